Background: an optimization exercise with open tools, aiming at small area, a short achievable clock period and few clock cycles per item. Do not read the settings as production practice.
Where RTL was checked, it was by simulation tests only, not by an equivalence proof against the original.
Runs are listed by start time; runs that overlapped did not see each other's results, and the first one shown may already differ from the original design.
Some runs may be left out. An edit can pass the tests and still lose a function that they never use.
For runs 2 to 5, 16 to 20, 27 and 28, only the layout was checked, not whether the RTL still works.
Power is estimated from default activity; no workload was simulated.

===== flow/design.v =====
module ate1_pixel_unit (
    input  wire        clk,
    input  wire        rst,         
    input  wire        in_valid,
    output wire        in_ready,
    input  wire [3:0]  in_op,
    input  wire [63:0] in_d,
    input  wire [63:0] in_s,
    input  wire [16:0] in_t,
    output reg         out_valid,
    input  wire        out_ready,
    output reg  [63:0] out_p
);
    localparam OP_ADD      = 4'd0;
    localparam OP_SUB      = 4'd1;
    localparam OP_MULC     = 4'd2;
    localparam OP_MIN      = 4'd3;
    localparam OP_MAX      = 4'd4;
    localparam OP_SETALPHA = 4'd5;
    localparam OP_PREALPHA = 4'd6;
    localparam OP_OVER     = 4'd7;
    localparam OP_MULTIPLY = 4'd8;
    localparam OP_SCREEN   = 4'd9;
    localparam OP_DARKEN   = 4'd10;
    localparam OP_LIGHTEN  = 4'd11;
    localparam OP_LERP     = 4'd12;
    localparam OP_INIT32   = 4'd13;
    localparam OP_TLERP    = 4'd14;
    localparam OP_TSEL     = 4'd15;
    function [15:0] mul_intens;
        input [15:0] a;
        input [15:0] b;
        reg   [32:0] x;
        reg   [32:0] y;
        begin
            x = {1'b0, a} * {1'b0, b} + 33'h8000;
            y = x + (x >> 16);
            mul_intens = y[31:16];
        end
    endfunction
    function [15:0] sat;
        input signed [18:0] v;
        begin
            if (v < 0)
                sat = 16'd0;
            else if (v > 19'sd65535)
                sat = 16'hffff;
            else
                sat = v[15:0];
        end
    endfunction
    function signed [18:0] ext;
        input [15:0] v;
        begin
            ext = {3'b000, v};
        end
    endfunction
    function [15:0] lerp;
        input [16:0] t;
        input [15:0] a;
        input [15:0] b;
        reg signed [17:0] diff;
        reg signed [35:0] prod;
        reg signed [35:0] sum;
        begin
            diff = $signed({2'b00, b}) - $signed({2'b00, a});
            prod = $signed({1'b0, t}) * diff;
            sum  = $signed({20'd0, a}) + (prod >>> 16);
            lerp = sum[15:0];
        end
    endfunction
    reg        s1_valid;
    reg [3:0]  s1_op;
    reg [63:0] s1_d;
    reg [63:0] s1_s;
    reg [16:0] s1_t;
    wire advance = out_ready || !out_valid;
    assign in_ready = advance;
    always @(posedge clk) begin
        if (rst) begin
            s1_valid <= 1'b0;
        end else if (advance) begin
            s1_valid <= in_valid;
            s1_op    <= in_op;
            s1_d     <= in_d;
            s1_s     <= in_s;
            s1_t     <= in_t;
        end
    end
    wire [15:0] da = s1_d[63:48];
    wire [15:0] sa = s1_s[63:48];
    wire [15:0] sr = s1_s[15:0];
    wire [15:0] k  = s1_t[15:0];
    wire [15:0] ta = sat(ext(da) + ext(mul_intens(sa, ~da)));
    wire [15:0] init_a = {s1_s[31:24], s1_s[31:24]};
    wire [15:0] init_r = mul_intens({s1_s[23:16], s1_s[23:16]}, init_a);
    wire [15:0] init_g = mul_intens({s1_s[15:8],  s1_s[15:8]},  init_a);
    wire [15:0] init_b = mul_intens({s1_s[7:0],   s1_s[7:0]},   init_a);
    wire [63:0] init_p = {init_a, init_b, init_g, init_r};
    reg [63:0] result;
    integer c;
    reg [15:0] dc, sc, rc;
    always @(*) begin
        result = 64'd0;
        for (c = 0; c < 4; c = c + 1) begin
            dc = s1_d[16*c +: 16];
            sc = s1_s[16*c +: 16];
            case (s1_op)
                OP_ADD:      rc = sat(ext(dc) + ext(sc));
                OP_SUB:      rc = sat(ext(dc) - ext(sc));
                OP_MULC:     rc = mul_intens(dc, sc);
                OP_MIN:      rc = (dc < sc) ? dc : sc;
                OP_MAX:      rc = (dc > sc) ? dc : sc;
                OP_SETALPHA: rc = (c == 3) ? sr : dc;
                OP_PREALPHA: rc = (c == 3) ? sr : mul_intens(dc, sr);
                OP_OVER:     rc = sat(ext(mul_intens(~sa, dc)) + ext(sc));
                OP_MULTIPLY: rc = (c == 3) ? ta :
                                  sat(ext(mul_intens(~sa, dc)) + ext(mul_intens(~da, sc)) +
                                      ext(mul_intens(sc, dc)));
                OP_SCREEN:   rc = sat(ext(dc) + ext(mul_intens(sc, ~dc)));
                OP_DARKEN:   rc = (c == 3) ? ta :
                                  sat(ext(dc) + ext(sc) -
                                      ((mul_intens(sc, da) > mul_intens(dc, sa)) ?
                                       ext(mul_intens(sc, da)) : ext(mul_intens(dc, sa))));
                OP_LIGHTEN:  rc = (c == 3) ? ta :
                                  sat(ext(dc) + ext(sc) -
                                      ((mul_intens(sc, da) < mul_intens(dc, sa)) ?
                                       ext(mul_intens(sc, da)) : ext(mul_intens(dc, sa))));
                OP_LERP:     rc = lerp(s1_t, dc, sc);
                OP_INIT32:   rc = init_p[16*c +: 16];
                OP_TLERP:    rc = sat(ext(mul_intens(~k, dc)) + ext(mul_intens(k, sc)));
                default:     rc = k[15] ? sc : dc;    
            endcase
            result[16*c +: 16] = rc;
        end
    end
    always @(posedge clk) begin
        if (rst) begin
            out_valid <= 1'b0;
        end else if (advance) begin
            out_valid <= s1_valid;
            out_p     <= result;
        end
    end
endmodule

===== flow/run.sh =====
#!/bin/bash
# synth_recipe.tcl (not shown) runs the flow's synth.tcl, then flattens the netlist and writes it again
# the make line also repeats each setting of config.mk as NAME=value (left out here)
make -C /OpenROAD-flow-scripts/flow DESIGN_CONFIG=/design/flow/config.mk WORK_HOME=/design/flow/orfs CLKGATE_MAP_FILE= SYNTH_SCRIPT=/design/flow/synth_recipe.tcl finish

===== flow/config.mk =====
export PLATFORM = sky130hd
export DESIGN_NAME = ate1_pixel_unit
export DESIGN_NICKNAME = ate1_pixel_unit
export VERILOG_FILES = /design/flow/design.v
export SDC_FILE = /design/flow/constraint.sdc
export NUM_CORES = 8
export LEC_CHECK = 0
export CAP_MARGIN = 20
export CORE_MARGIN = 2
export CORE_UTILIZATION = 35
export SLEW_MARGIN = 20

===== flow/constraint.sdc =====
create_clock -name core_clock -period 16.0 [get_ports {clk}]
set_input_delay 3.2000 -clock core_clock [delete_from_list [all_inputs] [get_ports {clk}]]
set_output_delay 3.2000 -clock core_clock [all_outputs]
set_load 0.01 [all_outputs]

==> results of run 1 <==
==> worst max-delay path, delay by kind of cell (launching register included) <==
family	cells	cell delay, ns
AOI/OAI and AO/OA	17	4.48
buffers and inverters	7	1.93
adders and majority gates	10	4.57
DFF	1	0.38
xor gates and xnor gates	2	1.23
and+or+nand+nor	12	2.42
==> area by class of cell <==
type / count / share of cell area [%]
multi-input combinational: 34510 / 81.41
inverter: 10130 / 9.210
clock inverter: 38 / 0.1165
clock buffer: 56 / 0.3073
antenna: 224 / 0.1352
timing repair buffer: 1271 / 2.803
sequential: 215 / 1.553
tap: 14780 / 4.461
==> layer usage <==
metal | wire [µm] | GRT usage, %
met5 | 673 | 0
met4 | 95720 | 13.46
met3 | 166900 | 6.826
met2 | 670200 | 42.33
met1 | 632500 | 36.68
==> placed cells by master (no fill, tap or decap), types with 58 or more instances in the layout <==
master           count
a221oi_1            81
o31a_1              65
and3_1             180
o21bai_1           180
clkdlybuf4s50_1    218
nor2_1            4034
a2111oi_0           83
or2_2              142
nand2_1           5653
nor4_1              92
nor3_1             418
o2111ai_1          105
edfxtp_1           213
a211o_1             74
o21a_1             358
nor2b_1            349
diode_2            224
and4_1              61
nor3b_1             58
and2_1             875
a21o_1             637
or3_1              132
ha_1              5684
a31oi_1            179
xnor2_1           1204
buf_4              927
fa_1              7514
xor2_1             557
a211oi_1           237
o31ai_1             91
buf_12             121
o211ai_1           165
mux2i_1            145
a21oi_1           1445
nand4_1            225
o21ai_0           1155
nand3_1            434
inv_1            10010
nand2b_1           900
==> stage by stage <==
step	utilization [%]	setup TNS (ns)	setup WS [ns]
final	37.34	0	0.6998
after global routing	37.31	-0.04151	-0.02686
after CTS	37.27	0	0.4982
after detailed placement	37.12	0	0.5735
after global placement	37.11	0	0.5382
after floorplan	-	0	1.529
==> sequential cells by signal (all words and copies together), names as in the netlist <==
signal	cells
out_valid	1
s1_valid	1
s1_s	64
s1_d	64
out_p	64
s1_t	17
s1_op	4
==> worst min-delay path by stage <==
stage                     startpoint       end  slack (ns)  depth (start not counted)
after floorplan             s1_valid  s1_valid        0.43                          2
after global placement      s1_valid  s1_valid        0.45                          2
after detailed placement    s1_valid  s1_valid        0.45                          2
after CTS                   s1_valid  s1_valid        0.46                          2
after global routing        s1_valid  s1_valid        0.50                          2
final                       s1_valid  s1_valid        0.47                          2
==> what timing repair did <==
| action | CTS | global route |
|---|---|---|
| gates resized for setup | 0 | 13 |
| hold buffers | 0 | 0 |
| endpoints found under the setup margin | 0 | 25 |
| setup buffers | 0 | 4 |
==> cell families after synthesis <==
kind of cell / Yosys count / synth area share (%)
AND/OR/NAND/NOR: 13830 / 15.90
adder cells (fa/ha/maj): 13200 / 56.84
buffers and inverters: 12350 / 11.90
AO/OA/AOI/OAI: 5547 / 9.303
XOR/XNOR: 1782 / 4.008
flip-flops: 215 / 1.651
multiplexers: 152 / 0.3926
==> summary.txt, run 1 <==
Fmax achieved - 65.36 MHz
Post-DP HPWL - 1255 mm
r2r worst-path depth - 48
ys async rst share - 0%
Yosys top cell area share - 38.59%
placed instance area - 412,100 µm²
die area - 1,122,000 µm²
Worst Path Required - 16.64 ns
Layout Cells excl Fill - 61,220
GR Util All Layers - 27.69%
Seq/Total Area, Yosys - 1.651%
mapped cell area - 389,800 µm²
Detail Route Antenna Nets - 0
end of the critical path - out_p[1]
CTS root buffer - clkbuf_16
Startpoint Class - register
clock buffer depth - 3
Mapped Cells - 47,070
critical path class - register to register
register area - 6436 µm²
crit path DAT - 15.94 ns
post-route minimum period - 15.30 ns
Yosys top cell by area - fa_1
First-pass DRT Iterations - 10
IO buf count - 218
Clock Sinks - 215
share of layout cells above drive strength 1 - 3.440%
Core Box Area - 1,110,000 µm²
Setup crit start - s1_s[56]
Slew @ Worst Pin - 1.287 ns
Final Hold Vio Count - 0
post-route design area - 414,600 µm²
height of the die - 1.059 mm
Crit Path Max Fanout - 24
Post-synth EDFFs - 213
DP Cell Count - 60,900
DRT Wirelength - 1566 mm
peak per-stage delay on the critical path - 0.90 ns
DIE WIDTH - 1.059 mm
crit share post-route - 95.63%
CTS tree - done
#FFs+latches synth - 215
Most used DFF post-synth - edfxtp_1
most frequent CP cell - fa_1
Area growth syn-to-layout - 6.361%
largest net degree at the start of global routing - 80
r2r setup slk - 0.70 ns
RR Startpoint - s1_s[56]
H-Tree Level Count - 2
final setup vio count - 0
Post-synth top cells - inv_1, fa_1, ha_1
DR vias - 329,500
DR DRC count - 0
crit path capture type - register
Fill cells - 115,200
clock-pin slew of the registers on the worst-case setup and hold paths - 0.06 ns
total grt overflow - 0
r2r endpoint - out_p[1]
Initial Util - 35.10%
unique cell type count in the Yosys netlist - 112
relative slew slack - 13.55%
WHS - 0.4679 ns
synthesized area per cell - 8.280 µm²
multi-input combinational cell area - 337,500 µm²
vias in the first global route - 333,800
outcome - finished clean
RSZ-0062 raised after global routing - yes
wire per inst - 25.58 µm
vias per inst - 5.382
Maximum Capacitance Violations - 0
# IOs - 219
FP Rows - 387
worst clock skew - 0.08033 ns
top-count cell post-synth - inv_1
GP Congestion - 0.9881
cts bufs inserted - 50
crit path max-delay cell type - xnor2_1
most area-consuming cells after synthesis - fa_1, ha_1, inv_1
YS warnings - 1
initial antenna violation count - 217
Clock Latency Late Sink - 0.89 ns
first-pass GRT wire length - 2294 mm
worst hold path class - register to register
final net count - 59,530
Slew Limit Fails - 0
initial drt markers - 33,280
Testbench counts, summed over its fixed seeds: cycles 32,016, items 32,000.
Power of run 1 is not shown: default switching activity piles up to over one toggle a cycle in this logic, so the estimate is an artifact.
==> run 2: changes to the inputs <==
==> flow/design.v (replaced) <==
module ate1_pixel_unit (
    input  wire        clk,
    input  wire        rst,         
    input  wire        in_valid,
    output wire        in_ready,
    input  wire [3:0]  in_op,
    input  wire [63:0] in_d,
    input  wire [63:0] in_s,
    input  wire [16:0] in_t,
    output reg         out_valid,
    input  wire        out_ready,
    output reg  [63:0] out_p
);
    localparam OP_ADD      = 4'd0;
    localparam OP_SUB      = 4'd1;
    localparam OP_MULC     = 4'd2;
    localparam OP_MIN      = 4'd3;
    localparam OP_MAX      = 4'd4;
    localparam OP_SETALPHA = 4'd5;
    localparam OP_PREALPHA = 4'd6;
    localparam OP_OVER     = 4'd7;
    localparam OP_MULTIPLY = 4'd8;
    localparam OP_SCREEN   = 4'd9;
    localparam OP_DARKEN   = 4'd10;
    localparam OP_LIGHTEN  = 4'd11;
    localparam OP_LERP     = 4'd12;
    localparam OP_INIT32   = 4'd13;
    localparam OP_TLERP    = 4'd14;
    localparam OP_TSEL     = 4'd15;
    localparam A_ONES = 3'd0, A_DC = 3'd1, A_NDC = 3'd2, A_DA = 3'd3, A_NDA = 3'd4,
               A_DIFF = 3'd5, A_BYTE = 3'd6, A_K = 3'd7;
    localparam B_SC = 3'd0, B_SR = 3'd1, B_SA = 3'd2, B_NSA = 3'd3, B_K = 3'd4,
               B_NK = 3'd5, B_AA = 3'd6;
    localparam D_ZERO = 3'd0, D_DC = 3'd1, D_SC = 3'd2, D_DCSC = 3'd3, D_DA = 3'd4,
               D_ACC = 3'd5;
    localparam R_SAT = 3'd0, R_WRAP = 3'd1, R_PICKA = 3'd2, R_PICKM = 3'd3,
               R_MIN = 3'd4, R_MAX = 3'd5, R_DARK = 3'd6, R_LIGHT = 3'd7;
    reg        ir_valid;
    reg [1:0]  ir_pass;
    reg [3:0]  ir_op;
    reg [63:0] ir_d;
    reg [63:0] ir_s;
    reg [16:0] ir_t;
    reg        hold;            
    wire adv = !hold;
    reg [1:0] ir_npass;
    always @(*) begin
        case (ir_op)
            OP_MULTIPLY:                      ir_npass = 2'd2;
            OP_DARKEN, OP_LIGHTEN, OP_TLERP:  ir_npass = 2'd1;
            default:                          ir_npass = 2'd0;
        endcase
    end
    wire ir_last = (ir_pass == ir_npass);
    wire ir_free = !ir_valid || ir_last;
    assign in_ready = adv && ir_free;
    always @(posedge clk) begin
        if (rst) begin
            ir_valid <= 1'b0;
        end else if (adv) begin
            if (ir_free) begin
                ir_valid <= in_valid;
            end
        end
        if (adv) begin
            if (ir_free) ir_pass <= 2'd0;
            else         ir_pass <= ir_pass + 2'd1;
        end
        if (in_ready) begin
            ir_op <= in_op;
            ir_d  <= in_d;
            ir_s  <= in_s;
            ir_t  <= in_t;
        end
    end
    wire [15:0] da = ir_d[63:48];
    wire [15:0] sa = ir_s[63:48];
    wire [15:0] sr = ir_s[15:0];
    wire [15:0] k  = ir_t[15:0];
    wire [15:0] aa = {ir_s[31:24], ir_s[31:24]};
    reg        p_valid;
    reg        p_last;
    reg [131:0] p_prod;
    reg [67:0]  p_add;
    reg [3:0]   p_rnd;
    reg [3:0]   p_sub;
    reg [3:0]   p_acc;
    reg [11:0]  p_res;
    integer c;
    reg [2:0]  asel, bsel, dsel, rsel;
    reg        rnd, sub;
    reg [15:0] dc, sc, byte2;
    reg signed [16:0] av;
    reg [15:0] bv;
    reg [16:0] dv;
    reg signed [32:0] prod;
    reg        alpha;
    always @(posedge clk) begin
        if (rst) begin
            p_valid <= 1'b0;
        end else if (adv) begin
            p_valid <= ir_valid;
        end
        if (adv) begin
            p_last <= ir_last;
            for (c = 0; c < 4; c = c + 1) begin
                alpha = (c == 3);
                dc = ir_d[16*c +: 16];
                sc = ir_s[16*c +: 16];
                byte2 = alpha ? aa : {ir_s[8*(2-c) +: 8], ir_s[8*(2-c) +: 8]};
                asel = A_ONES; bsel = B_SC; dsel = D_ZERO; rsel = R_SAT; rnd = 1'b1; sub = 1'b0;
                case (ir_op)
                    OP_ADD:      begin dsel = D_DC; end
                    OP_SUB:      begin dsel = D_DC; sub = 1'b1; end
                    OP_MULC:     begin asel = A_DC; end
                    OP_MIN:      begin dsel = D_DC; sub = 1'b1; rsel = R_MIN; end
                    OP_MAX:      begin dsel = D_DC; sub = 1'b1; rsel = R_MAX; end
                    OP_SETALPHA: begin
                        if (alpha) begin bsel = B_SR; end
                        else begin dsel = D_DC; rsel = R_PICKA; end
                    end
                    OP_PREALPHA: begin
                        bsel = B_SR;
                        if (!alpha) asel = A_DC;
                    end
                    OP_OVER:     begin asel = A_DC; bsel = B_NSA; dsel = D_SC; end
                    OP_MULTIPLY: begin
                        if (alpha) begin
                            asel = A_NDA; bsel = B_SA; dsel = D_DA;
                        end else begin
                            case (ir_pass)
                                2'd0:    begin asel = A_DC;  bsel = B_NSA; end
                                2'd1:    begin asel = A_NDA; bsel = B_SC; dsel = D_ACC; end
                                default: begin asel = A_DC;  bsel = B_SC; dsel = D_ACC; end
                            endcase
                        end
                    end
                    OP_SCREEN:   begin asel = A_NDC; dsel = D_DC; end
                    OP_DARKEN, OP_LIGHTEN: begin
                        if (alpha) begin
                            asel = A_NDA; bsel = B_SA; dsel = D_DA;
                        end else begin
                            dsel = D_DCSC; sub = 1'b1;
                            if (ir_pass == 2'd0) begin asel = A_DA; end
                            else begin
                                asel = A_DC; bsel = B_SA;
                                rsel = (ir_op == OP_DARKEN) ? R_DARK : R_LIGHT;
                            end
                        end
                    end
                    OP_LERP:     begin
                        if (ir_t[16]) begin rsel = R_PICKM; end
                        else begin asel = A_DIFF; bsel = B_K; rnd = 1'b0; dsel = D_DC; rsel = R_WRAP; end
                    end
                    OP_INIT32:   begin
                        bsel = B_AA;
                        if (!alpha) asel = A_BYTE;
                    end
                    OP_TLERP:    begin
                        if (ir_pass == 2'd0) begin asel = A_DC; bsel = B_NK; end
                        else begin asel = A_K; dsel = D_ACC; end
                    end
                    default:     begin    
                        dsel = D_DC; rsel = k[15] ? R_PICKM : R_PICKA;
                    end
                endcase
                case (asel)
                    A_ONES:  av = 17'sh0ffff;
                    A_DC:    av = {1'b0, dc};
                    A_NDC:   av = {1'b0, ~dc};
                    A_DA:    av = {1'b0, da};
                    A_NDA:   av = {1'b0, ~da};
                    A_DIFF:  av = $signed({1'b0, sc}) - $signed({1'b0, dc});
                    A_BYTE:  av = {1'b0, byte2};
                    default: av = {1'b0, k};
                endcase
                case (bsel)
                    B_SC:    bv = sc;
                    B_SR:    bv = sr;
                    B_SA:    bv = sa;
                    B_NSA:   bv = ~sa;
                    B_K:     bv = k;
                    B_NK:    bv = ~k;
                    default: bv = aa;
                endcase
                case (dsel)
                    D_DC:    dv = {1'b0, dc};
                    D_SC:    dv = {1'b0, sc};
                    D_DCSC:  dv = {1'b0, dc} + {1'b0, sc};
                    D_DA:    dv = {1'b0, da};
                    default: dv = 17'd0;
                endcase
                prod = av * $signed({1'b0, bv}) + (rnd ? 33'sh8000 : 33'sh0);
                p_prod[33*c +: 33] <= prod;
                p_add[17*c +: 17]  <= dv;
                p_rnd[c]  <= rnd;
                p_sub[c]  <= sub;
                p_acc[c]  <= (dsel == D_ACC);
                p_res[3*c +: 3] <= rsel;
            end
        end
    end
    reg [75:0] acc;
    reg [75:0] y_s;
    reg [63:0] y_res;
    reg [32:0] x;
    reg [16:0] lo, pa;
    reg [15:0] m;
    reg signed [18:0] aop, s, s2, ac;
    reg [15:0] r;
    reg [2:0] rs;
    always @(*) begin
        for (c = 0; c < 4; c = c + 1) begin
            x  = p_prod[33*c +: 33];
            pa = p_add[17*c +: 17];
            ac = acc[19*c +: 19];
            rs = p_res[3*c +: 3];
            lo = {1'b0, x[15:0]} + {1'b0, x[31:16]};
            m  = x[31:16] + {15'd0, p_rnd[c] & lo[16]};
            aop = p_acc[c] ? ac : $signed({2'b00, pa});
            s  = p_sub[c] ? aop - $signed({3'b000, m}) : aop + $signed({3'b000, m});
            case (rs)
                R_DARK:  s2 = (s < ac) ? s : ac;
                R_LIGHT: s2 = (s > ac) ? s : ac;
                default: s2 = s;
            endcase
            case (rs)
                R_WRAP:  r = s[15:0];
                R_PICKA: r = pa[15:0];
                R_PICKM: r = m;
                R_MIN:   r = s[18] ? pa[15:0] : m;
                R_MAX:   r = s[18] ? m : pa[15:0];
                default: r = s2[18] ? 16'd0 : (|s2[17:16]) ? 16'hffff : s2[15:0];
            endcase
            y_s[19*c +: 19] = s;
            y_res[16*c +: 16] = r;
        end
    end
    wire y_done = p_valid && p_last && adv;
    wire out_free = !out_valid || out_ready;
    always @(posedge clk) begin
        if (rst) begin
            out_valid <= 1'b0;
            hold      <= 1'b0;
        end else begin
            if (hold) begin
                if (out_ready) hold <= 1'b0;
            end else if (y_done && !out_free) begin
                hold <= 1'b1;
            end
            if (hold || y_done)
                out_valid <= 1'b1;
            else if (out_ready)
                out_valid <= 1'b0;
        end
        if (hold) begin
            if (out_ready) out_p <= {acc[72:57], acc[53:38], acc[34:19], acc[15:0]};
        end else if (y_done && out_free) begin
            out_p <= y_res;
        end
        if (adv && p_valid) begin
            for (c = 0; c < 4; c = c + 1)
                acc[19*c +: 19] <= p_last ? {3'b000, y_res[16*c +: 16]} : y_s[19*c +: 19];
        end
    end
endmodule
==> run 2 against run 1 <==
Sequential share of layout area increased by 15 points. Register-to-register slack better by 3.8 ns. Core utilization up 1.3 points. Clock-buffer cell count up 26. Maximum frequency up 33%. Design area fell by 79%. Via count down 80%. Flip-flop and latch count is 288 higher. Critical endpoint is now p_prod[30].
==> summary.txt, run 2 <==
outcome - finished clean
Maximum Capacitance Violations - 0
worst hold path class - register to register
crit path capture type - register
crit path max-delay cell type - a211oi_1
mapped cell area - 80,570 µm²
clock-pin slew of the registers on the worst-case setup and hold paths - 0.06 ns
final setup vio count - 0
synthesized area per cell - 8.997 µm²
Fill cells - 22,970
GP Congestion - 0.9895
first-pass GRT wire length - 434.2 mm
Top reg by flops - p_prod
vias per inst - 5.554
initial drt markers - 7,159
IO buf count - 218
crit share post-route - 71.93%
First-pass DRT Iterations - 7
GR Util All Layers - 24.57%
critical path class - register to register
crit path DAT - 11.97 ns
Post-synth top cells - inv_1, nor2_1, fa_1
Slew Limit Fails - 0
Post-DP HPWL - 234.2 mm
Clock Sinks - 503
Post-CTS Repair Setup Buffers - 0
ys async rst share - 0%
Area growth syn-to-layout - 10.03%
peak per-stage delay on the critical path - 0.99 ns
multi-input combinational cell area - 58,880 µm²
max FFs per register - 128
DR DRC count - 0
commonest non-fill, non-tap cell in the layout - inv_1
most frequent CP cell - fa_1
Fmax achieved - 86.89 MHz
CTS root buffer - clkbuf_16
Post-synth EDFFs - 499
most frequent cells in the layout - inv_1, fa_1, nor2_1
FP Rows - 176
largest net degree at the start of global routing - 116
RSZ-0062 raised after global routing - no
Core Box Area - 229,500 µm²
DR vias - 67,200
Setup TNS - 0 ns
Most used DFF post-synth - edfxtp_1
Startpoint Class - register
top-count cell post-synth - inv_1
share of layout cells above drive strength 1 - 5.271%
wire per inst - 24.04 µm
unique cell type count in the Yosys netlist - 93
Slew @ Worst Pin - 1.306 ns
Worst Path Required - 16.46 ns
DIE WIDTH - 483.8 µm
H-Tree Level Count - 3
Seq/Total Area, Yosys - 18.70%
#FFs+latches synth - 503
initial antenna violation count - 23
height of the die - 483.8 µm
Crit Path Max Fanout - 26
Final Hold Vio Count - 0
Initial Util - 35.11%
cts hold-fix bufs - 0
die area - 234,100 µm²
Yosys top cell area share - 26.81%
Yosys top cell by area - fa_1
vias in the first global route - 67,240
post-route minimum period - 11.51 ns
Mapped Cells - 8,956
final net count - 10,980
CTS tree - done
Detail Route Antenna Nets - 0
relative slew slack - 12.04%
YS warnings - 1
DRT Wirelength - 290.8 mm
biggest regs - p_prod (128), acc (76), p_add (68)
worst clock skew - 0.04341 ns
# IOs - 219
clock buffer depth - 3
cts bufs inserted - 69
register area - 15,070 µm²
total grt overflow - 0
Clock Latency Late Sink - 0.72 ns
post-cts sizing count - 0
most area-consuming cells after synthesis - fa_1, edfxtp_1, ha_1
==> run 2: worst paths after layout <==
check,startpoint,end,slack (ns),cells after the start
worst max-delay path,ir_op[3],p_prod[30],4.49,33
worst min-delay path,out_valid,out_valid,0.51,2
worst max register to register,ir_op[3],p_prod[30],4.49,33
worst min register to register,out_valid,out_valid,0.51,2
==> run 2: metal layers <==
layer	vias up	share of wire (%)	wire (µm)	track usage (%)
met4	10	5.8	16930	12.55
met5	-	0.025	73	0
met1	33760	42	122700	33.45
met3	581	8.6	25040	4.556
li1	29950	-	-	-
met2	2894	43	126100	37.24
==> run 2: per-stage QoR <==
step	hold slack (ns)	util [%]	instance area, µm²	setup WS, ns	std cells
2_1_floorplan	0.4732	-	80570	3.818	8956
3_3_place_gp	0.4975	37.61	86290	5.103	11970
3_5_place_dp	0.5080	37.61	86300	4.789	11970
4_1_cts	0.5199	38.62	88630	4.734	12090
5_1_grt	0.5548	38.63	88650	4.026	12100
6_report	0.5125	38.64	88660	4.491	12100
==> run 2: kinds of logic after synthesis <==
group / after synthesis / share of synthesized area, %
XOR/XNOR: 415 / 4.586
buffers and inverters: 1793 / 8.393
other: 1 / 0.004654
adder cells (fa/ha/maj): 1809 / 38.14
flip-flops: 503 / 18.70
multiplexers: 146 / 1.992
AND/OR/NAND/NOR: 2645 / 14.39
AO/OA/AOI/OAI: 1644 / 13.80
==> run 2: final cells by class <==
type,instances,share of cell area (%)
antenna,5,0.01411
clock inverter,43,0.5828
clock buffer,82,2.038
timing repair buffer,357,3.658
tap,3026,4.270
sequential,503,16.99
multi-input combinational,6660,66.41
inverter,1423,6.033
==> run 2: worst max-delay path: cells and delay by family, from the launching register on <==
kind / cells / cell delay, ns
compound gates: 12 / 4.17
xor+xnor: 1 / 0.08
fa+ha+maj: 7 / 3.00
buf+inv: 5 / 0.78
flops: 1 / 0.87
simple gates: 8 / 2.32
Power of run 2 is left out for the same reason.
==> run 3: changes to the inputs <==
==> flow/design.v (replaced) <==
module ate1_pixel_unit (
    input  wire        clk,
    input  wire        rst,         
    input  wire        in_valid,
    output wire        in_ready,
    input  wire [3:0]  in_op,
    input  wire [63:0] in_d,
    input  wire [63:0] in_s,
    input  wire [16:0] in_t,
    output reg         out_valid,
    input  wire        out_ready,
    output reg  [63:0] out_p
);
    localparam OP_ADD      = 4'd0;
    localparam OP_SUB      = 4'd1;
    localparam OP_MULC     = 4'd2;
    localparam OP_MIN      = 4'd3;
    localparam OP_MAX      = 4'd4;
    localparam OP_SETALPHA = 4'd5;
    localparam OP_PREALPHA = 4'd6;
    localparam OP_OVER     = 4'd7;
    localparam OP_MULTIPLY = 4'd8;
    localparam OP_SCREEN   = 4'd9;
    localparam OP_DARKEN   = 4'd10;
    localparam OP_LIGHTEN  = 4'd11;
    localparam OP_LERP     = 4'd12;
    localparam OP_INIT32   = 4'd13;
    localparam OP_TLERP    = 4'd14;
    localparam OP_TSEL     = 4'd15;
    localparam CW = 27;
    localparam A_ONES = 0, A_DC = 1, A_NDC = 2, A_DA = 3, A_NDA = 4, A_DIFF = 5,
               A_BYTE = 6, A_K = 7;                                    
    localparam B_SC = 8, B_SR = 9, B_SA = 10, B_NSA = 11, B_K = 12, B_NK = 13,
               B_AA = 14;                                             
    localparam D_DC = 15, D_SC = 16, D_DCSC = 17, D_DA = 18, D_MIN = 19,
               D_MAX = 20;                                            
    localparam C_RND = 21, C_SUB = 22, C_ACC = 23, C_WRAP = 24, C_DARK = 25,
               C_LIGHT = 26;                                          
    function [CW-1:0] decode;
        input [3:0] op;
        input [1:0] pass;
        input       alpha;
        input       t15;
        input       t16;
        reg [CW-1:0] w;
        begin
            w = {CW{1'b0}};
            w[C_RND] = 1'b1;
            case (op)
                OP_ADD:      begin w[A_ONES] = 1; w[B_SC] = 1; w[D_DC] = 1; end
                OP_SUB:      begin w[A_ONES] = 1; w[B_SC] = 1; w[D_DC] = 1; w[C_SUB] = 1; end
                OP_MULC:     begin w[A_DC] = 1; w[B_SC] = 1; end
                OP_MIN:      begin w[D_MIN] = 1; end
                OP_MAX:      begin w[D_MAX] = 1; end
                OP_SETALPHA: begin
                    if (alpha) begin w[A_ONES] = 1; w[B_SR] = 1; end
                    else       begin w[D_DC] = 1; end
                end
                OP_PREALPHA: begin
                    w[B_SR] = 1;
                    if (alpha) w[A_ONES] = 1; else w[A_DC] = 1;
                end
                OP_OVER:     begin w[A_DC] = 1; w[B_NSA] = 1; w[D_SC] = 1; end
                OP_MULTIPLY: begin
                    if (alpha) begin w[A_NDA] = 1; w[B_SA] = 1; w[D_DA] = 1; end
                    else case (pass)
                        2'd0:    begin w[A_DC] = 1; w[B_NSA] = 1; end
                        2'd1:    begin w[A_NDA] = 1; w[B_SC] = 1; w[C_ACC] = 1; end
                        default: begin w[A_DC] = 1; w[B_SC] = 1; w[C_ACC] = 1; end
                    endcase
                end
                OP_SCREEN:   begin w[A_NDC] = 1; w[B_SC] = 1; w[D_DC] = 1; end
                OP_DARKEN, OP_LIGHTEN: begin
                    if (alpha) begin w[A_NDA] = 1; w[B_SA] = 1; w[D_DA] = 1; end
                    else begin
                        w[D_DCSC] = 1; w[C_SUB] = 1;
                        if (pass == 2'd0) begin w[A_DA] = 1; w[B_SC] = 1; end
                        else begin
                            w[A_DC] = 1; w[B_SA] = 1;
                            if (op == OP_DARKEN) w[C_DARK] = 1; else w[C_LIGHT] = 1;
                        end
                    end
                end
                OP_LERP:     begin
                    if (t16) begin w[A_ONES] = 1; w[B_SC] = 1; end
                    else begin
                        w[A_DIFF] = 1; w[B_K] = 1; w[D_DC] = 1; w[C_RND] = 0; w[C_WRAP] = 1;
                    end
                end
                OP_INIT32:   begin
                    w[B_AA] = 1;
                    if (alpha) w[A_ONES] = 1; else w[A_BYTE] = 1;
                end
                OP_TLERP:    begin
                    if (pass == 2'd0) begin w[A_DC] = 1; w[B_NK] = 1; end
                    else begin w[A_K] = 1; w[B_SC] = 1; w[C_ACC] = 1; end
                end
                default:     begin    
                    if (t15) begin w[A_ONES] = 1; w[B_SC] = 1; end
                    else     begin w[D_DC] = 1; end
                end
            endcase
            decode = w;
        end
    endfunction
    function [1:0] last_pass;
        input [3:0] op;
        begin
            case (op)
                OP_MULTIPLY:                     last_pass = 2'd2;
                OP_DARKEN, OP_LIGHTEN, OP_TLERP: last_pass = 2'd1;
                default:                         last_pass = 2'd0;
            endcase
        end
    endfunction
    reg        ir_valid;
    reg        ir_last;
    reg [1:0]  ir_pass;
    reg [3:0]  ir_op;
    reg [63:0] ir_d;
    reg [63:0] ir_s;
    reg [16:0] ir_t;
    reg [CW-1:0] ir_cw_rgb;
    reg [CW-1:0] ir_cw_a;
    reg        hold;            
    wire adv     = !hold;
    wire ir_free = !ir_valid || ir_last;
    assign in_ready = adv && ir_free;
    wire [3:0] nx_op   = ir_free ? in_op : ir_op;
    wire [1:0] nx_pass = ir_free ? 2'd0 : ir_pass + 2'd1;
    wire       nx_t15  = ir_free ? in_t[15] : ir_t[15];
    wire       nx_t16  = ir_free ? in_t[16] : ir_t[16];
    always @(posedge clk) begin
        if (rst) begin
            ir_valid <= 1'b0;
        end else if (adv && ir_free) begin
            ir_valid <= in_valid;
        end
        if (adv) begin
            ir_pass   <= nx_pass;
            ir_last   <= (nx_pass == last_pass(nx_op));
            ir_cw_rgb <= decode(nx_op, nx_pass, 1'b0, nx_t15, nx_t16);
            ir_cw_a   <= decode(nx_op, nx_pass, 1'b1, nx_t15, nx_t16);
        end
        if (in_ready) begin
            ir_op <= in_op;
            ir_d  <= in_d;
            ir_s  <= in_s;
            ir_t  <= in_t;
        end
    end
    wire [15:0] da = ir_d[63:48];
    wire [15:0] sa = ir_s[63:48];
    wire [15:0] sr = ir_s[15:0];
    wire [15:0] k  = ir_t[15:0];
    wire [15:0] aa = {ir_s[31:24], ir_s[31:24]};
    reg          p1_valid, p1_last;
    reg  [127:0] p1_s, p1_c;
    reg  [67:0]  p1_add;
    reg  [23:0]  p1_ctl;         
    wire [131:0] x_s, x_c;       
    wire [67:0]  x_a;
    wire [63:0]  x_b;
    wire [67:0]  x_add;
    wire [3:0]   x_rnd;
    genvar g;
    generate
        for (g = 0; g < 4; g = g + 1) begin : lane_x
            wire [CW-1:0] w  = (g == 3) ? ir_cw_a : ir_cw_rgb;
            wire [15:0] dc = ir_d[16*g +: 16];
            wire [15:0] sc = ir_s[16*g +: 16];
            wire [15:0] by = (g == 3) ? aa : {ir_s[8*(2-g) +: 8], ir_s[8*(2-g) +: 8]};
            wire [16:0] diff = {1'b0, sc} - {1'b0, dc};
            wire        lt = dc < sc;
            wire [16:0] av = {17{w[A_ONES]}} & 17'h0ffff
                           | {17{w[A_DC]}}   & {1'b0, dc}
                           | {17{w[A_NDC]}}  & {1'b0, ~dc}
                           | {17{w[A_DA]}}   & {1'b0, da}
                           | {17{w[A_NDA]}}  & {1'b0, ~da}
                           | {17{w[A_DIFF]}} & diff
                           | {17{w[A_BYTE]}} & {1'b0, by}
                           | {17{w[A_K]}}    & {1'b0, k};
            wire [15:0] bv = {16{w[B_SC]}}  & sc
                           | {16{w[B_SR]}}  & sr
                           | {16{w[B_SA]}}  & sa
                           | {16{w[B_NSA]}} & ~sa
                           | {16{w[B_K]}}   & k
                           | {16{w[B_NK]}}  & ~k
                           | {16{w[B_AA]}}  & aa;
            wire [16:0] dv = {17{w[D_DC]}}   & {1'b0, dc}
                           | {17{w[D_SC]}}   & {1'b0, sc}
                           | {17{w[D_DCSC]}} & ({1'b0, dc} + {1'b0, sc})
                           | {17{w[D_DA]}}   & {1'b0, da}
                           | {17{w[D_MIN]}}  & {1'b0, lt ? dc : sc}
                           | {17{w[D_MAX]}}  & {1'b0, lt ? sc : dc};
            assign x_a[17*g +: 17] = av;
            assign x_b[16*g +: 16] = bv;
            assign x_add[17*g +: 17] = dv;
            assign x_rnd[g] = w[C_RND];
            ate1_mul mul (.a(av), .b(bv), .rnd(w[C_RND]),
                          .s(x_s[33*g +: 32]), .c(x_c[33*g +: 32]));
            assign x_s[33*g+32] = 1'b0;
            assign x_c[33*g+32] = 1'b0;
        end
    endgenerate
    integer c;
    always @(posedge clk) begin
        if (rst) begin
            p1_valid <= 1'b0;
        end else if (adv) begin
            p1_valid <= ir_valid;
        end
        if (adv) begin
            p1_last <= ir_last;
            for (c = 0; c < 4; c = c + 1) begin
                p1_s[32*c +: 32] <= x_s[33*c +: 32];
                p1_c[32*c +: 32] <= x_c[33*c +: 32];
            end
            p1_add <= x_add;
            p1_ctl <= {ir_cw_a[C_LIGHT:C_RND], ir_cw_rgb[C_LIGHT:C_RND],
                       ir_cw_rgb[C_LIGHT:C_RND], ir_cw_rgb[C_LIGHT:C_RND]};
        end
    end
    reg         p2_valid, p2_last;
    reg  [75:0] p2_v;
    reg  [3:0]  p2_cy;
    reg  [19:0] p2_ctl;          
    reg  [31:0] y1_x;
    reg  [16:0] y1_lo;
    reg  [75:0] y1_v;
    reg  [3:0]  y1_cy;
    reg  [5:0]  ct;
    always @(*) begin
        for (c = 0; c < 4; c = c + 1) begin
            ct = p1_ctl[6*c +: 6];
            y1_x = p1_s[32*c +: 32] + p1_c[32*c +: 32];
            y1_lo = {1'b0, y1_x[15:0]} + {1'b0, y1_x[31:16]};
            y1_cy[c] = ct[0] & y1_lo[16];
            if (ct[1])
                y1_v[19*c +: 19] = {2'b00, p1_add[17*c +: 17]} - {3'b000, y1_x[31:16]};
            else
                y1_v[19*c +: 19] = {2'b00, p1_add[17*c +: 17]} + {3'b000, y1_x[31:16]};
        end
    end
    always @(posedge clk) begin
        if (rst) begin
            p2_valid <= 1'b0;
        end else if (adv) begin
            p2_valid <= p1_valid;
        end
        if (adv) begin
            p2_last <= p1_last;
            p2_v    <= y1_v;
            p2_cy   <= y1_cy;
            for (c = 0; c < 4; c = c + 1)
                p2_ctl[5*c +: 5] <= p1_ctl[6*c+1 +: 5];
        end
    end
    reg  [75:0] acc;
    reg  [75:0] y2_s;
    reg  [63:0] y2_r;
    reg  [4:0]  cq;
    reg  signed [18:0] base, sv, s2, ac;
    always @(*) begin
        for (c = 0; c < 4; c = c + 1) begin
            cq = p2_ctl[5*c +: 5];       
            ac = acc[19*c +: 19];
            if (cq[1])
                base = ac;
            else if (cq[0] & p2_cy[c])
                base = -19'sd1;
            else
                base = 19'sd0;
            sv = base + $signed(p2_v[19*c +: 19]) + $signed({18'd0, ~cq[0] & p2_cy[c]});
            if (cq[3])
                s2 = (sv < ac) ? sv : ac;
            else if (cq[4])
                s2 = (sv > ac) ? sv : ac;
            else
                s2 = sv;
            y2_s[19*c +: 19] = sv;
            if (cq[2])
                y2_r[16*c +: 16] = sv[15:0];
            else
                y2_r[16*c +: 16] = s2[18] ? 16'd0 : (|s2[17:16]) ? 16'hffff : s2[15:0];
        end
    end
    wire y_done   = p2_valid && p2_last && adv;
    wire out_free = !out_valid || out_ready;
    always @(posedge clk) begin
        if (rst) begin
            out_valid <= 1'b0;
            hold      <= 1'b0;
        end else begin
            if (hold) begin
                if (out_ready) hold <= 1'b0;
            end else if (y_done && !out_free) begin
                hold <= 1'b1;
            end
            if (hold || y_done)
                out_valid <= 1'b1;
            else if (out_ready)
                out_valid <= 1'b0;
        end
        if (hold) begin
            if (out_ready) out_p <= {acc[72:57], acc[53:38], acc[34:19], acc[15:0]};
        end else if (y_done && out_free) begin
            out_p <= y2_r;
        end
        if (adv && p2_valid) begin
            for (c = 0; c < 4; c = c + 1)
                acc[19*c +: 19] <= p2_last ? {3'b000, y2_r[16*c +: 16]} : y2_s[19*c +: 19];
        end
    end
endmodule
module ate1_mul (
    input  wire [16:0] a,
    input  wire [15:0] b,
    input  wire        rnd,
    output wire [31:0] s,
    output wire [31:0] c
);
    wire pp0_0 = a[0] & b[0];
    wire pp0_1 = a[0] & b[1];
    wire pp0_2 = a[0] & b[2];
    wire pp0_3 = a[0] & b[3];
    wire pp0_4 = a[0] & b[4];
    wire pp0_5 = a[0] & b[5];
    wire pp0_6 = a[0] & b[6];
    wire pp0_7 = a[0] & b[7];
    wire pp0_8 = a[0] & b[8];
    wire pp0_9 = a[0] & b[9];
    wire pp0_10 = a[0] & b[10];
    wire pp0_11 = a[0] & b[11];
    wire pp0_12 = a[0] & b[12];
    wire pp0_13 = a[0] & b[13];
    wire pp0_14 = a[0] & b[14];
    wire pp0_15 = a[0] & b[15];
    wire pp1_0 = a[1] & b[0];
    wire pp1_1 = a[1] & b[1];
    wire pp1_2 = a[1] & b[2];
    wire pp1_3 = a[1] & b[3];
    wire pp1_4 = a[1] & b[4];
    wire pp1_5 = a[1] & b[5];
    wire pp1_6 = a[1] & b[6];
    wire pp1_7 = a[1] & b[7];
    wire pp1_8 = a[1] & b[8];
    wire pp1_9 = a[1] & b[9];
    wire pp1_10 = a[1] & b[10];
    wire pp1_11 = a[1] & b[11];
    wire pp1_12 = a[1] & b[12];
    wire pp1_13 = a[1] & b[13];
    wire pp1_14 = a[1] & b[14];
    wire pp1_15 = a[1] & b[15];
    wire pp2_0 = a[2] & b[0];
    wire pp2_1 = a[2] & b[1];
    wire pp2_2 = a[2] & b[2];
    wire pp2_3 = a[2] & b[3];
    wire pp2_4 = a[2] & b[4];
    wire pp2_5 = a[2] & b[5];
    wire pp2_6 = a[2] & b[6];
    wire pp2_7 = a[2] & b[7];
    wire pp2_8 = a[2] & b[8];
    wire pp2_9 = a[2] & b[9];
    wire pp2_10 = a[2] & b[10];
    wire pp2_11 = a[2] & b[11];
    wire pp2_12 = a[2] & b[12];
    wire pp2_13 = a[2] & b[13];
    wire pp2_14 = a[2] & b[14];
    wire pp2_15 = a[2] & b[15];
    wire pp3_0 = a[3] & b[0];
    wire pp3_1 = a[3] & b[1];
    wire pp3_2 = a[3] & b[2];
    wire pp3_3 = a[3] & b[3];
    wire pp3_4 = a[3] & b[4];
    wire pp3_5 = a[3] & b[5];
    wire pp3_6 = a[3] & b[6];
    wire pp3_7 = a[3] & b[7];
    wire pp3_8 = a[3] & b[8];
    wire pp3_9 = a[3] & b[9];
    wire pp3_10 = a[3] & b[10];
    wire pp3_11 = a[3] & b[11];
    wire pp3_12 = a[3] & b[12];
    wire pp3_13 = a[3] & b[13];
    wire pp3_14 = a[3] & b[14];
    wire pp3_15 = a[3] & b[15];
    wire pp4_0 = a[4] & b[0];
    wire pp4_1 = a[4] & b[1];
    wire pp4_2 = a[4] & b[2];
    wire pp4_3 = a[4] & b[3];
    wire pp4_4 = a[4] & b[4];
    wire pp4_5 = a[4] & b[5];
    wire pp4_6 = a[4] & b[6];
    wire pp4_7 = a[4] & b[7];
    wire pp4_8 = a[4] & b[8];
    wire pp4_9 = a[4] & b[9];
    wire pp4_10 = a[4] & b[10];
    wire pp4_11 = a[4] & b[11];
    wire pp4_12 = a[4] & b[12];
    wire pp4_13 = a[4] & b[13];
    wire pp4_14 = a[4] & b[14];
    wire pp4_15 = a[4] & b[15];
    wire pp5_0 = a[5] & b[0];
    wire pp5_1 = a[5] & b[1];
    wire pp5_2 = a[5] & b[2];
    wire pp5_3 = a[5] & b[3];
    wire pp5_4 = a[5] & b[4];
    wire pp5_5 = a[5] & b[5];
    wire pp5_6 = a[5] & b[6];
    wire pp5_7 = a[5] & b[7];
    wire pp5_8 = a[5] & b[8];
    wire pp5_9 = a[5] & b[9];
    wire pp5_10 = a[5] & b[10];
    wire pp5_11 = a[5] & b[11];
    wire pp5_12 = a[5] & b[12];
    wire pp5_13 = a[5] & b[13];
    wire pp5_14 = a[5] & b[14];
    wire pp5_15 = a[5] & b[15];
    wire pp6_0 = a[6] & b[0];
    wire pp6_1 = a[6] & b[1];
    wire pp6_2 = a[6] & b[2];
    wire pp6_3 = a[6] & b[3];
    wire pp6_4 = a[6] & b[4];
    wire pp6_5 = a[6] & b[5];
    wire pp6_6 = a[6] & b[6];
    wire pp6_7 = a[6] & b[7];
    wire pp6_8 = a[6] & b[8];
    wire pp6_9 = a[6] & b[9];
    wire pp6_10 = a[6] & b[10];
    wire pp6_11 = a[6] & b[11];
    wire pp6_12 = a[6] & b[12];
    wire pp6_13 = a[6] & b[13];
    wire pp6_14 = a[6] & b[14];
    wire pp6_15 = a[6] & b[15];
    wire pp7_0 = a[7] & b[0];
    wire pp7_1 = a[7] & b[1];
    wire pp7_2 = a[7] & b[2];
    wire pp7_3 = a[7] & b[3];
    wire pp7_4 = a[7] & b[4];
    wire pp7_5 = a[7] & b[5];
    wire pp7_6 = a[7] & b[6];
    wire pp7_7 = a[7] & b[7];
    wire pp7_8 = a[7] & b[8];
    wire pp7_9 = a[7] & b[9];
    wire pp7_10 = a[7] & b[10];
    wire pp7_11 = a[7] & b[11];
    wire pp7_12 = a[7] & b[12];
    wire pp7_13 = a[7] & b[13];
    wire pp7_14 = a[7] & b[14];
    wire pp7_15 = a[7] & b[15];
    wire pp8_0 = a[8] & b[0];
    wire pp8_1 = a[8] & b[1];
    wire pp8_2 = a[8] & b[2];
    wire pp8_3 = a[8] & b[3];
    wire pp8_4 = a[8] & b[4];
    wire pp8_5 = a[8] & b[5];
    wire pp8_6 = a[8] & b[6];
    wire pp8_7 = a[8] & b[7];
    wire pp8_8 = a[8] & b[8];
    wire pp8_9 = a[8] & b[9];
    wire pp8_10 = a[8] & b[10];
    wire pp8_11 = a[8] & b[11];
    wire pp8_12 = a[8] & b[12];
    wire pp8_13 = a[8] & b[13];
    wire pp8_14 = a[8] & b[14];
    wire pp8_15 = a[8] & b[15];
    wire pp9_0 = a[9] & b[0];
    wire pp9_1 = a[9] & b[1];
    wire pp9_2 = a[9] & b[2];
    wire pp9_3 = a[9] & b[3];
    wire pp9_4 = a[9] & b[4];
    wire pp9_5 = a[9] & b[5];
    wire pp9_6 = a[9] & b[6];
    wire pp9_7 = a[9] & b[7];
    wire pp9_8 = a[9] & b[8];
    wire pp9_9 = a[9] & b[9];
    wire pp9_10 = a[9] & b[10];
    wire pp9_11 = a[9] & b[11];
    wire pp9_12 = a[9] & b[12];
    wire pp9_13 = a[9] & b[13];
    wire pp9_14 = a[9] & b[14];
    wire pp9_15 = a[9] & b[15];
    wire pp10_0 = a[10] & b[0];
    wire pp10_1 = a[10] & b[1];
    wire pp10_2 = a[10] & b[2];
    wire pp10_3 = a[10] & b[3];
    wire pp10_4 = a[10] & b[4];
    wire pp10_5 = a[10] & b[5];
    wire pp10_6 = a[10] & b[6];
    wire pp10_7 = a[10] & b[7];
    wire pp10_8 = a[10] & b[8];
    wire pp10_9 = a[10] & b[9];
    wire pp10_10 = a[10] & b[10];
    wire pp10_11 = a[10] & b[11];
    wire pp10_12 = a[10] & b[12];
    wire pp10_13 = a[10] & b[13];
    wire pp10_14 = a[10] & b[14];
    wire pp10_15 = a[10] & b[15];
    wire pp11_0 = a[11] & b[0];
    wire pp11_1 = a[11] & b[1];
    wire pp11_2 = a[11] & b[2];
    wire pp11_3 = a[11] & b[3];
    wire pp11_4 = a[11] & b[4];
    wire pp11_5 = a[11] & b[5];
    wire pp11_6 = a[11] & b[6];
    wire pp11_7 = a[11] & b[7];
    wire pp11_8 = a[11] & b[8];
    wire pp11_9 = a[11] & b[9];
    wire pp11_10 = a[11] & b[10];
    wire pp11_11 = a[11] & b[11];
    wire pp11_12 = a[11] & b[12];
    wire pp11_13 = a[11] & b[13];
    wire pp11_14 = a[11] & b[14];
    wire pp11_15 = a[11] & b[15];
    wire pp12_0 = a[12] & b[0];
    wire pp12_1 = a[12] & b[1];
    wire pp12_2 = a[12] & b[2];
    wire pp12_3 = a[12] & b[3];
    wire pp12_4 = a[12] & b[4];
    wire pp12_5 = a[12] & b[5];
    wire pp12_6 = a[12] & b[6];
    wire pp12_7 = a[12] & b[7];
    wire pp12_8 = a[12] & b[8];
    wire pp12_9 = a[12] & b[9];
    wire pp12_10 = a[12] & b[10];
    wire pp12_11 = a[12] & b[11];
    wire pp12_12 = a[12] & b[12];
    wire pp12_13 = a[12] & b[13];
    wire pp12_14 = a[12] & b[14];
    wire pp12_15 = a[12] & b[15];
    wire pp13_0 = a[13] & b[0];
    wire pp13_1 = a[13] & b[1];
    wire pp13_2 = a[13] & b[2];
    wire pp13_3 = a[13] & b[3];
    wire pp13_4 = a[13] & b[4];
    wire pp13_5 = a[13] & b[5];
    wire pp13_6 = a[13] & b[6];
    wire pp13_7 = a[13] & b[7];
    wire pp13_8 = a[13] & b[8];
    wire pp13_9 = a[13] & b[9];
    wire pp13_10 = a[13] & b[10];
    wire pp13_11 = a[13] & b[11];
    wire pp13_12 = a[13] & b[12];
    wire pp13_13 = a[13] & b[13];
    wire pp13_14 = a[13] & b[14];
    wire pp13_15 = a[13] & b[15];
    wire pp14_0 = a[14] & b[0];
    wire pp14_1 = a[14] & b[1];
    wire pp14_2 = a[14] & b[2];
    wire pp14_3 = a[14] & b[3];
    wire pp14_4 = a[14] & b[4];
    wire pp14_5 = a[14] & b[5];
    wire pp14_6 = a[14] & b[6];
    wire pp14_7 = a[14] & b[7];
    wire pp14_8 = a[14] & b[8];
    wire pp14_9 = a[14] & b[9];
    wire pp14_10 = a[14] & b[10];
    wire pp14_11 = a[14] & b[11];
    wire pp14_12 = a[14] & b[12];
    wire pp14_13 = a[14] & b[13];
    wire pp14_14 = a[14] & b[14];
    wire pp14_15 = a[14] & b[15];
    wire pp15_0 = a[15] & b[0];
    wire pp15_1 = a[15] & b[1];
    wire pp15_2 = a[15] & b[2];
    wire pp15_3 = a[15] & b[3];
    wire pp15_4 = a[15] & b[4];
    wire pp15_5 = a[15] & b[5];
    wire pp15_6 = a[15] & b[6];
    wire pp15_7 = a[15] & b[7];
    wire pp15_8 = a[15] & b[8];
    wire pp15_9 = a[15] & b[9];
    wire pp15_10 = a[15] & b[10];
    wire pp15_11 = a[15] & b[11];
    wire pp15_12 = a[15] & b[12];
    wire pp15_13 = a[15] & b[13];
    wire pp15_14 = a[15] & b[14];
    wire pp15_15 = a[15] & b[15];
    wire ng0 = a[16] & ~b[0];
    wire ng1 = a[16] & ~b[1];
    wire ng2 = a[16] & ~b[2];
    wire ng3 = a[16] & ~b[3];
    wire ng4 = a[16] & ~b[4];
    wire ng5 = a[16] & ~b[5];
    wire ng6 = a[16] & ~b[6];
    wire ng7 = a[16] & ~b[7];
    wire ng8 = a[16] & ~b[8];
    wire ng9 = a[16] & ~b[9];
    wire ng10 = a[16] & ~b[10];
    wire ng11 = a[16] & ~b[11];
    wire ng12 = a[16] & ~b[12];
    wire ng13 = a[16] & ~b[13];
    wire ng14 = a[16] & ~b[14];
    wire ng15 = a[16] & ~b[15];
    wire t1 = pp0_13 ^ pp1_12;
    wire t2 = pp0_13 & pp1_12;
    wire t3 = pp0_14 ^ pp1_13 ^ pp2_12;
    wire t4 = (pp0_14 & pp1_13) | (pp0_14 & pp2_12) | (pp1_13 & pp2_12);
    wire t5 = pp3_11 ^ pp4_10;
    wire t6 = pp3_11 & pp4_10;
    wire t7 = pp0_15 ^ pp1_14 ^ pp2_13;
    wire t8 = (pp0_15 & pp1_14) | (pp0_15 & pp2_13) | (pp1_14 & pp2_13);
    wire t9 = pp3_12 ^ pp4_11 ^ pp5_10;
    wire t10 = (pp3_12 & pp4_11) | (pp3_12 & pp5_10) | (pp4_11 & pp5_10);
    wire t11 = pp6_9 ^ pp7_8 ^ pp8_7;
    wire t12 = (pp6_9 & pp7_8) | (pp6_9 & pp8_7) | (pp7_8 & pp8_7);
    wire t13 = pp1_15 ^ pp2_14 ^ pp3_13;
    wire t14 = (pp1_15 & pp2_14) | (pp1_15 & pp3_13) | (pp2_14 & pp3_13);
    wire t15 = pp4_12 ^ pp5_11 ^ pp6_10;
    wire t16 = (pp4_12 & pp5_11) | (pp4_12 & pp6_10) | (pp5_11 & pp6_10);
    wire t17 = pp7_9 ^ pp8_8 ^ pp9_7;
    wire t18 = (pp7_9 & pp8_8) | (pp7_9 & pp9_7) | (pp8_8 & pp9_7);
    wire t19 = pp10_6 ^ pp11_5;
    wire t20 = pp10_6 & pp11_5;
    wire t21 = pp2_15 ^ pp3_14 ^ pp4_13;
    wire t22 = (pp2_15 & pp3_14) | (pp2_15 & pp4_13) | (pp3_14 & pp4_13);
    wire t23 = pp5_12 ^ pp6_11 ^ pp7_10;
    wire t24 = (pp5_12 & pp6_11) | (pp5_12 & pp7_10) | (pp6_11 & pp7_10);
    wire t25 = pp8_9 ^ pp9_8 ^ pp10_7;
    wire t26 = (pp8_9 & pp9_8) | (pp8_9 & pp10_7) | (pp9_8 & pp10_7);
    wire t27 = pp3_15 ^ pp4_14 ^ pp5_13;
    wire t28 = (pp3_15 & pp4_14) | (pp3_15 & pp5_13) | (pp4_14 & pp5_13);
    wire t29 = pp6_12 ^ pp7_11 ^ pp8_10;
    wire t30 = (pp6_12 & pp7_11) | (pp6_12 & pp8_10) | (pp7_11 & pp8_10);
    wire t31 = pp4_15 ^ pp5_14 ^ pp6_13;
    wire t32 = (pp4_15 & pp5_14) | (pp4_15 & pp6_13) | (pp5_14 & pp6_13);
    wire t33 = pp0_9 ^ pp1_8;
    wire t34 = pp0_9 & pp1_8;
    wire t35 = pp0_10 ^ pp1_9 ^ pp2_8;
    wire t36 = (pp0_10 & pp1_9) | (pp0_10 & pp2_8) | (pp1_9 & pp2_8);
    wire t37 = pp3_7 ^ pp4_6;
    wire t38 = pp3_7 & pp4_6;
    wire t39 = pp0_11 ^ pp1_10 ^ pp2_9;
    wire t40 = (pp0_11 & pp1_10) | (pp0_11 & pp2_9) | (pp1_10 & pp2_9);
    wire t41 = pp3_8 ^ pp4_7 ^ pp5_6;
    wire t42 = (pp3_8 & pp4_7) | (pp3_8 & pp5_6) | (pp4_7 & pp5_6);
    wire t43 = pp6_5 ^ pp7_4;
    wire t44 = pp6_5 & pp7_4;
    wire t45 = pp0_12 ^ pp1_11 ^ pp2_10;
    wire t46 = (pp0_12 & pp1_11) | (pp0_12 & pp2_10) | (pp1_11 & pp2_10);
    wire t47 = pp3_9 ^ pp4_8 ^ pp5_7;
    wire t48 = (pp3_9 & pp4_8) | (pp3_9 & pp5_7) | (pp4_8 & pp5_7);
    wire t49 = pp6_6 ^ pp7_5 ^ pp8_4;
    wire t50 = (pp6_6 & pp7_5) | (pp6_6 & pp8_4) | (pp7_5 & pp8_4);
    wire t51 = pp9_3 ^ pp10_2;
    wire t52 = pp9_3 & pp10_2;
    wire t53 = pp2_11 ^ pp3_10 ^ pp4_9;
    wire t54 = (pp2_11 & pp3_10) | (pp2_11 & pp4_9) | (pp3_10 & pp4_9);
    wire t55 = pp5_8 ^ pp6_7 ^ pp7_6;
    wire t56 = (pp5_8 & pp6_7) | (pp5_8 & pp7_6) | (pp6_7 & pp7_6);
    wire t57 = pp8_5 ^ pp9_4 ^ pp10_3;
    wire t58 = (pp8_5 & pp9_4) | (pp8_5 & pp10_3) | (pp9_4 & pp10_3);
    wire t59 = pp11_2 ^ pp12_1 ^ pp13_0;
    wire t60 = (pp11_2 & pp12_1) | (pp11_2 & pp13_0) | (pp12_1 & pp13_0);
    wire t61 = pp5_9 ^ pp6_8 ^ pp7_7;
    wire t62 = (pp5_9 & pp6_8) | (pp5_9 & pp7_7) | (pp6_8 & pp7_7);
    wire t63 = pp8_6 ^ pp9_5 ^ pp10_4;
    wire t64 = (pp8_6 & pp9_5) | (pp8_6 & pp10_4) | (pp9_5 & pp10_4);
    wire t65 = pp11_3 ^ pp12_2 ^ pp13_1;
    wire t66 = (pp11_3 & pp12_2) | (pp11_3 & pp13_1) | (pp12_2 & pp13_1);
    wire t67 = pp14_0 ^ t3 ^ t5;
    wire t68 = (pp14_0 & t3) | (pp14_0 & t5) | (t3 & t5);
    wire t69 = pp9_6 ^ pp10_5 ^ pp11_4;
    wire t70 = (pp9_6 & pp10_5) | (pp9_6 & pp11_4) | (pp10_5 & pp11_4);
    wire t71 = pp12_3 ^ pp13_2 ^ pp14_1;
    wire t72 = (pp12_3 & pp13_2) | (pp12_3 & pp14_1) | (pp13_2 & pp14_1);
    wire t73 = pp15_0 ^ rnd ^ t7;
    wire t74 = (pp15_0 & rnd) | (pp15_0 & t7) | (rnd & t7);
    wire t75 = t9 ^ t11 ^ t4;
    wire t76 = (t9 & t11) | (t9 & t4) | (t11 & t4);
    wire t77 = pp12_4 ^ pp13_3 ^ pp14_2;
    wire t78 = (pp12_4 & pp13_3) | (pp12_4 & pp14_2) | (pp13_3 & pp14_2);
    wire t79 = pp15_1 ^ ng0 ^ a[16];
    wire t80 = (pp15_1 & ng0) | (pp15_1 & a[16]) | (ng0 & a[16]);
    wire t81 = t13 ^ t15 ^ t17;
    wire t82 = (t13 & t15) | (t13 & t17) | (t15 & t17);
    wire t83 = t19 ^ t8 ^ t10;
    wire t84 = (t19 & t8) | (t19 & t10) | (t8 & t10);
    wire t85 = pp11_6 ^ pp12_5 ^ pp13_4;
    wire t86 = (pp11_6 & pp12_5) | (pp11_6 & pp13_4) | (pp12_5 & pp13_4);
    wire t87 = pp14_3 ^ pp15_2 ^ ng1;
    wire t88 = (pp14_3 & pp15_2) | (pp14_3 & ng1) | (pp15_2 & ng1);
    wire t89 = t21 ^ t23 ^ t25;
    wire t90 = (t21 & t23) | (t21 & t25) | (t23 & t25);
    wire t91 = t14 ^ t16 ^ t18;
    wire t92 = (t14 & t16) | (t14 & t18) | (t16 & t18);
    wire t93 = pp9_9 ^ pp10_8 ^ pp11_7;
    wire t94 = (pp9_9 & pp10_8) | (pp9_9 & pp11_7) | (pp10_8 & pp11_7);
    wire t95 = pp12_6 ^ pp13_5 ^ pp14_4;
    wire t96 = (pp12_6 & pp13_5) | (pp12_6 & pp14_4) | (pp13_5 & pp14_4);
    wire t97 = pp15_3 ^ ng2 ^ t27;
    wire t98 = (pp15_3 & ng2) | (pp15_3 & t27) | (ng2 & t27);
    wire t99 = t29 ^ t22 ^ t24;
    wire t100 = (t29 & t22) | (t29 & t24) | (t22 & t24);
    wire t101 = pp7_12 ^ pp8_11 ^ pp9_10;
    wire t102 = (pp7_12 & pp8_11) | (pp7_12 & pp9_10) | (pp8_11 & pp9_10);
    wire t103 = pp10_9 ^ pp11_8 ^ pp12_7;
    wire t104 = (pp10_9 & pp11_8) | (pp10_9 & pp12_7) | (pp11_8 & pp12_7);
    wire t105 = pp13_6 ^ pp14_5 ^ pp15_4;
    wire t106 = (pp13_6 & pp14_5) | (pp13_6 & pp15_4) | (pp14_5 & pp15_4);
    wire t107 = ng3 ^ t31 ^ t28;
    wire t108 = (ng3 & t31) | (ng3 & t28) | (t31 & t28);
    wire t109 = pp5_15 ^ pp6_14 ^ pp7_13;
    wire t110 = (pp5_15 & pp6_14) | (pp5_15 & pp7_13) | (pp6_14 & pp7_13);
    wire t111 = pp8_12 ^ pp9_11 ^ pp10_10;
    wire t112 = (pp8_12 & pp9_11) | (pp8_12 & pp10_10) | (pp9_11 & pp10_10);
    wire t113 = pp11_9 ^ pp12_8 ^ pp13_7;
    wire t114 = (pp11_9 & pp12_8) | (pp11_9 & pp13_7) | (pp12_8 & pp13_7);
    wire t115 = pp14_6 ^ pp15_5 ^ ng4;
    wire t116 = (pp14_6 & pp15_5) | (pp14_6 & ng4) | (pp15_5 & ng4);
    wire t117 = pp6_15 ^ pp7_14 ^ pp8_13;
    wire t118 = (pp6_15 & pp7_14) | (pp6_15 & pp8_13) | (pp7_14 & pp8_13);
    wire t119 = pp9_12 ^ pp10_11 ^ pp11_10;
    wire t120 = (pp9_12 & pp10_11) | (pp9_12 & pp11_10) | (pp10_11 & pp11_10);
    wire t121 = pp12_9 ^ pp13_8 ^ pp14_7;
    wire t122 = (pp12_9 & pp13_8) | (pp12_9 & pp14_7) | (pp13_8 & pp14_7);
    wire t123 = pp7_15 ^ pp8_14 ^ pp9_13;
    wire t124 = (pp7_15 & pp8_14) | (pp7_15 & pp9_13) | (pp8_14 & pp9_13);
    wire t125 = pp10_12 ^ pp11_11 ^ pp12_10;
    wire t126 = (pp10_12 & pp11_11) | (pp10_12 & pp12_10) | (pp11_11 & pp12_10);
    wire t127 = pp8_15 ^ pp9_14 ^ pp10_13;
    wire t128 = (pp8_15 & pp9_14) | (pp8_15 & pp10_13) | (pp9_14 & pp10_13);
    wire t129 = pp0_6 ^ pp1_5;
    wire t130 = pp0_6 & pp1_5;
    wire t131 = pp0_7 ^ pp1_6 ^ pp2_5;
    wire t132 = (pp0_7 & pp1_6) | (pp0_7 & pp2_5) | (pp1_6 & pp2_5);
    wire t133 = pp3_4 ^ pp4_3;
    wire t134 = pp3_4 & pp4_3;
    wire t135 = pp0_8 ^ pp1_7 ^ pp2_6;
    wire t136 = (pp0_8 & pp1_7) | (pp0_8 & pp2_6) | (pp1_7 & pp2_6);
    wire t137 = pp3_5 ^ pp4_4 ^ pp5_3;
    wire t138 = (pp3_5 & pp4_4) | (pp3_5 & pp5_3) | (pp4_4 & pp5_3);
    wire t139 = pp6_2 ^ pp7_1;
    wire t140 = pp6_2 & pp7_1;
    wire t141 = pp2_7 ^ pp3_6 ^ pp4_5;
    wire t142 = (pp2_7 & pp3_6) | (pp2_7 & pp4_5) | (pp3_6 & pp4_5);
    wire t143 = pp5_4 ^ pp6_3 ^ pp7_2;
    wire t144 = (pp5_4 & pp6_3) | (pp5_4 & pp7_2) | (pp6_3 & pp7_2);
    wire t145 = pp8_1 ^ pp9_0 ^ t33;
    wire t146 = (pp8_1 & pp9_0) | (pp8_1 & t33) | (pp9_0 & t33);
    wire t147 = pp5_5 ^ pp6_4 ^ pp7_3;
    wire t148 = (pp5_5 & pp6_4) | (pp5_5 & pp7_3) | (pp6_4 & pp7_3);
    wire t149 = pp8_2 ^ pp9_1 ^ pp10_0;
    wire t150 = (pp8_2 & pp9_1) | (pp8_2 & pp10_0) | (pp9_1 & pp10_0);
    wire t151 = t35 ^ t37 ^ t34;
    wire t152 = (t35 & t37) | (t35 & t34) | (t37 & t34);
    wire t153 = pp8_3 ^ pp9_2 ^ pp10_1;
    wire t154 = (pp8_3 & pp9_2) | (pp8_3 & pp10_1) | (pp9_2 & pp10_1);
    wire t155 = pp11_0 ^ t39 ^ t41;
    wire t156 = (pp11_0 & t39) | (pp11_0 & t41) | (t39 & t41);
    wire t157 = t43 ^ t36 ^ t38;
    wire t158 = (t43 & t36) | (t43 & t38) | (t36 & t38);
    wire t159 = pp11_1 ^ pp12_0 ^ t45;
    wire t160 = (pp11_1 & pp12_0) | (pp11_1 & t45) | (pp12_0 & t45);
    wire t161 = t47 ^ t49 ^ t51;
    wire t162 = (t47 & t49) | (t47 & t51) | (t49 & t51);
    wire t163 = t40 ^ t42 ^ t44;
    wire t164 = (t40 & t42) | (t40 & t44) | (t42 & t44);
    wire t165 = t1 ^ t53 ^ t55;
    wire t166 = (t1 & t53) | (t1 & t55) | (t53 & t55);
    wire t167 = t57 ^ t59 ^ t46;
    wire t168 = (t57 & t59) | (t57 & t46) | (t59 & t46);
    wire t169 = t48 ^ t50 ^ t52;
    wire t170 = (t48 & t50) | (t48 & t52) | (t50 & t52);
    wire t171 = t2 ^ t61 ^ t63;
    wire t172 = (t2 & t61) | (t2 & t63) | (t61 & t63);
    wire t173 = t65 ^ t67 ^ t54;
    wire t174 = (t65 & t67) | (t65 & t54) | (t67 & t54);
    wire t175 = t56 ^ t58 ^ t60;
    wire t176 = (t56 & t58) | (t56 & t60) | (t58 & t60);
    wire t177 = t6 ^ t69 ^ t71;
    wire t178 = (t6 & t69) | (t6 & t71) | (t69 & t71);
    wire t179 = t73 ^ t75 ^ t62;
    wire t180 = (t73 & t75) | (t73 & t62) | (t75 & t62);
    wire t181 = t64 ^ t66 ^ t68;
    wire t182 = (t64 & t66) | (t64 & t68) | (t66 & t68);
    wire t183 = t12 ^ t77 ^ t79;
    wire t184 = (t12 & t77) | (t12 & t79) | (t77 & t79);
    wire t185 = t81 ^ t83 ^ t70;
    wire t186 = (t81 & t83) | (t81 & t70) | (t83 & t70);
    wire t187 = t72 ^ t74 ^ t76;
    wire t188 = (t72 & t74) | (t72 & t76) | (t74 & t76);
    wire t189 = t20 ^ t85 ^ t87;
    wire t190 = (t20 & t85) | (t20 & t87) | (t85 & t87);
    wire t191 = t89 ^ t91 ^ t78;
    wire t192 = (t89 & t91) | (t89 & t78) | (t91 & t78);
    wire t193 = t80 ^ t82 ^ t84;
    wire t194 = (t80 & t82) | (t80 & t84) | (t82 & t84);
    wire t195 = t26 ^ t93 ^ t95;
    wire t196 = (t26 & t93) | (t26 & t95) | (t93 & t95);
    wire t197 = t97 ^ t99 ^ t86;
    wire t198 = (t97 & t99) | (t97 & t86) | (t99 & t86);
    wire t199 = t88 ^ t90 ^ t92;
    wire t200 = (t88 & t90) | (t88 & t92) | (t90 & t92);
    wire t201 = t30 ^ t101 ^ t103;
    wire t202 = (t30 & t101) | (t30 & t103) | (t101 & t103);
    wire t203 = t105 ^ t107 ^ t94;
    wire t204 = (t105 & t107) | (t105 & t94) | (t107 & t94);
    wire t205 = t96 ^ t98 ^ t100;
    wire t206 = (t96 & t98) | (t96 & t100) | (t98 & t100);
    wire t207 = t32 ^ t109 ^ t111;
    wire t208 = (t32 & t109) | (t32 & t111) | (t109 & t111);
    wire t209 = t113 ^ t115 ^ t102;
    wire t210 = (t113 & t115) | (t113 & t102) | (t115 & t102);
    wire t211 = t104 ^ t106 ^ t108;
    wire t212 = (t104 & t106) | (t104 & t108) | (t106 & t108);
    wire t213 = pp15_6 ^ ng5 ^ t117;
    wire t214 = (pp15_6 & ng5) | (pp15_6 & t117) | (ng5 & t117);
    wire t215 = t119 ^ t121 ^ t110;
    wire t216 = (t119 & t121) | (t119 & t110) | (t121 & t110);
    wire t217 = t112 ^ t114 ^ t116;
    wire t218 = (t112 & t114) | (t112 & t116) | (t114 & t116);
    wire t219 = pp13_9 ^ pp14_8 ^ pp15_7;
    wire t220 = (pp13_9 & pp14_8) | (pp13_9 & pp15_7) | (pp14_8 & pp15_7);
    wire t221 = ng6 ^ t123 ^ t125;
    wire t222 = (ng6 & t123) | (ng6 & t125) | (t123 & t125);
    wire t223 = t118 ^ t120 ^ t122;
    wire t224 = (t118 & t120) | (t118 & t122) | (t120 & t122);
    wire t225 = pp11_12 ^ pp12_11 ^ pp13_10;
    wire t226 = (pp11_12 & pp12_11) | (pp11_12 & pp13_10) | (pp12_11 & pp13_10);
    wire t227 = pp14_9 ^ pp15_8 ^ ng7;
    wire t228 = (pp14_9 & pp15_8) | (pp14_9 & ng7) | (pp15_8 & ng7);
    wire t229 = t127 ^ t124 ^ t126;
    wire t230 = (t127 & t124) | (t127 & t126) | (t124 & t126);
    wire t231 = pp9_15 ^ pp10_14 ^ pp11_13;
    wire t232 = (pp9_15 & pp10_14) | (pp9_15 & pp11_13) | (pp10_14 & pp11_13);
    wire t233 = pp12_12 ^ pp13_11 ^ pp14_10;
    wire t234 = (pp12_12 & pp13_11) | (pp12_12 & pp14_10) | (pp13_11 & pp14_10);
    wire t235 = pp15_9 ^ ng8 ^ t128;
    wire t236 = (pp15_9 & ng8) | (pp15_9 & t128) | (ng8 & t128);
    wire t237 = pp10_15 ^ pp11_14 ^ pp12_13;
    wire t238 = (pp10_15 & pp11_14) | (pp10_15 & pp12_13) | (pp11_14 & pp12_13);
    wire t239 = pp13_12 ^ pp14_11 ^ pp15_10;
    wire t240 = (pp13_12 & pp14_11) | (pp13_12 & pp15_10) | (pp14_11 & pp15_10);
    wire t241 = pp11_15 ^ pp12_14 ^ pp13_13;
    wire t242 = (pp11_15 & pp12_14) | (pp11_15 & pp13_13) | (pp12_14 & pp13_13);
    wire t243 = pp0_4 ^ pp1_3;
    wire t244 = pp0_4 & pp1_3;
    wire t245 = pp0_5 ^ pp1_4 ^ pp2_3;
    wire t246 = (pp0_5 & pp1_4) | (pp0_5 & pp2_3) | (pp1_4 & pp2_3);
    wire t247 = pp3_2 ^ pp4_1;
    wire t248 = pp3_2 & pp4_1;
    wire t249 = pp2_4 ^ pp3_3 ^ pp4_2;
    wire t250 = (pp2_4 & pp3_3) | (pp2_4 & pp4_2) | (pp3_3 & pp4_2);
    wire t251 = pp5_1 ^ pp6_0 ^ t129;
    wire t252 = (pp5_1 & pp6_0) | (pp5_1 & t129) | (pp6_0 & t129);
    wire t253 = pp5_2 ^ pp6_1 ^ pp7_0;
    wire t254 = (pp5_2 & pp6_1) | (pp5_2 & pp7_0) | (pp6_1 & pp7_0);
    wire t255 = t131 ^ t133 ^ t130;
    wire t256 = (t131 & t133) | (t131 & t130) | (t133 & t130);
    wire t257 = pp8_0 ^ t135 ^ t137;
    wire t258 = (pp8_0 & t135) | (pp8_0 & t137) | (t135 & t137);
    wire t259 = t139 ^ t132 ^ t134;
    wire t260 = (t139 & t132) | (t139 & t134) | (t132 & t134);
    wire t261 = t141 ^ t143 ^ t145;
    wire t262 = (t141 & t143) | (t141 & t145) | (t143 & t145);
    wire t263 = t136 ^ t138 ^ t140;
    wire t264 = (t136 & t138) | (t136 & t140) | (t138 & t140);
    wire t265 = t147 ^ t149 ^ t151;
    wire t266 = (t147 & t149) | (t147 & t151) | (t149 & t151);
    wire t267 = t142 ^ t144 ^ t146;
    wire t268 = (t142 & t144) | (t142 & t146) | (t144 & t146);
    wire t269 = t153 ^ t155 ^ t157;
    wire t270 = (t153 & t155) | (t153 & t157) | (t155 & t157);
    wire t271 = t148 ^ t150 ^ t152;
    wire t272 = (t148 & t150) | (t148 & t152) | (t150 & t152);
    wire t273 = t159 ^ t161 ^ t163;
    wire t274 = (t159 & t161) | (t159 & t163) | (t161 & t163);
    wire t275 = t154 ^ t156 ^ t158;
    wire t276 = (t154 & t156) | (t154 & t158) | (t156 & t158);
    wire t277 = t165 ^ t167 ^ t169;
    wire t278 = (t165 & t167) | (t165 & t169) | (t167 & t169);
    wire t279 = t160 ^ t162 ^ t164;
    wire t280 = (t160 & t162) | (t160 & t164) | (t162 & t164);
    wire t281 = t171 ^ t173 ^ t175;
    wire t282 = (t171 & t173) | (t171 & t175) | (t173 & t175);
    wire t283 = t166 ^ t168 ^ t170;
    wire t284 = (t166 & t168) | (t166 & t170) | (t168 & t170);
    wire t285 = t177 ^ t179 ^ t181;
    wire t286 = (t177 & t179) | (t177 & t181) | (t179 & t181);
    wire t287 = t172 ^ t174 ^ t176;
    wire t288 = (t172 & t174) | (t172 & t176) | (t174 & t176);
    wire t289 = t183 ^ t185 ^ t187;
    wire t290 = (t183 & t185) | (t183 & t187) | (t185 & t187);
    wire t291 = t178 ^ t180 ^ t182;
    wire t292 = (t178 & t180) | (t178 & t182) | (t180 & t182);
    wire t293 = t189 ^ t191 ^ t193;
    wire t294 = (t189 & t191) | (t189 & t193) | (t191 & t193);
    wire t295 = t184 ^ t186 ^ t188;
    wire t296 = (t184 & t186) | (t184 & t188) | (t186 & t188);
    wire t297 = t195 ^ t197 ^ t199;
    wire t298 = (t195 & t197) | (t195 & t199) | (t197 & t199);
    wire t299 = t190 ^ t192 ^ t194;
    wire t300 = (t190 & t192) | (t190 & t194) | (t192 & t194);
    wire t301 = t201 ^ t203 ^ t205;
    wire t302 = (t201 & t203) | (t201 & t205) | (t203 & t205);
    wire t303 = t196 ^ t198 ^ t200;
    wire t304 = (t196 & t198) | (t196 & t200) | (t198 & t200);
    wire t305 = t207 ^ t209 ^ t211;
    wire t306 = (t207 & t209) | (t207 & t211) | (t209 & t211);
    wire t307 = t202 ^ t204 ^ t206;
    wire t308 = (t202 & t204) | (t202 & t206) | (t204 & t206);
    wire t309 = t213 ^ t215 ^ t217;
    wire t310 = (t213 & t215) | (t213 & t217) | (t215 & t217);
    wire t311 = t208 ^ t210 ^ t212;
    wire t312 = (t208 & t210) | (t208 & t212) | (t210 & t212);
    wire t313 = t219 ^ t221 ^ t223;
    wire t314 = (t219 & t221) | (t219 & t223) | (t221 & t223);
    wire t315 = t214 ^ t216 ^ t218;
    wire t316 = (t214 & t216) | (t214 & t218) | (t216 & t218);
    wire t317 = t225 ^ t227 ^ t229;
    wire t318 = (t225 & t227) | (t225 & t229) | (t227 & t229);
    wire t319 = t220 ^ t222 ^ t224;
    wire t320 = (t220 & t222) | (t220 & t224) | (t222 & t224);
    wire t321 = t231 ^ t233 ^ t235;
    wire t322 = (t231 & t233) | (t231 & t235) | (t233 & t235);
    wire t323 = t226 ^ t228 ^ t230;
    wire t324 = (t226 & t228) | (t226 & t230) | (t228 & t230);
    wire t325 = ng9 ^ t237 ^ t239;
    wire t326 = (ng9 & t237) | (ng9 & t239) | (t237 & t239);
    wire t327 = t232 ^ t234 ^ t236;
    wire t328 = (t232 & t234) | (t232 & t236) | (t234 & t236);
    wire t329 = pp14_12 ^ pp15_11 ^ ng10;
    wire t330 = (pp14_12 & pp15_11) | (pp14_12 & ng10) | (pp15_11 & ng10);
    wire t331 = t241 ^ t238 ^ t240;
    wire t332 = (t241 & t238) | (t241 & t240) | (t238 & t240);
    wire t333 = pp12_15 ^ pp13_14 ^ pp14_13;
    wire t334 = (pp12_15 & pp13_14) | (pp12_15 & pp14_13) | (pp13_14 & pp14_13);
    wire t335 = pp15_12 ^ ng11 ^ t242;
    wire t336 = (pp15_12 & ng11) | (pp15_12 & t242) | (ng11 & t242);
    wire t337 = pp13_15 ^ pp14_14 ^ pp15_13;
    wire t338 = (pp13_15 & pp14_14) | (pp13_15 & pp15_13) | (pp14_14 & pp15_13);
    wire t339 = pp0_3 ^ pp1_2;
    wire t340 = pp0_3 & pp1_2;
    wire t341 = pp2_2 ^ pp3_1 ^ pp4_0;
    wire t342 = (pp2_2 & pp3_1) | (pp2_2 & pp4_0) | (pp3_1 & pp4_0);
    wire t343 = pp5_0 ^ t245 ^ t247;
    wire t344 = (pp5_0 & t245) | (pp5_0 & t247) | (t245 & t247);
    wire t345 = t249 ^ t251 ^ t246;
    wire t346 = (t249 & t251) | (t249 & t246) | (t251 & t246);
    wire t347 = t253 ^ t255 ^ t250;
    wire t348 = (t253 & t255) | (t253 & t250) | (t255 & t250);
    wire t349 = t257 ^ t259 ^ t254;
    wire t350 = (t257 & t259) | (t257 & t254) | (t259 & t254);
    wire t351 = t261 ^ t263 ^ t258;
    wire t352 = (t261 & t263) | (t261 & t258) | (t263 & t258);
    wire t353 = t265 ^ t267 ^ t262;
    wire t354 = (t265 & t267) | (t265 & t262) | (t267 & t262);
    wire t355 = t269 ^ t271 ^ t266;
    wire t356 = (t269 & t271) | (t269 & t266) | (t271 & t266);
    wire t357 = t273 ^ t275 ^ t270;
    wire t358 = (t273 & t275) | (t273 & t270) | (t275 & t270);
    wire t359 = t277 ^ t279 ^ t274;
    wire t360 = (t277 & t279) | (t277 & t274) | (t279 & t274);
    wire t361 = t281 ^ t283 ^ t278;
    wire t362 = (t281 & t283) | (t281 & t278) | (t283 & t278);
    wire t363 = t285 ^ t287 ^ t282;
    wire t364 = (t285 & t287) | (t285 & t282) | (t287 & t282);
    wire t365 = t289 ^ t291 ^ t286;
    wire t366 = (t289 & t291) | (t289 & t286) | (t291 & t286);
    wire t367 = t293 ^ t295 ^ t290;
    wire t368 = (t293 & t295) | (t293 & t290) | (t295 & t290);
    wire t369 = t297 ^ t299 ^ t294;
    wire t370 = (t297 & t299) | (t297 & t294) | (t299 & t294);
    wire t371 = t301 ^ t303 ^ t298;
    wire t372 = (t301 & t303) | (t301 & t298) | (t303 & t298);
    wire t373 = t305 ^ t307 ^ t302;
    wire t374 = (t305 & t307) | (t305 & t302) | (t307 & t302);
    wire t375 = t309 ^ t311 ^ t306;
    wire t376 = (t309 & t311) | (t309 & t306) | (t311 & t306);
    wire t377 = t313 ^ t315 ^ t310;
    wire t378 = (t313 & t315) | (t313 & t310) | (t315 & t310);
    wire t379 = t317 ^ t319 ^ t314;
    wire t380 = (t317 & t319) | (t317 & t314) | (t319 & t314);
    wire t381 = t321 ^ t323 ^ t318;
    wire t382 = (t321 & t323) | (t321 & t318) | (t323 & t318);
    wire t383 = t325 ^ t327 ^ t322;
    wire t384 = (t325 & t327) | (t325 & t322) | (t327 & t322);
    wire t385 = t329 ^ t331 ^ t326;
    wire t386 = (t329 & t331) | (t329 & t326) | (t331 & t326);
    wire t387 = t333 ^ t335 ^ t330;
    wire t388 = (t333 & t335) | (t333 & t330) | (t335 & t330);
    wire t389 = ng12 ^ t337 ^ t334;
    wire t390 = (ng12 & t337) | (ng12 & t334) | (t337 & t334);
    wire t391 = pp14_15 ^ pp15_14 ^ ng13;
    wire t392 = (pp14_15 & pp15_14) | (pp14_15 & ng13) | (pp15_14 & ng13);
    wire t393 = pp0_2 ^ pp1_1;
    wire t394 = pp0_2 & pp1_1;
    wire t395 = pp2_1 ^ pp3_0 ^ t339;
    wire t396 = (pp2_1 & pp3_0) | (pp2_1 & t339) | (pp3_0 & t339);
    wire t397 = t243 ^ t341 ^ t340;
    wire t398 = (t243 & t341) | (t243 & t340) | (t341 & t340);
    wire t399 = t244 ^ t343 ^ t342;
    wire t400 = (t244 & t343) | (t244 & t342) | (t343 & t342);
    wire t401 = t248 ^ t345 ^ t344;
    wire t402 = (t248 & t345) | (t248 & t344) | (t345 & t344);
    wire t403 = t252 ^ t347 ^ t346;
    wire t404 = (t252 & t347) | (t252 & t346) | (t347 & t346);
    wire t405 = t256 ^ t349 ^ t348;
    wire t406 = (t256 & t349) | (t256 & t348) | (t349 & t348);
    wire t407 = t260 ^ t351 ^ t350;
    wire t408 = (t260 & t351) | (t260 & t350) | (t351 & t350);
    wire t409 = t264 ^ t353 ^ t352;
    wire t410 = (t264 & t353) | (t264 & t352) | (t353 & t352);
    wire t411 = t268 ^ t355 ^ t354;
    wire t412 = (t268 & t355) | (t268 & t354) | (t355 & t354);
    wire t413 = t272 ^ t357 ^ t356;
    wire t414 = (t272 & t357) | (t272 & t356) | (t357 & t356);
    wire t415 = t276 ^ t359 ^ t358;
    wire t416 = (t276 & t359) | (t276 & t358) | (t359 & t358);
    wire t417 = t280 ^ t361 ^ t360;
    wire t418 = (t280 & t361) | (t280 & t360) | (t361 & t360);
    wire t419 = t284 ^ t363 ^ t362;
    wire t420 = (t284 & t363) | (t284 & t362) | (t363 & t362);
    wire t421 = t288 ^ t365 ^ t364;
    wire t422 = (t288 & t365) | (t288 & t364) | (t365 & t364);
    wire t423 = t292 ^ t367 ^ t366;
    wire t424 = (t292 & t367) | (t292 & t366) | (t367 & t366);
    wire t425 = t296 ^ t369 ^ t368;
    wire t426 = (t296 & t369) | (t296 & t368) | (t369 & t368);
    wire t427 = t300 ^ t371 ^ t370;
    wire t428 = (t300 & t371) | (t300 & t370) | (t371 & t370);
    wire t429 = t304 ^ t373 ^ t372;
    wire t430 = (t304 & t373) | (t304 & t372) | (t373 & t372);
    wire t431 = t308 ^ t375 ^ t374;
    wire t432 = (t308 & t375) | (t308 & t374) | (t375 & t374);
    wire t433 = t312 ^ t377 ^ t376;
    wire t434 = (t312 & t377) | (t312 & t376) | (t377 & t376);
    wire t435 = t316 ^ t379 ^ t378;
    wire t436 = (t316 & t379) | (t316 & t378) | (t379 & t378);
    wire t437 = t320 ^ t381 ^ t380;
    wire t438 = (t320 & t381) | (t320 & t380) | (t381 & t380);
    wire t439 = t324 ^ t383 ^ t382;
    wire t440 = (t324 & t383) | (t324 & t382) | (t383 & t382);
    wire t441 = t328 ^ t385 ^ t384;
    wire t442 = (t328 & t385) | (t328 & t384) | (t385 & t384);
    wire t443 = t332 ^ t387 ^ t386;
    wire t444 = (t332 & t387) | (t332 & t386) | (t387 & t386);
    wire t445 = t336 ^ t389 ^ t388;
    wire t446 = (t336 & t389) | (t336 & t388) | (t389 & t388);
    wire t447 = t338 ^ t391 ^ t390;
    wire t448 = (t338 & t391) | (t338 & t390) | (t391 & t390);
    wire t449 = pp15_15 ^ ng14 ^ t392;
    wire t450 = (pp15_15 & ng14) | (pp15_15 & t392) | (ng14 & t392);
    assign s = {ng15, t449, t447, t445, t443, t441, t439, t437, t435, t433, t431, t429, t427, t425, t423, t421, t419, t417, t415, t413, t411, t409, t407, t405, t403, t401, t399, t397, t395, pp2_0, pp0_1, pp0_0};
    assign c = {t450, t448, t446, t444, t442, t440, t438, t436, t434, t432, t430, t428, t426, t424, t422, t420, t418, t416, t414, t412, t410, t408, t406, t404, t402, t400, t398, t396, t394, t393, pp1_0, 1'b0};
endmodule
==> run 3 against run 2 <==
Non-clock buffer count increased by 21. Via count fell by 0.64%. Global-route usage increased by 0.49 points. Hold slack lost 0.10 ns. Core utilization up 0.46 points. Design area rose by 2.6%. Register-to-register slack gained 3.9 ns. Maximum frequency rose by 52%. Clock-buffer cell count up 27. First-iteration DRC count up 6.5%. Die area rose by 1.5%. Critical endpoint is now out_p[4]. Synthesized cell count decreased by 4.1%.
==> summary.txt, run 3 <==
post-route minimum period - 7.580 ns
die area - 237,500 µm²
Mapped Cells - 8,586
Seq/Total Area, Yosys - 27.19%
Core Box Area - 232,500 µm²
top-count cell post-synth - inv_1
IO buf count - 218
share of layout cells above drive strength 1 - 6.356%
crit path DAT - 8.20 ns
FP Rows - 177
worst hold path class - register to register
max FFs per register - 128
Post-synth top cells - inv_1, nor2_1, fa_1
total grt overflow - 0
first-pass GRT wire length - 442.6 mm
Layout Cells excl Fill - 11,820
Leak - 39.80 nW
PwrDens - 220.3 nW/µm²
compound-cell area share of the yosys netlist - 15.46%
GP Congestion - 0.9816
Final Power - 20.03 mW
worst clock skew - 0.07568 ns
Worst path depth - 26
synthesized area per cell - 9.522 µm²
GR Util All Layers - 25.06%
Post-CTS Repair Setup Buffers - 0
utilization after layout - 39.10%
unique cell type count in the Yosys netlist - 117
initial antenna violation count - 21
commonest non-fill, non-tap cell in the layout - inv_1
Post-DP HPWL - 234.7 mm
DR vias - 66,760
YS warnings - 1
Maximum Capacitance Violations - 0
Startpoint Class - register
vias in the first global route - 66,310
Yosys top cell by area - edfxtp_1
Simple-Gate Fraction of Synth Area - 13.95%
post-synthesis xor/xnor area fraction - 3.502%
met3 usage - 6.066%
Yosys top cell area share - 27.07%
height of the die - 487.3 µm
First-pass DRT Iterations - 8
relative slew slack - 21.18%
GRT Max-Usage Layer - met2
Setup TNS - 0 ns
Area growth syn-to-layout - 11.22%
main combinational cell family by area after synthesis - adder cells
wire per inst - 25.54 µm
Fmax achieved - 131.9 MHz
CTS root buffer - clkbuf_16
post-cts sizing count - 0
# IOs - 219
cts bufs inserted - 95
initial drt markers - 7,625
Final Hold Vio Count - 0
RSZ-0062 raised after global routing - no
final net count - 10,320
Slew Limit Fails - 0
DR DRC count - 0
Clock Sinks - 742
DRT Wirelength - 301.7 mm
WHS - 0.4089 ns
clock-pin slew of the registers on the worst-case setup and hold paths - 0.06 ns
DP Cell Count - 11,630
met2 Use GR - 36.58%
mux share of post-synthesis cell area - 2.294%
r2r worst-path depth - 26
most frequent cells in the layout - inv_1, nor2_1, fa_1
ys async rst share - 0%
crit path max-delay cell type - edfxtp_1
crit share post-route - 47.37%
biggest regs - p1_s (128), p1_c (124), acc (76)
final setup vio count - 0
Worst Path Required - 16.62 ns
most area-consuming cells after synthesis - edfxtp_1, fa_1, ha_1
Worst path top cell family by delay - compound AO/OA/AOI/OAI gates
DIE WIDTH - 487.3 µm
vias per inst - 5.650
Crit Path Max Fanout - 41
peak per-stage delay on the critical path - 0.75 ns
crit path capture type - register
outcome - finished clean
Detail Route Antenna Nets - 0
CTS tree - done
VDD IR-drop max - 0.1814 mV
worst hold path depth - 0
cts hold-fix bufs - 0
#FFs+latches synth - 742
clock buffer depth - 3
Worst Path Buf+Inv - 3
Adder-Cell Fraction of Synth Area - 30.53%
mapped cell area - 81,760 µm²
Initial Util - 35.16%
met1 Resource Use GR - 33.97%
Top reg by flops - p1_s
largest net degree at the start of global routing - 127
Clock Latency Late Sink - 0.77 ns
H-Tree Level Count - 3
Post-synth EDFFs - 737
Slew @ Worst Pin - 1.182 ns
Most used DFF post-synth - edfxtp_1
critical path class - register to register
[run 3: changes by cell type after synthesis, moves of 72 or more]
cell and change:
a21oi_1 +143, mux2i_1 +126, xnor2_1 -72, nand2_1 -168, fa_1 -212, inv_1 -277
nor2_1 -103, ha_1 -122, a21o_1 +85, edfxtp_1 +238, mux2_2 -88
[run 3: metrics by stage]
| step | setup slack (ns) | instance area, µm² |
|---|---|---|
| after floorplan | 1.416 | 81760 |
| after global placement | 8.701 | 87650 |
| after detailed placement | 8.647 | 87660 |
| after CTS | 8.605 | 90890 |
| after global routing | 8.006 | 90910 |
| final | 8.420 | 90930 |
[run 3: final cells by class]
cell class                 instances  area [µm²]
clock inverter                    64       797.0
inverter                        1145        4305
fill                           22880      141600
antenna                           11       27.53
multi-input combinational       6325       53950
clock buffer                     109        2430
sequential                       742       22230
tap                             3043        3807
timing repair buffer             378        3383
[run 3: kinds of logic after synthesis]
| kind of cell | count (synthesis) |
|---|---|
| simple gates | 2497 |
| compound gates | 1843 |
| buf+inv | 1519 |
| fa+ha+maj | 1475 |
| flops | 742 |
| xor+xnor | 326 |
| mux | 184 |
[run 3: worst register-to-register path, delay by kind of cell (launching register included)]
| kind | cells | cell delay, ns |
|---|---|---|
| compound gates | 13 | 3.22 |
| fa+ha+maj | 2 | 0.63 |
| buf+inv | 3 | 0.83 |
| flops | 1 | 0.75 |
| simple gates | 8 | 2.01 |
[run 3: layer usage]
metal	wire length, µm	share of wire (%)	up-vias
met1	125700	42	33030
met4	19010	6.3	2
met5	13	0.0043	-
met3	30730	10	635
li1	-	-	29640
met2	126300	42	3456
[run 3: worst paths after layout]
check	start	to	slack, ns
worst min-delay path	ir_cw_rgb[25]	p1_ctl[16]	0.41
worst max register to register	p2_ctl[11]	out_p[4]	8.42
worst max-delay path	p2_ctl[11]	out_p[4]	8.42
worst min register to register	ir_cw_rgb[25]	p1_ctl[16]	0.41
[run 3: where the power goes]
group	total [mW]	internal (mW)	switching, mW
clock	2.26	1.31	0.948
combinational	14.0	5.40	8.57
sequential	3.80	3.45	0.345
==> run 4: changes to the inputs <==
--- a/flow/design.v
+++ b/flow/design.v
@@ -29,11 +29,11 @@
     localparam OP_TSEL     = 4'd15;
-    localparam CW = 27;
-    localparam A_ONES = 0, A_DC = 1, A_NDC = 2, A_DA = 3, A_NDA = 4, A_DIFF = 5,
-               A_BYTE = 6, A_K = 7;                                    
+    localparam CW = 28;
+    localparam A_ONES = 0, A_DC = 1, A_NDC = 2, A_DA = 3, A_NDA = 4, A_S17 = 5,
+               A_BYTE = 6, A_K = 7;                                   
     localparam B_SC = 8, B_SR = 9, B_SA = 10, B_NSA = 11, B_K = 12, B_NK = 13,
-               B_AA = 14;                                             
-    localparam D_DC = 15, D_SC = 16, D_DCSC = 17, D_DA = 18, D_MIN = 19,
-               D_MAX = 20;                                            
-    localparam C_RND = 21, C_SUB = 22, C_ACC = 23, C_WRAP = 24, C_DARK = 25,
-               C_LIGHT = 26;                                          
+               B_AA = 14;                                
+    localparam D_DC = 16, D_SC = 17, D_DCSC = 18, D_DA = 19, D_MIN = 20,
+               D_MAX = 21;                                            
+    localparam C_RND = 22, C_SUB = 23, C_ACC = 24, C_DL = 25, C_LIGHT = 26,
+               C_WRAP = 27;                                           
     function [CW-1:0] decode;
@@ -78,4 +78,4 @@
                         else begin
-                            w[A_DC] = 1; w[B_SA] = 1;
-                            if (op == OP_DARKEN) w[C_DARK] = 1; else w[C_LIGHT] = 1;
+                            w[A_DC] = 1; w[B_SA] = 1; w[C_DL] = 1;
+                            if (op == OP_LIGHTEN) w[C_LIGHT] = 1;
                         end
@@ -86,3 +86,3 @@
                     else begin
-                        w[A_DIFF] = 1; w[B_K] = 1; w[D_DC] = 1; w[C_RND] = 0; w[C_WRAP] = 1;
+                        w[A_S17] = 1; w[B_K] = 1; w[D_DC] = 1; w[C_RND] = 0; w[C_WRAP] = 1;
                     end
@@ -120,3 +120,3 @@
     reg [63:0] ir_d;
-    reg [63:0] ir_s;
+    reg [67:0] ir_s;            
     reg [16:0] ir_t;
@@ -128,6 +128,18 @@
     assign in_ready = adv && ir_free;
-    wire [3:0] nx_op   = ir_free ? in_op : ir_op;
-    wire [1:0] nx_pass = ir_free ? 2'd0 : ir_pass + 2'd1;
-    wire       nx_t15  = ir_free ? in_t[15] : ir_t[15];
-    wire       nx_t16  = ir_free ? in_t[16] : ir_t[16];
+    wire [1:0] nx_pass = ir_pass + 2'd1;
+    wire [CW-1:0] cw_rgb_in  = decode(in_op, 2'd0, 1'b0, in_t[15], in_t[16]);
+    wire [CW-1:0] cw_a_in    = decode(in_op, 2'd0, 1'b1, in_t[15], in_t[16]);
+    wire [CW-1:0] cw_rgb_nx  = decode(ir_op, nx_pass, 1'b0, ir_t[15], ir_t[16]);
+    wire [CW-1:0] cw_a_nx    = decode(ir_op, nx_pass, 1'b1, ir_t[15], ir_t[16]);
+    wire in_lerp = (in_op == OP_LERP) && !in_t[16];
+    reg  [67:0] s_in;
+    integer c;
+    always @(*) begin
+        for (c = 0; c < 4; c = c + 1) begin
+            if (in_lerp)
+                s_in[17*c +: 17] = {1'b0, in_s[16*c +: 16]} - {1'b0, in_d[16*c +: 16]};
+            else
+                s_in[17*c +: 17] = {1'b0, in_s[16*c +: 16]};
+        end
+    end
     always @(posedge clk) begin
@@ -139,6 +151,13 @@
         if (adv) begin
-            ir_pass   <= nx_pass;
-            ir_last   <= (nx_pass == last_pass(nx_op));
-            ir_cw_rgb <= decode(nx_op, nx_pass, 1'b0, nx_t15, nx_t16);
-            ir_cw_a   <= decode(nx_op, nx_pass, 1'b1, nx_t15, nx_t16);
+            if (ir_free) begin
+                ir_pass   <= 2'd0;
+                ir_last   <= (last_pass(in_op) == 2'd0);
+                ir_cw_rgb <= cw_rgb_in;
+                ir_cw_a   <= cw_a_in;
+            end else begin
+                ir_pass   <= nx_pass;
+                ir_last   <= (nx_pass == last_pass(ir_op));
+                ir_cw_rgb <= cw_rgb_nx;
+                ir_cw_a   <= cw_a_nx;
+            end
         end
@@ -147,3 +166,3 @@
             ir_d  <= in_d;
-            ir_s  <= in_s;
+            ir_s  <= s_in;
             ir_t  <= in_t;
@@ -152,6 +171,6 @@
     wire [15:0] da = ir_d[63:48];
-    wire [15:0] sa = ir_s[63:48];
+    wire [15:0] sa = ir_s[66:51];
     wire [15:0] sr = ir_s[15:0];
     wire [15:0] k  = ir_t[15:0];
-    wire [15:0] aa = {ir_s[31:24], ir_s[31:24]};
+    wire [15:0] aa = {ir_s[32:25], ir_s[32:25]};    
     reg          p1_valid, p1_last;
@@ -160,7 +179,4 @@
     reg  [23:0]  p1_ctl;         
-    wire [131:0] x_s, x_c;       
-    wire [67:0]  x_a;
-    wire [63:0]  x_b;
+    wire [127:0] x_s, x_c;
     wire [67:0]  x_add;
-    wire [3:0]   x_rnd;
     genvar g;
@@ -169,6 +185,10 @@
             wire [CW-1:0] w  = (g == 3) ? ir_cw_a : ir_cw_rgb;
-            wire [15:0] dc = ir_d[16*g +: 16];
-            wire [15:0] sc = ir_s[16*g +: 16];
-            wire [15:0] by = (g == 3) ? aa : {ir_s[8*(2-g) +: 8], ir_s[8*(2-g) +: 8]};
-            wire [16:0] diff = {1'b0, sc} - {1'b0, dc};
+            wire [15:0] dc  = ir_d[16*g +: 16];
+            wire [16:0] s17 = ir_s[17*g +: 17];
+            wire [15:0] sc  = s17[15:0];
+            wire [15:0] by;
+            if (g == 0)      assign by = {ir_s[17+7:17+0], ir_s[17+7:17+0]};      
+            else if (g == 1) assign by = {ir_s[15:8], ir_s[15:8]};                
+            else if (g == 2) assign by = {ir_s[7:0], ir_s[7:0]};                  
+            else             assign by = aa;
             wire        lt = dc < sc;
@@ -179,3 +199,3 @@
                            | {17{w[A_NDA]}}  & {1'b0, ~da}
-                           | {17{w[A_DIFF]}} & diff
+                           | {17{w[A_S17]}}  & s17
                            | {17{w[A_BYTE]}} & {1'b0, by}
@@ -195,13 +215,7 @@
                            | {17{w[D_MAX]}}  & {1'b0, lt ? sc : dc};
-            assign x_a[17*g +: 17] = av;
-            assign x_b[16*g +: 16] = bv;
             assign x_add[17*g +: 17] = dv;
-            assign x_rnd[g] = w[C_RND];
             ate1_mul mul (.a(av), .b(bv), .rnd(w[C_RND]),
-                          .s(x_s[33*g +: 32]), .c(x_c[33*g +: 32]));
-            assign x_s[33*g+32] = 1'b0;
-            assign x_c[33*g+32] = 1'b0;
+                          .s(x_s[32*g +: 32]), .c(x_c[32*g +: 32]));
         end
     endgenerate
-    integer c;
     always @(posedge clk) begin
@@ -214,9 +228,7 @@
             p1_last <= ir_last;
-            for (c = 0; c < 4; c = c + 1) begin
-                p1_s[32*c +: 32] <= x_s[33*c +: 32];
-                p1_c[32*c +: 32] <= x_c[33*c +: 32];
-            end
-            p1_add <= x_add;
-            p1_ctl <= {ir_cw_a[C_LIGHT:C_RND], ir_cw_rgb[C_LIGHT:C_RND],
-                       ir_cw_rgb[C_LIGHT:C_RND], ir_cw_rgb[C_LIGHT:C_RND]};
+            p1_s    <= x_s;
+            p1_c    <= x_c;
+            p1_add  <= x_add;
+            p1_ctl  <= {ir_cw_a[C_WRAP:C_RND], ir_cw_rgb[C_WRAP:C_RND],
+                        ir_cw_rgb[C_WRAP:C_RND], ir_cw_rgb[C_WRAP:C_RND]};
         end
@@ -224,20 +236,36 @@
     reg         p2_valid, p2_last;
-    reg  [75:0] p2_v;
-    reg  [3:0]  p2_cy;
-    reg  [19:0] p2_ctl;          
+    reg  [71:0] p2_h;            
+    reg  [7:0]  p2_cs;           
+    reg  [67:0] p2_add;
+    reg  [7:0]  p2_ctl;          
     reg  [31:0] y1_x;
     reg  [16:0] y1_lo;
-    reg  [75:0] y1_v;
-    reg  [3:0]  y1_cy;
+    reg  [71:0] y1_h;
+    reg  [7:0]  y1_cs;
     reg  [5:0]  ct;
+    reg  [15:0] xh;
+    reg         cy, gt, pick1;
+    reg  [17:0] h0;
+    reg  [1:0]  cs0;
     always @(*) begin
         for (c = 0; c < 4; c = c + 1) begin
-            ct = p1_ctl[6*c +: 6];
-            y1_x = p1_s[32*c +: 32] + p1_c[32*c +: 32];
-            y1_lo = {1'b0, y1_x[15:0]} + {1'b0, y1_x[31:16]};
-            y1_cy[c] = ct[0] & y1_lo[16];
-            if (ct[1])
-                y1_v[19*c +: 19] = {2'b00, p1_add[17*c +: 17]} - {3'b000, y1_x[31:16]};
-            else
-                y1_v[19*c +: 19] = {2'b00, p1_add[17*c +: 17]} + {3'b000, y1_x[31:16]};
+            ct    = p1_ctl[6*c +: 6];    
+            h0    = p2_h[18*c +: 18];
+            cs0   = p2_cs[2*c +: 2];
+            y1_x  = p1_s[32*c +: 32] + p1_c[32*c +: 32];
+            xh    = y1_x[31:16];
+            y1_lo = {1'b0, y1_x[15:0]} + {1'b0, xh};
+            cy    = ct[0] & y1_lo[16];
+            gt    = (xh > h0[15:0]) || (xh == h0[15:0] && cy && !cs0[0]);
+            pick1 = ct[4] ? !gt : gt;
+            if (ct[2]) begin
+                y1_h[18*c +: 18] = h0 + {2'b00, xh};
+                y1_cs[2*c +: 2]  = cs0 + {1'b0, cy};
+            end else if (ct[3] && !pick1) begin
+                y1_h[18*c +: 18] = h0;
+                y1_cs[2*c +: 2]  = cs0;
+            end else begin
+                y1_h[18*c +: 18] = {2'b00, xh};
+                y1_cs[2*c +: 2]  = {1'b0, cy};
+            end
         end
@@ -252,37 +280,29 @@
             p2_last <= p1_last;
-            p2_v    <= y1_v;
-            p2_cy   <= y1_cy;
+            p2_h    <= y1_h;
+            p2_cs   <= y1_cs;
+            p2_add  <= p1_add;
             for (c = 0; c < 4; c = c + 1)
-                p2_ctl[5*c +: 5] <= p1_ctl[6*c+1 +: 5];
+                p2_ctl[2*c +: 2] <= {p1_ctl[6*c+5], p1_ctl[6*c+1]};
         end
     end
-    reg  [75:0] acc;
-    reg  [75:0] y2_s;
     reg  [63:0] y2_r;
-    reg  [4:0]  cq;
-    reg  signed [18:0] base, sv, s2, ac;
+    reg  [18:0] sv, hv;
+    reg  [16:0] ae;
+    reg         ci, sb;
+    reg  [1:0]  cq;
     always @(*) begin
         for (c = 0; c < 4; c = c + 1) begin
-            cq = p2_ctl[5*c +: 5];       
-            ac = acc[19*c +: 19];
-            if (cq[1])
-                base = ac;
-            else if (cq[0] & p2_cy[c])
-                base = -19'sd1;
-            else
-                base = 19'sd0;
-            sv = base + $signed(p2_v[19*c +: 19]) + $signed({18'd0, ~cq[0] & p2_cy[c]});
-            if (cq[3])
-                s2 = (sv < ac) ? sv : ac;
-            else if (cq[4])
-                s2 = (sv > ac) ? sv : ac;
-            else
-                s2 = sv;
-            y2_s[19*c +: 19] = sv;
-            if (cq[2])
+            sb = p2_ctl[2*c];
+            cq = p2_cs[2*c +: 2];
+            ae = p2_add[17*c +: 17] | {15'd0, cq[1], 1'b0};
+            hv = sb ? ~{1'b0, p2_h[18*c +: 18]} : {1'b0, p2_h[18*c +: 18]};
+            ci = sb ? !cq[0] : cq[0];
+            sv = {2'b00, ae} + hv + {18'd0, ci};
+            if (p2_ctl[2*c+1])
                 y2_r[16*c +: 16] = sv[15:0];
             else
-                y2_r[16*c +: 16] = s2[18] ? 16'd0 : (|s2[17:16]) ? 16'hffff : s2[15:0];
+                y2_r[16*c +: 16] = sv[18] ? 16'd0 : (|sv[17:16]) ? 16'hffff : sv[15:0];
         end
     end
+    reg  [63:0] park;
     wire y_done   = p2_valid && p2_last && adv;
@@ -305,3 +325,3 @@
         if (hold) begin
-            if (out_ready) out_p <= {acc[72:57], acc[53:38], acc[34:19], acc[15:0]};
+            if (out_ready) out_p <= park;
         end else if (y_done && out_free) begin
@@ -309,6 +329,3 @@
         end
-        if (adv && p2_valid) begin
-            for (c = 0; c < 4; c = c + 1)
-                acc[19*c +: 19] <= p2_last ? {3'b000, y2_r[16*c +: 16]} : y2_s[19*c +: 19];
-        end
+        if (!hold) park <= y2_r;
     end
==> run 4 against run 3 <==
Wire length down 5.6%. Hold slack improved by 0.0046 ns. Core utilization rose by 0.10 points. Clock skew down 0.031 ns. First-iteration DRC count down 6.9%. Flip-flop and latch count rose by 55. Critical path depth rose by 2. Maximum frequency up 4.8%. Synthesized cell count is 4.3% lower. Worst setup slack better by 0.35 ns. Largest cell class unchanged.
==> summary.txt, run 4 <==
#FFs+latches synth - 797
CTS root buffer - clkbuf_16
clock-pin slew of the registers on the worst-case setup and hold paths - 0.06 ns
mapped cell area - 80,590 µm²
worst clock skew - 0.04504 ns
DR DRC count - 0
Top reg by flops - p1_s
First-pass DRT Iterations - 7
vias in the first global route - 62,210
synthesized area per cell - 9.803 µm²
# IOs - 219
relative slew slack - 11.54%
Maximum Capacitance Violations - 0
register area - 23,880 µm²
Seq/Total Area, Yosys - 29.64%
initial drt markers - 7,097
Final Hold Vio Count - 0
IO buf count - 218
Setup crit start - p1_s[33]
largest net degree at the start of global routing - 146
most frequent cells in the layout - inv_1, nor2_1, fa_1
utilization after layout - 39.21%
Post-DP HPWL - 223.8 mm
height of the die - 483.8 µm
Startpoint Class - register
Crit Path Max Fanout - 14
Clock Latency Late Sink - 0.77 ns
worst hold path depth - 0
worst hold path class - register to register
max FFs per register - 128
Slew @ Worst Pin - 1.327 ns
DIE WIDTH - 483.8 µm
ys async rst share - 0%
commonest non-fill, non-tap cell in the layout - inv_1
cts hold-fix bufs - 0
vias per inst - 5.530
RR Startpoint - p1_s[33]
Fmax achieved - 138.3 MHz
cts bufs inserted - 97
r2r worst-path depth - 28
crit path capture type - register
multi-input combinational cell area - 51,730 µm²
RSZ-0062 raised after global routing - no
Slew Limit Fails - 0
peak per-stage delay on the critical path - 0.62 ns
Clock Sinks - 797
outcome - finished clean
Setup TNS - 0 ns
Initial Util - 35.12%
Hold Crit Start - p1_add[4]
Yosys top cell by area - edfxtp_1
crit share post-route - 45.19%
final net count - 9,925
GP Congestion - 1.002
final setup vio count - 0
Detail Route Antenna Nets - 0
Area growth syn-to-layout - 11.63%
total grt overflow - 0
CTS tree - done
FP Rows - 176
Most used DFF post-synth - edfxtp_1
biggest regs - p1_s (128), p1_c (124), p2_h (72)
DRT Wirelength - 285.0 mm
Core Box Area - 229,500 µm²
post-cts sizing count - 0
top-count cell post-synth - inv_1
Yosys top cell area share - 29.51%
share of layout cells above drive strength 1 - 6.295%
first-pass GRT wire length - 414.3 mm
Post-synth EDFFs - 792
Post-CTS Repair Setup Buffers - 0
clock buffer depth - 3
Post-synth top cells - inv_1, nor2_1, fa_1
GR Util All Layers - 23.82%
post-route minimum period - 7.231 ns
YS warnings - 1
wire per inst - 24.91 µm
Fill cells - 22,570
H-Tree Level Count - 3
DR vias - 63,280
die area - 234,100 µm²
crit path DAT - 7.68 ns
crit path max-delay cell type - xnor2_1
Mapped Cells - 8,221
most area-consuming cells after synthesis - edfxtp_1, fa_1, ha_1
Hold EP - p2_add[4]
initial antenna violation count - 37
r2r endpoint - p2_h[22]
Worst Path Required - 16.45 ns
critical path class - register to register
r2r setup slk - 8.77 ns
unique cell type count in the Yosys netlist - 100
[run 4: changes by cell type in the layout (fill, tap and decap cells not counted), sizes merged, moves of 30 or more]
cell and delta:
edfxtp +55, nand3 -40, mux2 +74, and2 +30, a22oi -40, nand2 +148
inv -76, xor2 +58, nor3 -70, a21oi -165, nor2 -65
[run 4: cells by family after synthesis]
logic type	share of synthesized area [%]
and+or+nand+nor	13.70
buffers and inverters	6.671
AOI/OAI and AO/OA	12.26
xor gates and xnor gates	4.135
DFF	29.64
muxes	3.001
adders and majority gates	30.59
[run 4: worst max path at each step]
stage	endpoint	slack, ns	cells past startpoint
floorplan	out_p[54]	0.25	3
global placement	ir_s[14]	8.89	15
detailed placement	ir_s[14]	8.95	15
CTS	p2_h[23]	8.94	28
global route	p2_h[24]	8.50	28
finish	p2_h[22]	8.77	28
[run 4: per-layer routing]
layer / global-route usage, % / part of all wire, % / vias up
li1: - / - / 27980
met1: 32.90 / 42 / 31440
met2: 34.06 / 41 / 3196
met3: 6.409 / 11 / 646
met4: 12.19 / 5.9 / 16
met5: 0.1837 / 0.056 / -
[run 4: layout make-up]
| cell class | count | share of cell area [%] |
|---|---|---|
| Inverter | 1072 | 4.481 |
| Tap cell | 3026 | 4.209 |
| Clock buffer | 105 | 2.732 |
| Multi-Input combinational cell | 6001 | 57.50 |
| Sequential cell | 797 | 26.55 |
| Antenna cell | 13 | 0.03616 |
| Clock inverter | 77 | 0.8915 |
| Timing Repair Buffer | 352 | 3.599 |
[run 4: worst max-delay path: cells and delay by family, from the launching register on]
| family | cells | cell delay [ns] |
|---|---|---|
| flip-flops | 1 | 0.33 |
| AND/OR/NAND/NOR | 4 | 0.38 |
| AO/OA/AOI/OAI | 18 | 4.21 |
| XOR/XNOR | 1 | 0.62 |
| buffers and inverters | 2 | 0.40 |
| adder cells (fa/ha/maj) | 3 | 0.95 |
[run 4: through the flow]
step / worst slack, ns / instance area (µm²) / hold slack, ns / instances
detailed placement: 8.948 / 86660 / 0.4045 / 11250
global placement: 8.892 / 86650 / 0.4022 / 11250
global route: 8.496 / 89940 / 0.4180 / 11430
CTS: 8.938 / 89920 / 0.4131 / 11430
floorplan: 0.2538 / 80590 / 0.4003 / 8221
finish: 8.769 / 89960 / 0.4135 / 11440
Power of run 4 is not shown: the default activity estimate is doubtful for this run.
==> run 5: changes to the inputs <==
==> flow/flow/run.sh (new file) <==
#!/bin/bash
# Standard layout (bash standard.sh), with timing repair aiming at a
# tighter setup target than the 16 ns clock: repair_timing is asked to leave
# SETUP_SLACK_MARGIN ns of setup slack. The SDC is the design's, unchanged.
set -euo pipefail
export SETUP_SLACK_MARGIN=$(cat flow/setup_margin)
bash standard.sh > flow_make.log 2>&1
==> flow/flow/setup_margin (new file) <==
10.5
==> flow/standard.sh (new file) <==
#!/bin/bash
# synth_recipe.tcl (not shown) runs the flow's synth.tcl, then flattens the netlist and writes it again
# the make line also repeats each setting of config.mk as NAME=value (left out here)
make -C /OpenROAD-flow-scripts/flow DESIGN_CONFIG=/design/flow/config.mk WORK_HOME=/design/flow/orfs CLKGATE_MAP_FILE= SYNTH_SCRIPT=/design/flow/synth_recipe.tcl "${@:-finish}"
removed: flow/run.sh
==> run 5 against run 4 <==
Global-route usage increased by 0.40 points. First-iteration DRC count increased by 3.1%. Clock-buffer cell count increased by 16. Via count increased by 2.9%. Cell count increased by 2.1%. Sequential share of layout area decreased by 1.3 points. Register-to-register slack improved by 1.7 ns. Critical path depth decreased by 17. Wire length increased by 2.9%. Die area unchanged.
==> summary.txt, run 5 <==
outcome - finished clean
r2r worst-path depth - 11
Crit Path Max Fanout - 7
first-pass GRT wire length - 423.9 mm
DIE WIDTH - 483.8 µm
vias in the first global route - 64,220
cts bufs inserted - 101
mapped cell area - 80,590 µm²
Startpoint Class - register
commonest non-fill, non-tap cell in the layout - inv_1
synthesized area per cell - 9.803 µm²
Top reg by flops - p1_s
ys async rst share - 0%
Post-DP HPWL - 223.4 mm
GP Congestion - 0.9889
initial antenna violation count - 28
total grt overflow - 0
crit path DAT - 6.03 ns
most frequent CP cell - fa_1
max FFs per register - 128
top-count cell post-synth - inv_1
vias per inst - 5.574
initial drt markers - 7,314
final setup vio count - 0
wire per inst - 25.09 µm
DR DRC count - 0
height of the die - 483.8 µm
most area-consuming cells after synthesis - edfxtp_1, fa_1, ha_1
worst hold path class - register to register
Maximum Capacitance Violations - 0
Yosys top cell area share - 29.51%
Detail Route Antenna Nets - 0
share of layout cells above drive strength 1 - 12.65%
IO buf count - 218
Seq/Total Area, Yosys - 29.64%
die area - 234,100 µm²
Post-synth top cells - inv_1, nor2_1, fa_1
# IOs - 219
Worst Path Buf+Inv - 2
Hold Crit Start - p1_add[35]
#FFs+latches synth - 797
Final Hold Vio Count - 0
clock buffer depth - 3
DR vias - 65,130
GR Util All Layers - 24.22%
CTS root buffer - clkbuf_16
post-route design area - 94,610 µm²
Mapped Cells - 8,221
VDD IR-drop max - 0.1879 mV
crit share post-route - 34.50%
Leak - 41.07 nW
Most used DFF post-synth - edfxtp_1
Hold EP - p2_add[35]
clock-pin slew of the registers on the worst-case setup and hold paths - 0.06 ns
Worst Path Required - 16.51 ns
crit path capture type - register
biggest regs - p1_s (128), p1_c (124), p2_h (72)
post-route minimum period - 5.520 ns
worst hold path depth - 0
Core Box Area - 229,500 µm²
Area growth syn-to-layout - 17.40%
Clock Sinks - 797
largest net degree at the start of global routing - 154
Fmax achieved - 181.2 MHz
Slew @ Worst Pin - 1.391 ns
crit path max-delay cell type - a2111oi_4
Yosys top cell by area - edfxtp_1
placed instance area - 86,830 µm²
Clock Latency Late Sink - 0.80 ns
Critical Path, Cell by Cell - nor2b_1 > a2111oi_4 > and4_1 > nor2_1 > fa_1 > inv_1 > fa_1 > fa_1 > inv_1 > fa_1 > fa_1
r2r endpoint - p1_s[78]
unique cell type count in the Yosys netlist - 100
RSZ-0062 raised after global routing - yes
DRT Wirelength - 293.1 mm
relative slew slack - 6.307%
Post-synth EDFFs - 792
YS warnings - 1
PwrDens - 219.6 nW/µm²
Setup TNS - 0 ns
Worst path top cell family by delay - adder cells
H-Tree Level Count - 3
CTS tree - done
critical path class - register to register
peak per-stage delay on the critical path - 1.02 ns
r2r setup slk - 10.48 ns
First-pass DRT Iterations - 10
RR Startpoint - ir_d[60]
final net count - 10,170
worst clock skew - 0.05580 ns
most frequent cells in the layout - inv_1, nor2_1, fa_1
FP Rows - 176
Initial Util - 35.12%
Slew Limit Fails - 0
-- run 5: per-stage QoR --
stage	instances	hold slack (ns)	setup WS (ns)	total power, mW	util, %
finish	11680	0.3896	10.48	20.78	41.23
global route	11680	0.4124	10.33	22.67	41.22
CTS	11540	0.3998	10.46	20.22	40.24
detailed placement	11240	0.4045	9.290	17.40	37.84
global placement	11240	0.4035	9.396	17.07	37.84
floorplan	8221	0.4003	9.793	13.14	-
-- run 5: what timing repair did --
item	CTS	global route
gates resized for setup	232	267
hold buffers	0	0
pin swaps	78	137
setup endpoints to repair	250	220
setup buffers	106	124
cloned	5	7
endpoints found under the hold margin	0	0
-- run 5: cell families (layout without fill, tap and decap cells) --
family | after synthesis | count (layout) | synth area share [%]
simple gates | 2457 | 2460 | 13.70
compound gates | 1484 | 1485 | 12.26
fa+ha+maj | 1453 | 1453 | 30.59
buf+inv | 1423 | 1848 | 6.671
flops | 797 | 797 | 29.64
xor+xnor | 378 | 378 | 4.135
mux | 229 | 229 | 3.001
other cells | 0 | 8 | 0
-- run 5: layout make-up --
| class | instances | area (µm²) |
|---|---|---|
| well taps | 3026 | 3786 |
| clock inverters | 69 | 918.4 |
| repair buffers | 586 | 5499 |
| clock buffers | 121 | 2653 |
| diodes | 8 | 20.02 |
| fillers | 22110 | 134900 |
| inverters | 1072 | 4081 |
| flip-flops and latches | 797 | 23890 |
| multi-input cells | 6005 | 53760 |
-- run 5: how the worst max path moves through the flow --
| stage | startpoint | to | slack (ns) | cells past startpoint |
|---|---|---|---|---|
| 4_1_cts | ir_cw_rgb[7] | p1_s[19] | 10.46 | 15 |
| 3_5_place_dp | ir_cw_a[12] | p1_s[19] | 9.29 | 13 |
| 6_report | ir_d[60] | p1_s[78] | 10.48 | 11 |
| 3_3_place_gp | ir_cw_a[12] | p1_s[50] | 9.40 | 13 |
| 2_1_floorplan | hold | in_ready | 9.79 | 3 |
| 5_1_grt | p1_c[33] | p2_h[26] | 10.33 | 28 |
-- run 5: power by group --
part	switching (mW)	internal (mW)
Combinational	8.44	5.88
Sequential	0.393	3.60
Clock	1.04	1.42
Total	9.87	10.9
-- run 5: metal layers --
| metal | wire length, µm | global-route usage (%) |
|---|---|---|
| met1 | 121100 | 32.84 |
| met4 | 14860 | 9.868 |
| met3 | 32940 | 6.985 |
| met2 | 124200 | 36.18 |
| met5 | 97 | 0 |
## Run 6: large edit since run 5, in outline
flow/design.v: 1064 -> 1070 lines; modules unchanged: 0
  ate1_pixel_unit: edited, 332 -> 1060 lines, shown in part
  ate1_fa: new, 10 lines
  removed: ate1_mul
==> module ate1_pixel_unit, changes in run 6, first 44 of 752 lines <==
@@ -135,2 +135,3 @@
     reg  [67:0] s_in;
+    reg  [16:0] df;
     integer c;
@@ -138,6 +139,7 @@
         for (c = 0; c < 4; c = c + 1) begin
+            df = {1'b0, in_s[16*c +: 16]} - {1'b0, in_d[16*c +: 16]};
             if (in_lerp)
-                s_in[17*c +: 17] = {1'b0, in_s[16*c +: 16]} - {1'b0, in_d[16*c +: 16]};
+                s_in[17*c +: 17] = df;
             else
-                s_in[17*c +: 17] = {1'b0, in_s[16*c +: 16]};
+                s_in[17*c +: 17] = {df[16], in_s[16*c +: 16]};
         end
@@ -193,3 +195,3 @@
             else             assign by = aa;
-            wire        lt = dc < sc;
+            wire        lt = !s17[16];       
             wire [16:0] av = {17{w[A_ONES]}} & 17'h0ffff
@@ -216,4 +218,730 @@
             assign x_add[17*g +: 17] = dv;
-            ate1_mul mul (.a(av), .b(bv), .rnd(w[C_RND]),
-                          .s(x_s[32*g +: 32]), .c(x_c[32*g +: 32]));
+            wire        rnd = w[C_RND];
+            wire [31:0] ts, tc;
+            wire pp0_0 = av[0] & bv[0];
+            wire pp0_1 = av[0] & bv[1];
+            wire pp0_2 = av[0] & bv[2];
+            wire pp0_3 = av[0] & bv[3];
+            wire pp0_4 = av[0] & bv[4];
+            wire pp0_5 = av[0] & bv[5];
+            wire pp0_6 = av[0] & bv[6];
+            wire pp0_7 = av[0] & bv[7];
+            wire pp0_8 = av[0] & bv[8];
+            wire pp0_9 = av[0] & bv[9];
+            wire pp0_10 = av[0] & bv[10];
+            wire pp0_11 = av[0] & bv[11];
+            wire pp0_12 = av[0] & bv[12];
+            wire pp0_13 = av[0] & bv[13];
+            wire pp0_14 = av[0] & bv[14];
+            wire pp0_15 = av[0] & bv[15];
+            wire pp1_0 = av[1] & bv[0];
+            wire pp1_1 = av[1] & bv[1];
+            wire pp1_2 = av[1] & bv[2];
==> module ate1_fa as of run 6 <==
module ate1_fa (
    input  wire a,
    input  wire b,
    input  wire c,
    output wire s,
    output wire co
);
    assign s  = a ^ b ^ c;
    assign co = (a & b) | (a & c) | (b & c);
endmodule
==> flow/flow/run.sh (replaced) <==
#!/bin/bash
# Standard layout (bash standard.sh) with two changes to how it is made:
# - timing repair aims to leave flow/setup_margin ns of setup slack, so it
#   works towards a shorter period than the 16 ns clock (the SDC is unchanged);
# - the port buffers that buffer_ports inserts are buf_2 cells.
# The make output goes to flow_make.log; ORFS's own logs are under orfs/logs.
set -euo pipefail
export SETUP_SLACK_MARGIN=$(cat flow/setup_margin)
export BUFFER_PORTS_ARGS="-buffer_cell sky130_fd_sc_hd__buf_2"
bash standard.sh > flow_make.log 2>&1
--- a/flow/config.mk
+++ b/flow/config.mk
@@ -10,2 +10,5 @@
 export CORE_UTILIZATION = 35
+export CTS_CLUSTER_DIAMETER = 200
+export CTS_CLUSTER_SIZE = 20
 export SLEW_MARGIN = 20
+export SYNTH_HIERARCHICAL = 1
==> run 6 against run 5 <==
Core utilization is 2.2 points lower. Via count fell by 15%. Combinational power decreased by 18%. Critical path type unchanged. Critical endpoint is now p1_s[49]. Highest routed layer unchanged.
==> summary.txt, run 6 <==
outcome - finished clean
IO buf count - 218
worst clock skew - 0.04645 ns
final setup vio count - 0
crit share post-route - 33.84%
unique cell type count in the Yosys netlist - 95
cts bufs inserted - 45
Top reg by flops - p1_s
ys async rst share - 0%
die area - 215,100 µm²
Yosys top cell by area - edfxtp_1
Detail Route Antenna Nets - 0
Leak - 36.33 nW
Core Box Area - 209,800 µm²
synthesized area per cell - 10.68 µm²
DR vias - 55,440
# IOs - 219
relative slew slack - 18.46%
#FFs+latches synth - 797
Startpoint Class - register
Worst Path Required - 16.47 ns
Slew Limit Fails - 0
Setup TNS - 0 ns
Clock Sinks - 797
Most used DFF post-synth - edfxtp_1
critical path class - register to register
Crit Path Max Fanout - 16
Post-DP HPWL - 178.9 mm
crit path DAT - 5.88 ns
Mapped Cells - 6,925
share of layout cells above drive strength 1 - 12.20%
commonest non-fill, non-tap cell in the layout - nor2_1
largest net degree at the start of global routing - 167
initial drt markers - 5,691
FP Rows - 168
Post-synth EDFFs - 792
Final Power - 16.79 mW
wire per inst - 23.99 µm
first-pass GRT wire length - 355.2 mm
VDD IR-drop max - 0.1875 mV
max FFs per register - 128
Area growth syn-to-layout - 10.77%
initial antenna violation count - 28
DIE WIDTH - 463.7 µm
GP Congestion - 0.9663
crit path capture type - register
YS warnings - 7
total grt overflow - 0
WHS - 0.4077 ns
height of the die - 463.7 µm
Seq/Total Area, Yosys - 32.29%
Final Hold Vio Count - 0
GR Util All Layers - 21.75%
Post-synth top cells - nor2_1, fa_1, edfxtp_1
mapped cell area - 73,970 µm²
PwrDens - 204.9 nW/µm²
DR DRC count - 0
cts hold-fix bufs - 0
clock-pin slew of the registers on the worst-case setup and hold paths - 0.11 ns
Initial Util - 35.26%
Slew @ Worst Pin - 1.223 ns
biggest regs - p1_s (128), p1_c (124), p2_h (72)
top-count cell post-synth - nor2_1
most area-consuming cells after synthesis - edfxtp_1, fa_1, ha_1
post-route minimum period - 5.414 ns
vias per inst - 5.574
clock buffer depth - 3
Clock Latency Late Sink - 0.73 ns
CTS root buffer - clkbuf_16
DRT Wirelength - 238.7 mm
H-Tree Level Count - 2
Fmax achieved - 184.7 MHz
most frequent cells in the layout - nor2_1, fa_1, edfxtp_1
Yosys top cell area share - 32.15%
First-pass DRT Iterations - 13
Maximum Capacitance Violations - 0
CTS tree - done
final net count - 8,665
vias in the first global route - 56,200
RSZ-0062 raised after global routing - yes
worst hold path class - register to register
==> run 6: cell count changes in the layout (fill, tap and decap cells not counted), moves of 50 or more <==
| cell | change |
|---|---|
| inv_1 | -728 |
| nand2_1 | -490 |
| nor2_1 | +396 |
| buf_2 | +218 |
| clkdlybuf4s50_1 | -190 |
| buf_4 | -103 |
| mux2i_1 | -58 |
| clkbuf_16 | -57 |
| or2_2 | -51 |
| nand2b_1 | -50 |
==> run 6: layout make-up <==
class,count,area [µm²]
fill,20390,127800
multi-input combinational,5501,49130
sequential,797,23880
tap,2805,3510
timing repair buffer,440,2924
inverter,335,1265
clock buffer,57,1171
clock inverter,4,41.29
antenna,8,20.02
==> run 6: Yosys stat by module (local to each module, per instance) <==
module	times used	cells inside	area, µm²	flops+latches
ate1_fa	844	1	20.02	0
ate1_pixel_unit	1	6081	57080	797
==> run 6: path summary, 6_finish.rpt <==
path | slack, ns | start | endpoint | cells after the start
max | 10.59 | ir_cw_rgb[7] | p1_s[49] | 12
min | 0.41 | p1_add[9] | p2_add[9] | 0
max reg2reg | 10.59 | ir_cw_rgb[7] | p1_s[49] | 12
min reg2reg | 0.41 | p1_add[9] | p2_add[9] | 0
==> run 6: kinds of logic after synthesis <==
family                   count (synthesis)  share of synthesized area (%)
AND/OR/NAND/NOR                       2234                          13.16
AO/OA/AOI/OAI                         1302                          11.64
adder cells (fa/ha/maj)               1393                          32.36
multiplexers                           195                          2.872
XOR/XNOR                               375                          4.477
buffers and inverters                  629                          3.217
flip-flops                             797                          32.29
==> run 6: metrics by stage <==
stage	util [%]	cell area (µm²)	setup slack [ns]	cells
floorplan	-	74100	9.936	6925
global placement	37.64	78960	9.414	9801
detailed placement	37.64	78970	9.326	9801
CTS	38.56	80880	10.50	9902
global route	39.06	81940	10.42	9947
finish	39.06	81940	10.59	9947
==> run 6: power breakdown <==
group	internal (mW)	switching, mW	total, mW
Sequential	3.47	0.355	3.82
Combinational	5.11	6.59	11.7
Clock	0.519	0.751	1.27
Total	9.10	7.69	16.8
==> run 6: what timing repair did <==
item | 4_1_cts | 5_1_grt
setup buffers | 39 | 32
gates resized for setup | 69 | 132
setup endpoints to repair | 216 | 201
cloned | 1 | 4
pin swaps | 21 | 73
hold endpoints to repair | 0 | 0
==> run 6: critical path, cell delays in order (launching register included) <==
cell and delay, ns:
edfxtp_1 0.40, buf_4 0.18, nand2_1 0.17, nand2_1 0.41, a2111oi_2 0.42, buf_4 0.36, nor2_1 0.12, fa_1 0.59
fa_1 0.46, fa_1 0.57, fa_1 0.45, fa_1 0.59, fa_1 0.42
==> run 6: metal layers <==
layer | track usage (%) | up-vias | routed length [µm]
met4 | 12.93 | 30 | 16740
met1 | 27.66 | 27790 | 94380
li1 | - | 24530 | -
met3 | 5.235 | 565 | 21560
met5 | 0 | - | 187
met2 | 33.61 | 2528 | 105800
Testbench counts for the RTL of run 6, summed over its fixed seeds: cycles 42,153, items 32,000.
==> run 7: changes to the inputs <==
==> flow/flow/setup_margin (replaced) <==
11.0
==> run 7 against run 6 <==
Register-to-register slack improved by 0.12 ns. Non-clock buffer count grew 429. Highest routed layer unchanged. Critical path type unchanged. Global-route usage rose by 0.39 points. Synthesized cell count stayed put. Total power up 7.8%. Flip-flop and latch count unchanged. Clock skew grew 0.020 ns. Largest cell class unchanged. Largest power group unchanged. Sequential power hardly changed. Still clean on timing, DRC and antenna.
==> summary.txt, run 7 <==
outcome - finished clean
DR vias - 58,100
ys async rst share - 0%
Clock Latency Late Sink - 0.72 ns
crit share post-route - 33.10%
mapped cell area - 73,970 µm²
most area-consuming cells after synthesis - edfxtp_1, fa_1, ha_1
# IOs - 219
commonest non-fill, non-tap cell in the layout - nor2_1
initial drt markers - 5,546
total grt overflow - 0
GR Util All Layers - 22.14%
clock-pin slew of the registers on the worst-case setup and hold paths - 0.10 ns
max FFs per register - 128
Core Box Area - 209,800 µm²
Setup TNS - 0 ns
Post-synth top cells - nor2_1, fa_1, edfxtp_1
Critical Path, Cell by Cell - ha_1 > nor2b_1 > o21a_1 > o21ai_2 > a211oi_2 > o21a_1 > o31a_1 > o21a_1 > a311oi_2 > xnor2_2 > ha_1 > a21o_1 > a21o_1 > a21o_1 > a21o_1 > a21o_1 > a21o_1 > a21o_1 > a211oi_2 > a211o_1 > xor2_4 > a21oi_4 > buf_6
peak per-stage delay on the critical path - 0.39 ns
share of layout cells above drive strength 1 - 21.62%
worst clock skew - 0.06639 ns
IO buf count - 218
vias in the first global route - 58,410
biggest regs - p1_s (128), p1_c (124), p2_h (72)
crit path DAT - 5.73 ns
height of the die - 463.7 µm
worst hold path class - register to register
GP Congestion - 0.9257
Seq/Total Area, Yosys - 32.29%
Fmax achieved - 188.8 MHz
vias per inst - 5.594
Yosys top cell area share - 32.15%
Slew @ Worst Pin - 1.188 ns
FP Rows - 168
post-route minimum period - 5.297 ns
Hold Crit Start - p1_add[12]
CTS root buffer - clkbuf_16
Post-DP HPWL - 177.2 mm
RSZ-0062 raised after global routing - yes
initial antenna violation count - 17
unique cell type count in the Yosys netlist - 95
First-pass DRT Iterations - 8
wire per inst - 23.88 µm
die area - 215,100 µm²
Setup crit start - p1_s[35]
final net count - 9,099
cts hold-fix bufs - 0
H-Tree Level Count - 2
WHS - 0.3812 ns
critical path class - register to register
DR DRC count - 0
most frequent cells in the layout - nor2_1, edfxtp_1, fa_1
cts bufs inserted - 46
Most used DFF post-synth - edfxtp_1
DIE WIDTH - 463.7 µm
largest net degree at the start of global routing - 154
Yosys top cell by area - edfxtp_1
Leak - 39.14 nW
Clock Sinks - 797
DRT Wirelength - 248.0 mm
Worst Path Required - 16.43 ns
crit path capture type - register
final setup vio count - 0
first-pass GRT wire length - 362.9 mm
Detail Route Antenna Nets - 0
RR Startpoint - p1_s[35]
CTS tree - done
crit path max-delay cell type - edfxtp_1
Mapped Cells - 6,925
Maximum Capacitance Violations - 0
#FFs+latches synth - 797
YS warnings - 7
Slew Limit Fails - 0
Area growth syn-to-layout - 20.26%
Top reg by flops - p1_s
synthesized area per cell - 10.68 µm²
Final Hold Vio Count - 0
VDD IR-drop max - 0.1263 mV
clock buffer depth - 3
Post-synth EDFFs - 792
Startpoint Class - register
most frequent CP cell - a21o_1
Initial Util - 35.26%
Crit Path Max Fanout - 4
top-count cell post-synth - nor2_1
PwrDens - 203.4 nW/µm²
relative slew slack - 20.79%
==> run 7: cell count changes in the layout (fill, tap and decap cells not counted), moves of 38 or more <==
cell and delta:
a21oi_2 +41, fa_2 +91, fa_1 -91, buf_12 +38, buf_4 +255, buf_6 +125
a21oi_1 -65
==> run 7: critical path, delay by kind of cell (launching register included) <==
kind | cells | cell delay (ns)
XOR/XNOR | 2 | 0.28
AO/OA/AOI/OAI | 17 | 3.39
flip-flops | 1 | 0.39
buffers and inverters | 1 | 0.15
adder cells (fa/ha/maj) | 2 | 0.62
AND/OR/NAND/NOR | 1 | 0.15
==> run 7: metrics by stage <==
stage                     utilization, %  worst slack, ns  cell area (µm²)  power [mW]  instances
after global placement             37.93            9.411            79570       14.87       9781
final                              42.41            10.70            88960       18.10      10390
after CTS                          41.04            10.77            86090       17.38      10250
after global routing               42.41            10.51            88960       19.68      10380
after detailed placement           37.93            9.480            79580       15.22       9782
after floorplan                        -            9.936            75170       11.98       6925
==> run 7: final cells by class <==
| cell class | instances | area [µm²] |
|---|---|---|
| Clock inverter | 6 | 82.58 |
| Sequential cell | 797 | 23880 |
| Multi-Input combinational cell | 5505 | 51540 |
| Antenna cell | 14 | 35.03 |
| Timing Repair Buffer | 869 | 7431 |
| Fill cell | 19750 | 120800 |
| Tap cell | 2805 | 3510 |
| Clock buffer | 55 | 1206 |
| Inverter | 335 | 1270 |
==> run 7: power by group <==
part	switching [mW]	internal [mW]	leakage [nW]	total [mW]
logic	7.09	5.88	29.8	13.0
clock network	0.761	0.554	0.629	1.32
registers	0.349	3.47	8.71	3.82
total	8.20	9.90	39.1	18.1
==> run 7: cells by family after synthesis <==
kind of cell	count (synthesis)	share of synthesized area, %
flops	797	32.29
buf+inv	629	3.217
compound gates	1302	11.64
xor+xnor	375	4.477
simple gates	2234	13.16
mux	195	2.872
fa+ha+maj	1393	32.36
==> run 7: modules after synthesis (local to each module, per instance) <==
| module | times used | flops+latches |
|---|---|---|
| ate1_pixel_unit | 1 | 797 |
| ate1_fa | 844 | 0 |
==> run 7: metal layers <==
metal / GRT usage (%) / vias to the layer above / part of all wire [%]
met5: 0 / - / 0.047
met4: 12.08 / 16 / 6.3
met3: 7.434 / 702 / 11
li1: - / 25440 / -
met2: 33.87 / 2865 / 44
met1: 27.52 / 29080 / 39
==> run 7: final timing paths <==
path | to | slack, ns | cells past startpoint
min | p2_add[12] | 0.38 | 0
max | p2_h[33] | 10.70 | 23
min reg2reg | p2_add[12] | 0.38 | 0
max reg2reg | p2_h[33] | 10.70 | 23
==> run 7: timing repair <==
item / CTS / global route
hold endpoints to repair: 0 / 0
gates resized for setup: 381 / 415
gates cloned: 9 / 10
setup buffers: 396 / 114
setup endpoints to repair: 330 / 272
pin swaps: 251 / 327
==> run 8: changes to the inputs <==
--- a/flow/design.v
+++ b/flow/design.v
@@ -492,454 +492,468 @@
             wire ng15 = av[16] & ~bv[15];
-            wire t1 = pp0_13 ^ pp1_12;
-            wire t2 = pp0_13 & pp1_12;
+            wire t1 = pp0_1 ^ pp1_0;
+            wire t2 = pp0_1 & pp1_0;
             wire t3, t4;
-            ate1_fa ft3 (.a(pp0_14), .b(pp1_13), .c(pp2_12), .s(t3), .co(t4));
-            wire t5 = pp3_11 ^ pp4_10;
-            wire t6 = pp3_11 & pp4_10;
+            ate1_fa ft3 (.a(pp0_2), .b(pp1_1), .c(pp2_0), .s(t3), .co(t4));
+            wire t5 = t2 ^ t3;
+            wire t6 = t2 & t3;
             wire t7, t8;
-            ate1_fa ft7 (.a(pp0_15), .b(pp1_14), .c(pp2_13), .s(t7), .co(t8));
+            ate1_fa ft7 (.a(pp0_3), .b(pp1_2), .c(pp2_1), .s(t7), .co(t8));
             wire t9, t10;
-            ate1_fa ft9 (.a(pp3_12), .b(pp4_11), .c(pp5_10), .s(t9), .co(t10));
-            wire t11, t12;
-            ate1_fa ft11 (.a(pp6_9), .b(pp7_8), .c(pp8_7), .s(t11), .co(t12));
+            ate1_fa ft9 (.a(pp3_0), .b(t4), .c(t7), .s(t9), .co(t10));
+            wire t11 = t6 ^ t9;
+            wire t12 = t6 & t9;
             wire t13, t14;
-            ate1_fa ft13 (.a(pp1_15), .b(pp2_14), .c(pp3_13), .s(t13), .co(t14));
+            ate1_fa ft13 (.a(pp0_4), .b(pp1_3), .c(pp2_2), .s(t13), .co(t14));
             wire t15, t16;
-            ate1_fa ft15 (.a(pp4_12), .b(pp5_11), .c(pp6_10), .s(t15), .co(t16));
+            ate1_fa ft15 (.a(pp3_1), .b(pp4_0), .c(t8), .s(t15), .co(t16));
             wire t17, t18;
-            ate1_fa ft17 (.a(pp7_9), .b(pp8_8), .c(pp9_7), .s(t17), .co(t18));
-            wire t19 = pp10_6 ^ pp11_5;
-            wire t20 = pp10_6 & pp11_5;
+            ate1_fa ft17 (.a(t13), .b(t10), .c(t15), .s(t17), .co(t18));
+            wire t19 = t12 ^ t17;
+            wire t20 = t12 & t17;
             wire t21, t22;
-            ate1_fa ft21 (.a(pp2_15), .b(pp3_14), .c(pp4_13), .s(t21), .co(t22));
+            ate1_fa ft21 (.a(pp0_5), .b(pp1_4), .c(pp2_3), .s(t21), .co(t22));
             wire t23, t24;
-            ate1_fa ft23 (.a(pp5_12), .b(pp6_11), .c(pp7_10), .s(t23), .co(t24));
+            ate1_fa ft23 (.a(pp3_2), .b(pp4_1), .c(pp5_0), .s(t23), .co(t24));
             wire t25, t26;
-            ate1_fa ft25 (.a(pp8_9), .b(pp9_8), .c(pp10_7), .s(t25), .co(t26));
+            ate1_fa ft25 (.a(t14), .b(t21), .c(t23), .s(t25), .co(t26));
             wire t27, t28;
-            ate1_fa ft27 (.a(pp3_15), .b(pp4_14), .c(pp5_13), .s(t27), .co(t28));
-            wire t29, t30;
-            ate1_fa ft29 (.a(pp6_12), .b(pp7_11), .c(pp8_10), .s(t29), .co(t30));
+            ate1_fa ft27 (.a(t16), .b(t25), .c(t18), .s(t27), .co(t28));
+            wire t29 = t20 ^ t27;
+            wire t30 = t20 & t27;
             wire t31, t32;
-            ate1_fa ft31 (.a(pp4_15), .b(pp5_14), .c(pp6_13), .s(t31), .co(t32));
-            wire t33 = pp0_9 ^ pp1_8;
-            wire t34 = pp0_9 & pp1_8;
+            ate1_fa ft31 (.a(pp0_6), .b(pp1_5), .c(pp2_4), .s(t31), .co(t32));
+            wire t33, t34;
+            ate1_fa ft33 (.a(pp3_3), .b(pp4_2), .c(pp5_1), .s(t33), .co(t34));
             wire t35, t36;
-            ate1_fa ft35 (.a(pp0_10), .b(pp1_9), .c(pp2_8), .s(t35), .co(t36));
-            wire t37 = pp3_7 ^ pp4_6;
-            wire t38 = pp3_7 & pp4_6;
+            ate1_fa ft35 (.a(pp6_0), .b(t22), .c(t24), .s(t35), .co(t36));
+            wire t37, t38;
+            ate1_fa ft37 (.a(t31), .b(t33), .c(t35), .s(t37), .co(t38));
             wire t39, t40;
-            ate1_fa ft39 (.a(pp0_11), .b(pp1_10), .c(pp2_9), .s(t39), .co(t40));
-            wire t41, t42;
-            ate1_fa ft41 (.a(pp3_8), .b(pp4_7), .c(pp5_6), .s(t41), .co(t42));
-            wire t43 = pp6_5 ^ pp7_4;
-            wire t44 = pp6_5 & pp7_4;
+            ate1_fa ft39 (.a(t26), .b(t37), .c(t28), .s(t39), .co(t40));
+            wire t41 = t30 ^ t39;
+            wire t42 = t30 & t39;
+            wire t43, t44;
+            ate1_fa ft43 (.a(pp0_7), .b(pp1_6), .c(pp2_5), .s(t43), .co(t44));
             wire t45, t46;
-            ate1_fa ft45 (.a(pp0_12), .b(pp1_11), .c(pp2_10), .s(t45), .co(t46));
+            ate1_fa ft45 (.a(pp3_4), .b(pp4_3), .c(pp5_2), .s(t45), .co(t46));
             wire t47, t48;
-            ate1_fa ft47 (.a(pp3_9), .b(pp4_8), .c(pp5_7), .s(t47), .co(t48));
+            ate1_fa ft47 (.a(pp6_1), .b(pp7_0), .c(t32), .s(t47), .co(t48));
             wire t49, t50;
-            ate1_fa ft49 (.a(pp6_6), .b(pp7_5), .c(pp8_4), .s(t49), .co(t50));
-            wire t51 = pp9_3 ^ pp10_2;
-            wire t52 = pp9_3 & pp10_2;
+            ate1_fa ft49 (.a(t34), .b(t43), .c(t45), .s(t49), .co(t50));
+            wire t51, t52;
+            ate1_fa ft51 (.a(t36), .b(t47), .c(t49), .s(t51), .co(t52));
             wire t53, t54;
-            ate1_fa ft53 (.a(pp2_11), .b(pp3_10), .c(pp4_9), .s(t53), .co(t54));
-            wire t55, t56;
-            ate1_fa ft55 (.a(pp5_8), .b(pp6_7), .c(pp7_6), .s(t55), .co(t56));
+            ate1_fa ft53 (.a(t38), .b(t51), .c(t40), .s(t53), .co(t54));
+            wire t55 = t42 ^ t53;
+            wire t56 = t42 & t53;
             wire t57, t58;
-            ate1_fa ft57 (.a(pp8_5), .b(pp9_4), .c(pp10_3), .s(t57), .co(t58));
+            ate1_fa ft57 (.a(pp0_8), .b(pp1_7), .c(pp2_6), .s(t57), .co(t58));
             wire t59, t60;
-            ate1_fa ft59 (.a(pp11_2), .b(pp12_1), .c(pp13_0), .s(t59), .co(t60));
+            ate1_fa ft59 (.a(pp3_5), .b(pp4_4), .c(pp5_3), .s(t59), .co(t60));
             wire t61, t62;
-            ate1_fa ft61 (.a(pp5_9), .b(pp6_8), .c(pp7_7), .s(t61), .co(t62));
+            ate1_fa ft61 (.a(pp6_2), .b(pp7_1), .c(pp8_0), .s(t61), .co(t62));
             wire t63, t64;
-            ate1_fa ft63 (.a(pp8_6), .b(pp9_5), .c(pp10_4), .s(t63), .co(t64));
+            ate1_fa ft63 (.a(t44), .b(t46), .c(t57), .s(t63), .co(t64));
             wire t65, t66;
-            ate1_fa ft65 (.a(pp11_3), .b(pp12_2), .c(pp13_1), .s(t65), .co(t66));
+            ate1_fa ft65 (.a(t59), .b(t61), .c(t48), .s(t65), .co(t66));
             wire t67, t68;
-            ate1_fa ft67 (.a(pp14_0), .b(t3), .c(t5), .s(t67), .co(t68));
+            ate1_fa ft67 (.a(t50), .b(t63), .c(t65), .s(t67), .co(t68));
             wire t69, t70;
-            ate1_fa ft69 (.a(pp9_6), .b(pp10_5), .c(pp11_4), .s(t69), .co(t70));
+            ate1_fa ft69 (.a(t52), .b(t67), .c(t54), .s(t69), .co(t70));
             wire t71, t72;
-            ate1_fa ft71 (.a(pp12_3), .b(pp13_2), .c(pp14_1), .s(t71), .co(t72));
+            ate1_fa ft71 (.a(pp0_9), .b(pp1_8), .c(pp2_7), .s(t71), .co(t72));
             wire t73, t74;
-            ate1_fa ft73 (.a(pp15_0), .b(rnd), .c(t7), .s(t73), .co(t74));
+            ate1_fa ft73 (.a(pp3_6), .b(pp4_5), .c(pp5_4), .s(t73), .co(t74));
             wire t75, t76;
-            ate1_fa ft75 (.a(t9), .b(t11), .c(t4), .s(t75), .co(t76));
+            ate1_fa ft75 (.a(pp6_3), .b(pp7_2), .c(pp8_1), .s(t75), .co(t76));
             wire t77, t78;
-            ate1_fa ft77 (.a(pp12_4), .b(pp13_3), .c(pp14_2), .s(t77), .co(t78));
+            ate1_fa ft77 (.a(pp9_0), .b(t58), .c(t60), .s(t77), .co(t78));
             wire t79, t80;
-            ate1_fa ft79 (.a(pp15_1), .b(ng0), .c(av[16]), .s(t79), .co(t80));
+            ate1_fa ft79 (.a(t62), .b(t71), .c(t73), .s(t79), .co(t80));
             wire t81, t82;
-            ate1_fa ft81 (.a(t13), .b(t15), .c(t17), .s(t81), .co(t82));
+            ate1_fa ft81 (.a(t75), .b(t64), .c(t77), .s(t81), .co(t82));
             wire t83, t84;
-            ate1_fa ft83 (.a(t19), .b(t8), .c(t10), .s(t83), .co(t84));
-            wire t85, t86;
-            ate1_fa ft85 (.a(pp11_6), .b(pp12_5), .c(pp13_4), .s(t85), .co(t86));
+            ate1_fa ft83 (.a(t79), .b(t66), .c(t81), .s(t83), .co(t84));
+            wire t85 = t68 ^ t83;
+            wire t86 = t68 & t83;
             wire t87, t88;
-            ate1_fa ft87 (.a(pp14_3), .b(pp15_2), .c(ng1), .s(t87), .co(t88));
+            ate1_fa ft87 (.a(pp0_10), .b(pp1_9), .c(pp2_8), .s(t87), .co(t88));
             wire t89, t90;
-            ate1_fa ft89 (.a(t21), .b(t23), .c(t25), .s(t89), .co(t90));
+            ate1_fa ft89 (.a(pp3_7), .b(pp4_6), .c(pp5_5), .s(t89), .co(t90));
             wire t91, t92;
-            ate1_fa ft91 (.a(t14), .b(t16), .c(t18), .s(t91), .co(t92));
+            ate1_fa ft91 (.a(pp6_4), .b(pp7_3), .c(pp8_2), .s(t91), .co(t92));
             wire t93, t94;
-            ate1_fa ft93 (.a(pp9_9), .b(pp10_8), .c(pp11_7), .s(t93), .co(t94));
+            ate1_fa ft93 (.a(pp9_1), .b(pp10_0), .c(t72), .s(t93), .co(t94));
             wire t95, t96;
-            ate1_fa ft95 (.a(pp12_6), .b(pp13_5), .c(pp14_4), .s(t95), .co(t96));
+            ate1_fa ft95 (.a(t74), .b(t76), .c(t87), .s(t95), .co(t96));
             wire t97, t98;
-            ate1_fa ft97 (.a(pp15_3), .b(ng2), .c(t27), .s(t97), .co(t98));
+            ate1_fa ft97 (.a(t89), .b(t91), .c(t78), .s(t97), .co(t98));
             wire t99, t100;
-            ate1_fa ft99 (.a(t29), .b(t22), .c(t24), .s(t99), .co(t100));
+            ate1_fa ft99 (.a(t93), .b(t80), .c(t95), .s(t99), .co(t100));
             wire t101, t102;
-            ate1_fa ft101 (.a(pp7_12), .b(pp8_11), .c(pp9_10), .s(t101), .co(t102));
-            wire t103, t104;
-            ate1_fa ft103 (.a(pp10_9), .b(pp11_8), .c(pp12_7), .s(t103), .co(t104));
+            ate1_fa ft101 (.a(t82), .b(t97), .c(t99), .s(t101), .co(t102));
+            wire t103 = t84 ^ t101;
+            wire t104 = t84 & t101;
             wire t105, t106;
-            ate1_fa ft105 (.a(pp13_6), .b(pp14_5), .c(pp15_4), .s(t105), .co(t106));
+            ate1_fa ft105 (.a(pp0_11), .b(pp1_10), .c(pp2_9), .s(t105), .co(t106));
             wire t107, t108;
-            ate1_fa ft107 (.a(ng3), .b(t31), .c(t28), .s(t107), .co(t108));
+            ate1_fa ft107 (.a(pp3_8), .b(pp4_7), .c(pp5_6), .s(t107), .co(t108));
             wire t109, t110;
-            ate1_fa ft109 (.a(pp5_15), .b(pp6_14), .c(pp7_13), .s(t109), .co(t110));
+            ate1_fa ft109 (.a(pp6_5), .b(pp7_4), .c(pp8_3), .s(t109), .co(t110));
             wire t111, t112;
-            ate1_fa ft111 (.a(pp8_12), .b(pp9_11), .c(pp10_10), .s(t111), .co(t112));
+            ate1_fa ft111 (.a(pp9_2), .b(pp10_1), .c(pp11_0), .s(t111), .co(t112));
             wire t113, t114;
-            ate1_fa ft113 (.a(pp11_9), .b(pp12_8), .c(pp13_7), .s(t113), .co(t114));
+            ate1_fa ft113 (.a(t88), .b(t90), .c(t92), .s(t113), .co(t114));
             wire t115, t116;
-            ate1_fa ft115 (.a(pp14_6), .b(pp15_5), .c(ng4), .s(t115), .co(t116));
+            ate1_fa ft115 (.a(t105), .b(t107), .c(t109), .s(t115), .co(t116));
             wire t117, t118;
-            ate1_fa ft117 (.a(pp6_15), .b(pp7_14), .c(pp8_13), .s(t117), .co(t118));
+            ate1_fa ft117 (.a(t111), .b(t94), .c(t96), .s(t117), .co(t118));
             wire t119, t120;
-            ate1_fa ft119 (.a(pp9_12), .b(pp10_11), .c(pp11_10), .s(t119), .co(t120));
+            ate1_fa ft119 (.a(t113), .b(t115), .c(t98), .s(t119), .co(t120));
             wire t121, t122;
-            ate1_fa ft121 (.a(pp12_9), .b(pp13_8), .c(pp14_7), .s(t121), .co(t122));
-            wire t123, t124;
-            ate1_fa ft123 (.a(pp7_15), .b(pp8_14), .c(pp9_13), .s(t123), .co(t124));
+            ate1_fa ft121 (.a(t100), .b(t117), .c(t119), .s(t121), .co(t122));
+            wire t123 = t102 ^ t121;
+            wire t124 = t102 & t121;
             wire t125, t126;
-            ate1_fa ft125 (.a(pp10_12), .b(pp11_11), .c(pp12_10), .s(t125), .co(t126));
+            ate1_fa ft125 (.a(pp0_12), .b(pp1_11), .c(pp2_10), .s(t125), .co(t126));
             wire t127, t128;
-            ate1_fa ft127 (.a(pp8_15), .b(pp9_14), .c(pp10_13), .s(t127), .co(t128));
-            wire t129 = pp0_6 ^ pp1_5;
-            wire t130 = pp0_6 & pp1_5;
+            ate1_fa ft127 (.a(pp3_9), .b(pp4_8), .c(pp5_7), .s(t127), .co(t128));
+            wire t129, t130;
+            ate1_fa ft129 (.a(pp6_6), .b(pp7_5), .c(pp8_4), .s(t129), .co(t130));
             wire t131, t132;
-            ate1_fa ft131 (.a(pp0_7), .b(pp1_6), .c(pp2_5), .s(t131), .co(t132));
-            wire t133 = pp3_4 ^ pp4_3;
-            wire t134 = pp3_4 & pp4_3;
+            ate1_fa ft131 (.a(pp9_3), .b(pp10_2), .c(pp11_1), .s(t131), .co(t132));
+            wire t133, t134;
+            ate1_fa ft133 (.a(pp12_0), .b(t106), .c(t108), .s(t133), .co(t134));
             wire t135, t136;
-            ate1_fa ft135 (.a(pp0_8), .b(pp1_7), .c(pp2_6), .s(t135), .co(t136));
+            ate1_fa ft135 (.a(t110), .b(t112), .c(t125), .s(t135), .co(t136));
             wire t137, t138;
-            ate1_fa ft137 (.a(pp3_5), .b(pp4_4), .c(pp5_3), .s(t137), .co(t138));
-            wire t139 = pp6_2 ^ pp7_1;
-            wire t140 = pp6_2 & pp7_1;
+            ate1_fa ft137 (.a(t127), .b(t129), .c(t131), .s(t137), .co(t138));
+            wire t139, t140;
+            ate1_fa ft139 (.a(t114), .b(t133), .c(t116), .s(t139), .co(t140));
             wire t141, t142;
-            ate1_fa ft141 (.a(pp2_7), .b(pp3_6), .c(pp4_5), .s(t141), .co(t142));
+            ate1_fa ft141 (.a(t135), .b(t137), .c(t118), .s(t141), .co(t142));
             wire t143, t144;
-            ate1_fa ft143 (.a(pp5_4), .b(pp6_3), .c(pp7_2), .s(t143), .co(t144));
-            wire t145, t146;
-            ate1_fa ft145 (.a(pp8_1), .b(pp9_0), .c(t33), .s(t145), .co(t146));
+            ate1_fa ft143 (.a(t139), .b(t120), .c(t141), .s(t143), .co(t144));
+            wire t145 = t122 ^ t143;
+            wire t146 = t122 & t143;
             wire t147, t148;
-            ate1_fa ft147 (.a(pp5_5), .b(pp6_4), .c(pp7_3), .s(t147), .co(t148));
+            ate1_fa ft147 (.a(pp0_13), .b(pp1_12), .c(pp2_11), .s(t147), .co(t148));
             wire t149, t150;
-            ate1_fa ft149 (.a(pp8_2), .b(pp9_1), .c(pp10_0), .s(t149), .co(t150));
+            ate1_fa ft149 (.a(pp3_10), .b(pp4_9), .c(pp5_8), .s(t149), .co(t150));
             wire t151, t152;
-            ate1_fa ft151 (.a(t35), .b(t37), .c(t34), .s(t151), .co(t152));
+            ate1_fa ft151 (.a(pp6_7), .b(pp7_6), .c(pp8_5), .s(t151), .co(t152));
             wire t153, t154;
-            ate1_fa ft153 (.a(pp8_3), .b(pp9_2), .c(pp10_1), .s(t153), .co(t154));
+            ate1_fa ft153 (.a(pp9_4), .b(pp10_3), .c(pp11_2), .s(t153), .co(t154));
             wire t155, t156;
-            ate1_fa ft155 (.a(pp11_0), .b(t39), .c(t41), .s(t155), .co(t156));
+            ate1_fa ft155 (.a(pp12_1), .b(pp13_0), .c(t126), .s(t155), .co(t156));
             wire t157, t158;
-            ate1_fa ft157 (.a(t43), .b(t36), .c(t38), .s(t157), .co(t158));
+            ate1_fa ft157 (.a(t128), .b(t130), .c(t132), .s(t157), .co(t158));
             wire t159, t160;
-            ate1_fa ft159 (.a(pp11_1), .b(pp12_0), .c(t45), .s(t159), .co(t160));
+            ate1_fa ft159 (.a(t147), .b(t149), .c(t151), .s(t159), .co(t160));
             wire t161, t162;
-            ate1_fa ft161 (.a(t47), .b(t49), .c(t51), .s(t161), .co(t162));
+            ate1_fa ft161 (.a(t153), .b(t134), .c(t136), .s(t161), .co(t162));
             wire t163, t164;
-            ate1_fa ft163 (.a(t40), .b(t42), .c(t44), .s(t163), .co(t164));
+            ate1_fa ft163 (.a(t155), .b(t138), .c(t157), .s(t163), .co(t164));
             wire t165, t166;
-            ate1_fa ft165 (.a(t1), .b(t53), .c(t55), .s(t165), .co(t166));
+            ate1_fa ft165 (.a(t159), .b(t140), .c(t161), .s(t165), .co(t166));
             wire t167, t168;
-            ate1_fa ft167 (.a(t57), .b(t59), .c(t46), .s(t167), .co(t168));
-            wire t169, t170;
-            ate1_fa ft169 (.a(t48), .b(t50), .c(t52), .s(t169), .co(t170));
+            ate1_fa ft167 (.a(t163), .b(t142), .c(t165), .s(t167), .co(t168));
+            wire t169 = t144 ^ t167;
+            wire t170 = t144 & t167;
             wire t171, t172;
-            ate1_fa ft171 (.a(t2), .b(t61), .c(t63), .s(t171), .co(t172));
+            ate1_fa ft171 (.a(pp0_14), .b(pp1_13), .c(pp2_12), .s(t171), .co(t172));
             wire t173, t174;
-            ate1_fa ft173 (.a(t65), .b(t67), .c(t54), .s(t173), .co(t174));
+            ate1_fa ft173 (.a(pp3_11), .b(pp4_10), .c(pp5_9), .s(t173), .co(t174));
             wire t175, t176;
-            ate1_fa ft175 (.a(t56), .b(t58), .c(t60), .s(t175), .co(t176));
+            ate1_fa ft175 (.a(pp6_8), .b(pp7_7), .c(pp8_6), .s(t175), .co(t176));
             wire t177, t178;
-            ate1_fa ft177 (.a(t6), .b(t69), .c(t71), .s(t177), .co(t178));
+            ate1_fa ft177 (.a(pp9_5), .b(pp10_4), .c(pp11_3), .s(t177), .co(t178));
             wire t179, t180;
-            ate1_fa ft179 (.a(t73), .b(t75), .c(t62), .s(t179), .co(t180));
+            ate1_fa ft179 (.a(pp12_2), .b(pp13_1), .c(pp14_0), .s(t179), .co(t180));
             wire t181, t182;
-            ate1_fa ft181 (.a(t64), .b(t66), .c(t68), .s(t181), .co(t182));
+            ate1_fa ft181 (.a(t148), .b(t150), .c(t152), .s(t181), .co(t182));
             wire t183, t184;
-            ate1_fa ft183 (.a(t12), .b(t77), .c(t79), .s(t183), .co(t184));
+            ate1_fa ft183 (.a(t154), .b(t171), .c(t173), .s(t183), .co(t184));
             wire t185, t186;
-            ate1_fa ft185 (.a(t81), .b(t83), .c(t70), .s(t185), .co(t186));
+            ate1_fa ft185 (.a(t175), .b(t177), .c(t179), .s(t185), .co(t186));
             wire t187, t188;
-            ate1_fa ft187 (.a(t72), .b(t74), .c(t76), .s(t187), .co(t188));
+            ate1_fa ft187 (.a(t156), .b(t158), .c(t160), .s(t187), .co(t188));
             wire t189, t190;
-            ate1_fa ft189 (.a(t20), .b(t85), .c(t87), .s(t189), .co(t190));
+            ate1_fa ft189 (.a(t181), .b(t183), .c(t185), .s(t189), .co(t190));
             wire t191, t192;
-            ate1_fa ft191 (.a(t89), .b(t91), .c(t78), .s(t191), .co(t192));
+            ate1_fa ft191 (.a(t162), .b(t164), .c(t187), .s(t191), .co(t192));
             wire t193, t194;
-            ate1_fa ft193 (.a(t80), .b(t82), .c(t84), .s(t193), .co(t194));
-            wire t195, t196;
-            ate1_fa ft195 (.a(t26), .b(t93), .c(t95), .s(t195), .co(t196));
+            ate1_fa ft193 (.a(t189), .b(t166), .c(t191), .s(t193), .co(t194));
+            wire t195 = t168 ^ t193;
+            wire t196 = t168 & t193;
             wire t197, t198;
-            ate1_fa ft197 (.a(t97), .b(t99), .c(t86), .s(t197), .co(t198));
+            ate1_fa ft197 (.a(pp0_15), .b(pp1_14), .c(pp2_13), .s(t197), .co(t198));
             wire t199, t200;
-            ate1_fa ft199 (.a(t88), .b(t90), .c(t92), .s(t199), .co(t200));
+            ate1_fa ft199 (.a(pp3_12), .b(pp4_11), .c(pp5_10), .s(t199), .co(t200));
             wire t201, t202;
-            ate1_fa ft201 (.a(t30), .b(t101), .c(t103), .s(t201), .co(t202));
+            ate1_fa ft201 (.a(pp6_9), .b(pp7_8), .c(pp8_7), .s(t201), .co(t202));
             wire t203, t204;
-            ate1_fa ft203 (.a(t105), .b(t107), .c(t94), .s(t203), .co(t204));
+            ate1_fa ft203 (.a(pp9_6), .b(pp10_5), .c(pp11_4), .s(t203), .co(t204));
             wire t205, t206;
-            ate1_fa ft205 (.a(t96), .b(t98), .c(t100), .s(t205), .co(t206));
+            ate1_fa ft205 (.a(pp12_3), .b(pp13_2), .c(pp14_1), .s(t205), .co(t206));
             wire t207, t208;
-            ate1_fa ft207 (.a(t32), .b(t109), .c(t111), .s(t207), .co(t208));
+            ate1_fa ft207 (.a(pp15_0), .b(rnd), .c(t172), .s(t207), .co(t208));
             wire t209, t210;
-            ate1_fa ft209 (.a(t113), .b(t115), .c(t102), .s(t209), .co(t210));
+            ate1_fa ft209 (.a(t174), .b(t176), .c(t178), .s(t209), .co(t210));
             wire t211, t212;
-            ate1_fa ft211 (.a(t104), .b(t106), .c(t108), .s(t211), .co(t212));
+            ate1_fa ft211 (.a(t180), .b(t197), .c(t199), .s(t211), .co(t212));
             wire t213, t214;
-            ate1_fa ft213 (.a(pp15_6), .b(ng5), .c(t117), .s(t213), .co(t214));
+            ate1_fa ft213 (.a(t201), .b(t203), .c(t205), .s(t213), .co(t214));
             wire t215, t216;
-            ate1_fa ft215 (.a(t119), .b(t121), .c(t110), .s(t215), .co(t216));
+            ate1_fa ft215 (.a(t182), .b(t207), .c(t184), .s(t215), .co(t216));
             wire t217, t218;
-            ate1_fa ft217 (.a(t112), .b(t114), .c(t116), .s(t217), .co(t218));
+            ate1_fa ft217 (.a(t186), .b(t209), .c(t211), .s(t217), .co(t218));
             wire t219, t220;
-            ate1_fa ft219 (.a(pp13_9), .b(pp14_8), .c(pp15_7), .s(t219), .co(t220));
+            ate1_fa ft219 (.a(t213), .b(t188), .c(t215), .s(t219), .co(t220));
             wire t221, t222;
-            ate1_fa ft221 (.a(ng6), .b(t123), .c(t125), .s(t221), .co(t222));
+            ate1_fa ft221 (.a(t190), .b(t217), .c(t192), .s(t221), .co(t222));
             wire t223, t224;
-            ate1_fa ft223 (.a(t118), .b(t120), .c(t122), .s(t223), .co(t224));
+            ate1_fa ft223 (.a(t219), .b(t194), .c(t221), .s(t223), .co(t224));
             wire t225, t226;
-            ate1_fa ft225 (.a(pp11_12), .b(pp12_11), .c(pp13_10), .s(t225), .co(t226));
+            ate1_fa ft225 (.a(pp1_15), .b(pp2_14), .c(pp3_13), .s(t225), .co(t226));
             wire t227, t228;
-            ate1_fa ft227 (.a(pp14_9), .b(pp15_8), .c(ng7), .s(t227), .co(t228));
+            ate1_fa ft227 (.a(pp4_12), .b(pp5_11), .c(pp6_10), .s(t227), .co(t228));
             wire t229, t230;
-            ate1_fa ft229 (.a(t127), .b(t124), .c(t126), .s(t229), .co(t230));
+            ate1_fa ft229 (.a(pp7_9), .b(pp8_8), .c(pp9_7), .s(t229), .co(t230));
             wire t231, t232;
-            ate1_fa ft231 (.a(pp9_15), .b(pp10_14), .c(pp11_13), .s(t231), .co(t232));
+            ate1_fa ft231 (.a(pp10_6), .b(pp11_5), .c(pp12_4), .s(t231), .co(t232));
             wire t233, t234;
-            ate1_fa ft233 (.a(pp12_12), .b(pp13_11), .c(pp14_10), .s(t233), .co(t234));
+            ate1_fa ft233 (.a(pp13_3), .b(pp14_2), .c(pp15_1), .s(t233), .co(t234));
             wire t235, t236;
-            ate1_fa ft235 (.a(pp15_9), .b(ng8), .c(t128), .s(t235), .co(t236));
+            ate1_fa ft235 (.a(ng0), .b(av[16]), .c(t198), .s(t235), .co(t236));
             wire t237, t238;
-            ate1_fa ft237 (.a(pp10_15), .b(pp11_14), .c(pp12_13), .s(t237), .co(t238));
+            ate1_fa ft237 (.a(t200), .b(t202), .c(t204), .s(t237), .co(t238));
             wire t239, t240;
-            ate1_fa ft239 (.a(pp13_12), .b(pp14_11), .c(pp15_10), .s(t239), .co(t240));
+            ate1_fa ft239 (.a(t206), .b(t225), .c(t227), .s(t239), .co(t240));
             wire t241, t242;
-            ate1_fa ft241 (.a(pp11_15), .b(pp12_14), .c(pp13_13), .s(t241), .co(t242));
-            wire t243 = pp0_4 ^ pp1_3;
-            wire t244 = pp0_4 & pp1_3;
+            ate1_fa ft241 (.a(t229), .b(t231), .c(t233), .s(t241), .co(t242));
+            wire t243, t244;
+            ate1_fa ft243 (.a(t208), .b(t210), .c(t235), .s(t243), .co(t244));
             wire t245, t246;
-            ate1_fa ft245 (.a(pp0_5), .b(pp1_4), .c(pp2_3), .s(t245), .co(t246));
-            wire t247 = pp3_2 ^ pp4_1;
-            wire t248 = pp3_2 & pp4_1;
+            ate1_fa ft245 (.a(t212), .b(t214), .c(t237), .s(t245), .co(t246));
+            wire t247, t248;
+            ate1_fa ft247 (.a(t239), .b(t241), .c(t216), .s(t247), .co(t248));
             wire t249, t250;
-            ate1_fa ft249 (.a(pp2_4), .b(pp3_3), .c(pp4_2), .s(t249), .co(t250));
+            ate1_fa ft249 (.a(t243), .b(t218), .c(t245), .s(t249), .co(t250));
             wire t251, t252;
-            ate1_fa ft251 (.a(pp5_1), .b(pp6_0), .c(t129), .s(t251), .co(t252));
-            wire t253, t254;
-            ate1_fa ft253 (.a(pp5_2), .b(pp6_1), .c(pp7_0), .s(t253), .co(t254));
+            ate1_fa ft251 (.a(t220), .b(t247), .c(t249), .s(t251), .co(t252));
+            wire t253 = t222 ^ t251;
+            wire t254 = t222 & t251;
             wire t255, t256;
-            ate1_fa ft255 (.a(t131), .b(t133), .c(t130), .s(t255), .co(t256));
+            ate1_fa ft255 (.a(pp2_15), .b(pp3_14), .c(pp4_13), .s(t255), .co(t256));
             wire t257, t258;
-            ate1_fa ft257 (.a(pp8_0), .b(t135), .c(t137), .s(t257), .co(t258));
+            ate1_fa ft257 (.a(pp5_12), .b(pp6_11), .c(pp7_10), .s(t257), .co(t258));
             wire t259, t260;
-            ate1_fa ft259 (.a(t139), .b(t132), .c(t134), .s(t259), .co(t260));
+            ate1_fa ft259 (.a(pp8_9), .b(pp9_8), .c(pp10_7), .s(t259), .co(t260));
             wire t261, t262;
-            ate1_fa ft261 (.a(t141), .b(t143), .c(t145), .s(t261), .co(t262));
+            ate1_fa ft261 (.a(pp11_6), .b(pp12_5), .c(pp13_4), .s(t261), .co(t262));
             wire t263, t264;
-            ate1_fa ft263 (.a(t136), .b(t138), .c(t140), .s(t263), .co(t264));
+            ate1_fa ft263 (.a(pp14_3), .b(pp15_2), .c(ng1), .s(t263), .co(t264));
             wire t265, t266;
-            ate1_fa ft265 (.a(t147), .b(t149), .c(t151), .s(t265), .co(t266));
+            ate1_fa ft265 (.a(t226), .b(t228), .c(t230), .s(t265), .co(t266));
             wire t267, t268;
-            ate1_fa ft267 (.a(t142), .b(t144), .c(t146), .s(t267), .co(t268));
+            ate1_fa ft267 (.a(t232), .b(t234), .c(t255), .s(t267), .co(t268));
             wire t269, t270;
-            ate1_fa ft269 (.a(t153), .b(t155), .c(t157), .s(t269), .co(t270));
+            ate1_fa ft269 (.a(t257), .b(t259), .c(t261), .s(t269), .co(t270));
             wire t271, t272;
-            ate1_fa ft271 (.a(t148), .b(t150), .c(t152), .s(t271), .co(t272));
+            ate1_fa ft271 (.a(t263), .b(t236), .c(t238), .s(t271), .co(t272));
             wire t273, t274;
-            ate1_fa ft273 (.a(t159), .b(t161), .c(t163), .s(t273), .co(t274));
+            ate1_fa ft273 (.a(t240), .b(t242), .c(t265), .s(t273), .co(t274));
             wire t275, t276;
-            ate1_fa ft275 (.a(t154), .b(t156), .c(t158), .s(t275), .co(t276));
+            ate1_fa ft275 (.a(t267), .b(t269), .c(t244), .s(t275), .co(t276));
             wire t277, t278;
-            ate1_fa ft277 (.a(t165), .b(t167), .c(t169), .s(t277), .co(t278));
+            ate1_fa ft277 (.a(t271), .b(t246), .c(t273), .s(t277), .co(t278));
             wire t279, t280;
-            ate1_fa ft279 (.a(t160), .b(t162), .c(t164), .s(t279), .co(t280));
+            ate1_fa ft279 (.a(t248), .b(t275), .c(t250), .s(t279), .co(t280));
             wire t281, t282;
-            ate1_fa ft281 (.a(t171), .b(t173), .c(t175), .s(t281), .co(t282));
+            ate1_fa ft281 (.a(t277), .b(t252), .c(t279), .s(t281), .co(t282));
             wire t283, t284;
-            ate1_fa ft283 (.a(t166), .b(t168), .c(t170), .s(t283), .co(t284));
+            ate1_fa ft283 (.a(pp3_15), .b(pp4_14), .c(pp5_13), .s(t283), .co(t284));
             wire t285, t286;
-            ate1_fa ft285 (.a(t177), .b(t179), .c(t181), .s(t285), .co(t286));
+            ate1_fa ft285 (.a(pp6_12), .b(pp7_11), .c(pp8_10), .s(t285), .co(t286));
             wire t287, t288;
-            ate1_fa ft287 (.a(t172), .b(t174), .c(t176), .s(t287), .co(t288));
+            ate1_fa ft287 (.a(pp9_9), .b(pp10_8), .c(pp11_7), .s(t287), .co(t288));
             wire t289, t290;
-            ate1_fa ft289 (.a(t183), .b(t185), .c(t187), .s(t289), .co(t290));
+            ate1_fa ft289 (.a(pp12_6), .b(pp13_5), .c(pp14_4), .s(t289), .co(t290));
             wire t291, t292;
-            ate1_fa ft291 (.a(t178), .b(t180), .c(t182), .s(t291), .co(t292));
+            ate1_fa ft291 (.a(pp15_3), .b(ng2), .c(t256), .s(t291), .co(t292));
             wire t293, t294;
-            ate1_fa ft293 (.a(t189), .b(t191), .c(t193), .s(t293), .co(t294));
+            ate1_fa ft293 (.a(t258), .b(t260), .c(t262), .s(t293), .co(t294));
             wire t295, t296;
-            ate1_fa ft295 (.a(t184), .b(t186), .c(t188), .s(t295), .co(t296));
+            ate1_fa ft295 (.a(t264), .b(t283), .c(t285), .s(t295), .co(t296));
             wire t297, t298;
-            ate1_fa ft297 (.a(t195), .b(t197), .c(t199), .s(t297), .co(t298));
+            ate1_fa ft297 (.a(t287), .b(t289), .c(t266), .s(t297), .co(t298));
             wire t299, t300;
-            ate1_fa ft299 (.a(t190), .b(t192), .c(t194), .s(t299), .co(t300));
+            ate1_fa ft299 (.a(t268), .b(t291), .c(t270), .s(t299), .co(t300));
             wire t301, t302;
-            ate1_fa ft301 (.a(t201), .b(t203), .c(t205), .s(t301), .co(t302));
+            ate1_fa ft301 (.a(t293), .b(t295), .c(t272), .s(t301), .co(t302));
             wire t303, t304;
-            ate1_fa ft303 (.a(t196), .b(t198), .c(t200), .s(t303), .co(t304));
+            ate1_fa ft303 (.a(t297), .b(t274), .c(t299), .s(t303), .co(t304));
             wire t305, t306;
-            ate1_fa ft305 (.a(t207), .b(t209), .c(t211), .s(t305), .co(t306));
+            ate1_fa ft305 (.a(t276), .b(t301), .c(t278), .s(t305), .co(t306));
             wire t307, t308;
-            ate1_fa ft307 (.a(t202), .b(t204), .c(t206), .s(t307), .co(t308));
+            ate1_fa ft307 (.a(t303), .b(t280), .c(t305), .s(t307), .co(t308));
             wire t309, t310;
-            ate1_fa ft309 (.a(t213), .b(t215), .c(t217), .s(t309), .co(t310));
+            ate1_fa ft309 (.a(pp4_15), .b(pp5_14), .c(pp6_13), .s(t309), .co(t310));
             wire t311, t312;
-            ate1_fa ft311 (.a(t208), .b(t210), .c(t212), .s(t311), .co(t312));
+            ate1_fa ft311 (.a(pp7_12), .b(pp8_11), .c(pp9_10), .s(t311), .co(t312));
             wire t313, t314;
-            ate1_fa ft313 (.a(t219), .b(t221), .c(t223), .s(t313), .co(t314));
+            ate1_fa ft313 (.a(pp10_9), .b(pp11_8), .c(pp12_7), .s(t313), .co(t314));
             wire t315, t316;
-            ate1_fa ft315 (.a(t214), .b(t216), .c(t218), .s(t315), .co(t316));
+            ate1_fa ft315 (.a(pp13_6), .b(pp14_5), .c(pp15_4), .s(t315), .co(t316));
             wire t317, t318;
-            ate1_fa ft317 (.a(t225), .b(t227), .c(t229), .s(t317), .co(t318));
+            ate1_fa ft317 (.a(ng3), .b(t284), .c(t286), .s(t317), .co(t318));
             wire t319, t320;
-            ate1_fa ft319 (.a(t220), .b(t222), .c(t224), .s(t319), .co(t320));
+            ate1_fa ft319 (.a(t288), .b(t290), .c(t309), .s(t319), .co(t320));
             wire t321, t322;
-            ate1_fa ft321 (.a(t231), .b(t233), .c(t235), .s(t321), .co(t322));
+            ate1_fa ft321 (.a(t311), .b(t313), .c(t315), .s(t321), .co(t322));
             wire t323, t324;
-            ate1_fa ft323 (.a(t226), .b(t228), .c(t230), .s(t323), .co(t324));
+            ate1_fa ft323 (.a(t292), .b(t294), .c(t317), .s(t323), .co(t324));
             wire t325, t326;
-            ate1_fa ft325 (.a(ng9), .b(t237), .c(t239), .s(t325), .co(t326));
+            ate1_fa ft325 (.a(t296), .b(t319), .c(t321), .s(t325), .co(t326));
             wire t327, t328;
-            ate1_fa ft327 (.a(t232), .b(t234), .c(t236), .s(t327), .co(t328));
+            ate1_fa ft327 (.a(t298), .b(t300), .c(t323), .s(t327), .co(t328));
             wire t329, t330;
-            ate1_fa ft329 (.a(pp14_12), .b(pp15_11), .c(ng10), .s(t329), .co(t330));
+            ate1_fa ft329 (.a(t325), .b(t302), .c(t304), .s(t329), .co(t330));
             wire t331, t332;
-            ate1_fa ft331 (.a(t241), .b(t238), .c(t240), .s(t331), .co(t332));
+            ate1_fa ft331 (.a(t327), .b(t306), .c(t329), .s(t331), .co(t332));
             wire t333, t334;
-            ate1_fa ft333 (.a(pp12_15), .b(pp13_14), .c(pp14_13), .s(t333), .co(t334));
+            ate1_fa ft333 (.a(pp5_15), .b(pp6_14), .c(pp7_13), .s(t333), .co(t334));
             wire t335, t336;
-            ate1_fa ft335 (.a(pp15_12), .b(ng11), .c(t242), .s(t335), .co(t336));
+            ate1_fa ft335 (.a(pp8_12), .b(pp9_11), .c(pp10_10), .s(t335), .co(t336));
             wire t337, t338;
-            ate1_fa ft337 (.a(pp13_15), .b(pp14_14), .c(pp15_13), .s(t337), .co(t338));
-            wire t339 = pp0_3 ^ pp1_2;
-            wire t340 = pp0_3 & pp1_2;
+            ate1_fa ft337 (.a(pp11_9), .b(pp12_8), .c(pp13_7), .s(t337), .co(t338));
+            wire t339, t340;
+            ate1_fa ft339 (.a(pp14_6), .b(pp15_5), .c(ng4), .s(t339), .co(t340));
             wire t341, t342;
-            ate1_fa ft341 (.a(pp2_2), .b(pp3_1), .c(pp4_0), .s(t341), .co(t342));
+            ate1_fa ft341 (.a(t310), .b(t312), .c(t314), .s(t341), .co(t342));
             wire t343, t344;
-            ate1_fa ft343 (.a(pp5_0), .b(t245), .c(t247), .s(t343), .co(t344));
+            ate1_fa ft343 (.a(t316), .b(t333), .c(t335), .s(t343), .co(t344));
             wire t345, t346;
-            ate1_fa ft345 (.a(t249), .b(t251), .c(t246), .s(t345), .co(t346));
+            ate1_fa ft345 (.a(t337), .b(t339), .c(t318), .s(t345), .co(t346));
             wire t347, t348;
-            ate1_fa ft347 (.a(t253), .b(t255), .c(t250), .s(t347), .co(t348));
+            ate1_fa ft347 (.a(t320), .b(t322), .c(t341), .s(t347), .co(t348));
             wire t349, t350;
-            ate1_fa ft349 (.a(t257), .b(t259), .c(t254), .s(t349), .co(t350));
+            ate1_fa ft349 (.a(t343), .b(t324), .c(t345), .s(t349), .co(t350));
             wire t351, t352;
-            ate1_fa ft351 (.a(t261), .b(t263), .c(t258), .s(t351), .co(t352));
+            ate1_fa ft351 (.a(t326), .b(t347), .c(t328), .s(t351), .co(t352));
             wire t353, t354;
-            ate1_fa ft353 (.a(t265), .b(t267), .c(t262), .s(t353), .co(t354));
+            ate1_fa ft353 (.a(t349), .b(t330), .c(t351), .s(t353), .co(t354));
             wire t355, t356;
-            ate1_fa ft355 (.a(t269), .b(t271), .c(t266), .s(t355), .co(t356));
+            ate1_fa ft355 (.a(pp6_15), .b(pp7_14), .c(pp8_13), .s(t355), .co(t356));
             wire t357, t358;
-            ate1_fa ft357 (.a(t273), .b(t275), .c(t270), .s(t357), .co(t358));
+            ate1_fa ft357 (.a(pp9_12), .b(pp10_11), .c(pp11_10), .s(t357), .co(t358));
             wire t359, t360;
-            ate1_fa ft359 (.a(t277), .b(t279), .c(t274), .s(t359), .co(t360));
+            ate1_fa ft359 (.a(pp12_9), .b(pp13_8), .c(pp14_7), .s(t359), .co(t360));
             wire t361, t362;
-            ate1_fa ft361 (.a(t281), .b(t283), .c(t278), .s(t361), .co(t362));
+            ate1_fa ft361 (.a(pp15_6), .b(ng5), .c(t334), .s(t361), .co(t362));
             wire t363, t364;
-            ate1_fa ft363 (.a(t285), .b(t287), .c(t282), .s(t363), .co(t364));
+            ate1_fa ft363 (.a(t336), .b(t338), .c(t340), .s(t363), .co(t364));
             wire t365, t366;
-            ate1_fa ft365 (.a(t289), .b(t291), .c(t286), .s(t365), .co(t366));
+            ate1_fa ft365 (.a(t355), .b(t357), .c(t359), .s(t365), .co(t366));
             wire t367, t368;
-            ate1_fa ft367 (.a(t293), .b(t295), .c(t290), .s(t367), .co(t368));
+            ate1_fa ft367 (.a(t342), .b(t361), .c(t344), .s(t367), .co(t368));
             wire t369, t370;
-            ate1_fa ft369 (.a(t297), .b(t299), .c(t294), .s(t369), .co(t370));
+            ate1_fa ft369 (.a(t363), .b(t365), .c(t346), .s(t369), .co(t370));
             wire t371, t372;
-            ate1_fa ft371 (.a(t301), .b(t303), .c(t298), .s(t371), .co(t372));
+            ate1_fa ft371 (.a(t348), .b(t367), .c(t369), .s(t371), .co(t372));
             wire t373, t374;
-            ate1_fa ft373 (.a(t305), .b(t307), .c(t302), .s(t373), .co(t374));
+            ate1_fa ft373 (.a(t350), .b(t352), .c(t371), .s(t373), .co(t374));
             wire t375, t376;
-            ate1_fa ft375 (.a(t309), .b(t311), .c(t306), .s(t375), .co(t376));
+            ate1_fa ft375 (.a(pp7_15), .b(pp8_14), .c(pp9_13), .s(t375), .co(t376));
             wire t377, t378;
-            ate1_fa ft377 (.a(t313), .b(t315), .c(t310), .s(t377), .co(t378));
+            ate1_fa ft377 (.a(pp10_12), .b(pp11_11), .c(pp12_10), .s(t377), .co(t378));
             wire t379, t380;
-            ate1_fa ft379 (.a(t317), .b(t319), .c(t314), .s(t379), .co(t380));
+            ate1_fa ft379 (.a(pp13_9), .b(pp14_8), .c(pp15_7), .s(t379), .co(t380));
             wire t381, t382;
-            ate1_fa ft381 (.a(t321), .b(t323), .c(t318), .s(t381), .co(t382));
+            ate1_fa ft381 (.a(ng6), .b(t356), .c(t358), .s(t381), .co(t382));
             wire t383, t384;
-            ate1_fa ft383 (.a(t325), .b(t327), .c(t322), .s(t383), .co(t384));
+            ate1_fa ft383 (.a(t360), .b(t375), .c(t377), .s(t383), .co(t384));
             wire t385, t386;
-            ate1_fa ft385 (.a(t329), .b(t331), .c(t326), .s(t385), .co(t386));
+            ate1_fa ft385 (.a(t379), .b(t362), .c(t364), .s(t385), .co(t386));
             wire t387, t388;
-            ate1_fa ft387 (.a(t333), .b(t335), .c(t330), .s(t387), .co(t388));
+            ate1_fa ft387 (.a(t381), .b(t366), .c(t383), .s(t387), .co(t388));
             wire t389, t390;
-            ate1_fa ft389 (.a(ng12), .b(t337), .c(t334), .s(t389), .co(t390));
+            ate1_fa ft389 (.a(t368), .b(t385), .c(t387), .s(t389), .co(t390));
             wire t391, t392;
-            ate1_fa ft391 (.a(pp14_15), .b(pp15_14), .c(ng13), .s(t391), .co(t392));
-            wire t393 = pp0_2 ^ pp1_1;
-            wire t394 = pp0_2 & pp1_1;
+            ate1_fa ft391 (.a(t370), .b(t389), .c(t372), .s(t391), .co(t392));
+            wire t393, t394;
+            ate1_fa ft393 (.a(pp8_15), .b(pp9_14), .c(pp10_13), .s(t393), .co(t394));
             wire t395, t396;
-            ate1_fa ft395 (.a(pp2_1), .b(pp3_0), .c(t339), .s(t395), .co(t396));
+            ate1_fa ft395 (.a(pp11_12), .b(pp12_11), .c(pp13_10), .s(t395), .co(t396));
             wire t397, t398;
-            ate1_fa ft397 (.a(t243), .b(t341), .c(t340), .s(t397), .co(t398));
+            ate1_fa ft397 (.a(pp14_9), .b(pp15_8), .c(ng7), .s(t397), .co(t398));
             wire t399, t400;
-            ate1_fa ft399 (.a(t244), .b(t343), .c(t342), .s(t399), .co(t400));
+            ate1_fa ft399 (.a(t376), .b(t378), .c(t380), .s(t399), .co(t400));
             wire t401, t402;
-            ate1_fa ft401 (.a(t248), .b(t345), .c(t344), .s(t401), .co(t402));
+            ate1_fa ft401 (.a(t393), .b(t395), .c(t397), .s(t401), .co(t402));
             wire t403, t404;
-            ate1_fa ft403 (.a(t252), .b(t347), .c(t346), .s(t403), .co(t404));
+            ate1_fa ft403 (.a(t382), .b(t384), .c(t399), .s(t403), .co(t404));
             wire t405, t406;
-            ate1_fa ft405 (.a(t256), .b(t349), .c(t348), .s(t405), .co(t406));
+            ate1_fa ft405 (.a(t401), .b(t386), .c(t388), .s(t405), .co(t406));
             wire t407, t408;
-            ate1_fa ft407 (.a(t260), .b(t351), .c(t350), .s(t407), .co(t408));
+            ate1_fa ft407 (.a(t403), .b(t390), .c(t405), .s(t407), .co(t408));
             wire t409, t410;
-            ate1_fa ft409 (.a(t264), .b(t353), .c(t352), .s(t409), .co(t410));
+            ate1_fa ft409 (.a(pp9_15), .b(pp10_14), .c(pp11_13), .s(t409), .co(t410));
             wire t411, t412;
-            ate1_fa ft411 (.a(t268), .b(t355), .c(t354), .s(t411), .co(t412));
+            ate1_fa ft411 (.a(pp12_12), .b(pp13_11), .c(pp14_10), .s(t411), .co(t412));
             wire t413, t414;
-            ate1_fa ft413 (.a(t272), .b(t357), .c(t356), .s(t413), .co(t414));
+            ate1_fa ft413 (.a(pp15_9), .b(ng8), .c(t394), .s(t413), .co(t414));
             wire t415, t416;
-            ate1_fa ft415 (.a(t276), .b(t359), .c(t358), .s(t415), .co(t416));
+            ate1_fa ft415 (.a(t396), .b(t398), .c(t409), .s(t415), .co(t416));
             wire t417, t418;
-            ate1_fa ft417 (.a(t280), .b(t361), .c(t360), .s(t417), .co(t418));
+            ate1_fa ft417 (.a(t411), .b(t400), .c(t413), .s(t417), .co(t418));
             wire t419, t420;
-            ate1_fa ft419 (.a(t284), .b(t363), .c(t362), .s(t419), .co(t420));
+            ate1_fa ft419 (.a(t402), .b(t415), .c(t404), .s(t419), .co(t420));
             wire t421, t422;
-            ate1_fa ft421 (.a(t288), .b(t365), .c(t364), .s(t421), .co(t422));
+            ate1_fa ft421 (.a(t417), .b(t406), .c(t419), .s(t421), .co(t422));
             wire t423, t424;
-            ate1_fa ft423 (.a(t292), .b(t367), .c(t366), .s(t423), .co(t424));
+            ate1_fa ft423 (.a(pp10_15), .b(pp11_14), .c(pp12_13), .s(t423), .co(t424));
             wire t425, t426;
-            ate1_fa ft425 (.a(t296), .b(t369), .c(t368), .s(t425), .co(t426));
+            ate1_fa ft425 (.a(pp13_12), .b(pp14_11), .c(pp15_10), .s(t425), .co(t426));
             wire t427, t428;
-            ate1_fa ft427 (.a(t300), .b(t371), .c(t370), .s(t427), .co(t428));
+            ate1_fa ft427 (.a(ng9), .b(t410), .c(t412), .s(t427), .co(t428));
             wire t429, t430;
-            ate1_fa ft429 (.a(t304), .b(t373), .c(t372), .s(t429), .co(t430));
+            ate1_fa ft429 (.a(t423), .b(t425), .c(t414), .s(t429), .co(t430));
             wire t431, t432;
-            ate1_fa ft431 (.a(t308), .b(t375), .c(t374), .s(t431), .co(t432));
+            ate1_fa ft431 (.a(t416), .b(t427), .c(t418), .s(t431), .co(t432));
             wire t433, t434;
-            ate1_fa ft433 (.a(t312), .b(t377), .c(t376), .s(t433), .co(t434));
+            ate1_fa ft433 (.a(t429), .b(t420), .c(t431), .s(t433), .co(t434));
             wire t435, t436;
-            ate1_fa ft435 (.a(t316), .b(t379), .c(t378), .s(t435), .co(t436));
+            ate1_fa ft435 (.a(pp11_15), .b(pp12_14), .c(pp13_13), .s(t435), .co(t436));
             wire t437, t438;
-            ate1_fa ft437 (.a(t320), .b(t381), .c(t380), .s(t437), .co(t438));
+            ate1_fa ft437 (.a(pp14_12), .b(pp15_11), .c(ng10), .s(t437), .co(t438));
             wire t439, t440;
-            ate1_fa ft439 (.a(t324), .b(t383), .c(t382), .s(t439), .co(t440));
+            ate1_fa ft439 (.a(t424), .b(t426), .c(t435), .s(t439), .co(t440));
             wire t441, t442;
-            ate1_fa ft441 (.a(t328), .b(t385), .c(t384), .s(t441), .co(t442));
+            ate1_fa ft441 (.a(t437), .b(t428), .c(t439), .s(t441), .co(t442));
             wire t443, t444;
-            ate1_fa ft443 (.a(t332), .b(t387), .c(t386), .s(t443), .co(t444));
+            ate1_fa ft443 (.a(t430), .b(t441), .c(t432), .s(t443), .co(t444));
             wire t445, t446;
-            ate1_fa ft445 (.a(t336), .b(t389), .c(t388), .s(t445), .co(t446));
+            ate1_fa ft445 (.a(pp12_15), .b(pp13_14), .c(pp14_13), .s(t445), .co(t446));
             wire t447, t448;
-            ate1_fa ft447 (.a(t338), .b(t391), .c(t390), .s(t447), .co(t448));
+            ate1_fa ft447 (.a(pp15_12), .b(ng11), .c(t436), .s(t447), .co(t448));
             wire t449, t450;
-            ate1_fa ft449 (.a(pp15_15), .b(ng14), .c(t392), .s(t449), .co(t450));
-            assign ts = {ng15, t449, t447, t445, t443, t441, t439, t437, t435, t433, t431, t429, t427, t425, t423, t421, t419, t417, t415, t413, t411, t409, t407, t405, t403, t401, t399, t397, t395, pp2_0, pp0_1, pp0_0};
-            assign tc = {t450, t448, t446, t444, t442, t440, t438, t436, t434, t432, t430, t428, t426, t424, t422, t420, t418, t416, t414, t412, t410, t408, t406, t404, t402, t400, t398, t396, t394, t393, pp1_0, 1'b0};
+            ate1_fa ft449 (.a(t438), .b(t445), .c(t440), .s(t449), .co(t450));
+            wire t451, t452;
+            ate1_fa ft451 (.a(t447), .b(t442), .c(t449), .s(t451), .co(t452));
+            wire t453, t454;
+            ate1_fa ft453 (.a(pp13_15), .b(pp14_14), .c(pp15_13), .s(t453), .co(t454));
+            wire t455, t456;
+            ate1_fa ft455 (.a(ng12), .b(t446), .c(t453), .s(t455), .co(t456));
+            wire t457, t458;
+            ate1_fa ft457 (.a(t448), .b(t455), .c(t450), .s(t457), .co(t458));
+            wire t459, t460;
+            ate1_fa ft459 (.a(pp14_15), .b(pp15_14), .c(ng13), .s(t459), .co(t460));
+            wire t461, t462;
+            ate1_fa ft461 (.a(t454), .b(t459), .c(t456), .s(t461), .co(t462));
+            wire t463, t464;
+            ate1_fa ft463 (.a(pp15_15), .b(ng14), .c(t460), .s(t463), .co(t464));
+            assign ts = {ng15, t463, t461, t457, t451, t434, t422, t408, t407, t391, t354, t332, t308, t282, t254, t224, t196, t170, t146, t124, t104, t86, t85, t56, t55, t41, t29, t19, t11, t5, t1, pp0_0};
+            assign tc = {t464, t462, t458, t452, t444, t443, t433, t421, t392, t374, t373, t353, t331, t307, t281, t253, t223, t195, t169, t145, t123, t103, t70, t69, 1'b0, 1'b0, 1'b0, 1'b0, 1'b0, 1'b0, 1'b0, 1'b0};
             assign x_s[32*g +: 32] = ts;
==> flow/flow/setup_margin (replaced) <==
10.5
==> run 8 against run 7 <==
Design area is 9.6% lower. Flip-flop and latch count is 28 lower. Combinational power is 12% lower. Die area is 1.9% lower. Maximum frequency is 1.5% lower. Via count is 6.3% lower. Critical endpoint is now p1_c[17].
==> summary.txt, run 8 <==
outcome - finished clean
Yosys top cell area share - 31.61%
max FFs per register - 128
first-pass GRT wire length - 347.3 mm
crit path DAT - 5.81 ns
initial drt markers - 5,607
GR Util All Layers - 21.72%
Setup crit start - ir_cw_a[12]
Critical Path, Cell by Cell - buf_6 > buf_12 > a221oi_1 > nand3_2 > a21oi_1 > buf_4 > nor2_1 > fa_1 > fa_1 > fa_1 > fa_1 > fa_1 > fa_1
Slew @ Worst Pin - 1.063 ns
Mapped Cells - 6,770
crit path capture type - register
synthesized area per cell - 10.72 µm²
Crit Path Max Fanout - 50
critical path class - register to register
Post-synth EDFFs - 764
most frequent CP cell - fa_1
Setup WS post-layout - 10.62 ns
Fill cells - 19,910
Post-DP HPWL - 176.5 mm
crit path max-delay cell type - fa_1
most area-consuming cells after synthesis - edfxtp_1, fa_1, ha_1
utilization after layout - 38.92%
clock buffer depth - 3
Clock Latency Late Sink - 0.71 ns
Clock Sinks - 769
# IOs - 219
Layout Cells excl Fill - 9,710
DR DRC count - 0
#FFs+latches synth - 769
main combinational cell family by area after synthesis - adder cells
multi-input combinational cell area - 48,410 µm²
Final Hold Vio Count - 0
compound-cell area share of the yosys netlist - 11.89%
post-synthesis xor/xnor area fraction - 3.928%
WHS - 0.4131 ns
DRT Wirelength - 233.2 mm
Startpoint Class - register
crit share post-route - 33.61%
height of the die - 459.3 µm
Core Box Area - 206,700 µm²
vias per inst - 5.608
Leak - 35.41 nW
biggest regs - p1_s (128), p1_c (96), p2_h (72)
share of layout cells above drive strength 1 - 12.47%
Most used DFF post-synth - edfxtp_1
VDD IR-drop max - 0.1759 mV
FP Rows - 167
unique cell type count in the Yosys netlist - 92
First-pass DRT Iterations - 9
GP Congestion - 0.9374
Detail Route Antenna Nets - 0
RR Startpoint - ir_cw_a[12]
Seq/Total Area, Yosys - 31.75%
vias in the first global route - 55,340
top-count cell post-synth - nor2_1
final net count - 8,520
DP Cell Count - 9,529
CTS tree - done
r2r endpoint - p1_c[17]
Area growth syn-to-layout - 10.83%
Top reg by flops - p1_s
initial antenna violation count - 24
post-route minimum period - 5.378 ns
Worst Path Required - 16.43 ns
clock-pin slew of the registers on the worst-case setup and hold paths - 0.11 ns
r2r setup slk - 10.62 ns
total grt overflow - 0
mapped cell area - 72,570 µm²
wire per inst - 24.02 µm
Simple-Gate Fraction of Synth Area - 13.55%
final setup vio count - 0
RSZ-0062 raised after global routing - yes
register area - 23,050 µm²
IO buf count - 218
DIE WIDTH - 459.3 µm
Slew Limit Fails - 0
Post-synth top cells - nor2_1, fa_1, edfxtp_1
DR vias - 54,450
peak per-stage delay on the critical path - 0.54 ns
PwrDens - 204.6 nW/µm²
most frequent cells in the layout - nor2_1, fa_1, edfxtp_1
Maximum Capacitance Violations - 0
post-route design area - 80,430 µm²
CTS root buffer - clkbuf_16
Worst Path Buf+Inv - 3
Setup TNS - 0 ns
end of the critical path - p1_c[17]
Place WS - 9.424 ns
Fmax achieved - 185.9 MHz
mux share of post-synthesis cell area - 2.336%
Worst path depth - 13
Adder-Cell Fraction of Synth Area - 33.29%
worst hold path class - register to register
ys async rst share - 0%
Worst path top cell family by delay - adder cells
placed instance area - 77,380 µm²
Initial Util - 35.12%
largest net degree at the start of global routing - 90
die area - 211,000 µm²
r2r worst-path depth - 13
commonest non-fill, non-tap cell in the layout - nor2_1
worst clock skew - 0.04587 ns
cts bufs inserted - 44
YS warnings - 7
Yosys top cell by area - edfxtp_1
worst hold path depth - 0
relative slew slack - 29.15%
H-Tree Level Count - 2
Final Power - 16.45 mW
-- run 8: cells by family (layout without fill, tap and decap cells) --
| kind of cell | Yosys count | in the layout |
|---|---|---|
| simple gates | 2266 | 2266 |
| fa+ha+maj | 1394 | 1394 |
| compound gates | 1239 | 1240 |
| flops | 769 | 769 |
| buf+inv | 622 | 842 |
| xor+xnor | 323 | 323 |
| mux | 157 | 157 |
| other cells | 0 | 15 |
-- run 8: cell type report --
class	instances	share of cell area, %
Antenna cell	15	0.04667
Timing Repair Buffer	449	3.841
Sequential cell	769	28.65
Clock buffer	61	1.475
Multi-Input combinational cell	5380	60.19
Tap cell	2704	4.206
Clock inverter	3	0.04200
Inverter	329	1.545
-- run 8: worst register-to-register path, cell delays in order, from the launching register on --
cell and delay (ns):
edfxtp_1 0.39, buf_6 0.25, buf_12 0.33, a221oi_1 0.42
nand3_2 0.26, a21oi_1 0.20, buf_4 0.33, nor2_1 0.15
fa_1 0.50, fa_1 0.45, fa_1 0.54, fa_1 0.44
fa_1 0.41, fa_1 0.47
-- run 8: how the worst min path moves through the flow --
stage | from | end | slack (ns)
6_report | p1_add[61] | p2_add[61] | 0.41
5_1_grt | p1_add[45] | p2_add[45] | 0.41
4_1_cts | p1_add[45] | p2_add[45] | 0.42
3_5_place_dp | p1_add[13] | p2_add[13] | 0.40
3_3_place_gp | p1_ctl[17] | p2_ctl[5] | 0.40
2_1_floorplan | ir_cw_rgb[23] | p1_ctl[13] | 0.40
-- run 8: modules after synthesis (local to each module, per instance) --
module | flip-flops and latches | cell area [µm²] | copies in the design | cells inside
ate1_pixel_unit | 769 | 55110 | 1 | 5898
ate1_fa | 0 | 20.02 | 872 | 1
-- run 8: timing repair --
item,4_1_cts,5_1_grt
pin swaps,14,40
hold buffers,0,0
resized for setup,63,103
endpoints found under the setup margin,180,174
setup buffers,65,35
gates cloned,1,0
-- run 8: routing by layer --
metal,up-vias,GRT usage [%],part of all wire (%)
met1,27380,28.08,40
met5,-,0,0.088
met2,2538,34.03,45
met4,12,11.34,6.0
met3,553,4.895,9.2
li1,23970,-,-
-- run 8: power by group --
group,internal [mW],switching [mW],total [mW]
clock,0.521,0.720,1.24
combinational,4.91,6.56,11.5
sequential,3.40,0.339,3.74
total,8.83,7.62,16.5
Testbench counts for the RTL of run 8, summed over its fixed seeds: cycles 42,153, items 32,000.
==> run 9: changes to the inputs <==
--- a/flow/config.mk
+++ b/flow/config.mk
@@ -12,2 +12,3 @@
 export CTS_CLUSTER_SIZE = 20
+export PLACE_DENSITY = 0.75
 export SLEW_MARGIN = 20
==> run 9 against run 8 <==
Worst setup slack got worse by 0.095 ns. Still clean. Sequential power about the same. Critical endpoint is now p1_c[81]. Total power increased by 0.36%. Clock power about the same. Area after synthesis unchanged. Clock-buffer cell count decreased by 9.
==> summary.txt, run 9 <==
height of the die - 459.3 µm
most frequent cells in the layout - nor2_1, fa_1, edfxtp_1
Setup WS post-layout - 10.53 ns
Initial Util - 35.12%
commonest non-fill, non-tap cell in the layout - nor2_1
# IOs - 219
placed instance area - 77,310 µm²
mapped cell area - 72,570 µm²
Mapped Cells - 6,770
Slew Limit Fails - 0
Clock Latency Late Sink - 0.72 ns
compound-cell area share of the yosys netlist - 11.89%
VDD IR-drop max - 0.1439 mV
final net count - 8,508
unique cell type count in the Yosys netlist - 92
DIE WIDTH - 459.3 µm
mux share of post-synthesis cell area - 2.336%
CTS tree - done
Place WS - 8.986 ns
post-route design area - 80,550 µm²
vias in the first global route - 56,530
YS warnings - 7
ys async rst share - 0%
met2 Use GR - 32.69%
Startpoint Class - register
Switch Pwr - 7.662 mW
post-synthesis xor/xnor area fraction - 3.928%
Final Hold Vio Count - 0
Leak - 35.36 nW
Critical Path, Cell by Cell - buf_8 > a221oi_2 > nand3_2 > a21oi_1 > buf_4 > nor2_1 > fa_1 > fa_1 > fa_1 > fa_1 > fa_1 > fa_1
max FFs per register - 128
Worst path top cell family by delay - adder cells
die area - 211,000 µm²
met1 Resource Use GR - 27.12%
DRT Wirelength - 230.6 mm
synthesized area per cell - 10.72 µm²
CTS root buffer - clkbuf_16
GRT Max-Usage Layer - met2
DR DRC count - 0
Clock Sinks - 769
critical path class - register to register
Yosys top cell by area - edfxtp_1
Post-synth EDFFs - 764
PwrDens - 205.0 nW/µm²
biggest regs - p1_s (128), p1_c (96), p2_h (72)
sw frac - 46.40%
main combinational cell family by area after synthesis - adder cells
Crit Path Max Fanout - 68
Worst Path Required - 16.43 ns
combinational share of power - 69.9%
worst hold path class - register to register
initial antenna violation count - 28
RSZ-0062 raised after global routing - yes
crit path capture type - register
Area growth syn-to-layout - 11.00%
Clk pwr share - 7.3%
most area-consuming cells after synthesis - edfxtp_1, fa_1, ha_1
IO buf count - 218
crit share post-route - 34.21%
Maximum Capacitance Violations - 0
crit path max-delay cell type - fa_1
H-Tree Level Count - 2
top-count cell post-synth - nor2_1
share of layout cells above drive strength 1 - 12.45%
crit path DAT - 5.90 ns
initial drt markers - 5,867
P_int - 8.852 mW
First-pass DRT Iterations - 9
FP Rows - 167
worst clock skew - 0.07980 ns
post-route minimum period - 5.473 ns
final setup vio count - 0
Simple-Gate Fraction of Synth Area - 13.55%
first-pass GRT wire length - 343.8 mm
DR vias - 55,480
most frequent CP cell - fa_1
cts bufs inserted - 44
wire per inst - 23.81 µm
Seq pwr share - 22.7%
largest net degree at the start of global routing - 153
outcome - finished clean
GP Congestion - 0.9472
GR Util All Layers - 21.31%
Adder-Cell Fraction of Synth Area - 33.29%
Core Box Area - 206,700 µm²
relative slew slack - 28.42%
Slew @ Worst Pin - 1.074 ns
met3 usage - 6.005%
vias per inst - 5.728
clock-pin slew of the registers on the worst-case setup and hold paths - 0.12 ns
Fmax achieved - 182.7 MHz
Top reg by flops - p1_s
Setup TNS - 0 ns
peak per-stage delay on the critical path - 0.57 ns
Most used DFF post-synth - edfxtp_1
#FFs+latches synth - 769
Detail Route Antenna Nets - 0
Post-DP HPWL - 173.5 mm
Yosys top cell area share - 31.61%
Worst Path Buf+Inv - 2
Post-synth top cells - nor2_1, fa_1, edfxtp_1
Seq/Total Area, Yosys - 31.75%
clock buffer depth - 3
total grt overflow - 0
[run 9: power groups by stage]
stage / logic, mW / registers [mW] / clock network [mW]
after floorplan: 8.11 / 3.62 / 0
after global placement: 10.6 / 3.77 / 0
after detailed placement: 11.1 / 3.79 / 0
after CTS: 11.3 / 3.74 / 1.24
after global routing: 12.9 / 3.80 / 1.30
final: 11.6 / 3.75 / 1.21
[run 9: repair_timing]
item | 4_1_cts | 5_1_grt
hold endpoints to repair | 0 | 0
resized for setup | 62 | 106
gates cloned | 2 | 1
setup endpoints to repair | 230 | 201
pin swaps | 5 | 30
hold buffers | 0 | 0
setup buffers | 71 | 35
[run 9: Yosys stat by module, one instance, submodules excluded]
module | times used | cell area (µm²) | flops+latches
ate1_pixel_unit | 1 | 55110 | 769
ate1_fa | 872 | 20.02 | 0
[run 9: cells by family after synthesis]
logic type                 count (synthesis)
AOI/OAI and AO/OA                       1239
xor gates and xnor gates                 323
and+or+nand+nor                         2266
buffers and inverters                    622
adders and majority gates               1394
muxes                                    157
DFF                                      769
[run 9: per-layer routing]
layer | vias to the layer above | part of all wire, %
met1 | 27530 | 39
met2 | 3209 | 44
met5 | - | 0.023
li1 | 23950 | -
met4 | 8 | 6.1
met3 | 781 | 11
[run 9: final timing paths]
| path | from | endpoint | slack [ns] | cells past startpoint |
|---|---|---|---|---|
| worst max-delay path | ir_cw_a[12] | p1_c[81] | 10.53 | 12 |
| worst max register to register | ir_cw_a[12] | p1_c[81] | 10.53 | 12 |
| worst min register to register | p1_add[17] | p2_add[17] | 0.40 | 0 |
| worst min-delay path | p1_add[17] | p2_add[17] | 0.40 | 0 |
[run 9: cell type report]
cell class | count | area, µm²
well taps | 2704 | 3383
multi-input cells | 5381 | 48600
repair buffers | 436 | 3075
inverters | 329 | 1242
clock buffers | 52 | 1131
clock inverters | 3 | 41.29
fillers | 19440 | 126100
flip-flops and latches | 769 | 23050
diodes | 11 | 27.53
[run 9: worst reg2reg max path: cells and delay by family (launching register included)]
kind                     cells  cell delay [ns]
AO/OA/AOI/OAI                2             0.83
adder cells (fa/ha/maj)      6             2.86
buffers and inverters        2             0.61
flip-flops                   1             0.44
AND/OR/NAND/NOR              2             0.47
[run 9: through the flow]
| stage | instances | power [mW] | hold WS [ns] | util (%) |
|---|---|---|---|---|
| after global routing | 9683 | 17.98 | 0.4146 | 38.98 |
| after detailed placement | 9509 | 14.86 | 0.4054 | 37.41 |
| after CTS | 9637 | 16.27 | 0.4086 | 38.53 |
| after global placement | 9509 | 14.36 | 0.4016 | 37.39 |
| after floorplan | 6770 | 11.72 | 0.4003 | - |
| final | 9685 | 16.51 | 0.4031 | 38.98 |
==> run 10: changes to the inputs <==
==> flow/flow/setup_margin (replaced) <==
10.7
--- a/flow/config.mk
+++ b/flow/config.mk
@@ -12,3 +12,2 @@
 export CTS_CLUSTER_SIZE = 20
-export PLACE_DENSITY = 0.75
 export SLEW_MARGIN = 20
==> run 10 against run 9 <==
Global-route usage up 0.50 points. Synthesized cell count unchanged. Via count down 1.2%. Total power up 1.2%. Design area up 0.94%. Clock skew down 0.024 ns. Flip-flop and latch count unchanged. Non-clock buffer count up 70. Critical endpoint is now p2_h[3].
==> summary.txt, run 10 <==
crit path DAT - 5.66 ns
ys async rst share - 0%
mux share of post-synthesis cell area - 2.336%
Yosys top cell by area - edfxtp_1
Clock Latency Late Sink - 0.71 ns
r2r endpoint - p2_h[3]
vias per inst - 5.617
Slew @ Worst Pin - 1.229 ns
Worst Path Required - 16.40 ns
Area growth syn-to-layout - 12.04%
Seq/Total Area, Yosys - 31.75%
critical path class - register to register
outcome - finished clean
Critical Path, Cell by Cell - ha_1 > and3_1 > a31o_2 > a21oi_1 > o21a_2 > o21ai_1 > a21oi_1 > o21bai_1 > a21o_1 > a31oi_2 > xnor2_2 > buf_12 > ha_4 > nand4_1 > nor2_2 > nand2_1 > or3_4 > nor3_4 > and2_4 > a211oi_4 > buf_4 > a211oi_4 > buf_6 > clkbuf_16
clock-pin slew of the registers on the worst-case setup and hold paths - 0.10 ns
mapped cell area - 72,570 µm²
main combinational cell family by area after synthesis - adder cells
Clock Sinks - 769
YS warnings - 7
Top reg by flops - p1_s
Leak - 35.77 nW
final setup vio count - 0
synthesized area per cell - 10.72 µm²
Mapped Cells - 6,770
max FFs per register - 128
CTS tree - done
WHS - 0.4163 ns
Startpoint Class - register
FP Rows - 167
Worst Path Buf+Inv - 4
sw frac - 46.21%
wire per inst - 24.00 µm
VDD IR-drop max - 0.1480 mV
r2r setup slk - 10.73 ns
compound-cell area share of the yosys netlist - 11.89%
worst clock skew - 0.05565 ns
DIE WIDTH - 459.3 µm
crit share post-route - 32.91%
total grt overflow - 0
DRT Wirelength - 234.3 mm
CTS root buffer - clkbuf_16
Post-DP HPWL - 176.3 mm
Hold EP - p2_add[36]
Final Power - 16.72 mW
IO buf count - 218
clock buffer depth - 3
initial antenna violation count - 29
Most used DFF post-synth - edfxtp_1
cts bufs inserted - 44
DR DRC count - 0
Crit Path Max Fanout - 5
unique cell type count in the Yosys netlist - 92
largest net degree at the start of global routing - 89
# IOs - 219
#FFs+latches synth - 769
Post-synth EDFFs - 764
share of layout cells above drive strength 1 - 14.05%
vias in the first global route - 55,950
post-route minimum period - 5.266 ns
Hold Crit Start - p1_add[36]
First-pass DRT Iterations - 12
Switch Pwr - 7.725 mW
commonest non-fill, non-tap cell in the layout - nor2_1
Setup TNS - 0 ns
Detail Route Antenna Nets - 0
Fmax achieved - 189.9 MHz
r2r worst-path depth - 24
GR Util All Layers - 21.80%
die area - 211,000 µm²
DR vias - 54,820
worst hold path class - register to register
post-synthesis xor/xnor area fraction - 3.928%
final net count - 8,576
relative slew slack - 18.04%
initial drt markers - 5,247
Simple-Gate Fraction of Synth Area - 13.55%
Seq pwr share - 22.5%
top-count cell post-synth - nor2_1
Adder-Cell Fraction of Synth Area - 33.29%
Core Box Area - 206,700 µm²
worst hold path depth - 0
Maximum Capacitance Violations - 0
crit path capture type - register
Post-synth top cells - nor2_1, fa_1, edfxtp_1
P_int - 8.990 mW
height of the die - 459.3 µm
combinational share of power - 70.2%
Initial Util - 35.12%
Worst path top cell family by delay - compound AO/OA/AOI/OAI gates
H-Tree Level Count - 2
Worst path depth - 24
RR Startpoint - p1_s[19]
Yosys top cell area share - 31.61%
most area-consuming cells after synthesis - edfxtp_1, fa_1, ha_1
Clk pwr share - 7.3%
most frequent cells in the layout - nor2_1, fa_1, edfxtp_1
first-pass GRT wire length - 350.0 mm
biggest regs - p1_s (128), p1_c (96), p2_h (72)
Slew Limit Fails - 0
crit path max-delay cell type - ha_1
GP Congestion - 0.9286
Final Hold Vio Count - 0
peak per-stage delay on the critical path - 0.43 ns
PwrDens - 205.6 nW/µm²
RSZ-0062 raised after global routing - yes
-- run 10: worst max path at each step --
stage,start,slack (ns),end
after floorplan,ir_valid,9.93,in_ready
after global placement,ir_cw_a[12],10.03,p1_c[17]
after detailed placement,ir_cw_a[12],10.02,p1_c[49]
after CTS,ir_cw_a[12],10.70,p1_c[72]
after global routing,p1_c[9],10.55,p2_h[3]
final,p1_s[19],10.73,p2_h[3]
-- run 10: cell families after synthesis --
family                     count (synthesis)
xor gates and xnor gates                 323
AOI/OAI and AO/OA                       1239
buffers and inverters                    622
and+or+nand+nor                         2266
muxes                                    157
adders and majority gates               1394
DFF                                      769
-- run 10: repair_timing --
action,in CTS,in global routing
gates cloned,1,3
hold buffers,0,0
setup buffers,106,51
resized for setup,70,146
pin swaps,25,49
setup endpoints to repair,182,197
-- run 10: power by group through the flow --
stage / clock network (mW) / logic [mW] / registers [mW]
6_report: 1.22 / 11.7 / 3.76
5_1_grt: 1.32 / 13.2 / 3.81
4_1_cts: 1.27 / 11.4 / 3.75
3_5_place_dp: 0 / 11.2 / 3.80
3_3_place_gp: 0 / 10.9 / 3.78
2_1_floorplan: 0 / 8.12 / 3.62
-- run 10: layout make-up --
type                       count  area (µm²)
fill                       19790      125300
multi-input combinational   5379       48780
sequential                   769       23050
timing repair buffer         506        3622
tap                         2704        3383
inverter                     329        1242
clock buffer                  53        1135
clock inverter                 4       61.31
antenna                       16       40.04
-- run 10: modules after synthesis, one instance, submodules excluded --
module           times used  flip-flops and latches
ate1_pixel_unit           1                     769
ate1_fa                 872                       0
-- run 10: layer usage --
metal	vias to the layer above	track usage, %	routed length (µm)
met1	27470	28.54	95110
li1	24090	-	-
met4	10	11.53	13040
met2	2670	33.22	103400
met3	584	5.484	22630
met5	-	0	68
-- run 10: metrics by stage --
stage	instance area [µm²]	util, %	cells	setup WS (ns)
detailed placement	77440	37.47	9526	10.02
finish	81310	39.35	9760	10.73
CTS	80040	38.73	9690	10.70
global placement	77400	37.45	9524	10.03
global route	81300	39.34	9758	10.55
floorplan	72790	-	6770	9.934
==> run 11: changes to the inputs <==
==> flow/flow/setup_margin (replaced) <==
10.9
==> run 11 against run 10 <==
Worst setup slack gained 0.076 ns. Die area is the same. Combinational power grew 4%. Sequential power is essentially flat. Clock power is essentially flat. Critical endpoint is now p2_h[2].
==> summary.txt, run 11 <==
outcome - finished clean
GRT Max-Usage Layer - met2
vias in the first global route - 56,180
DP Cell Count - 9,528
top-count cell post-synth - nor2_1
Slew Limit Fails - 0
RR Startpoint - p1_s[10]
vias per inst - 5.691
PwrDens - 203.5 nW/µm²
max FFs per register - 128
most frequent CP cell - o21ai_2
Maximum Capacitance Violations - 0
Final Hold Vio Count - 0
crit path max-delay cell type - a2111o_1
Initial Util - 35.12%
DRT Wirelength - 240.1 mm
Core Box Area - 206,700 µm²
IO buf count - 218
#FFs+latches synth - 769
first-pass GRT wire length - 350.7 mm
Yosys top cell by area - edfxtp_1
CTS tree - done
critical path class - register to register
Clock Latency Late Sink - 0.71 ns
post-route minimum period - 5.189 ns
Area growth syn-to-layout - 16.07%
Most used DFF post-synth - edfxtp_1
Mapped Cells - 6,770
Worst path top cell family by delay - compound AO/OA/AOI/OAI gates
worst hold path depth - 0
initial antenna violation count - 23
Setup TNS - 0 ns
unique cell type count in the Yosys netlist - 92
r2r worst-path depth - 23
VDD IR-drop max - 0.1176 mV
Fmax achieved - 192.7 MHz
Worst path depth - 23
First-pass DRT Iterations - 10
crit path capture type - register
Layout Cells excl Fill - 9,927
met3 usage - 4.993%
met1 Resource Use GR - 29.19%
final net count - 8,751
worst hold path class - register to register
initial drt markers - 5,929
crit share post-route - 32.43%
worst clock skew - 0.05955 ns
Hold Crit Start - p1_add[22]
clock-pin slew of the registers on the worst-case setup and hold paths - 0.10 ns
Yosys top cell area share - 31.61%
Worst Path Buf+Inv - 3
DR vias - 56,490
peak per-stage delay on the critical path - 0.44 ns
Final Power - 17.14 mW
relative slew slack - 13.56%
share of layout cells above drive strength 1 - 17.97%
Post-DP HPWL - 177.5 mm
Leak - 36.94 nW
Critical Path, Cell by Cell - ha_1 > o21ai_2 > o21ai_2 > a2111o_1 > a31oi_4 > o31ai_4 > a21oi_1 > nor2_1 > o41ai_2 > o21ai_2 > xnor2_2 > ha_4 > nand4_1 > nor2_2 > nand2_1 > or3_4 > nor3_4 > and2_4 > a211oi_4 > buf_4 > a211oi_4 > buf_6 > buf_12
r2r setup slk - 10.81 ns
total grt overflow - 0
Worst Path Required - 16.39 ns
clock buffer depth - 3
crit path DAT - 5.58 ns
mapped cell area - 72,570 µm²
largest net degree at the start of global routing - 94
Setup WS post-layout - 10.81 ns
cts bufs inserted - 44
# IOs - 219
FP Rows - 167
GP Congestion - 0.9531
Setup crit start - p1_s[10]
biggest regs - p1_s (128), p1_c (96), p2_h (72)
Seq/Total Area, Yosys - 31.75%
most area-consuming cells after synthesis - edfxtp_1, fa_1, ha_1
height of the die - 459.3 µm
GR Util All Layers - 21.79%
met2 Use GR - 32.98%
Slew @ Worst Pin - 1.297 ns
final setup vio count - 0
Fill cells - 19,510
ys async rst share - 0%
wire per inst - 24.18 µm
YS warnings - 7
Top reg by flops - p1_s
Post-synth top cells - nor2_1, fa_1, edfxtp_1
DR DRC count - 0
Detail Route Antenna Nets - 0
Place WS - 10.05 ns
Clock Sinks - 769
CTS root buffer - clkbuf_16
die area - 211,000 µm²
most frequent cells in the layout - nor2_1, fa_1, edfxtp_1
Post-synth EDFFs - 764
Startpoint Class - register
synthesized area per cell - 10.72 µm²
DIE WIDTH - 459.3 µm
H-Tree Level Count - 2
commonest non-fill, non-tap cell in the layout - nor2_1
Crit Path Max Fanout - 6
RSZ-0062 raised after global routing - yes
-- run 11: cell counts after synthesis --
No cell type changed its count.
-- run 11: what timing repair did --
| item | CTS | global route |
|---|---|---|
| resized for setup | 127 | 317 |
| endpoints found under the hold margin | 0 | 0 |
| setup buffers | 130 | 173 |
| pin swaps | 48 | 120 |
| gates cloned | 4 | 20 |
| hold buffers | 0 | 0 |
| setup endpoints to repair | 267 | 218 |
-- run 11: per-layer routing --
metal | wire [µm] | share of wire, %
met1 | 97240 | 41
met2 | 104400 | 43
met3 | 24080 | 10
met4 | 14270 | 5.9
met5 | 69 | 0.029
-- run 11: kinds of logic after synthesis --
| logic type | after synthesis | share of synthesized area, % |
|---|---|---|
| and+or+nand+nor | 2266 | 13.55 |
| adders and majority gates | 1394 | 33.29 |
| AOI/OAI and AO/OA | 1239 | 11.89 |
| DFF | 769 | 31.75 |
| buffers and inverters | 622 | 3.259 |
| xor gates and xnor gates | 323 | 3.928 |
| muxes | 157 | 2.336 |
-- run 11: worst register-to-register path, stage by stage (launching register included) --
cell and delay (ns):
edfxtp_1 0.37, ha_1 0.37, o21ai_2 0.21, o21ai_2 0.10, a2111o_1 0.44, a31oi_4 0.23, o31ai_4 0.08, a21oi_1 0.14
nor2_1 0.08, o41ai_2 0.36, o21ai_2 0.13, xnor2_2 0.19, ha_4 0.34, nand4_1 0.13, nor2_2 0.17, nand2_1 0.10
or3_4 0.36, nor3_4 0.20, and2_4 0.19, a211oi_4 0.05, buf_4 0.16, a211oi_4 0.24, buf_6 0.17, buf_12 0.13
-- run 11: report_power, final --
group	switching (mW)	total (mW)	internal (mW)
clock network	0.714	1.22	0.506
logic	6.84	12.2	5.33
registers	0.355	3.75	3.40
total	7.91	17.1	9.23
-- run 11: through the flow --
step | hold WS (ns) | utilization (%) | cell area (µm²)
6_report | 0.4030 | 40.76 | 84230
5_1_grt | 0.4218 | 40.76 | 84220
4_1_cts | 0.4111 | 39.20 | 81000
3_5_place_dp | 0.4045 | 37.69 | 77880
3_3_place_gp | 0.4006 | 37.67 | 77840
2_1_floorplan | 0.4003 | - | 73210
-- run 11: modules after synthesis (local to each module, per instance) --
| module | flip-flops and latches | cells | area, µm² | copies in the design |
|---|---|---|---|---|
| ate1_pixel_unit | 769 | 5898 | 55110 | 1 |
| ate1_fa | 0 | 1 | 20.02 | 872 |
-- run 11: area by class of cell --
type	count	area, µm²	share of cell area (%)
multi-input combinational	5381	49820	59.14
tap	2704	3383	4.017
clock buffer	52	1131	1.343
clock inverter	4	65.06	0.07724
antenna	9	22.52	0.02674
timing repair buffer	679	5500	6.530
inverter	329	1267	1.505
sequential	769	23050	27.36
-- run 11: final timing paths --
kind / endpoint
worst max-delay path: p2_h[2]
worst min-delay path: p2_add[22]
worst max register to register: p2_h[2]
worst min register to register: p2_add[22]
==> run 12: changes to the inputs <==
==> flow/flow/setup_margin (replaced) <==
10.7
--- a/flow/config.mk
+++ b/flow/config.mk
@@ -10,4 +10,4 @@
 export CORE_UTILIZATION = 35
-export CTS_CLUSTER_DIAMETER = 200
-export CTS_CLUSTER_SIZE = 20
+export CTS_CLUSTER_DIAMETER = 150
+export CTS_CLUSTER_SIZE = 25
 export SLEW_MARGIN = 20
==> run 12 against run 11 <==
Sequential share of layout area increased by 0.96 points. First-iteration DRC count decreased by 4.9%. Via count decreased by 2.9%. Global-route usage about the same. Worst setup slack got worse by 0.058 ns. Die area unchanged. Maximum frequency decreased by 1.1%. Critical path depth decreased by 1. Total power decreased by 2.4%. Combinational power decreased by 3%. Register-to-register slack got worse by 0.06 ns. Largest cell class unchanged. Highest routed layer unchanged.
==> summary.txt, run 12 <==
outcome - finished clean
worst hold path depth - 0
ys async rst share - 0%
biggest regs - p1_s (128), p1_c (96), p2_h (72)
PwrDens - 205.5 nW/µm²
RR Startpoint - p1_c[9]
share of layout cells above drive strength 1 - 14.09%
Initial Util - 35.12%
critical path class - register to register
worst hold path class - register to register
Core Box Area - 206,700 µm²
Startpoint Class - register
RSZ-0062 raised after global routing - yes
height of the die - 459.3 µm
Worst Path Required - 16.39 ns
First-pass DRT Iterations - 9
Setup TNS - 0 ns
final setup vio count - 0
most frequent cells in the layout - nor2_1, fa_1, edfxtp_1
DR DRC count - 0
Clock Sinks - 769
Most used DFF post-synth - edfxtp_1
crit share post-route - 32.79%
IO buf count - 218
Fmax achieved - 190.6 MHz
DR vias - 54,850
crit path DAT - 5.64 ns
Maximum Capacitance Violations - 0
H-Tree Level Count - 2
DRT Wirelength - 233.8 mm
Leak - 35.80 nW
commonest non-fill, non-tap cell in the layout - nor2_1
initial antenna violation count - 29
most frequent CP cell - a211oi_4
clock buffer depth - 3
Slew @ Worst Pin - 1.269 ns
die area - 211,000 µm²
most area-consuming cells after synthesis - edfxtp_1, fa_1, ha_1
top-count cell post-synth - nor2_1
worst clock skew - 0.06712 ns
r2r worst-path depth - 22
GP Congestion - 0.9286
Top reg by flops - p1_s
#FFs+latches synth - 769
Critical Path, Cell by Cell - ha_4 > a211oi_4 > o21ai_2 > a2111o_1 > a31oi_4 > o31ai_4 > a21oi_2 > nor2_2 > o41ai_2 > buf_4 > xnor2_4 > ha_1 > a21o_1 > a221o_1 > a21oi_2 > o41ai_2 > and2_4 > a211oi_4 > nor2_2 > a211oi_4 > buf_6 > clkbuf_16
Hold Crit Start - p1_add[14]
wire per inst - 23.96 µm
CTS tree - done
Yosys top cell by area - edfxtp_1
Fill cells - 19,780
cts bufs inserted - 39
vias in the first global route - 55,840
DIE WIDTH - 459.3 µm
FP Rows - 167
crit path capture type - register
cts hold-fix bufs - 0
post-route design area - 81,380 µm²
Clock Latency Late Sink - 0.70 ns
synthesized area per cell - 10.72 µm²
crit path max-delay cell type - a2111o_1
final net count - 8,573
CTS root buffer - clkbuf_16
GR Util All Layers - 21.75%
post-route minimum period - 5.247 ns
Crit Path Max Fanout - 5
Seq/Total Area, Yosys - 31.75%
placed instance area - 77,440 µm²
r2r endpoint - p2_h[17]
Area growth syn-to-layout - 12.14%
total grt overflow - 0
Mapped Cells - 6,770
relative slew slack - 15.43%
Post-synth EDFFs - 764
vias per inst - 5.621
Yosys top cell area share - 31.61%
largest net degree at the start of global routing - 89
peak per-stage delay on the critical path - 0.49 ns
mapped cell area - 72,570 µm²
Post-DP HPWL - 176.3 mm
VDD IR-drop max - 0.1419 mV
Final Hold Vio Count - 0
clock-pin slew of the registers on the worst-case setup and hold paths - 0.10 ns
r2r setup slk - 10.75 ns
YS warnings - 7
first-pass GRT wire length - 349.3 mm
Post-synth top cells - nor2_1, fa_1, edfxtp_1
# IOs - 219
Detail Route Antenna Nets - 0
initial drt markers - 5,637
Slew Limit Fails - 0
unique cell type count in the Yosys netlist - 92
Hold EP - p2_add[14]
max FFs per register - 128
run 12: changes by cell type in the layout (fill, tap and decap cells not counted), moves of 18 or more:
cell	previous run	this run
o21ai_0	200	218
buf_4	322	242
fa_2	45	6
a2111oi_2	25	46
a2111oi_4	24	2
fa_1	850	889
buf_6	56	20
run 12: critical path: cells and delay by family, from the launching register on:
family / cells / cell delay [ns]
buf+inv: 3 / 0.50
simple gates: 3 / 0.31
flops: 1 / 0.45
xor+xnor: 1 / 0.14
fa+ha+maj: 2 / 0.56
compound gates: 13 / 3.02
run 12: worst max path at each step:
stage                     slack (ns)   startpoint  depth (start not counted)       end
after floorplan                 9.93     ir_valid                          3  in_ready
after global placement         10.03  ir_cw_a[12]                         11  p1_c[17]
after detailed placement       10.02  ir_cw_a[12]                         11  p1_c[49]
after CTS                      10.69  ir_cw_a[12]                         13  p1_c[72]
after global routing           10.54      p1_c[9]                         22   p2_h[0]
final                          10.75      p1_c[9]                         22  p2_h[17]
run 12: timing repair:
item	CTS	global route
gates resized for setup	73	151
setup endpoints to repair	183	194
setup buffers	115	44
gates cloned	1	3
pin swaps	28	50
run 12: power by group:
part | switching [mW] | internal, mW
Combinational | 6.67 | 5.09
Sequential | 0.361 | 3.40
Clock | 0.720 | 0.488
run 12: logic make-up after synthesis:
| kind of cell | count (synthesis) | share of synthesized area, % |
|---|---|---|
| flip-flops | 769 | 31.75 |
| XOR/XNOR | 323 | 3.928 |
| AO/OA/AOI/OAI | 1239 | 11.89 |
| buffers and inverters | 622 | 3.259 |
| adder cells (fa/ha/maj) | 1394 | 33.29 |
| multiplexers | 157 | 2.336 |
| AND/OR/NAND/NOR | 2266 | 13.55 |
run 12: modules after synthesis, one instance, submodules excluded:
module	copies in the design	cells inside	cell area, µm²
ate1_fa	872	1	20.02
ate1_pixel_unit	1	5898	55110
run 12: stage by stage:
step	instances	hold WS, ns	power (mW)	setup slack (ns)	util [%]
floorplan	6770	0.4003	11.74	9.934	-
global placement	9524	0.4015	14.67	10.03	37.45
detailed placement	9526	0.4045	14.98	10.02	37.47
CTS	9697	0.4243	16.41	10.69	38.78
global route	9758	0.4331	18.29	10.54	39.38
finish	9758	0.4255	16.72	10.75	39.38
run 12: per-layer routing:
metal	GRT usage [%]	vias to the layer above	share of wire, %
met2	33.19	2736	44
met3	4.944	577	9.6
met1	28.85	27440	41
met4	11.31	8	5.4
met5	0	-	0.024
li1	-	24090	-
run 12: cell type report:
cell class,count,area [µm²],area share [%]
Multi-Input combinational cell,5379,48840,60.01
Inverter,329,1242,1.527
Sequential cell,769,23050,28.32
Timing Repair Buffer,508,3671,4.511
Clock buffer,44,1016,1.248
Clock inverter,11,148.9,0.1830
Antenna cell,14,35.03,0.04305
Tap cell,2704,3383,4.157
==> run 13: changes to the inputs <==
==> flow/flow/run.sh (replaced) <==
#!/bin/bash
# Standard layout (bash standard.sh) with two changes to how it is made:
# - timing repair aims to leave flow/setup_margin ns of setup slack, so it
#   works towards a shorter period than the 16 ns clock (the SDC is unchanged);
# - the port buffers that buffer_ports inserts are buf_1 cells.
# The make output goes to flow_make.log; ORFS's own logs are under orfs/logs.
set -euo pipefail
export SETUP_SLACK_MARGIN=$(cat flow/setup_margin)
export BUFFER_PORTS_ARGS="-buffer_cell sky130_fd_sc_hd__buf_1"
bash standard.sh > flow_make.log 2>&1
--- a/flow/config.mk
+++ b/flow/config.mk
@@ -9,5 +9,5 @@
 export CORE_MARGIN = 2
-export CORE_UTILIZATION = 35
-export CTS_CLUSTER_DIAMETER = 150
-export CTS_CLUSTER_SIZE = 25
+export CORE_UTILIZATION = 45
+export CTS_CLUSTER_DIAMETER = 200
+export CTS_CLUSTER_SIZE = 20
 export SLEW_MARGIN = 20
==> run 13 against run 12 <==
Critical path type is now register to primary output. First-iteration DRC count decreased by 5.3%. Cell count fell by 6.1%. Wire length down 2.0%. Sequential share of layout area grew 0.56 points. Die area fell by 22%. Combinational power about the same. Highest routed layer unchanged. Synthesized cell count stayed put. Sequential power barely moved. Critical endpoint is now in_ready. Critical path depth down 18. Clock power hardly changed. Non-clock buffer count fell by 45.
==> summary.txt, run 13 <==
Final Hold Vio Count - 0
Mapped Cells - 6,770
total grt overflow - 0
Switch Pwr - 7.659 mW
DIE WIDTH - 405.6 µm
combinational share of power - 70.1%
ys async rst share - 0%
Post-DP HPWL - 171.8 mm
RSZ-0062 raised after global routing - yes
met1 Resource Use GR - 37.93%
Setup TNS - 0 ns
unique cell type count in the Yosys netlist - 92
Seq pwr share - 22.6%
Fill cells - 14,360
Yosys top cell area share - 31.61%
crit path capture type - primary output
DR DRC count - 0
IO buf count - 218
crit share post-route - 32.76%
met3 usage - 7.117%
final net count - 8,534
worst hold path class - register to register
Leak - 34.96 nW
clock-pin slew of the registers on the worst-case setup and hold paths - 0.09 ns
Core Box Area - 160,400 µm²
Place WS - 9.816 ns
clock buffer depth - 3
end of the critical path - in_ready
Critical Path, Cell by Cell - nor2b_4 > nor2_4 > buf_12 > buf_1
DR vias - 54,350
most area-consuming cells after synthesis - edfxtp_1, fa_1, ha_1
Clk pwr share - 7.3%
WHS - 0.4219 ns
DRT Wirelength - 229.2 mm
most frequent cells in the layout - nor2_1, fa_1, edfxtp_1
met2 Use GR - 41.60%
r2r worst-path depth - 12
mapped cell area - 72,570 µm²
CTS tree - done
Initial Util - 45.25%
First-pass DRT Iterations - 9
outcome - finished clean
max FFs per register - 128
Detail Route Antenna Nets - 0
Slew @ Worst Pin - 1.173 ns
Yosys top cell by area - edfxtp_1
Setup WS post-layout - 10.76 ns
peak per-stage delay on the critical path - 0.54 ns
# IOs - 219
Clock Latency Late Sink - 0.69 ns
P_int - 8.934 mW
GRT Max-Usage Layer - met2
worst clock skew - 0.05164 ns
VDD IR-drop max - 0.1238 mV
Post-synth top cells - nor2_1, fa_1, edfxtp_1
vias per inst - 5.932
Area growth syn-to-layout - 9.979%
RR Startpoint - ir_cw_rgb[0]
r2r setup slk - 10.81 ns
critical path class - register to primary output
Post-synth EDFFs - 764
crit path max-delay cell type - edfxtp_1
Crit Path Max Fanout - 23
FP Rows - 147
initial drt markers - 5,337
relative slew slack - 21.78%
share of layout cells above drive strength 1 - 10.60%
crit path DAT - 2.04 ns
top-count cell post-synth - nor2_1
#FFs+latches synth - 769
Startpoint Class - register
Slew Limit Fails - 0
r2r endpoint - p1_c[82]
cts hold-fix bufs - 0
die area - 164,500 µm²
YS warnings - 7
vias in the first global route - 54,700
height of the die - 405.6 µm
final setup vio count - 0
Fmax achieved - 190.8 MHz
initial antenna violation count - 30
post-route minimum period - 5.242 ns
first-pass GRT wire length - 342.5 mm
H-Tree Level Count - 2
Clock Sinks - 769
synthesized area per cell - 10.72 µm²
Most used DFF post-synth - edfxtp_1
Worst Path Required - 12.80 ns
CTS root buffer - clkbuf_16
largest net degree at the start of global routing - 181
GP Congestion - 0.9431
Maximum Capacitance Violations - 0
Setup crit start - ir_last
Top reg by flops - p1_s
biggest regs - p1_s (128), p1_c (96), p2_h (72)
Seq/Total Area, Yosys - 31.75%
commonest non-fill, non-tap cell in the layout - nor2_1
PwrDens - 207.9 nW/µm²
sw frac - 46.16%
wire per inst - 25.02 µm
cts bufs inserted - 44
GR Util All Layers - 27.73%
-- run 13: cell counts after synthesis --
No cell type changed its count.
-- run 13: how the worst min path moves through the flow --
stage	cells past startpoint	slack, ns	from	end
2_1_floorplan	0	0.40	ir_cw_rgb[23]	p1_ctl[13]
3_3_place_gp	0	0.40	ir_cw_rgb[23]	p1_ctl[13]
3_5_place_dp	0	0.40	p1_add[27]	p2_add[27]
4_1_cts	0	0.42	p1_add[39]	p2_add[39]
5_1_grt	0	0.43	p1_add[27]	p2_add[27]
6_report	0	0.42	p1_add[39]	p2_add[39]
-- run 13: critical path, delay by kind of cell (launching register included) --
kind | cells | cell delay (ns)
flops | 1 | 0.54
simple gates | 2 | 0.40
buf+inv | 2 | 0.37
-- run 13: timing repair --
item                       in CTS  in global routing
pin swaps                      19                 54
resized for setup              75                175
setup endpoints to repair     230                187
cloned                          2                  3
setup buffers                  60                 32
-- run 13: power groups by stage --
stage,sequential [mW],clock (mW),combinational [mW]
floorplan,3.62,0,8.12
global placement,3.78,0,10.9
detailed placement,3.79,0,11.2
CTS,3.75,1.26,11.3
global route,3.80,1.31,13.1
finish,3.75,1.21,11.6
-- run 13: kinds of logic (layout without fill, tap and decap cells) --
family          after synthesis  in the layout  share of synthesized area [%]
simple gates               2266           2266                          13.55
fa+ha+maj                  1394           1394                          33.29
compound gates             1239           1240                          11.89
flops                       769            769                          31.75
buf+inv                     622            848                          3.259
xor+xnor                    323            323                          3.928
mux                         157            157                          2.336
other cells                   0              5                              0
-- run 13: per-layer routing --
| metal | wire, µm | vias to the layer above | share of wire, % |
|---|---|---|---|
| li1 | - | 24010 | - |
| met1 | 94950 | 27140 | 41 |
| met2 | 99550 | 2588 | 43 |
| met3 | 22440 | 595 | 9.8 |
| met4 | 12120 | 26 | 5.3 |
| met5 | 170 | - | 0.074 |
-- run 13: stage by stage --
stage	instances	area, µm²	utilization [%]	power, mW
2_1_floorplan	6770	72790	-	11.74
3_5_place_dp	9000	76570	47.74	14.95
3_3_place_gp	8999	76560	47.74	14.68
5_1_grt	9161	79810	49.76	18.22
4_1_cts	9118	78580	49.00	16.32
6_report	9162	79810	49.76	16.59
-- run 13: final cells by class --
| type | count | area, µm² | share of cell area, % |
|---|---|---|---|
| clock buffer | 52 | 1152 | 1.444 |
| sequential | 769 | 23050 | 28.88 |
| inverter | 329 | 1242 | 1.557 |
| tap | 2160 | 2703 | 3.386 |
| timing repair buffer | 463 | 2885 | 3.615 |
| clock inverter | 4 | 31.28 | 0.03919 |
| multi-input combinational | 5380 | 48740 | 61.07 |
| antenna | 5 | 12.51 | 0.01568 |
-- run 13: per-module statistics from Yosys, one instance, submodules excluded --
module	cells inside	area, µm²	flip-flops and latches
ate1_fa	1	20.02	0
ate1_pixel_unit	5898	55110	769
==> run 14: changes to the inputs <==
--- a/flow/config.mk
+++ b/flow/config.mk
@@ -9,3 +9,3 @@
 export CORE_MARGIN = 2
-export CORE_UTILIZATION = 45
+export CORE_UTILIZATION = 55
 export CTS_CLUSTER_DIAMETER = 200
==> run 14 against run 13 <==
Cell count is 3.8% lower. Hold slack got worse by 0.0085 ns. Non-clock buffer count grew 43. Via count up 0.75%. Critical path depth increased by 10. Critical path type is now input port to register.
==> summary.txt, run 14 <==
clock buffer depth - 3
DRT Wirelength - 224.2 mm
largest net degree at the start of global routing - 112
first-pass GRT wire length - 338.0 mm
worst hold path class - register to register
max FFs per register - 128
cts hold-fix bufs - 0
outcome - finished clean
vias in the first global route - 54,950
Most used DFF post-synth - edfxtp_1
clock-pin slew of the registers on the worst-case setup and hold paths - 0.10 ns
multi-input combinational cell area - 48,860 µm²
RR Startpoint - ir_s[26]
Setup TNS - 0 ns
Setup crit start - in_d[18]
VDD IR-drop max - 0.1416 mV
H-Tree Level Count - 2
Startpoint Class - input port
IO buf count - 218
relative slew slack - 26.15%
Mapped Cells - 6,770
RSZ-0062 raised after global routing - yes
Post-synth top cells - nor2_1, fa_1, edfxtp_1
cts bufs inserted - 44
FP Rows - 133
height of the die - 367.2 µm
#FFs+latches synth - 769
most frequent cells in the layout - nor2_1, fa_1, edfxtp_1
wire per inst - 25.44 µm
First-pass DRT Iterations - 9
ys async rst share - 0%
final setup vio count - 0
Clock Latency Late Sink - 0.69 ns
Final Hold Vio Count - 0
Fmax achieved - 192.3 MHz
biggest regs - p1_s (128), p1_c (96), p2_h (72)
critical path class - input port to register
crit share post-route - 32.51%
GR Util All Layers - 33.14%
YS warnings - 7
Crit Path Max Fanout - 3
Post-synth EDFFs - 764
Detail Route Antenna Nets - 0
Yosys top cell area share - 31.61%
GP Congestion - 0.9491
Final Power - 16.80 mW
Clock Sinks - 769
Layout Cells excl Fill - 8,811
vias per inst - 6.215
initial drt markers - 5,731
total grt overflow - 0
Yosys top cell by area - edfxtp_1
Seq/Total Area, Yosys - 31.75%
Fill cells - 10,870
DR DRC count - 0
DR vias - 54,760
post-route minimum period - 5.201 ns
PwrDens - 210.1 nW/µm²
final net count - 8,577
CTS root buffer - clkbuf_16
Maximum Capacitance Violations - 0
Initial Util - 55.27%
most area-consuming cells after synthesis - edfxtp_1, fa_1, ha_1
# IOs - 219
Leak - 35.22 nW
Core Box Area - 131,300 µm²
utilization after layout - 60.90%
synthesized area per cell - 10.72 µm²
initial antenna violation count - 22
DIE WIDTH - 367.2 µm
unique cell type count in the Yosys netlist - 92
share of layout cells above drive strength 1 - 11.22%
mapped cell area - 72,570 µm²
DP Cell Count - 8,595
Hold Crit Start - p1_ctl[19]
Area growth syn-to-layout - 10.18%
worst clock skew - 0.03910 ns
Worst Path Required - 16.40 ns
die area - 134,900 µm²
Top reg by flops - p1_s
Slew Limit Fails - 0
register area - 23,050 µm²
crit path DAT - 5.60 ns
crit path capture type - register
Slew @ Worst Pin - 1.108 ns
top-count cell post-synth - nor2_1
commonest non-fill, non-tap cell in the layout - nor2_1
CTS tree - done
Post-DP HPWL - 167.0 mm
[run 14: cell count changes in the layout (fill, tap and decap cells not counted), sizes merged]
cell / delta
buf: +49
inv: -1
bufbuf: -1
clkbuf: +6
diode: +1
[run 14: per-module statistics from Yosys, one instance, submodules excluded]
module / cell area, µm² / times used / flops+latches
ate1_fa: 20.02 / 872 / 0
ate1_pixel_unit: 55110 / 1 / 769
[run 14: area by class of cell]
class | count | share of cell area [%]
Inverter | 329 | 1.554
Clock buffer | 63 | 1.493
Tap cell | 1755 | 2.746
Sequential cell | 769 | 28.82
Antenna cell | 6 | 0.01878
Timing Repair Buffer | 506 | 4.220
Multi-Input combinational cell | 5380 | 61.10
Clock inverter | 3 | 0.04225
[run 14: what timing repair did]
item                                   CTS  global route
pin swaps                               30            61
endpoints found under the hold margin    0             0
resized for setup                      119           140
cloned                                   4             2
setup endpoints to repair              212           166
setup buffers                           68            70
[run 14: critical path, cell delays in order]
cell,delay [ns]
buf_1,0.12
inv_1,0.06
ha_1,0.32
nor2b_1,0.15
o21ai_1,0.24
a21boi_1,0.13
o21ai_0,0.21
nand2b_1,0.14
a21oi_2,0.23
o2111ai_2,0.19
a31o_2,0.24
a21oi_2,0.16
xnor2_1,0.13
o21ai_0,0.08
[run 14: metal layers]
metal | up-vias | wire length, µm | GRT usage [%]
met3 | 537 | 22290 | 7.482
met1 | 27410 | 92140 | 46.34
met4 | 24 | 10050 | 13.33
li1 | 24100 | - | -
met2 | 2683 | 99500 | 50.27
met5 | - | 207 | 0
[run 14: path summary, 6_finish.rpt]
path / slack, ns / to / cells after the start
setup reg to reg: 10.81 / p1_c[8] / 13
hold reg to reg: 0.41 / p2_ctl[6] / 0
setup / recovery: 10.80 / ir_s[31] / 14
hold / removal: 0.41 / p2_ctl[6] / 0
[run 14: power breakdown]
part	internal, mW	total, mW	switching, mW
Clock	0.522	1.23	0.711
Sequential	3.40	3.74	0.343
Combinational	5.12	11.8	6.71
[run 14: logic make-up after synthesis]
logic type	after synthesis	share of synthesized area, %
simple gates	2266	13.55
fa+ha+maj	1394	33.29
compound gates	1239	11.89
flops	769	31.75
buf+inv	622	3.259
xor+xnor	323	3.928
mux	157	2.336
[run 14: metrics by stage]
step,setup slack [ns],area (µm²),hold slack (ns)
floorplan,9.934,72790,0.4003
global placement,9.834,76080,0.4007
detailed placement,9.809,76090,0.4045
CTS,10.67,78610,0.4229
global route,10.67,79950,0.4257
finish,10.80,79960,0.4134
==> run 15: changes to the inputs <==
==> flow/flow/setup_margin (replaced) <==
10.8
--- a/flow/config.mk
+++ b/flow/config.mk
@@ -9,3 +9,3 @@
 export CORE_MARGIN = 2
-export CORE_UTILIZATION = 55
+export CORE_UTILIZATION = 45
 export CTS_CLUSTER_DIAMETER = 200
==> run 15 against run 14 <==
Largest cell class unchanged. Critical path depth decreased by 1. Worst setup slack improved by 0.059 ns. Flip-flop and latch count did not move. Critical endpoint is now p1_c[81]. Still clean. Global-route usage decreased by 4.8 points.
==> summary.txt, run 15 <==
top routing layer used - met5
total grt overflow - 0
met2 routed WL - 103.0 mm
first-pass GRT wire length - 349.4 mm
synthesized area per cell - 10.72 µm²
crit path DAT - 5.56 ns
Crit Path Max Fanout - 8
r2r worst-path depth - 13
worst hold path class - register to register
critical path class - register to register
end of the critical path - p1_c[81]
initial drt markers - 6,107
wire per inst - 25.45 µm
r2r endpoint - p1_c[81]
DR DRC count - 0
CTS tree - done
initial antenna violation count - 22
combinational share of power - 70.3%
Setup TNS - 0 ns
Post-synth top cells - nor2_1, fa_1, edfxtp_1
peak per-stage delay on the critical path - 0.55 ns
placed instance area - 76,800 µm²
r2r setup slk - 10.86 ns
Final Hold Vio Count - 0
height of the die - 405.6 µm
Worst Path Required - 16.42 ns
Setup crit start - ir_cw_rgb[3]
Seq/Total Area, Yosys - 31.75%
Seq pwr share - 22.4%
Fill cells - 14,410
most frequent cells in the layout - nor2_1, fa_1, edfxtp_1
clock-pin slew of the registers on the worst-case setup and hold paths - 0.10 ns
clock buffer depth - 3
sw frac - 45.89%
final setup vio count - 0
Maximum Capacitance Violations - 0
worst clock skew - 0.05200 ns
Area growth syn-to-layout - 12.17%
RSZ-0062 raised after global routing - yes
Core Box Area - 160,400 µm²
commonest non-fill, non-tap cell in the layout - nor2_1
Post-DP HPWL - 174.6 mm
Post-synth EDFFs - 764
utilization after layout - 50.75%
CTS root buffer - clkbuf_16
most frequent CP cell - fa_1
# IOs - 219
biggest regs - p1_s (128), p1_c (96), p2_h (72)
Critical Path, Cell by Cell - buf_4 > mux2i_1 > nand3b_1 > buf_4 > a2111oi_4 > clkbuf_8 > nor2_1 > fa_1 > fa_1 > fa_1 > fa_1 > fa_1 > fa_1
relative slew slack - 21.33%
Worst path depth - 13
Top reg by flops - p1_s
post-route minimum period - 5.142 ns
#FFs+latches synth - 769
vias in the first global route - 55,510
Setup WS post-layout - 10.86 ns
Place WS - 9.701 ns
H-Tree Level Count - 2
Leak - 35.44 nW
register area - 23,050 µm²
PwrDens - 206.7 nW/µm²
P_int - 9.102 mW
IO buf count - 218
FP Rows - 147
YS warnings - 7
First-pass DRT Iterations - 9
max FFs per register - 128
die area - 164,500 µm²
share of layout cells above drive strength 1 - 12.28%
mapped cell area - 72,570 µm²
GP Congestion - 0.9478
GR Util All Layers - 28.38%
unique cell type count in the Yosys netlist - 92
Switch Pwr - 7.719 mW
crit share post-route - 32.14%
multi-input combinational cell area - 49,540 µm²
metal3 WL - 24.66 mm
top-count cell post-synth - nor2_1
Mapped Cells - 6,770
Most used DFF post-synth - edfxtp_1
crit path capture type - register
VDD IR-drop max - 0.1361 mV
ys async rst share - 0%
crit path max-delay cell type - fa_1
RR Startpoint - ir_cw_rgb[3]
Worst path top cell family by delay - adder cells
met1 wire length - 96.43 mm
Detail Route Antenna Nets - 0
Worst Path Buf+Inv - 3
largest net degree at the start of global routing - 162
post-route design area - 81,400 µm²
Clk pwr share - 7.3%
Clock Latency Late Sink - 0.70 ns
Startpoint Class - register
vias per inst - 5.952
Initial Util - 45.25%
DR vias - 54,900
DRT Wirelength - 234.7 mm
Yosys top cell by area - edfxtp_1
Yosys top cell area share - 31.61%
final net count - 8,587
outcome - finished clean
cts bufs inserted - 44
Slew @ Worst Pin - 1.180 ns
Clock Sinks - 769
Final Power - 16.82 mW
DIE WIDTH - 405.6 µm
cts hold-fix bufs - 0
most area-consuming cells after synthesis - edfxtp_1, fa_1, ha_1
Slew Limit Fails - 0
Fmax achieved - 194.5 MHz
==> run 15: cell counts after synthesis <==
Identical to the previous run, type by type.
==> run 15: layout make-up <==
class / instances / area share, %
timing repair buffer: 515 / 4.472
inverter: 329 / 1.526
sequential: 769 / 28.31
multi-input combinational: 5381 / 60.86
antenna: 13 / 0.03997
clock inverter: 3 / 0.04150
clock buffer: 54 / 1.425
tap: 2160 / 3.320
==> run 15: per-stage QoR <==
| step | cells | hold WS [ns] |
|---|---|---|
| 5_1_grt | 9216 | 0.4283 |
| 6_report | 9224 | 0.4213 |
| 3_5_place_dp | 8996 | 0.4045 |
| 3_3_place_gp | 8995 | 0.4010 |
| 4_1_cts | 9136 | 0.4236 |
| 2_1_floorplan | 6770 | 0.4003 |
==> run 15: power by group through the flow <==
stage | Clock (mW) | Combinational (mW) | Sequential [mW]
2_1_floorplan | 0 | 8.14 | 3.62
3_3_place_gp | 0 | 10.8 | 3.79
3_5_place_dp | 0 | 11.1 | 3.80
4_1_cts | 1.27 | 11.4 | 3.75
5_1_grt | 1.33 | 13.3 | 3.81
6_report | 1.23 | 11.8 | 3.76
==> run 15: worst min path at each step <==
| stage | slack (ns) | from | to | cells past startpoint |
|---|---|---|---|---|
| floorplan | 0.40 | ir_cw_rgb[23] | p1_ctl[13] | 0 |
| global placement | 0.40 | p1_ctl[13] | p2_ctl[4] | 0 |
| detailed placement | 0.40 | p1_add[12] | p2_add[12] | 0 |
| CTS | 0.42 | p1_add[2] | p2_add[2] | 0 |
| global route | 0.43 | p1_add[13] | p2_add[13] | 0 |
| finish | 0.42 | p1_add[12] | p2_add[12] | 0 |
==> run 15: repair_timing <==
action / CTS / global route
pin swaps: 32 / 70
endpoints found under the setup margin: 216 / 241
setup buffers: 80 / 66
resized for setup: 112 / 242
cloned: 3 / 7
==> run 15: logic make-up (layout without fill, tap and decap cells) <==
| kind of cell | Yosys count | in the layout | share of synthesized area, % |
|---|---|---|---|
| XOR/XNOR | 323 | 323 | 3.928 |
| other | 0 | 13 | 0 |
| AND/OR/NAND/NOR | 2266 | 2267 | 13.55 |
| AO/OA/AOI/OAI | 1239 | 1240 | 11.89 |
| adder cells (fa/ha/maj) | 1394 | 1394 | 33.29 |
| buffers and inverters | 622 | 901 | 3.259 |
| flip-flops | 769 | 769 | 31.75 |
| multiplexers | 157 | 157 | 2.336 |
==> run 15: modules after synthesis (local to each module, per instance) <==
module | times used | cells | area [µm²] | flip-flops and latches
ate1_fa | 872 | 1 | 20.02 | 0
ate1_pixel_unit | 1 | 5898 | 55110 | 769
==> run 15: worst reg2reg max path, delay by kind of cell (launching register included) <==
kind	cells	cell delay, ns
AOI/OAI and AO/OA	1	0.42
adders and majority gates	6	2.86
buffers and inverters	3	0.73
DFF	1	0.54
muxes	1	0.15
and+or+nand+nor	2	0.17
==> run 15: layer usage <==
layer,track usage (%),up-vias
met5,0,-
met4,10.84,14
met1,39.22,27530
li1,-,24110
met3,7.093,523
met2,43.03,2723
==> run 16: changes to the inputs <==
--- a/flow/design.v
+++ b/flow/design.v
@@ -35,3 +35,3 @@
     localparam D_DC = 16, D_SC = 17, D_DCSC = 18, D_DA = 19, D_MIN = 20,
-               D_MAX = 21;                                            
+               D_MAX = 21, D_DCK = 15;                                
     localparam C_RND = 22, C_SUB = 23, C_ACC = 24, C_DL = 25, C_LIGHT = 26,
@@ -86,3 +86,3 @@
                     else begin
-                        w[A_S17] = 1; w[B_K] = 1; w[D_DC] = 1; w[C_RND] = 0; w[C_WRAP] = 1;
+                        w[A_S17] = 1; w[B_K] = 1; w[D_DCK] = 1; w[C_RND] = 0; w[C_WRAP] = 1;
                     end
@@ -196,10 +196,13 @@
             wire        lt = !s17[16];       
-            wire [16:0] av = {17{w[A_ONES]}} & 17'h0ffff
-                           | {17{w[A_DC]}}   & {1'b0, dc}
-                           | {17{w[A_NDC]}}  & {1'b0, ~dc}
-                           | {17{w[A_DA]}}   & {1'b0, da}
-                           | {17{w[A_NDA]}}  & {1'b0, ~da}
-                           | {17{w[A_S17]}}  & s17
-                           | {17{w[A_BYTE]}} & {1'b0, by}
-                           | {17{w[A_K]}}    & {1'b0, k};
+            wire        kn   = w[D_DCK] & s17[16];
+            wire [17:0] dsw  = {1'b0, dc, 1'b1} + {{17{w[D_DCSC]}} & {1'b0, sc} | {17{kn}} & {1'b1, ~k}, kn};
+            wire [16:0] dsum = dsw[17:1];
+            wire [15:0] av = {16{w[A_ONES]}}
+                           | {16{w[A_DC]}}   & dc
+                           | {16{w[A_NDC]}}  & ~dc
+                           | {16{w[A_DA]}}   & da
+                           | {16{w[A_NDA]}}  & ~da
+                           | {16{w[A_S17]}}  & s17[15:0]
+                           | {16{w[A_BYTE]}} & by
+                           | {16{w[A_K]}}    & k;
             wire [15:0] bv = {16{w[B_SC]}}  & sc
@@ -213,3 +216,3 @@
                            | {17{w[D_SC]}}   & {1'b0, sc}
-                           | {17{w[D_DCSC]}} & ({1'b0, dc} + {1'b0, sc})
+                           | {17{w[D_DCSC] | w[D_DCK]}} & dsum
                            | {17{w[D_DA]}}   & {1'b0, da}
@@ -476,18 +479,2 @@
             wire pp15_15 = av[15] & bv[15];
-            wire ng0 = av[16] & ~bv[0];
-            wire ng1 = av[16] & ~bv[1];
-            wire ng2 = av[16] & ~bv[2];
-            wire ng3 = av[16] & ~bv[3];
-            wire ng4 = av[16] & ~bv[4];
-            wire ng5 = av[16] & ~bv[5];
-            wire ng6 = av[16] & ~bv[6];
-            wire ng7 = av[16] & ~bv[7];
-            wire ng8 = av[16] & ~bv[8];
-            wire ng9 = av[16] & ~bv[9];
-            wire ng10 = av[16] & ~bv[10];
-            wire ng11 = av[16] & ~bv[11];
-            wire ng12 = av[16] & ~bv[12];
-            wire ng13 = av[16] & ~bv[13];
-            wire ng14 = av[16] & ~bv[14];
-            wire ng15 = av[16] & ~bv[15];
             wire t1 = pp0_1 ^ pp1_0;
@@ -727,233 +714,203 @@
             wire t235, t236;
-            ate1_fa ft235 (.a(ng0), .b(av[16]), .c(t198), .s(t235), .co(t236));
+            ate1_fa ft235 (.a(t198), .b(t200), .c(t202), .s(t235), .co(t236));
             wire t237, t238;
-            ate1_fa ft237 (.a(t200), .b(t202), .c(t204), .s(t237), .co(t238));
+            ate1_fa ft237 (.a(t204), .b(t206), .c(t225), .s(t237), .co(t238));
             wire t239, t240;
-            ate1_fa ft239 (.a(t206), .b(t225), .c(t227), .s(t239), .co(t240));
+            ate1_fa ft239 (.a(t227), .b(t229), .c(t231), .s(t239), .co(t240));
             wire t241, t242;
-            ate1_fa ft241 (.a(t229), .b(t231), .c(t233), .s(t241), .co(t242));
+            ate1_fa ft241 (.a(t233), .b(t208), .c(t210), .s(t241), .co(t242));
             wire t243, t244;
-            ate1_fa ft243 (.a(t208), .b(t210), .c(t235), .s(t243), .co(t244));
+            ate1_fa ft243 (.a(t212), .b(t214), .c(t235), .s(t243), .co(t244));
             wire t245, t246;
-            ate1_fa ft245 (.a(t212), .b(t214), .c(t237), .s(t245), .co(t246));
+            ate1_fa ft245 (.a(t237), .b(t239), .c(t216), .s(t245), .co(t246));
             wire t247, t248;
-            ate1_fa ft247 (.a(t239), .b(t241), .c(t216), .s(t247), .co(t248));
+            ate1_fa ft247 (.a(t241), .b(t218), .c(t243), .s(t247), .co(t248));
             wire t249, t250;
-            ate1_fa ft249 (.a(t243), .b(t218), .c(t245), .s(t249), .co(t250));
-            wire t251, t252;
-            ate1_fa ft251 (.a(t220), .b(t247), .c(t249), .s(t251), .co(t252));
-            wire t253 = t222 ^ t251;
-            wire t254 = t222 & t251;
+            ate1_fa ft249 (.a(t220), .b(t245), .c(t247), .s(t249), .co(t250));
+            wire t251 = t222 ^ t249;
+            wire t252 = t222 & t249;
+            wire t253, t254;
+            ate1_fa ft253 (.a(pp2_15), .b(pp3_14), .c(pp4_13), .s(t253), .co(t254));
             wire t255, t256;
-            ate1_fa ft255 (.a(pp2_15), .b(pp3_14), .c(pp4_13), .s(t255), .co(t256));
+            ate1_fa ft255 (.a(pp5_12), .b(pp6_11), .c(pp7_10), .s(t255), .co(t256));
             wire t257, t258;
-            ate1_fa ft257 (.a(pp5_12), .b(pp6_11), .c(pp7_10), .s(t257), .co(t258));
+            ate1_fa ft257 (.a(pp8_9), .b(pp9_8), .c(pp10_7), .s(t257), .co(t258));
             wire t259, t260;
-            ate1_fa ft259 (.a(pp8_9), .b(pp9_8), .c(pp10_7), .s(t259), .co(t260));
+            ate1_fa ft259 (.a(pp11_6), .b(pp12_5), .c(pp13_4), .s(t259), .co(t260));
             wire t261, t262;
-            ate1_fa ft261 (.a(pp11_6), .b(pp12_5), .c(pp13_4), .s(t261), .co(t262));
+            ate1_fa ft261 (.a(pp14_3), .b(pp15_2), .c(t226), .s(t261), .co(t262));
             wire t263, t264;
-            ate1_fa ft263 (.a(pp14_3), .b(pp15_2), .c(ng1), .s(t263), .co(t264));
+            ate1_fa ft263 (.a(t228), .b(t230), .c(t232), .s(t263), .co(t264));
             wire t265, t266;
-            ate1_fa ft265 (.a(t226), .b(t228), .c(t230), .s(t265), .co(t266));
+            ate1_fa ft265 (.a(t234), .b(t253), .c(t255), .s(t265), .co(t266));
             wire t267, t268;
-            ate1_fa ft267 (.a(t232), .b(t234), .c(t255), .s(t267), .co(t268));
+            ate1_fa ft267 (.a(t257), .b(t259), .c(t236), .s(t267), .co(t268));
             wire t269, t270;
-            ate1_fa ft269 (.a(t257), .b(t259), .c(t261), .s(t269), .co(t270));
+            ate1_fa ft269 (.a(t238), .b(t261), .c(t240), .s(t269), .co(t270));
             wire t271, t272;
-            ate1_fa ft271 (.a(t263), .b(t236), .c(t238), .s(t271), .co(t272));
+            ate1_fa ft271 (.a(t263), .b(t265), .c(t242), .s(t271), .co(t272));
             wire t273, t274;
-            ate1_fa ft273 (.a(t240), .b(t242), .c(t265), .s(t273), .co(t274));
+            ate1_fa ft273 (.a(t267), .b(t244), .c(t269), .s(t273), .co(t274));
             wire t275, t276;
-            ate1_fa ft275 (.a(t267), .b(t269), .c(t244), .s(t275), .co(t276));
+            ate1_fa ft275 (.a(t246), .b(t271), .c(t248), .s(t275), .co(t276));
             wire t277, t278;
-            ate1_fa ft277 (.a(t271), .b(t246), .c(t273), .s(t277), .co(t278));
+            ate1_fa ft277 (.a(t273), .b(t250), .c(t275), .s(t277), .co(t278));
             wire t279, t280;
-            ate1_fa ft279 (.a(t248), .b(t275), .c(t250), .s(t279), .co(t280));
+            ate1_fa ft279 (.a(pp3_15), .b(pp4_14), .c(pp5_13), .s(t279), .co(t280));
             wire t281, t282;
-            ate1_fa ft281 (.a(t277), .b(t252), .c(t279), .s(t281), .co(t282));
+            ate1_fa ft281 (.a(pp6_12), .b(pp7_11), .c(pp8_10), .s(t281), .co(t282));
             wire t283, t284;
-            ate1_fa ft283 (.a(pp3_15), .b(pp4_14), .c(pp5_13), .s(t283), .co(t284));
+            ate1_fa ft283 (.a(pp9_9), .b(pp10_8), .c(pp11_7), .s(t283), .co(t284));
             wire t285, t286;
-            ate1_fa ft285 (.a(pp6_12), .b(pp7_11), .c(pp8_10), .s(t285), .co(t286));
+            ate1_fa ft285 (.a(pp12_6), .b(pp13_5), .c(pp14_4), .s(t285), .co(t286));
             wire t287, t288;
-            ate1_fa ft287 (.a(pp9_9), .b(pp10_8), .c(pp11_7), .s(t287), .co(t288));
+            ate1_fa ft287 (.a(pp15_3), .b(t254), .c(t256), .s(t287), .co(t288));
             wire t289, t290;
-            ate1_fa ft289 (.a(pp12_6), .b(pp13_5), .c(pp14_4), .s(t289), .co(t290));
+            ate1_fa ft289 (.a(t258), .b(t260), .c(t279), .s(t289), .co(t290));
             wire t291, t292;
-            ate1_fa ft291 (.a(pp15_3), .b(ng2), .c(t256), .s(t291), .co(t292));
+            ate1_fa ft291 (.a(t281), .b(t283), .c(t285), .s(t291), .co(t292));
             wire t293, t294;
-            ate1_fa ft293 (.a(t258), .b(t260), .c(t262), .s(t293), .co(t294));
+            ate1_fa ft293 (.a(t262), .b(t264), .c(t287), .s(t293), .co(t294));
             wire t295, t296;
-            ate1_fa ft295 (.a(t264), .b(t283), .c(t285), .s(t295), .co(t296));
+            ate1_fa ft295 (.a(t266), .b(t289), .c(t291), .s(t295), .co(t296));
             wire t297, t298;
-            ate1_fa ft297 (.a(t287), .b(t289), .c(t266), .s(t297), .co(t298));
+            ate1_fa ft297 (.a(t268), .b(t270), .c(t293), .s(t297), .co(t298));
             wire t299, t300;
-            ate1_fa ft299 (.a(t268), .b(t291), .c(t270), .s(t299), .co(t300));
+            ate1_fa ft299 (.a(t295), .b(t272), .c(t274), .s(t299), .co(t300));
             wire t301, t302;
-            ate1_fa ft301 (.a(t293), .b(t295), .c(t272), .s(t301), .co(t302));
+            ate1_fa ft301 (.a(t297), .b(t276), .c(t299), .s(t301), .co(t302));
             wire t303, t304;
-            ate1_fa ft303 (.a(t297), .b(t274), .c(t299), .s(t303), .co(t304));
+            ate1_fa ft303 (.a(pp4_15), .b(pp5_14), .c(pp6_13), .s(t303), .co(t304));
             wire t305, t306;
-            ate1_fa ft305 (.a(t276), .b(t301), .c(t278), .s(t305), .co(t306));
+            ate1_fa ft305 (.a(pp7_12), .b(pp8_11), .c(pp9_10), .s(t305), .co(t306));
             wire t307, t308;
-            ate1_fa ft307 (.a(t303), .b(t280), .c(t305), .s(t307), .co(t308));
+            ate1_fa ft307 (.a(pp10_9), .b(pp11_8), .c(pp12_7), .s(t307), .co(t308));
             wire t309, t310;
-            ate1_fa ft309 (.a(pp4_15), .b(pp5_14), .c(pp6_13), .s(t309), .co(t310));
+            ate1_fa ft309 (.a(pp13_6), .b(pp14_5), .c(pp15_4), .s(t309), .co(t310));
             wire t311, t312;
-            ate1_fa ft311 (.a(pp7_12), .b(pp8_11), .c(pp9_10), .s(t311), .co(t312));
+            ate1_fa ft311 (.a(t280), .b(t282), .c(t284), .s(t311), .co(t312));
             wire t313, t314;
-            ate1_fa ft313 (.a(pp10_9), .b(pp11_8), .c(pp12_7), .s(t313), .co(t314));
+            ate1_fa ft313 (.a(t286), .b(t303), .c(t305), .s(t313), .co(t314));
             wire t315, t316;
-            ate1_fa ft315 (.a(pp13_6), .b(pp14_5), .c(pp15_4), .s(t315), .co(t316));
+            ate1_fa ft315 (.a(t307), .b(t309), .c(t288), .s(t315), .co(t316));
             wire t317, t318;
-            ate1_fa ft317 (.a(ng3), .b(t284), .c(t286), .s(t317), .co(t318));
+            ate1_fa ft317 (.a(t290), .b(t292), .c(t311), .s(t317), .co(t318));
             wire t319, t320;
-            ate1_fa ft319 (.a(t288), .b(t290), .c(t309), .s(t319), .co(t320));
+            ate1_fa ft319 (.a(t313), .b(t294), .c(t315), .s(t319), .co(t320));
             wire t321, t322;
-            ate1_fa ft321 (.a(t311), .b(t313), .c(t315), .s(t321), .co(t322));
+            ate1_fa ft321 (.a(t296), .b(t317), .c(t298), .s(t321), .co(t322));
             wire t323, t324;
-            ate1_fa ft323 (.a(t292), .b(t294), .c(t317), .s(t323), .co(t324));
+            ate1_fa ft323 (.a(t319), .b(t300), .c(t321), .s(t323), .co(t324));
             wire t325, t326;
-            ate1_fa ft325 (.a(t296), .b(t319), .c(t321), .s(t325), .co(t326));
+            ate1_fa ft325 (.a(pp5_15), .b(pp6_14), .c(pp7_13), .s(t325), .co(t326));
             wire t327, t328;
-            ate1_fa ft327 (.a(t298), .b(t300), .c(t323), .s(t327), .co(t328));
+            ate1_fa ft327 (.a(pp8_12), .b(pp9_11), .c(pp10_10), .s(t327), .co(t328));
             wire t329, t330;
-            ate1_fa ft329 (.a(t325), .b(t302), .c(t304), .s(t329), .co(t330));
+            ate1_fa ft329 (.a(pp11_9), .b(pp12_8), .c(pp13_7), .s(t329), .co(t330));
             wire t331, t332;
-            ate1_fa ft331 (.a(t327), .b(t306), .c(t329), .s(t331), .co(t332));
+            ate1_fa ft331 (.a(pp14_6), .b(pp15_5), .c(t304), .s(t331), .co(t332));
             wire t333, t334;
-            ate1_fa ft333 (.a(pp5_15), .b(pp6_14), .c(pp7_13), .s(t333), .co(t334));
+            ate1_fa ft333 (.a(t306), .b(t308), .c(t310), .s(t333), .co(t334));
             wire t335, t336;
-            ate1_fa ft335 (.a(pp8_12), .b(pp9_11), .c(pp10_10), .s(t335), .co(t336));
+            ate1_fa ft335 (.a(t325), .b(t327), .c(t329), .s(t335), .co(t336));
             wire t337, t338;
-            ate1_fa ft337 (.a(pp11_9), .b(pp12_8), .c(pp13_7), .s(t337), .co(t338));
+            ate1_fa ft337 (.a(t312), .b(t331), .c(t314), .s(t337), .co(t338));
             wire t339, t340;
-            ate1_fa ft339 (.a(pp14_6), .b(pp15_5), .c(ng4), .s(t339), .co(t340));
+            ate1_fa ft339 (.a(t333), .b(t335), .c(t316), .s(t339), .co(t340));
             wire t341, t342;
-            ate1_fa ft341 (.a(t310), .b(t312), .c(t314), .s(t341), .co(t342));
+            ate1_fa ft341 (.a(t318), .b(t337), .c(t339), .s(t341), .co(t342));
             wire t343, t344;
-            ate1_fa ft343 (.a(t316), .b(t333), .c(t335), .s(t343), .co(t344));
+            ate1_fa ft343 (.a(t320), .b(t322), .c(t341), .s(t343), .co(t344));
             wire t345, t346;
-            ate1_fa ft345 (.a(t337), .b(t339), .c(t318), .s(t345), .co(t346));
+            ate1_fa ft345 (.a(pp6_15), .b(pp7_14), .c(pp8_13), .s(t345), .co(t346));
             wire t347, t348;
-            ate1_fa ft347 (.a(t320), .b(t322), .c(t341), .s(t347), .co(t348));
+            ate1_fa ft347 (.a(pp9_12), .b(pp10_11), .c(pp11_10), .s(t347), .co(t348));
             wire t349, t350;
-            ate1_fa ft349 (.a(t343), .b(t324), .c(t345), .s(t349), .co(t350));
+            ate1_fa ft349 (.a(pp12_9), .b(pp13_8), .c(pp14_7), .s(t349), .co(t350));
             wire t351, t352;
-            ate1_fa ft351 (.a(t326), .b(t347), .c(t328), .s(t351), .co(t352));
+            ate1_fa ft351 (.a(pp15_6), .b(t326), .c(t328), .s(t351), .co(t352));
             wire t353, t354;
-            ate1_fa ft353 (.a(t349), .b(t330), .c(t351), .s(t353), .co(t354));
+            ate1_fa ft353 (.a(t330), .b(t345), .c(t347), .s(t353), .co(t354));
             wire t355, t356;
-            ate1_fa ft355 (.a(pp6_15), .b(pp7_14), .c(pp8_13), .s(t355), .co(t356));
+            ate1_fa ft355 (.a(t349), .b(t332), .c(t334), .s(t355), .co(t356));
             wire t357, t358;
-            ate1_fa ft357 (.a(pp9_12), .b(pp10_11), .c(pp11_10), .s(t357), .co(t358));
+            ate1_fa ft357 (.a(t351), .b(t336), .c(t353), .s(t357), .co(t358));
             wire t359, t360;
-            ate1_fa ft359 (.a(pp12_9), .b(pp13_8), .c(pp14_7), .s(t359), .co(t360));
+            ate1_fa ft359 (.a(t338), .b(t355), .c(t357), .s(t359), .co(t360));
             wire t361, t362;
-            ate1_fa ft361 (.a(pp15_6), .b(ng5), .c(t334), .s(t361), .co(t362));
+            ate1_fa ft361 (.a(t340), .b(t359), .c(t342), .s(t361), .co(t362));
             wire t363, t364;
-            ate1_fa ft363 (.a(t336), .b(t338), .c(t340), .s(t363), .co(t364));
+            ate1_fa ft363 (.a(pp7_15), .b(pp8_14), .c(pp9_13), .s(t363), .co(t364));
             wire t365, t366;
-            ate1_fa ft365 (.a(t355), .b(t357), .c(t359), .s(t365), .co(t366));
+            ate1_fa ft365 (.a(pp10_12), .b(pp11_11), .c(pp12_10), .s(t365), .co(t366));
             wire t367, t368;
-            ate1_fa ft367 (.a(t342), .b(t361), .c(t344), .s(t367), .co(t368));
+            ate1_fa ft367 (.a(pp13_9), .b(pp14_8), .c(pp15_7), .s(t367), .co(t368));
             wire t369, t370;
-            ate1_fa ft369 (.a(t363), .b(t365), .c(t346), .s(t369), .co(t370));
+            ate1_fa ft369 (.a(t346), .b(t348), .c(t350), .s(t369), .co(t370));
             wire t371, t372;
-            ate1_fa ft371 (.a(t348), .b(t367), .c(t369), .s(t371), .co(t372));
+            ate1_fa ft371 (.a(t363), .b(t365), .c(t367), .s(t371), .co(t372));
             wire t373, t374;
-            ate1_fa ft373 (.a(t350), .b(t352), .c(t371), .s(t373), .co(t374));
+            ate1_fa ft373 (.a(t352), .b(t354), .c(t369), .s(t373), .co(t374));
             wire t375, t376;
-            ate1_fa ft375 (.a(pp7_15), .b(pp8_14), .c(pp9_13), .s(t375), .co(t376));
+            ate1_fa ft375 (.a(t371), .b(t356), .c(t358), .s(t375), .co(t376));
             wire t377, t378;
-            ate1_fa ft377 (.a(pp10_12), .b(pp11_11), .c(pp12_10), .s(t377), .co(t378));
+            ate1_fa ft377 (.a(t373), .b(t360), .c(t375), .s(t377), .co(t378));
             wire t379, t380;
-            ate1_fa ft379 (.a(pp13_9), .b(pp14_8), .c(pp15_7), .s(t379), .co(t380));
+            ate1_fa ft379 (.a(pp8_15), .b(pp9_14), .c(pp10_13), .s(t379), .co(t380));
             wire t381, t382;
-            ate1_fa ft381 (.a(ng6), .b(t356), .c(t358), .s(t381), .co(t382));
+            ate1_fa ft381 (.a(pp11_12), .b(pp12_11), .c(pp13_10), .s(t381), .co(t382));
             wire t383, t384;
-            ate1_fa ft383 (.a(t360), .b(t375), .c(t377), .s(t383), .co(t384));
+            ate1_fa ft383 (.a(pp14_9), .b(pp15_8), .c(t364), .s(t383), .co(t384));
             wire t385, t386;
-            ate1_fa ft385 (.a(t379), .b(t362), .c(t364), .s(t385), .co(t386));
+            ate1_fa ft385 (.a(t366), .b(t368), .c(t379), .s(t385), .co(t386));
             wire t387, t388;
-            ate1_fa ft387 (.a(t381), .b(t366), .c(t383), .s(t387), .co(t388));
+            ate1_fa ft387 (.a(t381), .b(t370), .c(t383), .s(t387), .co(t388));
             wire t389, t390;
-            ate1_fa ft389 (.a(t368), .b(t385), .c(t387), .s(t389), .co(t390));
+            ate1_fa ft389 (.a(t372), .b(t385), .c(t374), .s(t389), .co(t390));
             wire t391, t392;
-            ate1_fa ft391 (.a(t370), .b(t389), .c(t372), .s(t391), .co(t392));
+            ate1_fa ft391 (.a(t387), .b(t376), .c(t389), .s(t391), .co(t392));
             wire t393, t394;
-            ate1_fa ft393 (.a(pp8_15), .b(pp9_14), .c(pp10_13), .s(t393), .co(t394));
+            ate1_fa ft393 (.a(pp9_15), .b(pp10_14), .c(pp11_13), .s(t393), .co(t394));
             wire t395, t396;
-            ate1_fa ft395 (.a(pp11_12), .b(pp12_11), .c(pp13_10), .s(t395), .co(t396));
+            ate1_fa ft395 (.a(pp12_12), .b(pp13_11), .c(pp14_10), .s(t395), .co(t396));
             wire t397, t398;
-            ate1_fa ft397 (.a(pp14_9), .b(pp15_8), .c(ng7), .s(t397), .co(t398));
+            ate1_fa ft397 (.a(pp15_9), .b(t380), .c(t382), .s(t397), .co(t398));
             wire t399, t400;
-            ate1_fa ft399 (.a(t376), .b(t378), .c(t380), .s(t399), .co(t400));
+            ate1_fa ft399 (.a(t393), .b(t395), .c(t384), .s(t399), .co(t400));
             wire t401, t402;
-            ate1_fa ft401 (.a(t393), .b(t395), .c(t397), .s(t401), .co(t402));
+            ate1_fa ft401 (.a(t386), .b(t397), .c(t388), .s(t401), .co(t402));
             wire t403, t404;
-            ate1_fa ft403 (.a(t382), .b(t384), .c(t399), .s(t403), .co(t404));
+            ate1_fa ft403 (.a(t399), .b(t390), .c(t401), .s(t403), .co(t404));
             wire t405, t406;
-            ate1_fa ft405 (.a(t401), .b(t386), .c(t388), .s(t405), .co(t406));
+            ate1_fa ft405 (.a(pp10_15), .b(pp11_14), .c(pp12_13), .s(t405), .co(t406));
             wire t407, t408;
-            ate1_fa ft407 (.a(t403), .b(t390), .c(t405), .s(t407), .co(t408));
+            ate1_fa ft407 (.a(pp13_12), .b(pp14_11), .c(pp15_10), .s(t407), .co(t408));
             wire t409, t410;
-            ate1_fa ft409 (.a(pp9_15), .b(pp10_14), .c(pp11_13), .s(t409), .co(t410));
+            ate1_fa ft409 (.a(t394), .b(t396), .c(t405), .s(t409), .co(t410));
             wire t411, t412;
-            ate1_fa ft411 (.a(pp12_12), .b(pp13_11), .c(pp14_10), .s(t411), .co(t412));
+            ate1_fa ft411 (.a(t407), .b(t398), .c(t409), .s(t411), .co(t412));
             wire t413, t414;
-            ate1_fa ft413 (.a(pp15_9), .b(ng8), .c(t394), .s(t413), .co(t414));
+            ate1_fa ft413 (.a(t400), .b(t411), .c(t402), .s(t413), .co(t414));
             wire t415, t416;
-            ate1_fa ft415 (.a(t396), .b(t398), .c(t409), .s(t415), .co(t416));
+            ate1_fa ft415 (.a(pp11_15), .b(pp12_14), .c(pp13_13), .s(t415), .co(t416));
             wire t417, t418;
-            ate1_fa ft417 (.a(t411), .b(t400), .c(t413), .s(t417), .co(t418));
+            ate1_fa ft417 (.a(pp14_12), .b(pp15_11), .c(t406), .s(t417), .co(t418));
             wire t419, t420;
-            ate1_fa ft419 (.a(t402), .b(t415), .c(t404), .s(t419), .co(t420));
+            ate1_fa ft419 (.a(t408), .b(t415), .c(t410), .s(t419), .co(t420));
             wire t421, t422;
-            ate1_fa ft421 (.a(t417), .b(t406), .c(t419), .s(t421), .co(t422));
+            ate1_fa ft421 (.a(t417), .b(t412), .c(t419), .s(t421), .co(t422));
             wire t423, t424;
-            ate1_fa ft423 (.a(pp10_15), .b(pp11_14), .c(pp12_13), .s(t423), .co(t424));
+            ate1_fa ft423 (.a(pp12_15), .b(pp13_14), .c(pp14_13), .s(t423), .co(t424));
             wire t425, t426;
-            ate1_fa ft425 (.a(pp13_12), .b(pp14_11), .c(pp15_10), .s(t425), .co(t426));
+            ate1_fa ft425 (.a(pp15_12), .b(t416), .c(t423), .s(t425), .co(t426));
             wire t427, t428;
-            ate1_fa ft427 (.a(ng9), .b(t410), .c(t412), .s(t427), .co(t428));
+            ate1_fa ft427 (.a(t418), .b(t425), .c(t420), .s(t427), .co(t428));
             wire t429, t430;
-            ate1_fa ft429 (.a(t423), .b(t425), .c(t414), .s(t429), .co(t430));
+            ate1_fa ft429 (.a(pp13_15), .b(pp14_14), .c(pp15_13), .s(t429), .co(t430));
             wire t431, t432;
-            ate1_fa ft431 (.a(t416), .b(t427), .c(t418), .s(t431), .co(t432));
+            ate1_fa ft431 (.a(t424), .b(t429), .c(t426), .s(t431), .co(t432));
             wire t433, t434;
-            ate1_fa ft433 (.a(t429), .b(t420), .c(t431), .s(t433), .co(t434));
-            wire t435, t436;
-            ate1_fa ft435 (.a(pp11_15), .b(pp12_14), .c(pp13_13), .s(t435), .co(t436));
-            wire t437, t438;
-            ate1_fa ft437 (.a(pp14_12), .b(pp15_11), .c(ng10), .s(t437), .co(t438));
-            wire t439, t440;
-            ate1_fa ft439 (.a(t424), .b(t426), .c(t435), .s(t439), .co(t440));
-            wire t441, t442;
-            ate1_fa ft441 (.a(t437), .b(t428), .c(t439), .s(t441), .co(t442));
-            wire t443, t444;
-            ate1_fa ft443 (.a(t430), .b(t441), .c(t432), .s(t443), .co(t444));
-            wire t445, t446;
-            ate1_fa ft445 (.a(pp12_15), .b(pp13_14), .c(pp14_13), .s(t445), .co(t446));
-            wire t447, t448;
-            ate1_fa ft447 (.a(pp15_12), .b(ng11), .c(t436), .s(t447), .co(t448));
-            wire t449, t450;
-            ate1_fa ft449 (.a(t438), .b(t445), .c(t440), .s(t449), .co(t450));
-            wire t451, t452;
-            ate1_fa ft451 (.a(t447), .b(t442), .c(t449), .s(t451), .co(t452));
-            wire t453, t454;
-            ate1_fa ft453 (.a(pp13_15), .b(pp14_14), .c(pp15_13), .s(t453), .co(t454));
-            wire t455, t456;
-            ate1_fa ft455 (.a(ng12), .b(t446), .c(t453), .s(t455), .co(t456));
-            wire t457, t458;
-            ate1_fa ft457 (.a(t448), .b(t455), .c(t450), .s(t457), .co(t458));
-            wire t459, t460;
-            ate1_fa ft459 (.a(pp14_15), .b(pp15_14), .c(ng13), .s(t459), .co(t460));
-            wire t461, t462;
-            ate1_fa ft461 (.a(t454), .b(t459), .c(t456), .s(t461), .co(t462));
-            wire t463, t464;
-            ate1_fa ft463 (.a(pp15_15), .b(ng14), .c(t460), .s(t463), .co(t464));
-            assign ts = {ng15, t463, t461, t457, t451, t434, t422, t408, t407, t391, t354, t332, t308, t282, t254, t224, t196, t170, t146, t124, t104, t86, t85, t56, t55, t41, t29, t19, t11, t5, t1, pp0_0};
-            assign tc = {t464, t462, t458, t452, t444, t443, t433, t421, t392, t374, t373, t353, t331, t307, t281, t253, t223, t195, t169, t145, t123, t103, t70, t69, 1'b0, 1'b0, 1'b0, 1'b0, 1'b0, 1'b0, 1'b0, 1'b0};
+            ate1_fa ft433 (.a(pp14_15), .b(pp15_14), .c(t430), .s(t433), .co(t434));
+            assign ts = {1'b0, pp15_15, t433, t431, t427, t421, t404, t392, t378, t377, t361, t324, t302, t278, t252, t224, t196, t170, t146, t124, t104, t86, t85, t56, t55, t41, t29, t19, t11, t5, t1, pp0_0};
+            assign tc = {1'b0, t434, t432, t428, t422, t414, t413, t403, t391, t362, t344, t343, t323, t301, t277, t251, t223, t195, t169, t145, t123, t103, t70, t69, 1'b0, 1'b0, 1'b0, 1'b0, 1'b0, 1'b0, 1'b0, 1'b0};
             assign x_s[32*g +: 32] = ts;
==> run 16 against run 15 <==
Still clean on timing, DRC and antenna. Combinational power about the same. Critical path depth down 2. Die area down 0.83%. Total power up 0.25%. Clock power about the same. Design area down 0.21%. Flip-flop and latch count down 6. First-iteration DRC count down 9.1%. Hold slack worse by 0.0025 ns.
==> summary.txt, run 16 <==
outcome - finished clean
clock buffer depth - 3
Final Hold Vio Count - 0
FP Rows - 146
post-route minimum period - 5.175 ns
Core Box Area - 158,600 µm²
commonest non-fill, non-tap cell in the layout - nor2_1
Fmax achieved - 193.2 MHz
vias in the first global route - 55,690
max FFs per register - 124
Post-synth EDFFs - 758
# IOs - 219
Yosys top cell by area - edfxtp_1
Mapped Cells - 6,785
r2r endpoint - p1_c[17]
unique cell type count in the Yosys netlist - 93
r2r setup slk - 10.83 ns
crit path DAT - 5.59 ns
CTS tree - done
DRT Wirelength - 239.8 mm
RR Startpoint - ir_s[27]
synthesized area per cell - 10.61 µm²
worst clock skew - 0.03702 ns
Clock Sinks - 763
worst hold path class - register to register
Initial Util - 45.38%
Seq pwr share - 22.1%
clock-pin slew of the registers on the worst-case setup and hold paths - 0.09 ns
ys async rst share - 0%
height of the die - 403.9 µm
PwrDens - 207.6 nW/µm²
YS warnings - 7
Leak - 35.20 nW
H-Tree Level Count - 2
DIE WIDTH - 403.9 µm
Startpoint Class - register
cts hold-fix bufs - 0
IO buf count - 218
top-count cell post-synth - nor2_1
DR DRC count - 0
most frequent CP cell - fa_1
RSZ-0062 raised after global routing - yes
Slew Limit Fails - 0
peak per-stage delay on the critical path - 0.70 ns
final net count - 8,604
largest net degree at the start of global routing - 130
Crit Path Max Fanout - 16
Post-DP HPWL - 178.5 mm
DR vias - 55,470
Hold Crit Start - p1_add[39]
Switch Pwr - 7.777 mW
crit share post-route - 32.34%
Setup crit start - ir_s[27]
CTS root buffer - clkbuf_16
most area-consuming cells after synthesis - edfxtp_1, fa_1, ha_1
initial antenna violation count - 12
#FFs+latches synth - 763
die area - 163,100 µm²
final setup vio count - 0
Setup TNS - 0 ns
first-pass GRT wire length - 353.3 mm
WHS - 0.4188 ns
Worst Path Required - 16.41 ns
Clock Latency Late Sink - 0.69 ns
Maximum Capacitance Violations - 0
Top reg by flops - p1_s
r2r worst-path depth - 11
sw frac - 46.12%
combinational share of power - 70.7%
end of the critical path - p1_c[17]
vias per inst - 6.034
share of layout cells above drive strength 1 - 13.26%
GR Util All Layers - 28.97%
mapped cell area - 71,960 µm²
utilization after layout - 51.23%
most frequent cells in the layout - nor2_1, fa_1, edfxtp_1
biggest regs - p1_s (124), p1_c (92), p2_h (72)
Most used DFF post-synth - edfxtp_1
critical path class - register to register
Detail Route Antenna Nets - 0
initial drt markers - 5,552
post-route design area - 81,220 µm²
VDD IR-drop max - 0.1497 mV
Clk pwr share - 7.3%
Slew @ Worst Pin - 1.083 ns
Area growth syn-to-layout - 12.87%
Seq/Total Area, Yosys - 31.77%
Post-synth top cells - nor2_1, fa_1, edfxtp_1
relative slew slack - 27.81%
GP Congestion - 0.9483
total grt overflow - 0
Yosys top cell area share - 31.63%
crit path max-delay cell type - edfxtp_1
First-pass DRT Iterations - 7
wire per inst - 26.09 µm
worst hold path depth - 0
placed instance area - 76,190 µm²
Critical Path, Cell by Cell - a221oi_2 > nand3_2 > a21oi_1 > buf_4 > nor2_1 > fa_1 > fa_1 > fa_1 > fa_1 > fa_1 > fa_1
crit path capture type - register
cts bufs inserted - 44
P_int - 9.085 mW
run 16: cell types whose count changed in the layout (fill, tap and decap cells not counted), moves of 57 or more:
cell / before / now
o21ai_0: 206 / 268
o21a_1: 53 / 110
buf_4: 213 / 283
and2_1: 98 / 36
fa_1: 888 / 826
nor2_1: 1338 / 1257
run 16: cell type report:
class / count / area, µm²
diodes: 2 / 5.005
clock inverters: 3 / 37.54
clock buffers: 62 / 1190
well taps: 2072 / 2592
inverters: 295 / 1115
repair buffers: 565 / 4031
multi-input cells: 5430 / 49390
flip-flops and latches: 763 / 22860
fillers: 14180 / 77340
run 16: through the flow:
| stage | power (mW) | worst slack [ns] | instances |
|---|---|---|---|
| 3_3_place_gp | 14.65 | 9.729 | 8912 |
| 2_1_floorplan | 11.53 | 9.899 | 6785 |
| 6_report | 16.86 | 10.83 | 9192 |
| 5_1_grt | 18.37 | 10.66 | 9192 |
| 4_1_cts | 16.42 | 10.77 | 9113 |
| 3_5_place_dp | 14.88 | 9.657 | 8914 |
run 16: worst max-delay path: cells and delay by family (launching register included):
kind	cells	cell delay, ns
adders and majority gates	6	2.79
DFF	1	0.70
AOI/OAI and AO/OA	2	0.64
and+or+nand+nor	2	0.44
buffers and inverters	1	0.32
run 16: cells by family after synthesis:
group / after synthesis / synth area share, %
simple gates: 2205 / 13.34
fa+ha+maj: 1352 / 32.23
compound gates: 1321 / 12.23
flops: 763 / 31.77
buf+inv: 594 / 3.140
xor+xnor: 344 / 4.187
mux: 206 / 3.107
run 16: repair_timing:
item                                    4_1_cts  5_1_grt
endpoints found under the setup margin      276      251
pin swaps                                    36      106
gates cloned                                  6        6
setup buffers                               128       71
resized for setup                           144      220
run 16: power groups by stage:
stage	clock, mW	sequential (mW)	combinational [mW]
3_3_place_gp	0	3.76	10.9
4_1_cts	1.25	3.71	11.5
3_5_place_dp	0	3.77	11.1
6_report	1.22	3.72	11.9
5_1_grt	1.31	3.77	13.3
2_1_floorplan	0	3.57	7.95
run 16: layer usage:
| metal | share of wire, % | up-vias | GRT usage, % | wire length (µm) |
|---|---|---|---|---|
| met3 | 10 | 519 | 6.695 | 24200 |
| met1 | 42 | 27830 | 41.18 | 101600 |
| li1 | - | 24360 | - | - |
| met4 | 4.3 | 12 | 11.05 | 10290 |
| met2 | 43 | 2747 | 43.04 | 103600 |
| met5 | 0.031 | - | 0 | 74 |
run 16: Yosys stat by module, one instance, submodules excluded:
module | copies in the design | flops+latches | cells
ate1_pixel_unit | 1 | 763 | 5973
ate1_fa | 812 | 0 | 1
run 16: worst min path at each step:
stage                            end  slack, ns
after floorplan           p1_ctl[13]       0.40
after global placement     p2_ctl[5]       0.40
after detailed placement  p2_add[32]       0.40
after CTS                 p2_add[67]       0.42
after global routing       p2_add[7]       0.43
final                     p2_add[39]       0.42
==> run 17: changes to the inputs <==
--- a/flow/design.v
+++ b/flow/design.v
@@ -62,5 +62,5 @@
                 end
-                OP_OVER:     begin w[A_DC] = 1; w[B_NSA] = 1; w[D_SC] = 1; end
+                OP_OVER:     begin w[A_DC] = 1; w[B_SA] = 1; w[D_DCSC] = 1; w[C_SUB] = 1; end
                 OP_MULTIPLY: begin
-                    if (alpha) begin w[A_NDA] = 1; w[B_SA] = 1; w[D_DA] = 1; end
+                    if (alpha) begin w[A_DC] = 1; w[B_SA] = 1; w[D_DCSC] = 1; w[C_SUB] = 1; end
                     else case (pass)
@@ -71,5 +71,5 @@
                 end
-                OP_SCREEN:   begin w[A_NDC] = 1; w[B_SC] = 1; w[D_DC] = 1; end
+                OP_SCREEN:   begin w[A_DC] = 1; w[B_SC] = 1; w[D_DCSC] = 1; w[C_SUB] = 1; end
                 OP_DARKEN, OP_LIGHTEN: begin
-                    if (alpha) begin w[A_NDA] = 1; w[B_SA] = 1; w[D_DA] = 1; end
+                    if (alpha) begin w[A_DC] = 1; w[B_SA] = 1; w[D_DCSC] = 1; w[C_SUB] = 1; end
                     else begin
@@ -201,3 +201,2 @@
                            | {16{w[A_DC]}}   & dc
-                           | {16{w[A_NDC]}}  & ~dc
                            | {16{w[A_DA]}}   & da
@@ -215,5 +214,3 @@
             wire [16:0] dv = {17{w[D_DC]}}   & {1'b0, dc}
-                           | {17{w[D_SC]}}   & {1'b0, sc}
                            | {17{w[D_DCSC] | w[D_DCK]}} & dsum
-                           | {17{w[D_DA]}}   & {1'b0, da}
                            | {17{w[D_MIN]}}  & {1'b0, lt ? dc : sc}
==> run 17 against run 16 <==
Die area is 1.7% higher. Worst setup slack worse by 0.069 ns. Sequential share of layout area hardly changed. Wire length is 1.0% higher. Flip-flop and latch count stayed put. Critical path type unchanged. Critical endpoint unchanged. Highest routed layer unchanged.
==> summary.txt, run 17 <==
Clock Latency Late Sink - 0.73 ns
Most used DFF post-synth - edfxtp_1
Startpoint Class - register
worst hold path class - register to register
outcome - finished clean
DRT Wirelength - 242.3 mm
Final Hold Vio Count - 0
utilization after layout - 50.05%
CTS tree - done
Slew @ Worst Pin - 1.113 ns
Post-DP HPWL - 178.9 mm
Clk pwr share - 7.6%
critical path class - register to register
H-Tree Level Count - 2
synthesized area per cell - 10.44 µm²
sw frac - 46.50%
PwrDens - 200.4 nW/µm²
Switch Pwr - 7.564 mW
crit path capture type - register
# IOs - 219
Final Power - 16.27 mW
GR Util All Layers - 28.34%
cts bufs inserted - 44
crit share post-route - 32.77%
CTS root buffer - clkbuf_16
Worst Path Buf+Inv - 0
biggest regs - p1_s (124), p1_c (92), p2_h (72)
clock buffer depth - 3
Seq pwr share - 22.7%
VDD IR-drop max - 0.1039 mV
WHS - 0.4105 ns
Leak - 34.71 nW
first-pass GRT wire length - 356.6 mm
Maximum Capacitance Violations - 0
IO buf count - 218
crit path max-delay cell type - edfxtp_1
top-count cell post-synth - nor2_1
Setup WS post-layout - 10.76 ns
Clock Sinks - 763
Detail Route Antenna Nets - 0
GP Congestion - 0.9781
peak per-stage delay on the critical path - 0.74 ns
most frequent cells in the layout - nor2_1, fa_1, edfxtp_1
Initial Util - 45.13%
final setup vio count - 0
DP Cell Count - 9,149
#FFs+latches synth - 763
Yosys top cell area share - 31.09%
combinational share of power - 69.7%
initial antenna violation count - 17
Top reg by flops - p1_s
Setup TNS - 0 ns
P_int - 8.705 mW
Mapped Cells - 7,011
ys async rst share - 0%
Seq/Total Area, Yosys - 31.23%
Worst path top cell family by delay - adder cells
relative slew slack - 25.82%
RSZ-0062 raised after global routing - yes
most area-consuming cells after synthesis - edfxtp_1, fa_1, ha_1
wire per inst - 25.74 µm
vias in the first global route - 56,430
total grt overflow - 0
DR DRC count - 0
worst clock skew - 0.07035 ns
Worst Path Required - 16.43 ns
Post-synth top cells - nor2_1, fa_1, edfxtp_1
initial drt markers - 6,689
YS warnings - 7
First-pass DRT Iterations - 9
Critical Path, Cell by Cell - a21oi_1 > and3_2 > nor2_1 > fa_1 > fa_1 > fa_1 > fa_1 > fa_1 > fa_1
commonest non-fill, non-tap cell in the layout - nor2_1
Place WS - 9.957 ns
post-route design area - 81,190 µm²
Post-synth EDFFs - 758
share of layout cells above drive strength 1 - 12.20%
clock-pin slew of the registers on the worst-case setup and hold paths - 0.09 ns
FP Rows - 148
die area - 165,900 µm²
unique cell type count in the Yosys netlist - 91
Area growth syn-to-layout - 10.92%
max FFs per register - 124
final net count - 8,718
Layout Cells excl Fill - 9,412
post-route minimum period - 5.243 ns
Yosys top cell by area - edfxtp_1
Core Box Area - 162,200 µm²
mapped cell area - 73,200 µm²
DR vias - 57,500
vias per inst - 6.109
crit path DAT - 5.67 ns
placed instance area - 76,740 µm²
Slew Limit Fails - 0
Fmax achieved - 190.7 MHz
height of the die - 407.3 µm
largest net degree at the start of global routing - 154
Fill cells - 14,650
DIE WIDTH - 407.3 µm
most frequent CP cell - fa_1
Crit Path Max Fanout - 17
## run 17: changes by cell type after synthesis, sizes merged, moves of 26 or more
cell	previous run	this run
a211oi	23	58
clkbuf	275	320
nand3	97	63
nand2	367	400
mux2	139	174
o21ai	319	368
buf	24	51
nor2	1266	1297
o21a	110	57
a222oi	15	84
a21oi	346	394
nor3	102	76
a2111oi	54	10
nor2b	90	56
## run 17: what timing repair did
item	4_1_cts	5_1_grt
hold buffers	0	0
endpoints found under the setup margin	233	200
setup buffers	68	109
gates resized for setup	96	236
pin swaps	26	54
gates cloned	2	12
## run 17: routing by layer
metal | share of wire (%) | global-route usage, % | up-vias
li1 | - | - | 25090
met1 | 42 | 40.26 | 28500
met2 | 42 | 40.94 | 3266
met3 | 12 | 7.483 | 637
met4 | 4.9 | 11.85 | 6
met5 | 0.016 | 0 | -
## run 17: layout make-up
class | instances | area (µm²) | share of cell area (%)
multi-input combinational | 5591 | 49610 | 61.10
tap | 2175 | 2721 | 3.352
antenna | 6 | 15.01 | 0.01849
clock buffer | 61 | 1186 | 1.461
clock inverter | 3 | 60.06 | 0.07397
inverter | 291 | 1112 | 1.370
sequential | 763 | 22860 | 28.16
timing repair buffer | 522 | 3628 | 4.469
## run 17: final timing paths
path,start,to,slack [ns],depth (start not counted)
worst max-delay path,ir_cw_rgb[0],p1_c[17],10.76,9
worst min-delay path,p1_add[41],p2_add[41],0.41,0
worst max register to register,ir_cw_rgb[0],p1_c[17],10.76,9
worst min register to register,p1_add[41],p2_add[41],0.41,0
## run 17: per-module statistics from Yosys (local to each module, per instance)
module / times used / area [µm²] / cells / flops+latches
ate1_pixel_unit: 1 / 56950 / 6199 / 763
ate1_fa: 812 / 20.02 / 1 / 0
## run 17: power by group through the flow
stage	logic, mW	registers (mW)	clock network [mW]
after global placement	10.4	3.72	0
after floorplan	7.84	3.52	0
after CTS	10.9	3.69	1.27
after detailed placement	10.7	3.74	0
after global routing	12.7	3.74	1.32
final	11.3	3.69	1.23
## run 17: kinds of logic (layout without fill, tap and decap cells)
kind of cell	count (synthesis)	count (layout)	share of synthesized area [%]
and+or+nand+nor	2208	2210	12.97
AOI/OAI and AO/OA	1451	1454	13.10
muxes	243	243	3.620
buffers and inverters	662	877	3.430
other	0	6	0
adders and majority gates	1352	1352	31.68
xor gates and xnor gates	332	332	3.972
DFF	763	763	31.23
## run 17: worst register-to-register path: stages, from the launching register on
cell and delay, ns:
edfxtp_1 0.74, a21oi_1 0.68, and3_2 0.64, nor2_1 0.13
fa_1 0.48, fa_1 0.44, fa_1 0.49, fa_1 0.50
fa_1 0.41, fa_1 0.46
==> run 18: changes to the inputs <==
--- a/flow/design.v
+++ b/flow/design.v
@@ -62,5 +62,5 @@
                 end
-                OP_OVER:     begin w[A_DC] = 1; w[B_SA] = 1; w[D_DCSC] = 1; w[C_SUB] = 1; end
+                OP_OVER:     begin w[A_DC] = 1; w[B_NSA] = 1; w[D_SC] = 1; end
                 OP_MULTIPLY: begin
-                    if (alpha) begin w[A_DC] = 1; w[B_SA] = 1; w[D_DCSC] = 1; w[C_SUB] = 1; end
+                    if (alpha) begin w[A_NDA] = 1; w[B_SA] = 1; w[D_DA] = 1; end
                     else case (pass)
@@ -71,5 +71,5 @@
                 end
-                OP_SCREEN:   begin w[A_DC] = 1; w[B_SC] = 1; w[D_DCSC] = 1; w[C_SUB] = 1; end
+                OP_SCREEN:   begin w[A_NDC] = 1; w[B_SC] = 1; w[D_DC] = 1; end
                 OP_DARKEN, OP_LIGHTEN: begin
-                    if (alpha) begin w[A_DC] = 1; w[B_SA] = 1; w[D_DCSC] = 1; w[C_SUB] = 1; end
+                    if (alpha) begin w[A_NDA] = 1; w[B_SA] = 1; w[D_DA] = 1; end
                     else begin
@@ -201,2 +201,3 @@
                            | {16{w[A_DC]}}   & dc
+                           | {16{w[A_NDC]}}  & ~dc
                            | {16{w[A_DA]}}   & da
@@ -214,3 +215,5 @@
             wire [16:0] dv = {17{w[D_DC]}}   & {1'b0, dc}
+                           | {17{w[D_SC]}}   & {1'b0, sc}
                            | {17{w[D_DCSC] | w[D_DCK]}} & dsum
+                           | {17{w[D_DA]}}   & {1'b0, da}
                            | {17{w[D_MIN]}}  & {1'b0, lt ? dc : sc}
==> flow/flow/setup_margin (replaced) <==
10.9
==> run 18 against run 17 <==
Via count shrank 3.0%. Design area grew 1.7%. Clock skew shrank 0.013 ns. Largest cell class unchanged.
==> summary.txt, run 18 <==
outcome - finished clean
final setup vio count - 0
GR Util All Layers - 28.81%
H-Tree Level Count - 2
#FFs+latches synth - 763
register area - 22,860 µm²
DRT Wirelength - 238.0 mm
crit path DAT - 5.63 ns
clock buffer depth - 3
Yosys top cell by area - edfxtp_1
metal3 WL - 24.33 mm
initial drt markers - 5,930
cts bufs inserted - 44
Seq/Total Area, Yosys - 31.77%
top routing layer used - met5
CTS root buffer - clkbuf_16
top-count cell post-synth - nor2_1
Maximum Capacitance Violations - 0
RSZ-0062 raised after global routing - yes
total grt overflow - 0
Top reg by flops - p1_s
Slew Limit Fails - 0
critical path class - register to register
die area - 163,100 µm²
synthesized area per cell - 10.61 µm²
post-route minimum period - 5.248 ns
Simple-Gate Fraction of Synth Area - 13.34%
Worst path top cell family by delay - simple AND/OR/NAND/NOR gates
crit share post-route - 32.80%
ys async rst share - 0%
Mapped Cells - 6,785
GP Congestion - 0.9601
PwrDens - 204.9 nW/µm²
Post-synth EDFFs - 758
biggest regs - p1_s (124), p1_c (92), p2_h (72)
DIE WIDTH - 403.9 µm
vias per inst - 6.033
Startpoint Class - register
most frequent cells in the layout - nor2_1, fa_1, edfxtp_1
Post-DP HPWL - 175.2 mm
Post-synth top cells - nor2_1, fa_1, edfxtp_1
Clock Sinks - 763
clock-pin slew of the registers on the worst-case setup and hold paths - 0.09 ns
Fill cells - 14,030
worst hold path class - register to register
crit path max-delay cell type - edfxtp_1
Adder-Cell Fraction of Synth Area - 32.23%
Detail Route Antenna Nets - 0
unique cell type count in the Yosys netlist - 93
worst clock skew - 0.05737 ns
DR vias - 55,780
first-pass GRT wire length - 352.4 mm
Leak - 35.76 nW
wire per inst - 25.74 µm
most area-consuming cells after synthesis - edfxtp_1, fa_1, ha_1
Area growth syn-to-layout - 14.77%
# IOs - 219
First-pass DRT Iterations - 6
commonest non-fill, non-tap cell in the layout - nor2_1
Clock Latency Late Sink - 0.71 ns
met2 routed WL - 102.6 mm
Worst Path Buf+Inv - 5
CTS tree - done
height of the die - 403.9 µm
share of layout cells above drive strength 1 - 15.16%
Slew @ Worst Pin - 1.156 ns
Initial Util - 45.38%
compound-cell area share of the yosys netlist - 12.23%
Setup TNS - 0 ns
Final Hold Vio Count - 0
initial antenna violation count - 16
crit path capture type - register
met1 wire length - 99.76 mm
max FFs per register - 124
Core Box Area - 158,600 µm²
main combinational cell family by area after synthesis - adder cells
mapped cell area - 71,960 µm²
VDD IR-drop max - 0.1320 mV
mux share of post-synthesis cell area - 3.107%
worst hold path depth - 0
Place WS - 9.580 ns
IO buf count - 218
vias in the first global route - 55,360
Worst path depth - 25
YS warnings - 7
relative slew slack - 22.95%
Yosys top cell area share - 31.63%
Fmax achieved - 190.5 MHz
peak per-stage delay on the critical path - 0.45 ns
Setup WS post-layout - 10.75 ns
final net count - 8,662
r2r worst-path depth - 25
Worst Path Required - 16.38 ns
Crit Path Max Fanout - 4
Most used DFF post-synth - edfxtp_1
post-synthesis xor/xnor area fraction - 4.187%
largest net degree at the start of global routing - 154
DR DRC count - 0
FP Rows - 146
multi-input combinational cell area - 49,970 µm²
[run 18: kinds of logic after synthesis]
family                   count (synthesis)
flip-flops                             763
adder cells (fa/ha/maj)               1352
XOR/XNOR                               344
AO/OA/AOI/OAI                         1321
AND/OR/NAND/NOR                       2205
buffers and inverters                  594
multiplexers                           206
[run 18: what timing repair did]
item | CTS | global route
cloned | 5 | 3
setup buffers | 196 | 77
hold buffers | 0 | 0
pin swaps | 93 | 124
endpoints found under the setup margin | 304 | 204
resized for setup | 239 | 249
[run 18: layout make-up]
type	instances	area share (%)
antenna	6	0.01818
timing repair buffer	624	5.814
tap	2072	3.139
multi-input combinational	5429	60.50
clock inverter	3	0.04545
inverter	295	1.395
clock buffer	54	1.404
sequential	763	27.68
[run 18: metal layers]
metal | vias up | global-route usage, %
li1 | 24470 | -
met1 | 27980 | 40.52
met2 | 2794 | 43.10
met3 | 521 | 6.746
met4 | 10 | 11.23
met5 | - | 0
[run 18: where the power goes]
part           total (mW)  switching [mW]  internal (mW)  leakage, nW
combinational        12.0            6.67           5.31         26.9
sequential           3.72           0.361           3.36         8.28
clock                1.22           0.709          0.515        0.584
total                16.9            7.74           9.19         35.8
[run 18: path summary, 6_finish.rpt]
kind,from,end,slack [ns]
max,p1_c[72],p2_h[48],10.75
min,p1_add[48],p2_add[48],0.42
max reg2reg,p1_c[72],p2_h[48],10.75
min reg2reg,p1_add[48],p2_add[48],0.42
[run 18: modules after synthesis, one instance, submodules excluded]
module           cells inside  copies in the design  area [µm²]  flip-flops and latches
ate1_fa                     1                   812       20.02                       0
ate1_pixel_unit          5973                     1       55700                     763
[run 18: stage by stage]
| stage | hold WS [ns] | power, mW | std cells | util [%] | cell area, µm² |
|---|---|---|---|---|---|
| floorplan | 0.4003 | 11.55 | 6785 | - | 73000 |
| global placement | 0.4021 | 14.43 | 8901 | 48.24 | 76490 |
| detailed placement | 0.4045 | 14.68 | 8902 | 48.26 | 76520 |
| CTS | 0.4231 | 16.48 | 9160 | 51.01 | 80880 |
| global route | 0.4368 | 18.51 | 9240 | 52.08 | 82580 |
| finish | 0.4239 | 16.93 | 9246 | 52.09 | 82590 |
==> run 19: changes to the inputs <==
==> flow/flow/setup_margin (replaced) <==
11.0
==> run 19 against run 18 <==
Critical path depth shrank 2. Sequential share of layout area shrank 0.88 points. Via count grew 0.79%. Core utilization grew 1.7 points. Non-clock buffer count grew 162. Total power grew 3.4%. Wire length grew 1.1%. Area after synthesis is the same. Clock power is essentially flat. First-iteration DRC count shrank 5.0%. Synthesized cell count is the same.
==> summary.txt, run 19 <==
wire per inst - 25.59 µm
Final Power - 17.51 mW
share of layout cells above drive strength 1 - 19.12%
CTS tree - done
crit share post-route - 32.48%
crit path capture type - register
Core Box Area - 158,600 µm²
sw frac - 45.58%
initial antenna violation count - 11
post-synthesis xor/xnor area fraction - 4.187%
final net count - 8,824
Crit Path Max Fanout - 9
Worst Path Required - 16.38 ns
max FFs per register - 124
# IOs - 219
Area growth syn-to-layout - 18.53%
multi-input combinational cell area - 50,900 µm²
largest net degree at the start of global routing - 156
Final Hold Vio Count - 0
Worst Path Buf+Inv - 6
#FFs+latches synth - 763
height of the die - 403.9 µm
biggest regs - p1_s (124), p1_c (92), p2_h (72)
critical path class - register to register
Fmax achieved - 192.4 MHz
ys async rst share - 0%
Initial Util - 45.38%
worst hold path class - register to register
clock-pin slew of the registers on the worst-case setup and hold paths - 0.09 ns
crit path max-delay cell type - edfxtp_1
crit path DAT - 5.58 ns
Seq/Total Area, Yosys - 31.77%
cts hold-fix bufs - 0
clock buffer depth - 3
die area - 163,100 µm²
synthesized area per cell - 10.61 µm²
FP Rows - 146
Worst path top cell family by delay - compound AO/OA/AOI/OAI gates
Critical Path, Cell by Cell - ha_4 > a211oi_4 > o21ai_2 > a2111oi_4 > buf_4 > nor3_4 > a21bo_2 > a21oi_2 > o21bai_2 > a31oi_2 > o21ai_0 > a21o_2 > buf_12 > ha_4 > and4_1 > nand3_2 > buf_6 > nor3_4 > nor4b_4 > a311oi_4 > buf_6 > buf_12 > buf_16
unique cell type count in the Yosys netlist - 93
Post-synth top cells - nor2_1, fa_1, edfxtp_1
GR Util All Layers - 29.03%
Slew @ Worst Pin - 1.110 ns
Top reg by flops - p1_s
Maximum Capacitance Violations - 0
Yosys top cell by area - edfxtp_1
VDD IR-drop max - 0.1259 mV
Clk pwr share - 6.9%
DR DRC count - 0
IO buf count - 218
cts bufs inserted - 44
Startpoint Class - register
First-pass DRT Iterations - 9
peak per-stage delay on the critical path - 0.46 ns
Clock Sinks - 763
outcome - finished clean
CTS root buffer - clkbuf_16
final setup vio count - 0
Yosys top cell area share - 31.63%
combinational share of power - 71.9%
compound-cell area share of the yosys netlist - 12.23%
Clock Latency Late Sink - 0.71 ns
Leak - 36.69 nW
Mapped Cells - 6,785
placed instance area - 76,500 µm²
PwrDens - 205.3 nW/µm²
post-route minimum period - 5.197 ns
Post-synth EDFFs - 758
DIE WIDTH - 403.9 µm
H-Tree Level Count - 2
initial drt markers - 5,631
top-count cell post-synth - nor2_1
Setup TNS - 0 ns
Adder-Cell Fraction of Synth Area - 32.23%
Switch Pwr - 7.980 mW
utilization after layout - 53.79%
RSZ-0062 raised after global routing - yes
P_int - 9.528 mW
first-pass GRT wire length - 355.5 mm
worst clock skew - 0.07673 ns
YS warnings - 7
mapped cell area - 71,960 µm²
total grt overflow - 0
Simple-Gate Fraction of Synth Area - 13.34%
Detail Route Antenna Nets - 0
DR vias - 56,220
Seq pwr share - 21.2%
Fill cells - 13,590
relative slew slack - 26.02%
post-route design area - 85,290 µm²
Post-DP HPWL - 173.8 mm
most area-consuming cells after synthesis - edfxtp_1, fa_1, ha_1
vias per inst - 5.979
main combinational cell family by area after synthesis - adder cells
Setup WS post-layout - 10.80 ns
Slew Limit Fails - 0
Place WS - 9.381 ns
GP Congestion - 0.9685
mux share of post-synthesis cell area - 3.107%
commonest non-fill, non-tap cell in the layout - nor2_1
vias in the first global route - 56,180
Most used DFF post-synth - edfxtp_1
register area - 22,860 µm²
most frequent cells in the layout - nor2_1, edfxtp_1, fa_1
DRT Wirelength - 240.6 mm
## run 19: per-stage QoR
| step | cells | hold WS, ns |
|---|---|---|
| finish | 9402 | 0.4232 |
| global route | 9400 | 0.4282 |
| CTS | 9252 | 0.4209 |
| detailed placement | 8881 | 0.4056 |
| global placement | 8880 | 0.4048 |
| floorplan | 6785 | 0.4003 |
## run 19: cell type report
cell class	count	area share (%)
sequential	763	26.81
tap	2072	3.040
clock buffer	51	1.322
antenna	3	0.008802
multi-input combinational	5429	59.67
inverter	295	1.375
timing repair buffer	786	7.725
clock inverter	3	0.05281
## run 19: path summary, 6_finish.rpt
check	to	startpoint	cells after the start	slack, ns
worst min register to register	p2_add[16]	p1_add[16]	0	0.42
worst max register to register	p2_cs[5]	p1_s[73]	23	10.80
worst min-delay path	p2_add[16]	p1_add[16]	0	0.42
worst max-delay path	p2_cs[5]	p1_s[73]	23	10.80
## run 19: logic make-up (layout without fill, tap and decap cells)
group,Yosys count,count (layout)
simple gates,2205,2205
fa+ha+maj,1352,1352
compound gates,1321,1322
flops,763,763
buf+inv,594,1135
xor+xnor,344,344
mux,206,206
other cells,0,3
## run 19: timing repair
item,CTS,global route
gates resized for setup,325,354
endpoints found under the hold margin,0,0
setup buffers,307,145
endpoints found under the setup margin,375,281
gates cloned,10,1
pin swaps,128,188
## run 19: power by group through the flow
stage | logic, mW | registers [mW] | clock network [mW]
after floorplan | 8.00 | 3.58 | 0
after global placement | 10.7 | 3.75 | 0
after detailed placement | 11.0 | 3.76 | 0
after CTS | 11.8 | 3.71 | 1.25
after global routing | 14.0 | 3.76 | 1.30
final | 12.6 | 3.72 | 1.20
## run 19: layer usage
layer,wire length (µm),vias up,GRT usage [%]
met5,24,-,0
li1,-,24790,-
met4,11770,4,12.29
met2,105100,2804,43.83
met1,98830,28090,40.11
met3,24860,533,6.837
## run 19: per-module statistics from Yosys, one instance, submodules excluded
module	area, µm²	flip-flops and latches
ate1_pixel_unit	55700	763
ate1_fa	20.02	0
==> run 20: changes to the inputs <==
--- a/flow/design.v
+++ b/flow/design.v
@@ -35,3 +35,3 @@
     localparam D_DC = 16, D_SC = 17, D_DCSC = 18, D_DA = 19, D_MIN = 20,
-               D_MAX = 21, D_DCK = 15;                                
+               D_MAX = 21;                                            
     localparam C_RND = 22, C_SUB = 23, C_ACC = 24, C_DL = 25, C_LIGHT = 26,
@@ -86,3 +86,3 @@
                     else begin
-                        w[A_S17] = 1; w[B_K] = 1; w[D_DCK] = 1; w[C_RND] = 0; w[C_WRAP] = 1;
+                        w[A_S17] = 1; w[B_K] = 1; w[D_DC] = 1; w[C_RND] = 0; w[C_WRAP] = 1;
                     end
@@ -196,13 +196,10 @@
             wire        lt = !s17[16];       
-            wire        kn   = w[D_DCK] & s17[16];
-            wire [17:0] dsw  = {1'b0, dc, 1'b1} + {{17{w[D_DCSC]}} & {1'b0, sc} | {17{kn}} & {1'b1, ~k}, kn};
-            wire [16:0] dsum = dsw[17:1];
-            wire [15:0] av = {16{w[A_ONES]}}
-                           | {16{w[A_DC]}}   & dc
-                           | {16{w[A_NDC]}}  & ~dc
-                           | {16{w[A_DA]}}   & da
-                           | {16{w[A_NDA]}}  & ~da
-                           | {16{w[A_S17]}}  & s17[15:0]
-                           | {16{w[A_BYTE]}} & by
-                           | {16{w[A_K]}}    & k;
+            wire [16:0] av = {17{w[A_ONES]}} & 17'h0ffff
+                           | {17{w[A_DC]}}   & {1'b0, dc}
+                           | {17{w[A_NDC]}}  & {1'b0, ~dc}
+                           | {17{w[A_DA]}}   & {1'b0, da}
+                           | {17{w[A_NDA]}}  & {1'b0, ~da}
+                           | {17{w[A_S17]}}  & s17
+                           | {17{w[A_BYTE]}} & {1'b0, by}
+                           | {17{w[A_K]}}    & {1'b0, k};
             wire [15:0] bv = {16{w[B_SC]}}  & sc
@@ -216,3 +213,3 @@
                            | {17{w[D_SC]}}   & {1'b0, sc}
-                           | {17{w[D_DCSC] | w[D_DCK]}} & dsum
+                           | {17{w[D_DCSC]}} & ({1'b0, dc} + {1'b0, sc})
                            | {17{w[D_DA]}}   & {1'b0, da}
@@ -479,2 +476,18 @@
             wire pp15_15 = av[15] & bv[15];
+            wire ng0 = av[16] & ~bv[0];
+            wire ng1 = av[16] & ~bv[1];
+            wire ng2 = av[16] & ~bv[2];
+            wire ng3 = av[16] & ~bv[3];
+            wire ng4 = av[16] & ~bv[4];
+            wire ng5 = av[16] & ~bv[5];
+            wire ng6 = av[16] & ~bv[6];
+            wire ng7 = av[16] & ~bv[7];
+            wire ng8 = av[16] & ~bv[8];
+            wire ng9 = av[16] & ~bv[9];
+            wire ng10 = av[16] & ~bv[10];
+            wire ng11 = av[16] & ~bv[11];
+            wire ng12 = av[16] & ~bv[12];
+            wire ng13 = av[16] & ~bv[13];
+            wire ng14 = av[16] & ~bv[14];
+            wire ng15 = av[16] & ~bv[15];
             wire t1 = pp0_1 ^ pp1_0;
@@ -714,203 +727,233 @@
             wire t235, t236;
-            ate1_fa ft235 (.a(t198), .b(t200), .c(t202), .s(t235), .co(t236));
+            ate1_fa ft235 (.a(ng0), .b(av[16]), .c(t198), .s(t235), .co(t236));
             wire t237, t238;
-            ate1_fa ft237 (.a(t204), .b(t206), .c(t225), .s(t237), .co(t238));
+            ate1_fa ft237 (.a(t200), .b(t202), .c(t204), .s(t237), .co(t238));
             wire t239, t240;
-            ate1_fa ft239 (.a(t227), .b(t229), .c(t231), .s(t239), .co(t240));
+            ate1_fa ft239 (.a(t206), .b(t225), .c(t227), .s(t239), .co(t240));
             wire t241, t242;
-            ate1_fa ft241 (.a(t233), .b(t208), .c(t210), .s(t241), .co(t242));
+            ate1_fa ft241 (.a(t229), .b(t231), .c(t233), .s(t241), .co(t242));
             wire t243, t244;
-            ate1_fa ft243 (.a(t212), .b(t214), .c(t235), .s(t243), .co(t244));
+            ate1_fa ft243 (.a(t208), .b(t210), .c(t235), .s(t243), .co(t244));
             wire t245, t246;
-            ate1_fa ft245 (.a(t237), .b(t239), .c(t216), .s(t245), .co(t246));
+            ate1_fa ft245 (.a(t212), .b(t214), .c(t237), .s(t245), .co(t246));
             wire t247, t248;
-            ate1_fa ft247 (.a(t241), .b(t218), .c(t243), .s(t247), .co(t248));
+            ate1_fa ft247 (.a(t239), .b(t241), .c(t216), .s(t247), .co(t248));
             wire t249, t250;
-            ate1_fa ft249 (.a(t220), .b(t245), .c(t247), .s(t249), .co(t250));
-            wire t251 = t222 ^ t249;
-            wire t252 = t222 & t249;
-            wire t253, t254;
-            ate1_fa ft253 (.a(pp2_15), .b(pp3_14), .c(pp4_13), .s(t253), .co(t254));
+            ate1_fa ft249 (.a(t243), .b(t218), .c(t245), .s(t249), .co(t250));
+            wire t251, t252;
+            ate1_fa ft251 (.a(t220), .b(t247), .c(t249), .s(t251), .co(t252));
+            wire t253 = t222 ^ t251;
+            wire t254 = t222 & t251;
             wire t255, t256;
-            ate1_fa ft255 (.a(pp5_12), .b(pp6_11), .c(pp7_10), .s(t255), .co(t256));
+            ate1_fa ft255 (.a(pp2_15), .b(pp3_14), .c(pp4_13), .s(t255), .co(t256));
             wire t257, t258;
-            ate1_fa ft257 (.a(pp8_9), .b(pp9_8), .c(pp10_7), .s(t257), .co(t258));
+            ate1_fa ft257 (.a(pp5_12), .b(pp6_11), .c(pp7_10), .s(t257), .co(t258));
             wire t259, t260;
-            ate1_fa ft259 (.a(pp11_6), .b(pp12_5), .c(pp13_4), .s(t259), .co(t260));
+            ate1_fa ft259 (.a(pp8_9), .b(pp9_8), .c(pp10_7), .s(t259), .co(t260));
             wire t261, t262;
-            ate1_fa ft261 (.a(pp14_3), .b(pp15_2), .c(t226), .s(t261), .co(t262));
+            ate1_fa ft261 (.a(pp11_6), .b(pp12_5), .c(pp13_4), .s(t261), .co(t262));
             wire t263, t264;
-            ate1_fa ft263 (.a(t228), .b(t230), .c(t232), .s(t263), .co(t264));
+            ate1_fa ft263 (.a(pp14_3), .b(pp15_2), .c(ng1), .s(t263), .co(t264));
             wire t265, t266;
-            ate1_fa ft265 (.a(t234), .b(t253), .c(t255), .s(t265), .co(t266));
+            ate1_fa ft265 (.a(t226), .b(t228), .c(t230), .s(t265), .co(t266));
             wire t267, t268;
-            ate1_fa ft267 (.a(t257), .b(t259), .c(t236), .s(t267), .co(t268));
+            ate1_fa ft267 (.a(t232), .b(t234), .c(t255), .s(t267), .co(t268));
             wire t269, t270;
-            ate1_fa ft269 (.a(t238), .b(t261), .c(t240), .s(t269), .co(t270));
+            ate1_fa ft269 (.a(t257), .b(t259), .c(t261), .s(t269), .co(t270));
             wire t271, t272;
-            ate1_fa ft271 (.a(t263), .b(t265), .c(t242), .s(t271), .co(t272));
+            ate1_fa ft271 (.a(t263), .b(t236), .c(t238), .s(t271), .co(t272));
             wire t273, t274;
-            ate1_fa ft273 (.a(t267), .b(t244), .c(t269), .s(t273), .co(t274));
+            ate1_fa ft273 (.a(t240), .b(t242), .c(t265), .s(t273), .co(t274));
             wire t275, t276;
-            ate1_fa ft275 (.a(t246), .b(t271), .c(t248), .s(t275), .co(t276));
+            ate1_fa ft275 (.a(t267), .b(t269), .c(t244), .s(t275), .co(t276));
             wire t277, t278;
-            ate1_fa ft277 (.a(t273), .b(t250), .c(t275), .s(t277), .co(t278));
+            ate1_fa ft277 (.a(t271), .b(t246), .c(t273), .s(t277), .co(t278));
             wire t279, t280;
-            ate1_fa ft279 (.a(pp3_15), .b(pp4_14), .c(pp5_13), .s(t279), .co(t280));
+            ate1_fa ft279 (.a(t248), .b(t275), .c(t250), .s(t279), .co(t280));
             wire t281, t282;
-            ate1_fa ft281 (.a(pp6_12), .b(pp7_11), .c(pp8_10), .s(t281), .co(t282));
+            ate1_fa ft281 (.a(t277), .b(t252), .c(t279), .s(t281), .co(t282));
             wire t283, t284;
-            ate1_fa ft283 (.a(pp9_9), .b(pp10_8), .c(pp11_7), .s(t283), .co(t284));
+            ate1_fa ft283 (.a(pp3_15), .b(pp4_14), .c(pp5_13), .s(t283), .co(t284));
             wire t285, t286;
-            ate1_fa ft285 (.a(pp12_6), .b(pp13_5), .c(pp14_4), .s(t285), .co(t286));
+            ate1_fa ft285 (.a(pp6_12), .b(pp7_11), .c(pp8_10), .s(t285), .co(t286));
             wire t287, t288;
-            ate1_fa ft287 (.a(pp15_3), .b(t254), .c(t256), .s(t287), .co(t288));
+            ate1_fa ft287 (.a(pp9_9), .b(pp10_8), .c(pp11_7), .s(t287), .co(t288));
             wire t289, t290;
-            ate1_fa ft289 (.a(t258), .b(t260), .c(t279), .s(t289), .co(t290));
+            ate1_fa ft289 (.a(pp12_6), .b(pp13_5), .c(pp14_4), .s(t289), .co(t290));
             wire t291, t292;
-            ate1_fa ft291 (.a(t281), .b(t283), .c(t285), .s(t291), .co(t292));
+            ate1_fa ft291 (.a(pp15_3), .b(ng2), .c(t256), .s(t291), .co(t292));
             wire t293, t294;
-            ate1_fa ft293 (.a(t262), .b(t264), .c(t287), .s(t293), .co(t294));
+            ate1_fa ft293 (.a(t258), .b(t260), .c(t262), .s(t293), .co(t294));
             wire t295, t296;
-            ate1_fa ft295 (.a(t266), .b(t289), .c(t291), .s(t295), .co(t296));
+            ate1_fa ft295 (.a(t264), .b(t283), .c(t285), .s(t295), .co(t296));
             wire t297, t298;
-            ate1_fa ft297 (.a(t268), .b(t270), .c(t293), .s(t297), .co(t298));
+            ate1_fa ft297 (.a(t287), .b(t289), .c(t266), .s(t297), .co(t298));
             wire t299, t300;
-            ate1_fa ft299 (.a(t295), .b(t272), .c(t274), .s(t299), .co(t300));
+            ate1_fa ft299 (.a(t268), .b(t291), .c(t270), .s(t299), .co(t300));
             wire t301, t302;
-            ate1_fa ft301 (.a(t297), .b(t276), .c(t299), .s(t301), .co(t302));
+            ate1_fa ft301 (.a(t293), .b(t295), .c(t272), .s(t301), .co(t302));
             wire t303, t304;
-            ate1_fa ft303 (.a(pp4_15), .b(pp5_14), .c(pp6_13), .s(t303), .co(t304));
+            ate1_fa ft303 (.a(t297), .b(t274), .c(t299), .s(t303), .co(t304));
             wire t305, t306;
-            ate1_fa ft305 (.a(pp7_12), .b(pp8_11), .c(pp9_10), .s(t305), .co(t306));
+            ate1_fa ft305 (.a(t276), .b(t301), .c(t278), .s(t305), .co(t306));
             wire t307, t308;
-            ate1_fa ft307 (.a(pp10_9), .b(pp11_8), .c(pp12_7), .s(t307), .co(t308));
+            ate1_fa ft307 (.a(t303), .b(t280), .c(t305), .s(t307), .co(t308));
             wire t309, t310;
-            ate1_fa ft309 (.a(pp13_6), .b(pp14_5), .c(pp15_4), .s(t309), .co(t310));
+            ate1_fa ft309 (.a(pp4_15), .b(pp5_14), .c(pp6_13), .s(t309), .co(t310));
             wire t311, t312;
-            ate1_fa ft311 (.a(t280), .b(t282), .c(t284), .s(t311), .co(t312));
+            ate1_fa ft311 (.a(pp7_12), .b(pp8_11), .c(pp9_10), .s(t311), .co(t312));
             wire t313, t314;
-            ate1_fa ft313 (.a(t286), .b(t303), .c(t305), .s(t313), .co(t314));
+            ate1_fa ft313 (.a(pp10_9), .b(pp11_8), .c(pp12_7), .s(t313), .co(t314));
             wire t315, t316;
-            ate1_fa ft315 (.a(t307), .b(t309), .c(t288), .s(t315), .co(t316));
+            ate1_fa ft315 (.a(pp13_6), .b(pp14_5), .c(pp15_4), .s(t315), .co(t316));
             wire t317, t318;
-            ate1_fa ft317 (.a(t290), .b(t292), .c(t311), .s(t317), .co(t318));
+            ate1_fa ft317 (.a(ng3), .b(t284), .c(t286), .s(t317), .co(t318));
             wire t319, t320;
-            ate1_fa ft319 (.a(t313), .b(t294), .c(t315), .s(t319), .co(t320));
+            ate1_fa ft319 (.a(t288), .b(t290), .c(t309), .s(t319), .co(t320));
             wire t321, t322;
-            ate1_fa ft321 (.a(t296), .b(t317), .c(t298), .s(t321), .co(t322));
+            ate1_fa ft321 (.a(t311), .b(t313), .c(t315), .s(t321), .co(t322));
             wire t323, t324;
-            ate1_fa ft323 (.a(t319), .b(t300), .c(t321), .s(t323), .co(t324));
+            ate1_fa ft323 (.a(t292), .b(t294), .c(t317), .s(t323), .co(t324));
             wire t325, t326;
-            ate1_fa ft325 (.a(pp5_15), .b(pp6_14), .c(pp7_13), .s(t325), .co(t326));
+            ate1_fa ft325 (.a(t296), .b(t319), .c(t321), .s(t325), .co(t326));
             wire t327, t328;
-            ate1_fa ft327 (.a(pp8_12), .b(pp9_11), .c(pp10_10), .s(t327), .co(t328));
+            ate1_fa ft327 (.a(t298), .b(t300), .c(t323), .s(t327), .co(t328));
             wire t329, t330;
-            ate1_fa ft329 (.a(pp11_9), .b(pp12_8), .c(pp13_7), .s(t329), .co(t330));
+            ate1_fa ft329 (.a(t325), .b(t302), .c(t304), .s(t329), .co(t330));
             wire t331, t332;
-            ate1_fa ft331 (.a(pp14_6), .b(pp15_5), .c(t304), .s(t331), .co(t332));
+            ate1_fa ft331 (.a(t327), .b(t306), .c(t329), .s(t331), .co(t332));
             wire t333, t334;
-            ate1_fa ft333 (.a(t306), .b(t308), .c(t310), .s(t333), .co(t334));
+            ate1_fa ft333 (.a(pp5_15), .b(pp6_14), .c(pp7_13), .s(t333), .co(t334));
             wire t335, t336;
-            ate1_fa ft335 (.a(t325), .b(t327), .c(t329), .s(t335), .co(t336));
+            ate1_fa ft335 (.a(pp8_12), .b(pp9_11), .c(pp10_10), .s(t335), .co(t336));
             wire t337, t338;
-            ate1_fa ft337 (.a(t312), .b(t331), .c(t314), .s(t337), .co(t338));
+            ate1_fa ft337 (.a(pp11_9), .b(pp12_8), .c(pp13_7), .s(t337), .co(t338));
             wire t339, t340;
-            ate1_fa ft339 (.a(t333), .b(t335), .c(t316), .s(t339), .co(t340));
+            ate1_fa ft339 (.a(pp14_6), .b(pp15_5), .c(ng4), .s(t339), .co(t340));
             wire t341, t342;
-            ate1_fa ft341 (.a(t318), .b(t337), .c(t339), .s(t341), .co(t342));
+            ate1_fa ft341 (.a(t310), .b(t312), .c(t314), .s(t341), .co(t342));
             wire t343, t344;
-            ate1_fa ft343 (.a(t320), .b(t322), .c(t341), .s(t343), .co(t344));
+            ate1_fa ft343 (.a(t316), .b(t333), .c(t335), .s(t343), .co(t344));
             wire t345, t346;
-            ate1_fa ft345 (.a(pp6_15), .b(pp7_14), .c(pp8_13), .s(t345), .co(t346));
+            ate1_fa ft345 (.a(t337), .b(t339), .c(t318), .s(t345), .co(t346));
             wire t347, t348;
-            ate1_fa ft347 (.a(pp9_12), .b(pp10_11), .c(pp11_10), .s(t347), .co(t348));
+            ate1_fa ft347 (.a(t320), .b(t322), .c(t341), .s(t347), .co(t348));
             wire t349, t350;
-            ate1_fa ft349 (.a(pp12_9), .b(pp13_8), .c(pp14_7), .s(t349), .co(t350));
+            ate1_fa ft349 (.a(t343), .b(t324), .c(t345), .s(t349), .co(t350));
             wire t351, t352;
-            ate1_fa ft351 (.a(pp15_6), .b(t326), .c(t328), .s(t351), .co(t352));
+            ate1_fa ft351 (.a(t326), .b(t347), .c(t328), .s(t351), .co(t352));
             wire t353, t354;
-            ate1_fa ft353 (.a(t330), .b(t345), .c(t347), .s(t353), .co(t354));
+            ate1_fa ft353 (.a(t349), .b(t330), .c(t351), .s(t353), .co(t354));
             wire t355, t356;
-            ate1_fa ft355 (.a(t349), .b(t332), .c(t334), .s(t355), .co(t356));
+            ate1_fa ft355 (.a(pp6_15), .b(pp7_14), .c(pp8_13), .s(t355), .co(t356));
             wire t357, t358;
-            ate1_fa ft357 (.a(t351), .b(t336), .c(t353), .s(t357), .co(t358));
+            ate1_fa ft357 (.a(pp9_12), .b(pp10_11), .c(pp11_10), .s(t357), .co(t358));
             wire t359, t360;
-            ate1_fa ft359 (.a(t338), .b(t355), .c(t357), .s(t359), .co(t360));
+            ate1_fa ft359 (.a(pp12_9), .b(pp13_8), .c(pp14_7), .s(t359), .co(t360));
             wire t361, t362;
-            ate1_fa ft361 (.a(t340), .b(t359), .c(t342), .s(t361), .co(t362));
+            ate1_fa ft361 (.a(pp15_6), .b(ng5), .c(t334), .s(t361), .co(t362));
             wire t363, t364;
-            ate1_fa ft363 (.a(pp7_15), .b(pp8_14), .c(pp9_13), .s(t363), .co(t364));
+            ate1_fa ft363 (.a(t336), .b(t338), .c(t340), .s(t363), .co(t364));
             wire t365, t366;
-            ate1_fa ft365 (.a(pp10_12), .b(pp11_11), .c(pp12_10), .s(t365), .co(t366));
+            ate1_fa ft365 (.a(t355), .b(t357), .c(t359), .s(t365), .co(t366));
             wire t367, t368;
-            ate1_fa ft367 (.a(pp13_9), .b(pp14_8), .c(pp15_7), .s(t367), .co(t368));
+            ate1_fa ft367 (.a(t342), .b(t361), .c(t344), .s(t367), .co(t368));
             wire t369, t370;
-            ate1_fa ft369 (.a(t346), .b(t348), .c(t350), .s(t369), .co(t370));
+            ate1_fa ft369 (.a(t363), .b(t365), .c(t346), .s(t369), .co(t370));
             wire t371, t372;
-            ate1_fa ft371 (.a(t363), .b(t365), .c(t367), .s(t371), .co(t372));
+            ate1_fa ft371 (.a(t348), .b(t367), .c(t369), .s(t371), .co(t372));
             wire t373, t374;
-            ate1_fa ft373 (.a(t352), .b(t354), .c(t369), .s(t373), .co(t374));
+            ate1_fa ft373 (.a(t350), .b(t352), .c(t371), .s(t373), .co(t374));
             wire t375, t376;
-            ate1_fa ft375 (.a(t371), .b(t356), .c(t358), .s(t375), .co(t376));
+            ate1_fa ft375 (.a(pp7_15), .b(pp8_14), .c(pp9_13), .s(t375), .co(t376));
             wire t377, t378;
-            ate1_fa ft377 (.a(t373), .b(t360), .c(t375), .s(t377), .co(t378));
+            ate1_fa ft377 (.a(pp10_12), .b(pp11_11), .c(pp12_10), .s(t377), .co(t378));
             wire t379, t380;
-            ate1_fa ft379 (.a(pp8_15), .b(pp9_14), .c(pp10_13), .s(t379), .co(t380));
+            ate1_fa ft379 (.a(pp13_9), .b(pp14_8), .c(pp15_7), .s(t379), .co(t380));
             wire t381, t382;
-            ate1_fa ft381 (.a(pp11_12), .b(pp12_11), .c(pp13_10), .s(t381), .co(t382));
+            ate1_fa ft381 (.a(ng6), .b(t356), .c(t358), .s(t381), .co(t382));
             wire t383, t384;
-            ate1_fa ft383 (.a(pp14_9), .b(pp15_8), .c(t364), .s(t383), .co(t384));
+            ate1_fa ft383 (.a(t360), .b(t375), .c(t377), .s(t383), .co(t384));
             wire t385, t386;
-            ate1_fa ft385 (.a(t366), .b(t368), .c(t379), .s(t385), .co(t386));
+            ate1_fa ft385 (.a(t379), .b(t362), .c(t364), .s(t385), .co(t386));
             wire t387, t388;
-            ate1_fa ft387 (.a(t381), .b(t370), .c(t383), .s(t387), .co(t388));
+            ate1_fa ft387 (.a(t381), .b(t366), .c(t383), .s(t387), .co(t388));
             wire t389, t390;
-            ate1_fa ft389 (.a(t372), .b(t385), .c(t374), .s(t389), .co(t390));
+            ate1_fa ft389 (.a(t368), .b(t385), .c(t387), .s(t389), .co(t390));
             wire t391, t392;
-            ate1_fa ft391 (.a(t387), .b(t376), .c(t389), .s(t391), .co(t392));
+            ate1_fa ft391 (.a(t370), .b(t389), .c(t372), .s(t391), .co(t392));
             wire t393, t394;
-            ate1_fa ft393 (.a(pp9_15), .b(pp10_14), .c(pp11_13), .s(t393), .co(t394));
+            ate1_fa ft393 (.a(pp8_15), .b(pp9_14), .c(pp10_13), .s(t393), .co(t394));
             wire t395, t396;
-            ate1_fa ft395 (.a(pp12_12), .b(pp13_11), .c(pp14_10), .s(t395), .co(t396));
+            ate1_fa ft395 (.a(pp11_12), .b(pp12_11), .c(pp13_10), .s(t395), .co(t396));
             wire t397, t398;
-            ate1_fa ft397 (.a(pp15_9), .b(t380), .c(t382), .s(t397), .co(t398));
+            ate1_fa ft397 (.a(pp14_9), .b(pp15_8), .c(ng7), .s(t397), .co(t398));
             wire t399, t400;
-            ate1_fa ft399 (.a(t393), .b(t395), .c(t384), .s(t399), .co(t400));
+            ate1_fa ft399 (.a(t376), .b(t378), .c(t380), .s(t399), .co(t400));
             wire t401, t402;
-            ate1_fa ft401 (.a(t386), .b(t397), .c(t388), .s(t401), .co(t402));
+            ate1_fa ft401 (.a(t393), .b(t395), .c(t397), .s(t401), .co(t402));
             wire t403, t404;
-            ate1_fa ft403 (.a(t399), .b(t390), .c(t401), .s(t403), .co(t404));
+            ate1_fa ft403 (.a(t382), .b(t384), .c(t399), .s(t403), .co(t404));
             wire t405, t406;
-            ate1_fa ft405 (.a(pp10_15), .b(pp11_14), .c(pp12_13), .s(t405), .co(t406));
+            ate1_fa ft405 (.a(t401), .b(t386), .c(t388), .s(t405), .co(t406));
             wire t407, t408;
-            ate1_fa ft407 (.a(pp13_12), .b(pp14_11), .c(pp15_10), .s(t407), .co(t408));
+            ate1_fa ft407 (.a(t403), .b(t390), .c(t405), .s(t407), .co(t408));
             wire t409, t410;
-            ate1_fa ft409 (.a(t394), .b(t396), .c(t405), .s(t409), .co(t410));
+            ate1_fa ft409 (.a(pp9_15), .b(pp10_14), .c(pp11_13), .s(t409), .co(t410));
             wire t411, t412;
-            ate1_fa ft411 (.a(t407), .b(t398), .c(t409), .s(t411), .co(t412));
+            ate1_fa ft411 (.a(pp12_12), .b(pp13_11), .c(pp14_10), .s(t411), .co(t412));
             wire t413, t414;
-            ate1_fa ft413 (.a(t400), .b(t411), .c(t402), .s(t413), .co(t414));
+            ate1_fa ft413 (.a(pp15_9), .b(ng8), .c(t394), .s(t413), .co(t414));
             wire t415, t416;
-            ate1_fa ft415 (.a(pp11_15), .b(pp12_14), .c(pp13_13), .s(t415), .co(t416));
+            ate1_fa ft415 (.a(t396), .b(t398), .c(t409), .s(t415), .co(t416));
             wire t417, t418;
-            ate1_fa ft417 (.a(pp14_12), .b(pp15_11), .c(t406), .s(t417), .co(t418));
+            ate1_fa ft417 (.a(t411), .b(t400), .c(t413), .s(t417), .co(t418));
             wire t419, t420;
-            ate1_fa ft419 (.a(t408), .b(t415), .c(t410), .s(t419), .co(t420));
+            ate1_fa ft419 (.a(t402), .b(t415), .c(t404), .s(t419), .co(t420));
             wire t421, t422;
-            ate1_fa ft421 (.a(t417), .b(t412), .c(t419), .s(t421), .co(t422));
+            ate1_fa ft421 (.a(t417), .b(t406), .c(t419), .s(t421), .co(t422));
             wire t423, t424;
-            ate1_fa ft423 (.a(pp12_15), .b(pp13_14), .c(pp14_13), .s(t423), .co(t424));
+            ate1_fa ft423 (.a(pp10_15), .b(pp11_14), .c(pp12_13), .s(t423), .co(t424));
             wire t425, t426;
-            ate1_fa ft425 (.a(pp15_12), .b(t416), .c(t423), .s(t425), .co(t426));
+            ate1_fa ft425 (.a(pp13_12), .b(pp14_11), .c(pp15_10), .s(t425), .co(t426));
             wire t427, t428;
-            ate1_fa ft427 (.a(t418), .b(t425), .c(t420), .s(t427), .co(t428));
+            ate1_fa ft427 (.a(ng9), .b(t410), .c(t412), .s(t427), .co(t428));
             wire t429, t430;
-            ate1_fa ft429 (.a(pp13_15), .b(pp14_14), .c(pp15_13), .s(t429), .co(t430));
+            ate1_fa ft429 (.a(t423), .b(t425), .c(t414), .s(t429), .co(t430));
             wire t431, t432;
-            ate1_fa ft431 (.a(t424), .b(t429), .c(t426), .s(t431), .co(t432));
+            ate1_fa ft431 (.a(t416), .b(t427), .c(t418), .s(t431), .co(t432));
             wire t433, t434;
-            ate1_fa ft433 (.a(pp14_15), .b(pp15_14), .c(t430), .s(t433), .co(t434));
-            assign ts = {1'b0, pp15_15, t433, t431, t427, t421, t404, t392, t378, t377, t361, t324, t302, t278, t252, t224, t196, t170, t146, t124, t104, t86, t85, t56, t55, t41, t29, t19, t11, t5, t1, pp0_0};
-            assign tc = {1'b0, t434, t432, t428, t422, t414, t413, t403, t391, t362, t344, t343, t323, t301, t277, t251, t223, t195, t169, t145, t123, t103, t70, t69, 1'b0, 1'b0, 1'b0, 1'b0, 1'b0, 1'b0, 1'b0, 1'b0};
+            ate1_fa ft433 (.a(t429), .b(t420), .c(t431), .s(t433), .co(t434));
+            wire t435, t436;
+            ate1_fa ft435 (.a(pp11_15), .b(pp12_14), .c(pp13_13), .s(t435), .co(t436));
+            wire t437, t438;
+            ate1_fa ft437 (.a(pp14_12), .b(pp15_11), .c(ng10), .s(t437), .co(t438));
+            wire t439, t440;
+            ate1_fa ft439 (.a(t424), .b(t426), .c(t435), .s(t439), .co(t440));
+            wire t441, t442;
+            ate1_fa ft441 (.a(t437), .b(t428), .c(t439), .s(t441), .co(t442));
+            wire t443, t444;
+            ate1_fa ft443 (.a(t430), .b(t441), .c(t432), .s(t443), .co(t444));
+            wire t445, t446;
+            ate1_fa ft445 (.a(pp12_15), .b(pp13_14), .c(pp14_13), .s(t445), .co(t446));
+            wire t447, t448;
+            ate1_fa ft447 (.a(pp15_12), .b(ng11), .c(t436), .s(t447), .co(t448));
+            wire t449, t450;
+            ate1_fa ft449 (.a(t438), .b(t445), .c(t440), .s(t449), .co(t450));
+            wire t451, t452;
+            ate1_fa ft451 (.a(t447), .b(t442), .c(t449), .s(t451), .co(t452));
+            wire t453, t454;
+            ate1_fa ft453 (.a(pp13_15), .b(pp14_14), .c(pp15_13), .s(t453), .co(t454));
+            wire t455, t456;
+            ate1_fa ft455 (.a(ng12), .b(t446), .c(t453), .s(t455), .co(t456));
+            wire t457, t458;
+            ate1_fa ft457 (.a(t448), .b(t455), .c(t450), .s(t457), .co(t458));
+            wire t459, t460;
+            ate1_fa ft459 (.a(pp14_15), .b(pp15_14), .c(ng13), .s(t459), .co(t460));
+            wire t461, t462;
+            ate1_fa ft461 (.a(t454), .b(t459), .c(t456), .s(t461), .co(t462));
+            wire t463, t464;
+            ate1_fa ft463 (.a(pp15_15), .b(ng14), .c(t460), .s(t463), .co(t464));
+            assign ts = {ng15, t463, t461, t457, t451, t434, t422, t408, t407, t391, t354, t332, t308, t282, t254, t224, t196, t170, t146, t124, t104, t86, t85, t56, t55, t41, t29, t19, t11, t5, t1, pp0_0};
+            assign tc = {t464, t462, t458, t452, t444, t443, t433, t421, t392, t374, t373, t353, t331, t307, t281, t253, t223, t195, t169, t145, t123, t103, t70, t69, 1'b0, 1'b0, 1'b0, 1'b0, 1'b0, 1'b0, 1'b0, 1'b0};
             assign x_s[32*g +: 32] = ts;
@@ -945,3 +988,3 @@
     reg  [15:0] xh;
-    reg         cy, gt, pick1;
+    reg         cy, gt, lt, keep0;
     reg  [17:0] h0;
@@ -957,4 +1000,5 @@
             cy    = ct[0] & y1_lo[16];
-            gt    = (xh > h0[15:0]) || (xh == h0[15:0] && cy && !cs0[0]);
-            pick1 = ct[4] ? !gt : gt;
+            gt    = xh > h0[15:0];
+            lt    = xh < h0[15:0];
+            keep0 = ct[3] && (ct[4] ? gt : lt);
             if (ct[2]) begin
@@ -962,5 +1006,8 @@
                 y1_cs[2*c +: 2]  = cs0 + {1'b0, cy};
-            end else if (ct[3] && !pick1) begin
+            end else if (keep0) begin
                 y1_h[18*c +: 18] = h0;
                 y1_cs[2*c +: 2]  = cs0;
+            end else if (ct[3] && !gt && !lt) begin
+                y1_h[18*c +: 18] = h0;
+                y1_cs[2*c +: 2]  = {1'b0, ct[4] ? (cy & cs0[0]) : (cy | cs0[0])};
             end else begin
==> flow/flow/setup_margin (replaced) <==
10.8
==> run 20 against run 19 <==
Worst setup slack better by 0.047 ns. Flip-flop and latch count is 6 higher. Sequential power hardly changed. First-iteration DRC count is 3.2% lower. Via count is 1.9% lower. Area after synthesis is 1.5% higher. Non-clock buffer count is 281 lower. Clock skew is 0.0040 ns lower. Register-to-register slack better by 0.09 ns.
==> summary.txt, run 20 <==
combinational share of power - 69.7%
Post-DP HPWL - 170.1 mm
initial antenna violation count - 20
cts hold-fix bufs - 0
ys async rst share - 0%
Yosys top cell by area - edfxtp_1
wire per inst - 24.88 µm
crit path DAT - 5.58 ns
CTS root buffer - clkbuf_16
Slew Limit Fails - 0
DR DRC count - 0
clock buffer depth - 3
Clock Sinks - 769
Layout Cells excl Fill - 9,265
sw frac - 45.80%
Top reg by flops - p1_s
Worst Path Required - 16.43 ns
outcome - finished clean
Leak - 35.45 nW
final setup vio count - 0
YS warnings - 7
total grt overflow - 0
Worst Path Buf+Inv - 2
Clock Latency Late Sink - 0.71 ns
commonest non-fill, non-tap cell in the layout - nor2_1
Setup TNS - 0 ns
most area-consuming cells after synthesis - edfxtp_1, fa_1, ha_1
Critical Path, Cell by Cell - buf_1 > inv_1 > ha_1 > or3_1 > o21ai_0 > a21oi_2 > a21o_1 > a21oi_2 > nor3_1 > or3b_4
final net count - 8,638
Detail Route Antenna Nets - 0
crit path max-delay cell type - buf_1
most frequent cells in the layout - nor2_1, fa_1, edfxtp_1
vias per inst - 5.954
crit path capture type - register
# IOs - 219
Seq pwr share - 22.8%
First-pass DRT Iterations - 7
RSZ-0062 raised after global routing - yes
first-pass GRT wire length - 343.8 mm
share of layout cells above drive strength 1 - 11.20%
most frequent CP cell - a21oi_2
DRT Wirelength - 230.5 mm
Final Hold Vio Count - 0
Maximum Capacitance Violations - 0
DR vias - 55,160
worst clock skew - 0.07276 ns
peak per-stage delay on the critical path - 0.38 ns
crit share post-route - 32.18%
worst hold path class - register to register
Slew @ Worst Pin - 1.234 ns
Post-synth top cells - nor2_1, fa_1, edfxtp_1
critical path class - input port to register
VDD IR-drop max - 0.1051 mV
DP Cell Count - 9,033
Post-synth EDFFs - 764
post-route design area - 81,380 µm²
Seq/Total Area, Yosys - 31.54%
FP Rows - 147
GR Util All Layers - 27.63%
synthesized area per cell - 10.68 µm²
r2r worst-path depth - 13
relative slew slack - 17.73%
cts bufs inserted - 44
biggest regs - p1_s (128), p1_c (96), p2_h (72)
IO buf count - 218
worst hold path depth - 0
Mapped Cells - 6,841
Area growth syn-to-layout - 11.41%
Clk pwr share - 7.5%
placed instance area - 77,390 µm²
Fmax achieved - 194.2 MHz
initial drt markers - 5,452
Setup WS post-layout - 10.85 ns
unique cell type count in the Yosys netlist - 98
Yosys top cell area share - 31.41%
P_int - 8.862 mW
#FFs+latches synth - 769
Worst path top cell family by delay - simple AND/OR/NAND/NOR gates
CTS tree - done
largest net degree at the start of global routing - 141
post-route minimum period - 5.150 ns
mapped cell area - 73,050 µm²
die area - 165,600 µm²
Worst path depth - 10
Crit Path Max Fanout - 5
max FFs per register - 128
H-Tree Level Count - 2
Initial Util - 45.39%
vias in the first global route - 55,890
Most used DFF post-synth - edfxtp_1
clock-pin slew of the registers on the worst-case setup and hold paths - 0.10 ns
top-count cell post-synth - nor2_1
GP Congestion - 0.9743
DIE WIDTH - 406.9 µm
PwrDens - 200.9 nW/µm²
height of the die - 406.9 µm
Switch Pwr - 7.490 mW
Startpoint Class - input port
Core Box Area - 160,900 µm²
Place WS - 9.711 ns
[run 20: logic make-up (layout without fill, tap and decap cells)]
| logic type | count (synthesis) | count (layout) | share of synthesized area, % |
|---|---|---|---|
| XOR/XNOR | 344 | 344 | 4.124 |
| other | 0 | 8 | 0 |
| AND/OR/NAND/NOR | 2277 | 2277 | 13.65 |
| flip-flops | 769 | 769 | 31.54 |
| buffers and inverters | 606 | 862 | 3.186 |
| adder cells (fa/ha/maj) | 1398 | 1398 | 33.14 |
| multiplexers | 156 | 156 | 2.295 |
| AO/OA/AOI/OAI | 1291 | 1291 | 12.06 |
[run 20: cell type report]
cell class | count | area (µm²)
fill | 14520 | 79550
multi-input combinational | 5466 | 49690
sequential | 769 | 23050
timing repair buffer | 505 | 3525
tap | 2160 | 2703
inverter | 301 | 1206
clock buffer | 53 | 1156
clock inverter | 3 | 33.78
antenna | 8 | 20.02
[run 20: power groups by stage]
| stage | combinational (mW) | clock (mW) | sequential, mW |
|---|---|---|---|
| 2_1_floorplan | 8.18 | 0 | 3.60 |
| 3_3_place_gp | 10.8 | 0 | 3.77 |
| 3_5_place_dp | 11.0 | 0 | 3.78 |
| 4_1_cts | 11.2 | 1.27 | 3.73 |
| 5_1_grt | 12.9 | 1.32 | 3.78 |
| 6_report | 11.4 | 1.22 | 3.73 |
[run 20: repair_timing]
action | in CTS | in global routing
setup buffers | 128 | 37
gates resized for setup | 93 | 128
cloned | 1 | 2
endpoints found under the setup margin | 212 | 171
pin swaps | 13 | 33
[run 20: metrics by stage]
step                utilization (%)  hold WS (ns)  power [mW]
CTS                           49.95        0.4176       16.22
floorplan                         -        0.4003       11.78
global placement              48.05        0.4021       14.52
global route                  50.56        0.4273       17.99
detailed placement            48.09        0.4045       14.79
finish                        50.57        0.4151       16.35
[run 20: final timing paths]
check                                    from         end  slack [ns]
worst max-delay path                 in_d[10]    ir_s[15]       10.85
worst min-delay path            ir_cw_rgb[24]  p1_ctl[14]        0.42
worst max register to register    ir_cw_a[14]    p1_c[72]       10.89
worst min register to register  ir_cw_rgb[24]  p1_ctl[14]        0.42
[run 20: metal layers]
layer	part of all wire (%)	GRT usage, %	vias up
li1	-	-	24330
met1	42	38.03	27640
met2	44	42.33	2614
met3	9.5	6.521	565
met4	4.4	10.57	20
met5	0.065	0	-
[run 20: Yosys stat by module, one instance, submodules excluded]
module / copies in the design / cells inside
ate1_pixel_unit: 1 / 5969
ate1_fa: 872 / 1
==> run 21: changes to the inputs <==
--- a/flow/design.v
+++ b/flow/design.v
@@ -988,3 +988,3 @@
     reg  [15:0] xh;
-    reg         cy, gt, lt, keep0;
+    reg         cy, gt, pick1;
     reg  [17:0] h0;
@@ -1000,5 +1000,4 @@
             cy    = ct[0] & y1_lo[16];
-            gt    = xh > h0[15:0];
-            lt    = xh < h0[15:0];
-            keep0 = ct[3] && (ct[4] ? gt : lt);
+            gt    = (xh > h0[15:0]) || (xh == h0[15:0] && cy && !cs0[0]);
+            pick1 = ct[4] ? !gt : gt;
             if (ct[2]) begin
@@ -1006,8 +1005,5 @@
                 y1_cs[2*c +: 2]  = cs0 + {1'b0, cy};
-            end else if (keep0) begin
+            end else if (ct[3] && !pick1) begin
                 y1_h[18*c +: 18] = h0;
                 y1_cs[2*c +: 2]  = cs0;
-            end else if (ct[3] && !gt && !lt) begin
-                y1_h[18*c +: 18] = h0;
-                y1_cs[2*c +: 2]  = {1'b0, ct[4] ? (cy & cs0[0]) : (cy | cs0[0])};
             end else begin
--- a/flow/config.mk
+++ b/flow/config.mk
@@ -10,3 +10,3 @@
 export CORE_UTILIZATION = 45
-export CTS_CLUSTER_DIAMETER = 200
+export CTS_CLUSTER_DIAMETER = 150
 export CTS_CLUSTER_SIZE = 20
==> run 21 against run 20 <==
Die area is 0.65% lower. Clock power is essentially flat. Synthesized cell count is 1.0% lower. Sequential share of layout area rose by 0.15 points. Critical path depth grew 12. Core utilization decreased by 0.097 points. Flip-flop and latch count unchanged. Wire length up 1.6%. Combinational power increased by 4%. Critical endpoint is now p2_h[1]. Largest power group unchanged.
==> summary.txt, run 21 <==
top-count cell post-synth - nor2_1
mapped cell area - 72,570 µm²
DP Cell Count - 8,996
Slew Limit Fails - 0
Mapped Cells - 6,770
Layout Cells excl Fill - 9,218
largest net degree at the start of global routing - 162
placed instance area - 76,800 µm²
Post-DP HPWL - 174.6 mm
Maximum Capacitance Violations - 0
vias per inst - 5.950
first-pass GRT wire length - 349.3 mm
IO buf count - 218
final setup vio count - 0
synthesized area per cell - 10.72 µm²
outcome - finished clean
share of layout cells above drive strength 1 - 12.08%
H-Tree Level Count - 2
Seq/Total Area, Yosys - 31.75%
Fill cells - 14,400
Clock Latency Late Sink - 0.68 ns
GR Util All Layers - 28.34%
Clock Sinks - 769
Most used DFF post-synth - edfxtp_1
Post-synth EDFFs - 764
Post-synth top cells - nor2_1, fa_1, edfxtp_1
#FFs+latches synth - 769
commonest non-fill, non-tap cell in the layout - nor2_1
post-route minimum period - 5.236 ns
CTS root buffer - clkbuf_16
Setup TNS - 0 ns
worst clock skew - 0.04336 ns
# IOs - 219
DR vias - 54,850
clock buffer depth - 3
crit share post-route - 32.73%
post-route design area - 80,950 µm²
most frequent cells in the layout - nor2_1, fa_1, edfxtp_1
Detail Route Antenna Nets - 0
GP Congestion - 0.9478
relative slew slack - 21.06%
DR DRC count - 0
vias in the first global route - 55,590
RSZ-0062 raised after global routing - yes
First-pass DRT Iterations - 7
worst hold path class - register to register
Crit Path Max Fanout - 5
Final Hold Vio Count - 0
crit path DAT - 5.60 ns
crit path capture type - register
Worst Path Required - 16.37 ns
DIE WIDTH - 405.6 µm
die area - 164,500 µm²
ys async rst share - 0%
wire per inst - 25.41 µm
Core Box Area - 160,400 µm²
PwrDens - 206.8 nW/µm²
Final Power - 16.74 mW
FP Rows - 147
Area growth syn-to-layout - 11.55%
DRT Wirelength - 234.2 mm
VDD IR-drop max - 0.1365 mV
Yosys top cell by area - edfxtp_1
Slew @ Worst Pin - 1.184 ns
unique cell type count in the Yosys netlist - 92
Startpoint Class - register
clock-pin slew of the registers on the worst-case setup and hold paths - 0.09 ns
Initial Util - 45.25%
initial drt markers - 5,719
CTS tree - done
final net count - 8,579
cts bufs inserted - 44
max FFs per register - 128
Leak - 35.31 nW
most area-consuming cells after synthesis - edfxtp_1, fa_1, ha_1
Top reg by flops - p1_s
critical path class - register to register
biggest regs - p1_s (128), p1_c (96), p2_h (72)
initial antenna violation count - 21
total grt overflow - 0
YS warnings - 7
height of the die - 405.6 µm
Yosys top cell area share - 31.61%
r2r setup slk - 10.76 ns
Fmax achieved - 191.0 MHz
-- run 21: cell types whose count changed after synthesis, sizes merged, moves of 22 or more --
cell | previous run | this run
a21oi | 361 | 329
nand3 | 66 | 97
inv | 300 | 328
o31ai | 45 | 79
nand2b | 74 | 48
o21bai | 34 | 56
-- run 21: final timing paths --
path	end	start	cells after the start
hold reg to reg	p2_add[25]	p1_add[25]	0
hold / removal	p2_add[25]	p1_add[25]	0
setup reg to reg	p2_h[1]	p1_s[9]	22
setup / recovery	p2_h[1]	p1_s[9]	22
-- run 21: Yosys stat by module (local to each module, per instance) --
module / flops+latches / cell area (µm²) / times used
ate1_pixel_unit: 769 / 55110 / 1
ate1_fa: 0 / 20.02 / 872
-- run 21: power by group --
group | switching (mW) | internal (mW)
registers | 0.356 | 3.40
clock network | 0.709 | 0.515
logic | 6.63 | 5.13
total | 7.69 | 9.05
-- run 21: layout make-up --
| type | instances | area (µm²) | share of cell area, % |
|---|---|---|---|
| multi-input cells | 5381 | 49280 | 60.88 |
| inverters | 329 | 1242 | 1.535 |
| diodes | 13 | 32.53 | 0.04019 |
| clock buffers | 55 | 1164 | 1.437 |
| flip-flops and latches | 769 | 23050 | 28.47 |
| repair buffers | 507 | 3446 | 4.257 |
| clock inverters | 4 | 31.28 | 0.03864 |
| well taps | 2160 | 2703 | 3.339 |
-- run 21: kinds of logic after synthesis --
| group | count (synthesis) | synth area share [%] |
|---|---|---|
| adder cells (fa/ha/maj) | 1394 | 33.29 |
| XOR/XNOR | 323 | 3.928 |
| AO/OA/AOI/OAI | 1239 | 11.89 |
| AND/OR/NAND/NOR | 2266 | 13.55 |
| flip-flops | 769 | 31.75 |
| buffers and inverters | 622 | 3.259 |
| multiplexers | 157 | 2.336 |
-- run 21: per-stage QoR --
stage	utilization [%]	hold WS (ns)	worst slack, ns
CTS	49.49	0.4151	10.73
global placement	47.88	0.4010	9.783
global route	50.46	0.4212	10.58
floorplan	-	0.4003	9.934
finish	50.47	0.4148	10.76
detailed placement	47.88	0.4045	9.701
-- run 21: critical path, stage by stage (launching register included) --
cell and delay (ns):
edfxtp_1 0.44, ha_4 0.28, a211oi_4 0.27, o21ai_2 0.11
a2111o_1 0.45, a31oi_4 0.22, o31ai_4 0.09, a21oi_1 0.18
nor2_1 0.08, o41ai_2 0.38, buf_4 0.21, xnor2_4 0.18
ha_4 0.26, a21o_1 0.17, a221o_1 0.34, a21oi_1 0.17
o41ai_1 0.13, and2_4 0.17, a211oi_4 0.29, nor2_4 0.09
a211oi_4 0.18, buf_6 0.16, buf_12 0.12
-- run 21: repair_timing --
| item | 4_1_cts | 5_1_grt |
|---|---|---|
| cloned | 3 | 6 |
| setup buffers | 74 | 65 |
| endpoints found under the hold margin | 0 | 0 |
| pin swaps | 40 | 66 |
| resized for setup | 116 | 183 |
| setup endpoints to repair | 217 | 235 |
| hold buffers | 0 | 0 |
-- run 21: layer usage --
| layer | part of all wire [%] | wire (µm) | global-route usage, % |
|---|---|---|---|
| met1 | 41 | 96270 | 38.91 |
| met2 | 44 | 102800 | 43.21 |
| met3 | 11 | 24890 | 7.278 |
| met4 | 4.4 | 10210 | 10.64 |
| met5 | 0.025 | 59 | 0 |
Testbench counts for the RTL of run 21, summed over its fixed seeds: cycles 42,153, items 32,000.
==> run 22: changes to the inputs <==
--- a/flow/config.mk
+++ b/flow/config.mk
@@ -10,4 +10,5 @@
 export CORE_UTILIZATION = 45
-export CTS_CLUSTER_DIAMETER = 150
+export CTS_CLUSTER_DIAMETER = 200
 export CTS_CLUSTER_SIZE = 20
+export GPL_ROUTABILITY_DRIVEN = 0
 export SLEW_MARGIN = 20
==> run 22 against run 21 <==
Synthesized cell count is the same. Sequential share of layout area hardly changed. Area after synthesis unchanged. Via count is essentially flat. Register-to-register slack improved by 0.09 ns.
==> summary.txt, run 22 <==
outcome - finished clean
critical path class - register to register
Critical Path, Cell by Cell - clkbuf_16 > a221oi_4 > nand3_4 > a21oi_2 > buf_6 > nor2_1 > fa_1 > fa_1 > fa_1 > fa_1 > fa_1 > fa_1
Mapped Cells - 6,770
relative slew slack - 21.01%
most frequent CP cell - fa_1
DRT Wirelength - 228.6 mm
r2r setup slk - 10.85 ns
mapped cell area - 72,570 µm²
Seq/Total Area, Yosys - 31.75%
Initial Util - 45.25%
metal3 WL - 25.88 mm
clock-pin slew of the registers on the worst-case setup and hold paths - 0.11 ns
P_int - 9.111 mW
YS warnings - 7
worst hold path depth - 0
vias in the first global route - 55,290
final net count - 8,568
FP Rows - 147
RR Startpoint - ir_cw_a[12]
Yosys top cell area share - 31.61%
clock buffer depth - 3
most frequent cells in the layout - nor2_1, fa_1, edfxtp_1
GR Util All Layers - 27.67%
initial drt markers - 5,415
Setup WS post-layout - 10.85 ns
Slew @ Worst Pin - 1.180 ns
first-pass GRT wire length - 343.2 mm
Crit Path Max Fanout - 24
Core Box Area - 160,400 µm²
Startpoint Class - register
Setup TNS - 0 ns
Yosys top cell by area - edfxtp_1
Fmax achieved - 194.2 MHz
Worst Path Required - 16.42 ns
crit path max-delay cell type - fa_1
combinational share of power - 70.6%
DR DRC count - 0
Post-DP HPWL - 171.0 mm
Hold EP - p2_add[51]
Place WS - 9.955 ns
#FFs+latches synth - 769
share of layout cells above drive strength 1 - 11.76%
CTS tree - done
die area - 164,500 µm²
top-count cell post-synth - nor2_1
Post-synth EDFFs - 764
met1 wire length - 92.78 mm
Switch Pwr - 7.793 mW
H-Tree Level Count - 2
unique cell type count in the Yosys netlist - 92
r2r worst-path depth - 12
largest net degree at the start of global routing - 125
DIE WIDTH - 405.6 µm
top routing layer used - met5
commonest non-fill, non-tap cell in the layout - nor2_1
# IOs - 219
First-pass DRT Iterations - 10
ys async rst share - 0%
crit share post-route - 32.18%
Slew Limit Fails - 0
worst clock skew - 0.07050 ns
Final Hold Vio Count - 0
Leak - 35.30 nW
wire per inst - 24.84 µm
Detail Route Antenna Nets - 0
vias per inst - 5.964
IO buf count - 218
PwrDens - 209.0 nW/µm²
Post-synth top cells - nor2_1, fa_1, edfxtp_1
RSZ-0062 raised after global routing - yes
initial antenna violation count - 24
height of the die - 405.6 µm
Maximum Capacitance Violations - 0
Clock Sinks - 769
crit path DAT - 5.57 ns
Area growth syn-to-layout - 11.48%
most area-consuming cells after synthesis - edfxtp_1, fa_1, ha_1
r2r endpoint - p1_c[52]
sw frac - 46.10%
Top reg by flops - p1_s
worst hold path class - register to register
CTS root buffer - clkbuf_16
Clock Latency Late Sink - 0.71 ns
post-route minimum period - 5.148 ns
VDD IR-drop max - 0.1692 mV
biggest regs - p1_s (128), p1_c (96), p2_h (72)
crit path capture type - register
utilization after layout - 50.44%
peak per-stage delay on the critical path - 0.58 ns
Final Power - 16.90 mW
met2 routed WL - 96.89 mm
Most used DFF post-synth - edfxtp_1
max FFs per register - 128
cts hold-fix bufs - 0
final setup vio count - 0
Seq pwr share - 22.2%
Clk pwr share - 7.2%
total grt overflow - 0
Hold Crit Start - p1_add[51]
cts bufs inserted - 44
synthesized area per cell - 10.72 µm²
DR vias - 54,880
==> run 22: final cells by class <==
cell class,count,area [µm²]
antenna,8,20.02
clock buffer,55,1164
clock inverter,3,28.78
fill,14540,79490
inverter,329,1242
multi-input combinational,5381,49260
sequential,769,23050
tap,2160,2703
timing repair buffer,496,3433
==> run 22: worst max path at each step <==
stage,start,to,slack [ns]
global placement,in_d[17],ir_s[30],9.91
finish,ir_cw_a[12],p1_c[52],10.85
global route,p1_s[9],p2_cs[0],10.66
floorplan,ir_valid,in_ready,9.93
CTS,p1_c[9],p2_cs[1],10.69
detailed placement,in_d[17],ir_s[30],9.96
==> run 22: repair_timing <==
item / 4_1_cts / 5_1_grt
gates resized for setup: 107 / 211
hold endpoints to repair: 0 / 0
pin swaps: 39 / 70
cloned: 3 / 5
setup endpoints to repair: 250 / 203
setup buffers: 68 / 65
==> run 22: stage by stage <==
step / hold slack (ns) / std cells / cell area (µm²)
global route: 0.4235 / 9195 / 80880
CTS: 0.4094 / 9119 / 79140
finish: 0.3985 / 9201 / 80900
floorplan: 0.4003 / 6770 / 73070
detailed placement: 0.4045 / 8990 / 76750
global placement: 0.4022 / 8990 / 76750
==> run 22: power groups by stage <==
stage	Combinational [mW]	Sequential (mW)	Clock [mW]
final	11.9	3.75	1.22
after global routing	13.4	3.80	1.31
after CTS	11.5	3.74	1.26
after detailed placement	11.3	3.79	0
after global placement	11.0	3.77	0
after floorplan	8.14	3.62	0
==> run 22: cell families (layout without fill, tap and decap cells) <==
family | Yosys count | after routing | share of synthesized area (%)
simple gates | 2266 | 2267 | 13.55
fa+ha+maj | 1394 | 1394 | 33.29
compound gates | 1239 | 1240 | 11.89
flops | 769 | 769 | 31.75
buf+inv | 622 | 883 | 3.259
xor+xnor | 323 | 323 | 3.928
mux | 157 | 157 | 2.336
other cells | 0 | 8 | 0
==> run 22: critical path, delay by kind of cell, from the launching register on <==
kind / cells / cell delay (ns)
AOI/OAI and AO/OA: 2 / 0.58
adders and majority gates: 6 / 2.90
buffers and inverters: 2 / 0.53
DFF: 1 / 0.49
and+or+nand+nor: 2 / 0.32
==> run 22: routing by layer <==
layer	vias up	track usage, %
met1	27240	37.38
met5	-	0
met4	20	13.44
met2	2907	40.59
met3	643	8.267
li1	24060	-
==> run 22: modules after synthesis (local to each module, per instance) <==
module           cells  cell area [µm²]  flip-flops and latches
ate1_fa              1            20.02                       0
ate1_pixel_unit   5898            55110                     769
==> run 23: changes to the inputs <==
--- a/flow/flow/run.sh
+++ b/flow/flow/run.sh
@@ -4,2 +4,4 @@
 #   works towards a shorter period than the 16 ns clock (the SDC is unchanged);
+# - the buffers ABC inserted are removed before placement instead of a
+#   first timing repair at floorplan;
 # - the port buffers that buffer_ports inserts are buf_1 cells.
@@ -8,2 +10,3 @@
 export SETUP_SLACK_MARGIN=$(cat flow/setup_margin)
+export REMOVE_ABC_BUFFERS=1
 export BUFFER_PORTS_ARGS="-buffer_cell sky130_fd_sc_hd__buf_1"
==> run 23 against run 22 <==
Cell count increased by 0.38%. Highest routed layer unchanged. Via count up 0.64%. Maximum frequency is 3.0% lower. Wire length grew 1.1%. Design area barely moved.
==> summary.txt, run 23 <==
Setup TNS - 0 ns
mapped cell area - 72,570 µm²
GR Util All Layers - 27.74%
outcome - finished clean
DIE WIDTH - 405.6 µm
First-pass DRT Iterations - 9
PwrDens - 206.9 nW/µm²
FP Rows - 147
biggest regs - p1_s (128), p1_c (96), p2_h (72)
synthesized area per cell - 10.72 µm²
placed instance area - 76,460 µm²
CTS tree - done
r2r setup slk - 10.69 ns
Clock Latency Late Sink - 0.69 ns
initial drt markers - 5,612
Top reg by flops - p1_s
clock-pin slew of the registers on the worst-case setup and hold paths - 0.10 ns
worst clock skew - 0.04591 ns
DR vias - 55,230
unique cell type count in the Yosys netlist - 92
YS warnings - 7
DP Cell Count - 9,006
Fmax achieved - 188.4 MHz
top-count cell post-synth - nor2_1
# IOs - 219
post-route design area - 80,940 µm²
Post-DP HPWL - 168.4 mm
wire per inst - 25.02 µm
max FFs per register - 128
Crit Path Max Fanout - 5
IO buf count - 218
Worst Path Required - 16.39 ns
Initial Util - 45.25%
DR DRC count - 0
die area - 164,500 µm²
Core Box Area - 160,400 µm²
first-pass GRT wire length - 342.9 mm
critical path class - register to register
relative slew slack - 37.26%
Area growth syn-to-layout - 11.53%
Post-synth EDFFs - 764
vias per inst - 5.979
Yosys top cell by area - edfxtp_1
most area-consuming cells after synthesis - edfxtp_1, fa_1, ha_1
post-route minimum period - 5.308 ns
#FFs+latches synth - 769
Fill cells - 14,500
Seq/Total Area, Yosys - 31.75%
clock buffer depth - 3
crit path capture type - register
Maximum Capacitance Violations - 0
DRT Wirelength - 231.1 mm
RSZ-0062 raised after global routing - yes
Startpoint Class - register
cts bufs inserted - 44
final net count - 8,595
Leak - 35.35 nW
CTS root buffer - clkbuf_16
VDD IR-drop max - 0.1255 mV
commonest non-fill, non-tap cell in the layout - nor2_1
final setup vio count - 0
H-Tree Level Count - 2
Final Hold Vio Count - 0
total grt overflow - 0
Yosys top cell area share - 31.61%
worst hold path class - register to register
height of the die - 405.6 µm
Clock Sinks - 769
ys async rst share - 0%
Slew @ Worst Pin - 0.9411 ns
Detail Route Antenna Nets - 0
crit share post-route - 33.18%
largest net degree at the start of global routing - 111
initial antenna violation count - 38
Slew Limit Fails - 0
Post-synth top cells - nor2_1, fa_1, edfxtp_1
vias in the first global route - 55,010
Most used DFF post-synth - edfxtp_1
Mapped Cells - 6,770
crit path DAT - 5.70 ns
Layout Cells excl Fill - 9,236
share of layout cells above drive strength 1 - 11.86%
most frequent cells in the layout - nor2_1, fa_1, edfxtp_1
[run 23: cell counts after synthesis]
No cell type changed its count.
[run 23: critical path, stage by stage (launching register included)]
cell	delay (ns)
edfxtp_1	0.45
ha_4	0.29
a211oi_4	0.29
o21ai_2	0.11
a2111o_1	0.49
a31oi_4	0.24
o31ai_4	0.12
a21oi_2	0.13
nor2_1	0.07
o41ai_2	0.27
buf_4	0.20
xnor2_4	0.16
ha_4	0.25
a21o_1	0.17
a221o_1	0.34
a21oi_2	0.14
o41ai_2	0.10
and2_4	0.16
a211oi_4	0.36
nor2_4	0.09
a211oi_4	0.38
clkbuf_16	0.23
[run 23: worst paths after layout]
path / start / depth (start not counted) / to
worst max-delay path: p1_c[9] / 21 / p2_h[2]
worst min-delay path: p1_add[43] / 0 / p2_add[43]
worst max register to register: p1_c[9] / 21 / p2_h[2]
worst min register to register: p1_add[43] / 0 / p2_add[43]
[run 23: layout make-up]
class	instances	area (µm²)	share of cell area [%]
flip-flops and latches	769	23050	28.47
clock inverters	3	33.78	0.04174
clock buffers	55	1164	1.438
repair buffers	524	3545	4.380
well taps	2160	2703	3.339
multi-input cells	5380	49160	60.74
inverters	329	1242	1.535
diodes	16	40.04	0.04947
[run 23: logic make-up after synthesis]
family	Yosys count	synth area share, %
multiplexers	157	2.336
XOR/XNOR	323	3.928
buffers and inverters	622	3.259
AO/OA/AOI/OAI	1239	11.89
AND/OR/NAND/NOR	2266	13.55
flip-flops	769	31.75
adder cells (fa/ha/maj)	1394	33.29
[run 23: modules after synthesis (local to each module, per instance)]
module | cells | flip-flops and latches | copies in the design
ate1_fa | 1 | 0 | 872
ate1_pixel_unit | 5898 | 769 | 1
[run 23: where the power goes]
group	internal [mW]	switching, mW
logic	5.15	6.62
registers	3.40	0.345
clock network	0.515	0.719
total	9.06	7.68
[run 23: metrics by stage]
| step | total power, mW | setup slack [ns] | util (%) | hold WS [ns] |
|---|---|---|---|---|
| 2_1_floorplan | 11.68 | -0.3216 | - | 0.4003 |
| 3_3_place_gp | 14.51 | 9.286 | 47.67 | 0.4004 |
| 3_5_place_dp | 14.83 | 9.248 | 47.67 | 0.4045 |
| 4_1_cts | 16.29 | 10.67 | 49.11 | 0.4026 |
| 5_1_grt | 18.36 | 10.51 | 50.45 | 0.4103 |
| 6_report | 16.74 | 10.69 | 50.46 | 0.4185 |
[run 23: timing repair]
| action | 4_1_cts | 5_1_grt |
|---|---|---|
| hold buffers | 0 | 0 |
| gates cloned | 4 | 8 |
| resized for setup | 138 | 264 |
| hold endpoints to repair | 0 | 0 |
| setup endpoints to repair | 220 | 218 |
| setup buffers | 67 | 77 |
| pin swaps | 45 | 90 |
[run 23: layer usage]
metal	routed length [µm]	vias up	track usage, %
li1	-	24140	-
met1	91700	27650	37.21
met2	103800	2819	42.99
met5	299	-	0
met4	10840	44	11.28
met3	24460	569	6.991
==> run 24: changes to the inputs <==
--- a/flow/flow/run.sh
+++ b/flow/flow/run.sh
@@ -4,4 +4,2 @@
 #   works towards a shorter period than the 16 ns clock (the SDC is unchanged);
-# - the buffers ABC inserted are removed before placement instead of a
-#   first timing repair at floorplan;
 # - the port buffers that buffer_ports inserts are buf_1 cells.
@@ -10,3 +8,3 @@
 export SETUP_SLACK_MARGIN=$(cat flow/setup_margin)
-export REMOVE_ABC_BUFFERS=1
+export SKIP_CTS_REPAIR_TIMING=1
 export BUFFER_PORTS_ARGS="-buffer_cell sky130_fd_sc_hd__buf_1"
==> run 24 against run 23 <==
Still clean on timing, DRC and antenna. Design area down 0.38%. Area after synthesis unchanged. Synthesized cell count did not move. Critical path type unchanged. Highest routed layer unchanged.
==> summary.txt, run 24 <==
outcome - finished clean
WHS - 0.4057 ns
RSZ-0062 raised after global routing - yes
Yosys top cell by area - edfxtp_1
FP Rows - 147
r2r setup slk - 10.77 ns
Initial Util - 45.25%
Area growth syn-to-layout - 11.11%
PwrDens - 209.6 nW/µm²
Hold Crit Start - p1_add[51]
final setup vio count - 0
relative slew slack - 19.87%
mapped cell area - 72,570 µm²
critical path class - register to register
synthesized area per cell - 10.72 µm²
VDD IR-drop max - 0.1690 mV
DR vias - 54,640
Startpoint Class - register
DR DRC count - 0
CTS tree - done
cts bufs inserted - 44
crit path capture type - register
Slew Limit Fails - 0
top-count cell post-synth - nor2_1
clock-pin slew of the registers on the worst-case setup and hold paths - 0.11 ns
ys async rst share - 0%
Fmax achieved - 191.3 MHz
final net count - 8,529
first-pass GRT wire length - 340.4 mm
wire per inst - 24.87 µm
initial drt markers - 5,938
Leak - 35.07 nW
Setup TNS - 0 ns
IO buf count - 218
Detail Route Antenna Nets - 0
vias per inst - 5.965
RR Startpoint - p1_c[9]
worst hold path class - register to register
r2r worst-path depth - 22
r2r endpoint - p2_h[4]
total grt overflow - 0
Worst Path Required - 16.38 ns
clock buffer depth - 3
unique cell type count in the Yosys netlist - 92
Core Box Area - 160,400 µm²
Post-synth EDFFs - 764
#FFs+latches synth - 769
Hold EP - p2_add[51]
Seq/Total Area, Yosys - 31.75%
Mapped Cells - 6,770
commonest non-fill, non-tap cell in the layout - nor2_1
Clock Latency Late Sink - 0.71 ns
Crit Path Max Fanout - 5
Final Hold Vio Count - 0
worst hold path depth - 0
DIE WIDTH - 405.6 µm
max FFs per register - 128
initial antenna violation count - 25
crit path DAT - 5.61 ns
Slew @ Worst Pin - 1.202 ns
Clock Sinks - 769
Maximum Capacitance Violations - 0
die area - 164,500 µm²
Most used DFF post-synth - edfxtp_1
DRT Wirelength - 227.8 mm
H-Tree Level Count - 2
most frequent cells in the layout - nor2_1, fa_1, edfxtp_1
worst clock skew - 0.06380 ns
multi-input combinational cell area - 49,380 µm²
Post-DP HPWL - 171.0 mm
Yosys top cell area share - 31.61%
biggest regs - p1_s (128), p1_c (96), p2_h (72)
Setup crit start - p1_c[9]
crit share post-route - 32.67%
First-pass DRT Iterations - 9
GR Util All Layers - 27.47%
post-route minimum period - 5.227 ns
vias in the first global route - 54,550
largest net degree at the start of global routing - 125
# IOs - 219
height of the die - 405.6 µm
CTS root buffer - clkbuf_16
Fill cells - 14,520
share of layout cells above drive strength 1 - 11.38%
most area-consuming cells after synthesis - edfxtp_1, fa_1, ha_1
register area - 23,050 µm²
Top reg by flops - p1_s
Post-synth top cells - nor2_1, fa_1, edfxtp_1
YS warnings - 7
[run 24: cell counts after synthesis]
Identical to the previous run, type by type.
[run 24: how the worst max path moves through the flow]
stage	to	slack [ns]	cells after the start
6_report	p2_h[4]	10.77	22
5_1_grt	p2_h[6]	10.59	22
4_1_cts	p2_h[29]	9.96	18
3_5_place_dp	ir_s[30]	9.96	14
3_3_place_gp	ir_s[30]	9.91	14
2_1_floorplan	in_ready	9.93	3
[run 24: final cells by class]
type                    instances  area share [%]
flip-flops and latches        769           28.58
well taps                    2160           3.352
clock inverters                 3         0.03569
clock buffers                  55           1.443
repair buffers                458           3.782
diodes                          5         0.01552
multi-input cells            5380           61.25
inverters                     329           1.541
[run 24: through the flow]
stage | worst slack [ns] | utilization [%] | area [µm²] | instances | power, mW
floorplan | 9.934 | - | 73070 | 6770 | 11.76
global placement | 9.909 | 47.86 | 76750 | 8990 | 14.76
detailed placement | 9.955 | 47.86 | 76750 | 8990 | 15.07
CTS | 9.961 | 48.60 | 77950 | 9048 | 16.34
global route | 10.59 | 50.27 | 80620 | 9157 | 18.50
finish | 10.77 | 50.27 | 80630 | 9159 | 16.90
[run 24: per-module statistics from Yosys (local to each module, per instance)]
module | flip-flops and latches | area [µm²]
ate1_fa | 0 | 20.02
ate1_pixel_unit | 769 | 55110
[run 24: cell families (layout without fill, tap and decap cells)]
| kind of cell | Yosys count | in the layout | share of synthesized area (%) |
|---|---|---|---|
| other | 0 | 5 | 0 |
| adder cells (fa/ha/maj) | 1394 | 1394 | 33.29 |
| AND/OR/NAND/NOR | 2266 | 2266 | 13.55 |
| AO/OA/AOI/OAI | 1239 | 1240 | 11.89 |
| multiplexers | 157 | 157 | 2.336 |
| XOR/XNOR | 323 | 323 | 3.928 |
| buffers and inverters | 622 | 845 | 3.259 |
| flip-flops | 769 | 769 | 31.75 |
[run 24: power breakdown]
| part | internal [mW] | switching, mW |
|---|---|---|
| sequential | 3.40 | 0.350 |
| clock | 0.514 | 0.706 |
| combinational | 5.18 | 6.74 |
[run 24: critical path, stage by stage, from the launching register on]
cell and delay, ns:
edfxtp_1 0.44, ha_4 0.28, a211oi_4 0.23, o21ai_2 0.09, a2111o_1 0.49, a31oi_4 0.24, o31ai_4 0.11, a21oi_2 0.16
nor2_2 0.07, o41ai_2 0.22, buf_4 0.22, o21ai_4 0.08, xnor2_4 0.18, ha_4 0.32, nand4_1 0.12, nor2_2 0.15
nand2_1 0.08, or3_4 0.36, o21a_1 0.14, a211oi_4 0.34, nor2_4 0.07, a211oi_4 0.35, clkbuf_16 0.22
[run 24: layer usage]
metal / track usage, % / vias up / wire length, µm
met4: 12.63 / 22 / 11830
met1: 37.85 / 27140 / 93020
met2: 40.34 / 2888 / 96890
met5: 0 / - / 149
met3: 7.432 / 608 / 25890
li1: - / 23980 / -
==> run 25: changes to the inputs <==
--- a/flow/flow/run.sh
+++ b/flow/flow/run.sh
@@ -8,3 +8,2 @@
 export SETUP_SLACK_MARGIN=$(cat flow/setup_margin)
-export SKIP_CTS_REPAIR_TIMING=1
 export BUFFER_PORTS_ARGS="-buffer_cell sky130_fd_sc_hd__buf_1"
--- a/flow/config.mk
+++ b/flow/config.mk
@@ -15 +15,2 @@
 export SYNTH_HIERARCHICAL = 1
+export TNS_END_PERCENT = 50
==> run 25 against run 24 <==
Maximum frequency fell by 1.6%. Register-to-register slack got worse by 0.03 ns. Total power fell by 0.66%. Critical path type is now input port to register.
==> summary.txt, run 25 <==
largest net degree at the start of global routing - 152
DP Cell Count - 8,998
commonest non-fill, non-tap cell in the layout - nor2_1
clock buffer depth - 3
die area - 164,500 µm²
Detail Route Antenna Nets - 0
post-route minimum period - 5.313 ns
biggest regs - p1_s (128), p1_c (96), p2_h (72)
Clock Sinks - 769
final setup vio count - 0
cts bufs inserted - 44
Post-synth top cells - nor2_1, fa_1, edfxtp_1
most frequent cells in the layout - nor2_1, fa_1, edfxtp_1
final net count - 8,565
most area-consuming cells after synthesis - edfxtp_1, fa_1, ha_1
relative slew slack - 20.48%
Post-DP HPWL - 173.9 mm
met1 wire length - 94.04 mm
top-count cell post-synth - nor2_1
Initial Util - 45.25%
Final Hold Vio Count - 0
Yosys top cell by area - edfxtp_1
#FFs+latches synth - 769
height of the die - 405.6 µm
unique cell type count in the Yosys netlist - 92
Maximum Capacitance Violations - 0
DR vias - 55,240
VDD IR-drop max - 0.1434 mV
Setup WS post-layout - 10.69 ns
met2 routed WL - 99.26 mm
DR DRC count - 0
vias per inst - 6.008
Crit Path Max Fanout - 3
YS warnings - 7
DIE WIDTH - 405.6 µm
Fmax achieved - 188.2 MHz
RSZ-0062 raised after global routing - yes
Place WS - 9.300 ns
Post-synth EDFFs - 764
cts hold-fix bufs - 0
Most used DFF post-synth - edfxtp_1
vias in the first global route - 55,420
Slew @ Worst Pin - 1.188 ns
crit share post-route - 33.21%
Layout Cells excl Fill - 9,194
initial drt markers - 5,974
CTS root buffer - clkbuf_16
IO buf count - 218
total grt overflow - 0
critical path class - input port to register
crit path DAT - 5.71 ns
outcome - finished clean
Yosys top cell area share - 31.61%
Mapped Cells - 6,770
ys async rst share - 0%
mapped cell area - 72,570 µm²
initial antenna violation count - 20
synthesized area per cell - 10.72 µm²
PwrDens - 208.5 nW/µm²
Area growth syn-to-layout - 10.93%
DRT Wirelength - 233.4 mm
Worst Path Required - 16.40 ns
max FFs per register - 128
crit path capture type - register
Core Box Area - 160,400 µm²
metal3 WL - 26.82 mm
wire per inst - 25.39 µm
worst clock skew - 0.05703 ns
# IOs - 219
Seq/Total Area, Yosys - 31.75%
CTS tree - done
first-pass GRT wire length - 348.2 mm
Leak - 35.22 nW
H-Tree Level Count - 2
Clock Latency Late Sink - 0.71 ns
GR Util All Layers - 28.20%
share of layout cells above drive strength 1 - 11.52%
worst hold path class - register to register
clock-pin slew of the registers on the worst-case setup and hold paths - 0.09 ns
top routing layer used - met5
Startpoint Class - input port
WHS - 0.4169 ns
Slew Limit Fails - 0
FP Rows - 147
First-pass DRT Iterations - 9
Top reg by flops - p1_s
Setup TNS - 0 ns
-- run 25: stage by stage --
step	power, mW	util, %	cell area (µm²)
3_5_place_dp	14.89	47.66	76440
5_1_grt	18.39	50.19	80490
6_report	16.78	50.19	80500
3_3_place_gp	14.60	47.65	76430
2_1_floorplan	11.72	-	72620
4_1_cts	16.35	49.14	78820
-- run 25: worst paths after layout --
path / startpoint / to / slack, ns / depth (start not counted)
hold reg to reg: ir_cw_rgb[24] / p1_ctl[14] / 0.42 / 0
setup reg to reg: ir_d[63] / p1_c[82] / 10.74 / 11
setup / recovery: in_d[16] / ir_s[31] / 10.69 / 14
hold / removal: ir_cw_rgb[24] / p1_ctl[14] / 0.42 / 0
-- run 25: cell type report --
| class | instances | area, µm² |
|---|---|---|
| clock buffer | 53 | 1135 |
| clock inverter | 5 | 83.83 |
| timing repair buffer | 494 | 3281 |
| tap | 2160 | 2703 |
| multi-input combinational | 5380 | 49000 |
| antenna | 4 | 10.01 |
| inverter | 329 | 1242 |
| fill | 14400 | 79890 |
| sequential | 769 | 23050 |
-- run 25: power breakdown --
part	total (mW)	leakage, nW	switching (mW)	internal [mW]
registers	3.74	8.35	0.343	3.40
clock network	1.24	0.593	0.714	0.524
logic	11.8	26.3	6.69	5.12
-- run 25: cell families (layout without fill, tap and decap cells) --
logic type	Yosys count	count (layout)	synth area share (%)
AOI/OAI and AO/OA	1239	1239	11.89
xor gates and xnor gates	323	323	3.928
adders and majority gates	1394	1394	33.29
buffers and inverters	622	881	3.259
DFF	769	769	31.75
muxes	157	157	2.336
other	0	4	0
and+or+nand+nor	2266	2267	13.55
-- run 25: per-layer routing --
metal	vias up	GRT usage, %
met5	-	0
met1	27700	38.78
li1	24050	-
met2	2841	41.40
met4	22	13.30
met3	618	7.590
-- run 25: what timing repair did --
action,4_1_cts,5_1_grt
cloned,3,4
setup endpoints to repair,291,306
pin swaps,42,103
gates resized for setup,152,228
setup buffers,64,63
-- run 25: critical path: stages --
cell	delay, ns
buf_2	0.19
ha_1	0.28
fa_1	0.24
nor2b_1	0.06
o21ai_1	0.18
a21boi_1	0.12
o21ai_0	0.19
nand2b_1	0.19
a21oi_4	0.21
o2111ai_2	0.17
a31o_2	0.28
a21oi_2	0.17
xnor2_1	0.13
o21ai_0	0.09
-- run 25: Yosys stat by module (local to each module, per instance) --
module,copies in the design,flip-flops and latches,cells inside
ate1_pixel_unit,1,769,5898
ate1_fa,872,0,1
==> run 26: changes to the inputs <==
==> flow/flow/setup_margin (replaced) <==
11.0
==> run 26 against run 25 <==
Still clean. Area after synthesis did not move. Total power rose by 4.1%. Hold slack barely moved. Flip-flop and latch count did not move. Combinational power rose by 6%. Die area did not move. Wire length rose by 3.8%. Design area rose by 4.0%. Critical path depth rose by 9. Global-route usage rose by 0.24 points.
==> summary.txt, run 26 <==
FP Rows - 147
DIE WIDTH - 405.6 µm
Seq/Total Area, Yosys - 31.75%
First-pass DRT Iterations - 11
Post-synth top cells - nor2_1, fa_1, edfxtp_1
crit path DAT - 5.62 ns
commonest non-fill, non-tap cell in the layout - nor2_1
Critical Path, Cell by Cell - ha_1 > a211oi_2 > o21ai_2 > a2111o_1 > a31oi_4 > o31ai_4 > a21oi_2 > nor2_2 > o41ai_2 > o21ai_1 > xnor2_2 > ha_2 > nand4_1 > nor2_2 > nand2_1 > or3_4 > nor3_4 > and2_4 > a211oi_2 > a211oi_2 > buf_4 > buf_12 > buf_16
DRT Wirelength - 242.2 mm
Post-DP HPWL - 173.3 mm
Fmax achieved - 191.2 MHz
RSZ-0062 raised after global routing - yes
Top reg by flops - p1_s
r2r worst-path depth - 23
YS warnings - 7
mapped cell area - 72,570 µm²
initial antenna violation count - 15
outcome - finished clean
Mapped Cells - 6,770
Core Box Area - 160,400 µm²
Final Hold Vio Count - 0
final net count - 8,784
relative slew slack - 23.12%
Initial Util - 45.25%
initial drt markers - 6,139
wire per inst - 25.74 µm
CTS root buffer - clkbuf_16
vias per inst - 5.999
worst clock skew - 0.04224 ns
Most used DFF post-synth - edfxtp_1
crit path max-delay cell type - a2111o_1
most area-consuming cells after synthesis - edfxtp_1, fa_1, ha_1
Slew @ Worst Pin - 1.153 ns
post-route minimum period - 5.229 ns
VDD IR-drop max - 0.1166 mV
H-Tree Level Count - 2
Worst Path Buf+Inv - 3
top-count cell post-synth - nor2_1
crit share post-route - 32.68%
clock-pin slew of the registers on the worst-case setup and hold paths - 0.08 ns
Area growth syn-to-layout - 15.39%
IO buf count - 218
Yosys top cell by area - edfxtp_1
largest net degree at the start of global routing - 140
#FFs+latches synth - 769
most frequent cells in the layout - nor2_1, fa_1, edfxtp_1
peak per-stage delay on the critical path - 0.47 ns
DR DRC count - 0
Hold Crit Start - p1_add[37]
max FFs per register - 128
ys async rst share - 0%
clock buffer depth - 3
CTS tree - done
biggest regs - p1_s (128), p1_c (96), p2_h (72)
Setup TNS - 0 ns
Slew Limit Fails - 0
# IOs - 219
height of the die - 405.6 µm
vias in the first global route - 56,260
die area - 164,500 µm²
DR vias - 56,460
Hold EP - p2_add[37]
cts bufs inserted - 44
share of layout cells above drive strength 1 - 16.20%
Crit Path Max Fanout - 5
Yosys top cell area share - 31.61%
Startpoint Class - register
first-pass GRT wire length - 351.1 mm
RR Startpoint - p1_c[9]
WHS - 0.4164 ns
Leak - 36.55 nW
synthesized area per cell - 10.72 µm²
r2r setup slk - 10.77 ns
final setup vio count - 0
r2r endpoint - p2_h[1]
critical path class - register to register
Fill cells - 14,150
Detail Route Antenna Nets - 0
Post-synth EDFFs - 764
most frequent CP cell - a211oi_2
Clock Latency Late Sink - 0.70 ns
Worst Path Required - 16.39 ns
Worst path depth - 23
Maximum Capacitance Violations - 0
crit path capture type - register
worst hold path class - register to register
cts hold-fix bufs - 0
PwrDens - 208.7 nW/µm²
Clock Sinks - 769
GR Util All Layers - 28.44%
unique cell type count in the Yosys netlist - 92
worst hold path depth - 0
total grt overflow - 0
Worst path top cell family by delay - compound AO/OA/AOI/OAI gates
[run 26: cell counts after synthesis]
Identical to the previous run, type by type.
[run 26: per-module statistics from Yosys, one instance, submodules excluded]
module           cells  flops+latches  copies in the design
ate1_pixel_unit   5898            769                     1
ate1_fa              1              0                   872
[run 26: per-stage QoR]
stage / power [mW] / setup slack, ns / util [%] / std cells / area (µm²)
after detailed placement: 14.97 / 9.331 / 47.66 / 8999 / 76450
after global placement: 14.66 / 9.278 / 47.66 / 8999 / 76430
after global routing: 19.05 / 10.56 / 52.21 / 9409 / 83730
final: 17.47 / 10.77 / 52.21 / 9411 / 83740
after CTS: 16.56 / 10.65 / 49.97 / 9210 / 80140
after floorplan: 11.72 / 9.934 / - / 6770 / 72620
[run 26: cell families after synthesis]
| logic type | after synthesis | synth area share (%) |
|---|---|---|
| AND/OR/NAND/NOR | 2266 | 13.55 |
| adder cells (fa/ha/maj) | 1394 | 33.29 |
| AO/OA/AOI/OAI | 1239 | 11.89 |
| flip-flops | 769 | 31.75 |
| buffers and inverters | 622 | 3.259 |
| XOR/XNOR | 323 | 3.928 |
| multiplexers | 157 | 2.336 |
[run 26: repair_timing]
item                       CTS  global route
resized for setup          295           407
pin swaps                   99           190
setup buffers              148           177
gates cloned                 6            21
setup endpoints to repair  342           316
[run 26: final cells by class]
type / count / area, µm² / share of cell area (%)
clock inverter: 4 / 61.31 / 0.07322
sequential: 769 / 23050 / 27.52
tap: 2160 / 2703 / 3.227
multi-input combinational: 5380 / 50060 / 59.78
timing repair buffer: 713 / 5469 / 6.531
antenna: 3 / 7.507 / 0.008965
inverter: 329 / 1257 / 1.502
clock buffer: 53 / 1135 / 1.355
[run 26: worst max-delay path by stage]
stage,slack [ns],to,startpoint
after floorplan,9.93,in_ready,ir_valid
after global placement,9.28,ir_s[48],in_d[33]
after detailed placement,9.33,ir_s[48],in_d[33]
after CTS,10.65,p2_h[53],p1_s[72]
after global routing,10.56,p2_h[5],p1_c[9]
final,10.77,p2_h[1],p1_c[9]
[run 26: per-layer routing]
layer	GRT usage [%]	vias up	wire length [µm]
met5	0	-	294
met4	12.65	20	13220
met3	8.724	671	29280
met2	42.19	3013	103600
met1	38.33	28260	95790
li1	-	24500	-
[run 26: power by group]
part | internal (mW) | switching, mW | leakage (nW)
logic | 5.51 | 7.00 | 27.6
registers | 3.40 | 0.345 | 8.35
clock network | 0.507 | 0.710 | 0.581
==> run 27: changes to the inputs <==
--- a/flow/design.v
+++ b/flow/design.v
@@ -35,3 +35,3 @@
     localparam D_DC = 16, D_SC = 17, D_DCSC = 18, D_DA = 19, D_MIN = 20,
-               D_MAX = 21;                                            
+               D_MAX = 21, D_DCK = 15;                                
     localparam C_RND = 22, C_SUB = 23, C_ACC = 24, C_DL = 25, C_LIGHT = 26,
@@ -86,3 +86,3 @@
                     else begin
-                        w[A_S17] = 1; w[B_K] = 1; w[D_DC] = 1; w[C_RND] = 0; w[C_WRAP] = 1;
+                        w[A_S17] = 1; w[B_K] = 1; w[D_DCK] = 1; w[C_RND] = 0; w[C_WRAP] = 1;
                     end
@@ -131,4 +131,6 @@
     wire [CW-1:0] cw_a_in    = decode(in_op, 2'd0, 1'b1, in_t[15], in_t[16]);
-    wire [CW-1:0] cw_rgb_nx  = decode(ir_op, nx_pass, 1'b0, ir_t[15], ir_t[16]);
-    wire [CW-1:0] cw_a_nx    = decode(ir_op, nx_pass, 1'b1, ir_t[15], ir_t[16]);
+    wire [3:0]    nx_op      = (ir_op == OP_MULTIPLY || ir_op == OP_DARKEN ||
+                                ir_op == OP_LIGHTEN) ? ir_op : OP_TLERP;
+    wire [CW-1:0] cw_rgb_nx  = decode(nx_op, nx_pass, 1'b0, 1'b0, 1'b0);
+    wire [CW-1:0] cw_a_nx    = decode(nx_op, nx_pass, 1'b1, 1'b0, 1'b0);
     wire in_lerp = (in_op == OP_LERP) && !in_t[16];
@@ -196,10 +198,13 @@
             wire        lt = !s17[16];       
-            wire [16:0] av = {17{w[A_ONES]}} & 17'h0ffff
-                           | {17{w[A_DC]}}   & {1'b0, dc}
-                           | {17{w[A_NDC]}}  & {1'b0, ~dc}
-                           | {17{w[A_DA]}}   & {1'b0, da}
-                           | {17{w[A_NDA]}}  & {1'b0, ~da}
-                           | {17{w[A_S17]}}  & s17
-                           | {17{w[A_BYTE]}} & {1'b0, by}
-                           | {17{w[A_K]}}    & {1'b0, k};
+            wire        kn   = w[D_DCK] & s17[16];
+            wire [17:0] dsw  = {1'b0, dc, 1'b1} + {{17{w[D_DCSC]}} & {1'b0, sc} | {17{kn}} & {1'b1, ~k}, kn};
+            wire [16:0] dsum = dsw[17:1];
+            wire [15:0] av = {16{w[A_ONES]}}
+                           | {16{w[A_DC]}}   & dc
+                           | {16{w[A_NDC]}}  & ~dc
+                           | {16{w[A_DA]}}   & da
+                           | {16{w[A_NDA]}}  & ~da
+                           | {16{w[A_S17]}}  & s17[15:0]
+                           | {16{w[A_BYTE]}} & by
+                           | {16{w[A_K]}}    & k;
             wire [15:0] bv = {16{w[B_SC]}}  & sc
@@ -213,3 +218,3 @@
                            | {17{w[D_SC]}}   & {1'b0, sc}
-                           | {17{w[D_DCSC]}} & ({1'b0, dc} + {1'b0, sc})
+                           | {17{w[D_DCSC] | w[D_DCK]}} & dsum
                            | {17{w[D_DA]}}   & {1'b0, da}
@@ -476,18 +481,2 @@
             wire pp15_15 = av[15] & bv[15];
-            wire ng0 = av[16] & ~bv[0];
-            wire ng1 = av[16] & ~bv[1];
-            wire ng2 = av[16] & ~bv[2];
-            wire ng3 = av[16] & ~bv[3];
-            wire ng4 = av[16] & ~bv[4];
-            wire ng5 = av[16] & ~bv[5];
-            wire ng6 = av[16] & ~bv[6];
-            wire ng7 = av[16] & ~bv[7];
-            wire ng8 = av[16] & ~bv[8];
-            wire ng9 = av[16] & ~bv[9];
-            wire ng10 = av[16] & ~bv[10];
-            wire ng11 = av[16] & ~bv[11];
-            wire ng12 = av[16] & ~bv[12];
-            wire ng13 = av[16] & ~bv[13];
-            wire ng14 = av[16] & ~bv[14];
-            wire ng15 = av[16] & ~bv[15];
             wire t1 = pp0_1 ^ pp1_0;
@@ -727,233 +716,203 @@
             wire t235, t236;
-            ate1_fa ft235 (.a(ng0), .b(av[16]), .c(t198), .s(t235), .co(t236));
+            ate1_fa ft235 (.a(t198), .b(t200), .c(t202), .s(t235), .co(t236));
             wire t237, t238;
-            ate1_fa ft237 (.a(t200), .b(t202), .c(t204), .s(t237), .co(t238));
+            ate1_fa ft237 (.a(t204), .b(t206), .c(t225), .s(t237), .co(t238));
             wire t239, t240;
-            ate1_fa ft239 (.a(t206), .b(t225), .c(t227), .s(t239), .co(t240));
+            ate1_fa ft239 (.a(t227), .b(t229), .c(t231), .s(t239), .co(t240));
             wire t241, t242;
-            ate1_fa ft241 (.a(t229), .b(t231), .c(t233), .s(t241), .co(t242));
+            ate1_fa ft241 (.a(t233), .b(t208), .c(t210), .s(t241), .co(t242));
             wire t243, t244;
-            ate1_fa ft243 (.a(t208), .b(t210), .c(t235), .s(t243), .co(t244));
+            ate1_fa ft243 (.a(t212), .b(t214), .c(t235), .s(t243), .co(t244));
             wire t245, t246;
-            ate1_fa ft245 (.a(t212), .b(t214), .c(t237), .s(t245), .co(t246));
+            ate1_fa ft245 (.a(t237), .b(t239), .c(t216), .s(t245), .co(t246));
             wire t247, t248;
-            ate1_fa ft247 (.a(t239), .b(t241), .c(t216), .s(t247), .co(t248));
+            ate1_fa ft247 (.a(t241), .b(t218), .c(t243), .s(t247), .co(t248));
             wire t249, t250;
-            ate1_fa ft249 (.a(t243), .b(t218), .c(t245), .s(t249), .co(t250));
-            wire t251, t252;
-            ate1_fa ft251 (.a(t220), .b(t247), .c(t249), .s(t251), .co(t252));
-            wire t253 = t222 ^ t251;
-            wire t254 = t222 & t251;
+            ate1_fa ft249 (.a(t220), .b(t245), .c(t247), .s(t249), .co(t250));
+            wire t251 = t222 ^ t249;
+            wire t252 = t222 & t249;
+            wire t253, t254;
+            ate1_fa ft253 (.a(pp2_15), .b(pp3_14), .c(pp4_13), .s(t253), .co(t254));
             wire t255, t256;
-            ate1_fa ft255 (.a(pp2_15), .b(pp3_14), .c(pp4_13), .s(t255), .co(t256));
+            ate1_fa ft255 (.a(pp5_12), .b(pp6_11), .c(pp7_10), .s(t255), .co(t256));
             wire t257, t258;
-            ate1_fa ft257 (.a(pp5_12), .b(pp6_11), .c(pp7_10), .s(t257), .co(t258));
+            ate1_fa ft257 (.a(pp8_9), .b(pp9_8), .c(pp10_7), .s(t257), .co(t258));
             wire t259, t260;
-            ate1_fa ft259 (.a(pp8_9), .b(pp9_8), .c(pp10_7), .s(t259), .co(t260));
+            ate1_fa ft259 (.a(pp11_6), .b(pp12_5), .c(pp13_4), .s(t259), .co(t260));
             wire t261, t262;
-            ate1_fa ft261 (.a(pp11_6), .b(pp12_5), .c(pp13_4), .s(t261), .co(t262));
+            ate1_fa ft261 (.a(pp14_3), .b(pp15_2), .c(t226), .s(t261), .co(t262));
             wire t263, t264;
-            ate1_fa ft263 (.a(pp14_3), .b(pp15_2), .c(ng1), .s(t263), .co(t264));
+            ate1_fa ft263 (.a(t228), .b(t230), .c(t232), .s(t263), .co(t264));
             wire t265, t266;
-            ate1_fa ft265 (.a(t226), .b(t228), .c(t230), .s(t265), .co(t266));
+            ate1_fa ft265 (.a(t234), .b(t253), .c(t255), .s(t265), .co(t266));
             wire t267, t268;
-            ate1_fa ft267 (.a(t232), .b(t234), .c(t255), .s(t267), .co(t268));
+            ate1_fa ft267 (.a(t257), .b(t259), .c(t236), .s(t267), .co(t268));
             wire t269, t270;
-            ate1_fa ft269 (.a(t257), .b(t259), .c(t261), .s(t269), .co(t270));
+            ate1_fa ft269 (.a(t238), .b(t261), .c(t240), .s(t269), .co(t270));
             wire t271, t272;
-            ate1_fa ft271 (.a(t263), .b(t236), .c(t238), .s(t271), .co(t272));
+            ate1_fa ft271 (.a(t263), .b(t265), .c(t242), .s(t271), .co(t272));
             wire t273, t274;
-            ate1_fa ft273 (.a(t240), .b(t242), .c(t265), .s(t273), .co(t274));
+            ate1_fa ft273 (.a(t267), .b(t244), .c(t269), .s(t273), .co(t274));
             wire t275, t276;
-            ate1_fa ft275 (.a(t267), .b(t269), .c(t244), .s(t275), .co(t276));
+            ate1_fa ft275 (.a(t246), .b(t271), .c(t248), .s(t275), .co(t276));
             wire t277, t278;
-            ate1_fa ft277 (.a(t271), .b(t246), .c(t273), .s(t277), .co(t278));
+            ate1_fa ft277 (.a(t273), .b(t250), .c(t275), .s(t277), .co(t278));
             wire t279, t280;
-            ate1_fa ft279 (.a(t248), .b(t275), .c(t250), .s(t279), .co(t280));
+            ate1_fa ft279 (.a(pp3_15), .b(pp4_14), .c(pp5_13), .s(t279), .co(t280));
             wire t281, t282;
-            ate1_fa ft281 (.a(t277), .b(t252), .c(t279), .s(t281), .co(t282));
+            ate1_fa ft281 (.a(pp6_12), .b(pp7_11), .c(pp8_10), .s(t281), .co(t282));
             wire t283, t284;
-            ate1_fa ft283 (.a(pp3_15), .b(pp4_14), .c(pp5_13), .s(t283), .co(t284));
+            ate1_fa ft283 (.a(pp9_9), .b(pp10_8), .c(pp11_7), .s(t283), .co(t284));
             wire t285, t286;
-            ate1_fa ft285 (.a(pp6_12), .b(pp7_11), .c(pp8_10), .s(t285), .co(t286));
+            ate1_fa ft285 (.a(pp12_6), .b(pp13_5), .c(pp14_4), .s(t285), .co(t286));
             wire t287, t288;
-            ate1_fa ft287 (.a(pp9_9), .b(pp10_8), .c(pp11_7), .s(t287), .co(t288));
+            ate1_fa ft287 (.a(pp15_3), .b(t254), .c(t256), .s(t287), .co(t288));
             wire t289, t290;
-            ate1_fa ft289 (.a(pp12_6), .b(pp13_5), .c(pp14_4), .s(t289), .co(t290));
+            ate1_fa ft289 (.a(t258), .b(t260), .c(t279), .s(t289), .co(t290));
             wire t291, t292;
-            ate1_fa ft291 (.a(pp15_3), .b(ng2), .c(t256), .s(t291), .co(t292));
+            ate1_fa ft291 (.a(t281), .b(t283), .c(t285), .s(t291), .co(t292));
             wire t293, t294;
-            ate1_fa ft293 (.a(t258), .b(t260), .c(t262), .s(t293), .co(t294));
+            ate1_fa ft293 (.a(t262), .b(t264), .c(t287), .s(t293), .co(t294));
             wire t295, t296;
-            ate1_fa ft295 (.a(t264), .b(t283), .c(t285), .s(t295), .co(t296));
+            ate1_fa ft295 (.a(t266), .b(t289), .c(t291), .s(t295), .co(t296));
             wire t297, t298;
-            ate1_fa ft297 (.a(t287), .b(t289), .c(t266), .s(t297), .co(t298));
+            ate1_fa ft297 (.a(t268), .b(t270), .c(t293), .s(t297), .co(t298));
             wire t299, t300;
-            ate1_fa ft299 (.a(t268), .b(t291), .c(t270), .s(t299), .co(t300));
+            ate1_fa ft299 (.a(t295), .b(t272), .c(t274), .s(t299), .co(t300));
             wire t301, t302;
-            ate1_fa ft301 (.a(t293), .b(t295), .c(t272), .s(t301), .co(t302));
+            ate1_fa ft301 (.a(t297), .b(t276), .c(t299), .s(t301), .co(t302));
             wire t303, t304;
-            ate1_fa ft303 (.a(t297), .b(t274), .c(t299), .s(t303), .co(t304));
+            ate1_fa ft303 (.a(pp4_15), .b(pp5_14), .c(pp6_13), .s(t303), .co(t304));
             wire t305, t306;
-            ate1_fa ft305 (.a(t276), .b(t301), .c(t278), .s(t305), .co(t306));
+            ate1_fa ft305 (.a(pp7_12), .b(pp8_11), .c(pp9_10), .s(t305), .co(t306));
             wire t307, t308;
-            ate1_fa ft307 (.a(t303), .b(t280), .c(t305), .s(t307), .co(t308));
+            ate1_fa ft307 (.a(pp10_9), .b(pp11_8), .c(pp12_7), .s(t307), .co(t308));
             wire t309, t310;
-            ate1_fa ft309 (.a(pp4_15), .b(pp5_14), .c(pp6_13), .s(t309), .co(t310));
+            ate1_fa ft309 (.a(pp13_6), .b(pp14_5), .c(pp15_4), .s(t309), .co(t310));
             wire t311, t312;
-            ate1_fa ft311 (.a(pp7_12), .b(pp8_11), .c(pp9_10), .s(t311), .co(t312));
+            ate1_fa ft311 (.a(t280), .b(t282), .c(t284), .s(t311), .co(t312));
             wire t313, t314;
-            ate1_fa ft313 (.a(pp10_9), .b(pp11_8), .c(pp12_7), .s(t313), .co(t314));
+            ate1_fa ft313 (.a(t286), .b(t303), .c(t305), .s(t313), .co(t314));
             wire t315, t316;
-            ate1_fa ft315 (.a(pp13_6), .b(pp14_5), .c(pp15_4), .s(t315), .co(t316));
+            ate1_fa ft315 (.a(t307), .b(t309), .c(t288), .s(t315), .co(t316));
             wire t317, t318;
-            ate1_fa ft317 (.a(ng3), .b(t284), .c(t286), .s(t317), .co(t318));
+            ate1_fa ft317 (.a(t290), .b(t292), .c(t311), .s(t317), .co(t318));
             wire t319, t320;
-            ate1_fa ft319 (.a(t288), .b(t290), .c(t309), .s(t319), .co(t320));
+            ate1_fa ft319 (.a(t313), .b(t294), .c(t315), .s(t319), .co(t320));
             wire t321, t322;
-            ate1_fa ft321 (.a(t311), .b(t313), .c(t315), .s(t321), .co(t322));
+            ate1_fa ft321 (.a(t296), .b(t317), .c(t298), .s(t321), .co(t322));
             wire t323, t324;
-            ate1_fa ft323 (.a(t292), .b(t294), .c(t317), .s(t323), .co(t324));
+            ate1_fa ft323 (.a(t319), .b(t300), .c(t321), .s(t323), .co(t324));
             wire t325, t326;
-            ate1_fa ft325 (.a(t296), .b(t319), .c(t321), .s(t325), .co(t326));
+            ate1_fa ft325 (.a(pp5_15), .b(pp6_14), .c(pp7_13), .s(t325), .co(t326));
             wire t327, t328;
-            ate1_fa ft327 (.a(t298), .b(t300), .c(t323), .s(t327), .co(t328));
+            ate1_fa ft327 (.a(pp8_12), .b(pp9_11), .c(pp10_10), .s(t327), .co(t328));
             wire t329, t330;
-            ate1_fa ft329 (.a(t325), .b(t302), .c(t304), .s(t329), .co(t330));
+            ate1_fa ft329 (.a(pp11_9), .b(pp12_8), .c(pp13_7), .s(t329), .co(t330));
             wire t331, t332;
-            ate1_fa ft331 (.a(t327), .b(t306), .c(t329), .s(t331), .co(t332));
+            ate1_fa ft331 (.a(pp14_6), .b(pp15_5), .c(t304), .s(t331), .co(t332));
             wire t333, t334;
-            ate1_fa ft333 (.a(pp5_15), .b(pp6_14), .c(pp7_13), .s(t333), .co(t334));
+            ate1_fa ft333 (.a(t306), .b(t308), .c(t310), .s(t333), .co(t334));
             wire t335, t336;
-            ate1_fa ft335 (.a(pp8_12), .b(pp9_11), .c(pp10_10), .s(t335), .co(t336));
+            ate1_fa ft335 (.a(t325), .b(t327), .c(t329), .s(t335), .co(t336));
             wire t337, t338;
-            ate1_fa ft337 (.a(pp11_9), .b(pp12_8), .c(pp13_7), .s(t337), .co(t338));
+            ate1_fa ft337 (.a(t312), .b(t331), .c(t314), .s(t337), .co(t338));
             wire t339, t340;
-            ate1_fa ft339 (.a(pp14_6), .b(pp15_5), .c(ng4), .s(t339), .co(t340));
+            ate1_fa ft339 (.a(t333), .b(t335), .c(t316), .s(t339), .co(t340));
             wire t341, t342;
-            ate1_fa ft341 (.a(t310), .b(t312), .c(t314), .s(t341), .co(t342));
+            ate1_fa ft341 (.a(t318), .b(t337), .c(t339), .s(t341), .co(t342));
             wire t343, t344;
-            ate1_fa ft343 (.a(t316), .b(t333), .c(t335), .s(t343), .co(t344));
+            ate1_fa ft343 (.a(t320), .b(t322), .c(t341), .s(t343), .co(t344));
             wire t345, t346;
-            ate1_fa ft345 (.a(t337), .b(t339), .c(t318), .s(t345), .co(t346));
+            ate1_fa ft345 (.a(pp6_15), .b(pp7_14), .c(pp8_13), .s(t345), .co(t346));
             wire t347, t348;
-            ate1_fa ft347 (.a(t320), .b(t322), .c(t341), .s(t347), .co(t348));
+            ate1_fa ft347 (.a(pp9_12), .b(pp10_11), .c(pp11_10), .s(t347), .co(t348));
             wire t349, t350;
-            ate1_fa ft349 (.a(t343), .b(t324), .c(t345), .s(t349), .co(t350));
+            ate1_fa ft349 (.a(pp12_9), .b(pp13_8), .c(pp14_7), .s(t349), .co(t350));
             wire t351, t352;
-            ate1_fa ft351 (.a(t326), .b(t347), .c(t328), .s(t351), .co(t352));
+            ate1_fa ft351 (.a(pp15_6), .b(t326), .c(t328), .s(t351), .co(t352));
             wire t353, t354;
-            ate1_fa ft353 (.a(t349), .b(t330), .c(t351), .s(t353), .co(t354));
+            ate1_fa ft353 (.a(t330), .b(t345), .c(t347), .s(t353), .co(t354));
             wire t355, t356;
-            ate1_fa ft355 (.a(pp6_15), .b(pp7_14), .c(pp8_13), .s(t355), .co(t356));
+            ate1_fa ft355 (.a(t349), .b(t332), .c(t334), .s(t355), .co(t356));
             wire t357, t358;
-            ate1_fa ft357 (.a(pp9_12), .b(pp10_11), .c(pp11_10), .s(t357), .co(t358));
+            ate1_fa ft357 (.a(t351), .b(t336), .c(t353), .s(t357), .co(t358));
             wire t359, t360;
-            ate1_fa ft359 (.a(pp12_9), .b(pp13_8), .c(pp14_7), .s(t359), .co(t360));
+            ate1_fa ft359 (.a(t338), .b(t355), .c(t357), .s(t359), .co(t360));
             wire t361, t362;
-            ate1_fa ft361 (.a(pp15_6), .b(ng5), .c(t334), .s(t361), .co(t362));
+            ate1_fa ft361 (.a(t340), .b(t359), .c(t342), .s(t361), .co(t362));
             wire t363, t364;
-            ate1_fa ft363 (.a(t336), .b(t338), .c(t340), .s(t363), .co(t364));
+            ate1_fa ft363 (.a(pp7_15), .b(pp8_14), .c(pp9_13), .s(t363), .co(t364));
             wire t365, t366;
-            ate1_fa ft365 (.a(t355), .b(t357), .c(t359), .s(t365), .co(t366));
+            ate1_fa ft365 (.a(pp10_12), .b(pp11_11), .c(pp12_10), .s(t365), .co(t366));
             wire t367, t368;
-            ate1_fa ft367 (.a(t342), .b(t361), .c(t344), .s(t367), .co(t368));
+            ate1_fa ft367 (.a(pp13_9), .b(pp14_8), .c(pp15_7), .s(t367), .co(t368));
             wire t369, t370;
-            ate1_fa ft369 (.a(t363), .b(t365), .c(t346), .s(t369), .co(t370));
+            ate1_fa ft369 (.a(t346), .b(t348), .c(t350), .s(t369), .co(t370));
             wire t371, t372;
-            ate1_fa ft371 (.a(t348), .b(t367), .c(t369), .s(t371), .co(t372));
+            ate1_fa ft371 (.a(t363), .b(t365), .c(t367), .s(t371), .co(t372));
             wire t373, t374;
-            ate1_fa ft373 (.a(t350), .b(t352), .c(t371), .s(t373), .co(t374));
+            ate1_fa ft373 (.a(t352), .b(t354), .c(t369), .s(t373), .co(t374));
             wire t375, t376;
-            ate1_fa ft375 (.a(pp7_15), .b(pp8_14), .c(pp9_13), .s(t375), .co(t376));
+            ate1_fa ft375 (.a(t371), .b(t356), .c(t358), .s(t375), .co(t376));
             wire t377, t378;
-            ate1_fa ft377 (.a(pp10_12), .b(pp11_11), .c(pp12_10), .s(t377), .co(t378));
+            ate1_fa ft377 (.a(t373), .b(t360), .c(t375), .s(t377), .co(t378));
             wire t379, t380;
-            ate1_fa ft379 (.a(pp13_9), .b(pp14_8), .c(pp15_7), .s(t379), .co(t380));
+            ate1_fa ft379 (.a(pp8_15), .b(pp9_14), .c(pp10_13), .s(t379), .co(t380));
             wire t381, t382;
-            ate1_fa ft381 (.a(ng6), .b(t356), .c(t358), .s(t381), .co(t382));
+            ate1_fa ft381 (.a(pp11_12), .b(pp12_11), .c(pp13_10), .s(t381), .co(t382));
             wire t383, t384;
-            ate1_fa ft383 (.a(t360), .b(t375), .c(t377), .s(t383), .co(t384));
+            ate1_fa ft383 (.a(pp14_9), .b(pp15_8), .c(t364), .s(t383), .co(t384));
             wire t385, t386;
-            ate1_fa ft385 (.a(t379), .b(t362), .c(t364), .s(t385), .co(t386));
+            ate1_fa ft385 (.a(t366), .b(t368), .c(t379), .s(t385), .co(t386));
             wire t387, t388;
-            ate1_fa ft387 (.a(t381), .b(t366), .c(t383), .s(t387), .co(t388));
+            ate1_fa ft387 (.a(t381), .b(t370), .c(t383), .s(t387), .co(t388));
             wire t389, t390;
-            ate1_fa ft389 (.a(t368), .b(t385), .c(t387), .s(t389), .co(t390));
+            ate1_fa ft389 (.a(t372), .b(t385), .c(t374), .s(t389), .co(t390));
             wire t391, t392;
-            ate1_fa ft391 (.a(t370), .b(t389), .c(t372), .s(t391), .co(t392));
+            ate1_fa ft391 (.a(t387), .b(t376), .c(t389), .s(t391), .co(t392));
             wire t393, t394;
-            ate1_fa ft393 (.a(pp8_15), .b(pp9_14), .c(pp10_13), .s(t393), .co(t394));
+            ate1_fa ft393 (.a(pp9_15), .b(pp10_14), .c(pp11_13), .s(t393), .co(t394));
             wire t395, t396;
-            ate1_fa ft395 (.a(pp11_12), .b(pp12_11), .c(pp13_10), .s(t395), .co(t396));
+            ate1_fa ft395 (.a(pp12_12), .b(pp13_11), .c(pp14_10), .s(t395), .co(t396));
             wire t397, t398;
-            ate1_fa ft397 (.a(pp14_9), .b(pp15_8), .c(ng7), .s(t397), .co(t398));
+            ate1_fa ft397 (.a(pp15_9), .b(t380), .c(t382), .s(t397), .co(t398));
             wire t399, t400;
-            ate1_fa ft399 (.a(t376), .b(t378), .c(t380), .s(t399), .co(t400));
+            ate1_fa ft399 (.a(t393), .b(t395), .c(t384), .s(t399), .co(t400));
             wire t401, t402;
-            ate1_fa ft401 (.a(t393), .b(t395), .c(t397), .s(t401), .co(t402));
+            ate1_fa ft401 (.a(t386), .b(t397), .c(t388), .s(t401), .co(t402));
             wire t403, t404;
-            ate1_fa ft403 (.a(t382), .b(t384), .c(t399), .s(t403), .co(t404));
+            ate1_fa ft403 (.a(t399), .b(t390), .c(t401), .s(t403), .co(t404));
             wire t405, t406;
-            ate1_fa ft405 (.a(t401), .b(t386), .c(t388), .s(t405), .co(t406));
+            ate1_fa ft405 (.a(pp10_15), .b(pp11_14), .c(pp12_13), .s(t405), .co(t406));
             wire t407, t408;
-            ate1_fa ft407 (.a(t403), .b(t390), .c(t405), .s(t407), .co(t408));
+            ate1_fa ft407 (.a(pp13_12), .b(pp14_11), .c(pp15_10), .s(t407), .co(t408));
             wire t409, t410;
-            ate1_fa ft409 (.a(pp9_15), .b(pp10_14), .c(pp11_13), .s(t409), .co(t410));
+            ate1_fa ft409 (.a(t394), .b(t396), .c(t405), .s(t409), .co(t410));
             wire t411, t412;
-            ate1_fa ft411 (.a(pp12_12), .b(pp13_11), .c(pp14_10), .s(t411), .co(t412));
+            ate1_fa ft411 (.a(t407), .b(t398), .c(t409), .s(t411), .co(t412));
             wire t413, t414;
-            ate1_fa ft413 (.a(pp15_9), .b(ng8), .c(t394), .s(t413), .co(t414));
+            ate1_fa ft413 (.a(t400), .b(t411), .c(t402), .s(t413), .co(t414));
             wire t415, t416;
-            ate1_fa ft415 (.a(t396), .b(t398), .c(t409), .s(t415), .co(t416));
+            ate1_fa ft415 (.a(pp11_15), .b(pp12_14), .c(pp13_13), .s(t415), .co(t416));
             wire t417, t418;
-            ate1_fa ft417 (.a(t411), .b(t400), .c(t413), .s(t417), .co(t418));
+            ate1_fa ft417 (.a(pp14_12), .b(pp15_11), .c(t406), .s(t417), .co(t418));
             wire t419, t420;
-            ate1_fa ft419 (.a(t402), .b(t415), .c(t404), .s(t419), .co(t420));
+            ate1_fa ft419 (.a(t408), .b(t415), .c(t410), .s(t419), .co(t420));
             wire t421, t422;
-            ate1_fa ft421 (.a(t417), .b(t406), .c(t419), .s(t421), .co(t422));
+            ate1_fa ft421 (.a(t417), .b(t412), .c(t419), .s(t421), .co(t422));
             wire t423, t424;
-            ate1_fa ft423 (.a(pp10_15), .b(pp11_14), .c(pp12_13), .s(t423), .co(t424));
+            ate1_fa ft423 (.a(pp12_15), .b(pp13_14), .c(pp14_13), .s(t423), .co(t424));
             wire t425, t426;
-            ate1_fa ft425 (.a(pp13_12), .b(pp14_11), .c(pp15_10), .s(t425), .co(t426));
+            ate1_fa ft425 (.a(pp15_12), .b(t416), .c(t423), .s(t425), .co(t426));
             wire t427, t428;
-            ate1_fa ft427 (.a(ng9), .b(t410), .c(t412), .s(t427), .co(t428));
+            ate1_fa ft427 (.a(t418), .b(t425), .c(t420), .s(t427), .co(t428));
             wire t429, t430;
-            ate1_fa ft429 (.a(t423), .b(t425), .c(t414), .s(t429), .co(t430));
+            ate1_fa ft429 (.a(pp13_15), .b(pp14_14), .c(pp15_13), .s(t429), .co(t430));
             wire t431, t432;
-            ate1_fa ft431 (.a(t416), .b(t427), .c(t418), .s(t431), .co(t432));
+            ate1_fa ft431 (.a(t424), .b(t429), .c(t426), .s(t431), .co(t432));
             wire t433, t434;
-            ate1_fa ft433 (.a(t429), .b(t420), .c(t431), .s(t433), .co(t434));
-            wire t435, t436;
-            ate1_fa ft435 (.a(pp11_15), .b(pp12_14), .c(pp13_13), .s(t435), .co(t436));
-            wire t437, t438;
-            ate1_fa ft437 (.a(pp14_12), .b(pp15_11), .c(ng10), .s(t437), .co(t438));
-            wire t439, t440;
-            ate1_fa ft439 (.a(t424), .b(t426), .c(t435), .s(t439), .co(t440));
-            wire t441, t442;
-            ate1_fa ft441 (.a(t437), .b(t428), .c(t439), .s(t441), .co(t442));
-            wire t443, t444;
-            ate1_fa ft443 (.a(t430), .b(t441), .c(t432), .s(t443), .co(t444));
-            wire t445, t446;
-            ate1_fa ft445 (.a(pp12_15), .b(pp13_14), .c(pp14_13), .s(t445), .co(t446));
-            wire t447, t448;
-            ate1_fa ft447 (.a(pp15_12), .b(ng11), .c(t436), .s(t447), .co(t448));
-            wire t449, t450;
-            ate1_fa ft449 (.a(t438), .b(t445), .c(t440), .s(t449), .co(t450));
-            wire t451, t452;
-            ate1_fa ft451 (.a(t447), .b(t442), .c(t449), .s(t451), .co(t452));
-            wire t453, t454;
-            ate1_fa ft453 (.a(pp13_15), .b(pp14_14), .c(pp15_13), .s(t453), .co(t454));
-            wire t455, t456;
-            ate1_fa ft455 (.a(ng12), .b(t446), .c(t453), .s(t455), .co(t456));
-            wire t457, t458;
-            ate1_fa ft457 (.a(t448), .b(t455), .c(t450), .s(t457), .co(t458));
-            wire t459, t460;
-            ate1_fa ft459 (.a(pp14_15), .b(pp15_14), .c(ng13), .s(t459), .co(t460));
-            wire t461, t462;
-            ate1_fa ft461 (.a(t454), .b(t459), .c(t456), .s(t461), .co(t462));
-            wire t463, t464;
-            ate1_fa ft463 (.a(pp15_15), .b(ng14), .c(t460), .s(t463), .co(t464));
-            assign ts = {ng15, t463, t461, t457, t451, t434, t422, t408, t407, t391, t354, t332, t308, t282, t254, t224, t196, t170, t146, t124, t104, t86, t85, t56, t55, t41, t29, t19, t11, t5, t1, pp0_0};
-            assign tc = {t464, t462, t458, t452, t444, t443, t433, t421, t392, t374, t373, t353, t331, t307, t281, t253, t223, t195, t169, t145, t123, t103, t70, t69, 1'b0, 1'b0, 1'b0, 1'b0, 1'b0, 1'b0, 1'b0, 1'b0};
+            ate1_fa ft433 (.a(pp14_15), .b(pp15_14), .c(t430), .s(t433), .co(t434));
+            assign ts = {1'b0, pp15_15, t433, t431, t427, t421, t404, t392, t378, t377, t361, t324, t302, t278, t252, t224, t196, t170, t146, t124, t104, t86, t85, t56, t55, t41, t29, t19, t11, t5, t1, pp0_0};
+            assign tc = {1'b0, t434, t432, t428, t422, t414, t413, t403, t391, t362, t344, t343, t323, t301, t277, t251, t223, t195, t169, t145, t123, t103, t70, t69, 1'b0, 1'b0, 1'b0, 1'b0, 1'b0, 1'b0, 1'b0, 1'b0};
             assign x_s[32*g +: 32] = ts;
@@ -988,3 +947,3 @@
     reg  [15:0] xh;
-    reg         cy, gt, pick1;
+    reg         cy, gt, lt, keep0;
     reg  [17:0] h0;
@@ -1000,4 +959,5 @@
             cy    = ct[0] & y1_lo[16];
-            gt    = (xh > h0[15:0]) || (xh == h0[15:0] && cy && !cs0[0]);
-            pick1 = ct[4] ? !gt : gt;
+            gt    = xh > h0[15:0];
+            lt    = xh < h0[15:0];
+            keep0 = ct[3] && (ct[4] ? gt : lt);
             if (ct[2]) begin
@@ -1005,5 +965,8 @@
                 y1_cs[2*c +: 2]  = cs0 + {1'b0, cy};
-            end else if (ct[3] && !pick1) begin
+            end else if (keep0) begin
                 y1_h[18*c +: 18] = h0;
                 y1_cs[2*c +: 2]  = cs0;
+            end else if (ct[3] && !gt && !lt) begin
+                y1_h[18*c +: 18] = h0;
+                y1_cs[2*c +: 2]  = {1'b0, ct[4] ? (cy & cs0[0]) : (cy | cs0[0])};
             end else begin
==> flow/flow/setup_margin (replaced) <==
10.8
--- a/flow/config.mk
+++ b/flow/config.mk
@@ -10,3 +10,3 @@
 export CORE_UTILIZATION = 45
-export CTS_CLUSTER_DIAMETER = 200
+export CTS_CLUSTER_DIAMETER = 150
 export CTS_CLUSTER_SIZE = 20
@@ -15,2 +15 @@
 export SYNTH_HIERARCHICAL = 1
-export TNS_END_PERCENT = 50
==> run 27 against run 26 <==
Core utilization decreased by 1.6 points. Clock-buffer cell count increased by 1. Sequential power decreased by 2%. Global-route usage decreased by 1.0 points. Sequential share of layout area increased by 1.1 points. Critical path type unchanged. Critical path depth unchanged. Maximum frequency decreased by 0.81%.
==> summary.txt, run 27 <==
top-count cell post-synth - nor2_1
Final Hold Vio Count - 0
Startpoint Class - register
Critical Path, Cell by Cell - ha_2 > or4_1 > o21ai_2 > o2111ai_2 > a2111oi_2 > nor2_1 > a31o_2 > xor2_4 > ha_1 > nand4_1 > nor2_2 > nand2_2 > nor2_2 > a211o_1 > maj3_2 > a2111oi_4 > nand2b_4 > ha_4 > nor2_2 > a21oi_2 > nor2_1 > a22oi_1 > o31ai_1
H-Tree Level Count - 2
DIE WIDTH - 402.3 µm
post-synthesis xor/xnor area fraction - 4.465%
commonest non-fill, non-tap cell in the layout - nor2_1
Area growth syn-to-layout - 11.91%
r2r setup slk - 10.73 ns
placed instance area - 75,600 µm²
CTS tree - done
Seq/Total Area, Yosys - 31.98%
RR Startpoint - p1_c[76]
worst hold path depth - 0
PwrDens - 198.3 nW/µm²
multi-input combinational cell area - 48,570 µm²
most area-consuming cells after synthesis - edfxtp_1, fa_1, ha_1
DR DRC count - 0
RSZ-0062 raised after global routing - yes
largest net degree at the start of global routing - 106
r2r endpoint - p2_cs[4]
#FFs+latches synth - 762
DRT Wirelength - 225.0 mm
Adder-Cell Fraction of Synth Area - 32.55%
Mapped Cells - 6,788
initial drt markers - 5,735
unique cell type count in the Yosys netlist - 86
Most used DFF post-synth - edfxtp_1
Fmax achieved - 189.7 MHz
Worst Path Buf+Inv - 0
ys async rst share - 0%
crit path capture type - register
Seq pwr share - 23.2%
crit path max-delay cell type - or4_1
sw frac - 45.56%
Crit Path Max Fanout - 4
critical path class - register to register
crit path DAT - 5.66 ns
GR Util All Layers - 27.44%
IO buf count - 218
Slew @ Worst Pin - 1.276 ns
Hold EP - p2_add[6]
mux share of post-synthesis cell area - 2.515%
FP Rows - 146
Yosys top cell area share - 31.84%
Simple-Gate Fraction of Synth Area - 13.55%
relative slew slack - 14.03%
Top reg by flops - p1_s
share of layout cells above drive strength 1 - 11.61%
mapped cell area - 71,400 µm²
biggest regs - p1_s (124), p1_c (92), p2_h (72)
vias in the first global route - 54,240
cts bufs inserted - 44
Clock Latency Late Sink - 0.69 ns
Fill cells - 14,000
register area - 22,840 µm²
peak per-stage delay on the critical path - 0.54 ns
max FFs per register - 124
Leak - 34.96 nW
# IOs - 219
Clock Sinks - 762
Setup TNS - 0 ns
P_int - 8.625 mW
Detail Route Antenna Nets - 0
clock-pin slew of the registers on the worst-case setup and hold paths - 0.08 ns
Maximum Capacitance Violations - 0
crit share post-route - 32.95%
most frequent CP cell - nor2_2
synthesized area per cell - 10.52 µm²
first-pass GRT wire length - 338.3 mm
post-route minimum period - 5.272 ns
combinational share of power - 69.2%
Slew Limit Fails - 0
VDD IR-drop max - 0.1142 mV
wire per inst - 24.53 µm
Yosys top cell by area - edfxtp_1
vias per inst - 5.959
worst hold path class - register to register
final setup vio count - 0
Initial Util - 45.18%
r2r worst-path depth - 23
Core Box Area - 158,000 µm²
final net count - 8,591
initial antenna violation count - 17
DR vias - 54,660
Post-DP HPWL - 168.1 mm
Post-synth EDFFs - 757
Clk pwr share - 7.7%
Worst path top cell family by delay - compound AO/OA/AOI/OAI gates
die area - 161,900 µm²
First-pass DRT Iterations - 9
most frequent cells in the layout - nor2_1, fa_1, edfxtp_1
Worst Path Required - 16.39 ns
total grt overflow - 0
height of the die - 402.3 µm
main combinational cell family by area after synthesis - adder cells
outcome - finished clean
Post-synth top cells - nor2_1, fa_1, edfxtp_1
worst clock skew - 0.04536 ns
Hold Crit Start - p1_add[6]
YS warnings - 7
CTS root buffer - clkbuf_16
compound-cell area share of the yosys netlist - 11.95%
Switch Pwr - 7.219 mW
post-route design area - 79,900 µm²
clock buffer depth - 3
-- run 27: cell types whose count changed in the layout (fill, tap and decap cells not counted), sizes merged, moves of 34 or more --
cell	change
a21o	+39
a22oi	+43
and2	-59
buf	-151
fa	-59
inv	-58
nand2	+39
nand3	-34
nor2	+41
o21ai	+89
-- run 27: layout make-up --
class / count / share of cell area (%)
clock inverters: 5 / 0.05324
repair buffers: 541 / 4.521
well taps: 2072 / 3.245
diodes: 4 / 0.01253
flip-flops and latches: 762 / 28.58
inverters: 271 / 1.348
clock buffers: 54 / 1.452
multi-input cells: 5463 / 60.79
-- run 27: power by group through the flow --
stage               combinational (mW)  sequential (mW)  clock (mW)
global route                      12.4             3.72        1.30
finish                            11.0             3.67        1.21
global placement                  10.1             3.71           0
floorplan                         7.64             3.53           0
CTS                               10.6             3.66        1.25
detailed placement                10.4             3.72           0
-- run 27: repair_timing --
| item | in CTS | in global routing |
|---|---|---|
| pin swaps | 27 | 90 |
| setup buffers | 90 | 83 |
| setup endpoints to repair | 232 | 258 |
| resized for setup | 106 | 201 |
| cloned | 1 | 8 |
| hold buffers | 0 | 0 |
-- run 27: worst max path at each step --
stage | startpoint | depth (start not counted) | to | slack [ns]
3_3_place_gp | ir_cw_rgb[15] | 12 | p1_c[17] | 10.10
2_1_floorplan | hold | 4 | in_ready | 9.85
5_1_grt | p1_c[76] | 23 | p2_cs[4] | 10.54
3_5_place_dp | ir_cw_rgb[15] | 12 | p1_c[17] | 9.98
6_report | p1_c[76] | 23 | p2_cs[4] | 10.73
4_1_cts | p1_s[77] | 25 | p2_cs[4] | 10.68
-- run 27: modules after synthesis, one instance, submodules excluded --
module / flip-flops and latches / cells inside
ate1_fa: 0 / 1
ate1_pixel_unit: 762 / 5976
-- run 27: routing by layer --
layer  up-vias  GRT usage [%]  routed length (µm)
met5         -              0                  81
met4        12          8.950                8979
met3       505          8.382               27160
met2      2859          40.13               94280
met1     27120          38.84               94450
li1      24170              -                   -
-- run 27: kinds of logic (layout without fill, tap and decap cells) --
| family | Yosys count | after routing |
|---|---|---|
| flops | 762 | 762 |
| compound gates | 1313 | 1313 |
| xor+xnor | 364 | 364 |
| mux | 167 | 167 |
| other cells | 0 | 4 |
| simple gates | 2262 | 2263 |
| fa+ha+maj | 1356 | 1356 |
| buf+inv | 564 | 871 |
-- run 27: worst register-to-register path, cell delays in order, from the launching register on --
cell and delay, ns:
edfxtp_1 0.39, ha_2 0.24, or4_1 0.55, o21ai_2 0.23, o2111ai_2 0.17, a2111oi_2 0.42, nor2_1 0.12, a31o_2 0.26
xor2_4 0.18, ha_1 0.30, nand4_1 0.14, nor2_2 0.06, nand2_2 0.07, nor2_2 0.03, a211o_1 0.26, maj3_2 0.34
a2111oi_4 0.34, nand2b_4 0.22, ha_4 0.16, nor2_2 0.03, a21oi_2 0.14, nor2_1 0.05, a22oi_1 0.18, o31ai_1 0.09
-- run 27: through the flow --
stage               power, mW  hold WS [ns]  std cells  worst slack, ns  utilization, %
global route            17.41        0.4248       9170            10.54           50.56
finish                  15.84        0.4179       9172            10.73           50.57
detailed placement      14.07        0.4045       8927            9.984           47.85
floorplan               11.17        0.4003       6788            9.848               -
CTS                     15.51        0.4183       9077            10.68           49.40
global placement        13.81        0.4012       8926            10.10           47.84
==> run 28: changes to the inputs <==
==> flow/design.v: back to that of run 20 <==
--- a/flow/config.mk
+++ b/flow/config.mk
@@ -10,3 +10,3 @@
 export CORE_UTILIZATION = 45
-export CTS_CLUSTER_DIAMETER = 150
+export CTS_CLUSTER_DIAMETER = 200
 export CTS_CLUSTER_SIZE = 20
==> run 28 against run 27 <==
Via count up 0.87%. Critical path depth decreased by 9. Wire length rose by 0.14%. Flip-flop and latch count rose by 7. Sequential share of layout area down 0.27 points. Critical path type unchanged. Largest cell class unchanged.
==> summary.txt, run 28 <==
outcome - finished clean
Fmax achieved - 192.1 MHz
total grt overflow - 0
commonest non-fill, non-tap cell in the layout - nor2_1
PwrDens - 202.0 nW/µm²
Place WS - 9.778 ns
Core Box Area - 160,900 µm²
Setup WS post-layout - 10.79 ns
biggest regs - p1_s (128), p1_c (96), p2_h (72)
max FFs per register - 128
FP Rows - 147
# IOs - 219
Clock Latency Late Sink - 0.71 ns
RSZ-0062 raised after global routing - yes
critical path class - register to register
vias per inst - 5.952
main combinational cell family by area after synthesis - adder cells
die area - 165,600 µm²
crit share post-route - 32.53%
post-synthesis xor/xnor area fraction - 4.124%
YS warnings - 7
most frequent CP cell - fa_1
Post-synth top cells - nor2_1, fa_1, edfxtp_1
r2r worst-path depth - 14
most area-consuming cells after synthesis - edfxtp_1, fa_1, ha_1
Most used DFF post-synth - edfxtp_1
compound-cell area share of the yosys netlist - 12.06%
First-pass DRT Iterations - 10
worst clock skew - 0.05242 ns
Seq/Total Area, Yosys - 31.54%
Startpoint Class - register
worst hold path depth - 0
Top reg by flops - p1_s
Slew Limit Fails - 0
initial antenna violation count - 21
share of layout cells above drive strength 1 - 11.33%
top-count cell post-synth - nor2_1
wire per inst - 24.32 µm
Leak - 35.44 nW
CTS root buffer - clkbuf_16
Slew @ Worst Pin - 1.130 ns
mapped cell area - 73,050 µm²
final net count - 8,636
post-route minimum period - 5.205 ns
Critical Path, Cell by Cell - buf_4 > buf_4 > mux2i_1 > nand3b_1 > buf_4 > a2111oi_4 > buf_4 > nor2_1 > fa_1 > fa_1 > fa_1 > fa_1 > fa_1 > fa_1
peak per-stage delay on the critical path - 0.57 ns
Simple-Gate Fraction of Synth Area - 13.65%
GR Util All Layers - 27.14%
worst hold path class - register to register
crit path DAT - 5.65 ns
DR vias - 55,130
Seq pwr share - 22.7%
RR Startpoint - ir_cw_rgb[4]
Adder-Cell Fraction of Synth Area - 33.14%
cts bufs inserted - 44
first-pass GRT wire length - 338.5 mm
r2r setup slk - 10.79 ns
Detail Route Antenna Nets - 0
VDD IR-drop max - 0.1423 mV
clock buffer depth - 3
combinational share of power - 70.0%
Clk pwr share - 7.3%
P_int - 8.913 mW
largest net degree at the start of global routing - 240
sw frac - 45.80%
unique cell type count in the Yosys netlist - 98
Yosys top cell area share - 31.41%
ys async rst share - 0%
H-Tree Level Count - 2
Mapped Cells - 6,841
#FFs+latches synth - 769
Setup TNS - 0 ns
CTS tree - done
cts hold-fix bufs - 0
relative slew slack - 24.67%
DIE WIDTH - 406.9 µm
crit path max-delay cell type - a2111oi_4
Hold EP - p2_add[37]
Switch Pwr - 7.532 mW
Maximum Capacitance Violations - 0
initial drt markers - 5,542
Area growth syn-to-layout - 11.42%
Yosys top cell by area - edfxtp_1
Clock Sinks - 769
Worst Path Required - 16.44 ns
synthesized area per cell - 10.68 µm²
Post-synth EDFFs - 764
Crit Path Max Fanout - 12
Final Hold Vio Count - 0
Post-DP HPWL - 166.3 mm
DRT Wirelength - 225.3 mm
DR DRC count - 0
vias in the first global route - 55,450
height of the die - 406.9 µm
r2r endpoint - p1_c[82]
Hold Crit Start - p1_add[37]
clock-pin slew of the registers on the worst-case setup and hold paths - 0.09 ns
crit path capture type - register
mux share of post-synthesis cell area - 2.295%
IO buf count - 218
final setup vio count - 0
most frequent cells in the layout - nor2_1, fa_1, edfxtp_1
Initial Util - 45.39%
==> run 28: modules after synthesis, one instance, submodules excluded <==
| module | area [µm²] | cells |
|---|---|---|
| ate1_fa | 20.02 | 1 |
| ate1_pixel_unit | 55590 | 5969 |
==> run 28: power groups by stage <==
stage,combinational [mW],sequential [mW],clock (mW)
CTS,11.2,3.73,1.25
global placement,10.8,3.76,0
finish,11.5,3.73,1.20
detailed placement,11.0,3.77,0
global route,13.0,3.78,1.29
floorplan,8.18,3.60,0
==> run 28: through the flow <==
step | std cells | area, µm² | total power [mW] | util, % | hold WS (ns)
4_1_cts | 9206 | 80260 | 16.22 | 49.87 | 0.4220
3_3_place_gp | 9028 | 77280 | 14.54 | 48.02 | 0.4032
2_1_floorplan | 6841 | 73820 | 11.78 | - | 0.4003
6_report | 9263 | 81400 | 16.45 | 50.58 | 0.4181
5_1_grt | 9259 | 81390 | 18.05 | 50.57 | 0.4247
3_5_place_dp | 9029 | 77320 | 14.81 | 48.05 | 0.4045
==> run 28: area by class of cell <==
cell class | count | area, µm²
well taps | 2160 | 2703
fillers | 14450 | 79540
inverters | 301 | 1206
clock buffers | 52 | 1131
diodes | 8 | 20.02
clock inverters | 4 | 65.06
flip-flops and latches | 769 | 23050
multi-input cells | 5466 | 49770
repair buffers | 503 | 3453
==> run 28: worst max path at each step <==
| stage | startpoint | endpoint | cells after the start |
|---|---|---|---|
| after floorplan | hold | in_ready | 4 |
| after global placement | in_op[1] | ir_s[66] | 6 |
| after detailed placement | in_op[1] | ir_s[15] | 6 |
| after CTS | ir_cw_a[13] | p1_c[82] | 13 |
| after global routing | ir_cw_a[12] | p1_c[82] | 13 |
| final | ir_cw_rgb[4] | p1_c[82] | 14 |
==> run 28: worst max-delay path, delay by kind of cell (launching register included) <==
family / cells / cell delay, ns
AND/OR/NAND/NOR: 2 / 0.18
multiplexers: 1 / 0.11
flip-flops: 1 / 0.47
adder cells (fa/ha/maj): 6 / 2.77
buffers and inverters: 4 / 0.84
AO/OA/AOI/OAI: 1 / 0.57
==> run 28: cell families after synthesis <==
kind of cell    count (synthesis)
fa+ha+maj                    1398
buf+inv                       606
xor+xnor                      344
flops                         769
mux                           156
compound gates               1291
simple gates                 2277
==> run 28: layer usage <==
metal,up-vias,GRT usage [%],part of all wire [%]
li1,24330,-,-
met1,27390,36.10,40
met5,-,0,0.061
met2,2815,41.01,44
met3,580,8.622,12
met4,20,11.09,4.5
==> run 28: timing repair <==
| action | in CTS | in global routing |
|---|---|---|
| setup endpoints to repair | 219 | 202 |
| resized for setup | 92 | 148 |
| pin swaps | 8 | 42 |
| setup buffers | 121 | 47 |

[re-timing with driven ports]
How much do the figures lean on ideal ports? The routed layouts below were timed once more, with nothing changed but the port constraints. Step 1 (the two cells are an assumption about what drives the block):
set clk [get_ports {clk}]
set_driving_cell -lib_cell sky130_fd_sc_hd__clkbuf_16 $clk
set_driving_cell -lib_cell sky130_fd_sc_hd__buf_2 [delete_from_list [all_inputs] $clk]
Step 2 adds t to the input delays and takes it off the output delays; t is the mean of the earliest and latest rising clock arrival at the registers after step 1. Input paths then give back, and output paths get back, about the clock's delay inside the block. Slacks: no drivers / after step 1 / after step 2; pairs: no drivers / after step 1.
run | shift t [ns] | slack for setup (ns) | clock arrival spread, ns | pins driven straight from the clock port
run 1 | 1.009 | 0.700 / 0.700 / 0.700 | 0.090 / 0.090 | 1
run 2 | 0.794 | 4.491 / 4.491 / 4.491 | 0.047 / 0.048 | 1
run 3 | 0.823 | 8.420 / 8.420 / 8.420 | 0.076 / 0.076 | 1
run 4 | 0.845 | 8.769 / 8.769 / 8.769 | 0.048 / 0.047 | 1
run 5 | 0.874 | 10.480 / 10.480 / 9.756 | 0.056 / 0.056 | 1
run 6 | 0.795 | 10.586 / 10.586 / 9.857 | 0.051 / 0.051 | 1
run 7 | 0.779 | 10.704 / 10.704 / 10.250 | 0.069 / 0.069 | 1
run 8 | 0.758 | 10.622 / 10.608 / 9.944 | 0.047 / 0.047 | 1
run 9 | 0.750 | 10.527 / 10.527 / 9.914 | 0.081 / 0.081 | 1
run 10 | 0.766 | 10.734 / 10.717 / 9.955 | 0.057 / 0.057 | 1
run 11 | 0.758 | 10.811 / 10.777 / 10.199 | 0.061 / 0.060 | 1
run 12 | 0.765 | 10.753 / 10.720 / 9.999 | 0.070 / 0.070 | 1
run 13 | 0.750 | 10.758 / 10.673 / 10.029 | 0.054 / 0.053 | 1
run 14 | 0.743 | 10.799 / 10.737 / 9.994 | 0.043 / 0.042 | 1
run 15 | 0.755 | 10.858 / 10.824 / 10.069 | 0.052 / 0.052 | 1
run 16 | 0.748 | 10.825 / 10.825 / 10.152 | 0.043 / 0.043 | 1
run 17 | 0.774 | 10.757 / 10.757 / 10.194 | 0.075 / 0.075 | 1
run 18 | 0.764 | 10.752 / 10.752 / 10.227 | 0.058 / 0.057 | 1
run 19 | 0.762 | 10.803 / 10.803 / 10.214 | 0.080 / 0.079 | 1
run 20 | 0.754 | 10.851 / 10.888 / 10.155 | 0.074 / 0.073 | 1
run 21 | 0.742 | 10.764 / 10.764 / 10.103 | 0.044 / 0.044 | 1
run 22 | 0.750 | 10.852 / 10.803 / 10.117 | 0.072 / 0.072 | 1
run 23 | 0.757 | 10.692 / 10.692 / 10.134 | 0.046 / 0.046 | 1
run 24 | 0.751 | 10.772 / 10.772 / 10.113 | 0.066 / 0.066 | 1
run 25 | 0.764 | 10.687 / 10.622 / 9.859 | 0.061 / 0.061 | 1
run 26 | 0.752 | 10.771 / 10.771 / 10.133 | 0.044 / 0.044 | 1
run 27 | 0.746 | 10.728 / 10.728 / 10.204 | 0.046 / 0.045 | 1
run 28 | 0.770 | 10.795 / 10.795 / 10.160 | 0.057 / 0.057 | 1
After both steps setup and hold are still met in every run listed. The setup slack of run 25, which loses most, moves by -0.065 ns with the drivers and by -0.828 ns with both steps.
